Context: an optimization exercise on an open-source flow, tuned for small area, a short achievable clock period and few clock cycles per item. The choices shown serve that exercise and are no tape-out recipe.
Where RTL was checked, it was by simulation tests only, not by an equivalence proof against the original.
Order is by start time. A run may have started before the one above it ended, and the first run may already hold edits.
Not every run is shown, and edits may drop behaviour that the tests do not exercise.
No functional check of the RTL was part of runs 6, 7, 9, 12, 15, 16, 19, 33 and 34.

## flow/design.v

```verilog
module can_frame_parser (
    input  wire        clk,
    input  wire        rst,
    input  wire        in_valid,
    output wire        in_ready,
    input  wire [10:0] in_id,
    input  wire [3:0]  in_dlc,
    input  wire [63:0] in_data,
    output wire        rd_valid,
    input  wire        rd_ready,
    output wire        rd_last,
    output reg  [7:0]  rd_field,
    output reg  [1:0]  rd_kind,
    output wire [16:0] rd_raw,
    output reg  [1:0]  rd_scale,
    output wire [55:0] rd_text,
    output reg  [2:0]  rd_textlen,
    output wire        tx_valid,
    output wire [10:0] tx_id,
    output wire [3:0]  tx_dlc,
    output wire [63:0] tx_data,
    output wire        done,
    output reg  [5:0]  fault_bits,
    output wire [15:0] fault_count
);
    localparam [1:0] SEL_IDLE = 2'd0, SEL_A = 2'd1, SEL_B = 2'd2, SEL_C = 2'd3;
    localparam [1:0] K_NUM = 2'd0, K_ONOFF = 2'd1, K_LABEL = 2'd2, K_TEXT = 2'd3;
    localparam [4:0] C_NONE = 5'd0,  C_DLC = 5'd1,  C_SHORT = 5'd2, C_282 = 5'd3,
                     C_381 = 5'd4,   C_382 = 5'd5,  C_481 = 5'd6,   C_PRA = 5'd7,
                     C_PRB = 5'd8,   C_PRC = 5'd9,  C_BAND = 5'd10, C_CONT = 5'd11,
                     C_OS0 = 5'd16;   
    localparam [3:0] P_NONE = 4'd0, P_282 = 4'd1, P_381 = 4'd2, P_382 = 4'd3,
                     P_481 = 4'd4, P_OS = 4'd5, P_A1 = 4'd6, P_A3 = 4'd7,
                     P_B1 = 4'd8, P_C2 = 4'd9, P_C4 = 4'd10, P_C5 = 4'd11,
                     P_C6 = 4'd12, P_C8 = 4'd13, P_C9 = 4'd14, P_C14 = 4'd15;
    reg [1:0]  sel;
    reg [3:0]  line;           
    reg        upload;
    reg        carry_valid;
    reg [7:0]  carry_byte;
    reg [15:0] fc;
    reg        busy;
    reg [2:0]  idx;
    reg [4:0]  cls;
    reg        st_id;          
    reg [3:0]  dlc;
    reg [63:0] dat;
    wire [7:0] d0 = dat[7:0],   d1 = dat[15:8],  d2 = dat[23:16], d3 = dat[31:24];
    wire [7:0] d4 = dat[39:32], d5 = dat[47:40], d6 = dat[55:48], d7 = dat[63:56];
    wire [7:0] i0 = in_data[7:0], i1 = in_data[15:8], i2 = in_data[23:16], i3 = in_data[31:24];
    reg  [4:0] in_cls;
    always @* begin
        in_cls = C_NONE;
        if (in_dlc > 4'd8)
            in_cls = C_DLC;
        else if (in_id == 11'h282)
            in_cls = (in_dlc < 4'd3) ? C_SHORT : C_282;
        else if (in_id == 11'h381)
            in_cls = (in_dlc < 4'd6) ? C_SHORT : C_381;
        else if (in_id == 11'h382)
            in_cls = (in_dlc < 4'd3) ? C_SHORT : C_382;
        else if (in_id == 11'h481)
            in_cls = (in_dlc < 4'd7) ? C_SHORT : C_481;
        else if (in_id == 11'h1c1 || in_id == 11'h1c2 || in_id == 11'h1c3) begin
            if (in_dlc >= 4'd3 && i0 == 8'h41 && i1 == 8'h3f && i2 == 8'h50)
                in_cls = C_PRA;
            else if (in_dlc >= 4'd3 && i0 == 8'h41 && i1 == 8'h0f && i2 == 8'h34)
                in_cls = C_PRB;
            else if (in_dlc >= 4'd3 && i0 == 8'h41 && i1 == 8'h1d && i2 == 8'h50)
                in_cls = C_PRC;
            else if (in_dlc >= 4'd1 && i0[7:4] == 4'h4) begin
                if (in_dlc >= 4'd4 && i0 == 8'h43 && i1 == 8'h30 && i2 == 8'h20 && i3 == 8'h01)
                    in_cls = (in_dlc < 4'd6) ? C_SHORT : C_OS0 + 5'd3;
                else if (in_dlc >= 4'd4 && i0 == 8'h43 && i1 == 8'h30 && i2 == 8'h20 && i3 == 8'h02)
                    in_cls = (in_dlc < 4'd6) ? C_SHORT : C_OS0 + 5'd4;
                else if (in_dlc >= 4'd3 && i0 == 8'h4B && i1 == 8'h10 && i2 == 8'h20)
                    in_cls = (in_dlc < 4'd6) ? C_SHORT : C_OS0 + 5'd0;
                else if (in_dlc >= 4'd3 && i0 == 8'h4B && i1 == 8'h11 && i2 == 8'h20)
                    in_cls = (in_dlc < 4'd6) ? C_SHORT : C_OS0 + 5'd1;
                else if (in_dlc >= 4'd3 && i0 == 8'h43 && i1 == 8'h20 && i2 == 8'h20)
                    in_cls = (in_dlc < 4'd6) ? C_SHORT : C_OS0 + 5'd2;
                else if (in_dlc >= 4'd3 && i0 == 8'h4F && i1 == 8'h40 && i2 == 8'h20)
                    in_cls = (in_dlc < 4'd5) ? C_SHORT : C_OS0 + 5'd5;
                else
                    in_cls = C_BAND;
            end else if (in_dlc >= 4'd1 && (i0 == 8'h00 || i0 == 8'h10))
                in_cls = C_CONT;
        end
    end
    wire dge2 = dlc >= 4'd2, dge4 = dlc >= 4'd4, dge6 = dlc >= 4'd6, dge8 = dlc >= 4'd8;
    reg [3:0] plan;
    reg       hard;
    reg [5:0] fbits;
    always @* begin
        plan  = P_NONE;
        hard  = 1'b0;
        fbits = 6'd0;
        case (cls)
            C_DLC:   begin hard = 1'b1; fbits[1] = 1'b1; end
            C_SHORT: begin hard = 1'b1; fbits[0] = 1'b1; end
            C_282:   plan = P_282;
            C_381:   plan = P_381;
            C_382:   plan = P_382;
            C_481:   begin
                plan = P_481;
                fbits[2] = d0 > 8'h0F;
                fbits[3] = d1 > 8'h1F;
            end
            C_CONT: begin
                case (sel)
                    SEL_A: begin
                        if (line == 4'd1) begin
                            if (!dge8) begin hard = 1'b1; fbits[0] = 1'b1; end
                            else plan = P_A1;
                        end else if (line == 4'd3) begin
                            if (!dge2) begin hard = 1'b1; fbits[0] = 1'b1; end
                            else plan = P_A3;
                        end
                    end
                    SEL_B: if (line == 4'd1) plan = P_B1;
                    SEL_C: begin
                        case (line)
                            4'd2: if (!dge6) begin hard = 1'b1; fbits[0] = 1'b1; end
                                  else plan = P_C2;
                            4'd4: if (!dge8) begin hard = 1'b1; fbits[0] = 1'b1; end
                                  else plan = P_C4;
                            4'd5: if (!dge8) begin hard = 1'b1; fbits[0] = 1'b1; end
                                  else begin plan = P_C5; fbits[4] = carry_valid; end
                            4'd6: if (!dge8) begin hard = 1'b1; fbits[0] = 1'b1; end
                                  else begin plan = P_C6; fbits[5] = !carry_valid; end
                            4'd7: if (!dge8) begin hard = 1'b1; fbits[0] = 1'b1; end
                                  else fbits[4] = carry_valid;
                            4'd8: if (!dge8) begin hard = 1'b1; fbits[0] = 1'b1; end
                                  else begin plan = P_C8; fbits[5] = !carry_valid; end
                            4'd9: if (!dge4) begin hard = 1'b1; fbits[0] = 1'b1; end
                                  else begin plan = P_C9; fbits[5] = !carry_valid; end
                            4'd14: if (!dge4) begin hard = 1'b1; fbits[0] = 1'b1; end
                                  else plan = P_C14;
                            default: ;
                        endcase
                    end
                    default: ;
                endcase
            end
            default: if (cls[4]) plan = P_OS;
        endcase
    end
    reg [5:0] vmask;
    reg [2:0] lastslot;
    always @* begin
        vmask    = 6'b111111;
        lastslot = 3'd0;
        case (plan)
            P_282, P_A1, P_C2, P_C4: lastslot = 3'd1;
            P_381, P_C5:             lastslot = 3'd2;
            P_481: begin lastslot = 3'd5; vmask[0] = ~fbits[2]; vmask[1] = ~fbits[3]; end
            P_C6:  begin lastslot = 3'd4; vmask[0] = carry_valid; end
            P_C8, P_C9: begin lastslot = 3'd1; vmask[0] = carry_valid; end
            default: lastslot = 3'd0;
        endcase
    end
    reg [2:0] slot;
    always @* begin
        slot = idx;
        if (slot == 3'd0 && !vmask[0]) slot = 3'd1;
        if (slot == 3'd1 && !vmask[1]) slot = 3'd2;
    end
    wire has_rd = (plan != P_NONE);
    assign rd_valid = busy && has_rd;
    assign rd_last  = (slot == lastslot);
    assign done     = busy && (!has_rd || (rd_ready && rd_last));
    assign in_ready = !busy || done;
    localparam [1:0] X_ZERO = 2'd0, X_SIGN = 2'd1, X_SEXT8 = 2'd2;
    reg [7:0] lo, hi;
    reg       sgn;      
    reg       s8;       
    always @* begin
        rd_field   = 8'd0;
        rd_kind    = K_NUM;
        rd_scale   = 2'd0;
        lo  = d0;
        hi  = 8'd0;
        sgn = 1'b0;
        s8  = 1'b0;
        case (plan)
            P_282: case (slot)
                3'd0: begin rd_field = 8'h01; lo = d0; end
                default: begin rd_field = 8'h02; lo = d1; hi = d2; sgn = 1'b1; rd_scale = 2'd2; end
            endcase
            P_381: begin
                rd_scale = 2'd2; sgn = 1'b1;
                case (slot)
                    3'd0: begin rd_field = 8'h03; lo = d0; hi = d1; end
                    3'd1: begin rd_field = 8'h04; lo = d2; hi = d3; end
                    default: begin rd_field = 8'h05; lo = d4; hi = d5; end
                endcase
            end
            P_382: begin rd_field = 8'h06; lo = d1; hi = d2; sgn = 1'b1; rd_scale = 2'd2; end
            P_481: case (slot)
                3'd0: begin rd_field = 8'h07; rd_kind = K_LABEL; lo = d0; end
                3'd1: begin rd_field = 8'h08; rd_kind = K_LABEL; lo = d1; end
                3'd2: begin rd_field = 8'h09; rd_kind = K_ONOFF; lo = {7'd0, d5[0]}; end
                3'd3: begin rd_field = 8'h0A; rd_kind = K_ONOFF; lo = {7'd0, d5[1]}; end
                3'd4: begin rd_field = 8'h0B; rd_kind = K_ONOFF; lo = {7'd0, d6[4]}; end
                default: begin rd_field = 8'h0C; rd_kind = K_ONOFF; lo = {7'd0, d6[0]}; end
            endcase
            P_OS: begin
                rd_field = {5'b10000, cls[2:0]};
                lo = d4;
                case (cls[2:0])
                    3'd0, 3'd1: begin hi = d5; sgn = 1'b1; rd_scale = 2'd2; end
                    3'd5:       ;
                    default:    hi = d5;
                endcase
            end
            P_A1: case (slot)
                3'd0: begin rd_field = 8'h10; lo = d5; rd_scale = 2'd1; end
                default: begin rd_field = 8'h11; lo = d6; hi = d7; sgn = 1'b1; rd_scale = 2'd2; end
            endcase
            P_A3: begin rd_field = 8'h12; lo = d1; s8 = 1'b1; end
            P_B1: begin rd_field = 8'h18; rd_kind = K_TEXT; end
            P_C2: begin
                sgn = 1'b1; rd_scale = 2'd2;
                case (slot)
                    3'd0: begin rd_field = 8'h20; lo = d2; hi = d3; end
                    default: begin rd_field = 8'h21; lo = d4; hi = d5; end
                endcase
            end
            P_C4: begin
                sgn = 1'b1; rd_scale = 2'd2;
                case (slot)
                    3'd0: begin rd_field = 8'h22; lo = d6; hi = d7; end
                    default: begin rd_field = 8'h23; lo = d4; hi = d5; end
                endcase
            end
            P_C5: begin
                sgn = 1'b1; rd_scale = 2'd2;
                case (slot)
                    3'd0: begin rd_field = 8'h24; lo = d1; hi = d2; end
                    3'd1: begin rd_field = 8'h25; lo = d3; hi = d4; end
                    default: begin rd_field = 8'h26; lo = d5; hi = d6; end
                endcase
            end
            P_C6: case (slot)
                3'd0: begin rd_field = 8'h27; lo = d1; hi = carry_byte; sgn = 1'b1; rd_scale = 2'd2; end
                3'd1: begin rd_field = 8'h28; lo = d2; hi = d3; end
                3'd2: begin rd_field = 8'h29; lo = d4; hi = d5; rd_scale = 2'd1; end
                3'd3: begin rd_field = 8'h2A; lo = d6; end
                default: begin rd_field = 8'h2B; lo = d7; end
            endcase
            P_C8: case (slot)
                3'd0: begin rd_field = 8'h2C; lo = d1; hi = carry_byte; rd_scale = 2'd1; end
                default: begin rd_field = 8'h2D; lo = d2; hi = d3; rd_scale = 2'd2; end
            endcase
            P_C9: begin
                rd_scale = 2'd3;
                case (slot)
                    3'd0: begin rd_field = 8'h2E; lo = d1; hi = carry_byte; end
                    default: begin rd_field = 8'h2F; lo = d2; hi = d3; end
                endcase
            end
            P_C14: begin rd_field = 8'h30; lo = d2; hi = d3; sgn = 1'b1; rd_scale = 2'd2; end
            default: ;
        endcase
    end
    assign rd_raw  = s8 ? {{9{lo[7]}}, lo} : {sgn & hi[7], hi, lo};
    assign rd_text = dat[63:8];
    integer j;
    always @* begin
        rd_textlen = 3'd0;
        for (j = 1; j < 8; j = j + 1)
            if (dat[8*j +: 8] != 8'd0 && j < dlc) rd_textlen = j[2:0];
    end
    reg       tx_req;
    reg [1:0] tx_code;        
    reg [1:0] n_sel;
    reg [3:0] n_line;
    reg       n_upload;
    reg       n_cv;
    reg       cstore;
    always @* begin
        tx_req   = 1'b0;
        tx_code  = 2'd0;
        n_sel    = sel;
        n_line   = line;
        n_upload = upload;
        n_cv     = carry_valid;
        cstore   = 1'b0;
        case (cls)
            C_PRA, C_PRB, C_PRC: begin
                n_sel    = (cls == C_PRA) ? SEL_A : (cls == C_PRB) ? SEL_B : SEL_C;
                n_line   = 4'd1;
                n_cv     = 1'b0;
                n_upload = 1'b0;
                if (st_id && cls == C_PRC) begin
                    n_upload = 1'b1;
                    tx_req   = 1'b1;
                end
            end
            C_CONT: begin
                if (sel != SEL_IDLE) begin
                    if (line != 4'd15) n_line = line + 4'd1;
                    if (sel == SEL_C) begin
                        case (line)
                            4'd5, 4'd7, 4'd8: begin n_cv = 1'b1; cstore = 1'b1; end
                            4'd6, 4'd9: n_cv = 1'b0;
                            default: ;
                        endcase
                    end
                end
                if (st_id && upload) begin
                    tx_req  = 1'b1;
                    tx_code = d0[4] ? 2'd2 : 2'd1;
                end
            end
            default: begin
                if (cls == C_BAND || cls[4]) begin
                    n_sel  = SEL_IDLE;
                    n_line = 4'd0;
                    n_cv   = 1'b0;
                end
                if (st_id) n_upload = 1'b0;
            end
        endcase
    end
    assign tx_valid = done && tx_req && !hard;
    assign tx_id    = 11'h241;
    assign tx_dlc   = 4'd8;
    assign tx_data  = {56'd0, 6'b101000, tx_code};
    wire        fault  = fbits != 6'd0;
    wire [15:0] fc_inc = (fc == 16'hFFFF) ? fc : fc + 16'd1;
    assign fault_count = fault ? fc_inc : fc;
    always @* fault_bits = fbits;
    always @(posedge clk) begin
        if (in_ready) begin
            cls   <= in_cls;
            st_id <= (in_id == 11'h1c1);
            dlc   <= in_dlc;
            dat   <= in_data;
            idx   <= 3'd0;
        end else if (rd_valid && rd_ready) begin
            idx   <= slot + 3'd1;
        end
        if (rst) begin
            busy        <= 1'b0;
            sel         <= SEL_IDLE;
            line        <= 4'd0;
            upload      <= 1'b0;
            carry_valid <= 1'b0;
            fc          <= 16'd0;
        end else begin
            if (in_ready) busy <= in_valid;
            if (done) begin
                fc <= fault_count;
                if (!hard) begin
                    sel         <= n_sel;
                    line        <= n_line;
                    upload      <= n_upload;
                    carry_valid <= n_cv;
                    if (cstore) carry_byte <= d7;
                end
            end
        end
    end
endmodule
```

## flow/run.sh

```bash
#!/bin/bash
# synth_recipe.tcl (not shown) runs the flow's synth.tcl, then flattens the netlist and writes it again
# the make line also repeats each setting of config.mk as NAME=value (left out here)
make -C /OpenROAD-flow-scripts/flow DESIGN_CONFIG=/design/flow/config.mk WORK_HOME=/design/flow/orfs CLKGATE_MAP_FILE= SYNTH_SCRIPT=/design/flow/synth_recipe.tcl finish
```

## flow/constraint.sdc

```tcl
create_clock -name core_clock -period 6.0 [get_ports {clk}]
set_input_delay 1.2000 -clock core_clock [delete_from_list [all_inputs] [get_ports {clk}]]
set_output_delay 1.2000 -clock core_clock [all_outputs]
set_load 0.01 [all_outputs]
```

## flow/config.mk

```make
export PLATFORM = sky130hd
export DESIGN_NAME = can_frame_parser
export DESIGN_NICKNAME = can_frame_parser
export VERILOG_FILES = /design/flow/design.v
export SDC_FILE = /design/flow/constraint.sdc
export NUM_CORES = 4
export LEC_CHECK = 0
export CAP_MARGIN = 20
export CORE_MARGIN = 2
export CORE_UTILIZATION = 40
export PLACE_DENSITY = 0.6
export SLEW_MARGIN = 20
```

==> results of run 1 <==
==> worst max path at each step <==
stage | end | slack, ns | depth (start not counted)
final | rd_raw[3] | -0.02 | 12
after global routing | rd_raw[3] | -0.08 | 12
after CTS | rd_raw[11] | 0.001 | 20
after detailed placement | rd_raw[10] | 0.07 | 19
after global placement | rd_raw[8] | 0.15 | 19
after floorplan | rd_raw[8] | 0.34 | 20
==> cells by family after synthesis <==
kind of cell    synth area share (%)
compound gates                  28.8
xor+xnor                        1.45
fa+ha+maj                       1.10
buf+inv                         10.3
flops                           33.3
mux                             2.17
other cells                   0.0828
simple gates                    22.7
==> timing repair <==
item                                    in CTS  in global routing
endpoints found under the hold margin        0                  0
pin swaps                                    3                  5
endpoints found under the setup margin      14                 17
resized for setup                           10                 25
setup buffers                                6                  1
==> Yosys cell counts, types with 14 or more instances <==
cell type | number | area [µm²]
nor2_1 | 90 | 338
nand2_1 | 84 | 315
edfxtp_1 | 82 | 2460
buf_4 | 80 | 601
a21oi_1 | 78 | 390
o21ai_0 | 62 | 310
nand3_1 | 42 | 210
clkbuf_1 | 39 | 146
dfxtp_1 | 28 | 561
inv_1 | 28 | 105
nor3_1 | 27 | 135
nor4_1 | 20 | 125
a221oi_1 | 19 | 166
a31oi_1 | 16 | 100
and2_1 | 16 | 100
or3_1 | 16 | 100
a22oi_1 | 15 | 113
and3_1 | 15 | 93.8
o31ai_1 | 15 | 113
mux2i_1 | 14 | 140
o22ai_1 | 14 | 87.6
==> final cells by class <==
cell class                      count  area (µm²)
Clock buffer                        9         225
Fill cell                        2146       10400
Multi-Input combinational cell    888        5520
Tap cell                          285         357
Timing Repair Buffer              291        2740
Inverter                           30         113
Clock inverter                      7        77.6
Sequential cell                   110        3030
==> metrics by stage <==
| step | util (%) | std cells | TNS [ns] | area, µm² | hold WS (ns) |
|---|---|---|---|---|---|
| final | 53.7 | 1620 | -0.0165 | 12100 | 0.511 |
| after global routing | 53.7 | 1620 | -0.284 | 12100 | 0.538 |
| after CTS | 53.3 | 1619 | 0 | 12000 | 0.511 |
| after detailed placement | 51.5 | 1597 | 0 | 11600 | 0.500 |
| after global placement | 51.5 | 1597 | 0 | 11600 | 0.482 |
| after floorplan | - | 1162 | 0 | 9350 | 0.455 |
==> sequential cells by signal, summed over array words and instances (netlist names) <==
name and cells:
fc 16, carry_byte 8, st_id 1, line 4, upload 1, sel 2, dat 64, idx 3
dlc 4, carry_valid 1, cls 5, busy 1
==> worst min-delay path: cells and delay by family, from the launching register on <==
family | cells | cell delay [ns]
flip-flops | 1 | 0.34
AO/OA/AOI/OAI | 2 | 0.13
==> layer usage <==
metal  vias up  GRT usage [%]
met5         -              0
met4         0           15.5
met3       137           6.70
met2       701           51.1
met1      4925           47.1
li1       4545              -
==> summary.md, run 1 <==
| Metric | Value |
|---|---|
| Final ANT Viol Nets | 0 |
| Critical Path Source Type | flop |
| CTS tree | done |
| RR Endpoint | dat[9] |
| Clock buffer depth | 2 |
| First drt pass iteration count | 6 |
| Number of diodes | 0 |
| Num ports | roughly 280 |
| Slew @ Worst Pin | roughly 1 ns |
| Critical Path Most Common Cell | nand2_1 |
| Clock Sink Count | 110 |
| GR Overflow Total | 0 |
| Predominant post-synthesis flop cell | edfxtp_1 |
| Die ar. | 23,900 µm² |
| Number of hold buffers added after cts | 0 |
| Area Growth Syn to Fin | 32.9% |
| Worst-path cell chain | or4_1, nand2_1, inv_1, nor3_2, buf_4, nand2_1, buf_4, nand2_1, o211ai_1, a2111oi_0, a31oi_1, clkdlybuf4s50_1 |
| Met2 routed WL | 17,900 µm |
| Post-synthesis async set-or-reset flop share | 0% |
| Residual DRC | 0 |
| Vias/cell | 6.36 |
| Nets | 1,421 |
| EDFF count, synth | 82 |
| Commonest non-fill, non-tap cell in the layout | clkdlybuf4s50_1 |
| Post-synthesis instance total | 1,086 |
| Top layer in use | met4 |
| Fmax | about 170 MHz |
| Min setup slack post-route | -0.0165 ns |
| SO Faults | negative setup slack |
| Wire per inst | 25.6 µm |
| Final Cycle Share | 100% |
| Status | finished with violations |
| Top delay family on crit path | simple AND/OR/NAND/NOR gates |
| Max FO, Critical Path | 16 |
| IO buf count | 198 |
| Root buffer cell | clkbuf_16 |
| Worst clock skew | ~0.017 ns |
| Worst min path class | flop to flop |
| Critical Path Sink Type | output pin |
| Crit path DAT | 4.82 ns |
| Hold Path Origin | fc[5] |
| R2R Path Start | cls[2] |
| Die height | around 150 µm |
| Die Width | 155 µm |
| Warnings, synthesis | 1 |
| Clock-pin slew on the worst setup and hold paths | 0.08 ns |
| Final Max Tran Viols | 0 |
| Vias in the first global route | 9,879 |
| Reg2Reg Setup Slack | 1.13 ns |
| Clock Latency Late Sink | about 0.38 ns |
| Synth cell types | 93 |
| Total wire length | 41,400 µm |
| Commonest cells after routing, fill and taps aside | 186 x clkdlybuf4s50_1, 90 x nor2_1, 90 x buf_4, 84 x nand2_1, 82 x edfxtp_1 |
| Initial antenna violation count | 1 |
| WS Path Type | flop to output pin |
| Core Area | approximately 22,000 µm² |
| Post-DP HPWL | about 32,000 µm |
| Tot GR Track Use | around 34% |
| FP Rows | 55 |
| Setup WS pre-CTS | 0.0682 ns |
| CP required | ~4.8 ns |
| WL met1 | 17,300 µm |
| Buffers & Inverters on Critical Path | 4 |
| Share of cells above drive strength 1 | 12.4% |
| Cts bufs inserted | 9 |
| Synthesized flop and latch total | 110 |
| R2R depth | 13 |
| Worst Setup SP | dat[6] |
| Worst path max stage delay | around 0.60 ns |
| Via count | 10,308 |
| Final setup viols | 1 |
| Max_cap viols | 0 |
| Initial core utilization | around 40% |
| Largest net degree at the start of global routing | 50 |
| Minimum clock period | 6.02 ns |
| Initial DRC Count | about 1,500 |
| Number of H-tree levels | 3 |
| Worst-path cell with the longest stage delay | or4_1 |
| Unrepaired setup endpoints after global routing | true |
| Post-Syn Area per Cell | ~8.4 µm² |
| Cells on Worst Hold Path | 2 |
| Register area share after synthesis | 33.3% |
| First-pass GRT wire length | just over 60,000 µm |
| Rel. slew slack | 34.3% |
| Netlist Area Pre-Place | just over 9000 µm² |
| GPL Wtd Cong | 1.04 |
| Hold EP | fc[5] |
| Final hold vios | 0 |
| DR WL met3 | ~4300 µm |
Testbench counts, summed over its fixed seeds: cycles 35,159, frames 20,000.
Power of run 1 is not shown: the default activity estimate is doubtful for this run.
==> inputs of run 2 (changes only) <==
--- a/flow/config.mk
+++ b/flow/config.mk
@@ -10,3 +10,4 @@
 export CORE_UTILIZATION = 40
 export PLACE_DENSITY = 0.6
+export SETUP_SLACK_MARGIN = 1
 export SLEW_MARGIN = 20
==> summary.md, run 2 <==
| Metric | Value |
|---|---|
| Vias in the first global route | 10,051 (was 9,879) |
| Critical Path Sink Type | output pin (unchanged) |
| Core Area | 22,400 µm² (unchanged) |
| Register area share after synthesis | 33.3% (unchanged) |
| Max FO, Critical Path | 21 (was 16) |
| Crit path DAT | 4.52 ns (was 4.82 ns) |
| Initial DRC Count | 1,507 (was 1,450) |
| Final hold vios | 0 (unchanged) |
| Most common cell in the netlist | nor2_1 (unchanged) |
| Synth cell count leaders | 90 x nor2_1, 84 x nand2_1, 82 x edfxtp_1 (unchanged) |
| Die Width | 155 µm (unchanged) |
| Largest Register | dat (unchanged) |
| Die height | 155 µm (unchanged) |
| Via count | 10,896 (was 10,308) |
| FP Rows | 55 (unchanged) |
| Number of H-tree levels | 3 (unchanged) |
| Xor and xnor area share after synthesis | 1.45% (unchanged) |
| Hold Path Origin | fc[5] (unchanged) |
| Met2 routed WL | 18,800 µm (was 17,900 µm) |
| Warnings, synthesis | 1 (unchanged) |
| WL met1 | 17,400 µm (was 17,300 µm) |
| Post-Syn Area per Cell | 8.35 µm² (unchanged) |
| Worst path max stage delay | 0.41 ns (was 0.60 ns) |
| Worst clock skew | 0.0143 ns (was 0.0170 ns) |
| Num ports | 277 (unchanged) |
| Final Max Tran Viols | 0 (unchanged) |
| EDFF count, synth | 82 (unchanged) |
| Max_cap viols | 0 (unchanged) |
| Netlist Area Pre-Place | 9070 µm² (unchanged) |
| RR Endpoint | dat[27] (was dat[9]) |
| Largest register FFs | 64 (unchanged) |
| Post-synthesis instance total | 1,086 (unchanged) |
| Largest family of logic cells by synthesized area | compound AO/OA/AOI/OAI gates (unchanged) |
| Synth top area share | 27.2% (unchanged) |
| Commonest non-fill, non-tap cell in the layout | clkdlybuf4s50_1 (unchanged) |
| Status | complete, no violations (was finished with violations) |
| Synth cell types | 93 (unchanged) |
| Initial antenna violation count | 0 (was 1) |
| Cells on Worst Hold Path | 2 (unchanged) |
| CTS tree | done (unchanged) |
| Tot GR Track Use | 34.3% (was 33.9%) |
| First drt pass iteration count | 7 (was 6) |
| Final Cycle Share | 95.4% (was 100%) |
| Critical Path Source Type | flop (unchanged) |
| Initial core utilization | 40.4% (unchanged) |
| R2R Path Start | line[1] (was cls[2]) |
| Root buffer cell | clkbuf_16 (unchanged) |
| Final ANT Viol Nets | 0 (unchanged) |
| Number of diodes | 0 (unchanged) |
| Unrepaired setup endpoints after global routing | true (unchanged) |
| R2R depth | 21 (was 13) |
| DR WL met3 | 4940 µm (was 4320 µm) |
| Commonest cells after routing, fill and taps aside | 161 x clkdlybuf4s50_1, 136 x buf_4, 84 x nor2_1, 82 x edfxtp_1, 78 x conb_1 (was 186 x clkdlybuf4s50_1, 90 x nor2_1, 90 x buf_4, 84 x nand2_1, 82 x edfxtp_1) |
| Wire per inst | 25.6 µm (about the same) |
| Largest area contributor in the netlist | edfxtp_1 (unchanged) |
| Slew @ Worst Pin | 0.942 ns (was 0.982 ns) |
| Ranking of synthesized cells by area | edfxtp_1 27%, buf_4 6.6%, dfxtp_1 6.2%, a21oi_1 4.3%, nor2_1 3.7% (unchanged) |
| GR Overflow Total | 0 (unchanged) |
| Post-route setup TNS | 0 ns (was -0.0165 ns) |
| Predominant post-synthesis flop cell | edfxtp_1 (unchanged) |
| Post-synthesis async set-or-reset flop share | 0% (unchanged) |
| Post-synthesis simple-gate area fraction | 22.7% (unchanged) |
| Clock Latency Late Sink | 0.38 ns (about the same) |
| Residual DRC | 0 (unchanged) |
| Share of cells above drive strength 1 | 25.3% (was 12.4%) |
| WHS | 0.513 ns (was 0.511 ns) |
| Placed cells | 1,596 (was 1,597) |
| CP required | 4.80 ns (about the same) |
| Finished Layout Cells | 1,698 (was 1,620) |
| Hold EP | fc[5] (unchanged) |
| First-pass GRT wire length | 62,300 µm (was 61,300 µm) |
| Worst-path cell chain | buf_6, nor2b_2, a221oi_4, a21oi_2, buf_4, a31oi_4, o21ai_4, a21oi_4, ha_4, nor2b_4, buf_12, buf_4, and2_4, a221o_1, a221o_1, o311ai_4, buf_6, buf_12, o2111ai_2, buf_2 (was or4_1, nand2_1, inv_1, nor3_2, buf_4, nand2_1, buf_4, nand2_1, o211ai_1, a2111oi_0, a31oi_1, clkdlybuf4s50_1) |
| Final setup viols | 0 (was 1) |
| Biggest regs | dat x64, fc x16, carry_byte x8 (unchanged) |
| Area Growth Syn to Fin | 48.1% (was 32.9%) |
| WS Path Type | flop to output pin (unchanged) |
| Worst-path cell with the longest stage delay | dfxtp_1 (was or4_1) |
| Reg2Reg Setup Slack | 1.35 ns (was 1.13 ns) |
| Rel. slew slack | 37.0% (was 34.3%) |
| Nets | 1,499 (was 1,421) |
| Vias/cell | 6.42 (was 6.36) |
| Multiplexer share of the synthesized area | 2.17% (unchanged) |
| Post-synthesis adder-cell area fraction | 1.10% (unchanged) |
| IO buf count | 198 (unchanged) |
| Post-DP HPWL | 31,600 µm (was 31,800 µm) |
| Top layer in use | met4 (unchanged) |
| Compound-cell area share of the yosys netlist | 28.8% (unchanged) |
| Fmax | 175 MHz (was 166 MHz) |
| GPL Wtd Cong | 1.04 (about the same) |
| Synthesized flop and latch total | 110 (unchanged) |
| Clock-pin slew on the worst setup and hold paths | 0.09 ns (was 0.08 ns) |
| Worst min path class | flop to flop (unchanged) |
| Largest net degree at the start of global routing | 53 (was 50) |
| Number of hold buffers added after cts | 0 (unchanged) |
| Clock Sink Count | 110 (unchanged) |
| Cts bufs inserted | 9 (unchanged) |
| Clock buffer depth | 2 (unchanged) |
| Minimum clock period | 5.72 ns (was 6.02 ns) |
| Total wire length | 43,500 µm (was 41,400 µm) |
| Die ar. | 23,900 µm² (unchanged) |
[run 2: worst max-delay path by stage]
stage	start	end	slack (ns)	cells past startpoint
after global routing	line[1]	rd_raw[11]	0.12	22
after global placement	line[1]	rd_raw[11]	0.08	17
after detailed placement	line[1]	rd_raw[14]	0.01	17
final	line[2]	rd_raw[10]	0.28	20
after floorplan	line[1]	rd_raw[8]	0.68	20
after CTS	line[1]	rd_raw[11]	0.37	22
[run 2: kinds of logic (layout without fill, tap and decap cells)]
| group | count (synthesis) | after routing |
|---|---|---|
| AOI/OAI and AO/OA | 369 | 369 |
| xor gates and xnor gates | 15 | 15 |
| adders and majority gates | 8 | 8 |
| buffers and inverters | 164 | 415 |
| DFF | 110 | 110 |
| muxes | 19 | 19 |
| other | 2 | 78 |
| and+or+nand+nor | 399 | 399 |
[run 2: cell type report]
cell class              count  area [µm²]
fillers                  2022        9000
multi-input cells         888        6210
repair buffers            369        3430
flip-flops and latches    110        3030
well taps                 285         357
clock buffers               9         225
inverters                  30         113
clock inverters             7        72.6
[run 2: what timing repair did]
| action | 4_1_cts | 5_1_grt |
|---|---|---|
| pin swaps | 44 | 23 |
| cloned | 1 | 2 |
| endpoints found under the setup margin | 46 | 46 |
| gates resized for setup | 199 | 96 |
| setup buffers | 54 | 29 |
[run 2: worst max-delay path, delay by kind of cell (launching register included)]
family / cells / cell delay [ns]
compound gates: 9 / 1.83
buf+inv: 7 / 1.11
simple gates: 3 / 0.59
fa+ha+maj: 1 / 0.18
flops: 1 / 0.41
[run 2: per-layer routing]
metal  up-vias  track usage (%)
met5         -                0
met4         0             15.9
met3       220             8.49
met2       838             51.5
met1      5124             46.5
li1       4714                -
[run 2: per-stage QoR]
| stage | cell area [µm²] | setup WS, ns | utilization [%] |
|---|---|---|---|
| finish | 13400 | 0.276 | 59.9 |
| global route | 13400 | 0.118 | 59.9 |
| CTS | 12800 | 0.369 | 57.1 |
| detailed placement | 11600 | 0.0127 | 51.8 |
| global placement | 11600 | 0.0810 | 51.8 |
| floorplan | 9440 | 0.680 | - |
Power of run 2 is not shown: the default activity estimate is doubtful for this run.
==> inputs of run 3 (changes only) <==
--- a/flow/config.mk
+++ b/flow/config.mk
@@ -10,4 +10,4 @@
 export CORE_UTILIZATION = 40
 export PLACE_DENSITY = 0.6
-export SETUP_SLACK_MARGIN = 1
+export SETUP_SLACK_MARGIN = 2.5
 export SLEW_MARGIN = 20
==> summary.md, run 3 <==
| Metric | Value |
|---|---|
| Tot GR Track Use | 34.8% (was 34.3%) |
| Die ar. | 23,900 µm² (unchanged) |
| Die height | 155 µm (unchanged) |
| Status | complete, no violations (unchanged) |
| Vias in the first global route | 9,995 (was 10,051) |
| Most common cell in the netlist | nor2_1 (unchanged) |
| Synth cell types | 93 (unchanged) |
| Netlist Area Pre-Place | 9070 µm² (unchanged) |
| Post-DP HPWL | 32,000 µm (was 31,600 µm) |
| GR Overflow Total | 0 (unchanged) |
| Largest register FFs | 64 (unchanged) |
| RR Endpoint | dat[9] (was dat[27]) |
| Final hold vios | 0 (unchanged) |
| IO buf count | 198 (unchanged) |
| Die Width | 155 µm (unchanged) |
| Fillers | 1,978 (was 2,022) |
| Warnings, synthesis | 1 (unchanged) |
| Share of cells above drive strength 1 | 30.9% (was 25.3%) |
| First drt pass iteration count | 6 (was 7) |
| Vias/cell | 6.37 (was 6.42) |
| Worst min path class | flop to flop (unchanged) |
| Initial core utilization | 40.4% (unchanged) |
| Post-synthesis instance total | 1,086 (unchanged) |
| Ranking of synthesized cells by area | edfxtp_1 27%, buf_4 6.6%, dfxtp_1 6.2%, a21oi_1 4.3%, nor2_1 3.7% (unchanged) |
| Min setup slack post-route | 0.266 ns (was 0.276 ns) |
| Synth top area share | 27.2% (unchanged) |
| Nets | 1,517 (was 1,499) |
| Critical Path Source Type | flop (unchanged) |
| Max FO, Critical Path | 15 (was 21) |
| CP required | 4.80 ns (about the same) |
| WS Path Type | flop to output pin (unchanged) |
| Largest net degree at the start of global routing | 51 (was 53) |
| Clock Sink Count | 110 (unchanged) |
| Predominant post-synthesis flop cell | edfxtp_1 (unchanged) |
| Fmax | 174 MHz (was 175 MHz) |
| Rel. slew slack | 44.9% (was 37.0%) |
| Residual DRC | 0 (unchanged) |
| Largest Register | dat (unchanged) |
| Max_cap viols | 0 (unchanged) |
| Num ports | 277 (unchanged) |
| Placed cells | 1,594 (was 1,596) |
| Initial antenna violation count | 0 (unchanged) |
| Total wire length | 44,000 µm (was 43,500 µm) |
| Area Growth Syn to Fin | 53.2% (was 48.1%) |
| Final setup viols | 0 (unchanged) |
| Setup WS pre-CTS | 0.0298 ns (was 0.0127 ns) |
| Core Area | 22,400 µm² (unchanged) |
| Post-Syn Area per Cell | 8.35 µm² (unchanged) |
| R2R depth | 13 (was 21) |
| Minimum clock period | 5.73 ns (was 5.72 ns) |
| R2R Path Start | line[2] (was line[1]) |
| Worst clock skew | 0.0218 ns (was 0.0143 ns) |
| GPL Wtd Cong | 1.06 (was 1.04) |
| Commonest non-fill, non-tap cell in the layout | buf_4 (was clkdlybuf4s50_1) |
| Crit path DAT | 4.53 ns (was 4.52 ns) |
| FP Rows | 55 (unchanged) |
| Final Cycle Share | 95.6% (was 95.4%) |
| CTS tree | done (unchanged) |
| Finished Layout Cells | 1,716 (was 1,698) |
| Critical Path Sink Type | output pin (unchanged) |
| Final ANT Viol Nets | 0 (unchanged) |
| Synth cell count leaders | 90 x nor2_1, 84 x nand2_1, 82 x edfxtp_1 (unchanged) |
| Unrepaired setup endpoints after global routing | true (unchanged) |
| First-pass GRT wire length | 62,800 µm (was 62,300 µm) |
| Clock Latency Late Sink | 0.39 ns (was 0.38 ns) |
| FF/Latch Area | 3040 µm² (was 3030 µm²) |
| Synthesized flop and latch total | 110 (unchanged) |
| Via count | 10,930 (was 10,896) |
| Worst Setup SP | line[2] (unchanged) |
| Wire per inst | 25.6 µm (about the same) |
| Register area share after synthesis | 33.3% (unchanged) |
| Root buffer cell | clkbuf_16 (unchanged) |
| EDFF count, synth | 82 (unchanged) |
| Largest area contributor in the netlist | edfxtp_1 (unchanged) |
| Commonest cells after routing, fill and taps aside | 154 x buf_4, 129 x clkdlybuf4s50_1, 82 x edfxtp_1, 78 x conb_1, 76 x nor2_1 (was 161 x clkdlybuf4s50_1, 136 x buf_4, 84 x nor2_1, 82 x edfxtp_1, 78 x conb_1) |
| Reg2Reg Setup Slack | 1.58 ns (was 1.35 ns) |
| Initial DRC Count | 1,483 (was 1,507) |
| WHS | 0.532 ns (was 0.513 ns) |
| Final Max Tran Viols | 0 (unchanged) |
| CP endpoint | rd_raw[0] (was rd_raw[10]) |
| Clock-pin slew on the worst setup and hold paths | 0.08 ns (was 0.09 ns) |
| Biggest regs | dat x64, fc x16, carry_byte x8 (unchanged) |
| Post-route setup TNS | 0 ns (unchanged) |
| Number of diodes | 0 (unchanged) |
| Slew @ Worst Pin | 0.818 ns (was 0.942 ns) |
| Cts bufs inserted | 9 (unchanged) |
| Clock buffer depth | 2 (unchanged) |
| Number of H-tree levels | 3 (unchanged) |
| Area of the multi-input gates | 6530 µm² (was 6210 µm²) |
| Post-synthesis async set-or-reset flop share | 0% (unchanged) |
run 3: cell types whose count changed in the layout (fill, tap and decap cells not counted), sizes merged:
| cell | previous run | this run |
|---|---|---|
| buf | 190 | 216 |
| clkinv | 3 | 5 |
| dlymetal6s2s | 12 | 25 |
| clkbuf | 13 | 18 |
| clkdlybuf4s15 | 2 | 5 |
| inv | 33 | 31 |
| clkdlybuf4s50 | 161 | 129 |
| bufbuf | 0 | 1 |
| dlygate4sd2 | 0 | 2 |
run 3: area by class of cell:
type	count	area share, %
clock buffer	9	1.62
clock inverter	7	0.603
inverter	30	0.855
multi-input combinational	888	47.0
sequential	110	21.8
tap	285	2.57
timing repair buffer	387	25.5
run 3: worst max-delay path, cell delays in order (launching register included):
cell       delay, ns
dfxtp_2         0.54
nor2b_1         0.41
a221oi_4        0.13
a21oi_2         0.19
buf_4           0.15
a31oi_4         0.10
o21ai_4         0.25
a21oi_4         0.10
ha_2            0.20
nor2b_4         0.14
buf_12          0.14
buf_4           0.14
bufbuf_16       0.28
and2_1          0.17
a221oi_2        0.21
nor2_1          0.08
a2111o_1        0.40
o32a_1          0.36
buf_2           0.16
run 3: logic make-up after synthesis:
group	count (synthesis)	share of synthesized area, %
other	2	0.0828
and+or+nand+nor	399	22.7
AOI/OAI and AO/OA	369	28.8
DFF	110	33.3
buffers and inverters	164	10.3
xor gates and xnor gates	15	1.45
muxes	19	2.17
adders and majority gates	8	1.10
run 3: how the worst min path moves through the flow:
stage,start,endpoint,slack (ns),cells after the start
after floorplan,carry_valid,carry_valid,0.45,2
final,fc[9],fc[9],0.53,2
after CTS,upload,upload,0.50,2
after global routing,fc[5],fc[5],0.56,2
after detailed placement,upload,upload,0.49,2
after global placement,upload,upload,0.48,2
run 3: per-layer routing:
metal  track usage, %  part of all wire, %
met2             52.0                   43
met3             8.43                   11
met4             16.3                  5.0
met1             47.6                   41
met5                0                    0
run 3: per-stage QoR:
step | area (µm²) | util (%)
3_5_place_dp | 11800 | 52.7
5_1_grt | 13900 | 61.9
4_1_cts | 13100 | 58.2
6_report | 13900 | 61.9
2_1_floorplan | 9750 | -
3_3_place_gp | 11800 | 52.7
run 3: what timing repair did:
item                       in CTS  in global routing
pin swaps                      48                 44
gates cloned                    1                  0
hold buffers                    0                  0
setup endpoints to repair     172                172
setup buffers                  58                 47
resized for setup             244                140
hold endpoints to repair        0                  0
Power of run 3 is not shown: the default activity estimate is doubtful for this run.
==> inputs of run 4 (changes only) <==
==> flow/design.v (replaced) <==
module can_frame_parser (
    input  wire        clk,
    input  wire        rst,
    input  wire        in_valid,
    output wire        in_ready,
    input  wire [10:0] in_id,
    input  wire [3:0]  in_dlc,
    input  wire [63:0] in_data,
    output wire        rd_valid,
    input  wire        rd_ready,
    output wire        rd_last,
    output reg  [7:0]  rd_field,
    output reg  [1:0]  rd_kind,
    output wire [16:0] rd_raw,
    output reg  [1:0]  rd_scale,
    output wire [55:0] rd_text,
    output wire [2:0]  rd_textlen,
    output wire        tx_valid,
    output wire [10:0] tx_id,
    output wire [3:0]  tx_dlc,
    output wire [63:0] tx_data,
    output wire        done,
    output reg  [5:0]  fault_bits,
    output wire [15:0] fault_count
);
    localparam [1:0] SEL_IDLE = 2'd0, SEL_A = 2'd1, SEL_B = 2'd2, SEL_C = 2'd3;
    localparam [1:0] K_NUM = 2'd0, K_ONOFF = 2'd1, K_LABEL = 2'd2, K_TEXT = 2'd3;
    localparam [4:0] C_NONE = 5'd0,  C_DLC = 5'd1,  C_SHORT = 5'd2, C_282 = 5'd3,
                     C_381 = 5'd4,   C_382 = 5'd5,  C_481 = 5'd6,   C_PRA = 5'd7,
                     C_PRB = 5'd8,   C_PRC = 5'd9,  C_BAND = 5'd10, C_CONT = 5'd11,
                     C_OS0 = 5'd16;   
    localparam [4:0] P_NONE = 5'd0, P_282 = 5'd1, P_381 = 5'd2, P_382 = 5'd3,
                     P_481 = 5'd4, P_A1 = 5'd6, P_A3 = 5'd7,
                     P_B1 = 5'd8, P_C2 = 5'd9, P_C4 = 5'd10, P_C5 = 5'd11,
                     P_C6 = 5'd12, P_C8 = 5'd13, P_C9 = 5'd14, P_C14 = 5'd15,
                     P_OS0 = 5'd16;   
    reg [1:0]  sel;
    reg [3:0]  line;           
    reg        upload;
    reg        carry_valid;
    reg [7:0]  carry_byte;     
    reg [15:0] fc;
    assign fault_count = fc;
    reg        busy;
    reg [2:0]  idx;            
    reg        last;           
    reg [4:0]  plan;
    reg        skip1;          
    reg        txp;            
    reg [1:0]  tx_code;
    reg        cst;            
    reg [2:0]  tlen;
    reg [55:0] dat;            
    wire [7:0] d1 = dat[7:0],   d2 = dat[15:8],  d3 = dat[23:16], d4 = dat[31:24];
    wire [7:0] d5 = dat[39:32], d6 = dat[47:40], d7 = dat[55:48];
    wire [7:0] i0 = in_data[7:0], i1 = in_data[15:8], i2 = in_data[23:16], i3 = in_data[31:24];
    wire       st_id = (in_id == 11'h1c1);
    reg  [4:0] in_cls;
    always @* begin
        in_cls = C_NONE;
        if (in_dlc > 4'd8)
            in_cls = C_DLC;
        else if (in_id == 11'h282)
            in_cls = (in_dlc < 4'd3) ? C_SHORT : C_282;
        else if (in_id == 11'h381)
            in_cls = (in_dlc < 4'd6) ? C_SHORT : C_381;
        else if (in_id == 11'h382)
            in_cls = (in_dlc < 4'd3) ? C_SHORT : C_382;
        else if (in_id == 11'h481)
            in_cls = (in_dlc < 4'd7) ? C_SHORT : C_481;
        else if (in_id == 11'h1c1 || in_id == 11'h1c2 || in_id == 11'h1c3) begin
            if (in_dlc >= 4'd3 && i0 == 8'h41 && i1 == 8'h3f && i2 == 8'h50)
                in_cls = C_PRA;
            else if (in_dlc >= 4'd3 && i0 == 8'h41 && i1 == 8'h0f && i2 == 8'h34)
                in_cls = C_PRB;
            else if (in_dlc >= 4'd3 && i0 == 8'h41 && i1 == 8'h1d && i2 == 8'h50)
                in_cls = C_PRC;
            else if (in_dlc >= 4'd1 && i0[7:4] == 4'h4) begin
                if (in_dlc >= 4'd4 && i0 == 8'h43 && i1 == 8'h30 && i2 == 8'h20 && i3 == 8'h01)
                    in_cls = (in_dlc < 4'd6) ? C_SHORT : C_OS0 + 5'd3;
                else if (in_dlc >= 4'd4 && i0 == 8'h43 && i1 == 8'h30 && i2 == 8'h20 && i3 == 8'h02)
                    in_cls = (in_dlc < 4'd6) ? C_SHORT : C_OS0 + 5'd4;
                else if (in_dlc >= 4'd3 && i0 == 8'h4B && i1 == 8'h10 && i2 == 8'h20)
                    in_cls = (in_dlc < 4'd6) ? C_SHORT : C_OS0 + 5'd0;
                else if (in_dlc >= 4'd3 && i0 == 8'h4B && i1 == 8'h11 && i2 == 8'h20)
                    in_cls = (in_dlc < 4'd6) ? C_SHORT : C_OS0 + 5'd1;
                else if (in_dlc >= 4'd3 && i0 == 8'h43 && i1 == 8'h20 && i2 == 8'h20)
                    in_cls = (in_dlc < 4'd6) ? C_SHORT : C_OS0 + 5'd2;
                else if (in_dlc >= 4'd3 && i0 == 8'h4F && i1 == 8'h40 && i2 == 8'h20)
                    in_cls = (in_dlc < 4'd5) ? C_SHORT : C_OS0 + 5'd5;
                else
                    in_cls = C_BAND;
            end else if (in_dlc >= 4'd1 && (i0 == 8'h00 || i0 == 8'h10))
                in_cls = C_CONT;
        end
    end
    wire dge2 = in_dlc >= 4'd2, dge4 = in_dlc >= 4'd4, dge6 = in_dlc >= 4'd6, dge8 = in_dlc >= 4'd8;
    reg [4:0] n_plan;
    reg       hard;
    reg [5:0] fbits;
    reg       n_tx;
    reg [1:0] n_code;       
    reg [1:0] n_sel;
    reg [3:0] n_line;
    reg       n_upload;
    reg       n_cv;
    reg       n_cst;
    always @* begin
        n_plan   = P_NONE;
        hard     = 1'b0;
        fbits    = 6'd0;
        n_tx     = 1'b0;
        n_code   = 2'd0;
        n_sel    = sel;
        n_line   = line;
        n_upload = upload;
        n_cv     = carry_valid;
        n_cst    = 1'b0;
        case (in_cls)
            C_DLC:   begin hard = 1'b1; fbits[1] = 1'b1; end
            C_SHORT: begin hard = 1'b1; fbits[0] = 1'b1; end
            C_282:   n_plan = P_282;
            C_381:   n_plan = P_381;
            C_382:   n_plan = P_382;
            C_481:   begin
                n_plan   = P_481;
                fbits[2] = i0 > 8'h0F;
                fbits[3] = i1 > 8'h1F;
            end
            C_PRA, C_PRB, C_PRC: begin
                n_sel    = (in_cls == C_PRA) ? SEL_A : (in_cls == C_PRB) ? SEL_B : SEL_C;
                n_line   = 4'd1;
                n_cv     = 1'b0;
                n_upload = 1'b0;
                if (st_id && in_cls == C_PRC) begin
                    n_upload = 1'b1;
                    n_tx     = 1'b1;
                end
            end
            C_CONT: begin
                if (sel != SEL_IDLE && line != 4'd15) n_line = line + 4'd1;
                case (sel)
                    SEL_A: begin
                        if (line == 4'd1) begin
                            if (!dge8) begin hard = 1'b1; fbits[0] = 1'b1; end
                            else n_plan = P_A1;
                        end else if (line == 4'd3) begin
                            if (!dge2) begin hard = 1'b1; fbits[0] = 1'b1; end
                            else n_plan = P_A3;
                        end
                    end
                    SEL_B: if (line == 4'd1) n_plan = P_B1;
                    SEL_C: begin
                        case (line)
                            4'd2: if (!dge6) begin hard = 1'b1; fbits[0] = 1'b1; end
                                  else n_plan = P_C2;
                            4'd4: if (!dge8) begin hard = 1'b1; fbits[0] = 1'b1; end
                                  else n_plan = P_C4;
                            4'd5: if (!dge8) begin hard = 1'b1; fbits[0] = 1'b1; end
                                  else begin
                                      n_plan = P_C5; fbits[4] = carry_valid;
                                      n_cv = 1'b1; n_cst = 1'b1;
                                  end
                            4'd6: if (!dge8) begin hard = 1'b1; fbits[0] = 1'b1; end
                                  else begin
                                      n_plan = P_C6; fbits[5] = !carry_valid;
                                      n_cv = 1'b0;
                                  end
                            4'd7: if (!dge8) begin hard = 1'b1; fbits[0] = 1'b1; end
                                  else begin
                                      fbits[4] = carry_valid;
                                      n_cv = 1'b1; n_cst = 1'b1;
                                  end
                            4'd8: if (!dge8) begin hard = 1'b1; fbits[0] = 1'b1; end
                                  else begin
                                      n_plan = P_C8; fbits[5] = !carry_valid;
                                      n_cv = 1'b1; n_cst = 1'b1;
                                  end
                            4'd9: if (!dge4) begin hard = 1'b1; fbits[0] = 1'b1; end
                                  else begin
                                      n_plan = P_C9; fbits[5] = !carry_valid;
                                      n_cv = 1'b0;
                                  end
                            4'd14: if (!dge4) begin hard = 1'b1; fbits[0] = 1'b1; end
                                  else n_plan = P_C14;
                            default: ;
                        endcase
                    end
                    default: ;
                endcase
                if (st_id && upload) begin
                    n_tx   = 1'b1;
                    n_code = i0[4] ? 2'd2 : 2'd1;
                end
            end
            default: begin
                if (in_cls == C_BAND || in_cls[4]) begin
                    n_sel  = SEL_IDLE;
                    n_line = 4'd0;
                    n_cv   = 1'b0;
                end
                if (in_cls[4]) n_plan = P_OS0 + {2'd0, in_cls[2:0]};
                if (st_id) n_upload = 1'b0;
            end
        endcase
    end
    reg [2:0] n_idx;
    reg       n_skip1;
    always @* begin
        n_idx   = 3'd0;
        n_skip1 = 1'b0;
        if (n_plan == P_481) begin
            n_skip1 = fbits[3];
            if (fbits[2]) n_idx = fbits[3] ? 3'd2 : 3'd1;
        end
        if ((n_plan == P_C6 || n_plan == P_C8 || n_plan == P_C9) && !carry_valid)
            n_idx = 3'd1;
    end
    function [2:0] lastslot(input [4:0] p);
        case (p)
            P_282, P_A1, P_C2, P_C4, P_C8, P_C9: lastslot = 3'd1;
            P_381, P_C5:                         lastslot = 3'd2;
            P_481:                               lastslot = 3'd5;
            P_C6:                                lastslot = 3'd4;
            default:                             lastslot = 3'd0;
        endcase
    endfunction
    reg [2:0] n_tlen;
    integer j;
    always @* begin
        n_tlen = 3'd0;
        for (j = 1; j < 8; j = j + 1)
            if (in_data[8*j +: 8] != 8'd0 && j < in_dlc) n_tlen = j[2:0];
    end
    wire has_rd = (plan != P_NONE);
    assign rd_valid = busy && has_rd;
    assign rd_last  = last;
    assign done     = busy && (!has_rd || (rd_ready && last));
    assign in_ready = !busy || done;
    wire   take     = in_valid && in_ready && !rst;
    wire [2:0] idx_nx = (idx == 3'd0 && skip1) ? 3'd2 : idx + 3'd1;
    reg [7:0] lo, hi;
    reg       sgn;      
    reg       s8;       
    always @* begin
        rd_field = 8'd0;
        rd_kind  = K_NUM;
        rd_scale = 2'd0;
        lo  = d7;
        hi  = 8'd0;
        sgn = 1'b0;
        s8  = 1'b0;
        case (plan)
            P_282: case (idx)
                3'd0: begin rd_field = 8'h01; lo = d7; end
                default: begin rd_field = 8'h02; lo = d1; hi = d2; sgn = 1'b1; rd_scale = 2'd2; end
            endcase
            P_381: begin
                rd_scale = 2'd2; sgn = 1'b1;
                case (idx)
                    3'd0: begin rd_field = 8'h03; lo = d7; hi = d1; end
                    3'd1: begin rd_field = 8'h04; lo = d2; hi = d3; end
                    default: begin rd_field = 8'h05; lo = d4; hi = d5; end
                endcase
            end
            P_382: begin rd_field = 8'h06; lo = d1; hi = d2; sgn = 1'b1; rd_scale = 2'd2; end
            P_481: case (idx)
                3'd0: begin rd_field = 8'h07; rd_kind = K_LABEL; lo = d7; end
                3'd1: begin rd_field = 8'h08; rd_kind = K_LABEL; lo = d1; end
                3'd2: begin rd_field = 8'h09; rd_kind = K_ONOFF; lo = {7'd0, d5[0]}; end
                3'd3: begin rd_field = 8'h0A; rd_kind = K_ONOFF; lo = {7'd0, d5[1]}; end
                3'd4: begin rd_field = 8'h0B; rd_kind = K_ONOFF; lo = {7'd0, d6[4]}; end
                default: begin rd_field = 8'h0C; rd_kind = K_ONOFF; lo = {7'd0, d6[0]}; end
            endcase
            P_A1: case (idx)
                3'd0: begin rd_field = 8'h10; lo = d5; rd_scale = 2'd1; end
                default: begin rd_field = 8'h11; lo = d6; hi = d7; sgn = 1'b1; rd_scale = 2'd2; end
            endcase
            P_A3: begin rd_field = 8'h12; lo = d1; s8 = 1'b1; end
            P_B1: begin rd_field = 8'h18; rd_kind = K_TEXT; end
            P_C2: begin
                sgn = 1'b1; rd_scale = 2'd2;
                case (idx)
                    3'd0: begin rd_field = 8'h20; lo = d2; hi = d3; end
                    default: begin rd_field = 8'h21; lo = d4; hi = d5; end
                endcase
            end
            P_C4: begin
                sgn = 1'b1; rd_scale = 2'd2;
                case (idx)
                    3'd0: begin rd_field = 8'h22; lo = d6; hi = d7; end
                    default: begin rd_field = 8'h23; lo = d4; hi = d5; end
                endcase
            end
            P_C5: begin
                sgn = 1'b1; rd_scale = 2'd2;
                case (idx)
                    3'd0: begin rd_field = 8'h24; lo = d1; hi = d2; end
                    3'd1: begin rd_field = 8'h25; lo = d3; hi = d4; end
                    default: begin rd_field = 8'h26; lo = d5; hi = d6; end
                endcase
            end
            P_C6: case (idx)
                3'd0: begin rd_field = 8'h27; lo = d1; hi = carry_byte; sgn = 1'b1; rd_scale = 2'd2; end
                3'd1: begin rd_field = 8'h28; lo = d2; hi = d3; end
                3'd2: begin rd_field = 8'h29; lo = d4; hi = d5; rd_scale = 2'd1; end
                3'd3: begin rd_field = 8'h2A; lo = d6; end
                default: begin rd_field = 8'h2B; lo = d7; end
            endcase
            P_C8: case (idx)
                3'd0: begin rd_field = 8'h2C; lo = d1; hi = carry_byte; rd_scale = 2'd1; end
                default: begin rd_field = 8'h2D; lo = d2; hi = d3; rd_scale = 2'd2; end
            endcase
            P_C9: begin
                rd_scale = 2'd3;
                case (idx)
                    3'd0: begin rd_field = 8'h2E; lo = d1; hi = carry_byte; end
                    default: begin rd_field = 8'h2F; lo = d2; hi = d3; end
                endcase
            end
            P_C14: begin rd_field = 8'h30; lo = d2; hi = d3; sgn = 1'b1; rd_scale = 2'd2; end
            default: if (plan[4]) begin
                rd_field = {5'b10000, plan[2:0]};
                lo = d4;
                case (plan[2:0])
                    3'd0, 3'd1: begin hi = d5; sgn = 1'b1; rd_scale = 2'd2; end
                    3'd5:       ;
                    default:    hi = d5;
                endcase
            end
        endcase
    end
    assign rd_raw     = s8 ? {{9{lo[7]}}, lo} : {sgn & hi[7], hi, lo};
    assign rd_text    = dat;
    assign rd_textlen = tlen;
    assign tx_valid = txp;
    assign tx_id    = 11'h241;
    assign tx_dlc   = 4'd8;
    assign tx_data  = {56'd0, 6'b101000, tx_code};
    wire        fault  = fbits != 6'd0;
    wire [15:0] fc_inc = (fc == 16'hFFFF) ? fc : fc + 16'd1;
    wire        single = (in_cls == C_282) || (in_cls == C_381) || (in_cls == C_481);
    always @(posedge clk) begin
        if (in_ready) begin
            plan       <= hard ? P_NONE : n_plan;
            skip1      <= n_skip1;
            idx        <= n_idx;
            last       <= (n_idx == lastslot(n_plan));
            tx_code    <= n_code;
            cst        <= n_cst && !hard;
            tlen       <= n_tlen;
            fault_bits <= fbits;
            dat        <= {single ? i0 : in_data[63:56], in_data[55:8]};
        end else if (rd_valid && rd_ready) begin
            idx  <= idx_nx;
            last <= (idx_nx == lastslot(plan));
        end
        if (done && cst) carry_byte <= d7;
        if (rst) begin
            busy        <= 1'b0;
            txp         <= 1'b0;
            sel         <= SEL_IDLE;
            line        <= 4'd0;
            upload      <= 1'b0;
            carry_valid <= 1'b0;
            fc          <= 16'd0;
        end else begin
            if (in_ready) busy <= in_valid;
            txp <= take && n_tx && !hard;
            if (take) begin
                if (fault) fc <= fc_inc;
                if (!hard) begin
                    sel         <= n_sel;
                    line        <= n_line;
                    upload      <= n_upload;
                    carry_valid <= n_cv;
                end
            end
        end
    end
endmodule
--- a/flow/config.mk
+++ b/flow/config.mk
@@ -10,4 +10,3 @@
 export CORE_UTILIZATION = 40
 export PLACE_DENSITY = 0.6
-export SETUP_SLACK_MARGIN = 2.5
 export SLEW_MARGIN = 20
==> summary.md, run 4 <==
| Metric | Value |
|---|---|
| Netlist Area Pre-Place | 10,100 µm² (was 9070 µm²) |
| Compound-cell area share of the yosys netlist | 26.6% (was 28.8%) |
| Critical Path Sink Type | output pin (unchanged) |
| Die height | 163 µm (was 155 µm) |
| Post-route setup TNS | 0 ns (unchanged) |
| Final Max Tran Viols | 0 (unchanged) |
| Largest area contributor in the netlist | edfxtp_1 (unchanged) |
| Initial core utilization | 40.3% (was 40.4%) |
| Largest family of logic cells by synthesized area | compound AO/OA/AOI/OAI gates (unchanged) |
| First drt pass iteration count | 6 (unchanged) |
| Core Area | 25,000 µm² (was 22,400 µm²) |
| RR Endpoint | fc[7] (was dat[9]) |
| Number of hold buffers added after cts | 0 (unchanged) |
| Synth cell count leaders | 137 x nand2_1, 103 x nor2_1, 101 x a21oi_1 (was 90 x nor2_1, 84 x nand2_1, 82 x edfxtp_1) |
| Share of cells above drive strength 1 | 10.2% (was 30.9%) |
| Finished Layout Cells | 1,786 (was 1,716) |
| Multiplexer share of the synthesized area | 2.92% (was 2.17%) |
| Nets | 1,544 (was 1,517) |
| Final hold vios | 0 (unchanged) |
| Post-synthesis async set-or-reset flop share | 0% (unchanged) |
| Post-synthesis adder-cell area fraction | 2.24% (was 1.10%) |
| Area Growth Syn to Fin | 29.0% (was 53.2%) |
| Root buffer cell | clkbuf_16 (unchanged) |
| Reg2Reg Setup Slack | 2.16 ns (was 1.58 ns) |
| Worst min path class | flop to flop (unchanged) |
| Max FO, Critical Path | 13 (was 15) |
| Clock buffer depth | 2 (unchanged) |
| CTS tree | done (unchanged) |
| Buffers & Inverters on Critical Path | 2 (was 5) |
| Rel. slew slack | 24.4% (was 44.9%) |
| Tot GR Track Use | 31.1% (was 34.8%) |
| Worst-path cell with the longest stage delay | nor3_1 (was dfxtp_2) |
| Met2 routed WL | 19,400 µm (was 19,000 µm) |
| Hold Path Origin | fc[12] (was fc[9]) |
| Minimum clock period | 5.65 ns (was 5.73 ns) |
| Clock Latency Late Sink | 0.42 ns (was 0.39 ns) |
| Post-synthesis instance total | 1,234 (was 1,086) |
| Final ANT Viol Nets | 0 (unchanged) |
| Placed cells | 1,754 (was 1,594) |
| Top layer in use | met4 (unchanged) |
| WL met1 | 17,300 µm (was 17,900 µm) |
| Final setup viols | 0 (unchanged) |
| Number of diodes | 0 (unchanged) |
| Unrepaired setup endpoints after global routing | false (was true) |
| Clock Sink Count | 115 (was 110) |
| Die Width | 163 µm (was 155 µm) |
| Largest Register | dat (unchanged) |
| Initial DRC Count | 1,459 (was 1,483) |
| Fmax | 177 MHz (was 174 MHz) |
| Max_cap viols | 0 (unchanged) |
| Fillers | 2,422 (was 1,978) |
| Post-DP HPWL | 32,100 µm (was 32,000 µm) |
| Post-synthesis simple-gate area fraction | 25.3% (was 22.7%) |
| Register area share after synthesis | 31.4% (was 33.3%) |
| Worst clock skew | 0.0150 ns (was 0.0218 ns) |
| Cts bufs inserted | 17 (was 9) |
| Ranking of synthesized cells by area | edfxtp_1 26%, buf_4 5.8%, dfxtp_1 5.8%, nand2_1 5.1%, a21oi_1 5.0% (was edfxtp_1 27%, buf_4 6.6%, dfxtp_1 6.2%, a21oi_1 4.3%, nor2_1 3.7%) |
| Biggest regs | dat x56, fc x16, carry_byte x8 (was dat x64, fc x16, carry_byte x8) |
| Number of H-tree levels | 4 (was 3) |
| Most common cell in the netlist | nand2_1 (was nor2_1) |
| Num ports | 277 (unchanged) |
| Post-Syn Area per Cell | 8.15 µm² (was 8.35 µm²) |
| Critical Path Most Common Cell | nand2_1 (was buf_4) |
| FP Rows | 58 (was 55) |
| CP required | 4.80 ns (about the same) |
| R2R depth | 11 (was 13) |
| Commonest cells after routing, fill and taps aside | 198 x clkdlybuf4s50_1, 137 x nand2_1, 101 x a21oi_1, 101 x nor2_1, 86 x edfxtp_1 (was 154 x buf_4, 129 x clkdlybuf4s50_1, 82 x edfxtp_1, 78 x conb_1, 76 x nor2_1) |
| Synth top area share | 25.7% (was 27.2%) |
| DR WL met3 | 3700 µm (was 4860 µm) |
| Worst path max stage delay | 0.65 ns (was 0.54 ns) |
| Final Cycle Share | 94.1% (was 95.6%) |
| Initial antenna violation count | 0 (unchanged) |
| Residual DRC | 0 (unchanged) |
| GR Overflow Total | 0 (unchanged) |
| GPL Wtd Cong | 1.00 (was 1.06) |
| Vias/cell | 6.20 (was 6.37) |
| Largest net degree at the start of global routing | 48 (was 51) |
| CTS resizes | 0 (was 244) |
| First-pass GRT wire length | 62,500 µm (was 62,800 µm) |
| Clock-pin slew on the worst setup and hold paths | 0.06 ns (was 0.08 ns) |
| Wire per inst | 23.6 µm (was 25.6 µm) |
| Synth cell types | 92 (was 93) |
| WS Path Type | flop to output pin (unchanged) |
| IO buf count | 198 (unchanged) |
| Hold EP | fc[12] (was fc[9]) |
| Total wire length | 42,100 µm (was 44,000 µm) |
| Top delay family on crit path | simple AND/OR/NAND/NOR gates (was compound AO/OA/AOI/OAI gates) |
| Xor and xnor area share after synthesis | 1.92% (was 1.45%) |
| EDFF count, synth | 86 (was 82) |
| Worst-path cell chain | buf_4, nor3_1, nand2_1, nor2_1, or3_1, nand2_1, a32oi_1, nand2_1, o31ai_1, clkdlybuf4s50_1 (was nor2b_1, a221oi_4, a21oi_2, buf_4, a31oi_4, o21ai_4, a21oi_4, ha_2, nor2b_4, buf_12, buf_4, bufbuf_16, and2_1, a221oi_2, nor2_1, a2111o_1, o32a_1, buf_2) |
| Critical Path Source Type | flop (unchanged) |
| Crit path DAT | 4.45 ns (was 4.53 ns) |
| Setup Buffers After CTS | 0 (was 58) |
| R2R Path Start | plan[2] (was line[2]) |
| Vias in the first global route | 10,173 (was 9,995) |
| Via count | 11,079 (was 10,930) |
| Commonest non-fill, non-tap cell in the layout | clkdlybuf4s50_1 (was buf_4) |
| Synthesized flop and latch total | 115 (was 110) |
| Largest register FFs | 56 (was 64) |
| Slew @ Worst Pin | 1.13 ns (was 0.818 ns) |
| Status | complete, no violations (unchanged) |
| Warnings, synthesis | 1 (unchanged) |
| Predominant post-synthesis flop cell | edfxtp_1 (unchanged) |
| Die ar. | 26,400 µm² (was 23,900 µm²) |
| Cells on Worst Hold Path | 2 (unchanged) |
run 4: worst max-delay path by stage:
stage / start / endpoint / cells after the start
global route: plan[2] / rd_raw[9] / 10
floorplan: in_data[1] / last / 15
CTS: idx[0] / rd_raw[9] / 12
detailed placement: in_data[4] / last / 15
global placement: in_data[27] / last / 16
finish: plan[2] / rd_raw[9] / 10
run 4: worst reg2reg max path, cell delays in order, from the launching register on:
cell and delay (ns):
edfxtp_1 0.58, buf_4 0.27, nor3_1 0.66, nand2_1 0.22, nand2_1 0.16, a21oi_1 0.08
nor3b_1 0.50, o21ai_0 0.31, a31oi_4 0.48, nand2_1 0.18, o21ai_0 0.19, o31ai_1 0.09
run 4: per-stage QoR:
| step | util, % | setup slack [ns] | hold slack (ns) | cell area (µm²) |
|---|---|---|---|---|
| 4_1_cts | 52.0 | 0.261 | 0.538 | 13000 |
| 2_1_floorplan | - | 1.58 | 0.487 | 10300 |
| 3_3_place_gp | 49.5 | 0.602 | 0.518 | 12400 |
| 6_report | 52.0 | 0.352 | 0.533 | 13000 |
| 3_5_place_dp | 49.5 | 0.558 | 0.524 | 12400 |
| 5_1_grt | 52.0 | 0.189 | 0.564 | 13000 |
run 4: layout make-up:
cell class	instances	area, µm²	area share [%]
multi-input cells	1024	6250	48.2
flip-flops and latches	115	3160	24.4
repair buffers	261	2450	18.9
clock buffers	17	425	3.28
well taps	330	413	3.18
clock inverters	15	180	1.39
inverters	24	91.3	0.704
run 4: cells by family after synthesis:
logic type,after synthesis
flops,115
simple gates,487
mux,28
xor+xnor,22
other cells,2
compound gates,391
fa+ha+maj,18
buf+inv,171
run 4: metal layers:
metal  track usage, %  vias up
met3             4.71      107
met4             13.3        0
met5                0        -
met2             49.9      720
met1             41.8     5233
li1                 -     5019
Testbench counts for the RTL of run 4, summed over its fixed seeds: cycles 35,159, frames 20,000.
Power of run 4 is not shown: the default activity estimate is doubtful for this run.
==> inputs of run 5 (changes only) <==
--- a/flow/config.mk
+++ b/flow/config.mk
@@ -6,4 +6,5 @@
 export NUM_CORES = 4
 export LEC_CHECK = 0
+export ABC_AREA = 1
 export CAP_MARGIN = 20
 export CORE_MARGIN = 2
==> summary.md, run 5 <==
| Metric | Value |
|---|---|
| Top layer in use | met4 (unchanged) |
| Finished Cell Area | 13,400 µm² (was 13,000 µm²) |
| FF/Latch Area | 3160 µm² (unchanged) |
| Largest family of logic cells by synthesized area | simple AND/OR/NAND/NOR gates (was compound AO/OA/AOI/OAI gates) |
| Crit path DAT | 4.42 ns (was 4.45 ns) |
| Vias/cell | 5.60 (was 6.20) |
| FP Rows | 59 (was 58) |
| Rel. slew slack | 38.7% (was 24.4%) |
| WHS | 0.478 ns (was 0.533 ns) |
| Root buffer cell | clkbuf_16 (unchanged) |
| Status | complete, no violations (unchanged) |
| Die height | 167 µm (was 163 µm) |
| Post-synthesis async set-or-reset flop share | 0% (unchanged) |
| CTS resizes | 0 (unchanged) |
| Initial core utilization | 40.7% (was 40.3%) |
| Worst-path cell with the longest stage delay | edfxtp_1 (was nor3_1) |
| Final setup viols | 0 (unchanged) |
| Initial antenna violation count | 0 (unchanged) |
| Multiplexer share of the synthesized area | 0.106% (was 2.92%) |
| Met2 routed WL | 19,300 µm (was 19,400 µm) |
| R2R Path Start | line[1] (was plan[2]) |
| Worst min path class | flop to flop (unchanged) |
| CP required | 4.80 ns (about the same) |
| Commonest cells after routing, fill and taps aside | 329 x nand2_1, 198 x clkdlybuf4s50_1, 190 x inv_1, 187 x nor2_1, 123 x o21ai_0 (was 198 x clkdlybuf4s50_1, 137 x nand2_1, 101 x a21oi_1, 101 x nor2_1, 86 x edfxtp_1) |
| Clock Sink Count | 115 (unchanged) |
| Die Width | 167 µm (was 163 µm) |
| Final Max Tran Viols | 0 (unchanged) |
| Final Cycle Share | 93.7% (was 94.1%) |
| Synth cell count leaders | 329 x nand2_1, 191 x inv_1, 188 x nor2_1 (was 137 x nand2_1, 103 x nor2_1, 101 x a21oi_1) |
| Tot GR Track Use | 30.3% (was 31.1%) |
| Register area share after synthesis | 29.8% (was 31.4%) |
| WP depth | 12 (was 10) |
| Xor and xnor area share after synthesis | 1.16% (was 1.92%) |
| Synth cell types | 62 (was 92) |
| Via count | 11,890 (was 11,079) |
| Number of H-tree levels | 4 (unchanged) |
| IO buf count | 198 (unchanged) |
| Max_cap viols | 0 (unchanged) |
| GR Overflow Total | 0 (unchanged) |
| First-pass GRT wire length | 65,400 µm (was 62,500 µm) |
| Unrepaired setup endpoints after global routing | false (unchanged) |
| First drt pass iteration count | 6 (unchanged) |
| GPL Wtd Cong | 0.998 (was 1.00) |
| RR Endpoint | fc[6] (was fc[7]) |
| Synth top area share | 24.4% (was 25.7%) |
| EDFF count, synth | 86 (unchanged) |
| Die ar. | 27,800 µm² (was 26,400 µm²) |
| CP endpoint | rd_raw[11] (was rd_raw[9]) |
| Area Growth Syn to Fin | 25.9% (was 29.0%) |
| Worst-path cell chain | inv_1, nand3_1, nor2_1, inv_1, nand2_1, nor2_1, and3_1, nor4_1, a32oi_1, nand2_1, nand3_1, clkdlybuf4s50_1 (was buf_4, nor3_1, nand2_1, nor2_1, or3_1, nand2_1, a32oi_1, nand2_1, o31ai_1, clkdlybuf4s50_1) |
| Num ports | 277 (unchanged) |
| Clock buffer depth | 2 (unchanged) |
| Most common cell in the netlist | nand2_1 (unchanged) |
| Post-synthesis simple-gate area fraction | 31.1% (was 25.3%) |
| Post-synthesis adder-cell area fraction | 2.12% (was 2.24%) |
| Biggest regs | dat x56, fc x16, carry_byte x8 (unchanged) |
| Largest Register | dat (unchanged) |
| Post-Syn Area per Cell | 6.70 µm² (was 8.15 µm²) |
| Largest net degree at the start of global routing | 67 (was 48) |
| Synthesized flop and latch total | 115 (unchanged) |
| Core Area | 26,100 µm² (was 25,000 µm²) |
| Ranking of synthesized cells by area | edfxtp_1 24%, nand2_1 12%, inv_1 6.8%, nor2_1 6.7%, o21ai_0 5.8% (was edfxtp_1 26%, buf_4 5.8%, dfxtp_1 5.8%, nand2_1 5.1%, a21oi_1 5.0%) |
| Final ANT Viol Nets | 0 (unchanged) |
| Post-synthesis instance total | 1,583 (was 1,234) |
| Minimum clock period | 5.62 ns (was 5.65 ns) |
| Placed cell area | 12,700 µm² (was 12,400 µm²) |
| Top delay family on crit path | simple AND/OR/NAND/NOR gates (unchanged) |
| Warnings, synthesis | 1 (unchanged) |
| Total wire length | 43,400 µm (was 42,100 µm) |
| Slew @ Worst Pin | 0.916 ns (was 1.13 ns) |
| Share of cells above drive strength 1 | 8.04% (was 10.2%) |
| Number of diodes | 0 (unchanged) |
| Critical Path Source Type | flop (unchanged) |
| Worst path max stage delay | 0.59 ns (was 0.65 ns) |
| Clock Latency Late Sink | 0.43 ns (was 0.42 ns) |
| Setup Buffers After CTS | 0 (unchanged) |
| Worst Setup SP | plan[4] (was plan[2]) |
| Area of the multi-input gates | 6160 µm² (was 6250 µm²) |
| R2R depth | 17 (was 11) |
| DR WL met3 | 3760 µm (was 3700 µm) |
| Largest register FFs | 56 (unchanged) |
| WL met1 | 19,100 µm (was 17,300 µm) |
| Residual DRC | 0 (unchanged) |
| Nets | 1,878 (was 1,544) |
| Final hold vios | 0 (unchanged) |
| Reg2Reg Setup Slack | 2.99 ns (was 2.16 ns) |
| Clock-pin slew on the worst setup and hold paths | 0.06 ns (about the same) |
| Compound-cell area share of the yosys netlist | 20.7% (was 26.6%) |
| Netlist Area Pre-Place | 10,600 µm² (was 10,100 µm²) |
| Number of hold buffers added after cts | 0 (unchanged) |
| Post-DP HPWL | 33,600 µm (was 32,100 µm) |
| Largest area contributor in the netlist | edfxtp_1 (unchanged) |
| Predominant post-synthesis flop cell | edfxtp_1 (unchanged) |
| Buffers & Inverters on Critical Path | 3 (was 2) |
| Fmax | 178 MHz (was 177 MHz) |
| Post-route setup TNS | 0 ns (unchanged) |
| Final core utilization | 51.2% (was 52.0%) |
| Vias in the first global route | 10,908 (was 10,173) |
| Fillers | 2,691 (was 2,422) |
| Worst clock skew | 0.0194 ns (was 0.0150 ns) |
| Cts bufs inserted | 17 (unchanged) |
| Critical Path Sink Type | output pin (unchanged) |
| CTS tree | done (unchanged) |
| Commonest non-fill, non-tap cell in the layout | nand2_1 (was clkdlybuf4s50_1) |
| Initial DRC Count | 1,637 (was 1,459) |
| Wire per inst | 20.4 µm (was 23.6 µm) |
| WS Path Type | flop to output pin (unchanged) |
| Max FO, Critical Path | 11 (was 13) |
==> run 5: changes by cell type after synthesis, sizes merged, moves of 17 or more <==
cell,change
clkbuf,-20
nor2b,-21
and3,-19
mux2i,-17
a31oi,-20
a22oi,-25
o21ai,+64
nand3,+52
nand2,+215
inv,+190
nor2,+101
==> run 5: cell families after synthesis <==
| logic type | Yosys count |
|---|---|
| muxes | 1 |
| buffers and inverters | 338 |
| DFF | 115 |
| adders and majority gates | 18 |
| xor gates and xnor gates | 14 |
| other | 2 |
| and+or+nand+nor | 744 |
| AOI/OAI and AO/OA | 351 |
==> run 5: worst min-delay path by stage <==
| stage | from | end | slack, ns | depth (start not counted) |
|---|---|---|---|---|
| 2_1_floorplan | upload | upload | 0.44 | 2 |
| 3_3_place_gp | upload | upload | 0.47 | 2 |
| 3_5_place_dp | upload | upload | 0.47 | 2 |
| 4_1_cts | upload | upload | 0.48 | 2 |
| 5_1_grt | upload | upload | 0.50 | 2 |
| 6_report | upload | upload | 0.48 | 2 |
==> run 5: tightest hold or removal path, cell delays in order (launching register included) <==
cell and delay [ns]:
dfxtp_1 0.32, nand2_1 0.06, a21oi_1 0.05
==> run 5: layout make-up <==
class	instances	share of cell area, %
sequential	115	23.7
inverter	212	5.99
clock inverter	15	1.54
timing repair buffer	225	16.4
clock buffer	17	3.19
tap	335	3.14
multi-input combinational	1206	46.1
==> run 5: per-stage QoR <==
stage | worst slack [ns] | cells
final | 0.377 | 2125
after global routing | 0.220 | 2125
after CTS | 0.439 | 2125
after detailed placement | 0.319 | 2093
after global placement | 0.372 | 2093
after floorplan | 0.914 | 1659
==> run 5: per-layer routing <==
layer / GRT usage [%] / vias to the layer above
li1: - / 5657
met2: 47.5 / 656
met4: 9.78 / 0
met3: 5.39 / 86
met1: 42.3 / 5491
met5: 0 / -
Power of run 5 is not shown: the default activity estimate is doubtful for this run.
==> inputs of run 6 (changes only) <==
--- a/flow/design.v
+++ b/flow/design.v
@@ -240,96 +240,106 @@
     wire   take     = in_valid && in_ready && !rst;
     wire [2:0] idx_nx = (idx == 3'd0 && skip1) ? 3'd2 : idx + 3'd1;
-    reg [7:0] lo, hi;
+    localparam [1:0] H_NEXT = 2'd0, H_CB = 2'd1, H_ZERO = 2'd2, H_SEXT = 2'd3;
+    reg [2:0] k;
+    reg [1:0] hm;
     reg       sgn;      
-    reg       s8;       
+    reg       bitm;     
+    reg [7:0] fbase;
     always @* begin
-        rd_field = 8'd0;
+        k     = 3'd1;
+        hm    = H_NEXT;
+        sgn   = 1'b0;
+        bitm  = 1'b0;
+        fbase = 8'd0;
         rd_kind  = K_NUM;
         rd_scale = 2'd0;
-        lo  = d7;
-        hi  = 8'd0;
-        sgn = 1'b0;
-        s8  = 1'b0;
         case (plan)
-            P_282: case (idx)
-                3'd0: begin rd_field = 8'h01; lo = d7; end
-                default: begin rd_field = 8'h02; lo = d1; hi = d2; sgn = 1'b1; rd_scale = 2'd2; end
-            endcase
+            P_282: begin
+                fbase = 8'h01;
+                if (idx[0]) begin k = 3'd1; sgn = 1'b1; rd_scale = 2'd2; end
+                else begin k = 3'd7; hm = H_ZERO; end
+            end
             P_381: begin
-                rd_scale = 2'd2; sgn = 1'b1;
-                case (idx)
-                    3'd0: begin rd_field = 8'h03; lo = d7; hi = d1; end
-                    3'd1: begin rd_field = 8'h04; lo = d2; hi = d3; end
-                    default: begin rd_field = 8'h05; lo = d4; hi = d5; end
-                endcase
+                fbase = 8'h03; sgn = 1'b1; rd_scale = 2'd2;
+                k = (idx == 3'd0) ? 3'd7 : (idx == 3'd1) ? 3'd2 : 3'd4;
             end
-            P_382: begin rd_field = 8'h06; lo = d1; hi = d2; sgn = 1'b1; rd_scale = 2'd2; end
-            P_481: case (idx)
-                3'd0: begin rd_field = 8'h07; rd_kind = K_LABEL; lo = d7; end
-                3'd1: begin rd_field = 8'h08; rd_kind = K_LABEL; lo = d1; end
-                3'd2: begin rd_field = 8'h09; rd_kind = K_ONOFF; lo = {7'd0, d5[0]}; end
-                3'd3: begin rd_field = 8'h0A; rd_kind = K_ONOFF; lo = {7'd0, d5[1]}; end
-                3'd4: begin rd_field = 8'h0B; rd_kind = K_ONOFF; lo = {7'd0, d6[4]}; end
-                default: begin rd_field = 8'h0C; rd_kind = K_ONOFF; lo = {7'd0, d6[0]}; end
-            endcase
-            P_A1: case (idx)
-                3'd0: begin rd_field = 8'h10; lo = d5; rd_scale = 2'd1; end
-                default: begin rd_field = 8'h11; lo = d6; hi = d7; sgn = 1'b1; rd_scale = 2'd2; end
-            endcase
-            P_A3: begin rd_field = 8'h12; lo = d1; s8 = 1'b1; end
-            P_B1: begin rd_field = 8'h18; rd_kind = K_TEXT; end
-            P_C2: begin
-                sgn = 1'b1; rd_scale = 2'd2;
+            P_382: begin fbase = 8'h06; k = 3'd1; sgn = 1'b1; rd_scale = 2'd2; end
+            P_481: begin
+                fbase = 8'h07; hm = H_ZERO;
                 case (idx)
-                    3'd0: begin rd_field = 8'h20; lo = d2; hi = d3; end
-                    default: begin rd_field = 8'h21; lo = d4; hi = d5; end
-                endcase
+                    3'd0: begin k = 3'd7; rd_kind = K_LABEL; end
+                    3'd1: begin k = 3'd1; rd_kind = K_LABEL; end
+                    3'd2: begin k = 3'd5; rd_kind = K_ONOFF; bitm = 1'b1; end
+                    3'd3: begin k = 3'd2; rd_kind = K_ONOFF; bitm = 1'b1; end
+                    3'd4: begin k = 3'd3; rd_kind = K_ONOFF; bitm = 1'b1; end
+                    default: begin k = 3'd6; rd_kind = K_ONOFF; bitm = 1'b1; end
+                endcase
+            end
+            P_A1: begin
+                fbase = 8'h10;
+                if (idx[0]) begin k = 3'd6; sgn = 1'b1; rd_scale = 2'd2; end
+                else begin k = 3'd5; hm = H_ZERO; rd_scale = 2'd1; end
+            end
+            P_A3: begin fbase = 8'h12; k = 3'd1; hm = H_SEXT; end
+            P_B1: begin fbase = 8'h18; rd_kind = K_TEXT; end
+            P_C2: begin fbase = 8'h20; sgn = 1'b1; rd_scale = 2'd2; k = idx[0] ? 3'd4 : 3'd2; end
+            P_C4: begin fbase = 8'h22; sgn = 1'b1; rd_scale = 2'd2; k = idx[0] ? 3'd4 : 3'd6; end
+            P_C5: begin
+                fbase = 8'h24; sgn = 1'b1; rd_scale = 2'd2;
+                k = (idx == 3'd0) ? 3'd1 : (idx == 3'd1) ? 3'd3 : 3'd5;
             end
-            P_C4: begin
-                sgn = 1'b1; rd_scale = 2'd2;
+            P_C6: begin
+                fbase = 8'h27;
                 case (idx)
-                    3'd0: begin rd_field = 8'h22; lo = d6; hi = d7; end
-                    default: begin rd_field = 8'h23; lo = d4; hi = d5; end
+                    3'd0: begin k = 3'd1; hm = H_CB; sgn = 1'b1; rd_scale = 2'd2; end
+                    3'd1: begin k = 3'd2; end
+                    3'd2: begin k = 3'd4; rd_scale = 2'd1; end
+                    3'd3: begin k = 3'd6; hm = H_ZERO; end
+                    default: begin k = 3'd7; hm = H_ZERO; end
                 endcase
             end
-            P_C5: begin
-                sgn = 1'b1; rd_scale = 2'd2;
-                case (idx)
-                    3'd0: begin rd_field = 8'h24; lo = d1; hi = d2; end
-                    3'd1: begin rd_field = 8'h25; lo = d3; hi = d4; end
-                    default: begin rd_field = 8'h26; lo = d5; hi = d6; end
-                endcase
+            P_C8: begin
+                fbase = 8'h2C;
+                if (idx[0]) begin k = 3'd2; rd_scale = 2'd2; end
+                else begin k = 3'd1; hm = H_CB; rd_scale = 2'd1; end
             end
-            P_C6: case (idx)
-                3'd0: begin rd_field = 8'h27; lo = d1; hi = carry_byte; sgn = 1'b1; rd_scale = 2'd2; end
-                3'd1: begin rd_field = 8'h28; lo = d2; hi = d3; end
-                3'd2: begin rd_field = 8'h29; lo = d4; hi = d5; rd_scale = 2'd1; end
-                3'd3: begin rd_field = 8'h2A; lo = d6; end
-                default: begin rd_field = 8'h2B; lo = d7; end
-            endcase
-            P_C8: case (idx)
-                3'd0: begin rd_field = 8'h2C; lo = d1; hi = carry_byte; rd_scale = 2'd1; end
-                default: begin rd_field = 8'h2D; lo = d2; hi = d3; rd_scale = 2'd2; end
-            endcase
             P_C9: begin
-                rd_scale = 2'd3;
-                case (idx)
-                    3'd0: begin rd_field = 8'h2E; lo = d1; hi = carry_byte; end
-                    default: begin rd_field = 8'h2F; lo = d2; hi = d3; end
-                endcase
+                fbase = 8'h2E; rd_scale = 2'd3;
+                if (idx[0]) k = 3'd2;
+                else begin k = 3'd1; hm = H_CB; end
             end
-            P_C14: begin rd_field = 8'h30; lo = d2; hi = d3; sgn = 1'b1; rd_scale = 2'd2; end
+            P_C14: begin fbase = 8'h30; k = 3'd2; sgn = 1'b1; rd_scale = 2'd2; end
             default: if (plan[4]) begin
-                rd_field = {5'b10000, plan[2:0]};
-                lo = d4;
+                fbase = {5'b10000, plan[2:0]};
+                k = 3'd4;
                 case (plan[2:0])
-                    3'd0, 3'd1: begin hi = d5; sgn = 1'b1; rd_scale = 2'd2; end
-                    3'd5:       ;
-                    default:    hi = d5;
+                    3'd0, 3'd1: begin sgn = 1'b1; rd_scale = 2'd2; end
+                    3'd5:       hm = H_ZERO;
+                    default:    ;
                 endcase
             end
         endcase
+        rd_field = fbase + {5'd0, idx};
+    end
+    reg [7:0] lo_b, hi_b, lo, hi;
+    always @* begin
+        case (k)
+            3'd1: begin lo_b = d1; hi_b = d2; end
+            3'd2: begin lo_b = d2; hi_b = d3; end
+            3'd3: begin lo_b = d3; hi_b = d4; end
+            3'd4: begin lo_b = d4; hi_b = d5; end
+            3'd5: begin lo_b = d5; hi_b = d6; end
+            3'd6: begin lo_b = d6; hi_b = d7; end
+            default: begin lo_b = d7; hi_b = d1; end
+        endcase
+        lo = bitm ? {7'd0, lo_b[0]} : lo_b;
+        case (hm)
+            H_NEXT:  hi = hi_b;
+            H_CB:    hi = carry_byte;
+            H_ZERO:  hi = 8'd0;
+            default: hi = {8{lo[7]}};
+        endcase
     end
-    assign rd_raw     = s8 ? {{9{lo[7]}}, lo} : {sgn & hi[7], hi, lo};
+    assign rd_raw     = {sgn & hi[7] | (hm == H_SEXT) & lo[7], hi, lo};
     assign rd_text    = dat;
     assign rd_textlen = tlen;
@@ -339,6 +349,6 @@
     assign tx_data  = {56'd0, 6'b101000, tx_code};
     wire        fault  = fbits != 6'd0;
-    wire [15:0] fc_inc = (fc == 16'hFFFF) ? fc : fc + 16'd1;
-    wire        single = (in_cls == C_282) || (in_cls == C_381) || (in_cls == C_481);
+    wire        single = (in_id == 11'h282) || (in_id == 11'h381) || (in_id == 11'h481);
+    wire        is481  = (in_id == 11'h481);
     always @(posedge clk) begin
         if (in_ready) begin
@@ -351,5 +361,7 @@
             tlen       <= n_tlen;
             fault_bits <= fbits;
-            dat        <= {single ? i0 : in_data[63:56], in_data[55:8]};
+            dat        <= {single ? i0 : in_data[63:56], in_data[55:25],
+                           is481 ? in_data[52] : in_data[24], in_data[23:17],
+                           is481 ? in_data[41] : in_data[16], in_data[15:8]};
         end else if (rd_valid && rd_ready) begin
             idx  <= idx_nx;
@@ -369,5 +381,5 @@
             txp <= take && n_tx && !hard;
             if (take) begin
-                if (fault) fc <= fc_inc;
+                if (fault && ~&fc) fc <= fc + 16'd1;
                 if (!hard) begin
                     sel         <= n_sel;
==> flow/flow/run.sh (new file) <==
#!/bin/bash
# Standard ORFS layout with fast port buffers and free cell resizing:
#  - ports are buffered with buf_2 instead of the default delay-buffer cell
#  - the resizer may swap a cell for any cell of the same function
#    (MATCH_CELL_FOOTPRINT=0), not only same-footprint ones.
set -euo pipefail
bash standard.sh MATCH_CELL_FOOTPRINT=0 \
  "BUFFER_PORTS_ARGS=-buffer_cell sky130_fd_sc_hd__buf_2" \
  finish > standard.log 2>&1
==> flow/standard.sh (new file) <==
#!/bin/bash
# synth_recipe.tcl (not shown) runs the flow's synth.tcl, then flattens the netlist and writes it again
# the make line also repeats each setting of config.mk as NAME=value (left out here)
make -C /OpenROAD-flow-scripts/flow DESIGN_CONFIG=/design/flow/config.mk WORK_HOME=/design/flow/orfs CLKGATE_MAP_FILE= SYNTH_SCRIPT=/design/flow/synth_recipe.tcl "${@:-finish}"
--- a/flow/config.mk
+++ b/flow/config.mk
@@ -6,8 +6,8 @@
 export NUM_CORES = 4
 export LEC_CHECK = 0
-export ABC_AREA = 1
 export CAP_MARGIN = 20
 export CORE_MARGIN = 2
-export CORE_UTILIZATION = 40
+export CORE_UTILIZATION = 30
 export PLACE_DENSITY = 0.6
+export SETUP_SLACK_MARGIN = 2.5
 export SLEW_MARGIN = 20
removed: flow/run.sh
==> summary.md, run 6 <==
| Metric | Value |
|---|---|
| Status | complete, no violations (unchanged) |
| Final ANT Viol Nets | 0 (unchanged) |
| Rel. slew slack | 17.2% (was 38.7%) |
| Netlist Area Pre-Place | 9070 µm² (was 10,600 µm²) |
| Clock Latency Late Sink | 0.43 ns (about the same) |
| Area of the multi-input gates | 6720 µm² (was 6160 µm²) |
| Post-synthesis instance total | 1,015 (was 1,583) |
| Crit path DAT | 3.45 ns (was 4.42 ns) |
| Compound-cell area share of the yosys netlist | 23.1% (was 20.7%) |
| Wire per inst | 21.1 µm (was 20.4 µm) |
| Final Cycle Share | 77.5% (was 93.7%) |
| Initial DRC Count | 1,069 (was 1,637) |
| Die height | 178 µm (was 167 µm) |
| Ranking of synthesized cells by area | edfxtp_1 28%, buf_4 6.5%, dfxtp_1 6.4%, nor2_1 3.3%, a21oi_1 3.1% (was edfxtp_1 24%, nand2_1 12%, inv_1 6.8%, nor2_1 6.7%, o21ai_0 5.8%) |
| Post-DP HPWL | 25,200 µm (was 33,600 µm) |
| Synth top area share | 28.5% (was 24.4%) |
| Worst clock skew | 0.0261 ns (was 0.0194 ns) |
| CTS tree | done (unchanged) |
| Clock-pin slew on the worst setup and hold paths | 0.06 ns (about the same) |
| Most common cell in the netlist | edfxtp_1 (was nand2_1) |
| Die Width | 178 µm (was 167 µm) |
| CP required | 4.80 ns (about the same) |
| Post-synthesis adder-cell area fraction | 3.12% (was 2.12%) |
| Minimum clock period | 4.65 ns (was 5.62 ns) |
| Num ports | 277 (unchanged) |
| Initial core utilization | 30.5% (was 40.7%) |
| Vias in the first global route | 9,414 (was 10,908) |
| GR Overflow Total | 0 (unchanged) |
| Critical Path Sink Type | output pin (unchanged) |
| Max_cap viols | 0 (unchanged) |
| Core Area | 29,700 µm² (was 26,100 µm²) |
| Largest register FFs | 56 (unchanged) |
| Vias/cell | 5.68 (was 5.60) |
| Largest Register | dat (unchanged) |
| Commonest non-fill, non-tap cell in the layout | buf_2 (was nand2_1) |
| Worst min path class | flop to flop (unchanged) |
| Critical Path Source Type | flop (unchanged) |
| Clock buffer depth | 2 (unchanged) |
| Share of cells above drive strength 1 | 47.9% (was 8.04%) |
| Largest area contributor in the netlist | edfxtp_1 (unchanged) |
| Clock Sink Count | 115 (unchanged) |
| Synthesized flop and latch total | 115 (unchanged) |
| IO buf count | 198 (unchanged) |
| Synth cell count leaders | 86 x edfxtp_1, 79 x nor2_1, 78 x buf_4 (was 329 x nand2_1, 191 x inv_1, 188 x nor2_1) |
| FF/Latch Area | 3160 µm² (unchanged) |
| Cts bufs inserted | 17 (unchanged) |
| Number of H-tree levels | 4 (unchanged) |
| Nets | 1,497 (was 1,878) |
| EDFF count, synth | 86 (unchanged) |
| Final Max Tran Viols | 0 (unchanged) |
| Residual DRC | 0 (unchanged) |
| Biggest regs | dat x56, fc x16, carry_byte x8 (unchanged) |
| Multiplexer share of the synthesized area | 3.92% (was 0.106%) |
| GPL Wtd Cong | 0.960 (was 0.998) |
| Via count | 10,197 (was 11,890) |
| Die ar. | 31,600 µm² (was 27,800 µm²) |
| WS Path Type | flop to output pin (unchanged) |
| R2R depth | 17 (unchanged) |
| Fmax | 215 MHz (was 178 MHz) |
| FP Rows | 63 (was 59) |
| Predominant post-synthesis flop cell | edfxtp_1 (unchanged) |
| Post-synthesis async set-or-reset flop share | 0% (unchanged) |
| Synth cell types | 103 (was 62) |
| Final setup viols | 0 (unchanged) |
| Initial antenna violation count | 1 (was 0) |
| Warnings, synthesis | 1 (unchanged) |
| Final hold vios | 0 (unchanged) |
| Slew @ Worst Pin | 1.23 ns (was 0.916 ns) |
| Largest net degree at the start of global routing | 72 (was 67) |
| Register area share after synthesis | 34.9% (was 29.8%) |
| Post-route setup TNS | 0 ns (unchanged) |
| Root buffer cell | clkbuf_16 (unchanged) |
| Post-Syn Area per Cell | 8.93 µm² (was 6.70 µm²) |
| Post-synthesis simple-gate area fraction | 24.0% (was 31.1%) |
| Xor and xnor area share after synthesis | 0.869% (was 1.16%) |
| Max FO, Critical Path | 7 (was 11) |
| Total wire length | 37,800 µm (was 43,400 µm) |
| Area Growth Syn to Fin | 55.2% (was 25.9%) |
| First-pass GRT wire length | 54,800 µm (was 65,400 µm) |
| Unrepaired setup endpoints after global routing | true (was false) |
| Largest family of logic cells by synthesized area | simple AND/OR/NAND/NOR gates (unchanged) |
| Commonest cells after routing, fill and taps aside | 174 x buf_2, 143 x buf_4, 86 x edfxtp_1, 78 x conb_1, 78 x buf_6 (was 329 x nand2_1, 198 x clkdlybuf4s50_1, 190 x inv_1, 187 x nor2_1, 123 x o21ai_0) |
| Cells on Worst Hold Path | 2 (unchanged) |
| Tot GR Track Use | 22.6% (was 30.3%) |
| First drt pass iteration count | 6 (unchanged) |
| Fillers | 2,720 (was 2,691) |
-- run 6: layout make-up --
type | instances | area share, %
diodes | 1 | 0.0178
clock buffers | 18 | 3.05
clock inverters | 14 | 1.08
inverters | 29 | 0.836
multi-input cells | 824 | 47.7
flip-flops and latches | 115 | 22.5
well taps | 390 | 3.47
repair buffers | 405 | 21.4
-- run 6: worst max-delay path: stages, from the launching register on --
cell      delay (ns)
edfxtp_1        0.53
buf_6           0.17
buf_6           0.11
nand2b_4        0.06
o221a_4         0.24
o21ai_2         0.16
a21oi_2         0.09
or3_4           0.46
nor2b_4         0.20
a222oi_1        0.32
nand2_1         0.18
a221oi_2        0.30
nor2_2          0.07
buf_2           0.14
-- run 6: stage by stage --
step                instances  hold WS (ns)  cell area, µm²  util [%]  worst slack (ns)
floorplan                1091         0.449            9750         -              1.30
global placement         1568         0.463           10500      35.2             0.676
detailed placement       1568         0.470           10500      35.2             0.557
CTS                      1748         0.493           13200      44.3              1.43
global route             1796         0.525           14100      47.4              1.24
finish                   1796         0.493           14100      47.4              1.35
-- run 6: cell families after synthesis --
kind of cell             count (synthesis)
AND/OR/NAND/NOR                        383
adder cells (fa/ha/maj)                 22
buffers and inverters                  156
multiplexers                            34
other                                    2
XOR/XNOR                                 9
AO/OA/AOI/OAI                          294
flip-flops                             115
-- run 6: per-layer routing --
metal / track usage, % / part of all wire (%) / wire length (µm)
met4: 8.06 / 3.3 / 1250
met1: 29.4 / 39 / 14800
met2: 37.4 / 48 / 18300
met3: 4.31 / 9.1 / 3430
met5: 0 / 0 / 0
-- run 6: worst paths after layout --
check                             start    endpoint  slack [ns]
worst max-delay path            plan[0]  rd_raw[14]        1.35
worst min-delay path             fc[15]      fc[15]        0.49
worst max register to register  line[0]        last        2.30
worst min register to register   fc[15]      fc[15]        0.49
-- run 6: repair_timing --
item	CTS	global route
pin swaps	103	103
setup buffers	143	46
gates cloned	5	1
setup endpoints to repair	70	68
hold buffers	0	0
resized for setup	211	127
Power of run 6 is not shown: the default activity estimate is doubtful for this run.
==> inputs of run 7 (changes only) <==
--- a/flow/design.v
+++ b/flow/design.v
@@ -42,7 +42,9 @@
     reg [15:0] fc;
     assign fault_count = fc;
-    reg        busy;
+    reg        em;             
+    reg        nem;            
+    reg        zd;             
+    reg        eml;            
     reg [2:0]  idx;            
-    reg        last;           
     reg [4:0]  plan;
     reg        skip1;          
@@ -205,15 +207,23 @@
         endcase
     end
+    reg [4:0] f_plan;
     reg [2:0] n_idx;
     reg       n_skip1;
+    reg       n_last;
     always @* begin
+        f_plan  = hard ? P_NONE : n_plan;
         n_idx   = 3'd0;
         n_skip1 = 1'b0;
-        if (n_plan == P_481) begin
-            n_skip1 = fbits[3];
-            if (fbits[2]) n_idx = fbits[3] ? 3'd2 : 3'd1;
-        end
-        if ((n_plan == P_C6 || n_plan == P_C8 || n_plan == P_C9) && !carry_valid)
-            n_idx = 3'd1;
+        n_last  = 1'b0;
+        case (f_plan)
+            P_481: begin
+                n_skip1 = fbits[3];
+                if (fbits[2]) n_idx = fbits[3] ? 3'd2 : 3'd1;
+            end
+            P_C6: if (!carry_valid) n_idx = 3'd1;
+            P_C8, P_C9: if (!carry_valid) begin n_idx = 3'd1; n_last = 1'b1; end
+            P_382, P_A3, P_B1, P_C14: n_last = 1'b1;
+            default: if (f_plan[4]) n_last = 1'b1;
+        endcase
     end
     function [2:0] lastslot(input [4:0] p);
@@ -233,18 +243,19 @@
             if (in_data[8*j +: 8] != 8'd0 && j < in_dlc) n_tlen = j[2:0];
     end
-    wire has_rd = (plan != P_NONE);
-    assign rd_valid = busy && has_rd;
-    assign rd_last  = last;
-    assign done     = busy && (!has_rd || (rd_ready && last));
-    assign in_ready = !busy || done;
+    assign rd_valid = em;
+    assign rd_last  = eml;
+    assign done     = zd || (eml && rd_ready);
+    assign in_ready = nem || (eml && rd_ready);
     wire   take     = in_valid && in_ready && !rst;
     wire [2:0] idx_nx = (idx == 3'd0 && skip1) ? 3'd2 : idx + 3'd1;
     localparam [1:0] H_NEXT = 2'd0, H_CB = 2'd1, H_ZERO = 2'd2, H_SEXT = 2'd3;
-    reg [2:0] k;
-    reg [1:0] hm;
-    reg       sgn;      
-    reg       bitm;     
-    reg [7:0] fbase;
-    always @* begin
+    function [18:0] desc(input [4:0] plan, input [2:0] idx);
+        reg [2:0] k;
+        reg [1:0] hm;
+        reg       sgn;      
+        reg       bitm;     
+        reg [7:0] fbase;
+        reg [1:0] kd, sc;
+    begin
         k     = 3'd1;
         hm    = H_NEXT;
@@ -252,39 +263,39 @@
         bitm  = 1'b0;
         fbase = 8'd0;
-        rd_kind  = K_NUM;
-        rd_scale = 2'd0;
+        kd  = K_NUM;
+        sc = 2'd0;
         case (plan)
             P_282: begin
                 fbase = 8'h01;
-                if (idx[0]) begin k = 3'd1; sgn = 1'b1; rd_scale = 2'd2; end
+                if (idx[0]) begin k = 3'd1; sgn = 1'b1; sc = 2'd2; end
                 else begin k = 3'd7; hm = H_ZERO; end
             end
             P_381: begin
-                fbase = 8'h03; sgn = 1'b1; rd_scale = 2'd2;
+                fbase = 8'h03; sgn = 1'b1; sc = 2'd2;
                 k = (idx == 3'd0) ? 3'd7 : (idx == 3'd1) ? 3'd2 : 3'd4;
             end
-            P_382: begin fbase = 8'h06; k = 3'd1; sgn = 1'b1; rd_scale = 2'd2; end
+            P_382: begin fbase = 8'h06; k = 3'd1; sgn = 1'b1; sc = 2'd2; end
             P_481: begin
                 fbase = 8'h07; hm = H_ZERO;
                 case (idx)
-                    3'd0: begin k = 3'd7; rd_kind = K_LABEL; end
-                    3'd1: begin k = 3'd1; rd_kind = K_LABEL; end
-                    3'd2: begin k = 3'd5; rd_kind = K_ONOFF; bitm = 1'b1; end
-                    3'd3: begin k = 3'd2; rd_kind = K_ONOFF; bitm = 1'b1; end
-                    3'd4: begin k = 3'd3; rd_kind = K_ONOFF; bitm = 1'b1; end
-                    default: begin k = 3'd6; rd_kind = K_ONOFF; bitm = 1'b1; end
+                    3'd0: begin k = 3'd7; kd = K_LABEL; end
+                    3'd1: begin k = 3'd1; kd = K_LABEL; end
+                    3'd2: begin k = 3'd5; kd = K_ONOFF; bitm = 1'b1; end
+                    3'd3: begin k = 3'd2; kd = K_ONOFF; bitm = 1'b1; end
+                    3'd4: begin k = 3'd3; kd = K_ONOFF; bitm = 1'b1; end
+                    default: begin k = 3'd6; kd = K_ONOFF; bitm = 1'b1; end
                 endcase
             end
             P_A1: begin
                 fbase = 8'h10;
-                if (idx[0]) begin k = 3'd6; sgn = 1'b1; rd_scale = 2'd2; end
-                else begin k = 3'd5; hm = H_ZERO; rd_scale = 2'd1; end
+                if (idx[0]) begin k = 3'd6; sgn = 1'b1; sc = 2'd2; end
+                else begin k = 3'd5; hm = H_ZERO; sc = 2'd1; end
             end
             P_A3: begin fbase = 8'h12; k = 3'd1; hm = H_SEXT; end
-            P_B1: begin fbase = 8'h18; rd_kind = K_TEXT; end
-            P_C2: begin fbase = 8'h20; sgn = 1'b1; rd_scale = 2'd2; k = idx[0] ? 3'd4 : 3'd2; end
-            P_C4: begin fbase = 8'h22; sgn = 1'b1; rd_scale = 2'd2; k = idx[0] ? 3'd4 : 3'd6; end
+            P_B1: begin fbase = 8'h18; kd = K_TEXT; end
+            P_C2: begin fbase = 8'h20; sgn = 1'b1; sc = 2'd2; k = idx[0] ? 3'd4 : 3'd2; end
+            P_C4: begin fbase = 8'h22; sgn = 1'b1; sc = 2'd2; k = idx[0] ? 3'd4 : 3'd6; end
             P_C5: begin
-                fbase = 8'h24; sgn = 1'b1; rd_scale = 2'd2;
+                fbase = 8'h24; sgn = 1'b1; sc = 2'd2;
                 k = (idx == 3'd0) ? 3'd1 : (idx == 3'd1) ? 3'd3 : 3'd5;
             end
@@ -292,7 +303,7 @@
                 fbase = 8'h27;
                 case (idx)
-                    3'd0: begin k = 3'd1; hm = H_CB; sgn = 1'b1; rd_scale = 2'd2; end
+                    3'd0: begin k = 3'd1; hm = H_CB; sgn = 1'b1; sc = 2'd2; end
                     3'd1: begin k = 3'd2; end
-                    3'd2: begin k = 3'd4; rd_scale = 2'd1; end
+                    3'd2: begin k = 3'd4; sc = 2'd1; end
                     3'd3: begin k = 3'd6; hm = H_ZERO; end
                     default: begin k = 3'd7; hm = H_ZERO; end
@@ -301,18 +312,18 @@
             P_C8: begin
                 fbase = 8'h2C;
-                if (idx[0]) begin k = 3'd2; rd_scale = 2'd2; end
-                else begin k = 3'd1; hm = H_CB; rd_scale = 2'd1; end
+                if (idx[0]) begin k = 3'd2; sc = 2'd2; end
+                else begin k = 3'd1; hm = H_CB; sc = 2'd1; end
             end
             P_C9: begin
-                fbase = 8'h2E; rd_scale = 2'd3;
+                fbase = 8'h2E; sc = 2'd3;
                 if (idx[0]) k = 3'd2;
                 else begin k = 3'd1; hm = H_CB; end
             end
-            P_C14: begin fbase = 8'h30; k = 3'd2; sgn = 1'b1; rd_scale = 2'd2; end
+            P_C14: begin fbase = 8'h30; k = 3'd2; sgn = 1'b1; sc = 2'd2; end
             default: if (plan[4]) begin
                 fbase = {5'b10000, plan[2:0]};
                 k = 3'd4;
                 case (plan[2:0])
-                    3'd0, 3'd1: begin sgn = 1'b1; rd_scale = 2'd2; end
+                    3'd0, 3'd1: begin sgn = 1'b1; sc = 2'd2; end
                     3'd5:       hm = H_ZERO;
                     default:    ;
@@ -320,9 +331,15 @@
             end
         endcase
-        rd_field = fbase + {5'd0, idx};
+        desc = {fbase + {5'd0, idx}, kd, sc, k, hm, sgn, bitm};
     end
+    endfunction
+    reg [2:0] r_k;
+    reg [1:0] r_hm;
+    reg       r_sgn, r_bitm;
+    wire [18:0] desc_first = desc(f_plan, n_idx);
+    wire [18:0] desc_next  = desc(plan, idx_nx);
     reg [7:0] lo_b, hi_b, lo, hi;
     always @* begin
-        case (k)
+        case (r_k)
             3'd1: begin lo_b = d1; hi_b = d2; end
             3'd2: begin lo_b = d2; hi_b = d3; end
@@ -333,6 +350,6 @@
             default: begin lo_b = d7; hi_b = d1; end
         endcase
-        lo = bitm ? {7'd0, lo_b[0]} : lo_b;
-        case (hm)
+        lo = r_bitm ? {7'd0, lo_b[0]} : lo_b;
+        case (r_hm)
             H_NEXT:  hi = hi_b;
             H_CB:    hi = carry_byte;
@@ -341,5 +358,5 @@
         endcase
     end
-    assign rd_raw     = {sgn & hi[7] | (hm == H_SEXT) & lo[7], hi, lo};
+    assign rd_raw     = {r_sgn & hi[7] | (r_hm == H_SEXT) & lo[7], hi, lo};
     assign rd_text    = dat;
     assign rd_textlen = tlen;
@@ -353,8 +370,8 @@
     always @(posedge clk) begin
         if (in_ready) begin
-            plan       <= hard ? P_NONE : n_plan;
+            plan       <= f_plan;
             skip1      <= n_skip1;
             idx        <= n_idx;
-            last       <= (n_idx == lastslot(n_plan));
+            {rd_field, rd_kind, rd_scale, r_k, r_hm, r_sgn, r_bitm} <= desc_first;
             tx_code    <= n_code;
             cst        <= n_cst && !hard;
@@ -364,11 +381,14 @@
                            is481 ? in_data[52] : in_data[24], in_data[23:17],
                            is481 ? in_data[41] : in_data[16], in_data[15:8]};
-        end else if (rd_valid && rd_ready) begin
+        end else if (rd_ready) begin
             idx  <= idx_nx;
-            last <= (idx_nx == lastslot(plan));
+            {rd_field, rd_kind, rd_scale, r_k, r_hm, r_sgn, r_bitm} <= desc_next;
         end
         if (done && cst) carry_byte <= d7;
         if (rst) begin
-            busy        <= 1'b0;
+            em          <= 1'b0;
+            nem         <= 1'b1;
+            zd          <= 1'b0;
+            eml         <= 1'b0;
             txp         <= 1'b0;
             sel         <= SEL_IDLE;
@@ -378,5 +398,12 @@
             fc          <= 16'd0;
         end else begin
-            if (in_ready) busy <= in_valid;
+            if (in_ready) begin
+                em  <= in_valid && (f_plan != P_NONE);
+                nem <= !(in_valid && (f_plan != P_NONE));
+                zd  <= in_valid && (f_plan == P_NONE);
+                eml <= in_valid && (f_plan != P_NONE) && n_last;
+            end else if (rd_ready) begin
+                eml <= (idx_nx == lastslot(plan));
+            end
             txp <= take && n_tx && !hard;
             if (take) begin
==> summary.md, run 7 <==
| Metric | Value |
|---|---|
| Status | complete, no violations (unchanged) |
| Final ANT Viol Nets | 0 (unchanged) |
| Largest area contributor in the netlist | edfxtp_1 (unchanged) |
| Synth top area share | 29.7% (was 28.5%) |
| Clock-pin slew on the worst setup and hold paths | 0.07 ns (was 0.06 ns) |
| Final hold vios | 0 (unchanged) |
| R2R depth | 19 (was 17) |
| Residual DRC | 0 (unchanged) |
| RR Endpoint | rd_field[4] (was last) |
| Ranking of synthesized cells by area | edfxtp_1 30%, dfxtp_1 6.1%, buf_4 5.5%, nor2_1 4.7%, a21oi_1 4.5% (was edfxtp_1 28%, buf_4 6.5%, dfxtp_1 6.4%, nor2_1 3.3%, a21oi_1 3.1%) |
| Netlist Area Pre-Place | 10,500 µm² (was 9070 µm²) |
| Min setup slack post-route | 1.08 ns (was 1.35 ns) |
| GR Layer Usage met2 | 37.8% (was 37.4%) |
| Post-route setup TNS | 0 ns (unchanged) |
| Critical Path Sink Type | flop (was output pin) |
| Warnings, synthesis | 1 (unchanged) |
| Cells on Worst Hold Path | 2 (unchanged) |
| EDFF count, synth | 104 (was 86) |
| Root buffer cell | clkbuf_16 (unchanged) |
| Biggest regs | dat x56, fc x16 (was dat x56, fc x16, carry_byte x8) |
| Top delay family on crit path | simple AND/OR/NAND/NOR gates (was compound AO/OA/AOI/OAI gates) |
| Buffers & Inverters on Critical Path | 2 (was 3) |
| Commonest cells after routing, fill and taps aside | 194 x buf_2, 140 x buf_4, 109 x nor2_1, 104 x edfxtp_1, 93 x nand2_1 (was 174 x buf_2, 143 x buf_4, 86 x edfxtp_1, 78 x conb_1, 78 x buf_6) |
| R2R Path Start | line[0] (unchanged) |
| Cts bufs inserted | 17 (unchanged) |
| Hold EP | zd (was fc[15]) |
| IO buf count | 199 (was 198) |
| Initial DRC Count | 1,237 (was 1,069) |
| Hold Path Origin | zd (was fc[15]) |
| Synth cell count leaders | 131 x nor2_1, 110 x nand2_1, 104 x edfxtp_1 (was 86 x edfxtp_1, 79 x nor2_1, 78 x buf_4) |
| GPL Wtd Cong | 0.971 (was 0.960) |
| Number of H-tree levels | 4 (unchanged) |
| Predominant post-synthesis flop cell | edfxtp_1 (unchanged) |
| Fmax | 203 MHz (was 215 MHz) |
| Crit path DAT | 5.11 ns (was 3.45 ns) |
| FP Rows | 68 (was 63) |
| Nets | 1,687 (was 1,497) |
| Slew @ Worst Pin | 1.08 ns (was 1.23 ns) |
| Final setup viols | 0 (unchanged) |
| Vias/cell | 5.63 (was 5.68) |
| First drt pass iteration count | 5 (was 6) |
| First-pass GRT wire length | 63,700 µm (was 54,800 µm) |
| GR Overflow Total | 0 (unchanged) |
| Met3 GRT Util | 4.55% (was 4.31%) |
| Worst-path cell chain | buf_8, or4b_1, or4_4, o311ai_4, nor3_2, a32o_2, or4_4, a21oi_4, nand3_2, nand4_1, inv_2, a221o_1, ha_2, fa_2, nand3_2, nand2_2, o31a_1 (was buf_6, buf_6, nand2b_4, o221a_4, o21ai_2, a21oi_2, or3_4, nor2b_4, a222oi_1, nand2_1, a221oi_2, nor2_2, buf_2) |
| Most common cell in the netlist | nor2_1 (was edfxtp_1) |
| Rel. slew slack | 27.8% (was 17.2%) |
| Worst clock skew | 0.0186 ns (was 0.0261 ns) |
| Post-synthesis async set-or-reset flop share | 0% (unchanged) |
| Register area share after synthesis | 35.8% (was 34.9%) |
| Fillers | 3,286 (was 2,720) |
| Initial core utilization | 30.4% (was 30.5%) |
| Critical Path Source Type | input pin (was flop) |
| Clock Latency Late Sink | 0.45 ns (was 0.43 ns) |
| Clock buffer depth | 2 (unchanged) |
| Max_cap viols | 0 (unchanged) |
| Post-Syn Area per Cell | 8.56 µm² (was 8.93 µm²) |
| Via count | 11,538 (was 10,197) |
| WS Path Type | input pin to flop (was flop to output pin) |
| Core Area | 34,500 µm² (was 29,700 µm²) |
| Final Max Tran Viols | 0 (unchanged) |
| Reg2Reg Setup Slack | 1.65 ns (was 2.30 ns) |
| Worst path max stage delay | 0.54 ns (was 0.53 ns) |
| Final Cycle Share | 82.0% (was 77.5%) |
| Area Growth Syn to Fin | 44.5% (was 55.2%) |
| Synthesized flop and latch total | 136 (was 115) |
| Clock Sink Count | 136 (was 115) |
| GR Layer Usage met1 | 28.7% (was 29.4%) |
| Largest net degree at the start of global routing | 79 (was 72) |
| Die ar. | 36,600 µm² (was 31,600 µm²) |
| Post-synthesis instance total | 1,229 (was 1,015) |
| Share of cells above drive strength 1 | 41.6% (was 47.9%) |
| Total wire length | 43,400 µm (was 37,800 µm) |
| Num ports | 277 (unchanged) |
| Largest register FFs | 56 (unchanged) |
| Unrepaired setup endpoints after global routing | true (unchanged) |
| Finished Cell Area | 15,200 µm² (was 14,100 µm²) |
| Wire per inst | 21.2 µm (was 21.1 µm) |
| Tot GR Track Use | 22.6% (about the same) |
| Setup WS pre-CTS | 0.369 ns (was 0.557 ns) |
| CP required | 6.19 ns (was 4.80 ns) |
| Die Width | 191 µm (was 178 µm) |
| Largest Register | dat (unchanged) |
| Commonest non-fill, non-tap cell in the layout | buf_2 (unchanged) |
| Minimum clock period | 4.92 ns (was 4.65 ns) |
| Die height | 191 µm (was 178 µm) |
| Worst-path cell with the longest stage delay | or4_4 (was edfxtp_1) |
| CTS tree | done (unchanged) |
| Vias in the first global route | 10,795 (was 9,414) |
| Worst min path class | flop to flop (unchanged) |
| Grt peak-use layer | met2 (unchanged) |
| Initial antenna violation count | 3 (was 1) |
| Placed cell area | 12,200 µm² (was 10,500 µm²) |
| Max FO, Critical Path | 5 (was 7) |
| Post-DP HPWL | 30,900 µm (was 25,200 µm) |
| Synth cell types | 94 (was 103) |
## run 7: per-stage QoR
step / cells / hold slack (ns) / utilization, %
global route: 2045 / 0.498 / 44.0
CTS: 2003 / 0.465 / 41.5
floorplan: 1305 / 0.437 / -
global placement: 1875 / 0.450 / 35.4
detailed placement: 1875 / 0.456 / 35.4
finish: 2048 / 0.472 / 44.0
## run 7: repair_timing
| action | in CTS | in global routing |
|---|---|---|
| hold buffers | 0 | 0 |
| setup buffers | 90 | 41 |
| endpoints found under the setup margin | 76 | 75 |
| gates resized for setup | 156 | 124 |
| cloned | 6 | 1 |
| pin swaps | 52 | 33 |
## run 7: how the worst max path moves through the flow
stage                            from     endpoint  slack (ns)  depth (start not counted)
after floorplan            in_data[4]  rd_field[4]        0.82                         16
after global placement      in_dlc[0]  rd_field[4]        0.41                         20
after detailed placement  in_data[12]  rd_field[3]        0.37                         17
after CTS                  in_data[4]  rd_field[4]        1.14                         17
after global routing      in_data[29]  rd_field[3]        0.96                         19
final                      in_data[4]  rd_field[4]        1.08                         17
## run 7: cell type report
cell class                 count  area (µm²)  share of cell area (%)
sequential                   136        3760                    24.8
timing repair buffer         385        2730                    18.0
multi-input combinational    999        7360                    48.4
clock buffer                  19         433                    2.85
tap                          455         569                    3.75
antenna                        3        7.51                  0.0494
clock inverter                13         168                    1.10
inverter                      38         165                    1.09
## run 7: cells by family after synthesis
group,share of synthesized area (%)
DFF,35.8
buffers and inverters,8.98
AOI/OAI and AO/OA,20.5
muxes,5.40
other,0.0714
and+or+nand+nor,23.8
xor gates and xnor gates,1.83
adders and majority gates,3.64
## run 7: worst register-to-register path, delay by kind of cell (launching register included)
kind / cells / cell delay, ns
AOI/OAI and AO/OA: 5 / 1.10
and+or+nand+nor: 7 / 1.24
adders and majority gates: 3 / 0.89
buffers and inverters: 4 / 0.46
DFF: 1 / 0.42
## run 7: routing by layer
layer  vias up  part of all wire, %
met5         -                0.074
met4         4                  4.1
met3       132                  9.5
met2       724                   47
met1      5505                   39
li1       5173                    -
Power of run 7 is not shown: the default activity estimate is doubtful for this run.
==> inputs of run 8 (changes only) <==
==> flow/design.v: back to that of run 4 <==
--- a/flow/config.mk
+++ b/flow/config.mk
@@ -8,6 +8,6 @@
 export CAP_MARGIN = 20
 export CORE_MARGIN = 2
-export CORE_UTILIZATION = 30
+export CORE_UTILIZATION = 40
 export PLACE_DENSITY = 0.6
-export SETUP_SLACK_MARGIN = 2.5
+export SETUP_SLACK_MARGIN = 2
 export SLEW_MARGIN = 20
==> summary.md, run 8 <==
| Metric | Value |
|---|---|
| Status | complete, no violations (unchanged) |
| Post-synthesis instance total | 1,234 (was 1,229) |
| Fmax | 232 MHz (was 203 MHz) |
| Commonest non-fill, non-tap cell in the layout | buf_2 (unchanged) |
| Setup WS pre-CTS | 0.828 ns (was 0.369 ns) |
| Fillers | 2,304 (was 3,286) |
| Ranking of synthesized cells by area | edfxtp_1 26%, buf_4 5.8%, dfxtp_1 5.8%, nand2_1 5.1%, a21oi_1 5.0% (was edfxtp_1 30%, dfxtp_1 6.1%, buf_4 5.5%, nor2_1 4.7%, a21oi_1 4.5%) |
| CTS tree | done (unchanged) |
| Min setup slack post-route | 1.70 ns (was 1.08 ns) |
| Die Width | 163 µm (was 191 µm) |
| Predominant post-synthesis flop cell | edfxtp_1 (unchanged) |
| Residual DRC | 0 (unchanged) |
| Largest net degree at the start of global routing | 67 (was 79) |
| Finished Cell Area | 14,100 µm² (was 15,200 µm²) |
| Initial antenna violation count | 1 (was 3) |
| Netlist Area Pre-Place | 10,100 µm² (was 10,500 µm²) |
| Vias/cell | 6.29 (was 5.63) |
| Post-DP HPWL | 30,800 µm (was 30,900 µm) |
| Unrepaired setup endpoints after global routing | true (unchanged) |
| Initial DRC Count | 1,543 (was 1,237) |
| Area Growth Syn to Fin | 40.1% (was 44.5%) |
| DR WL met3 | 4590 µm (was 4120 µm) |
| IO buf count | 198 (was 199) |
| Post-Syn Area per Cell | 8.15 µm² (was 8.56 µm²) |
| Number of H-tree levels | 4 (unchanged) |
| Final ANT Viol Nets | 0 (unchanged) |
| Die height | 163 µm (was 191 µm) |
| Final core utilization | 56.4% (was 44.0%) |
| Top layer in use | met5 (unchanged) |
| Minimum clock period | 4.30 ns (was 4.92 ns) |
| Largest area contributor in the netlist | edfxtp_1 (unchanged) |
| Synth cell types | 92 (was 94) |
| Register area share after synthesis | 31.4% (was 35.8%) |
| Initial core utilization | 40.3% (was 30.4%) |
| Slew @ Worst Pin | 1.41 ns (was 1.08 ns) |
| First drt pass iteration count | 8 (was 5) |
| Rel. slew slack | 5.26% (was 27.8%) |
| Tot GR Track Use | 31.6% (was 22.6%) |
| Cts bufs inserted | 17 (unchanged) |
| Most common cell in the netlist | nand2_1 (was nor2_1) |
| Biggest regs | dat x56, fc x16, carry_byte x8 (was dat x56, fc x16) |
| Worst min path class | flop to flop (unchanged) |
| Vias in the first global route | 10,602 (was 10,795) |
| Warnings, synthesis | 1 (unchanged) |
| First-pass GRT wire length | 63,800 µm (was 63,700 µm) |
| Largest Register | dat (unchanged) |
| Clock-pin slew on the worst setup and hold paths | 0.06 ns (was 0.07 ns) |
| FP Rows | 58 (was 68) |
| Critical Path Source Type | flop (was input pin) |
| Max_cap viols | 0 (unchanged) |
| Clock Sink Count | 115 (was 136) |
| WS Path Type | flop to output pin (was input pin to flop) |
| Nets | 1,625 (was 1,687) |
| Synth top area share | 25.7% (was 29.7%) |
| Final setup viols | 0 (unchanged) |
| Worst Setup SP | idx[1] (was in_data[4]) |
| R2R depth | 17 (was 19) |
| Clock buffer depth | 2 (unchanged) |
| Number of hold buffers added after cts | 0 (unchanged) |
| Wire per inst | 23.6 µm (was 21.2 µm) |
| Post-route setup TNS | 0 ns (unchanged) |
| Final Max Tran Viols | 0 (unchanged) |
| Largest register FFs | 56 (unchanged) |
| Final Cycle Share | 71.7% (was 82.0%) |
| Worst-path cell chain | inv_2, ha_4, buf_8, clkinvlp_4, nor2_4, buf_12, nor2_4, buf_12, clkbuf_4, nand2_1, nand3_2, a221oi_2, nand2_1, a221oi_2, a32oi_2, buf_2 (was buf_8, or4b_1, or4_4, o311ai_4, nor3_2, a32o_2, or4_4, a21oi_4, nand3_2, nand4_1, inv_2, a221o_1, ha_2, fa_2, nand3_2, nand2_2, o31a_1) |
| CP required | 4.80 ns (was 6.19 ns) |
| RR Endpoint | last (was rd_field[4]) |
| Crit path DAT | 3.10 ns (was 5.11 ns) |
| EDFF count, synth | 86 (was 104) |
| Share of cells above drive strength 1 | 38.4% (was 41.6%) |
| Worst clock skew | 0.0165 ns (was 0.0186 ns) |
| Synthesized flop and latch total | 115 (was 136) |
| Die ar. | 26,400 µm² (was 36,600 µm²) |
| Via count | 11,757 (was 11,538) |
| Final hold vios | 0 (unchanged) |
| Post-synthesis async set-or-reset flop share | 0% (unchanged) |
| WL met1 | 17,600 µm (was 17,000 µm) |
| Placed cell area | 11,200 µm² (was 12,200 µm²) |
| Worst-path cell with the longest stage delay | edfxtp_1 (was or4_4) |
| Reg2Reg Setup Slack | 2.28 ns (was 1.65 ns) |
| GPL Wtd Cong | 1.03 (was 0.971) |
| Max FO, Critical Path | 7 (was 5) |
| Synth cell count leaders | 137 x nand2_1, 103 x nor2_1, 101 x a21oi_1 (was 131 x nor2_1, 110 x nand2_1, 104 x edfxtp_1) |
| Num ports | 277 (unchanged) |
| Critical Path Sink Type | output pin (was flop) |
| Met2 routed WL | 19,500 µm (was 20,500 µm) |
| Commonest cells after routing, fill and taps aside | 182 x buf_2, 125 x buf_4, 123 x nand2_1, 86 x edfxtp_1, 85 x nor2_1 (was 194 x buf_2, 140 x buf_4, 109 x nor2_1, 104 x edfxtp_1, 93 x nand2_1) |
| Clock Latency Late Sink | 0.42 ns (was 0.45 ns) |
| GR Overflow Total | 0 (unchanged) |
| Worst path max stage delay | 0.40 ns (was 0.54 ns) |
| Root buffer cell | clkbuf_16 (unchanged) |
| Core Area | 25,000 µm² (was 34,500 µm²) |
| CP endpoint | rd_raw[0] (was rd_field[4]) |
| R2R Path Start | line[1] (was line[0]) |
| Total wire length | 44,000 µm (was 43,400 µm) |
## run 8: cell types whose count changed in the layout (fill, tap and decap cells not counted), sizes merged, moves of 11 or more
cell,before,now
a221oi,4,23
a22oi,4,38
and3,9,21
buf,380,335
edfxtp,104,86
inv,37,20
mux4,13,0
nand2,111,138
nor2,131,103
nor2b,10,21
o21ai,96,62
## run 8: critical path, delay by kind of cell, from the launching register on
kind,cells,cell delay [ns]
adder cells (fa/ha/maj),1,0.14
AO/OA/AOI/OAI,3,0.63
buffers and inverters,7,1.01
AND/OR/NAND/NOR,5,0.50
flip-flops,1,0.40
## run 8: kinds of logic after synthesis
kind of cell | share of synthesized area [%]
AOI/OAI and AO/OA | 26.6
adders and majority gates | 2.24
buffers and inverters | 9.45
xor gates and xnor gates | 1.92
other | 0.0747
and+or+nand+nor | 25.3
muxes | 2.92
DFF | 31.4
## run 8: cell type report
cell class,count,area [µm²],share of cell area (%)
multi-input cells,1025,7430,52.8
flip-flops and latches,115,3160,22.5
repair buffers,341,2320,16.5
clock buffers,18,429,3.05
well taps,330,413,2.93
clock inverters,14,210,1.49
inverters,24,111,0.790
diodes,2,5.00,0.0355
## run 8: worst min path at each step
stage	endpoint	cells past startpoint	slack [ns]	from
floorplan	txp	2	0.49	upload
global placement	fc[7]	1	0.51	fc[7]
detailed placement	fc[7]	1	0.52	fc[7]
CTS	fc[7]	1	0.53	fc[7]
global route	fc[8]	2	0.56	fc[8]
finish	fc[7]	1	0.52	fc[7]
## run 8: stage by stage
step / cells / hold WS (ns)
after detailed placement: 1717 / 0.521
after global placement: 1717 / 0.511
after CTS: 1823 / 0.535
final: 1869 / 0.525
after floorplan: 1310 / 0.487
after global routing: 1867 / 0.562
## run 8: layer usage
layer | up-vias | global-route usage (%)
met5 | - | 1.33
met2 | 820 | 48.4
met1 | 5578 | 41.6
met4 | 2 | 16.1
met3 | 179 | 7.51
li1 | 5178 | -
## run 8: repair_timing
action	in CTS	in global routing
setup buffers	72	43
cloned	2	1
gates resized for setup	188	104
setup endpoints to repair	64	52
pin swaps	68	55
Testbench counts for the RTL of run 8, summed over its fixed seeds: cycles 35,159, frames 20,000.
Power of run 8 is not shown: the default activity estimate is doubtful for this run.
==> inputs of run 9 (changes only) <==
==> flow/design.v (replaced) <==
module can_frame_parser (
    input  wire        clk,
    input  wire        rst,
    input  wire        in_valid,
    output wire        in_ready,
    input  wire [10:0] in_id,
    input  wire [3:0]  in_dlc,
    input  wire [63:0] in_data,
    output wire        rd_valid,
    input  wire        rd_ready,
    output wire        rd_last,
    output reg  [7:0]  rd_field,
    output reg  [1:0]  rd_kind,
    output wire [16:0] rd_raw,
    output reg  [1:0]  rd_scale,
    output wire [55:0] rd_text,
    output wire [2:0]  rd_textlen,
    output wire        tx_valid,
    output wire [10:0] tx_id,
    output wire [3:0]  tx_dlc,
    output wire [63:0] tx_data,
    output wire        done,
    output reg  [5:0]  fault_bits,
    output wire [15:0] fault_count
);
    localparam [1:0] SEL_IDLE = 2'd0, SEL_A = 2'd1, SEL_B = 2'd2, SEL_C = 2'd3;
    localparam [1:0] K_NUM = 2'd0, K_ONOFF = 2'd1, K_LABEL = 2'd2, K_TEXT = 2'd3;
    localparam [4:0] P_NONE = 5'd0, P_282 = 5'd1, P_381 = 5'd2, P_382 = 5'd3,
                     P_481 = 5'd4, P_A1 = 5'd6, P_A3 = 5'd7,
                     P_B1 = 5'd8, P_C2 = 5'd9, P_C4 = 5'd10, P_C5 = 5'd11,
                     P_C6 = 5'd12, P_C8 = 5'd13, P_C9 = 5'd14, P_C14 = 5'd15,
                     P_OS0 = 5'd16;   
    reg [1:0]  sel;
    reg [3:0]  line;           
    reg        upload;
    reg        carry_valid;
    reg [7:0]  carry_byte;     
    reg [15:0] fc;
    assign fault_count = fc;
    reg        em;             
    reg        nem;            
    reg        zd;             
    reg        eml;            
    reg [2:0]  idx;            
    reg [4:0]  plan;
    reg        skip1;          
    reg        txp;            
    reg [1:0]  tx_code;
    reg        cst;            
    reg [2:0]  tlen;
    reg [55:0] dat;            
    wire [7:0] d1 = dat[7:0],   d2 = dat[15:8],  d3 = dat[23:16], d4 = dat[31:24];
    wire [7:0] d5 = dat[39:32], d6 = dat[47:40], d7 = dat[55:48];
    localparam [1:0] H_NEXT = 2'd0, H_CB = 2'd1, H_ZERO = 2'd2, H_SEXT = 2'd3;
    function [18:0] desc(input [4:0] plan, input [2:0] idx);
        reg [2:0] k;
        reg [1:0] hm;
        reg       sgn;      
        reg       bitm;     
        reg [7:0] fbase;
        reg [1:0] kd, sc;
    begin
        k     = 3'd1;
        hm    = H_NEXT;
        sgn   = 1'b0;
        bitm  = 1'b0;
        fbase = 8'd0;
        kd  = K_NUM;
        sc = 2'd0;
        case (plan)
            P_282: begin
                fbase = 8'h01;
                if (idx[0]) begin k = 3'd1; sgn = 1'b1; sc = 2'd2; end
                else begin k = 3'd7; hm = H_ZERO; end
            end
            P_381: begin
                fbase = 8'h03; sgn = 1'b1; sc = 2'd2;
                k = (idx == 3'd0) ? 3'd7 : (idx == 3'd1) ? 3'd2 : 3'd4;
            end
            P_382: begin fbase = 8'h06; k = 3'd1; sgn = 1'b1; sc = 2'd2; end
            P_481: begin
                fbase = 8'h07; hm = H_ZERO;
                case (idx)
                    3'd0: begin k = 3'd7; kd = K_LABEL; end
                    3'd1: begin k = 3'd1; kd = K_LABEL; end
                    3'd2: begin k = 3'd5; kd = K_ONOFF; bitm = 1'b1; end
                    3'd3: begin k = 3'd2; kd = K_ONOFF; bitm = 1'b1; end
                    3'd4: begin k = 3'd3; kd = K_ONOFF; bitm = 1'b1; end
                    default: begin k = 3'd6; kd = K_ONOFF; bitm = 1'b1; end
                endcase
            end
            P_A1: begin
                fbase = 8'h10;
                if (idx[0]) begin k = 3'd6; sgn = 1'b1; sc = 2'd2; end
                else begin k = 3'd5; hm = H_ZERO; sc = 2'd1; end
            end
            P_A3: begin fbase = 8'h12; k = 3'd1; hm = H_SEXT; end
            P_B1: begin fbase = 8'h18; kd = K_TEXT; end
            P_C2: begin fbase = 8'h20; sgn = 1'b1; sc = 2'd2; k = idx[0] ? 3'd4 : 3'd2; end
            P_C4: begin fbase = 8'h22; sgn = 1'b1; sc = 2'd2; k = idx[0] ? 3'd4 : 3'd6; end
            P_C5: begin
                fbase = 8'h24; sgn = 1'b1; sc = 2'd2;
                k = (idx == 3'd0) ? 3'd1 : (idx == 3'd1) ? 3'd3 : 3'd5;
            end
            P_C6: begin
                fbase = 8'h27;
                case (idx)
                    3'd0: begin k = 3'd1; hm = H_CB; sgn = 1'b1; sc = 2'd2; end
                    3'd1: begin k = 3'd2; end
                    3'd2: begin k = 3'd4; sc = 2'd1; end
                    3'd3: begin k = 3'd6; hm = H_ZERO; end
                    default: begin k = 3'd7; hm = H_ZERO; end
                endcase
            end
            P_C8: begin
                fbase = 8'h2C;
                if (idx[0]) begin k = 3'd2; sc = 2'd2; end
                else begin k = 3'd1; hm = H_CB; sc = 2'd1; end
            end
            P_C9: begin
                fbase = 8'h2E; sc = 2'd3;
                if (idx[0]) k = 3'd2;
                else begin k = 3'd1; hm = H_CB; end
            end
            P_C14: begin fbase = 8'h30; k = 3'd2; sgn = 1'b1; sc = 2'd2; end
            default: if (plan[4]) begin
                fbase = {5'b10000, plan[2:0]};
                k = 3'd4;
                case (plan[2:0])
                    3'd0, 3'd1: begin sgn = 1'b1; sc = 2'd2; end
                    3'd5:       hm = H_ZERO;
                    default:    ;
                endcase
            end
        endcase
        desc = {fbase + {5'd0, idx}, kd, sc, k, hm, sgn, bitm};
    end
    endfunction
    function [2:0] lastslot(input [4:0] p);
        case (p)
            P_282, P_A1, P_C2, P_C4, P_C8, P_C9: lastslot = 3'd1;
            P_381, P_C5:                         lastslot = 3'd2;
            P_481:                               lastslot = 3'd5;
            P_C6:                                lastslot = 3'd4;
            default:                             lastslot = 3'd0;
        endcase
    endfunction
    reg [4:0] c_plan;       
    reg [2:0] c_idx;        
    reg       c_last;       
    reg [3:0] c_min;        
    reg       c_f4, c_f5;   
    reg       c_ncv;        
    reg       c_cst;        
    always @* begin
        c_plan = P_NONE;
        c_idx  = 3'd0;
        c_last = 1'b0;
        c_min  = 4'd0;
        c_f4   = 1'b0;
        c_f5   = 1'b0;
        c_ncv  = carry_valid;
        c_cst  = 1'b0;
        case (sel)
            SEL_A: case (line)
                4'd1: begin c_plan = P_A1; c_min = 4'd8; end
                4'd3: begin c_plan = P_A3; c_min = 4'd2; c_last = 1'b1; end
                default: ;
            endcase
            SEL_B: if (line == 4'd1) begin c_plan = P_B1; c_last = 1'b1; end
            SEL_C: case (line)
                4'd2:  begin c_plan = P_C2; c_min = 4'd6; end
                4'd4:  begin c_plan = P_C4; c_min = 4'd8; end
                4'd5:  begin c_plan = P_C5; c_min = 4'd8; c_f4 = carry_valid;
                             c_ncv = 1'b1; c_cst = 1'b1; end
                4'd6:  begin c_plan = P_C6; c_min = 4'd8; c_f5 = !carry_valid;
                             c_ncv = 1'b0; c_idx = {2'd0, !carry_valid}; end
                4'd7:  begin c_min = 4'd8; c_f4 = carry_valid;
                             c_ncv = 1'b1; c_cst = 1'b1; end
                4'd8:  begin c_plan = P_C8; c_min = 4'd8; c_f5 = !carry_valid;
                             c_ncv = 1'b1; c_cst = 1'b1; c_idx = {2'd0, !carry_valid};
                             c_last = !carry_valid; end
                4'd9:  begin c_plan = P_C9; c_min = 4'd4; c_f5 = !carry_valid;
                             c_ncv = 1'b0; c_idx = {2'd0, !carry_valid};
                             c_last = !carry_valid; end
                4'd14: begin c_plan = P_C14; c_min = 4'd4; c_last = 1'b1; end
                default: ;
            endcase
            default: ;
        endcase
    end
    wire [18:0] c_desc    = desc(c_plan, c_idx);
    wire [3:0]  line_inc  = (line == 4'd15) ? line : line + 4'd1;
    wire [7:0] i0 = in_data[7:0], i1 = in_data[15:8], i2 = in_data[23:16], i3 = in_data[31:24];
    wire       dge1 = in_dlc >= 4'd1, dge3 = in_dlc >= 4'd3, dge4 = in_dlc >= 4'd4;
    wire       dge5 = in_dlc >= 4'd5, dge6 = in_dlc >= 4'd6, dge7 = in_dlc >= 4'd7;
    wire       dok  = in_dlc <= 4'd8;
    wire id282 = in_id == 11'h282, id381 = in_id == 11'h381;
    wire id382 = in_id == 11'h382, id481 = in_id == 11'h481;
    wire id_st = in_id == 11'h1c1;
    wire idfam = id_st || in_id == 11'h1c2 || in_id == 11'h1c3;
    wire c282 = dok && id282 && dge3;
    wire c381 = dok && id381 && dge6;
    wire c382 = dok && id382 && dge3;
    wire c481 = dok && id481 && dge7;
    wire s_short = dok && ((id282 && !dge3) || (id381 && !dge6) ||
                           (id382 && !dge3) || (id481 && !dge7));
    wire fam   = dok && idfam;
    wire pre_a = dge3 && i0 == 8'h41 && i1 == 8'h3f && i2 == 8'h50;
    wire pre_b = dge3 && i0 == 8'h41 && i1 == 8'h0f && i2 == 8'h34;
    wire pre_c = dge3 && i0 == 8'h41 && i1 == 8'h1d && i2 == 8'h50;
    wire pre   = fam && (pre_a || pre_b || pre_c);
    wire band  = fam && dge1 && i0[7:4] == 4'h4 && !(pre_a || pre_b || pre_c);
    wire cont  = fam && dge1 && (i0 == 8'h00 || i0 == 8'h10);
    wire t3 = dge4 && i0 == 8'h43 && i1 == 8'h30 && i2 == 8'h20 && i3 == 8'h01;
    wire t4 = dge4 && i0 == 8'h43 && i1 == 8'h30 && i2 == 8'h20 && i3 == 8'h02;
    wire t0 = dge3 && i0 == 8'h4B && i1 == 8'h10 && i2 == 8'h20;
    wire t1 = dge3 && i0 == 8'h4B && i1 == 8'h11 && i2 == 8'h20;
    wire t2 = dge3 && i0 == 8'h43 && i1 == 8'h20 && i2 == 8'h20;
    wire t5 = dge3 && i0 == 8'h4F && i1 == 8'h40 && i2 == 8'h20;
    wire t_fit   = (t0 || t1 || t2 || t3 || t4) ? dge6 : dge5;
    wire hit     = t0 || t1 || t2 || t3 || t4 || t5;
    wire os_ok   = band && hit && t_fit;
    wire os_short = band && hit && !t_fit;
    wire [2:0] t_idx = {t4 || t5, t2 || t3, t1 || t3 || t5};
    wire c_act   = cont && sel != SEL_IDLE;
    wire c_fit   = in_dlc >= c_min;
    wire c_ok    = c_act && c_fit;
    wire c_short = c_act && !c_fit;
    wire hard    = !dok || s_short || os_short || c_short;
    wire lk0 = i0 > 8'h0F, lk1 = i1 > 8'h1F;
    wire [5:0] fbits = {c_ok && c_f5, c_ok && c_f4, c481 && lk1, c481 && lk0,
                        !dok, s_short || os_short || c_short};
    wire       fault = !dok || s_short || os_short || c_short ||
                       (c481 && (lk0 || lk1)) || (c_ok && (c_f4 || c_f5));
    wire [2:0]  idx481  = lk0 ? (lk1 ? 3'd2 : 3'd1) : 3'd0;
    wire        c_rd    = c_ok && (c_plan != P_NONE);
    wire        has_rd  = c282 || c381 || c382 || c481 || os_ok || c_rd;
    wire        f_last  = c382 || os_ok || (c_rd && c_last);
    wire [4:0]  os_plan = P_OS0 + {2'd0, t_idx};
    wire [4:0]  f_plan  = ({5{c282}}  & P_282) | ({5{c381}} & P_381) |
                          ({5{c382}}  & P_382) | ({5{c481}} & P_481) |
                          ({5{os_ok}} & os_plan) | ({5{c_ok}} & c_plan);
    wire [2:0]  f_idx   = ({3{c481}} & idx481) | ({3{c_ok}} & c_idx);
    wire [18:0] f_desc  = ({19{c282}}  & desc(P_282, 3'd0)) |
                          ({19{c381}}  & desc(P_381, 3'd0)) |
                          ({19{c382}}  & desc(P_382, 3'd0)) |
                          ({19{c481}}  & desc(P_481, idx481)) |
                          ({19{os_ok}} & desc(os_plan, 3'd0)) |
                          ({19{c_ok}}  & c_desc);
    wire       n_tx    = !hard && id_st && ((pre && pre_c) || (cont && upload));
    wire [1:0] n_code  = pre ? 2'd0 : (i0[4] ? 2'd2 : 2'd1);
    wire       n_cst   = c_ok && c_cst;
    reg [1:0] n_sel;
    reg [3:0] n_line;
    reg       n_upload;
    reg       n_cv;
    always @* begin
        n_sel    = sel;
        n_line   = line;
        n_upload = upload;
        n_cv     = carry_valid;
        if (pre) begin
            n_sel    = pre_a ? SEL_A : pre_b ? SEL_B : SEL_C;
            n_line   = 4'd1;
            n_cv     = 1'b0;
            n_upload = id_st && pre_c;
        end else if (band) begin
            n_sel    = SEL_IDLE;
            n_line   = 4'd0;
            n_cv     = 1'b0;
            n_upload = upload && !id_st;
        end else if (cont) begin
            if (c_act) begin
                n_line = line_inc;
                n_cv   = c_ncv;
            end
        end else if (id_st) begin
            n_upload = 1'b0;
        end
    end
    reg [2:0] n_tlen;
    integer j;
    always @* begin
        n_tlen = 3'd0;
        for (j = 1; j < 8; j = j + 1)
            if (in_data[8*j +: 8] != 8'd0 && j < in_dlc) n_tlen = j[2:0];
    end
    assign rd_valid = em;
    assign rd_last  = eml;
    assign done     = zd || (eml && rd_ready);
    assign in_ready = nem || (eml && rd_ready);
    wire   take     = in_valid && in_ready && !rst;
    wire [2:0]  idx_nx  = (idx == 3'd0 && skip1) ? 3'd2 : idx + 3'd1;
    wire [18:0] desc_nx = desc(plan, idx_nx);
    reg [2:0] r_k;
    reg [1:0] r_hm;
    reg       r_sgn, r_bitm;
    reg [7:0] lo_b, hi_b, lo, hi;
    always @* begin
        case (r_k)
            3'd1: begin lo_b = d1; hi_b = d2; end
            3'd2: begin lo_b = d2; hi_b = d3; end
            3'd3: begin lo_b = d3; hi_b = d4; end
            3'd4: begin lo_b = d4; hi_b = d5; end
            3'd5: begin lo_b = d5; hi_b = d6; end
            3'd6: begin lo_b = d6; hi_b = d7; end
            default: begin lo_b = d7; hi_b = d1; end
        endcase
        lo = r_bitm ? {7'd0, lo_b[0]} : lo_b;
        case (r_hm)
            H_NEXT:  hi = hi_b;
            H_CB:    hi = carry_byte;
            H_ZERO:  hi = 8'd0;
            default: hi = {8{lo[7]}};
        endcase
    end
    assign rd_raw     = {r_sgn & hi[7] | (r_hm == H_SEXT) & lo[7], hi, lo};
    assign rd_text    = dat;
    assign rd_textlen = tlen;
    assign tx_valid = txp;
    assign tx_id    = 11'h241;
    assign tx_dlc   = 4'd8;
    assign tx_data  = {56'd0, 6'b101000, tx_code};
    wire single = id282 || id381 || id481;
    always @(posedge clk) begin
        if (in_ready) begin
            plan       <= f_plan;
            skip1      <= c481 && lk1;
            idx        <= f_idx;
            {rd_field, rd_kind, rd_scale, r_k, r_hm, r_sgn, r_bitm} <= f_desc;
            tx_code    <= n_code;
            cst        <= n_cst;
            tlen       <= n_tlen;
            fault_bits <= fbits;
            dat        <= {single ? i0 : in_data[63:56], in_data[55:25],
                           id481 ? in_data[52] : in_data[24], in_data[23:17],
                           id481 ? in_data[41] : in_data[16], in_data[15:8]};
        end else if (rd_ready) begin
            idx  <= idx_nx;
            {rd_field, rd_kind, rd_scale, r_k, r_hm, r_sgn, r_bitm} <= desc_nx;
        end
        if (done && cst) carry_byte <= d7;
        if (rst) begin
            em          <= 1'b0;
            nem         <= 1'b1;
            zd          <= 1'b0;
            eml         <= 1'b0;
            txp         <= 1'b0;
            sel         <= SEL_IDLE;
            line        <= 4'd0;
            upload      <= 1'b0;
            carry_valid <= 1'b0;
            fc          <= 16'd0;
        end else begin
            if (in_ready) begin
                em  <= in_valid && has_rd;
                nem <= !(in_valid && has_rd);
                zd  <= in_valid && !has_rd;
                eml <= in_valid && f_last;
            end else if (rd_ready) begin
                eml <= (idx_nx == lastslot(plan));
            end
            txp <= take && n_tx;
            if (take) begin
                if (fault && ~&fc) fc <= fc + 16'd1;
                if (!hard) begin
                    sel         <= n_sel;
                    line        <= n_line;
                    upload      <= n_upload;
                    carry_valid <= n_cv;
                end
            end
        end
    end
endmodule
--- a/flow/config.mk
+++ b/flow/config.mk
@@ -8,6 +8,6 @@
 export CAP_MARGIN = 20
 export CORE_MARGIN = 2
-export CORE_UTILIZATION = 40
+export CORE_UTILIZATION = 35
 export PLACE_DENSITY = 0.6
-export SETUP_SLACK_MARGIN = 2
+export SETUP_SLACK_MARGIN = 2.5
 export SLEW_MARGIN = 20
==> summary.md, run 9 <==
| Metric | Value |
|---|---|
| Min setup slack post-route | 2.38 ns (was 1.70 ns) |
| Share of cells above drive strength 1 | 34.8% (was 38.4%) |
| Max FO, Critical Path | 10 (was 7) |
| Reg2Reg Setup Slack | 2.48 ns (was 2.28 ns) |
| Clock Latency Late Sink | 0.43 ns (was 0.42 ns) |
| Final ANT Viol Nets | 0 (unchanged) |
| Clock-pin slew on the worst setup and hold paths | 0.06 ns (about the same) |
| Post-synthesis instance total | 1,110 (was 1,234) |
| Synth cell count leaders | 111 x nor2_1, 103 x edfxtp_1, 96 x nand2_1 (was 137 x nand2_1, 103 x nor2_1, 101 x a21oi_1) |
| R2R Path Start | line[0] (was line[1]) |
| Finished Layout Cells | 1,740 (was 1,869) |
| FP Rows | 61 (was 58) |
| Worst Setup SP | r_k[0] (was idx[1]) |
| Rel. slew slack | 26.7% (was 5.26%) |
| Placed cells | 1,640 (was 1,717) |
| Largest register FFs | 56 (unchanged) |
| Fmax | 276 MHz (was 232 MHz) |
| CP required | 4.80 ns (about the same) |
| Num ports | 277 (unchanged) |
| Netlist Area Pre-Place | 9800 µm² (was 10,100 µm²) |
| First-pass GRT wire length | 52,100 µm (was 63,800 µm) |
| Area Growth Syn to Fin | 31.0% (was 40.1%) |
| Post-route setup TNS | 0 ns (unchanged) |
| Die Width | 171 µm (was 163 µm) |
| Nets | 1,450 (was 1,625) |
| IO buf count | 199 (was 198) |
| Initial core utilization | 35.4% (was 40.3%) |
| Final Max Tran Viols | 0 (unchanged) |
| Cts bufs inserted | 17 (unchanged) |
| Via count | 9,879 (was 11,757) |
| Post-synthesis async set-or-reset flop share | 0% (unchanged) |
| Final setup viols | 0 (unchanged) |
| Initial antenna violation count | 4 (was 1) |
| GPL Wtd Cong | 0.943 (was 1.03) |
| Commonest cells after routing, fill and taps aside | 196 x buf_2, 104 x nor2_1, 103 x edfxtp_1, 89 x nand2_1, 78 x conb_1 (was 182 x buf_2, 125 x buf_4, 123 x nand2_1, 86 x edfxtp_1, 85 x nor2_1) |
| Setup WS pre-CTS | 1.61 ns (was 0.828 ns) |
| Max_cap viols | 0 (unchanged) |
| Most common cell in the netlist | nor2_1 (was nand2_1) |
| R2R depth | 19 (was 17) |
| Final Cycle Share | 60.4% (was 71.7%) |
| Die height | 171 µm (was 163 µm) |
| Placed cell area | 10,900 µm² (was 11,200 µm²) |
| Largest net degree at the start of global routing | 68 (was 67) |
| WS Path Type | flop to output pin (unchanged) |
| Die ar. | 29,300 µm² (was 26,400 µm²) |
| Minimum clock period | 3.62 ns (was 4.30 ns) |
| Synthesized flop and latch total | 135 (was 115) |
| CP endpoint | rd_raw[14] (was rd_raw[0]) |
| Root buffer cell | clkbuf_16 (unchanged) |
| Core Area | 27,700 µm² (was 25,000 µm²) |
| Worst clock skew | 0.0116 ns (was 0.0165 ns) |
| Synth cell types | 83 (was 92) |
| Predominant post-synthesis flop cell | edfxtp_1 (unchanged) |
| Vias in the first global route | 8,901 (was 10,602) |
| Unrepaired setup endpoints after global routing | true (unchanged) |
| Worst min path class | flop to flop (unchanged) |
| Post-DP HPWL | 26,700 µm (was 30,800 µm) |
| Final hold vios | 0 (unchanged) |
| Commonest non-fill, non-tap cell in the layout | buf_2 (unchanged) |
| Critical Path Source Type | flop (unchanged) |
| Critical Path Sink Type | output pin (unchanged) |
| Crit path DAT | 2.42 ns (was 3.10 ns) |
| GR Overflow Total | 0 (unchanged) |
| Synth top area share | 31.6% (was 25.7%) |
| Warnings, synthesis | 1 (unchanged) |
| Number of H-tree levels | 4 (unchanged) |
| Initial DRC Count | 1,105 (was 1,543) |
| Post-Syn Area per Cell | 8.83 µm² (was 8.15 µm²) |
| Finished Cell Area | 12,800 µm² (was 14,100 µm²) |
| Largest area contributor in the netlist | edfxtp_1 (unchanged) |
| Clock Sink Count | 135 (was 115) |
| Wire per inst | 20.8 µm (was 23.6 µm) |
| Status | complete, no violations (unchanged) |
| First drt pass iteration count | 6 (was 8) |
| Clock buffer depth | 2 (unchanged) |
| EDFF count, synth | 103 (was 86) |
| Fillers | 2,684 (was 2,304) |
| Tot GR Track Use | 23.6% (was 31.6%) |
| Largest Register | dat (unchanged) |
| Slew @ Worst Pin | 1.09 ns (was 1.41 ns) |
| Biggest regs | dat x56, fc x16 (was dat x56, fc x16, carry_byte x8) |
| Ranking of synthesized cells by area | edfxtp_1 32%, dfxtp_1 6.5%, buf_4 6.0%, a21oi_1 4.4%, nor2_1 4.3% (was edfxtp_1 26%, buf_4 5.8%, dfxtp_1 5.8%, nand2_1 5.1%, a21oi_1 5.0%) |
| CTS tree | done (unchanged) |
| Total wire length | 36,300 µm (was 44,000 µm) |
| Register area share after synthesis | 38.1% (was 31.4%) |
| Residual DRC | 0 (unchanged) |
| Vias/cell | 5.68 (was 6.29) |
## run 9: how the worst min path moves through the flow
stage | from | endpoint | slack [ns] | depth (start not counted)
after floorplan | upload | upload | 0.44 | 2
after global placement | upload | upload | 0.44 | 2
after detailed placement | upload | upload | 0.45 | 2
after CTS | upload | upload | 0.46 | 2
after global routing | upload | upload | 0.48 | 2
final | upload | upload | 0.45 | 2
## run 9: per-layer routing
metal,routed length [µm],vias to the layer above,part of all wire [%],GRT usage (%)
li1,-,4510,-,-
met1,14900,4763,41,30.9
met2,17000,532,47,38.2
met3,3270,74,9.0,4.83
met4,1100,0,3.0,8.92
met5,0,-,0,0
## run 9: per-stage QoR
stage,utilization [%],hold slack (ns)
after global routing,46.3,0.485
after global placement,39.5,0.443
final,46.3,0.454
after floorplan,-,0.437
after detailed placement,39.5,0.451
after CTS,43.8,0.460
## run 9: cell families after synthesis
| logic type | Yosys count | share of synthesized area [%] |
|---|---|---|
| muxes | 47 | 6.03 |
| other | 2 | 0.0767 |
| xor gates and xnor gates | 11 | 0.983 |
| AOI/OAI and AO/OA | 295 | 19.8 |
| buffers and inverters | 167 | 9.46 |
| and+or+nand+nor | 431 | 22.7 |
| adders and majority gates | 22 | 2.89 |
| DFF | 135 | 38.1 |
## run 9: what timing repair did
action | CTS | global route
resized for setup | 82 | 105
hold buffers | 0 | 0
setup endpoints to repair | 70 | 53
pin swaps | 25 | 32
setup buffers | 29 | 30
gates cloned | 3 | 2
## run 9: cell type report
class / count / area, µm² / area share, %
Antenna cell: 4 / 10.0 / 0.0780
Clock buffer: 18 / 429 / 3.34
Clock inverter: 14 / 131 / 1.02
Inverter: 33 / 143 / 1.11
Multi-Input combinational cell: 885 / 6210 / 48.4
Sequential cell: 135 / 3750 / 29.2
Tap cell: 378 / 473 / 3.68
Timing Repair Buffer: 273 / 1690 / 13.2
## run 9: critical path, cell delays in order, from the launching register on
cell and delay (ns):
edfxtp_1 0.45, buf_6 0.15, buf_12 0.12, mux4_2 0.51, mux2i_2 0.26, nor2_1 0.08
a21oi_1 0.15, o21ai_0 0.09, buf_2 0.17
Power of run 9 is not shown: the default activity estimate is doubtful for this run.
==> inputs of run 10 (changes only) <==
--- a/flow/design.v
+++ b/flow/design.v
@@ -52,5 +52,5 @@
     wire [7:0] d1 = dat[7:0],   d2 = dat[15:8],  d3 = dat[23:16], d4 = dat[31:24];
     wire [7:0] d5 = dat[39:32], d6 = dat[47:40], d7 = dat[55:48];
-    localparam [1:0] H_NEXT = 2'd0, H_CB = 2'd1, H_ZERO = 2'd2, H_SEXT = 2'd3;
+    localparam [1:0] H_NEXT = 2'd0, H_ZERO = 2'd2, H_SEXT = 2'd3;
     function [18:0] desc(input [4:0] plan, input [2:0] idx);
         reg [2:0] k;
@@ -95,5 +95,5 @@
                 else begin k = 3'd5; hm = H_ZERO; sc = 2'd1; end
             end
-            P_A3: begin fbase = 8'h12; k = 3'd1; hm = H_SEXT; end
+            P_A3: begin fbase = 8'h12; k = 3'd1; hm = H_SEXT; sgn = 1'b1; end
             P_B1: begin fbase = 8'h18; kd = K_TEXT; end
             P_C2: begin fbase = 8'h20; sgn = 1'b1; sc = 2'd2; k = idx[0] ? 3'd4 : 3'd2; end
@@ -106,5 +106,5 @@
                 fbase = 8'h27;
                 case (idx)
-                    3'd0: begin k = 3'd1; hm = H_CB; sgn = 1'b1; sc = 2'd2; end
+                    3'd0: begin k = 3'd0; sgn = 1'b1; sc = 2'd2; end
                     3'd1: begin k = 3'd2; end
                     3'd2: begin k = 3'd4; sc = 2'd1; end
@@ -116,10 +116,10 @@
                 fbase = 8'h2C;
                 if (idx[0]) begin k = 3'd2; sc = 2'd2; end
-                else begin k = 3'd1; hm = H_CB; sc = 2'd1; end
+                else begin k = 3'd0; sc = 2'd1; end
             end
             P_C9: begin
                 fbase = 8'h2E; sc = 2'd3;
                 if (idx[0]) k = 3'd2;
-                else begin k = 3'd1; hm = H_CB; end
+                else k = 3'd0;
             end
             P_C14: begin fbase = 8'h30; k = 3'd2; sgn = 1'b1; sc = 2'd2; end
@@ -292,5 +292,6 @@
     assign in_ready = nem || (eml && rd_ready);
     wire   take     = in_valid && in_ready && !rst;
-    wire [2:0]  idx_nx  = (idx == 3'd0 && skip1) ? 3'd2 : idx + 3'd1;
+    wire        skip    = idx == 3'd0 && skip1;
+    wire [2:0]  idx_nx  = skip ? 3'd2 : idx + 3'd1;
     wire [18:0] desc_nx = desc(plan, idx_nx);
     reg [2:0] r_k;
@@ -300,4 +301,5 @@
     always @* begin
         case (r_k)
+            3'd0: begin lo_b = d1; hi_b = carry_byte; end
             3'd1: begin lo_b = d1; hi_b = d2; end
             3'd2: begin lo_b = d2; hi_b = d3; end
@@ -310,11 +312,10 @@
         lo = r_bitm ? {7'd0, lo_b[0]} : lo_b;
         case (r_hm)
-            H_NEXT:  hi = hi_b;
-            H_CB:    hi = carry_byte;
             H_ZERO:  hi = 8'd0;
-            default: hi = {8{lo[7]}};
+            H_SEXT:  hi = {8{lo[7]}};
+            default: hi = hi_b;
         endcase
     end
-    assign rd_raw     = {r_sgn & hi[7] | (r_hm == H_SEXT) & lo[7], hi, lo};
+    assign rd_raw     = {r_sgn & hi[7], hi, lo};
     assign rd_text    = dat;
     assign rd_textlen = tlen;
==> summary.md, run 10 <==
| Metric | Value |
|---|---|
| GR Overflow Total | 0 (unchanged) |
| Largest register FFs | 56 (unchanged) |
| Hold Path Origin | zd (was upload) |
| Clock Sink Count | 135 (unchanged) |
| Root buffer cell | clkbuf_16 (unchanged) |
| Worst min path class | flop to flop (unchanged) |
| Warnings, synthesis | 1 (unchanged) |
| Number of H-tree levels | 4 (unchanged) |
| Nets | 1,418 (was 1,450) |
| R2R Path Start | line[0] (unchanged) |
| Worst clock skew | 0.0122 ns (was 0.0116 ns) |
| Slew @ Worst Pin | 0.946 ns (was 1.09 ns) |
| First-pass GRT wire length | 51,200 µm (was 52,100 µm) |
| Minimum clock period | 3.63 ns (was 3.62 ns) |
| Finished Cell Area | 12,400 µm² (was 12,800 µm²) |
| R2R depth | 17 (was 19) |
| Die Width | 170 µm (was 171 µm) |
| Final setup viols | 0 (unchanged) |
| Clock buffer depth | 2 (unchanged) |
| CP endpoint | fc[14] (was rd_raw[14]) |
| Ranking of synthesized cells by area | edfxtp_1 32%, dfxtp_1 6.6%, buf_4 6.2%, nor2_1 4.4%, o21ai_0 4.0% (was edfxtp_1 32%, dfxtp_1 6.5%, buf_4 6.0%, a21oi_1 4.4%, nor2_1 4.3%) |
| WHS | 0.452 ns (was 0.454 ns) |
| Commonest cells after routing, fill and taps aside | 198 x buf_2, 112 x nor2_1, 103 x edfxtp_1, 87 x nand2_1, 78 x conb_1 (was 196 x buf_2, 104 x nor2_1, 103 x edfxtp_1, 89 x nand2_1, 78 x conb_1) |
| Placed cell area | 10,700 µm² (was 10,900 µm²) |
| FP Rows | 60 (was 61) |
| Xor and xnor area share after synthesis | 1.63% (was 0.983%) |
| Largest family of logic cells by synthesized area | simple AND/OR/NAND/NOR gates (unchanged) |
| Setup WS pre-CTS | 1.50 ns (was 1.61 ns) |
| Post-Syn Area per Cell | 8.89 µm² (was 8.83 µm²) |
| Synthesized flop and latch total | 135 (unchanged) |
| Netlist Area Pre-Place | 9690 µm² (was 9800 µm²) |
| Cts bufs inserted | 17 (unchanged) |
| Wire per inst | 20.5 µm (was 20.8 µm) |
| Clock-pin slew on the worst setup and hold paths | 0.07 ns (was 0.06 ns) |
| Clock Latency Late Sink | 0.44 ns (was 0.43 ns) |
| Largest Register | dat (unchanged) |
| Unrepaired setup endpoints after global routing | true (unchanged) |
| Synth top area share | 31.9% (was 31.6%) |
| Rel. slew slack | 36.9% (was 26.7%) |
| Reg2Reg Setup Slack | 2.37 ns (was 2.48 ns) |
| Share of cells above drive strength 1 | 32.6% (was 34.8%) |
| CTS tree | done (unchanged) |
| EDFF count, synth | 103 (unchanged) |
| Predominant post-synthesis flop cell | edfxtp_1 (unchanged) |
| Final ANT Viol Nets | 0 (unchanged) |
| Biggest regs | dat x56, fc x16 (unchanged) |
| Compound-cell area share of the yosys netlist | 19.0% (was 19.8%) |
| Num ports | 277 (unchanged) |
| Largest net degree at the start of global routing | 77 (was 68) |
| Post-synthesis instance total | 1,090 (was 1,110) |
| Post-DP HPWL | 25,500 µm (was 26,700 µm) |
| Most common cell in the netlist | nor2_1 (unchanged) |
| Commonest non-fill, non-tap cell in the layout | buf_2 (unchanged) |
| Worst Setup SP | line[0] (was r_k[0]) |
| Critical Path Sink Type | flop (was output pin) |
| Area Growth Syn to Fin | 28.4% (was 31.0%) |
| Via count | 9,509 (was 9,879) |
| Tot GR Track Use | 23.3% (was 23.6%) |
| Residual DRC | 0 (unchanged) |
| CP required | 6.33 ns (was 4.80 ns) |
| Register area share after synthesis | 38.5% (was 38.1%) |
| Critical Path Source Type | flop (unchanged) |
| Largest area contributor in the netlist | edfxtp_1 (unchanged) |
| Fmax | 275 MHz (was 276 MHz) |
| Min setup slack post-route | 2.37 ns (was 2.38 ns) |
| Synth cell count leaders | 114 x nor2_1, 103 x edfxtp_1, 91 x nand2_1 (was 111 x nor2_1, 103 x edfxtp_1, 96 x nand2_1) |
| Vias/cell | 5.59 (was 5.68) |
| IO buf count | 199 (unchanged) |
| Post-route setup TNS | 0 ns (unchanged) |
| Total wire length | 34,900 µm (was 36,300 µm) |
| Max_cap viols | 0 (unchanged) |
| GPL Wtd Cong | 0.969 (was 0.943) |
| First drt pass iteration count | 5 (was 6) |
| Final hold vios | 0 (unchanged) |
| Synth cell types | 90 (was 83) |
| Vias in the first global route | 8,686 (was 8,901) |
| Status | complete, no violations (unchanged) |
| Initial core utilization | 35.8% (was 35.4%) |
| WS Path Type | flop to flop (was flop to output pin) |
| Final Max Tran Viols | 0 (unchanged) |
| Crit path DAT | 3.96 ns (was 2.42 ns) |
| Initial antenna violation count | 3 (was 4) |
| Die ar. | 29,000 µm² (was 29,300 µm²) |
| RR Endpoint | fc[14] |
| Post-synthesis async set-or-reset flop share | 0% (unchanged) |
| Core Area | 27,100 µm² (was 27,700 µm²) |
| Post-synthesis adder-cell area fraction | 2.92% (was 2.89%) |
| Final Cycle Share | 60.5% (was 60.4%) |
| Max FO, Critical Path | 10 (unchanged) |
| Initial DRC Count | 954 (was 1,105) |
| Post-synthesis simple-gate area fraction | 23.9% (was 22.7%) |
| Multiplexer share of the synthesized area | 4.34% (was 6.03%) |
| Die height | 170 µm (was 171 µm) |
| Fillers | 2,647 (was 2,684) |
-- run 10: area by class of cell --
type	count	area, µm²	area share (%)
Antenna cell	3	7.51	0.0603
Sequential cell	135	3740	30.1
Inverter	26	113	0.905
Tap cell	372	465	3.74
Clock buffer	17	425	3.42
Clock inverter	14	163	1.31
Timing Repair Buffer	264	1600	12.8
Multi-Input combinational cell	869	5930	47.7
-- run 10: critical path: stages (launching register included) --
cell	delay, ns
dfxtp_4	0.37
clkinvlp_4	0.15
ha_4	0.21
mux4_2	0.45
and2_4	0.18
nand2_4	0.07
nor3_4	0.05
or2_4	0.23
ha_4	0.26
nand2b_1	0.05
a21o_1	0.19
buf_6	0.12
a2111oi_4	0.30
a22oi_2	0.12
nand3_4	0.16
nand2_8	0.09
nor4_4	0.19
mux2_4	0.32
-- run 10: layer usage --
metal	global-route usage, %	vias up	wire [µm]
li1	-	4356	-
met1	30.2	4566	14700
met2	38.0	517	16300
met3	5.00	68	2700
met4	9.25	2	1120
met5	0	-	13
-- run 10: logic make-up (layout without fill, tap and decap cells) --
logic type | after synthesis | count (layout)
AO/OA/AOI/OAI | 285 | 285
other | 2 | 81
AND/OR/NAND/NOR | 430 | 430
multiplexers | 36 | 36
buffers and inverters | 162 | 321
flip-flops | 135 | 135
XOR/XNOR | 18 | 18
adder cells (fa/ha/maj) | 22 | 22
-- run 10: worst min-delay path by stage --
| stage | slack (ns) | cells after the start | end |
|---|---|---|---|
| floorplan | 0.43 | 2 | zd |
| global placement | 0.44 | 2 | zd |
| detailed placement | 0.44 | 2 | zd |
| CTS | 0.45 | 2 | zd |
| global route | 0.47 | 2 | zd |
| finish | 0.45 | 2 | zd |
-- run 10: repair_timing --
action	in CTS	in global routing
setup buffers	37	20
resized for setup	108	38
hold buffers	0	0
endpoints found under the setup margin	71	57
pin swaps	25	32
cloned	3	0
-- run 10: through the flow --
step	utilization, %	cells
2_1_floorplan	-	1166
3_3_place_gp	39.4	1606
3_5_place_dp	39.4	1606
4_1_cts	44.7	1677
5_1_grt	45.9	1698
6_report	45.9	1700
Testbench counts for the RTL of run 10, summed over its fixed seeds: cycles 35,159, frames 20,000.
Power of run 10 is not shown: the default activity estimate is doubtful for this run.
==> inputs of run 11 (changes only) <==
==> flow/flow/run.sh (replaced) <==
#!/bin/bash
# Standard ORFS layout with fast port buffers and free cell resizing:
#  - ports are buffered with buf_1 instead of the default delay-buffer cell
#  - the resizer may swap a cell for any cell of the same function
#    (MATCH_CELL_FOOTPRINT=0), not only same-footprint ones.
set -euo pipefail
bash standard.sh MATCH_CELL_FOOTPRINT=0 \
  "BUFFER_PORTS_ARGS=-buffer_cell sky130_fd_sc_hd__buf_1" \
  finish > standard.log 2>&1
--- a/flow/config.mk
+++ b/flow/config.mk
@@ -9,4 +9,6 @@
 export CORE_MARGIN = 2
 export CORE_UTILIZATION = 35
+export CTS_BUF_LIST = sky130_fd_sc_hd__clkbuf_8
+export CTS_CLUSTER_SIZE = 30
 export PLACE_DENSITY = 0.6
 export SETUP_SLACK_MARGIN = 2.5
==> summary.md, run 11 <==
| Metric | Value |
|---|---|
| Status | complete, no violations (unchanged) |
| Worst min path class | flop to flop (unchanged) |
| Post-synthesis async set-or-reset flop share | 0% (unchanged) |
| Buffers & Inverters on Critical Path | 4 (was 2) |
| Nets | 1,421 (was 1,418) |
| Root buffer cell | clkbuf_8 (was clkbuf_16) |
| Synth cell types | 90 (unchanged) |
| Post-route setup TNS | 0 ns (unchanged) |
| GPL Wtd Cong | 0.977 (was 0.969) |
| Final setup viols | 0 (unchanged) |
| WS Path Type | flop to output pin (was flop to flop) |
| Number of H-tree levels | 4 (unchanged) |
| WHS | 0.457 ns (was 0.452 ns) |
| Post-Syn Area per Cell | 8.89 µm² (unchanged) |
| Commonest cells after routing, fill and taps aside | 187 x buf_1, 112 x nor2_1, 103 x edfxtp_1, 86 x nand2_1, 78 x conb_1 (was 198 x buf_2, 112 x nor2_1, 103 x edfxtp_1, 87 x nand2_1, 78 x conb_1) |
| Commonest non-fill, non-tap cell in the layout | buf_1 (was buf_2) |
| Crit path DAT | 2.59 ns (was 3.96 ns) |
| FP Rows | 60 (unchanged) |
| Most common cell in the netlist | nor2_1 (unchanged) |
| Wire per inst | 20.5 µm (about the same) |
| Netlist Area Pre-Place | 9690 µm² (unchanged) |
| Worst path max stage delay | 0.47 ns (was 0.45 ns) |
| WP depth | 10 (was 17) |
| Residual DRC | 0 (unchanged) |
| Max_cap viols | 0 (unchanged) |
| Ranking of synthesized cells by area | edfxtp_1 32%, dfxtp_1 6.6%, buf_4 6.2%, nor2_1 4.4%, o21ai_0 4.0% (unchanged) |
| Final Cycle Share | 63.2% (was 60.5%) |
| Die ar. | 29,000 µm² (unchanged) |
| Share of cells above drive strength 1 | 19.5% (was 32.6%) |
| Die Width | 170 µm (unchanged) |
| Clock buffer depth | 2 (unchanged) |
| Tot GR Track Use | 22.9% (was 23.3%) |
| CP endpoint | rd_raw[13] (was fc[14]) |
| GR Overflow Total | 0 (unchanged) |
| Rel. slew slack | 33.8% (was 36.9%) |
| Num ports | 277 (unchanged) |
| Core Area | 27,100 µm² (unchanged) |
| EDFF count, synth | 103 (unchanged) |
| Reg2Reg Setup Slack | 2.21 ns (was 2.37 ns) |
| Worst clock skew | 0.0219 ns (was 0.0122 ns) |
| CP required | 4.80 ns (was 6.33 ns) |
| Post-DP HPWL | 25,100 µm (was 25,500 µm) |
| Final core utilization | 45.0% (was 45.9%) |
| Critical Path Sink Type | output pin (was flop) |
| Final Max Tran Viols | 0 (unchanged) |
| Synthesized flop and latch total | 135 (unchanged) |
| Die height | 170 µm (unchanged) |
| Setup WS pre-CTS | 1.52 ns (was 1.50 ns) |
| Largest area contributor in the netlist | edfxtp_1 (unchanged) |
| First drt pass iteration count | 6 (was 5) |
| Fmax | 264 MHz (was 275 MHz) |
| Worst-path cell with the longest stage delay | edfxtp_1 (was mux4_2) |
| Warnings, synthesis | 1 (unchanged) |
| Vias in the first global route | 8,553 (was 8,686) |
| Cts bufs inserted | 17 (unchanged) |
| Vias/cell | 5.62 (was 5.59) |
| Clock Sink Count | 135 (unchanged) |
| Largest net degree at the start of global routing | 78 (was 77) |
| IO buf count | 199 (unchanged) |
| R2R Path Start | line[0] (unchanged) |
| Post-synthesis instance total | 1,090 (unchanged) |
| Synth top area share | 31.9% (unchanged) |
| RR Endpoint | fc[9] (was fc[14]) |
| Via count | 9,562 (was 9,509) |
| Initial DRC Count | 1,088 (was 954) |
| Max FO, Critical Path | 12 (was 10) |
| R2R depth | 18 (was 17) |
| Total wire length | 34,800 µm (was 34,900 µm) |
| Slew @ Worst Pin | 0.980 ns (was 0.946 ns) |
| Clock Latency Late Sink | 0.47 ns (was 0.44 ns) |
| Synth cell count leaders | 114 x nor2_1, 103 x edfxtp_1, 91 x nand2_1 (unchanged) |
| Unrepaired setup endpoints after global routing | true (unchanged) |
| Critical Path Source Type | flop (unchanged) |
| Biggest regs | dat x56, fc x16 (unchanged) |
| Top delay family on crit path | buffers and inverters (was simple AND/OR/NAND/NOR gates) |
| Worst Setup SP | r_k[1] (was line[0]) |
| Largest Register | dat (unchanged) |
| Final ANT Viol Nets | 0 (unchanged) |
| Initial core utilization | 35.8% (unchanged) |
| Clock-pin slew on the worst setup and hold paths | 0.09 ns (was 0.07 ns) |
| Predominant post-synthesis flop cell | edfxtp_1 (unchanged) |
| Min setup slack post-route | 2.21 ns (was 2.37 ns) |
| Fillers | 2,654 (was 2,647) |
| Final hold vios | 0 (unchanged) |
| First-pass GRT wire length | 50,200 µm (was 51,200 µm) |
| CTS tree | done (unchanged) |
| Worst-path cell chain | buf_12, mux2i_1, o211ai_1, o21ai_1, a211oi_2, buf_4, nand3_4, buf_6, o31ai_2, buf_2 (was clkinvlp_4, ha_4, mux4_2, and2_4, nand2_4, nor3_4, or2_4, ha_4, nand2b_1, a21o_1, buf_6, a2111oi_4, a22oi_2, nand3_4, nand2_8, nor4_4, mux2_4) |
| Area Growth Syn to Fin | 25.8% (was 28.4%) |
| Largest register FFs | 56 (unchanged) |
| Initial antenna violation count | 3 (unchanged) |
| Minimum clock period | 3.79 ns (was 3.63 ns) |
| Register area share after synthesis | 38.5% (unchanged) |
## run 11: cell counts after synthesis
Identical to the previous run, type by type.
## run 11: worst min path at each step
stage,startpoint,to,slack [ns],depth (start not counted)
global route,zd,zd,0.47,2
global placement,zd,zd,0.44,2
finish,zd,zd,0.46,2
floorplan,zd,zd,0.43,2
CTS,zd,zd,0.46,2
detailed placement,zd,zd,0.45,2
## run 11: through the flow
step	std cells	instance area [µm²]
final	1702	12200
after global routing	1700	12200
after CTS	1680	11700
after detailed placement	1607	10400
after global placement	1607	10400
after floorplan	1166	10000
## run 11: logic make-up after synthesis
logic type / count (synthesis) / synth area share, %
fa+ha+maj: 22 / 2.92
flops: 135 / 38.5
mux: 36 / 4.34
xor+xnor: 18 / 1.63
buf+inv: 162 / 9.67
simple gates: 430 / 23.9
compound gates: 285 / 19.0
other cells: 2 / 0.0775
## run 11: area by class of cell
type / count / area, µm² / area share, %
inverter: 26 / 110 / 0.903
timing repair buffer: 266 / 1440 / 11.8
clock inverter: 14 / 189 / 1.55
clock buffer: 17 / 234 / 1.92
multi-input combinational: 870 / 6000 / 49.2
antenna: 2 / 5.00 / 0.0411
tap: 372 / 465 / 3.82
sequential: 135 / 3740 / 30.7
## run 11: tightest hold or removal path, stage by stage, from the launching register on
cell	delay [ns]
dfxtp_1	0.32
nand2_1	0.05
a21oi_1	0.05
## run 11: per-layer routing
metal / share of wire (%) / track usage (%) / wire (µm) / vias up
met3: 8.7 / 5.49 / 3030 / 83
met2: 47 / 36.9 / 16200 / 581
met1: 42 / 30.0 / 14500 / 4537
li1: - / - / - / 4359
met4: 2.8 / 8.03 / 988 / 2
met5: 0.046 / 0 / 16 / -
## run 11: what timing repair did
action                                  CTS  global route
pin swaps                                34            29
endpoints found under the setup margin   69            58
resized for setup                       123            64
setup buffers                            38            19
hold buffers                              0             0
gates cloned                              4             1
Power of run 11 is not shown: the default activity estimate is doubtful for this run.
==> inputs of run 12 (changes only) <==
--- a/flow/design.v
+++ b/flow/design.v
@@ -146,16 +146,13 @@
         endcase
     endfunction
-    reg [4:0] c_plan;       
-    reg [2:0] c_idx;        
-    reg       c_last;       
-    reg [3:0] c_min;        
-    reg       c_f4, c_f5;   
-    reg       c_ncv;        
-    reg       c_cst;        
-    always @* begin
+    function [14:0] cfun(input [1:0] sel, input [3:0] line, input carry_valid);
+        reg [4:0] c_plan;
+        reg       c_idx, c_last, c_f4, c_f5, c_ncv, c_cst;
+        reg [3:0] c_min;
+    begin
         c_plan = P_NONE;
-        c_idx  = 3'd0;
+        c_idx  = 1'b0;
         c_last = 1'b0;
-        c_min  = 4'd0;
+        c_min  = 4'b0000;
         c_f4   = 1'b0;
         c_f5   = 1'b0;
@@ -164,30 +161,36 @@
         case (sel)
             SEL_A: case (line)
-                4'd1: begin c_plan = P_A1; c_min = 4'd8; end
-                4'd3: begin c_plan = P_A3; c_min = 4'd2; c_last = 1'b1; end
+                4'd1: begin c_plan = P_A1; c_min = 4'b1000; end
+                4'd3: begin c_plan = P_A3; c_min = 4'b0001; c_last = 1'b1; end
                 default: ;
             endcase
             SEL_B: if (line == 4'd1) begin c_plan = P_B1; c_last = 1'b1; end
             SEL_C: case (line)
-                4'd2:  begin c_plan = P_C2; c_min = 4'd6; end
-                4'd4:  begin c_plan = P_C4; c_min = 4'd8; end
-                4'd5:  begin c_plan = P_C5; c_min = 4'd8; c_f4 = carry_valid;
+                4'd2:  begin c_plan = P_C2; c_min = 4'b0100; end
+                4'd4:  begin c_plan = P_C4; c_min = 4'b1000; end
+                4'd5:  begin c_plan = P_C5; c_min = 4'b1000; c_f4 = carry_valid;
                              c_ncv = 1'b1; c_cst = 1'b1; end
-                4'd6:  begin c_plan = P_C6; c_min = 4'd8; c_f5 = !carry_valid;
-                             c_ncv = 1'b0; c_idx = {2'd0, !carry_valid}; end
-                4'd7:  begin c_min = 4'd8; c_f4 = carry_valid;
+                4'd6:  begin c_plan = P_C6; c_min = 4'b1000; c_f5 = !carry_valid;
+                             c_ncv = 1'b0; c_idx = !carry_valid; end
+                4'd7:  begin c_min = 4'b1000; c_f4 = carry_valid;
                              c_ncv = 1'b1; c_cst = 1'b1; end
-                4'd8:  begin c_plan = P_C8; c_min = 4'd8; c_f5 = !carry_valid;
-                             c_ncv = 1'b1; c_cst = 1'b1; c_idx = {2'd0, !carry_valid};
+                4'd8:  begin c_plan = P_C8; c_min = 4'b1000; c_f5 = !carry_valid;
+                             c_ncv = 1'b1; c_cst = 1'b1; c_idx = !carry_valid;
                              c_last = !carry_valid; end
-                4'd9:  begin c_plan = P_C9; c_min = 4'd4; c_f5 = !carry_valid;
-                             c_ncv = 1'b0; c_idx = {2'd0, !carry_valid};
+                4'd9:  begin c_plan = P_C9; c_min = 4'b0010; c_f5 = !carry_valid;
+                             c_ncv = 1'b0; c_idx = !carry_valid;
                              c_last = !carry_valid; end
-                4'd14: begin c_plan = P_C14; c_min = 4'd4; c_last = 1'b1; end
+                4'd14: begin c_plan = P_C14; c_min = 4'b0010; c_last = 1'b1; end
                 default: ;
             endcase
             default: ;
         endcase
+        cfun = {c_plan, c_idx, c_last, c_min, c_f5, c_f4, c_ncv, c_cst};
     end
+    endfunction
+    reg [4:0] c_plan;
+    reg       c_idx0, c_last, c_f4, c_f5, c_ncv, c_cst;
+    reg [3:0] c_min;
+    wire [2:0] c_idx = {2'd0, c_idx0};
     wire [18:0] c_desc    = desc(c_plan, c_idx);
     wire [3:0]  line_inc  = (line == 4'd15) ? line : line + 4'd1;
@@ -225,5 +228,7 @@
     wire [2:0] t_idx = {t4 || t5, t2 || t3, t1 || t3 || t5};
     wire c_act   = cont && sel != SEL_IDLE;
-    wire c_fit   = in_dlc >= c_min;
+    wire dge2 = in_dlc >= 4'd2, dge8 = in_dlc >= 4'd8;
+    wire c_fit   = !((c_min[3] && !dge8) || (c_min[2] && !dge6) ||
+                     (c_min[1] && !dge4) || (c_min[0] && !dge2));
     wire c_ok    = c_act && c_fit;
     wire c_short = c_act && !c_fit;
@@ -354,4 +359,5 @@
             carry_valid <= 1'b0;
             fc          <= 16'd0;
+            {c_plan, c_idx0, c_last, c_min, c_f5, c_f4, c_ncv, c_cst} <= 15'd0;
         end else begin
             if (in_ready) begin
@@ -364,4 +370,14 @@
             end
             txp <= take && n_tx;
+            if (take && !hard) begin
+                if (pre)
+                    {c_plan, c_idx0, c_last, c_min, c_f5, c_f4, c_ncv, c_cst} <=
+                        cfun(pre_a ? SEL_A : pre_b ? SEL_B : SEL_C, 4'd1, 1'b0);
+                else if (band)
+                    {c_plan, c_idx0, c_last, c_min, c_f5, c_f4, c_ncv, c_cst} <= 15'd0;
+                else if (c_act)
+                    {c_plan, c_idx0, c_last, c_min, c_f5, c_f4, c_ncv, c_cst} <=
+                        cfun(sel, line_inc, c_ncv);
+            end
             if (take) begin
                 if (fault && ~&fc) fc <= fc + 16'd1;
==> flow/flow/run.sh (replaced) <==
#!/bin/bash
# Standard ORFS layout with fast port buffers and free cell resizing:
#  - ports are buffered with buf_2 instead of the default delay-buffer cell
#  - the resizer may swap a cell for any cell of the same function
#    (MATCH_CELL_FOOTPRINT=0), not only same-footprint ones.
set -euo pipefail
bash standard.sh MATCH_CELL_FOOTPRINT=0 \
  "BUFFER_PORTS_ARGS=-buffer_cell sky130_fd_sc_hd__buf_2" \
  finish > standard.log 2>&1
--- a/flow/config.mk
+++ b/flow/config.mk
@@ -9,6 +9,4 @@
 export CORE_MARGIN = 2
 export CORE_UTILIZATION = 35
-export CTS_BUF_LIST = sky130_fd_sc_hd__clkbuf_8
-export CTS_CLUSTER_SIZE = 30
 export PLACE_DENSITY = 0.6
 export SETUP_SLACK_MARGIN = 2.5
==> summary.md, run 12 <==
| Metric | Value |
|---|---|
| Status | complete, no violations (unchanged) |
| Crit path DAT | 3.99 ns (was 2.59 ns) |
| IO buf count | 199 (unchanged) |
| Max_cap viols | 0 (unchanged) |
| Post-Syn Area per Cell | 8.63 µm² (was 8.89 µm²) |
| Clock Sink Count | 147 (was 135) |
| Clock buffer depth | 2 (unchanged) |
| Cells on Worst Hold Path | 2 (unchanged) |
| CTS tree | done (unchanged) |
| Finished Cell Area | 13,100 µm² (was 12,200 µm²) |
| Biggest regs | dat x56, fc x16 (unchanged) |
| Final ANT Viol Nets | 0 (unchanged) |
| Post-synthesis async set-or-reset flop share | 0% (unchanged) |
| Post-route setup TNS | 0 ns (unchanged) |
| Largest Register | dat (unchanged) |
| Max FO, Critical Path | 4 (was 12) |
| Clock-pin slew on the worst setup and hold paths | 0.06 ns (was 0.09 ns) |
| Netlist Area Pre-Place | 10,400 µm² (was 9690 µm²) |
| Most common cell in the netlist | nor2_1 (unchanged) |
| Slew @ Worst Pin | 1.09 ns (was 0.980 ns) |
| Warnings, synthesis | 1 (unchanged) |
| CP required | 6.32 ns (was 4.80 ns) |
| Number of H-tree levels | 4 (unchanged) |
| Critical Path Source Type | input pin (was flop) |
| Initial core utilization | 35.4% (was 35.8%) |
| First drt pass iteration count | 6 (unchanged) |
| Final Max Tran Viols | 0 (unchanged) |
| Commonest cells after routing, fill and taps aside | 192 x buf_2, 131 x nor2_1, 103 x edfxtp_1, 100 x nand2_1, 89 x a21oi_1 (was 187 x buf_1, 112 x nor2_1, 103 x edfxtp_1, 86 x nand2_1, 78 x conb_1) |
| Synth cell types | 94 (was 90) |
| Largest register FFs | 56 (unchanged) |
| FP Rows | 63 (was 60) |
| Predominant post-synthesis flop cell | edfxtp_1 (unchanged) |
| Commonest non-fill, non-tap cell in the layout | buf_2 (was buf_1) |
| Initial DRC Count | 1,178 (was 1,088) |
| Vias/cell | 5.67 (was 5.62) |
| EDFF count, synth | 103 (unchanged) |
| Fmax | 272 MHz (was 264 MHz) |
| Minimum clock period | 3.67 ns (was 3.79 ns) |
| Worst clock skew | 0.0173 ns (was 0.0219 ns) |
| Total wire length | 36,200 µm (was 34,800 µm) |
| Cts bufs inserted | 17 (unchanged) |
| Root buffer cell | clkbuf_16 (was clkbuf_8) |
| Tot GR Track Use | 22.0% (was 22.9%) |
| Post-synthesis instance total | 1,211 (was 1,090) |
| Unrepaired setup endpoints after global routing | true (unchanged) |
| Nets | 1,526 (was 1,421) |
| Synth cell count leaders | 136 x nor2_1, 103 x edfxtp_1, 101 x nand2_1 (was 114 x nor2_1, 103 x edfxtp_1, 91 x nand2_1) |
| Wire per inst | 19.8 µm (was 20.5 µm) |
| Die ar. | 31,200 µm² (was 29,000 µm²) |
| Largest net degree at the start of global routing | 59 (was 78) |
| Die Width | 177 µm (was 170 µm) |
| GR Overflow Total | 0 (unchanged) |
| Register area share after synthesis | 38.0% (was 38.5%) |
| Final core utilization | 44.4% (was 45.0%) |
| Placed cell area | 11,400 µm² (was 10,400 µm²) |
| Via count | 10,378 (was 9,562) |
| Post-DP HPWL | 26,200 µm (was 25,100 µm) |
| Vias in the first global route | 9,118 (was 8,553) |
| Num ports | 277 (unchanged) |
| Share of cells above drive strength 1 | 28.2% (was 19.5%) |
| Core Area | 29,500 µm² (was 27,100 µm²) |
| R2R depth | 14 (was 18) |
| Ranking of synthesized cells by area | edfxtp_1 30%, dfxtp_1 8.4%, buf_4 5.6%, nor2_1 4.9%, a21oi_1 4.6% (was edfxtp_1 32%, dfxtp_1 6.6%, buf_4 6.2%, nor2_1 4.4%, o21ai_0 4.0%) |
| Synthesized flop and latch total | 147 (was 135) |
| Die height | 177 µm (was 170 µm) |
| Clock Latency Late Sink | 0.44 ns (was 0.47 ns) |
| Rel. slew slack | 26.7% (was 33.8%) |
| GPL Wtd Cong | 0.871 (was 0.977) |
| Residual DRC | 0 (unchanged) |
| Worst min path class | flop to flop (unchanged) |
| Number of hold buffers added after cts | 0 (unchanged) |
| Final hold vios | 0 (unchanged) |
| Initial antenna violation count | 3 (unchanged) |
| Area Growth Syn to Fin | 25.4% (was 25.8%) |
| First-pass GRT wire length | 53,100 µm (was 50,200 µm) |
| Final setup viols | 0 (unchanged) |
| Synth top area share | 29.6% (was 31.9%) |
| WS Path Type | input pin to flop (was flop to output pin) |
| Final Cycle Share | 61.2% (was 63.2%) |
| Critical Path Sink Type | flop (was output pin) |
| Largest area contributor in the netlist | edfxtp_1 (unchanged) |
[run 12: worst paths after layout]
| kind | start | endpoint | slack (ns) |
|---|---|---|---|
| setup / recovery | in_data[10] | flop | 2.33 |
| hold / removal | upload | upload | 0.48 |
| setup reg to reg | plan[2] | rd_field[4] | 2.82 |
| hold reg to reg | upload | upload | 0.48 |
[run 12: layout make-up]
cell class                      instances  area, µm²
Fill cell                            2925      16400
Multi-Input combinational cell        961       6240
Sequential cell                       147       3970
Timing Repair Buffer                  260       1620
Tap cell                              390        488
Clock buffer                           17        425
Clock inverter                         15        193
Inverter                               38        155
Antenna cell                            2       5.00
[run 12: kinds of logic after synthesis]
logic type / share of synthesized area (%)
adders and majority gates: 2.23
and+or+nand+nor: 22.3
DFF: 38.0
muxes: 5.20
xor gates and xnor gates: 1.09
other: 0.0719
AOI/OAI and AO/OA: 21.4
buffers and inverters: 9.65
[run 12: through the flow]
stage | std cells | worst slack (ns) | hold slack [ns]
2_1_floorplan | 1287 | 2.34 | 0.446
3_3_place_gp | 1741 | 1.50 | 0.463
3_5_place_dp | 1741 | 1.44 | 0.463
4_1_cts | 1790 | 2.41 | 0.475
5_1_grt | 1828 | 2.26 | 0.527
6_report | 1830 | 2.33 | 0.477
[run 12: per-layer routing]
metal,part of all wire (%),vias up,global-route usage [%]
met5,0.030,-,0
met4,3.1,2,7.61
met3,8.6,83,3.99
met2,46,560,35.7
met1,42,4943,29.5
li1,-,4790,-
[run 12: what timing repair did]
action                                  CTS  global route
cloned                                    1             2
pin swaps                                 8            30
resized for setup                        36            89
setup buffers                            16            36
endpoints found under the setup margin   59            63
[run 12: critical path, cell delays in order]
cell,delay [ns]
buf_8,0.10
or4b_4,0.55
nor4_2,0.26
nand4b_1,0.19
o21a_1,0.28
mux2i_4,0.24
nor2_1,0.11
a221o_1,0.36
o21bai_4,0.21
ha_4,0.23
mux2_4,0.26
Power of run 12 is not shown: the default activity estimate is doubtful for this run.
==> inputs of run 13 (changes only) <==
==> flow/design.v: back to that of run 10 <==
--- a/flow/config.mk
+++ b/flow/config.mk
@@ -10,4 +10,4 @@
 export CORE_UTILIZATION = 35
 export PLACE_DENSITY = 0.6
-export SETUP_SLACK_MARGIN = 2.5
+export SETUP_SLACK_MARGIN = 3.5
 export SLEW_MARGIN = 20
==> summary.md, run 13 <==
| Metric | Value |
|---|---|
| Status | complete, no violations (unchanged) |
| Clock buffer depth | 2 (unchanged) |
| Clock Sink Count | 135 (was 147) |
| Area Growth Syn to Fin | 39.3% (was 25.4%) |
| Number of H-tree levels | 4 (unchanged) |
| Register area share after synthesis | 38.5% (was 38.0%) |
| Die ar. | 29,000 µm² (was 31,200 µm²) |
| FF/Latch Area | 3740 µm² (was 3970 µm²) |
| R2R Path Start | line[0] (was plan[2]) |
| Synth top area share | 31.9% (was 29.6%) |
| Worst clock skew | 0.0106 ns (was 0.0173 ns) |
| Warnings, synthesis | 1 (unchanged) |
| FP Rows | 60 (was 63) |
| Commonest non-fill, non-tap cell in the layout | buf_2 (unchanged) |
| Synth cell types | 90 (was 94) |
| WS Path Type | flop to flop (was input pin to flop) |
| Core Area | 27,100 µm² (was 29,500 µm²) |
| Vias/cell | 5.68 (was 5.67) |
| IO buf count | 199 (unchanged) |
| Worst-path cell chain | clkinvlp_4, ha_4, mux4_2, and2_4, nand2_4, nor3_4, or2_4, ha_4, nand2b_1, a21o_1, buf_4, nand2_4, nand3_4, o211ai_1, a21boi_1, ha_2, mux2i_1, nor2_1 (was buf_8, or4b_4, nor4_2, nand4b_1, o21a_1, mux2i_4, nor2_1, a221o_1, o21bai_4, ha_4, mux2_4) |
| Post-DP HPWL | 25,300 µm (was 26,200 µm) |
| Ranking of synthesized cells by area | edfxtp_1 32%, dfxtp_1 6.6%, buf_4 6.2%, nor2_1 4.4%, o21ai_0 4.0% (was edfxtp_1 30%, dfxtp_1 8.4%, buf_4 5.6%, nor2_1 4.9%, a21oi_1 4.6%) |
| Slew @ Worst Pin | 0.944 ns (was 1.09 ns) |
| Clock Latency Late Sink | 0.43 ns (was 0.44 ns) |
| Die height | 170 µm (was 177 µm) |
| Max_cap viols | 0 (unchanged) |
| Largest area contributor in the netlist | edfxtp_1 (unchanged) |
| Worst-path cell with the longest stage delay | mux4_2 (was or4b_4) |
| Post-synthesis async set-or-reset flop share | 0% (unchanged) |
| Initial DRC Count | 1,091 (was 1,178) |
| Fmax | 270 MHz (was 272 MHz) |
| Hold EP | em (was upload) |
| Synthesized flop and latch total | 135 (was 147) |
| GR Overflow Total | 0 (unchanged) |
| Num ports | 277 (unchanged) |
| EDFF count, synth | 103 (unchanged) |
| Unrepaired setup endpoints after global routing | true (unchanged) |
| Via count | 9,845 (was 10,378) |
| Root buffer cell | clkbuf_16 (unchanged) |
| Critical Path Sink Type | flop (unchanged) |
| Largest Register | dat (unchanged) |
| First-pass GRT wire length | 53,900 µm (was 53,100 µm) |
| Final hold vios | 0 (unchanged) |
| Most common cell in the netlist | nor2_1 (unchanged) |
| Share of cells above drive strength 1 | 40.4% (was 28.2%) |
| Post-synthesis instance total | 1,090 (was 1,211) |
| Cts bufs inserted | 17 (unchanged) |
| Final setup viols | 0 (unchanged) |
| Hold Path Origin | em (was upload) |
| GPL Wtd Cong | 0.947 (was 0.871) |
| Residual DRC | 0 (unchanged) |
| Largest net degree at the start of global routing | 79 (was 59) |
| Worst path max stage delay | 0.46 ns (was 0.55 ns) |
| Clock-pin slew on the worst setup and hold paths | 0.07 ns (was 0.06 ns) |
| Rel. slew slack | 37.1% (was 26.7%) |
| Die Width | 170 µm (was 177 µm) |
| Minimum clock period | 3.71 ns (was 3.67 ns) |
| Crit path DAT | 4.07 ns (was 3.99 ns) |
| Synth cell count leaders | 114 x nor2_1, 103 x edfxtp_1, 91 x nand2_1 (was 136 x nor2_1, 103 x edfxtp_1, 101 x nand2_1) |
| CTS tree | done (unchanged) |
| Fillers | 2,428 (was 2,925) |
| R2R depth | 18 (was 14) |
| Worst min path class | flop to flop (unchanged) |
| First drt pass iteration count | 6 (unchanged) |
| Commonest cells after routing, fill and taps aside | 195 x buf_2, 104 x nor2_1, 103 x edfxtp_1, 83 x nand2_1, 78 x conb_1 (was 192 x buf_2, 131 x nor2_1, 103 x edfxtp_1, 100 x nand2_1, 89 x a21oi_1) |
| Netlist Area Pre-Place | 9690 µm² (was 10,400 µm²) |
| Critical Path Source Type | flop (was input pin) |
| Nets | 1,450 (was 1,526) |
| Post-Syn Area per Cell | 8.89 µm² (was 8.63 µm²) |
| Biggest regs | dat x56, fc x16 (unchanged) |
| Predominant post-synthesis flop cell | edfxtp_1 (unchanged) |
| Initial core utilization | 35.8% (was 35.4%) |
| Largest register FFs | 56 (unchanged) |
| Cells on Worst Hold Path | 2 (unchanged) |
| Tot GR Track Use | 24.3% (was 22.0%) |
| Max FO, Critical Path | 7 (was 4) |
| Final Cycle Share | 61.8% (was 61.2%) |
| CP required | 6.36 ns (was 6.32 ns) |
| Reg2Reg Setup Slack | 2.29 ns (was 2.82 ns) |
| Wire per inst | 20.9 µm (was 19.8 µm) |
| Number of hold buffers added after cts | 0 (unchanged) |
| Total wire length | 36,200 µm (about the same) |
| Post-route setup TNS | 0 ns (unchanged) |
| Area of the multi-input gates | 6550 µm² (was 6240 µm²) |
| Initial antenna violation count | 4 (was 3) |
| Vias in the first global route | 9,102 (was 9,118) |
| Final Max Tran Viols | 0 (unchanged) |
| Final ANT Viol Nets | 0 (unchanged) |
run 13: cell count changes in the layout (fill, tap and decap cells not counted), moves of 12 or more:
cell / delta
o21ai_0: -36
nand2_1: -17
buf_6: +22
nand3_1: -14
a21oi_1: -34
nor2_1: -27
inv_1: -12
dfxtp_1: -16
o21ai_1: +15
o31ai_1: -15
run 13: metal layers:
metal / part of all wire [%] / vias up / track usage, % / routed length (µm)
met4: 3.0 / 4 / 7.25 / 1110
met2: 49 / 500 / 41.8 / 17600
met5: 0.074 / - / 0 / 27
met3: 7.5 / 94 / 4.86 / 2700
li1: - / 4422 / - / -
met1: 41 / 4825 / 30.7 / 14800
run 13: worst max-delay path by stage:
stage                            from  endpoint  slack [ns]  depth (start not counted)
after floorplan               line[1]   line[3]        2.60                         18
after global placement    in_data[17]      flop        1.80                         13
after detailed placement      line[3]    sel[0]        1.73                         13
after CTS                     line[0]    fc[14]        2.34                         16
after global routing          line[0]      flop        2.14                         18
final                         line[0]      flop        2.29                         18
run 13: logic make-up after synthesis:
logic type                 synth area share [%]
DFF                                        38.5
other                                    0.0775
buffers and inverters                      9.67
xor gates and xnor gates                   1.63
muxes                                      4.34
AOI/OAI and AO/OA                          19.0
and+or+nand+nor                            23.9
adders and majority gates                  2.92
run 13: area by class of cell:
| cell class | count | share of cell area [%] |
|---|---|---|
| clock inverters | 15 | 1.31 |
| inverters | 26 | 0.983 |
| multi-input cells | 870 | 48.5 |
| clock buffers | 17 | 3.15 |
| diodes | 2 | 0.0371 |
| well taps | 372 | 3.45 |
| repair inverters | 1 | 0.0649 |
| repair buffers | 294 | 14.8 |
| flip-flops and latches | 135 | 27.7 |
run 13: through the flow:
stage / utilization, % / area [µm²] / worst slack (ns) / hold WS (ns) / cells
finish: 49.8 / 13500 / 2.29 / 0.465 / 1732
global route: 49.8 / 13500 / 2.14 / 0.483 / 1731
CTS: 48.6 / 13200 / 2.34 / 0.455 / 1716
detailed placement: 41.3 / 11200 / 1.73 / 0.447 / 1608
global placement: 41.3 / 11200 / 1.80 / 0.442 / 1608
floorplan: - / 10600 / 2.60 / 0.437 / 1166
run 13: timing repair:
action | 4_1_cts | 5_1_grt
endpoints found under the setup margin | 149 | 92
pin swaps | 42 | 30
gates resized for setup | 150 | 46
cloned | 8 | 0
setup buffers | 68 | 14
run 13: worst max-delay path: cells and delay by family, from the launching register on:
| kind | cells | cell delay [ns] |
|---|---|---|
| DFF | 1 | 0.36 |
| buffers and inverters | 2 | 0.31 |
| adders and majority gates | 3 | 0.68 |
| muxes | 2 | 0.52 |
| and+or+nand+nor | 8 | 0.91 |
| AOI/OAI and AO/OA | 3 | 0.86 |
Testbench counts for the RTL of run 13, summed over its fixed seeds: cycles 35,159, frames 20,000.
Power of run 13 is not shown: the default activity estimate is doubtful for this run.
==> inputs of run 14 (changes only) <==
--- a/flow/config.mk
+++ b/flow/config.mk
@@ -10,4 +10,4 @@
 export CORE_UTILIZATION = 35
 export PLACE_DENSITY = 0.6
-export SETUP_SLACK_MARGIN = 3.5
+export SETUP_SLACK_MARGIN = 2.0
 export SLEW_MARGIN = 20
==> summary.md, run 14 <==
| Metric | Value |
|---|---|
| Status | complete, no violations (unchanged) |
| Vias/cell | 5.55 (was 5.68) |
| Final ANT Viol Nets | 0 (unchanged) |
| Post-route setup TNS | 0 ns (unchanged) |
| Root buffer cell | clkbuf_16 (unchanged) |
| Largest area contributor in the netlist | edfxtp_1 (unchanged) |
| Max_cap viols | 0 (unchanged) |
| Initial core utilization | 35.8% (unchanged) |
| Max FO, Critical Path | 31 (was 7) |
| Commonest cells after routing, fill and taps aside | 199 x buf_2, 113 x nor2_1, 103 x edfxtp_1, 88 x nand2_1, 78 x conb_1 (was 195 x buf_2, 104 x nor2_1, 103 x edfxtp_1, 83 x nand2_1, 78 x conb_1) |
| Commonest non-fill, non-tap cell in the layout | buf_2 (unchanged) |
| Clock Latency Late Sink | 0.44 ns (was 0.43 ns) |
| Ranking of synthesized cells by area | edfxtp_1 32%, dfxtp_1 6.6%, buf_4 6.2%, nor2_1 4.4%, o21ai_0 4.0% (unchanged) |
| Die height | 170 µm (unchanged) |
| Clock buffer depth | 2 (unchanged) |
| Slew @ Worst Pin | 1.15 ns (was 0.944 ns) |
| Core Area | 27,100 µm² (unchanged) |
| Register area share after synthesis | 38.5% (unchanged) |
| FP Rows | 60 (unchanged) |
| Final Cycle Share | 64.2% (was 61.8%) |
| Final hold vios | 0 (unchanged) |
| FF/Latch Area | 3740 µm² (about the same) |
| Residual DRC | 0 (unchanged) |
| Rel. slew slack | 22.4% (was 37.1%) |
| Synth cell types | 90 (unchanged) |
| Wire per inst | 20.3 µm (was 20.9 µm) |
| Netlist Area Pre-Place | 9690 µm² (unchanged) |
| Initial DRC Count | 963 (was 1,091) |
| Tot GR Track Use | 22.9% (was 24.3%) |
| Largest register FFs | 56 (unchanged) |
| Fillers | 2,716 (was 2,428) |
| Synth top area share | 31.9% (unchanged) |
| Worst clock skew | 0.0188 ns (was 0.0106 ns) |
| Final Max Tran Viols | 0 (unchanged) |
| Critical Path Sink Type | output pin (was flop) |
| CTS tree | done (unchanged) |
| Worst min path class | flop to flop (unchanged) |
| Fmax | 259 MHz (was 270 MHz) |
| Predominant post-synthesis flop cell | edfxtp_1 (unchanged) |
| Biggest regs | dat x56, fc x16 (unchanged) |
| Minimum clock period | 3.85 ns (was 3.71 ns) |
| Nets | 1,380 (was 1,450) |
| Total wire length | 33,900 µm (was 36,200 µm) |
| Synth cell count leaders | 114 x nor2_1, 103 x edfxtp_1, 91 x nand2_1 (unchanged) |
| Largest Register | dat (unchanged) |
| Post-synthesis async set-or-reset flop share | 0% (unchanged) |
| Post-synthesis instance total | 1,090 (unchanged) |
| Warnings, synthesis | 1 (unchanged) |
| IO buf count | 199 (unchanged) |
| Area of the multi-input gates | 5480 µm² (was 6550 µm²) |
| GR Overflow Total | 0 (unchanged) |
| Clock Sink Count | 135 (unchanged) |
| Die ar. | 29,000 µm² (unchanged) |
| Post-DP HPWL | 25,700 µm (was 25,300 µm) |
| Final setup viols | 0 (unchanged) |
| Synthesized flop and latch total | 135 (unchanged) |
| Unrepaired setup endpoints after global routing | false (was true) |
| CP required | 4.80 ns (was 6.36 ns) |
| Area Growth Syn to Fin | 20.2% (was 39.3%) |
| Number of hold buffers added after cts | 0 (unchanged) |
| Clock-pin slew on the worst setup and hold paths | 0.07 ns (about the same) |
| Critical Path Source Type | flop (unchanged) |
| Cts bufs inserted | 17 (unchanged) |
| GPL Wtd Cong | 0.934 (was 0.947) |
| Share of cells above drive strength 1 | 26.6% (was 40.4%) |
| Die Width | 170 µm (unchanged) |
| EDFF count, synth | 103 (unchanged) |
| Crit path DAT | 2.65 ns (was 4.07 ns) |
| Via count | 9,246 (was 9,845) |
| WS Path Type | flop to output pin (was flop to flop) |
| First drt pass iteration count | 8 (was 6) |
| Largest net degree at the start of global routing | 78 (was 79) |
| First-pass GRT wire length | 50,200 µm (was 53,900 µm) |
| Num ports | 277 (unchanged) |
| Number of H-tree levels | 4 (unchanged) |
| Initial antenna violation count | 7 (was 4) |
| Most common cell in the netlist | nor2_1 (unchanged) |
| Post-Syn Area per Cell | 8.89 µm² (unchanged) |
| Vias in the first global route | 8,390 (was 9,102) |
[run 14: cells by family (layout without fill, tap and decap cells)]
family | count (synthesis) | after routing | synth area share (%)
and+or+nand+nor | 430 | 430 | 23.9
AOI/OAI and AO/OA | 285 | 285 | 19.0
buffers and inverters | 162 | 284 | 9.67
DFF | 135 | 135 | 38.5
muxes | 36 | 36 | 4.34
adders and majority gates | 22 | 22 | 2.92
xor gates and xnor gates | 18 | 18 | 1.63
other | 2 | 84 | 0.0775
[run 14: what timing repair did]
action,4_1_cts,5_1_grt
setup buffers,8,12
resized for setup,15,36
pin swaps,1,6
endpoints found under the setup margin,45,45
[run 14: final cells by class]
class	instances	area share (%)
diodes	6	0.129
clock buffers	17	3.65
clock inverters	15	1.74
inverters	26	0.870
multi-input cells	869	47.1
flip-flops and latches	135	32.1
well taps	372	4.00
repair buffers	226	10.4
[run 14: per-layer routing]
| metal | part of all wire [%] | vias up | track usage [%] |
|---|---|---|---|
| li1 | - | 4290 | - |
| met4 | 3.1 | 2 | 9.40 |
| met5 | 0.038 | - | 0 |
| met2 | 46 | 466 | 36.6 |
| met1 | 43 | 4430 | 30.3 |
| met3 | 7.7 | 58 | 4.70 |
[run 14: through the flow]
stage / util, % / cells / hold WS [ns] / area (µm²) / setup WS (ns)
after floorplan: - / 1166 / 0.432 / 9980 / 2.12
after global placement: 39.3 / 1608 / 0.440 / 10700 / 1.62
after detailed placement: 39.3 / 1608 / 0.448 / 10700 / 1.57
after CTS: 42.0 / 1648 / 0.457 / 11400 / 1.98
after global routing: 42.9 / 1663 / 0.474 / 11600 / 1.98
final: 43.0 / 1666 / 0.452 / 11600 / 2.15
[run 14: final timing paths]
check,startpoint,to,slack (ns),depth (start not counted)
max,r_k[0],rd_raw[16],2.15,11
min,em,em,0.45,2
max reg2reg,line[1],sel[0],2.16,17
min reg2reg,em,em,0.45,2
[run 14: worst max-delay path, stage by stage, from the launching register on]
cell      delay, ns
edfxtp_1       0.46
buf_4          0.28
nor2b_4        0.24
nand2_1        0.08
o21ai_0        0.07
o21ai_1        0.10
a211oi_2       0.23
buf_4          0.16
nand3_4        0.15
o31ai_2        0.15
and2_1         0.16
buf_2          0.12
Power of run 14 is not shown: the default activity estimate is doubtful for this run.
==> inputs of run 15 (changes only) <==
--- a/flow/design.v
+++ b/flow/design.v
@@ -239,45 +239,21 @@
     wire        f_last  = c382 || os_ok || (c_rd && c_last);
     wire [4:0]  os_plan = P_OS0 + {2'd0, t_idx};
-    wire [4:0]  f_plan  = ({5{c282}}  & P_282) | ({5{c381}} & P_381) |
-                          ({5{c382}}  & P_382) | ({5{c481}} & P_481) |
-                          ({5{os_ok}} & os_plan) | ({5{c_ok}} & c_plan);
-    wire [2:0]  f_idx   = ({3{c481}} & idx481) | ({3{c_ok}} & c_idx);
-    wire [18:0] f_desc  = ({19{c282}}  & desc(P_282, 3'd0)) |
-                          ({19{c381}}  & desc(P_381, 3'd0)) |
-                          ({19{c382}}  & desc(P_382, 3'd0)) |
-                          ({19{c481}}  & desc(P_481, idx481)) |
-                          ({19{os_ok}} & desc(os_plan, 3'd0)) |
-                          ({19{c_ok}}  & c_desc);
-    wire       n_tx    = !hard && id_st && ((pre && pre_c) || (cont && upload));
+    wire        q_os    = idfam && i0[7:4] == 4'h4;
+    wire        q_cont  = idfam && (i0 == 8'h00 || i0 == 8'h10);
+    wire [4:0]  f_plan  = ({5{id282}}  & P_282) | ({5{id381}} & P_381) |
+                          ({5{id382}}  & P_382) | ({5{id481}} & P_481) |
+                          ({5{q_os}}   & os_plan) | ({5{q_cont}} & c_plan);
+    wire [2:0]  f_idx   = ({3{id481}} & idx481) | ({3{q_cont}} & c_idx);
+    wire [18:0] f_desc  = ({19{id282}} & desc(P_282, 3'd0)) |
+                          ({19{id381}} & desc(P_381, 3'd0)) |
+                          ({19{id382}} & desc(P_382, 3'd0)) |
+                          ({19{id481}} & desc(P_481, idx481)) |
+                          ({19{q_os}}  & desc(os_plan, 3'd0)) |
+                          ({19{q_cont}} & c_desc);
+    wire       n_tx    = id_st && ((pre && pre_c) || (cont && upload && !c_short));
     wire [1:0] n_code  = pre ? 2'd0 : (i0[4] ? 2'd2 : 2'd1);
     wire       n_cst   = c_ok && c_cst;
-    reg [1:0] n_sel;
-    reg [3:0] n_line;
-    reg       n_upload;
-    reg       n_cv;
-    always @* begin
-        n_sel    = sel;
-        n_line   = line;
-        n_upload = upload;
-        n_cv     = carry_valid;
-        if (pre) begin
-            n_sel    = pre_a ? SEL_A : pre_b ? SEL_B : SEL_C;
-            n_line   = 4'd1;
-            n_cv     = 1'b0;
-            n_upload = id_st && pre_c;
-        end else if (band) begin
-            n_sel    = SEL_IDLE;
-            n_line   = 4'd0;
-            n_cv     = 1'b0;
-            n_upload = upload && !id_st;
-        end else if (cont) begin
-            if (c_act) begin
-                n_line = line_inc;
-                n_cv   = c_ncv;
-            end
-        end else if (id_st) begin
-            n_upload = 1'b0;
-        end
-    end
+    wire       u_band  = band && !os_short;
+    wire       u_off   = id_st && dok && !cont && !os_short;
     reg [2:0] n_tlen;
     integer j;
@@ -328,5 +304,5 @@
         if (in_ready) begin
             plan       <= f_plan;
-            skip1      <= c481 && lk1;
+            skip1      <= id481 && lk1;
             idx        <= f_idx;
             {rd_field, rd_kind, rd_scale, r_k, r_hm, r_sgn, r_bitm} <= f_desc;
@@ -366,10 +342,20 @@
             if (take) begin
                 if (fault && ~&fc) fc <= fc + 16'd1;
-                if (!hard) begin
-                    sel         <= n_sel;
-                    line        <= n_line;
-                    upload      <= n_upload;
-                    carry_valid <= n_cv;
+                if (pre) begin
+                    sel         <= pre_a ? SEL_A : pre_b ? SEL_B : SEL_C;
+                    line        <= 4'd1;
+                    carry_valid <= 1'b0;
+                end else if (u_band) begin
+                    sel         <= SEL_IDLE;
+                    line        <= 4'd0;
+                    carry_valid <= 1'b0;
+                end else if (c_ok) begin
+                    line        <= line_inc;
+                    carry_valid <= c_ncv;
                 end
+                if (pre)
+                    upload <= id_st && pre_c;
+                else if (u_off)
+                    upload <= 1'b0;
             end
         end
--- a/flow/config.mk
+++ b/flow/config.mk
@@ -10,4 +10,4 @@
 export CORE_UTILIZATION = 35
 export PLACE_DENSITY = 0.6
-export SETUP_SLACK_MARGIN = 2.0
+export SETUP_SLACK_MARGIN = 2.5
 export SLEW_MARGIN = 20
==> summary.md, run 15 <==
| Metric | Value |
|---|---|
| Status | complete, no violations (unchanged) |
| GPL Wtd Cong | 0.929 (was 0.934) |
| Area Growth Syn to Fin | 23.3% (was 20.2%) |
| Residual DRC | 0 (unchanged) |
| R2R Path Start | plan[2] (was line[1]) |
| Initial DRC Count | 855 (was 963) |
| Initial antenna violation count | 2 (was 7) |
| Cells on Worst Hold Path | 2 (unchanged) |
| Post-route setup TNS | 0 ns (unchanged) |
| Nets | 1,404 (was 1,380) |
| Ranking of synthesized cells by area | edfxtp_1 32%, dfxtp_1 6.6%, buf_4 5.9%, a21oi_1 4.3%, o21ai_0 4.0% (was edfxtp_1 32%, dfxtp_1 6.6%, buf_4 6.2%, nor2_1 4.4%, o21ai_0 4.0%) |
| Die ar. | 29,200 µm² (was 29,000 µm²) |
| Final Max Tran Viols | 0 (unchanged) |
| Hold EP | fc[14] (was em) |
| Predominant post-synthesis flop cell | edfxtp_1 (unchanged) |
| Tot GR Track Use | 23.2% (was 22.9%) |
| IO buf count | 199 (unchanged) |
| Wire per inst | 20.8 µm (was 20.3 µm) |
| Fmax | 275 MHz (was 259 MHz) |
| Worst min path class | flop to flop (unchanged) |
| Crit path DAT | 2.44 ns (was 2.65 ns) |
| Synth top area share | 32.1% (was 31.9%) |
| Clock-pin slew on the worst setup and hold paths | 0.07 ns (about the same) |
| R2R depth | 10 (was 17) |
| Vias/cell | 5.73 (was 5.55) |
| Largest register FFs | 56 (unchanged) |
| Total wire length | 35,100 µm (was 33,900 µm) |
| Final ANT Viol Nets | 0 (unchanged) |
| Num ports | 277 (unchanged) |
| Biggest regs | dat x56, fc x16 (unchanged) |
| First drt pass iteration count | 5 (was 8) |
| Reg2Reg Setup Slack | 2.61 ns (was 2.16 ns) |
| Max FO, Critical Path | 7 (was 31) |
| Placed cells | 1,631 (was 1,608) |
| Via count | 9,696 (was 9,246) |
| WS Path Type | flop to output pin (unchanged) |
| FP Rows | 61 (was 60) |
| Clock buffer depth | 2 (unchanged) |
| Critical Path Sink Type | output pin (unchanged) |
| Initial core utilization | 35.3% (was 35.8%) |
| Register area share after synthesis | 38.7% (was 38.5%) |
| Finished Layout Cells | 1,692 (was 1,666) |
| Final Cycle Share | 60.7% (was 64.2%) |
| CP required | 4.80 ns (about the same) |
| Post-synthesis instance total | 1,110 (was 1,090) |
| CTS tree | done (unchanged) |
| Post-Syn Area per Cell | 8.77 µm² (was 8.89 µm²) |
| Slew @ Worst Pin | 1.10 ns (was 1.15 ns) |
| Synth cell count leaders | 104 x edfxtp_1, 101 x nor2_1, 98 x nand2_1 (was 114 x nor2_1, 103 x edfxtp_1, 91 x nand2_1) |
| Commonest non-fill, non-tap cell in the layout | buf_2 (unchanged) |
| Final core utilization | 43.6% (was 43.0%) |
| Die Width | 171 µm (was 170 µm) |
| EDFF count, synth | 104 (was 103) |
| Worst clock skew | 0.0110 ns (was 0.0188 ns) |
| RR Endpoint | rd_field[4] (was sel[0]) |
| Synthesized flop and latch total | 136 (was 135) |
| Post-synthesis async set-or-reset flop share | 0% (unchanged) |
| Setup WS pre-CTS | 1.83 ns (was 1.57 ns) |
| Clock Latency Late Sink | 0.44 ns (about the same) |
| Minimum clock period | 3.64 ns (was 3.85 ns) |
| Cts bufs inserted | 17 (unchanged) |
| Most common cell in the netlist | edfxtp_1 (was nor2_1) |
| Netlist Area Pre-Place | 9730 µm² (was 9690 µm²) |
| Largest net degree at the start of global routing | 71 (was 78) |
| Number of H-tree levels | 4 (unchanged) |
| Post-DP HPWL | 25,700 µm (about the same) |
| Number of hold buffers added after cts | 0 (unchanged) |
| Hold Path Origin | fc[14] (was em) |
| Max_cap viols | 0 (unchanged) |
| Rel. slew slack | 25.8% (was 22.4%) |
| Final setup viols | 0 (unchanged) |
| Share of cells above drive strength 1 | 26.9% (was 26.6%) |
| Synth cell types | 83 (was 90) |
| Core Area | 27,600 µm² (was 27,100 µm²) |
| Die height | 171 µm (was 170 µm) |
| Unrepaired setup endpoints after global routing | true (was false) |
| Largest area contributor in the netlist | edfxtp_1 (unchanged) |
| Largest Register | dat (unchanged) |
| Min setup slack post-route | 2.36 ns (was 2.15 ns) |
| Warnings, synthesis | 1 (unchanged) |
| Clock Sink Count | 136 (was 135) |
| Root buffer cell | clkbuf_16 (unchanged) |
| Vias in the first global route | 8,740 (was 8,390) |
| Commonest cells after routing, fill and taps aside | 199 x buf_2, 104 x edfxtp_1, 99 x nor2_1, 96 x nand2_1 (was 199 x buf_2, 113 x nor2_1, 103 x edfxtp_1, 88 x nand2_1, 78 x conb_1) |
| Critical Path Source Type | flop (unchanged) |
| Final hold vios | 0 (unchanged) |
| First-pass GRT wire length | 51,500 µm (was 50,200 µm) |
| GR Overflow Total | 0 (unchanged) |
==> run 15: cell types whose count changed in the layout (fill, tap and decap cells not counted), moves of 6 or more <==
| cell | previous run | this run |
|---|---|---|
| nand3_1 | 22 | 40 |
| nor2_1 | 113 | 99 |
| a21o_1 | 12 | 6 |
| and4_1 | 1 | 7 |
| nand2_1 | 88 | 96 |
| and3_1 | 8 | 15 |
| nor3_1 | 35 | 25 |
| xnor2_1 | 12 | 6 |
==> run 15: final cells by class <==
cell class,instances,area (µm²)
fillers,2701,15600
multi-input cells,888,5730
flip-flops and latches,136,3770
repair buffers,232,1310
well taps,378,473
clock buffers,17,425
clock inverters,15,180
inverters,25,108
diodes,1,2.50
==> run 15: repair_timing <==
action	in CTS	in global routing
hold endpoints to repair	0	0
setup buffers	13	12
pin swaps	3	5
gates cloned	1	2
setup endpoints to repair	39	43
gates resized for setup	55	30
==> run 15: critical path, stage by stage (launching register included) <==
cell and delay, ns:
edfxtp_1 0.51, buf_12 0.19, mux2i_1 0.12, o211ai_1 0.20
nand2_1 0.12, a211oi_4 0.28, nand3_4 0.13, buf_12 0.22
o31ai_4 0.06, buf_2 0.18
==> run 15: layer usage <==
metal / GRT usage (%) / part of all wire (%) / vias up
met5: 0 / 0.037 / -
met4: 8.14 / 2.6 / 2
met3: 4.77 / 8.6 / 68
met2: 37.9 / 46 / 502
met1: 30.5 / 42 / 4668
li1: - / - / 4456
==> run 15: cell families (layout without fill, tap and decap cells) <==
| family | count (synthesis) | in the layout | synth area share, % |
|---|---|---|---|
| AND/OR/NAND/NOR | 426 | 426 | 22.8 |
| AO/OA/AOI/OAI | 315 | 317 | 21.0 |
| buffers and inverters | 164 | 289 | 9.42 |
| flip-flops | 136 | 136 | 38.7 |
| multiplexers | 36 | 36 | 4.38 |
| adder cells (fa/ha/maj) | 22 | 22 | 2.88 |
| XOR/XNOR | 9 | 9 | 0.810 |
| other | 2 | 79 | 0.0772 |
==> run 15: through the flow <==
step	hold slack [ns]	cell area (µm²)
global placement	0.468	10700
global route	0.520	12000
detailed placement	0.481	10700
floorplan	0.455	10000
CTS	0.494	11700
finish	0.490	12000
==> run 15: how the worst max path moves through the flow <==
stage,startpoint,end,slack (ns),cells after the start
2_1_floorplan,rd_ready,in_ready,2.39,4
3_3_place_gp,in_data[27],fc[8],1.88,8
3_5_place_dp,in_data[27],fc[7],1.83,8
4_1_cts,r_k[1],rd_raw[8],2.40,9
5_1_grt,r_k[1],rd_raw[10],2.29,9
6_report,r_k[1],rd_raw[10],2.36,9
Power of run 15 is not shown: the default activity estimate is doubtful for this run.
==> inputs of run 16 (changes only) <==
--- a/flow/config.mk
+++ b/flow/config.mk
@@ -10,4 +10,4 @@
 export CORE_UTILIZATION = 35
 export PLACE_DENSITY = 0.6
-export SETUP_SLACK_MARGIN = 2.5
+export SETUP_SLACK_MARGIN = 2.0
 export SLEW_MARGIN = 20
==> summary.md, run 16 <==
| Metric | Value |
|---|---|
| Minimum clock period | 3.79 ns (was 3.64 ns) |
| Most common cell in the netlist | edfxtp_1 (unchanged) |
| Synth cell types | 83 (unchanged) |
| Largest Register | dat (unchanged) |
| Worst min path class | flop to flop (unchanged) |
| Post-DP HPWL | 26,100 µm (was 25,700 µm) |
| First-pass GRT wire length | 52,300 µm (was 51,500 µm) |
| Wire per inst | 20.7 µm (was 20.8 µm) |
| Core Area | 27,600 µm² (unchanged) |
| Post-synthesis instance total | 1,110 (unchanged) |
| Max_cap viols | 0 (unchanged) |
| Initial core utilization | 35.3% (unchanged) |
| Die Width | 171 µm (unchanged) |
| Biggest regs | dat x56, fc x16 (unchanged) |
| Final ANT Viol Nets | 0 (unchanged) |
| WS Path Type | input pin to flop (was flop to output pin) |
| Synthesized flop and latch total | 136 (unchanged) |
| Clock Sink Count | 136 (unchanged) |
| CTS tree | done (unchanged) |
| Post-Syn Area per Cell | 8.77 µm² (unchanged) |
| Vias/cell | 5.79 (was 5.73) |
| Register area share after synthesis | 38.7% (unchanged) |
| Residual DRC | 0 (unchanged) |
| Netlist Area Pre-Place | 9730 µm² (unchanged) |
| Commonest non-fill, non-tap cell in the layout | buf_2 (unchanged) |
| CP required | 6.36 ns (was 4.80 ns) |
| Nets | 1,379 (was 1,404) |
| Clock-pin slew on the worst setup and hold paths | 0.07 ns (about the same) |
| Largest area contributor in the netlist | edfxtp_1 (unchanged) |
| Final Max Tran Viols | 0 (unchanged) |
| Crit path DAT | 4.16 ns (was 2.44 ns) |
| Warnings, synthesis | 1 (unchanged) |
| Unrepaired setup endpoints after global routing | false (was true) |
| Initial DRC Count | 979 (was 855) |
| Predominant post-synthesis flop cell | edfxtp_1 (unchanged) |
| FP Rows | 61 (unchanged) |
| Cts bufs inserted | 17 (unchanged) |
| Largest register FFs | 56 (unchanged) |
| Post-synthesis async set-or-reset flop share | 0% (unchanged) |
| Largest net degree at the start of global routing | 86 (was 71) |
| Tot GR Track Use | 23.4% (was 23.2%) |
| Via count | 9,646 (was 9,696) |
| Number of H-tree levels | 4 (unchanged) |
| Die ar. | 29,200 µm² (unchanged) |
| Final Cycle Share | 63.2% (was 60.7%) |
| Die height | 171 µm (unchanged) |
| Clock Latency Late Sink | 0.43 ns (was 0.44 ns) |
| Root buffer cell | clkbuf_16 (unchanged) |
| Share of cells above drive strength 1 | 22.3% (was 26.9%) |
| Vias in the first global route | 8,831 (was 8,740) |
| Number of diodes | 0 (was 1) |
| Fmax | 264 MHz (was 275 MHz) |
| Critical Path Sink Type | flop (was output pin) |
| Ranking of synthesized cells by area | edfxtp_1 32%, dfxtp_1 6.6%, buf_4 5.9%, a21oi_1 4.3%, o21ai_0 4.0% (unchanged) |
| Status | complete, no violations (unchanged) |
| Worst clock skew | 0.00827 ns (was 0.0110 ns) |
| Post-route setup TNS | 0 ns (unchanged) |
| IO buf count | 199 (unchanged) |
| Rel. slew slack | 27.8% (was 25.8%) |
| EDFF count, synth | 104 (unchanged) |
| Initial antenna violation count | 0 (was 2) |
| GPL Wtd Cong | 0.922 (was 0.929) |
| Commonest cells after routing, fill and taps aside | 199 x buf_2, 104 x edfxtp_1, 101 x nor2_1, 97 x nand2_1, 83 x a21oi_1 (was 199 x buf_2, 104 x edfxtp_1, 99 x nor2_1, 96 x nand2_1) |
| Area Growth Syn to Fin | 17.2% (was 23.3%) |
| Clock buffer depth | 2 (unchanged) |
| Total wire length | 34,500 µm (was 35,100 µm) |
| Critical Path Source Type | input pin (was flop) |
| Num ports | 277 (unchanged) |
| Slew @ Worst Pin | 1.08 ns (was 1.10 ns) |
| Final setup viols | 0 (unchanged) |
| First drt pass iteration count | 6 (was 5) |
| Fillers | 2,807 (was 2,701) |
| GR Overflow Total | 0 (unchanged) |
| Synth cell count leaders | 104 x edfxtp_1, 101 x nor2_1, 98 x nand2_1 (unchanged) |
| Synth top area share | 32.1% (unchanged) |
| Max FO, Critical Path | 31 (was 7) |
| Final hold vios | 0 (unchanged) |
run 16: kinds of logic (layout without fill, tap and decap cells):
family	count (synthesis)	in the layout	synth area share, %
adder cells (fa/ha/maj)	22	22	2.88
AND/OR/NAND/NOR	426	426	22.8
flip-flops	136	136	38.7
multiplexers	36	36	4.38
XOR/XNOR	9	9	0.810
buffers and inverters	164	266	9.42
AO/OA/AOI/OAI	315	315	21.0
other	2	78	0.0772
run 16: path summary, 6_finish.rpt:
kind                 start     end  slack (ns)  depth (start not counted)
hold reg to reg     upload  upload        0.49                          2
hold / removal      upload  upload        0.49                          2
setup / recovery  in_id[3]  fc[12]        2.21                          9
setup reg to reg   line[0]  fc[12]        2.28                         13
run 16: metrics by stage:
| stage | hold WS [ns] | instances | cell area [µm²] | util, % | setup WS, ns |
|---|---|---|---|---|---|
| floorplan | 0.455 | 1186 | 10000 | - | 2.01 |
| global placement | 0.473 | 1632 | 10700 | 38.9 | 1.74 |
| detailed placement | 0.481 | 1632 | 10700 | 38.9 | 1.74 |
| CTS | 0.493 | 1666 | 11400 | 41.2 | 1.95 |
| global route | 0.514 | 1666 | 11400 | 41.4 | 2.01 |
| finish | 0.492 | 1666 | 11400 | 41.4 | 2.21 |
run 16: what timing repair did:
item,in CTS,in global routing
setup buffers,2,0
resized for setup,3,9
pin swaps,0,0
endpoints found under the setup margin,26,24
hold buffers,0,0
run 16: cell type report:
type / instances / area (µm²) / share of cell area (%)
Multi-Input combinational cell: 886 / 5390 / 47.2
Sequential cell: 136 / 3760 / 33.0
Timing Repair Buffer: 209 / 1080 / 9.45
Tap cell: 378 / 473 / 4.14
Clock buffer: 17 / 425 / 3.73
Clock inverter: 15 / 185 / 1.62
Inverter: 25 / 100 / 0.877
run 16: critical path, cell delays in order:
cell	delay, ns
buf_2	0.12
nor4_4	0.36
o2111ai_2	0.37
nand2b_1	0.39
inv_1	0.26
nand4_1	0.24
o211a_2	0.50
or4_1	0.56
a21oi_1	0.15
run 16: routing by layer:
layer	vias to the layer above	routed length [µm]	global-route usage (%)	share of wire (%)
met5	-	0	0	0
met2	518	16300	38.2	47
met4	0	773	7.10	2.2
met3	50	2830	3.49	8.2
li1	4400	-	-	-
met1	4678	14600	32.1	42
Power of run 16 is not shown: the default activity estimate is doubtful for this run.
==> inputs of run 17 (changes only) <==
--- a/flow/design.v
+++ b/flow/design.v
@@ -39,9 +39,6 @@
     assign fault_count = fc;
     reg        em;             
-    reg        nem;            
     reg        zd;             
     reg        eml;            
-    reg [2:0]  idx;            
-    reg [4:0]  plan;
     reg        skip1;          
     reg        txp;            
@@ -53,5 +50,5 @@
     wire [7:0] d5 = dat[39:32], d6 = dat[47:40], d7 = dat[55:48];
     localparam [1:0] H_NEXT = 2'd0, H_ZERO = 2'd2, H_SEXT = 2'd3;
-    function [18:0] desc(input [4:0] plan, input [2:0] idx);
+    function [23:0] desc(input [4:0] plan, input [2:0] idx);
         reg [2:0] k;
         reg [1:0] hm;
@@ -134,14 +131,48 @@
             end
         endcase
-        desc = {fbase + {5'd0, idx}, kd, sc, k, hm, sgn, bitm};
+        desc = {fbase + {5'd0, idx}, kd, sc, 8'd1 << k, hm, sgn, bitm};
     end
     endfunction
-    function [2:0] lastslot(input [4:0] p);
-        case (p)
-            P_282, P_A1, P_C2, P_C4, P_C8, P_C9: lastslot = 3'd1;
-            P_381, P_C5:                         lastslot = 3'd2;
-            P_481:                               lastslot = 3'd5;
-            P_C6:                                lastslot = 3'd4;
-            default:                             lastslot = 3'd0;
+    function [15:0] descf(input [7:0] f);
+        reg [2:0] k;
+        reg [1:0] hm, kd, sc;
+        reg       sgn, bitm;
+    begin
+        k    = 3'd2;
+        hm   = H_NEXT;
+        kd   = K_NUM;
+        sc   = 2'd2;
+        sgn  = 1'b1;
+        bitm = 1'b0;
+        case (f)
+            8'h02: k = 3'd1;                                    
+            8'h04: k = 3'd2;                                    
+            8'h05: k = 3'd4;                                    
+            8'h08: begin k = 3'd1; hm = H_ZERO; kd = K_LABEL; sc = 2'd0; sgn = 1'b0; end
+            8'h09: begin k = 3'd5; hm = H_ZERO; kd = K_ONOFF; sc = 2'd0; sgn = 1'b0; bitm = 1'b1; end
+            8'h0A: begin k = 3'd2; hm = H_ZERO; kd = K_ONOFF; sc = 2'd0; sgn = 1'b0; bitm = 1'b1; end
+            8'h0B: begin k = 3'd3; hm = H_ZERO; kd = K_ONOFF; sc = 2'd0; sgn = 1'b0; bitm = 1'b1; end
+            8'h0C: begin k = 3'd6; hm = H_ZERO; kd = K_ONOFF; sc = 2'd0; sgn = 1'b0; bitm = 1'b1; end
+            8'h11: k = 3'd6;                                    
+            8'h21: k = 3'd4;                                    
+            8'h23: k = 3'd4;                                    
+            8'h25: k = 3'd3;                                    
+            8'h26: k = 3'd5;                                    
+            8'h28: begin k = 3'd2; sc = 2'd0; sgn = 1'b0; end   
+            8'h29: begin k = 3'd4; sc = 2'd1; sgn = 1'b0; end   
+            8'h2A: begin k = 3'd6; hm = H_ZERO; sc = 2'd0; sgn = 1'b0; end
+            8'h2B: begin k = 3'd7; hm = H_ZERO; sc = 2'd0; sgn = 1'b0; end
+            8'h2D: begin k = 3'd2; sgn = 1'b0; end              
+            8'h2F: begin k = 3'd2; sc = 2'd3; sgn = 1'b0; end   
+            default: ;
+        endcase
+        descf = {kd, sc, 8'd1 << k, hm, sgn, bitm};
+    end
+    endfunction
+    function flast(input [7:0] f);
+        case (f)
+            8'h02, 8'h05, 8'h0C, 8'h11, 8'h21, 8'h23, 8'h26, 8'h2B, 8'h2D, 8'h2F:
+                flast = 1'b1;
+            default: flast = 1'b0;
         endcase
     endfunction
@@ -190,5 +221,5 @@
         endcase
     end
-    wire [18:0] c_desc    = desc(c_plan, c_idx);
+    wire [23:0] c_desc    = desc(c_plan, c_idx);
     wire [3:0]  line_inc  = (line == 4'd15) ? line : line + 4'd1;
     wire [7:0] i0 = in_data[7:0], i1 = in_data[15:8], i2 = in_data[23:16], i3 = in_data[31:24];
@@ -241,14 +272,10 @@
     wire        q_os    = idfam && i0[7:4] == 4'h4;
     wire        q_cont  = idfam && (i0 == 8'h00 || i0 == 8'h10);
-    wire [4:0]  f_plan  = ({5{id282}}  & P_282) | ({5{id381}} & P_381) |
-                          ({5{id382}}  & P_382) | ({5{id481}} & P_481) |
-                          ({5{q_os}}   & os_plan) | ({5{q_cont}} & c_plan);
-    wire [2:0]  f_idx   = ({3{id481}} & idx481) | ({3{q_cont}} & c_idx);
-    wire [18:0] f_desc  = ({19{id282}} & desc(P_282, 3'd0)) |
-                          ({19{id381}} & desc(P_381, 3'd0)) |
-                          ({19{id382}} & desc(P_382, 3'd0)) |
-                          ({19{id481}} & desc(P_481, idx481)) |
-                          ({19{q_os}}  & desc(os_plan, 3'd0)) |
-                          ({19{q_cont}} & c_desc);
+    wire [23:0] f_desc  = ({24{id282}} & desc(P_282, 3'd0)) |
+                          ({24{id381}} & desc(P_381, 3'd0)) |
+                          ({24{id382}} & desc(P_382, 3'd0)) |
+                          ({24{id481}} & desc(P_481, idx481)) |
+                          ({24{q_os}}  & desc(os_plan, 3'd0)) |
+                          ({24{q_cont}} & c_desc);
     wire       n_tx    = id_st && ((pre && pre_c) || (cont && upload && !c_short));
     wire [1:0] n_code  = pre ? 2'd0 : (i0[4] ? 2'd2 : 2'd1);
@@ -266,24 +293,20 @@
     assign rd_last  = eml;
     assign done     = zd || (eml && rd_ready);
-    assign in_ready = nem || (eml && rd_ready);
+    assign in_ready = !em || (eml && rd_ready);
     wire   take     = in_valid && in_ready && !rst;
-    wire        skip    = idx == 3'd0 && skip1;
-    wire [2:0]  idx_nx  = skip ? 3'd2 : idx + 3'd1;
-    wire [18:0] desc_nx = desc(plan, idx_nx);
-    reg [2:0] r_k;
+    wire        skip    = rd_field == 8'h07 && skip1;
+    wire [7:0]  fld_nx  = rd_field + {6'd0, skip, !skip};
+    wire [23:0] desc_nx = {fld_nx, descf(fld_nx)};
+    reg [7:0] r_k;        
     reg [1:0] r_hm;
     reg       r_sgn, r_bitm;
     reg [7:0] lo_b, hi_b, lo, hi;
     always @* begin
-        case (r_k)
-            3'd0: begin lo_b = d1; hi_b = carry_byte; end
-            3'd1: begin lo_b = d1; hi_b = d2; end
-            3'd2: begin lo_b = d2; hi_b = d3; end
-            3'd3: begin lo_b = d3; hi_b = d4; end
-            3'd4: begin lo_b = d4; hi_b = d5; end
-            3'd5: begin lo_b = d5; hi_b = d6; end
-            3'd6: begin lo_b = d6; hi_b = d7; end
-            default: begin lo_b = d7; hi_b = d1; end
-        endcase
+        lo_b = ({8{r_k[0] | r_k[1]}} & d1) | ({8{r_k[2]}} & d2) | ({8{r_k[3]}} & d3) |
+               ({8{r_k[4]}} & d4) | ({8{r_k[5]}} & d5) | ({8{r_k[6]}} & d6) |
+               ({8{r_k[7]}} & d7);
+        hi_b = ({8{r_k[0]}} & carry_byte) | ({8{r_k[1]}} & d2) | ({8{r_k[2]}} & d3) |
+               ({8{r_k[3]}} & d4) | ({8{r_k[4]}} & d5) | ({8{r_k[5]}} & d6) |
+               ({8{r_k[6]}} & d7) | ({8{r_k[7]}} & d1);
         lo = r_bitm ? {7'd0, lo_b[0]} : lo_b;
         case (r_hm)
@@ -303,7 +326,5 @@
     always @(posedge clk) begin
         if (in_ready) begin
-            plan       <= f_plan;
             skip1      <= id481 && lk1;
-            idx        <= f_idx;
             {rd_field, rd_kind, rd_scale, r_k, r_hm, r_sgn, r_bitm} <= f_desc;
             tx_code    <= n_code;
@@ -315,5 +336,4 @@
                            id481 ? in_data[41] : in_data[16], in_data[15:8]};
         end else if (rd_ready) begin
-            idx  <= idx_nx;
             {rd_field, rd_kind, rd_scale, r_k, r_hm, r_sgn, r_bitm} <= desc_nx;
         end
@@ -321,5 +341,4 @@
         if (rst) begin
             em          <= 1'b0;
-            nem         <= 1'b1;
             zd          <= 1'b0;
             eml         <= 1'b0;
@@ -333,9 +352,8 @@
             if (in_ready) begin
                 em  <= in_valid && has_rd;
-                nem <= !(in_valid && has_rd);
                 zd  <= in_valid && !has_rd;
                 eml <= in_valid && f_last;
             end else if (rd_ready) begin
-                eml <= (idx_nx == lastslot(plan));
+                eml <= flast(fld_nx);
             end
             txp <= take && n_tx;
--- a/flow/config.mk
+++ b/flow/config.mk
@@ -10,4 +10,4 @@
 export CORE_UTILIZATION = 35
 export PLACE_DENSITY = 0.6
-export SETUP_SLACK_MARGIN = 2.0
+export SETUP_SLACK_MARGIN = 2.5
 export SLEW_MARGIN = 20
==> summary.md, run 17 <==
| Metric | Value |
|---|---|
| Status | complete, no violations (unchanged) |
| Finished Layout Cells | 1,568 (was 1,666) |
| Crit path DAT | 3.95 ns (was 4.16 ns) |
| Register area share after synthesis | 39.5% (was 38.7%) |
| Most common cell in the netlist | edfxtp_1 (unchanged) |
| Final setup viols | 0 (unchanged) |
| CTS tree | done (unchanged) |
| Die Width | 165 µm (was 171 µm) |
| Post-synthesis instance total | 996 (was 1,110) |
| R2R depth | 17 (was 13) |
| Die height | 165 µm (was 171 µm) |
| Clock buffer depth | 2 (unchanged) |
| Residual DRC | 0 (unchanged) |
| Initial DRC Count | 1,129 (was 979) |
| Final hold vios | 0 (unchanged) |
| Total wire length | 34,100 µm (was 34,500 µm) |
| Warnings, synthesis | 1 (unchanged) |
| Synth top area share | 33.3% (was 32.1%) |
| FP Rows | 59 (was 61) |
| Max_cap viols | 0 (unchanged) |
| Clock Latency Late Sink | 0.43 ns (about the same) |
| Num ports | 277 (unchanged) |
| Vias/cell | 5.85 (was 5.79) |
| Initial core utilization | 35.3% (about the same) |
| Number of H-tree levels | 4 (unchanged) |
| Post-synthesis async set-or-reset flop share | 0% (unchanged) |
| Root buffer cell | clkbuf_16 (unchanged) |
| First-pass GRT wire length | 49,900 µm (was 52,300 µm) |
| Placed cells | 1,480 (was 1,632) |
| Wire per inst | 21.7 µm (was 20.7 µm) |
| Largest area contributor in the netlist | edfxtp_1 (unchanged) |
| Cts bufs inserted | 17 (unchanged) |
| Final Cycle Share | 60.5% (was 63.2%) |
| Share of cells above drive strength 1 | 30.4% (was 22.3%) |
| Final Max Tran Viols | 0 (unchanged) |
| GR Overflow Total | 0 (unchanged) |
| Die ar. | 27,300 µm² (was 29,200 µm²) |
| Post-Syn Area per Cell | 9.13 µm² (was 8.77 µm²) |
| Largest register FFs | 56 (unchanged) |
| Netlist Area Pre-Place | 9100 µm² (was 9730 µm²) |
| Post-route setup TNS | 0 ns (unchanged) |
| EDFF count, synth | 101 (was 104) |
| Fillers | 2,534 (was 2,807) |
| Cells on Worst Hold Path | 2 (unchanged) |
| Largest Register | dat (unchanged) |
| Slew @ Worst Pin | 1.17 ns (was 1.08 ns) |
| Largest net degree at the start of global routing | 66 (was 86) |
| Post-DP HPWL | 24,900 µm (was 26,100 µm) |
| Predominant post-synthesis flop cell | edfxtp_1 (unchanged) |
| Clock-pin slew on the worst setup and hold paths | 0.06 ns (was 0.07 ns) |
| Via count | 9,170 (was 9,646) |
| Synth cell types | 91 (was 83) |
| CP required | 6.32 ns (was 6.36 ns) |
| Synthesized flop and latch total | 129 (was 136) |
| First drt pass iteration count | 6 (unchanged) |
| Worst min path class | flop to flop (unchanged) |
| Critical Path Sink Type | flop (unchanged) |
| Area Growth Syn to Fin | 25.9% (was 17.2%) |
| Nets | 1,321 (was 1,379) |
| Critical Path Source Type | flop (was input pin) |
| Core Area | 25,800 µm² (was 27,600 µm²) |
| Ranking of synthesized cells by area | edfxtp_1 33%, buf_4 6.4%, dfxtp_1 6.2%, a22oi_1 4.5%, nand2_1 3.3% (was edfxtp_1 32%, dfxtp_1 6.6%, buf_4 5.9%, a21oi_1 4.3%, o21ai_0 4.0%) |
| Tot GR Track Use | 24.1% (was 23.4%) |
| Fmax | 275 MHz (was 264 MHz) |
| GPL Wtd Cong | 0.957 (was 0.922) |
| Commonest cells after routing, fill and taps aside | 199 x buf_2, 101 x edfxtp_1, 79 x nand2_1, 77 x conb_1, 66 x nor2_1 (was 199 x buf_2, 104 x edfxtp_1, 101 x nor2_1, 97 x nand2_1, 83 x a21oi_1) |
| Biggest regs | dat x56, fc x16 (unchanged) |
| Final ANT Viol Nets | 0 (unchanged) |
| Clock Sink Count | 129 (was 136) |
| IO buf count | 199 (unchanged) |
| Minimum clock period | 3.63 ns (was 3.79 ns) |
| Rel. slew slack | 21.4% (was 27.8%) |
| Synth cell count leaders | 101 x edfxtp_1, 80 x nand2_1, 77 x buf_4 (was 104 x edfxtp_1, 101 x nor2_1, 98 x nand2_1) |
| Vias in the first global route | 8,426 (was 8,831) |
| WS Path Type | flop to flop (was input pin to flop) |
| Worst clock skew | 0.0172 ns (was 0.00827 ns) |
| Unrepaired setup endpoints after global routing | true (was false) |
| Initial antenna violation count | 2 (was 0) |
| Commonest non-fill, non-tap cell in the layout | buf_2 (unchanged) |
| Max FO, Critical Path | 6 (was 31) |
==> run 17: area by class of cell <==
class	instances	area (µm²)	area share, %
diodes	1	2.50	0.0219
clock buffers	17	425	3.72
clock inverters	14	176	1.54
inverters	32	128	1.11
multi-input cells	781	5230	45.7
flip-flops and latches	129	3610	31.5
well taps	335	419	3.66
repair buffers	259	1460	12.8
==> run 17: logic make-up after synthesis <==
kind of cell               after synthesis  share of synthesized area (%)
AOI/OAI and AO/OA                      297                           23.3
xor gates and xnor gates                15                           1.44
adders and majority gates               19                           2.59
buffers and inverters                  163                           10.0
DFF                                    129                           39.5
muxes                                   17                           2.02
other                                    2                         0.0826
and+or+nand+nor                        354                           21.0
==> run 17: through the flow <==
stage	worst slack (ns)	area [µm²]	util, %	hold WS, ns
2_1_floorplan	2.51	9410	-	0.457
3_3_place_gp	1.85	10100	39.1	0.472
3_5_place_dp	1.81	10100	39.1	0.488
4_1_cts	2.50	11100	42.9	0.498
5_1_grt	2.26	11400	44.4	0.516
6_report	2.37	11400	44.4	0.505
==> run 17: worst paths after layout <==
path                            slack (ns)     end  startpoint
worst min register to register        0.51   fc[9]       fc[9]
worst min-delay path                  0.51   fc[9]       fc[9]
worst max register to register        2.37  fc[12]     line[1]
worst max-delay path                  2.37  fc[12]     line[1]
==> run 17: critical path: stages, from the launching register on <==
cell,delay (ns)
dfxtp_4,0.37
inv_4,0.09
ha_4,0.17
mux2i_1,0.09
mux2_4,0.28
o21a_1,0.20
nor3_2,0.18
o21ai_1,0.10
a21boi_2,0.17
ha_1,0.27
nand2_1,0.06
a21oi_2,0.17
buf_4,0.16
nor3_4,0.05
a211oi_4,0.38
o211a_4,0.28
and4b_1,0.22
mux2_4,0.29
==> run 17: timing repair <==
| item | in CTS | in global routing |
|---|---|---|
| gates cloned | 2 | 0 |
| resized for setup | 36 | 43 |
| pin swaps | 11 | 34 |
| hold buffers | 0 | 0 |
| setup buffers | 30 | 24 |
| setup endpoints to repair | 43 | 34 |
==> run 17: metal layers <==
metal  track usage [%]  part of all wire [%]  wire length, µm  up-vias
met4              7.83                   2.3              782        2
li1                  -                     -                -     4162
met1              30.7                    41            14000     4426
met3              5.07                   8.4             2870       53
met5                 0                 0.032               11        -
met2              40.6                    48            16400      527
Testbench counts for the RTL of run 17, summed over its fixed seeds: cycles 35,159, frames 20,000.
Power of run 17 is not shown: the default activity estimate is doubtful for this run.
==> inputs of run 18 (changes only) <==
--- a/flow/config.mk
+++ b/flow/config.mk
@@ -10,4 +10,4 @@
 export CORE_UTILIZATION = 35
 export PLACE_DENSITY = 0.6
-export SETUP_SLACK_MARGIN = 2.5
+export SETUP_SLACK_MARGIN = 2.0
 export SLEW_MARGIN = 20
==> summary.md, run 18 <==
| Metric | Value |
|---|---|
| Share of cells above drive strength 1 | 24.6% (was 30.4%) |
| Cells on Worst Hold Path | 2 (unchanged) |
| Die height | 165 µm (unchanged) |
| Biggest regs | dat x56, fc x16 (unchanged) |
| Clock buffer depth | 2 (unchanged) |
| Number of H-tree levels | 4 (unchanged) |
| Largest Register | dat (unchanged) |
| Post-DP HPWL | 24,500 µm (was 24,900 µm) |
| Worst-path cell chain | or2_2, a222oi_1, a31oi_1, nand3_2, nand2_1, and2_1, buf_2 (was inv_4, ha_4, mux2i_1, mux2_4, o21a_1, nor3_2, o21ai_1, a21boi_2, ha_1, nand2_1, a21oi_2, buf_4, nor3_4, a211oi_4, o211a_4, and4b_1, mux2_4) |
| Final Max Tran Viols | 0 (unchanged) |
| Final core utilization | 42.0% (was 44.4%) |
| Final Cycle Share | 63.8% (was 60.5%) |
| Post-route setup TNS | 0 ns (unchanged) |
| Largest net degree at the start of global routing | 63 (was 66) |
| Post-synthesis instance total | 996 (unchanged) |
| GPL Wtd Cong | 0.923 (was 0.957) |
| CP required | 4.80 ns (was 6.32 ns) |
| EDFF count, synth | 101 (unchanged) |
| Minimum clock period | 3.83 ns (was 3.63 ns) |
| Final hold vios | 0 (unchanged) |
| Crit path DAT | 2.63 ns (was 3.95 ns) |
| Post-Syn Area per Cell | 9.13 µm² (unchanged) |
| Post-synthesis async set-or-reset flop share | 0% (unchanged) |
| Fmax | 261 MHz (was 275 MHz) |
| Register area share after synthesis | 39.5% (unchanged) |
| Status | complete, no violations (unchanged) |
| Critical Path Source Type | flop (unchanged) |
| Area Growth Syn to Fin | 19.0% (was 25.9%) |
| Ranking of synthesized cells by area | edfxtp_1 33%, buf_4 6.4%, dfxtp_1 6.2%, a22oi_1 4.5%, nand2_1 3.3% (unchanged) |
| Max_cap viols | 0 (unchanged) |
| Residual DRC | 0 (unchanged) |
| Initial core utilization | 35.3% (unchanged) |
| Die ar. | 27,300 µm² (unchanged) |
| Cts bufs inserted | 17 (unchanged) |
| Clock Sink Count | 129 (unchanged) |
| Worst path max stage delay | 0.58 ns (was 0.38 ns) |
| Slew @ Worst Pin | 1.08 ns (was 1.17 ns) |
| Commonest cells after routing, fill and taps aside | 199 x buf_2, 101 x edfxtp_1, 80 x nand2_1, 77 x conb_1, 68 x nor2_1 (was 199 x buf_2, 101 x edfxtp_1, 79 x nand2_1, 77 x conb_1, 66 x nor2_1) |
| Number of hold buffers added after cts | 0 (unchanged) |
| Die Width | 165 µm (unchanged) |
| IO buf count | 199 (unchanged) |
| Clock Latency Late Sink | 0.43 ns (about the same) |
| R2R depth | 16 (was 17) |
| Worst min path class | flop to flop (unchanged) |
| Predominant post-synthesis flop cell | edfxtp_1 (unchanged) |
| Netlist Area Pre-Place | 9100 µm² (unchanged) |
| Vias/cell | 5.85 (about the same) |
| Unrepaired setup endpoints after global routing | false (was true) |
| Vias in the first global route | 8,129 (was 8,426) |
| Num ports | 277 (unchanged) |
| Rel. slew slack | 28.1% (was 21.4%) |
| Root buffer cell | clkbuf_16 (unchanged) |
| Worst clock skew | 0.00862 ns (was 0.0172 ns) |
| Nets | 1,268 (was 1,321) |
| Clock-pin slew on the worst setup and hold paths | 0.06 ns (about the same) |
| FP Rows | 59 (unchanged) |
| Synth cell types | 91 (unchanged) |
| Worst-path cell with the longest stage delay | edfxtp_1 (was a211oi_4) |
| Core Area | 25,800 µm² (unchanged) |
| Synthesized flop and latch total | 129 (unchanged) |
| GR Overflow Total | 0 (unchanged) |
| Largest area contributor in the netlist | edfxtp_1 (unchanged) |
| Warnings, synthesis | 1 (unchanged) |
| Max FO, Critical Path | 9 (was 6) |
| Final ANT Viol Nets | 0 (unchanged) |
| Commonest non-fill, non-tap cell in the layout | buf_2 (unchanged) |
| Tot GR Track Use | 22.7% (was 24.1%) |
| Final setup viols | 0 (unchanged) |
| WS Path Type | flop to output pin (was flop to flop) |
| CTS tree | done (unchanged) |
| Total wire length | 32,100 µm (was 34,100 µm) |
| Initial DRC Count | 1,224 (was 1,129) |
| First drt pass iteration count | 8 (was 6) |
| Critical Path Sink Type | output pin (was flop) |
| Wire per inst | 21.2 µm (was 21.7 µm) |
| Largest register FFs | 56 (unchanged) |
| Initial antenna violation count | 3 (was 2) |
| Synth top area share | 33.3% (unchanged) |
| First-pass GRT wire length | 47,000 µm (was 49,900 µm) |
| Via count | 8,867 (was 9,170) |
| Synth cell count leaders | 101 x edfxtp_1, 80 x nand2_1, 77 x buf_4 (unchanged) |
| Most common cell in the netlist | edfxtp_1 (unchanged) |
run 18: cell types whose count changed in the layout (fill, tap and decap cells not counted), sizes merged:
cell / before / now
buf: 258 / 206
inv: 38 / 35
bufinv: 3 / 5
clkinv: 4 / 6
clkbuf: 18 / 17
clkinvlp: 1 / 0
diode: 1 / 2
run 18: cell type report:
class / instances / area (µm²)
Antenna cell: 2 / 5.00
Clock buffer: 17 / 425
Clock inverter: 14 / 228
Fill cell: 2563 / 14900
Inverter: 32 / 121
Multi-Input combinational cell: 781 / 4980
Sequential cell: 129 / 3600
Tap cell: 335 / 419
Timing Repair Buffer: 206 / 1050
run 18: stage by stage:
| stage | cells | cell area [µm²] | hold WS [ns] | setup WS, ns |
|---|---|---|---|---|
| finish | 1516 | 10800 | 0.493 | 2.17 |
| global route | 1516 | 10800 | 0.533 | 2.01 |
| CTS | 1511 | 10700 | 0.499 | 2.00 |
| detailed placement | 1480 | 10000 | 0.487 | 1.47 |
| global placement | 1480 | 10000 | 0.471 | 1.60 |
| floorplan | 1071 | 9380 | 0.457 | 2.03 |
run 18: kinds of logic (layout without fill, tap and decap cells):
| kind of cell | count (synthesis) | after routing | synth area share [%] |
|---|---|---|---|
| other cells | 2 | 79 | 0.0826 |
| buf+inv | 163 | 269 | 10.0 |
| compound gates | 297 | 299 | 23.3 |
| fa+ha+maj | 19 | 19 | 2.59 |
| flops | 129 | 129 | 39.5 |
| xor+xnor | 15 | 15 | 1.44 |
| mux | 17 | 17 | 2.02 |
| simple gates | 354 | 354 | 21.0 |
run 18: what timing repair did:
item                                    in CTS  in global routing
gates cloned                                 0                  2
pin swaps                                    1                  4
endpoints found under the setup margin      19                 25
setup buffers                                0                  1
resized for setup                            8                 15
run 18: final timing paths:
kind / start / end / slack, ns
worst max-delay path: r_k[0] / rd_raw[16] / 2.17
worst min register to register: fc[9] / fc[9] / 0.49
worst max register to register: line[0] / fc[11] / 2.23
worst min-delay path: fc[9] / fc[9] / 0.49
run 18: layer usage:
layer  global-route usage (%)  wire length [µm]  share of wire (%)  vias up
met4                     7.31               792                2.5        2
met5                        0                 7              0.022        -
met2                     38.3             15200                 48      470
met3                     5.00              2520                7.8       62
met1                     28.9             13500                 42     4272
li1                         -                 -                  -     4061
run 18: worst max-delay path: cells and delay by family, from the launching register on:
| family | cells | cell delay (ns) |
|---|---|---|
| AND/OR/NAND/NOR | 4 | 1.00 |
| flip-flops | 1 | 0.58 |
| AO/OA/AOI/OAI | 2 | 0.47 |
| buffers and inverters | 1 | 0.14 |
Power of run 18 is not shown: the default activity estimate is doubtful for this run.
==> inputs of run 19 (changes only) <==
--- a/flow/design.v
+++ b/flow/design.v
@@ -10,5 +10,5 @@
     input  wire        rd_ready,
     output wire        rd_last,
-    output reg  [7:0]  rd_field,
+    output wire [7:0]  rd_field,
     output reg  [1:0]  rd_kind,
     output wire [16:0] rd_raw,
@@ -296,7 +296,10 @@
     wire   take     = in_valid && in_ready && !rst;
     wire        skip    = rd_field == 8'h07 && skip1;
-    wire [7:0]  fld_nx  = rd_field + {6'd0, skip, !skip};
+    wire [7:0]  fld_nx  = {2'b00, rd_field[5:0] + {4'd0, skip, !skip}};
     wire [23:0] desc_nx = {fld_nx, descf(fld_nx)};
     reg [7:0] r_k;        
+    reg       r_f7;       
+    reg [5:0] r_f;        
+    assign rd_field = {r_f7, 1'b0, r_f};
     reg [1:0] r_hm;
     reg       r_sgn, r_bitm;
@@ -327,5 +330,6 @@
         if (in_ready) begin
             skip1      <= id481 && lk1;
-            {rd_field, rd_kind, rd_scale, r_k, r_hm, r_sgn, r_bitm} <= f_desc;
+            {r_f7, r_f} <= {f_desc[23], f_desc[21:16]};
+            {rd_kind, rd_scale, r_k, r_hm, r_sgn, r_bitm} <= f_desc[15:0];
             tx_code    <= n_code;
             cst        <= n_cst;
@@ -336,5 +340,6 @@
                            id481 ? in_data[41] : in_data[16], in_data[15:8]};
         end else if (rd_ready) begin
-            {rd_field, rd_kind, rd_scale, r_k, r_hm, r_sgn, r_bitm} <= desc_nx;
+            {r_f7, r_f} <= {desc_nx[23], desc_nx[21:16]};
+            {rd_kind, rd_scale, r_k, r_hm, r_sgn, r_bitm} <= desc_nx[15:0];
         end
         if (done && cst) carry_byte <= d7;
==> summary.md, run 19 <==
| Metric | Value |
|---|---|
| Max FO, Critical Path | 8 (was 9) |
| Crit path DAT | 4.22 ns (was 2.63 ns) |
| Fmax | 260 MHz (was 261 MHz) |
| Final Max Tran Viols | 0 (unchanged) |
| Final ANT Viol Nets | 0 (unchanged) |
| Initial antenna violation count | 4 (was 3) |
| Synthesized flop and latch total | 128 (was 129) |
| Tot GR Track Use | 21.6% (was 22.7%) |
| Fillers | 2,509 (was 2,563) |
| Cts bufs inserted | 17 (unchanged) |
| Wire per inst | 19.8 µm (was 21.2 µm) |
| Initial DRC Count | 851 (was 1,224) |
| Nets | 1,261 (was 1,268) |
| Post-Syn Area per Cell | 9.10 µm² (was 9.13 µm²) |
| EDFF count, synth | 100 (was 101) |
| Clock-pin slew on the worst setup and hold paths | 0.07 ns (was 0.06 ns) |
| First drt pass iteration count | 6 (was 8) |
| Clock Sink Count | 128 (was 129) |
| GPL Wtd Cong | 0.951 (was 0.923) |
| Final Cycle Share | 64.2% (was 63.8%) |
| Final core utilization | 42.8% (was 42.0%) |
| Via count | 8,508 (was 8,867) |
| CTS tree | done (unchanged) |
| Synth cell count leaders | 100 x edfxtp_1, 86 x nand2_1, 79 x buf_4 (was 101 x edfxtp_1, 80 x nand2_1, 77 x buf_4) |
| Final setup viols | 0 (unchanged) |
| IO buf count | 198 (was 199) |
| Final hold vios | 0 (unchanged) |
| Largest Register | dat (unchanged) |
| Post-DP HPWL | 22,400 µm (was 24,500 µm) |
| Vias/cell | 5.65 (was 5.85) |
| Vias in the first global route | 7,828 (was 8,129) |
| FP Rows | 58 (was 59) |
| Critical Path Sink Type | flop (was output pin) |
| Largest register FFs | 56 (unchanged) |
| Post-route setup TNS | 0 ns (unchanged) |
| Register area share after synthesis | 40.4% (was 39.5%) |
| Setup WS pre-CTS | 1.52 ns (was 1.47 ns) |
| Synth cell types | 83 (was 91) |
| Die Width | 163 µm (was 165 µm) |
| Max_cap viols | 0 (unchanged) |
| Predominant post-synthesis flop cell | edfxtp_1 (unchanged) |
| Post-synthesis async set-or-reset flop share | 0% (unchanged) |
| Initial core utilization | 35.4% (was 35.3%) |
| Post-synthesis instance total | 970 (was 996) |
| Clock buffer depth | 2 (unchanged) |
| R2R Path Start | line[1] (was line[0]) |
| CP required | 6.37 ns (was 4.80 ns) |
| First-pass GRT wire length | 44,100 µm (was 47,000 µm) |
| Num ports | 277 (unchanged) |
| Worst Setup SP | line[1] (was r_k[0]) |
| Core Area | 25,000 µm² (was 25,800 µm²) |
| Root buffer cell | clkbuf_16 (unchanged) |
| Worst clock skew | 0.0149 ns (was 0.00862 ns) |
| Ranking of synthesized cells by area | edfxtp_1 34%, buf_4 6.7%, dfxtp_1 6.3%, a22oi_1 4.3%, nand2_1 3.7% (was edfxtp_1 33%, buf_4 6.4%, dfxtp_1 6.2%, a22oi_1 4.5%, nand2_1 3.3%) |
| Warnings, synthesis | 1 (unchanged) |
| Most common cell in the netlist | edfxtp_1 (unchanged) |
| Biggest regs | dat x56, fc x16 (unchanged) |
| Rel. slew slack | 30.7% (was 28.1%) |
| Commonest non-fill, non-tap cell in the layout | buf_2 (unchanged) |
| WS Path Type | flop to flop (was flop to output pin) |
| Share of cells above drive strength 1 | 26.5% (was 24.6%) |
| Min setup slack post-route | 2.15 ns (was 2.17 ns) |
| Worst min path class | flop to flop (unchanged) |
| Total wire length | 29,900 µm (was 32,100 µm) |
| Slew @ Worst Pin | 1.04 ns (was 1.08 ns) |
| Clock Latency Late Sink | 0.43 ns (about the same) |
| GR Overflow Total | 0 (unchanged) |
| Largest area contributor in the netlist | edfxtp_1 (unchanged) |
| Number of H-tree levels | 4 (unchanged) |
| Unrepaired setup endpoints after global routing | false (unchanged) |
| Commonest cells after routing, fill and taps aside | 198 x buf_2, 100 x edfxtp_1, 84 x nand2_1, 78 x conb_1, 70 x nor2_1 (was 199 x buf_2, 101 x edfxtp_1, 80 x nand2_1, 77 x conb_1, 68 x nor2_1) |
| Critical Path Source Type | flop (unchanged) |
| Netlist Area Pre-Place | 8830 µm² (was 9100 µm²) |
| Status | complete, no violations (unchanged) |
| Residual DRC | 0 (unchanged) |
| Die ar. | 26,500 µm² (was 27,300 µm²) |
| Die height | 163 µm (was 165 µm) |
| Minimum clock period | 3.85 ns (was 3.83 ns) |
| Hold Path Origin | zd (was fc[9]) |
| Largest net degree at the start of global routing | 66 (was 63) |
| Synth top area share | 34.0% (was 33.3%) |
| Area Growth Syn to Fin | 21.1% (was 19.0%) |
run 19: cell types whose count changed after synthesis, sizes merged, moves of 6 or more:
cell | before | now
a211oi | 3 | 10
o31ai | 17 | 8
nor2b | 15 | 8
o32ai | 7 | 1
or3 | 11 | 18
o21ai | 39 | 47
a31oi | 26 | 20
o22ai | 12 | 6
run 19: final timing paths:
path | end | slack [ns] | cells past startpoint
min reg2reg | zd | 0.50 | 2
max | fc[12] | 2.15 | 16
max reg2reg | fc[12] | 2.15 | 16
min | zd | 0.50 | 2
run 19: per-stage QoR:
stage	hold WS (ns)	cell area, µm²	std cells
floorplan	0.458	9130	1046
global placement	0.485	9800	1453
detailed placement	0.491	9800	1453
CTS	0.501	10500	1487
global route	0.516	10700	1503
finish	0.505	10700	1505
run 19: critical path, stage by stage (launching register included):
cell      delay [ns]
dfxtp_4         0.37
inv_4           0.07
ha_4            0.17
nor2_2          0.08
or3_4           0.34
a31oi_4         0.23
nand3_4         0.11
or2_4           0.27
nand2_1         0.08
ha_1            0.22
nand2b_1        0.07
a21oi_1         0.09
a211o_1         0.34
o311ai_4        0.50
o211ai_1        0.26
or3_1           0.44
a21oi_2         0.12
run 19: what timing repair did:
item | CTS | global route
endpoints found under the setup margin | 23 | 30
pin swaps | 3 | 8
hold buffers | 0 | 0
setup buffers | 1 | 14
gates cloned | 1 | 1
resized for setup | 10 | 31
run 19: cell families (layout without fill, tap and decap cells):
| group | Yosys count | after routing | share of synthesized area [%] |
|---|---|---|---|
| simple gates | 355 | 355 | 21.3 |
| buf+inv | 159 | 283 | 10.2 |
| xor+xnor | 15 | 15 | 1.49 |
| other cells | 2 | 81 | 0.0850 |
| compound gates | 272 | 274 | 21.5 |
| flops | 128 | 128 | 40.4 |
| fa+ha+maj | 20 | 20 | 2.81 |
| mux | 19 | 19 | 2.31 |
run 19: final cells by class:
cell class | count | area, µm² | share of cell area, %
multi-input cells | 761 | 4830 | 45.2
clock buffers | 17 | 425 | 3.98
well taps | 330 | 413 | 3.86
diodes | 3 | 7.51 | 0.0702
repair buffers | 221 | 1160 | 10.9
inverters | 30 | 120 | 1.12
clock inverters | 15 | 163 | 1.52
flip-flops and latches | 128 | 3580 | 33.4
run 19: per-layer routing:
metal / GRT usage [%] / up-vias / share of wire (%)
met4: 9.25 / 2 / 2.9
met5: 0 / - / 0.044
met3: 5.27 / 66 / 8.0
met2: 34.8 / 407 / 47
li1: - / 3953 / -
met1: 27.7 / 4080 / 42
Power of run 19 is not shown: the default activity estimate is doubtful for this run.
==> inputs of run 20 (changes only) <==
--- a/flow/design.v
+++ b/flow/design.v
@@ -50,5 +50,15 @@
     wire [7:0] d5 = dat[39:32], d6 = dat[47:40], d7 = dat[55:48];
     localparam [1:0] H_NEXT = 2'd0, H_ZERO = 2'd2, H_SEXT = 2'd3;
-    function [23:0] desc(input [4:0] plan, input [2:0] idx);
+    function [21:0] enc(input [1:0] kd, input [1:0] sc, input [2:0] k, input [1:0] hm,
+                        input sgn, input bitm);
+        reg [6:0] ls;
+        reg [7:0] hs;
+    begin
+        ls = (k == 3'd0) ? 7'd1 : (7'd1 << (k - 3'd1));
+        hs = (hm == H_NEXT) ? (8'd1 << k) : 8'd0;
+        enc = {kd, sc, ls, bitm, hs, hm == H_SEXT, sgn};
+    end
+    endfunction
+    function [29:0] desc(input [4:0] plan, input [2:0] idx);
         reg [2:0] k;
         reg [1:0] hm;
@@ -131,8 +141,8 @@
             end
         endcase
-        desc = {fbase + {5'd0, idx}, kd, sc, 8'd1 << k, hm, sgn, bitm};
+        desc = {fbase + {5'd0, idx}, enc(kd, sc, k, hm, sgn, bitm)};
     end
     endfunction
-    function [15:0] descf(input [7:0] f);
+    function [21:0] descf(input [7:0] f);
         reg [2:0] k;
         reg [1:0] hm, kd, sc;
@@ -167,5 +177,5 @@
             default: ;
         endcase
-        descf = {kd, sc, 8'd1 << k, hm, sgn, bitm};
+        descf = enc(kd, sc, k, hm, sgn, bitm);
     end
     endfunction
@@ -188,5 +198,5 @@
         c_idx  = 3'd0;
         c_last = 1'b0;
-        c_min  = 4'd0;
+        c_min  = 4'b0000;
         c_f4   = 1'b0;
         c_f5   = 1'b0;
@@ -195,25 +205,25 @@
         case (sel)
             SEL_A: case (line)
-                4'd1: begin c_plan = P_A1; c_min = 4'd8; end
-                4'd3: begin c_plan = P_A3; c_min = 4'd2; c_last = 1'b1; end
+                4'd1: begin c_plan = P_A1; c_min = 4'b1000; end
+                4'd3: begin c_plan = P_A3; c_min = 4'b0001; c_last = 1'b1; end
                 default: ;
             endcase
             SEL_B: if (line == 4'd1) begin c_plan = P_B1; c_last = 1'b1; end
             SEL_C: case (line)
-                4'd2:  begin c_plan = P_C2; c_min = 4'd6; end
-                4'd4:  begin c_plan = P_C4; c_min = 4'd8; end
-                4'd5:  begin c_plan = P_C5; c_min = 4'd8; c_f4 = carry_valid;
+                4'd2:  begin c_plan = P_C2; c_min = 4'b0100; end
+                4'd4:  begin c_plan = P_C4; c_min = 4'b1000; end
+                4'd5:  begin c_plan = P_C5; c_min = 4'b1000; c_f4 = carry_valid;
                              c_ncv = 1'b1; c_cst = 1'b1; end
-                4'd6:  begin c_plan = P_C6; c_min = 4'd8; c_f5 = !carry_valid;
+                4'd6:  begin c_plan = P_C6; c_min = 4'b1000; c_f5 = !carry_valid;
                              c_ncv = 1'b0; c_idx = {2'd0, !carry_valid}; end
-                4'd7:  begin c_min = 4'd8; c_f4 = carry_valid;
+                4'd7:  begin c_min = 4'b1000; c_f4 = carry_valid;
                              c_ncv = 1'b1; c_cst = 1'b1; end
-                4'd8:  begin c_plan = P_C8; c_min = 4'd8; c_f5 = !carry_valid;
+                4'd8:  begin c_plan = P_C8; c_min = 4'b1000; c_f5 = !carry_valid;
                              c_ncv = 1'b1; c_cst = 1'b1; c_idx = {2'd0, !carry_valid};
                              c_last = !carry_valid; end
-                4'd9:  begin c_plan = P_C9; c_min = 4'd4; c_f5 = !carry_valid;
+                4'd9:  begin c_plan = P_C9; c_min = 4'b0010; c_f5 = !carry_valid;
                              c_ncv = 1'b0; c_idx = {2'd0, !carry_valid};
                              c_last = !carry_valid; end
-                4'd14: begin c_plan = P_C14; c_min = 4'd4; c_last = 1'b1; end
+                4'd14: begin c_plan = P_C14; c_min = 4'b0010; c_last = 1'b1; end
                 default: ;
             endcase
@@ -221,5 +231,5 @@
         endcase
     end
-    wire [23:0] c_desc    = desc(c_plan, c_idx);
+    wire [29:0] c_desc    = desc(c_plan, c_idx);
     wire [3:0]  line_inc  = (line == 4'd15) ? line : line + 4'd1;
     wire [7:0] i0 = in_data[7:0], i1 = in_data[15:8], i2 = in_data[23:16], i3 = in_data[31:24];
@@ -256,5 +266,7 @@
     wire [2:0] t_idx = {t4 || t5, t2 || t3, t1 || t3 || t5};
     wire c_act   = cont && sel != SEL_IDLE;
-    wire c_fit   = in_dlc >= c_min;
+    wire dge2 = in_dlc >= 4'd2, dge8 = in_dlc >= 4'd8;
+    wire c_fit   = !((c_min[3] && !dge8) || (c_min[2] && !dge6) ||
+                     (c_min[1] && !dge4) || (c_min[0] && !dge2));
     wire c_ok    = c_act && c_fit;
     wire c_short = c_act && !c_fit;
@@ -272,10 +284,10 @@
     wire        q_os    = idfam && i0[7:4] == 4'h4;
     wire        q_cont  = idfam && (i0 == 8'h00 || i0 == 8'h10);
-    wire [23:0] f_desc  = ({24{id282}} & desc(P_282, 3'd0)) |
-                          ({24{id381}} & desc(P_381, 3'd0)) |
-                          ({24{id382}} & desc(P_382, 3'd0)) |
-                          ({24{id481}} & desc(P_481, idx481)) |
-                          ({24{q_os}}  & desc(os_plan, 3'd0)) |
-                          ({24{q_cont}} & c_desc);
+    wire [29:0] f_desc  = ({30{id282}} & desc(P_282, 3'd0)) |
+                          ({30{id381}} & desc(P_381, 3'd0)) |
+                          ({30{id382}} & desc(P_382, 3'd0)) |
+                          ({30{id481}} & desc(P_481, idx481)) |
+                          ({30{q_os}}  & desc(os_plan, 3'd0)) |
+                          ({30{q_cont}} & c_desc);
     wire       n_tx    = id_st && ((pre && pre_c) || (cont && upload && !c_short));
     wire [1:0] n_code  = pre ? 2'd0 : (i0[4] ? 2'd2 : 2'd1);
@@ -293,29 +305,27 @@
     assign rd_last  = eml;
     assign done     = zd || (eml && rd_ready);
-    assign in_ready = !em || (eml && rd_ready);
-    wire   take     = in_valid && in_ready && !rst;
+    assign in_ready = (!em && !eml) || (eml && rd_ready);
+    wire   ce       = !em || (eml && rd_ready);
+    wire   take     = in_valid && ce && !rst;
     wire        skip    = rd_field == 8'h07 && skip1;
     wire [7:0]  fld_nx  = {2'b00, rd_field[5:0] + {4'd0, skip, !skip}};
-    wire [23:0] desc_nx = {fld_nx, descf(fld_nx)};
-    reg [7:0] r_k;        
+    wire [29:0] desc_nx = {fld_nx, descf(fld_nx)};
+    reg [6:0] r_ls;       
+    reg [7:0] r_hs;       
+    reg       r_hx;       
+    reg       r_sgn, r_bitm;
     reg       r_f7;       
     reg [5:0] r_f;        
     assign rd_field = {r_f7, 1'b0, r_f};
-    reg [1:0] r_hm;
-    reg       r_sgn, r_bitm;
     reg [7:0] lo_b, hi_b, lo, hi;
     always @* begin
-        lo_b = ({8{r_k[0] | r_k[1]}} & d1) | ({8{r_k[2]}} & d2) | ({8{r_k[3]}} & d3) |
-               ({8{r_k[4]}} & d4) | ({8{r_k[5]}} & d5) | ({8{r_k[6]}} & d6) |
-               ({8{r_k[7]}} & d7);
-        hi_b = ({8{r_k[0]}} & carry_byte) | ({8{r_k[1]}} & d2) | ({8{r_k[2]}} & d3) |
-               ({8{r_k[3]}} & d4) | ({8{r_k[4]}} & d5) | ({8{r_k[5]}} & d6) |
-               ({8{r_k[6]}} & d7) | ({8{r_k[7]}} & d1);
-        lo = r_bitm ? {7'd0, lo_b[0]} : lo_b;
-        case (r_hm)
-            H_ZERO:  hi = 8'd0;
-            H_SEXT:  hi = {8{lo[7]}};
-            default: hi = hi_b;
-        endcase
+        lo_b = ({8{r_ls[0]}} & d1) | ({8{r_ls[1]}} & d2) | ({8{r_ls[2]}} & d3) |
+               ({8{r_ls[3]}} & d4) | ({8{r_ls[4]}} & d5) | ({8{r_ls[5]}} & d6) |
+               ({8{r_ls[6]}} & d7);
+        hi_b = ({8{r_hs[0]}} & carry_byte) | ({8{r_hs[1]}} & d2) | ({8{r_hs[2]}} & d3) |
+               ({8{r_hs[3]}} & d4) | ({8{r_hs[4]}} & d5) | ({8{r_hs[5]}} & d6) |
+               ({8{r_hs[6]}} & d7) | ({8{r_hs[7]}} & d1);
+        lo = {lo_b[7:1] & {7{!r_bitm}}, lo_b[0]};
+        hi = hi_b | {8{r_hx & lo[7]}};
     end
     assign rd_raw     = {r_sgn & hi[7], hi, lo};
@@ -328,8 +338,8 @@
     wire single = id282 || id381 || id481;
     always @(posedge clk) begin
-        if (in_ready) begin
+        if (ce) begin
             skip1      <= id481 && lk1;
-            {r_f7, r_f} <= {f_desc[23], f_desc[21:16]};
-            {rd_kind, rd_scale, r_k, r_hm, r_sgn, r_bitm} <= f_desc[15:0];
+            {r_f7, r_f} <= {f_desc[29], f_desc[27:22]};
+            {rd_kind, rd_scale, r_ls, r_bitm, r_hs, r_hx, r_sgn} <= f_desc[21:0];
             tx_code    <= n_code;
             cst        <= n_cst;
@@ -340,6 +350,6 @@
                            id481 ? in_data[41] : in_data[16], in_data[15:8]};
         end else if (rd_ready) begin
-            {r_f7, r_f} <= {desc_nx[23], desc_nx[21:16]};
-            {rd_kind, rd_scale, r_k, r_hm, r_sgn, r_bitm} <= desc_nx[15:0];
+            {r_f7, r_f} <= {desc_nx[29], desc_nx[27:22]};
+            {rd_kind, rd_scale, r_ls, r_bitm, r_hs, r_hx, r_sgn} <= desc_nx[21:0];
         end
         if (done && cst) carry_byte <= d7;
@@ -355,5 +365,5 @@
             fc          <= 16'd0;
         end else begin
-            if (in_ready) begin
+            if (ce) begin
                 em  <= in_valid && has_rd;
                 zd  <= in_valid && !has_rd;
==> summary.md, run 20 <==
| Metric | Value |
|---|---|
| EDFF count, synth | 106 (was 100) |
| Final core utilization | 41.8% (was 42.8%) |
| Initial core utilization | 35.8% (was 35.4%) |
| Crit path DAT | 2.43 ns (was 4.22 ns) |
| Ranking of synthesized cells by area | edfxtp_1 35%, buf_4 6.6%, dfxtp_1 6.2%, a22oi_1 3.0%, nor2_1 2.7% (was edfxtp_1 34%, buf_4 6.7%, dfxtp_1 6.3%, a22oi_1 4.3%, nand2_1 3.7%) |
| R2R Path Start | r_f[0] (was line[1]) |
| Die height | 165 µm (was 163 µm) |
| FP Rows | 58 (unchanged) |
| Root buffer cell | clkbuf_16 (unchanged) |
| Clock Latency Late Sink | 0.43 ns (about the same) |
| RR Endpoint | r_hs[0] (was fc[12]) |
| Initial antenna violation count | 4 (unchanged) |
| Die Width | 165 µm (was 163 µm) |
| First-pass GRT wire length | 45,000 µm (was 44,100 µm) |
| Unrepaired setup endpoints after global routing | false (unchanged) |
| Final hold vios | 0 (unchanged) |
| Post-synthesis instance total | 918 (was 970) |
| GR Layer Usage met1 | 28.7% (was 27.7%) |
| Vias/cell | 5.74 (was 5.65) |
| GPL Wtd Cong | 0.905 (was 0.951) |
| Largest net degree at the start of global routing | 60 (was 66) |
| Post-DP HPWL | 24,300 µm (was 22,400 µm) |
| Status | complete, no violations (unchanged) |
| Fillers | 2,506 (was 2,509) |
| WHS | 0.485 ns (was 0.505 ns) |
| Largest register FFs | 56 (unchanged) |
| Critical Path Sink Type | output pin (was flop) |
| Residual DRC | 0 (unchanged) |
| Worst clock skew | 0.0179 ns (was 0.0149 ns) |
| Commonest cells after routing, fill and taps aside | 198 x buf_2, 106 x edfxtp_1, 78 x conb_1, 64 x nor2_1, 60 x nand2_1 (was 198 x buf_2, 100 x edfxtp_1, 84 x nand2_1, 78 x conb_1, 70 x nor2_1) |
| Nets | 1,186 (was 1,261) |
| Final ANT Viol Nets | 0 (unchanged) |
| Via count | 8,235 (was 8,508) |
| Final Cycle Share | 60.6% (was 64.2%) |
| Vias in the first global route | 7,512 (was 7,828) |
| Synth cell types | 106 (was 83) |
| WS Path Type | flop to output pin (was flop to flop) |
| Wire per inst | 21.6 µm (was 19.8 µm) |
| Clock Sink Count | 134 (was 128) |
| Num ports | 277 (unchanged) |
| Max FO, Critical Path | 8 (unchanged) |
| Post-synthesis async set-or-reset flop share | 0% (unchanged) |
| Cts bufs inserted | 17 (unchanged) |
| Slew @ Worst Pin | 1.07 ns (was 1.04 ns) |
| GR Overflow Total | 0 (unchanged) |
| Worst path max stage delay | 0.55 ns (was 0.50 ns) |
| Final setup viols | 0 (unchanged) |
| Synth top area share | 35.2% (was 34.0%) |
| Setup Buffers After CTS | 0 (was 1) |
| Worst-path cell chain | a222oi_1, a31oi_1, nand2_1, nand4_1, and2_1, buf_2 (was inv_4, ha_4, nor2_2, or3_4, a31oi_4, nand3_4, or2_4, nand2_1, ha_1, nand2b_1, a21oi_1, a211o_1, o311ai_4, o211ai_1, or3_1, a21oi_2) |
| Post-Syn Area per Cell | 9.85 µm² (was 9.10 µm²) |
| Share of cells above drive strength 1 | 27.4% (was 26.5%) |
| Netlist Area Pre-Place | 9050 µm² (was 8830 µm²) |
| Max_cap viols | 0 (unchanged) |
| GR Layer Usage met2 | 35.7% (was 34.8%) |
| Reg2Reg Setup Slack | 2.37 ns (was 2.15 ns) |
| Tot GR Track Use | 22.0% (was 21.6%) |
| Initial DRC Count | 1,083 (was 851) |
| CP required | 4.80 ns (was 6.37 ns) |
| Register area share after synthesis | 41.4% (was 40.4%) |
| Post-route setup TNS | 0 ns (unchanged) |
| Met3 GRT Util | 5.32% (was 5.27%) |
| Minimum clock period | 3.63 ns (was 3.85 ns) |
| Clock buffer depth | 2 (unchanged) |
| R2R depth | 13 (was 16) |
| Core Area | 25,300 µm² (was 25,000 µm²) |
| Largest area contributor in the netlist | edfxtp_1 (unchanged) |
| Fmax | 275 MHz (was 260 MHz) |
| Largest Register | dat (unchanged) |
| Biggest regs | dat x56, fc x16 (unchanged) |
| Synth cell count leaders | 106 x edfxtp_1, 80 x buf_4, 64 x nor2_1 (was 100 x edfxtp_1, 86 x nand2_1, 79 x buf_4) |
| Critical Path Source Type | flop (unchanged) |
| Area Growth Syn to Fin | 16.8% (was 21.1%) |
| Commonest non-fill, non-tap cell in the layout | buf_2 (unchanged) |
| Worst min path class | flop to flop (unchanged) |
| Number of H-tree levels | 4 (unchanged) |
| CTS tree | done (unchanged) |
| Synthesized flop and latch total | 134 (was 128) |
| Worst Setup SP | r_ls[0] (was line[1]) |
| First drt pass iteration count | 6 (unchanged) |
| Warnings, synthesis | 1 (unchanged) |
| Clock-pin slew on the worst setup and hold paths | 0.07 ns (about the same) |
| Predominant post-synthesis flop cell | edfxtp_1 (unchanged) |
| Total wire length | 31,100 µm (was 29,900 µm) |
| Final Max Tran Viols | 0 (unchanged) |
| IO buf count | 198 (unchanged) |
| Most common cell in the netlist | edfxtp_1 (unchanged) |
| Worst-path cell with the longest stage delay | edfxtp_1 (was o311ai_4) |
| Die ar. | 27,100 µm² (was 26,500 µm²) |
| CP endpoint | rd_raw[16] (was fc[12]) |
| Rel. slew slack | 27.6% (was 30.7%) |
| Grt peak-use layer | met2 (unchanged) |
[run 20: cell types whose count changed after synthesis, moves of 10 or more]
cell	previous run	this run
nand2_1	86	60
nand4_1	13	35
clkbuf_1	46	27
o21ai_0	46	27
a22oi_1	51	36
nor2b_1	8	19
a21oi_1	51	41
inv_1	29	19
or4_1	11	1
[run 20: kinds of logic (layout without fill, tap and decap cells)]
group,count (synthesis),after routing,share of synthesized area [%]
other cells,2,83,0.0830
xor+xnor,17,17,1.73
mux,24,24,3.32
flops,134,134,41.4
simple gates,319,319,19.4
compound gates,256,256,21.6
fa+ha+maj,18,18,2.43
buf+inv,148,254,10.1
[run 20: stage by stage]
step / instances / instance area, µm² / setup slack [ns]
6_report: 1435 / 10600 / 2.37
4_1_cts: 1430 / 10500 / 2.02
3_5_place_dp: 1398 / 9940 / 2.00
2_1_floorplan: 994 / 9330 / 2.68
5_1_grt: 1430 / 10600 / 2.07
3_3_place_gp: 1398 / 9930 / 1.62
[run 20: worst min-delay path by stage]
stage / from / end / cells past startpoint
6_report: upload / upload / 2
5_1_grt: upload / upload / 2
4_1_cts: upload / upload / 2
2_1_floorplan: upload / upload / 2
3_5_place_dp: upload / upload / 2
3_3_place_gp: upload / upload / 2
[run 20: routing by layer]
metal	vias to the layer above	part of all wire [%]
met5	-	0.023
li1	3743	-
met1	3983	41
met3	60	8.7
met4	2	2.6
met2	447	47
[run 20: layout make-up]
cell class,instances,area [µm²],area share [%]
inverter,21,80.1,0.758
tap,330,413,3.91
antenna,5,12.5,0.118
sequential,134,3740,35.4
clock inverter,14,164,1.55
clock buffer,18,429,4.06
timing repair buffer,201,1010,9.59
multi-input combinational,712,4710,44.6
[run 20: worst max-delay path, delay by kind of cell (launching register included)]
kind,cells,cell delay (ns)
flip-flops,1,0.55
buffers and inverters,1,0.14
AO/OA/AOI/OAI,2,0.60
AND/OR/NAND/NOR,3,0.72
[run 20: timing repair]
item / CTS / global route
hold buffers: 0 / 0
setup endpoints to repair: 0 / 16
gates resized for setup: 0 / 3
Testbench counts for the RTL of run 20, summed over its fixed seeds: cycles 35,159, frames 20,000.
Power of run 20 is not shown: the default activity estimate is doubtful for this run.
==> inputs of run 21 (changes only) <==
--- a/flow/design.v
+++ b/flow/design.v
@@ -50,15 +50,5 @@
     wire [7:0] d5 = dat[39:32], d6 = dat[47:40], d7 = dat[55:48];
     localparam [1:0] H_NEXT = 2'd0, H_ZERO = 2'd2, H_SEXT = 2'd3;
-    function [21:0] enc(input [1:0] kd, input [1:0] sc, input [2:0] k, input [1:0] hm,
-                        input sgn, input bitm);
-        reg [6:0] ls;
-        reg [7:0] hs;
-    begin
-        ls = (k == 3'd0) ? 7'd1 : (7'd1 << (k - 3'd1));
-        hs = (hm == H_NEXT) ? (8'd1 << k) : 8'd0;
-        enc = {kd, sc, ls, bitm, hs, hm == H_SEXT, sgn};
-    end
-    endfunction
-    function [29:0] desc(input [4:0] plan, input [2:0] idx);
+    function [23:0] desc(input [4:0] plan, input [2:0] idx);
         reg [2:0] k;
         reg [1:0] hm;
@@ -141,8 +131,8 @@
             end
         endcase
-        desc = {fbase + {5'd0, idx}, enc(kd, sc, k, hm, sgn, bitm)};
+        desc = {fbase + {5'd0, idx}, kd, sc, 8'd1 << k, hm, sgn, bitm};
     end
     endfunction
-    function [21:0] descf(input [7:0] f);
+    function [15:0] descf(input [7:0] f);
         reg [2:0] k;
         reg [1:0] hm, kd, sc;
@@ -177,5 +167,5 @@
             default: ;
         endcase
-        descf = enc(kd, sc, k, hm, sgn, bitm);
+        descf = {kd, sc, 8'd1 << k, hm, sgn, bitm};
     end
     endfunction
@@ -231,5 +221,5 @@
         endcase
     end
-    wire [29:0] c_desc    = desc(c_plan, c_idx);
+    wire [23:0] c_desc    = desc(c_plan, c_idx);
     wire [3:0]  line_inc  = (line == 4'd15) ? line : line + 4'd1;
     wire [7:0] i0 = in_data[7:0], i1 = in_data[15:8], i2 = in_data[23:16], i3 = in_data[31:24];
@@ -284,10 +274,10 @@
     wire        q_os    = idfam && i0[7:4] == 4'h4;
     wire        q_cont  = idfam && (i0 == 8'h00 || i0 == 8'h10);
-    wire [29:0] f_desc  = ({30{id282}} & desc(P_282, 3'd0)) |
-                          ({30{id381}} & desc(P_381, 3'd0)) |
-                          ({30{id382}} & desc(P_382, 3'd0)) |
-                          ({30{id481}} & desc(P_481, idx481)) |
-                          ({30{q_os}}  & desc(os_plan, 3'd0)) |
-                          ({30{q_cont}} & c_desc);
+    wire [23:0] f_desc  = ({24{id282}} & desc(P_282, 3'd0)) |
+                          ({24{id381}} & desc(P_381, 3'd0)) |
+                          ({24{id382}} & desc(P_382, 3'd0)) |
+                          ({24{id481}} & desc(P_481, idx481)) |
+                          ({24{q_os}}  & desc(os_plan, 3'd0)) |
+                          ({24{q_cont}} & c_desc);
     wire       n_tx    = id_st && ((pre && pre_c) || (cont && upload && !c_short));
     wire [1:0] n_code  = pre ? 2'd0 : (i0[4] ? 2'd2 : 2'd1);
@@ -310,22 +300,25 @@
     wire        skip    = rd_field == 8'h07 && skip1;
     wire [7:0]  fld_nx  = {2'b00, rd_field[5:0] + {4'd0, skip, !skip}};
-    wire [29:0] desc_nx = {fld_nx, descf(fld_nx)};
-    reg [6:0] r_ls;       
-    reg [7:0] r_hs;       
-    reg       r_hx;       
-    reg       r_sgn, r_bitm;
+    wire [23:0] desc_nx = {fld_nx, descf(fld_nx)};
+    reg [7:0] r_k;        
     reg       r_f7;       
     reg [5:0] r_f;        
     assign rd_field = {r_f7, 1'b0, r_f};
+    reg [1:0] r_hm;
+    reg       r_sgn, r_bitm;
     reg [7:0] lo_b, hi_b, lo, hi;
     always @* begin
-        lo_b = ({8{r_ls[0]}} & d1) | ({8{r_ls[1]}} & d2) | ({8{r_ls[2]}} & d3) |
-               ({8{r_ls[3]}} & d4) | ({8{r_ls[4]}} & d5) | ({8{r_ls[5]}} & d6) |
-               ({8{r_ls[6]}} & d7);
-        hi_b = ({8{r_hs[0]}} & carry_byte) | ({8{r_hs[1]}} & d2) | ({8{r_hs[2]}} & d3) |
-               ({8{r_hs[3]}} & d4) | ({8{r_hs[4]}} & d5) | ({8{r_hs[5]}} & d6) |
-               ({8{r_hs[6]}} & d7) | ({8{r_hs[7]}} & d1);
-        lo = {lo_b[7:1] & {7{!r_bitm}}, lo_b[0]};
-        hi = hi_b | {8{r_hx & lo[7]}};
+        lo_b = ({8{r_k[0] | r_k[1]}} & d1) | ({8{r_k[2]}} & d2) | ({8{r_k[3]}} & d3) |
+               ({8{r_k[4]}} & d4) | ({8{r_k[5]}} & d5) | ({8{r_k[6]}} & d6) |
+               ({8{r_k[7]}} & d7);
+        hi_b = ({8{r_k[0]}} & carry_byte) | ({8{r_k[1]}} & d2) | ({8{r_k[2]}} & d3) |
+               ({8{r_k[3]}} & d4) | ({8{r_k[4]}} & d5) | ({8{r_k[5]}} & d6) |
+               ({8{r_k[6]}} & d7) | ({8{r_k[7]}} & d1);
+        lo = r_bitm ? {7'd0, lo_b[0]} : lo_b;
+        case (r_hm)
+            H_ZERO:  hi = 8'd0;
+            H_SEXT:  hi = {8{lo[7]}};
+            default: hi = hi_b;
+        endcase
     end
     assign rd_raw     = {r_sgn & hi[7], hi, lo};
@@ -340,6 +333,6 @@
         if (ce) begin
             skip1      <= id481 && lk1;
-            {r_f7, r_f} <= {f_desc[29], f_desc[27:22]};
-            {rd_kind, rd_scale, r_ls, r_bitm, r_hs, r_hx, r_sgn} <= f_desc[21:0];
+            {r_f7, r_f} <= {f_desc[23], f_desc[21:16]};
+            {rd_kind, rd_scale, r_k, r_hm, r_sgn, r_bitm} <= f_desc[15:0];
             tx_code    <= n_code;
             cst        <= n_cst;
@@ -350,6 +343,6 @@
                            id481 ? in_data[41] : in_data[16], in_data[15:8]};
         end else if (rd_ready) begin
-            {r_f7, r_f} <= {desc_nx[29], desc_nx[27:22]};
-            {rd_kind, rd_scale, r_ls, r_bitm, r_hs, r_hx, r_sgn} <= desc_nx[21:0];
+            {r_f7, r_f} <= {desc_nx[23], desc_nx[21:16]};
+            {rd_kind, rd_scale, r_k, r_hm, r_sgn, r_bitm} <= desc_nx[15:0];
         end
         if (done && cst) carry_byte <= d7;
==> summary.md, run 21 <==
| Metric | Value |
|---|---|
| Cells on Worst Hold Path | 2 (unchanged) |
| Worst min path class | flop to flop (unchanged) |
| Clock Latency Late Sink | 0.43 ns (about the same) |
| First-pass GRT wire length | 43,600 µm (was 45,000 µm) |
| Biggest regs | dat x56, fc x16 (unchanged) |
| Synth cell types | 88 (was 106) |
| WS Path Type | flop to output pin (unchanged) |
| Critical Path Sink Type | output pin (unchanged) |
| Initial core utilization | 35.7% (was 35.8%) |
| Commonest cells after routing, fill and taps aside | 198 x buf_2, 100 x edfxtp_1, 78 x conb_1, 72 x nand2_1, 68 x nor2_1 (was 198 x buf_2, 106 x edfxtp_1, 78 x conb_1, 64 x nor2_1, 60 x nand2_1) |
| IO buf count | 198 (unchanged) |
| Initial antenna violation count | 2 (was 4) |
| Post-synthesis async set-or-reset flop share | 0% (unchanged) |
| Clock buffer depth | 2 (unchanged) |
| Slew @ Worst Pin | 1.04 ns (was 1.07 ns) |
| Number of H-tree levels | 4 (unchanged) |
| Post-synthesis instance total | 917 (was 918) |
| Post-Syn Area per Cell | 9.46 µm² (was 9.85 µm²) |
| Nets | 1,192 (was 1,186) |
| Clock Sink Count | 128 (was 134) |
| Post-DP HPWL | 22,300 µm (was 24,300 µm) |
| Largest area contributor in the netlist | edfxtp_1 (unchanged) |
| Initial DRC Count | 1,164 (was 1,083) |
| Number of hold buffers added after cts | 0 (unchanged) |
| Final setup viols | 0 (unchanged) |
| Crit path DAT | 2.65 ns (was 2.43 ns) |
| Final ANT Viol Nets | 0 (unchanged) |
| CP required | 4.80 ns (about the same) |
| Worst-path cell chain | a22oi_1, a31oi_1, nand3_2, nand2_1, and2_1, buf_2 (was a222oi_1, a31oi_1, nand2_1, nand4_1, and2_1, buf_2) |
| Worst clock skew | 0.0126 ns (was 0.0179 ns) |
| Max FO, Critical Path | 16 (was 8) |
| Worst path max stage delay | 0.81 ns (was 0.55 ns) |
| Largest Register | dat (unchanged) |
| EDFF count, synth | 100 (was 106) |
| Register area share after synthesis | 41.1% (was 41.4%) |
| Wire per inst | 20.4 µm (was 21.6 µm) |
| Rel. slew slack | 30.1% (was 27.6%) |
| Ranking of synthesized cells by area | edfxtp_1 35%, buf_4 7.0%, dfxtp_1 6.5%, a22oi_1 4.5%, nand2_1 3.1% (was edfxtp_1 35%, buf_4 6.6%, dfxtp_1 6.2%, a22oi_1 3.0%, nor2_1 2.7%) |
| Synth cell count leaders | 100 x edfxtp_1, 81 x buf_4, 72 x nand2_1 (was 106 x edfxtp_1, 80 x buf_4, 64 x nor2_1) |
| Total wire length | 29,200 µm (was 31,100 µm) |
| Vias/cell | 5.63 (was 5.74) |
| Most common cell in the netlist | edfxtp_1 (unchanged) |
| Area Growth Syn to Fin | 18.4% (was 16.8%) |
| Final hold vios | 0 (unchanged) |
| Status | complete, no violations (unchanged) |
| Minimum clock period | 3.85 ns (was 3.63 ns) |
| Warnings, synthesis | 1 (unchanged) |
| Die height | 161 µm (was 165 µm) |
| Synth top area share | 34.6% (was 35.2%) |
| FP Rows | 57 (was 58) |
| Cts bufs inserted | 17 (unchanged) |
| Fmax | 260 MHz (was 275 MHz) |
| Final Cycle Share | 64.1% (was 60.6%) |
| Via count | 8,057 (was 8,235) |
| Synthesized flop and latch total | 128 (was 134) |
| Vias in the first global route | 7,521 (was 7,512) |
| Max_cap viols | 0 (unchanged) |
| Critical Path Source Type | flop (unchanged) |
| CTS tree | done (unchanged) |
| GPL Wtd Cong | 0.932 (was 0.905) |
| Share of cells above drive strength 1 | 26.2% (was 27.4%) |
| Clock-pin slew on the worst setup and hold paths | 0.07 ns (about the same) |
| R2R depth | 11 (was 13) |
| Netlist Area Pre-Place | 8680 µm² (was 9050 µm²) |
| Worst-path cell with the longest stage delay | edfxtp_1 (unchanged) |
| Commonest non-fill, non-tap cell in the layout | buf_2 (unchanged) |
| GR Overflow Total | 0 (unchanged) |
| Min setup slack post-route | 2.15 ns (was 2.37 ns) |
| Root buffer cell | clkbuf_16 (unchanged) |
| Tot GR Track Use | 21.8% (was 22.0%) |
| Num ports | 277 (unchanged) |
| Die Width | 161 µm (was 165 µm) |
| Post-route setup TNS | 0 ns (unchanged) |
| Predominant post-synthesis flop cell | edfxtp_1 (unchanged) |
| Core Area | 24,300 µm² (was 25,300 µm²) |
| Largest register FFs | 56 (unchanged) |
| First drt pass iteration count | 6 (unchanged) |
| Largest net degree at the start of global routing | 73 (was 60) |
| Setup WS pre-CTS | 1.55 ns (was 2.00 ns) |
| Residual DRC | 0 (unchanged) |
| Unrepaired setup endpoints after global routing | false (unchanged) |
| Final Max Tran Viols | 0 (unchanged) |
| Die ar. | 26,100 µm² (was 27,100 µm²) |
## run 21: cell type report
cell class | count | area, µm²
tap | 324 | 405
clock buffer | 17 | 425
multi-input combinational | 719 | 4590
timing repair buffer | 204 | 1040
fill | 2429 | 14000
antenna | 2 | 5.00
inverter | 23 | 86.3
clock inverter | 15 | 168
sequential | 128 | 3560
## run 21: cell families after synthesis
family / Yosys count / synth area share [%]
and+or+nand+nor: 332 / 20.4
AOI/OAI and AO/OA: 246 / 20.9
buffers and inverters: 146 / 9.86
DFF: 128 / 41.1
muxes: 24 / 3.00
xor gates and xnor gates: 23 / 2.32
adders and majority gates: 16 / 2.31
other: 2 / 0.0865
## run 21: worst max-delay path, delay by kind of cell (launching register included)
kind                   cells  cell delay [ns]
and+or+nand+nor            3             0.70
buffers and inverters      1             0.14
DFF                        1             0.81
AOI/OAI and AO/OA          2             0.56
## run 21: layer usage
layer  wire length (µm)  part of all wire [%]  global-route usage, %
met1              12100                    41                   28.0
met2              13400                    46                   34.7
met3               2670                   9.1                   6.09
met4                983                   3.4                   8.85
met5                 11                 0.038                      0
## run 21: worst paths after layout
| kind | start | end | slack (ns) |
|---|---|---|---|
| worst min-delay path | upload | upload | 0.48 |
| worst max-delay path | r_k[7] | rd_raw[16] | 2.15 |
| worst max register to register | r_f[0] | r_k[6] | 2.36 |
| worst min register to register | upload | upload | 0.48 |
## run 21: timing repair
action	4_1_cts	5_1_grt
gates resized for setup	3	3
setup endpoints to repair	9	10
setup buffers	0	3
pin swaps	0	0
## run 21: metrics by stage
stage / std cells / instance area [µm²] / hold WS [ns] / utilization, %
floorplan: 993 / 8960 / 0.450 / -
CTS: 1427 / 10200 / 0.477 / 42.0
global route: 1430 / 10300 / 0.509 / 42.2
finish: 1432 / 10300 / 0.476 / 42.3
global placement: 1395 / 9610 / 0.461 / 39.5
detailed placement: 1395 / 9610 / 0.465 / 39.5
Testbench counts for the RTL of run 21, summed over its fixed seeds: cycles 35,159, frames 20,000.
Power of run 21 is not shown: the default activity estimate is doubtful for this run.
==> inputs of run 22 (changes only) <==
--- a/flow/config.mk
+++ b/flow/config.mk
@@ -9,4 +9,7 @@
 export CORE_MARGIN = 2
 export CORE_UTILIZATION = 35
+export CTS_BUF_LIST = sky130_fd_sc_hd__clkbuf_8
+export CTS_CLUSTER_DIAMETER = 150
+export CTS_CLUSTER_SIZE = 40
 export PLACE_DENSITY = 0.6
 export SETUP_SLACK_MARGIN = 2.0
==> summary.md, run 22 <==
| Metric | Value |
|---|---|
| Status | complete, no violations (unchanged) |
| Vias in the first global route | 7,465 (was 7,521) |
| Largest net degree at the start of global routing | 73 (unchanged) |
| Num ports | 277 (unchanged) |
| Post-Syn Area per Cell | 9.46 µm² (unchanged) |
| Commonest cells after routing, fill and taps aside | 198 x buf_2, 100 x edfxtp_1, 78 x conb_1, 72 x nand2_1, 68 x nor2_1 (unchanged) |
| CP endpoint | rd_raw[16] (unchanged) |
| Worst min path class | flop to flop (unchanged) |
| Cts bufs inserted | 17 (unchanged) |
| Post-route setup TNS | 0 ns (unchanged) |
| Rel. slew slack | 28.9% (was 30.1%) |
| Placed cell area | 9610 µm² (unchanged) |
| Final hold vios | 0 (unchanged) |
| Synth cell types | 88 (unchanged) |
| EDFF count, synth | 100 (unchanged) |
| Nets | 1,200 (was 1,192) |
| Crit path DAT | 2.68 ns (was 2.65 ns) |
| Vias/cell | 5.67 (was 5.63) |
| Unrepaired setup endpoints after global routing | false (unchanged) |
| Area Growth Syn to Fin | 16.9% (was 18.4%) |
| Final Cycle Share | 64.6% (was 64.1%) |
| Tot GR Track Use | 21.7% (was 21.8%) |
| Residual DRC | 0 (unchanged) |
| Wire per inst | 20.3 µm (was 20.4 µm) |
| Commonest non-fill, non-tap cell in the layout | buf_2 (unchanged) |
| Final Max Tran Viols | 0 (unchanged) |
| Clock Latency Late Sink | 0.47 ns (was 0.43 ns) |
| Initial core utilization | 35.7% (unchanged) |
| Post-DP HPWL | 22,300 µm (unchanged) |
| CP required | 4.80 ns (about the same) |
| GPL Wtd Cong | 0.932 (unchanged) |
| Share of cells above drive strength 1 | 26.8% (was 26.2%) |
| First drt pass iteration count | 7 (was 6) |
| WHS | 0.481 ns (was 0.476 ns) |
| Max_cap viols | 0 (unchanged) |
| Ranking of synthesized cells by area | edfxtp_1 35%, buf_4 7.0%, dfxtp_1 6.5%, a22oi_1 4.5%, nand2_1 3.1% (unchanged) |
| Predominant post-synthesis flop cell | edfxtp_1 (unchanged) |
| Synth top area share | 34.6% (unchanged) |
| Critical Path Source Type | flop (unchanged) |
| Synthesized flop and latch total | 128 (unchanged) |
| Die Width | 161 µm (unchanged) |
| Reg2Reg Setup Slack | 2.39 ns (was 2.36 ns) |
| Initial DRC Count | 1,086 (was 1,164) |
| RR Endpoint | r_k[6] (unchanged) |
| Root buffer cell | clkbuf_8 (was clkbuf_16) |
| Largest area contributor in the netlist | edfxtp_1 (unchanged) |
| Fillers | 2,452 (was 2,429) |
| Biggest regs | dat x56, fc x16 (unchanged) |
| GR Overflow Total | 0 (unchanged) |
| R2R Path Start | r_f[0] (unchanged) |
| Clock Sink Count | 128 (unchanged) |
| FP Rows | 57 (unchanged) |
| Total wire length | 29,200 µm (about the same) |
| Critical Path Sink Type | output pin (unchanged) |
| Most common cell in the netlist | edfxtp_1 (unchanged) |
| Clock-pin slew on the worst setup and hold paths | 0.10 ns (was 0.07 ns) |
| Number of hold buffers added after cts | 0 (unchanged) |
| Post-synthesis instance total | 917 (unchanged) |
| Netlist Area Pre-Place | 8680 µm² (unchanged) |
| Finished Cell Area | 10,100 µm² (was 10,300 µm²) |
| Fmax | 258 MHz (was 260 MHz) |
| Final ANT Viol Nets | 0 (unchanged) |
| Final setup viols | 0 (unchanged) |
| Via count | 8,163 (was 8,057) |
| Final core utilization | 41.7% (was 42.3%) |
| CTS tree | done (unchanged) |
| Die height | 161 µm (unchanged) |
| Number of H-tree levels | 4 (unchanged) |
| Core Area | 24,300 µm² (unchanged) |
| Max FO, Critical Path | 16 (unchanged) |
| Worst clock skew | 0.0207 ns (was 0.0126 ns) |
| Register area share after synthesis | 41.1% (unchanged) |
| IO buf count | 198 (unchanged) |
| R2R depth | 11 (unchanged) |
| Die ar. | 26,100 µm² (unchanged) |
| First-pass GRT wire length | 43,400 µm (was 43,600 µm) |
| Slew @ Worst Pin | 1.06 ns (was 1.04 ns) |
| Minimum clock period | 3.88 ns (was 3.85 ns) |
| Worst Setup SP | r_k[7] (unchanged) |
| Clock buffer depth | 2 (unchanged) |
| WS Path Type | flop to output pin (unchanged) |
| Synth cell count leaders | 100 x edfxtp_1, 81 x buf_4, 72 x nand2_1 (unchanged) |
| Warnings, synthesis | 1 (unchanged) |
| Largest Register | dat (unchanged) |
| Largest register FFs | 56 (unchanged) |
| Post-synthesis async set-or-reset flop share | 0% (unchanged) |
| Initial antenna violation count | 2 (unchanged) |
## run 22: how the worst min path moves through the flow
stage	startpoint	to	slack (ns)	cells past startpoint
after global routing	upload	upload	0.51	2
after floorplan	upload	upload	0.45	2
after CTS	upload	upload	0.48	2
after detailed placement	upload	upload	0.47	2
after global placement	upload	upload	0.46	2
final	upload	upload	0.48	2
## run 22: area by class of cell
| type | instances | area (µm²) | share of cell area, % |
|---|---|---|---|
| Multi-Input combinational cell | 719 | 4590 | 45.2 |
| Timing Repair Buffer | 212 | 1100 | 10.8 |
| Clock buffer | 17 | 234 | 2.31 |
| Clock inverter | 15 | 168 | 1.65 |
| Inverter | 23 | 86.3 | 0.851 |
| Tap cell | 324 | 405 | 4.00 |
| Sequential cell | 128 | 3560 | 35.1 |
| Antenna cell | 1 | 2.50 | 0.0247 |
## run 22: cell families (layout without fill, tap and decap cells)
| logic type | count (synthesis) | after routing | share of synthesized area, % |
|---|---|---|---|
| AND/OR/NAND/NOR | 332 | 332 | 20.4 |
| flip-flops | 128 | 128 | 41.1 |
| AO/OA/AOI/OAI | 246 | 246 | 20.9 |
| other | 2 | 79 | 0.0865 |
| XOR/XNOR | 23 | 23 | 2.32 |
| buffers and inverters | 146 | 267 | 9.86 |
| adder cells (fa/ha/maj) | 16 | 16 | 2.31 |
| multiplexers | 24 | 24 | 3.00 |
## run 22: repair_timing
action | in CTS | in global routing
gates cloned | 0 | 0
endpoints found under the setup margin | 9 | 17
setup buffers | 0 | 11
gates resized for setup | 2 | 4
## run 22: metrics by stage
step           std cells  setup slack, ns
2_1_floorplan        993             2.39
3_3_place_gp        1395             1.68
3_5_place_dp        1395             1.55
4_1_cts             1427             2.01
5_1_grt             1438             2.01
6_report            1439             2.12
## run 22: metal layers
layer  share of wire, %  vias to the layer above  GRT usage, %  wire (µm)
met5              0.038                        -             0         11
met4                3.1                        2          8.89        918
met3                9.6                       73          5.83       2800
met2                 46                      487          34.7      13500
met1                 41                     3869          27.8      12000
li1                   -                     3732             -          -
## run 22: worst max-delay path: stages (launching register included)
cell	delay [ns]
edfxtp_1	0.81
a22oi_1	0.17
a31oi_1	0.40
nand3_2	0.29
nand2_1	0.23
and2_1	0.16
buf_2	0.13
Power of run 22 is not shown: the default activity estimate is doubtful for this run.
==> inputs of run 23 (changes only) <==
==> flow/design.v: back to that of run 20 <==
--- a/flow/config.mk
+++ b/flow/config.mk
@@ -8,9 +8,6 @@
 export CAP_MARGIN = 20
 export CORE_MARGIN = 2
-export CORE_UTILIZATION = 35
-export CTS_BUF_LIST = sky130_fd_sc_hd__clkbuf_8
-export CTS_CLUSTER_DIAMETER = 150
-export CTS_CLUSTER_SIZE = 40
-export PLACE_DENSITY = 0.6
+export CORE_UTILIZATION = 50
+export PLACE_DENSITY = 0.75
 export SETUP_SLACK_MARGIN = 2.0
 export SLEW_MARGIN = 20
==> summary.md, run 23 <==
| Metric | Value |
|---|---|
| Post-synthesis async set-or-reset flop share | 0% (unchanged) |
| Worst path max stage delay | 0.57 ns (was 0.81 ns) |
| Min setup slack post-route | 2.33 ns (was 2.12 ns) |
| Largest Register | dat (unchanged) |
| Synth cell count leaders | 106 x edfxtp_1, 80 x buf_4, 64 x nor2_1 (was 100 x edfxtp_1, 81 x buf_4, 72 x nand2_1) |
| Setup Buffers After CTS | 0 (unchanged) |
| Post-synthesis simple-gate area fraction | 19.4% (was 20.4%) |
| Synthesized flop and latch total | 134 (was 128) |
| Largest net degree at the start of global routing | 57 (was 73) |
| First-pass GRT wire length | 43,500 µm (was 43,400 µm) |
| Worst-path cell chain | a222oi_1, a31oi_1, nand2_1, nand4_1, and2_1, buf_2 (was a22oi_1, a31oi_1, nand3_2, nand2_1, and2_1, buf_2) |
| Die height | 139 µm (was 161 µm) |
| Clock Sink Count | 134 (was 128) |
| Status | complete, no violations (unchanged) |
| Critical Path Sink Type | output pin (unchanged) |
| Setup WS pre-CTS | 1.99 ns (was 1.55 ns) |
| Residual DRC | 0 (unchanged) |
| Critical Path Source Type | flop (unchanged) |
| Fillers | 1,594 (was 2,452) |
| Final Cycle Share | 61.2% (was 64.6%) |
| Largest register FFs | 56 (unchanged) |
| FP Rows | 49 (was 57) |
| Vias/cell | 6.28 (was 5.67) |
| Area Growth Syn to Fin | 15.3% (was 16.9%) |
| Rel. slew slack | 40.8% (was 28.9%) |
| Ranking of synthesized cells by area | edfxtp_1 35%, buf_4 6.6%, dfxtp_1 6.2%, a22oi_1 3.0%, nor2_1 2.7% (was edfxtp_1 35%, buf_4 7.0%, dfxtp_1 6.5%, a22oi_1 4.5%, nand2_1 3.1%) |
| EDFF count, synth | 106 (was 100) |
| Post-synthesis adder-cell area fraction | 2.43% (was 2.31%) |
| Num ports | 277 (unchanged) |
| CP required | 4.80 ns (about the same) |
| Finished Layout Cells | 1,330 (was 1,439) |
| Worst min path class | flop to flop (unchanged) |
| Predominant post-synthesis flop cell | edfxtp_1 (unchanged) |
| Netlist Area Pre-Place | 9050 µm² (was 8680 µm²) |
| Worst clock skew | 0.0114 ns (was 0.0207 ns) |
| Number of hold buffers added after cts | 0 (unchanged) |
| Xor and xnor area share after synthesis | 1.73% (was 2.32%) |
| Finished Cell Area | 10,400 µm² (was 10,100 µm²) |
| Crit path DAT | 2.47 ns (was 2.68 ns) |
| Final hold vios | 0 (unchanged) |
| Cts bufs inserted | 17 (unchanged) |
| Area of the multi-input gates | 4700 µm² (was 4590 µm²) |
| Initial core utilization | 50.7% (was 35.7%) |
| Initial antenna violation count | 2 (unchanged) |
| Warnings, synthesis | 1 (unchanged) |
| WS Path Type | flop to output pin (unchanged) |
| FF/Latch Area | 3740 µm² (was 3560 µm²) |
| Total wire length | 28,800 µm (was 29,200 µm) |
| Post-DP HPWL | 22,000 µm (was 22,300 µm) |
| Commonest non-fill, non-tap cell in the layout | buf_2 (unchanged) |
| Fmax | 272 MHz (was 258 MHz) |
| Post-route setup TNS | 0 ns (unchanged) |
| Clock buffer depth | 2 (unchanged) |
| Multiplexer share of the synthesized area | 3.32% (was 3.00%) |
| Register area share after synthesis | 41.4% (was 41.1%) |
| Clock-pin slew on the worst setup and hold paths | 0.06 ns (was 0.10 ns) |
| Synth top area share | 35.2% (was 34.6%) |
| Core Area | 17,800 µm² (was 24,300 µm²) |
| Post-Syn Area per Cell | 9.85 µm² (was 9.46 µm²) |
| Minimum clock period | 3.67 ns (was 3.88 ns) |
| CTS tree | done (unchanged) |
| Largest area contributor in the netlist | edfxtp_1 (unchanged) |
| Placed cell area | 9810 µm² (was 9610 µm²) |
| Max_cap viols | 0 (unchanged) |
| First drt pass iteration count | 6 (was 7) |
| Post-synthesis instance total | 918 (was 917) |
| Wire per inst | 21.7 µm (was 20.3 µm) |
| Die ar. | 19,200 µm² (was 26,100 µm²) |
| Synth cell types | 106 (was 88) |
| Max FO, Critical Path | 8 (was 16) |
| Vias in the first global route | 7,686 (was 7,465) |
| Initial DRC Count | 871 (was 1,086) |
| Placed cells | 1,297 (was 1,395) |
| Final setup viols | 0 (unchanged) |
| Worst-path cell with the longest stage delay | edfxtp_1 (unchanged) |
| Nets | 1,186 (was 1,200) |
| Most common cell in the netlist | edfxtp_1 (unchanged) |
| Commonest cells after routing, fill and taps aside | 198 x buf_2, 106 x edfxtp_1, 78 x conb_1, 64 x nor2_1, 60 x nand2_1 (was 198 x buf_2, 100 x edfxtp_1, 78 x conb_1, 72 x nand2_1, 68 x nor2_1) |
| Largest family of logic cells by synthesized area | compound AO/OA/AOI/OAI gates (unchanged) |
| Tot GR Track Use | 28.9% (was 21.7%) |
| Via count | 8,346 (was 8,163) |
| Root buffer cell | clkbuf_16 (was clkbuf_8) |
| Final Max Tran Viols | 0 (unchanged) |
| Final ANT Viol Nets | 0 (unchanged) |
| Die Width | 139 µm (was 161 µm) |
| Biggest regs | dat x56, fc x16 (unchanged) |
| GPL Wtd Cong | 0.959 (was 0.932) |
| Compound-cell area share of the yosys netlist | 21.6% (was 20.9%) |
| Slew @ Worst Pin | 0.888 ns (was 1.06 ns) |
| Clock Latency Late Sink | 0.43 ns (was 0.47 ns) |
| IO buf count | 198 (unchanged) |
| GR Overflow Total | 0 (unchanged) |
| Unrepaired setup endpoints after global routing | false (unchanged) |
| Share of cells above drive strength 1 | 27.3% (was 26.8%) |
| Number of H-tree levels | 4 (unchanged) |
## run 23: cell types whose count changed after synthesis, sizes merged, moves of 9 or more
cell and change:
nand4 +24, clkbuf -9, a221oi +10, a21oi +10, buf +13, a22oi -16, nand3 -11, nand2 -10
## run 23: layout make-up
| cell class | count | area share (%) |
|---|---|---|
| diodes | 1 | 0.0240 |
| repair buffers | 201 | 9.72 |
| flip-flops and latches | 134 | 35.9 |
| inverters | 21 | 0.768 |
| clock inverters | 15 | 1.72 |
| multi-input cells | 712 | 45.0 |
| well taps | 229 | 2.75 |
| clock buffers | 17 | 4.08 |
## run 23: path summary, 6_finish.rpt
check	from	end	slack, ns	depth (start not counted)
max	r_ls[0]	rd_raw[16]	2.33	6
min	upload	upload	0.48	2
max reg2reg	r_f[0]	eml	2.37	13
min reg2reg	upload	upload	0.48	2
## run 23: worst max-delay path, delay by kind of cell (launching register included)
kind | cells | cell delay (ns)
and+or+nand+nor | 3 | 0.73
AOI/OAI and AO/OA | 2 | 0.61
DFF | 1 | 0.57
buffers and inverters | 1 | 0.14
## run 23: kinds of logic (layout without fill, tap and decap cells)
logic type               Yosys count  count (layout)
multiplexers                      24              24
flip-flops                       134             134
other                              2              79
XOR/XNOR                          17              17
adder cells (fa/ha/maj)           18              18
AO/OA/AOI/OAI                    256             256
buffers and inverters            148             254
AND/OR/NAND/NOR                  319             319
## run 23: stage by stage
stage | hold slack, ns | util (%)
after global placement | 0.464 | 54.9
after global routing | 0.509 | 58.4
final | 0.480 | 58.4
after detailed placement | 0.474 | 55.0
after floorplan | 0.444 | -
after CTS | 0.484 | 58.4
## run 23: layer usage
layer / wire (µm) / global-route usage, %
met5: 13 / 0
met4: 1010 / 10.3
met3: 2940 / 6.79
met2: 13600 / 46.6
met1: 11200 / 38.2
## run 23: timing repair
action,4_1_cts,5_1_grt
gates resized for setup,0,2
endpoints found under the setup margin,0,16
endpoints found under the hold margin,0,0
Testbench counts for the RTL of run 23, summed over its fixed seeds: cycles 35,159, frames 20,000.
Power of run 23 is not shown: the default activity estimate is doubtful for this run.
==> inputs of run 24 (changes only) <==
--- a/flow/config.mk
+++ b/flow/config.mk
@@ -8,6 +8,9 @@
 export CAP_MARGIN = 20
 export CORE_MARGIN = 2
-export CORE_UTILIZATION = 50
-export PLACE_DENSITY = 0.75
+export CORE_UTILIZATION = 35
+export CTS_BUF_LIST = sky130_fd_sc_hd__clkbuf_8
+export CTS_CLUSTER_DIAMETER = 150
+export CTS_CLUSTER_SIZE = 40
+export PLACE_DENSITY = 0.6
 export SETUP_SLACK_MARGIN = 2.0
 export SLEW_MARGIN = 20
==> summary.md, run 24 <==
| Metric | Value |
|---|---|
| Final hold vios | 0 (unchanged) |
| GPL Wtd Cong | 0.905 (was 0.959) |
| Fillers | 2,529 (was 1,594) |
| CTS tree | done (unchanged) |
| Biggest regs | dat x56, fc x16 (unchanged) |
| Post-synthesis instance total | 918 (unchanged) |
| Wire per inst | 21.6 µm (was 21.7 µm) |
| Post-Syn Area per Cell | 9.85 µm² (unchanged) |
| Post-route setup TNS | 0 ns (unchanged) |
| Final ANT Viol Nets | 0 (unchanged) |
| Synthesized flop and latch total | 134 (unchanged) |
| Clock Latency Late Sink | 0.46 ns (was 0.43 ns) |
| Die ar. | 27,100 µm² (was 19,200 µm²) |
| Vias/cell | 5.72 (was 6.28) |
| Predominant post-synthesis flop cell | edfxtp_1 (unchanged) |
| Clock-pin slew on the worst setup and hold paths | 0.09 ns (was 0.06 ns) |
| Core Area | 25,300 µm² (was 17,800 µm²) |
| Clock buffer depth | 2 (unchanged) |
| Area of the multi-input gates | 4710 µm² (was 4700 µm²) |
| Nets | 1,186 (unchanged) |
| Rel. slew slack | 30.5% (was 40.8%) |
| IO buf count | 198 (unchanged) |
| First drt pass iteration count | 6 (unchanged) |
| Buffers & Inverters on Critical Path | 1 (unchanged) |
| Clock Sink Count | 134 (unchanged) |
| Initial core utilization | 35.8% (was 50.7%) |
| Most common cell in the netlist | edfxtp_1 (unchanged) |
| Status | complete, no violations (unchanged) |
| Minimum clock period | 3.67 ns (about the same) |
| Share of cells above drive strength 1 | 27.4% (was 27.3%) |
| Residual DRC | 0 (unchanged) |
| Die Width | 165 µm (was 139 µm) |
| Post-synthesis async set-or-reset flop share | 0% (unchanged) |
| Post-DP HPWL | 24,300 µm (was 22,000 µm) |
| Commonest non-fill, non-tap cell in the layout | buf_2 (unchanged) |
| Commonest cells after routing, fill and taps aside | 198 x buf_2, 106 x edfxtp_1, 78 x conb_1, 64 x nor2_1, 60 x nand2_1 (unchanged) |
| Largest net degree at the start of global routing | 60 (was 57) |
| FF/Latch Area | 3740 µm² (unchanged) |
| Vias in the first global route | 7,531 (was 7,686) |
| WL met1 | 13,000 µm (was 11,200 µm) |
| Die height | 165 µm (was 139 µm) |
| Fmax | 272 MHz (about the same) |
| R2R depth | 13 (unchanged) |
| Final Cycle Share | 61.2% (about the same) |
| Worst min path class | flop to flop (unchanged) |
| Tot GR Track Use | 21.9% (was 28.9%) |
| Synth cell types | 106 (unchanged) |
| Critical Path Source Type | flop (unchanged) |
| Critical Path Sink Type | output pin (unchanged) |
| Ranking of synthesized cells by area | edfxtp_1 35%, buf_4 6.6%, dfxtp_1 6.2%, a22oi_1 3.0%, nor2_1 2.7% (unchanged) |
| Cells on Worst Hold Path | 1 (was 2) |
| Top delay family on crit path | simple AND/OR/NAND/NOR gates (unchanged) |
| First-pass GRT wire length | 44,800 µm (was 43,500 µm) |
| Worst clock skew | 0.0163 ns (was 0.0114 ns) |
| Largest register FFs | 56 (unchanged) |
| Synth cell count leaders | 106 x edfxtp_1, 80 x buf_4, 64 x nor2_1 (unchanged) |
| Area Growth Syn to Fin | 14.6% (was 15.3%) |
| Unrepaired setup endpoints after global routing | false (unchanged) |
| Crit path DAT | 2.47 ns (about the same) |
| Via count | 8,214 (was 8,346) |
| Largest area contributor in the netlist | edfxtp_1 (unchanged) |
| Initial antenna violation count | 4 (was 2) |
| Slew @ Worst Pin | 1.03 ns (was 0.888 ns) |
| Final core utilization | 41.1% (was 58.4%) |
| Met2 routed WL | 14,700 µm (was 13,600 µm) |
| WP depth | 6 (unchanged) |
| CP required | 4.80 ns (about the same) |
| Num ports | 277 (unchanged) |
| Number of H-tree levels | 4 (unchanged) |
| Worst-path cell with the longest stage delay | edfxtp_1 (unchanged) |
| DR WL met3 | 2570 µm (was 2940 µm) |
| Initial DRC Count | 987 (was 871) |
| FP Rows | 58 (was 49) |
| Root buffer cell | clkbuf_8 (was clkbuf_16) |
| Final Max Tran Viols | 0 (unchanged) |
| Top layer in use | met5 (unchanged) |
| Cts bufs inserted | 17 (unchanged) |
| Worst-path cell chain | a222oi_1, a31oi_1, nand2_1, nand4_1, and2_1, buf_2 (unchanged) |
| Final setup viols | 0 (unchanged) |
| Synth top area share | 35.2% (unchanged) |
| Total wire length | 31,100 µm (was 28,800 µm) |
| EDFF count, synth | 106 (unchanged) |
| Max FO, Critical Path | 8 (unchanged) |
| Max_cap viols | 0 (unchanged) |
| GR Overflow Total | 0 (unchanged) |
| Warnings, synthesis | 1 (unchanged) |
| WS Path Type | flop to output pin (unchanged) |
| Netlist Area Pre-Place | 9050 µm² (unchanged) |
| Register area share after synthesis | 41.4% (unchanged) |
| Largest Register | dat (unchanged) |
| Worst path max stage delay | 0.56 ns (was 0.57 ns) |
[run 24: cell count changes in the layout (fill, tap and decap cells not counted), moves of 2 or more]
cell / change
clkbuf_16: -17
clkbuf_8: +17
clkinv_1: -2
clkinv_4: -3
diode_2: +4
inv_6: +3
inv_8: +2
[run 24: kinds of logic after synthesis]
group,count (synthesis),synth area share (%)
mux,24,3.32
buf+inv,148,10.1
xor+xnor,17,1.73
compound gates,256,21.6
fa+ha+maj,18,2.43
other cells,2,0.0830
flops,134,41.4
simple gates,319,19.4
[run 24: worst paths after layout]
kind              startpoint    endpoint  slack, ns
setup / recovery     r_ls[0]  rd_raw[16]       2.33
hold / removal         fc[0]       fc[0]       0.51
setup reg to reg      r_f[0]     r_hs[0]       2.40
hold reg to reg        fc[0]       fc[0]       0.51
[run 24: area by class of cell]
class,count,share of cell area [%]
well taps,330,3.98
clock buffers,17,2.26
clock inverters,15,1.62
inverters,21,0.772
flip-flops and latches,134,36.1
diodes,5,0.121
multi-input cells,712,45.4
repair buffers,201,9.77
[run 24: layer usage]
metal / vias to the layer above / GRT usage, %
met2: 455 / 35.9
met4: 2 / 7.39
met3: 61 / 4.90
li1: 3743 / -
met1: 3953 / 28.7
met5: - / 0
[run 24: what timing repair did]
item                       CTS  global route
hold buffers                 0             0
gates resized for setup      0             3
setup buffers                0             0
setup endpoints to repair    0            16
[run 24: through the flow]
| step | worst slack [ns] | area [µm²] | instances | hold slack, ns |
|---|---|---|---|---|
| floorplan | 2.68 | 9330 | 994 | 0.444 |
| global placement | 1.62 | 9930 | 1398 | 0.460 |
| detailed placement | 2.00 | 9940 | 1398 | 0.471 |
| CTS | 2.01 | 10300 | 1430 | 0.506 |
| global route | 2.08 | 10400 | 1430 | 0.520 |
| finish | 2.33 | 10400 | 1435 | 0.506 |
Power of run 24 is not shown: the default activity estimate is doubtful for this run.
==> inputs of run 25 (changes only) <==
==> flow/flow/run.sh (replaced) <==
#!/bin/bash
# Standard ORFS layout with fast port buffers and free cell resizing:
#  - ports are buffered with buf_1 instead of the default delay-buffer cell
#  - the resizer may swap a cell for any cell of the same function
#    (MATCH_CELL_FOOTPRINT=0), not only same-footprint ones.
set -euo pipefail
bash standard.sh MATCH_CELL_FOOTPRINT=0 \
  "BUFFER_PORTS_ARGS=-buffer_cell sky130_fd_sc_hd__buf_1" \
  finish > standard.log 2>&1
--- a/flow/config.mk
+++ b/flow/config.mk
@@ -9,7 +9,4 @@
 export CORE_MARGIN = 2
 export CORE_UTILIZATION = 35
-export CTS_BUF_LIST = sky130_fd_sc_hd__clkbuf_8
-export CTS_CLUSTER_DIAMETER = 150
-export CTS_CLUSTER_SIZE = 40
 export PLACE_DENSITY = 0.6
 export SETUP_SLACK_MARGIN = 2.0
==> summary.md, run 25 <==
| Metric | Value |
|---|---|
| Status | complete, no violations (unchanged) |
| IO buf count | 198 (unchanged) |
| Largest Register | dat (unchanged) |
| Rel. slew slack | 31.4% (was 30.5%) |
| Clock-pin slew on the worst setup and hold paths | 0.07 ns (was 0.09 ns) |
| EDFF count, synth | 106 (unchanged) |
| Final setup viols | 0 (unchanged) |
| First-pass GRT wire length | 45,400 µm (was 44,800 µm) |
| FP Rows | 58 (unchanged) |
| CP required | 4.80 ns (about the same) |
| Total wire length | 31,000 µm (was 31,100 µm) |
| Biggest regs | dat x56, fc x16 (unchanged) |
| First drt pass iteration count | 6 (unchanged) |
| Core Area | 25,300 µm² (unchanged) |
| Crit path DAT | 2.45 ns (was 2.47 ns) |
| Finished Cell Area | 10,300 µm² (was 10,400 µm²) |
| Post-synthesis instance total | 918 (unchanged) |
| Post-Syn Area per Cell | 9.85 µm² (unchanged) |
| Area Growth Syn to Fin | 14.4% (was 14.6%) |
| Clock Latency Late Sink | 0.43 ns (was 0.46 ns) |
| Worst path max stage delay | 0.55 ns (was 0.56 ns) |
| Synth top area share | 35.2% (unchanged) |
| Worst-path cell with the longest stage delay | edfxtp_1 (unchanged) |
| Minimum clock period | 3.65 ns (was 3.67 ns) |
| WS Path Type | flop to output pin (unchanged) |
| Critical Path Source Type | flop (unchanged) |
| Die ar. | 27,100 µm² (unchanged) |
| Initial core utilization | 35.8% (unchanged) |
| Synth cell types | 106 (unchanged) |
| Placed cell area | 9700 µm² (was 9940 µm²) |
| Largest net degree at the start of global routing | 66 (was 60) |
| Largest area contributor in the netlist | edfxtp_1 (unchanged) |
| Fillers | 2,564 (was 2,529) |
| CTS tree | done (unchanged) |
| Max FO, Critical Path | 8 (unchanged) |
| Tot GR Track Use | 22.2% (was 21.9%) |
| Synth cell count leaders | 106 x edfxtp_1, 80 x buf_4, 64 x nor2_1 (unchanged) |
| Netlist Area Pre-Place | 9050 µm² (unchanged) |
| Num ports | 277 (unchanged) |
| Post-route setup TNS | 0 ns (unchanged) |
| Initial DRC Count | 961 (was 987) |
| Cts bufs inserted | 17 (unchanged) |
| Vias in the first global route | 7,589 (was 7,531) |
| Initial antenna violation count | 2 (was 4) |
| Share of cells above drive strength 1 | 9.70% (was 27.4%) |
| Worst clock skew | 0.0123 ns (was 0.0163 ns) |
| Slew @ Worst Pin | 1.01 ns (was 1.03 ns) |
| Warnings, synthesis | 1 (unchanged) |
| Via count | 8,140 (was 8,214) |
| Synthesized flop and latch total | 134 (unchanged) |
| Root buffer cell | clkbuf_16 (was clkbuf_8) |
| Final Max Tran Viols | 0 (unchanged) |
| Die height | 165 µm (unchanged) |
| Final Cycle Share | 60.8% (was 61.2%) |
| Final ANT Viol Nets | 0 (unchanged) |
| Wire per inst | 21.6 µm (about the same) |
| GR Overflow Total | 0 (unchanged) |
| Nets | 1,189 (was 1,186) |
| Clock buffer depth | 2 (unchanged) |
| Unrepaired setup endpoints after global routing | false (unchanged) |
| GPL Wtd Cong | 0.937 (was 0.905) |
| Worst min path class | flop to flop (unchanged) |
| Post-synthesis async set-or-reset flop share | 0% (unchanged) |
| Clock Sink Count | 134 (unchanged) |
| Final core utilization | 41.0% (was 41.1%) |
| Critical Path Sink Type | output pin (unchanged) |
| Number of H-tree levels | 4 (unchanged) |
| Residual DRC | 0 (unchanged) |
| Commonest non-fill, non-tap cell in the layout | buf_1 (was buf_2) |
| Final hold vios | 0 (unchanged) |
| Die Width | 165 µm (unchanged) |
| Number of hold buffers added after cts | 0 (unchanged) |
| Largest register FFs | 56 (unchanged) |
| Vias/cell | 5.67 (was 5.72) |
| Fmax | 274 MHz (was 272 MHz) |
| Most common cell in the netlist | edfxtp_1 (unchanged) |
| Register area share after synthesis | 41.4% (unchanged) |
| Ranking of synthesized cells by area | edfxtp_1 35%, buf_4 6.6%, dfxtp_1 6.2%, a22oi_1 3.0%, nor2_1 2.7% (unchanged) |
| Max_cap viols | 0 (unchanged) |
| Worst-path cell chain | a222oi_1, a31oi_1, nand2_1, nand4_1, and2_1, buf_1 (was a222oi_1, a31oi_1, nand2_1, nand4_1, and2_1, buf_2) |
| Post-DP HPWL | 24,100 µm (was 24,300 µm) |
| Predominant post-synthesis flop cell | edfxtp_1 (unchanged) |
| Commonest cells after routing, fill and taps aside | 198 x buf_1, 106 x edfxtp_1, 78 x conb_1, 64 x nor2_1, 60 x nand2_1 (was 198 x buf_2, 106 x edfxtp_1, 78 x conb_1, 64 x nor2_1, 60 x nand2_1) |
==> run 25: worst max-delay path: cells and delay by family, from the launching register on <==
kind,cells,cell delay (ns)
AOI/OAI and AO/OA,2,0.57
buffers and inverters,1,0.13
DFF,1,0.55
and+or+nand+nor,3,0.77
==> run 25: worst paths after layout <==
path | from | endpoint | slack (ns) | cells after the start
setup / recovery | r_ls[0] | rd_raw[16] | 2.35 | 6
setup reg to reg | r_f[0] | eml | 2.46 | 13
hold reg to reg | upload | upload | 0.48 | 2
hold / removal | upload | upload | 0.48 | 2
==> run 25: final cells by class <==
class / count / area (µm²) / share of cell area, %
repair buffers: 204 / 788 / 7.62
well taps: 330 / 413 / 3.99
clock buffers: 18 / 429 / 4.15
flip-flops and latches: 134 / 3740 / 36.2
multi-input cells: 712 / 4700 / 45.4
diodes: 2 / 5.00 / 0.0484
clock inverters: 14 / 186 / 1.80
inverters: 21 / 80.1 / 0.774
==> run 25: per-layer routing <==
metal,GRT usage [%],vias up,share of wire [%]
met5,0,-,0
met4,8.77,0,3.4
met3,5.50,64,8.7
met2,36.4,447,47
met1,28.2,3881,41
li1,-,3748,-
==> run 25: logic make-up (layout without fill, tap and decap cells) <==
group / count (synthesis) / in the layout / synth area share, %
and+or+nand+nor: 319 / 319 / 19.4
DFF: 134 / 134 / 41.4
other: 2 / 80 / 0.0830
AOI/OAI and AO/OA: 256 / 256 / 21.6
xor gates and xnor gates: 17 / 17 / 1.73
buffers and inverters: 148 / 257 / 10.1
adders and majority gates: 18 / 18 / 2.43
muxes: 24 / 24 / 3.32
==> run 25: repair_timing <==
action,4_1_cts,5_1_grt
endpoints found under the setup margin,0,14
setup buffers,0,1
resized for setup,0,3
==> run 25: through the flow <==
step | worst slack [ns] | instances | hold slack, ns
3_3_place_gp | 1.70 | 1400 | 0.463
5_1_grt | 2.07 | 1433 | 0.509
4_1_cts | 2.18 | 1432 | 0.474
2_1_floorplan | 2.68 | 994 | 0.444
3_5_place_dp | 1.75 | 1400 | 0.465
6_report | 2.35 | 1435 | 0.480
Power of run 25 is not shown: the default activity estimate is doubtful for this run.
==> inputs of run 26 (changes only) <==
--- a/flow/design.v
+++ b/flow/design.v
@@ -180,9 +180,26 @@
     end
     endfunction
-    function flast(input [7:0] f);
+    function [22:0] descn(input [7:0] f, input skip1);
         case (f)
-            8'h02, 8'h05, 8'h0C, 8'h11, 8'h21, 8'h23, 8'h26, 8'h2B, 8'h2D, 8'h2F:
-                flast = 1'b1;
-            default: flast = 1'b0;
+            8'h07: descn = skip1 ? {1'b0, descf(8'h09)} : {1'b0, descf(8'h08)};
+            8'h01: descn = {1'b1, descf(8'h02)};
+            8'h03: descn = {1'b0, descf(8'h04)};
+            8'h04: descn = {1'b1, descf(8'h05)};
+            8'h08: descn = {1'b0, descf(8'h09)};
+            8'h09: descn = {1'b0, descf(8'h0A)};
+            8'h0A: descn = {1'b0, descf(8'h0B)};
+            8'h0B: descn = {1'b1, descf(8'h0C)};
+            8'h10: descn = {1'b1, descf(8'h11)};
+            8'h20: descn = {1'b1, descf(8'h21)};
+            8'h22: descn = {1'b1, descf(8'h23)};
+            8'h24: descn = {1'b0, descf(8'h25)};
+            8'h25: descn = {1'b1, descf(8'h26)};
+            8'h27: descn = {1'b0, descf(8'h28)};
+            8'h28: descn = {1'b0, descf(8'h29)};
+            8'h29: descn = {1'b0, descf(8'h2A)};
+            8'h2A: descn = {1'b1, descf(8'h2B)};
+            8'h2C: descn = {1'b1, descf(8'h2D)};
+            8'h2E: descn = {1'b1, descf(8'h2F)};
+            default: descn = {1'b0, descf(8'h00)};
         endcase
     endfunction
@@ -262,6 +279,6 @@
     wire t_fit   = (t0 || t1 || t2 || t3 || t4) ? dge6 : dge5;
     wire hit     = t0 || t1 || t2 || t3 || t4 || t5;
-    wire os_ok   = band && hit && t_fit;
-    wire os_short = band && hit && !t_fit;
+    wire os_ok   = fam && hit && t_fit;
+    wire os_short = fam && hit && !t_fit;
     wire [2:0] t_idx = {t4 || t5, t2 || t3, t1 || t3 || t5};
     wire c_act   = cont && sel != SEL_IDLE;
@@ -275,6 +292,6 @@
     wire [5:0] fbits = {c_ok && c_f5, c_ok && c_f4, c481 && lk1, c481 && lk0,
                         !dok, s_short || os_short || c_short};
-    wire       fault = !dok || s_short || os_short || c_short ||
-                       (c481 && (lk0 || lk1)) || (c_ok && (c_f4 || c_f5));
+    wire       fault = !dok || s_short || os_short || (c_act && (!c_fit || c_f4 || c_f5)) ||
+                       (c481 && (lk0 || lk1));
     wire [2:0]  idx481  = lk0 ? (lk1 ? 3'd2 : 3'd1) : 3'd0;
     wire        c_rd    = c_ok && (c_plan != P_NONE);
@@ -310,5 +327,6 @@
     wire        skip    = rd_field == 8'h07 && skip1;
     wire [7:0]  fld_nx  = {2'b00, rd_field[5:0] + {4'd0, skip, !skip}};
-    wire [29:0] desc_nx = {fld_nx, descf(fld_nx)};
+    wire [22:0] dn      = descn(rd_field, skip1);
+    wire [29:0] desc_nx = {fld_nx, dn[21:0]};
     reg [6:0] r_ls;       
     reg [7:0] r_hs;       
@@ -327,7 +345,7 @@
                ({8{r_hs[6]}} & d7) | ({8{r_hs[7]}} & d1);
         lo = {lo_b[7:1] & {7{!r_bitm}}, lo_b[0]};
-        hi = hi_b | {8{r_hx & lo[7]}};
+        hi = hi_b | {8{r_hx & lo_b[7]}};
     end
-    assign rd_raw     = {r_sgn & hi[7], hi, lo};
+    assign rd_raw     = {(r_sgn & hi_b[7]) | (r_hx & lo_b[7]), hi, lo};
     assign rd_text    = dat;
     assign rd_textlen = tlen;
@@ -370,5 +388,5 @@
                 eml <= in_valid && f_last;
             end else if (rd_ready) begin
-                eml <= flast(fld_nx);
+                eml <= dn[22];
             end
             txp <= take && n_tx;
==> flow/flow/run.sh (replaced) <==
#!/bin/bash
# Standard ORFS layout with fast port buffers and free cell resizing:
#  - ports are buffered with buf_2 instead of the default delay-buffer cell
#  - the resizer may swap a cell for any cell of the same function
#    (MATCH_CELL_FOOTPRINT=0), not only same-footprint ones.
set -euo pipefail
bash standard.sh MATCH_CELL_FOOTPRINT=0 \
  "BUFFER_PORTS_ARGS=-buffer_cell sky130_fd_sc_hd__buf_2" \
  finish > standard.log 2>&1
--- a/flow/config.mk
+++ b/flow/config.mk
@@ -9,5 +9,8 @@
 export CORE_MARGIN = 2
 export CORE_UTILIZATION = 35
+export CTS_BUF_LIST = sky130_fd_sc_hd__clkbuf_8
+export CTS_CLUSTER_DIAMETER = 150
+export CTS_CLUSTER_SIZE = 40
 export PLACE_DENSITY = 0.6
-export SETUP_SLACK_MARGIN = 2.0
+export SETUP_SLACK_MARGIN = 2.25
 export SLEW_MARGIN = 20
==> summary.md, run 26 <==
| Metric | Value |
|---|---|
| WHS | 0.504 ns (was 0.480 ns) |
| Final hold vios | 0 (unchanged) |
| Wire per inst | 21.8 µm (was 21.6 µm) |
| Nets | 1,191 (was 1,189) |
| FP Rows | 57 (was 58) |
| First-pass GRT wire length | 46,000 µm (was 45,400 µm) |
| Final Max Tran Viols | 0 (unchanged) |
| Clock-pin slew on the worst setup and hold paths | 0.09 ns (was 0.07 ns) |
| GPL Wtd Cong | 0.923 (was 0.937) |
| Critical Path Source Type | input pin (was flop) |
| Root buffer cell | clkbuf_8 (was clkbuf_16) |
| Die ar. | 25,900 µm² (was 27,100 µm²) |
| Commonest non-fill, non-tap cell in the layout | buf_2 (was buf_1) |
| Synth cell count leaders | 106 x edfxtp_1, 80 x buf_4, 77 x nor2_1 (was 106 x edfxtp_1, 80 x buf_4, 64 x nor2_1) |
| Die height | 161 µm (was 165 µm) |
| Final ANT Viol Nets | 0 (unchanged) |
| Top delay family on crit path | simple AND/OR/NAND/NOR gates (unchanged) |
| Max FO, Critical Path | 13 (was 8) |
| Worst clock skew | 0.0147 ns (was 0.0123 ns) |
| Num ports | 277 (unchanged) |
| Area Growth Syn to Fin | 16.6% (was 14.4%) |
| Total wire length | 31,200 µm (was 31,000 µm) |
| Share of cells above drive strength 1 | 24.4% (was 9.70%) |
| Clock buffer depth | 2 (unchanged) |
| First drt pass iteration count | 6 (unchanged) |
| IO buf count | 198 (unchanged) |
| Residual DRC | 0 (unchanged) |
| Die Width | 161 µm (was 165 µm) |
| Post-route setup TNS | 0 ns (unchanged) |
| Largest area contributor in the netlist | edfxtp_1 (unchanged) |
| CTS tree | done (unchanged) |
| Register area share after synthesis | 43.4% (was 41.4%) |
| Predominant post-synthesis flop cell | edfxtp_1 (unchanged) |
| Warnings, synthesis | 1 (unchanged) |
| Worst path max stage delay | 0.57 ns (was 0.55 ns) |
| Initial core utilization | 35.6% (was 35.8%) |
| Initial DRC Count | 1,252 (was 961) |
| Commonest cells after routing, fill and taps aside | 198 x buf_2, 106 x edfxtp_1, 78 x conb_1, 77 x nor2_1, 65 x nand2_1 (was 198 x buf_1, 106 x edfxtp_1, 78 x conb_1, 64 x nor2_1, 60 x nand2_1) |
| Unrepaired setup endpoints after global routing | false (unchanged) |
| CP required | 6.35 ns (was 4.80 ns) |
| Largest net degree at the start of global routing | 53 (was 66) |
| Final setup viols | 0 (unchanged) |
| Vias in the first global route | 7,503 (was 7,589) |
| Ranking of synthesized cells by area | edfxtp_1 37%, buf_4 7.0%, dfxtp_1 6.5%, nor2_1 3.3%, a22oi_1 3.3% (was edfxtp_1 35%, buf_4 6.6%, dfxtp_1 6.2%, a22oi_1 3.0%, nor2_1 2.7%) |
| Fillers | 2,469 (was 2,564) |
| Synthesized flop and latch total | 134 (unchanged) |
| Largest register FFs | 56 (unchanged) |
| Fmax | 273 MHz (was 274 MHz) |
| WS Path Type | input pin to flop (was flop to output pin) |
| Core Area | 24,200 µm² (was 25,300 µm²) |
| Rel. slew slack | 35.3% (was 31.4%) |
| Tot GR Track Use | 23.3% (was 22.2%) |
| Via count | 8,231 (was 8,140) |
| Post-synthesis instance total | 915 (was 918) |
| Worst min path class | flop to flop (unchanged) |
| Worst-path cell with the longest stage delay | or4b_4 (was edfxtp_1) |
| Biggest regs | dat x56, fc x16 (unchanged) |
| Post-Syn Area per Cell | 9.43 µm² (was 9.85 µm²) |
| Clock Sink Count | 134 (unchanged) |
| Clock Latency Late Sink | 0.46 ns (was 0.43 ns) |
| Netlist Area Pre-Place | 8630 µm² (was 9050 µm²) |
| Synth cell types | 81 (was 106) |
| GR Overflow Total | 0 (unchanged) |
| Vias/cell | 5.74 (was 5.67) |
| Post-DP HPWL | 24,000 µm (was 24,100 µm) |
| EDFF count, synth | 106 (unchanged) |
| Slew @ Worst Pin | 0.967 ns (was 1.01 ns) |
| Buffers & Inverters on Critical Path | 2 (was 1) |
| Post-synthesis async set-or-reset flop share | 0% (unchanged) |
| Max_cap viols | 0 (unchanged) |
| Crit path DAT | 4.02 ns (was 2.45 ns) |
| Final Cycle Share | 61.1% (was 60.8%) |
| Minimum clock period | 3.67 ns (was 3.65 ns) |
| Most common cell in the netlist | edfxtp_1 (unchanged) |
| Initial antenna violation count | 3 (was 2) |
| Cts bufs inserted | 17 (unchanged) |
| Critical Path Sink Type | flop (was output pin) |
| Synth top area share | 36.9% (was 35.2%) |
| Status | complete, no violations (unchanged) |
| Number of H-tree levels | 4 (unchanged) |
| Worst-path cell chain | buf_2, or4bb_1, nor4_4, or4b_4, a211oi_2, nor3_1, a31oi_4, buf_12, nand4_1, mux2_2 (was a222oi_1, a31oi_1, nand2_1, nand4_1, and2_1, buf_1) |
| Largest Register | dat (unchanged) |
[run 26: cell count changes after synthesis, sizes merged, moves of 5 or more]
cell,previous run,this run
a21o,6,12
and3,11,16
buf,98,87
clkbuf,29,34
mux2,21,12
mux2i,3,9
nand4,35,21
nor2,64,77
nor2b,20,13
nor3,22,33
nor4,17,24
nor4b,9,4
xor2,7,2
[run 26: path summary, 6_finish.rpt]
| path | start | endpoint | slack, ns | cells past startpoint |
|---|---|---|---|---|
| setup / recovery | in_id[9] | fc[9] | 2.33 | 10 |
| hold reg to reg | zd | zd | 0.50 | 1 |
| hold / removal | zd | zd | 0.50 | 1 |
| setup reg to reg | line[0] | r_ls[1] | 2.47 | 8 |
[run 26: final cells by class]
class / count / area [µm²] / area share [%]
clock inverters: 15 / 166 / 1.65
repair buffers: 204 / 1050 / 10.4
diodes: 2 / 5.00 / 0.0498
flip-flops and latches: 134 / 3740 / 37.2
well taps: 324 / 405 / 4.03
inverters: 27 / 104 / 1.03
multi-input cells: 710 / 4350 / 43.3
clock buffers: 17 / 234 / 2.33
[run 26: routing by layer]
metal / track usage (%) / vias up / share of wire, %
li1: - / 3712 / -
met3: 5.24 / 52 / 8.7
met4: 5.88 / 0 / 1.9
met1: 30.8 / 3973 / 42
met2: 38.8 / 494 / 48
met5: 0 / - / 0
[run 26: kinds of logic (layout without fill, tap and decap cells)]
family	after synthesis	after routing	share of synthesized area, %
multiplexers	21	21	2.61
AO/OA/AOI/OAI	243	244	19.6
other	2	80	0.0870
adder cells (fa/ha/maj)	14	14	2.12
AND/OR/NAND/NOR	344	344	21.3
flip-flops	134	134	43.4
buffers and inverters	148	263	10.0
XOR/XNOR	9	9	0.914
[run 26: stage by stage]
stage	util [%]	setup WS (ns)	instance area, µm²	cells
after floorplan	-	2.34	8910	991
after global placement	39.5	1.61	9580	1396
after detailed placement	39.5	1.48	9580	1396
after CTS	41.4	2.27	10000	1431
after global routing	41.5	2.27	10100	1432
final	41.5	2.33	10100	1433
[run 26: repair_timing]
action                     4_1_cts  5_1_grt
gates cloned                     1        0
setup endpoints to repair       18       18
resized for setup                3        3
setup buffers                    2        0
pin swaps                        1        0
hold buffers                     0        0
Testbench counts for the RTL of run 26, summed over its fixed seeds: cycles 35,159, frames 20,000.
Power of run 26 is not shown: the default activity estimate is doubtful for this run.
==> inputs of run 27 (changes only) <==
==> flow/design.v: back to that of run 20 <==
==> summary.md, run 27 <==
| Metric | Value |
|---|---|
| Num ports | 277 (unchanged) |
| Synth cell types | 106 (was 81) |
| Clock-pin slew on the worst setup and hold paths | 0.09 ns (about the same) |
| First drt pass iteration count | 6 (unchanged) |
| CP required | 6.36 ns (was 6.35 ns) |
| Status | complete, no violations (unchanged) |
| First-pass GRT wire length | 44,800 µm (was 46,000 µm) |
| Clock Sink Count | 134 (unchanged) |
| FP Rows | 58 (was 57) |
| Initial antenna violation count | 4 (was 3) |
| IO buf count | 198 (unchanged) |
| Root buffer cell | clkbuf_8 (unchanged) |
| Final hold vios | 0 (unchanged) |
| Commonest cells after routing, fill and taps aside | 198 x buf_2, 106 x edfxtp_1, 78 x conb_1, 64 x nor2_1, 59 x nand2_1 (was 198 x buf_2, 106 x edfxtp_1, 78 x conb_1, 77 x nor2_1, 65 x nand2_1) |
| Final Max Tran Viols | 0 (unchanged) |
| Tot GR Track Use | 21.9% (was 23.3%) |
| Worst clock skew | 0.0172 ns (was 0.0147 ns) |
| GR Overflow Total | 0 (unchanged) |
| WS Path Type | input pin to flop (unchanged) |
| Area Growth Syn to Fin | 15.3% (was 16.6%) |
| Final core utilization | 41.3% (was 41.5%) |
| Initial DRC Count | 1,048 (was 1,252) |
| Initial core utilization | 35.8% (was 35.6%) |
| Largest register FFs | 56 (unchanged) |
| Synth cell count leaders | 106 x edfxtp_1, 80 x buf_4, 64 x nor2_1 (was 106 x edfxtp_1, 80 x buf_4, 77 x nor2_1) |
| Max_cap viols | 0 (unchanged) |
| Die Width | 165 µm (was 161 µm) |
| Max FO, Critical Path | 13 (unchanged) |
| Placed cell area | 9940 µm² (was 9580 µm²) |
| Synthesized flop and latch total | 134 (unchanged) |
| Warnings, synthesis | 1 (unchanged) |
| Nets | 1,189 (was 1,191) |
| Ranking of synthesized cells by area | edfxtp_1 35%, buf_4 6.6%, dfxtp_1 6.2%, a22oi_1 3.0%, nor2_1 2.7% (was edfxtp_1 37%, buf_4 7.0%, dfxtp_1 6.5%, nor2_1 3.3%, a22oi_1 3.3%) |
| Number of H-tree levels | 4 (unchanged) |
| Clock Latency Late Sink | 0.46 ns (about the same) |
| Register area share after synthesis | 41.4% (was 43.4%) |
| Post-route setup TNS | 0 ns (unchanged) |
| Vias/cell | 5.72 (was 5.74) |
| Final setup viols | 0 (unchanged) |
| Number of hold buffers added after cts | 0 (unchanged) |
| Residual DRC | 0 (unchanged) |
| Fmax | 281 MHz (was 273 MHz) |
| Slew @ Worst Pin | 1.03 ns (was 0.967 ns) |
| Post-Syn Area per Cell | 9.85 µm² (was 9.43 µm²) |
| Via count | 8,224 (was 8,231) |
| Reg2Reg Setup Slack | 2.47 ns (about the same) |
| Clock buffer depth | 2 (unchanged) |
| Vias in the first global route | 7,543 (was 7,503) |
| Critical Path Source Type | input pin (unchanged) |
| Setup WS pre-CTS | 2.00 ns (was 1.48 ns) |
| Rel. slew slack | 30.1% (was 35.3%) |
| CTS tree | done (unchanged) |
| Biggest regs | dat x56, fc x16 (unchanged) |
| Critical Path Sink Type | flop (unchanged) |
| Wire per inst | 21.6 µm (was 21.8 µm) |
| Largest net degree at the start of global routing | 60 (was 53) |
| Core Area | 25,300 µm² (was 24,200 µm²) |
| Cts bufs inserted | 17 (unchanged) |
| Final ANT Viol Nets | 0 (unchanged) |
| Post-synthesis instance total | 918 (was 915) |
| Worst min path class | flop to flop (unchanged) |
| Total wire length | 31,000 µm (was 31,200 µm) |
| Crit path DAT | 3.91 ns (was 4.02 ns) |
| GPL Wtd Cong | 0.905 (was 0.923) |
| Most common cell in the netlist | edfxtp_1 (unchanged) |
| Largest area contributor in the netlist | edfxtp_1 (unchanged) |
| Share of cells above drive strength 1 | 27.9% (was 24.4%) |
| Final Cycle Share | 59.3% (was 61.1%) |
| Post-synthesis async set-or-reset flop share | 0% (unchanged) |
| Min setup slack post-route | 2.44 ns (was 2.33 ns) |
| Largest Register | dat (unchanged) |
| EDFF count, synth | 106 (unchanged) |
| Minimum clock period | 3.56 ns (was 3.67 ns) |
| Commonest non-fill, non-tap cell in the layout | buf_2 (unchanged) |
| Die ar. | 27,100 µm² (was 25,900 µm²) |
| Die height | 165 µm (was 161 µm) |
| Synth top area share | 35.2% (was 36.9%) |
| Unrepaired setup endpoints after global routing | false (unchanged) |
| Netlist Area Pre-Place | 9050 µm² (was 8630 µm²) |
| Finished Cell Area | 10,400 µm² (was 10,100 µm²) |
| Predominant post-synthesis flop cell | edfxtp_1 (unchanged) |
| Post-DP HPWL | 24,300 µm (was 24,000 µm) |
-- run 27: cell types whose count changed after synthesis, moves of 8 or more --
cell / change
a21oi_1: -9
a21oi_2: +9
buf_2: +8
mux2_4: +9
nand4_1: +14
nor2_1: -13
nor3_1: -12
nor4_1: -8
o21ai_0: -11
o21ai_1: +9
-- run 27: kinds of logic after synthesis --
group / Yosys count / share of synthesized area (%)
buffers and inverters: 148 / 10.1
adders and majority gates: 18 / 2.43
xor gates and xnor gates: 17 / 1.73
muxes: 24 / 3.32
AOI/OAI and AO/OA: 256 / 21.6
other: 2 / 0.0830
and+or+nand+nor: 319 / 19.4
DFF: 134 / 41.4
-- run 27: final cells by class --
class                           count  area (µm²)
Antenna cell                        5        12.5
Clock buffer                       17         234
Clock inverter                     15         168
Fill cell                        2527       14800
Inverter                           21        80.1
Multi-Input combinational cell    712        4740
Sequential cell                   134        3740
Tap cell                          330         413
Timing Repair Buffer              204        1040
-- run 27: through the flow --
stage	cells	hold WS, ns
2_1_floorplan	994	0.444
3_3_place_gp	1398	0.460
3_5_place_dp	1398	0.471
4_1_cts	1430	0.506
5_1_grt	1433	0.520
6_report	1438	0.506
-- run 27: path summary, 6_finish.rpt --
| path | startpoint | depth (start not counted) | to |
|---|---|---|---|
| worst min-delay path | fc[0] | 1 | fc[0] |
| worst max-delay path | in_id[5] | 8 | fc[15] |
| worst max register to register | line[2] | 10 | r_f[4] |
| worst min register to register | fc[0] | 1 | fc[0] |
-- run 27: metal layers --
layer  global-route usage, %  part of all wire, %  up-vias  routed length (µm)
li1                        -                    -     3757                   -
met1                    28.7                   42     3953               13000
met2                    35.7                   47      444               14500
met3                    4.90                  8.0       68                2490
met4                    7.83                  3.1        2                 954
met5                       0                0.023        -                   7
-- run 27: what timing repair did --
action | CTS | global route
setup buffers | 0 | 3
pin swaps | 0 | 0
resized for setup | 1 | 9
endpoints found under the setup margin | 14 | 18
-- run 27: worst max-delay path, stage by stage --
cell and delay, ns:
buf_2 0.11, nor3b_2 0.42, o2111ai_2 0.31, nor3_2 0.44, o211ai_2 0.28, o21a_1 0.51
a21oi_1 0.28, mux2_2 0.35
Testbench counts for the RTL of run 27, summed over its fixed seeds: cycles 35,159, frames 20,000.
Power of run 27 is not shown: the default activity estimate is doubtful for this run.
==> inputs of run 28 (changes only) <==
==> flow/design.v: back to that of run 26 <==
==> flow/flow/run.sh (replaced) <==
#!/bin/bash
# Standard ORFS layout with fast port buffers and free cell resizing:
#  - ports are buffered with buf_1 instead of the default delay-buffer cell
#  - the resizer may swap a cell for any cell of the same function
#    (MATCH_CELL_FOOTPRINT=0), not only same-footprint ones.
set -euo pipefail
bash standard.sh MATCH_CELL_FOOTPRINT=0 \
  "BUFFER_PORTS_ARGS=-buffer_cell sky130_fd_sc_hd__buf_1" \
  finish > standard.log 2>&1
==> summary.md, run 28 <==
| Metric | Value |
|---|---|
| Post-synthesis adder-cell area fraction | 2.12% (was 2.43%) |
| Worst clock skew | 0.0128 ns (was 0.0172 ns) |
| Die ar. | 25,900 µm² (was 27,100 µm²) |
| Tot GR Track Use | 23.2% (was 21.9%) |
| Share of cells above drive strength 1 | 7.03% (was 27.9%) |
| Warnings, synthesis | 1 (unchanged) |
| Die Width | 161 µm (was 165 µm) |
| Clock buffer depth | 2 (unchanged) |
| Xor and xnor area share after synthesis | 0.914% (was 1.73%) |
| Worst-path cell chain | buf_1, or4bb_1, nor4_4, or4b_4, a211oi_2, nor3_1, a31oi_4, buf_12, nand4_1, mux2_2 (was buf_2, nor3b_2, o2111ai_2, nor3_2, o211ai_2, o21a_1, a21oi_1, mux2_2) |
| Post-DP HPWL | 24,100 µm (was 24,300 µm) |
| Setup WS pre-CTS | 1.51 ns (was 2.00 ns) |
| Num ports | 277 (unchanged) |
| Post-route setup TNS | 0 ns (unchanged) |
| Synth cell count leaders | 106 x edfxtp_1, 80 x buf_4, 77 x nor2_1 (was 106 x edfxtp_1, 80 x buf_4, 64 x nor2_1) |
| Synth cell types | 81 (was 106) |
| Largest Register | dat (unchanged) |
| FP Rows | 57 (was 58) |
| Worst min path class | flop to flop (unchanged) |
| Clock Latency Late Sink | 0.47 ns (was 0.46 ns) |
| Cts bufs inserted | 17 (unchanged) |
| Final Max Tran Viols | 0 (unchanged) |
| Biggest regs | dat x56, fc x16 (unchanged) |
| Clock-pin slew on the worst setup and hold paths | 0.08 ns (was 0.09 ns) |
| Commonest non-fill, non-tap cell in the layout | buf_1 (was buf_2) |
| Minimum clock period | 3.68 ns (was 3.56 ns) |
| Number of diodes | 0 (was 5) |
| Crit path DAT | 4.04 ns (was 3.91 ns) |
| EDFF count, synth | 106 (unchanged) |
| Top delay family on crit path | simple AND/OR/NAND/NOR gates (was compound AO/OA/AOI/OAI gates) |
| Synth top area share | 36.9% (was 35.2%) |
| Status | complete, no violations (unchanged) |
| Core Area | 24,200 µm² (was 25,300 µm²) |
| Via count | 8,236 (was 8,224) |
| Max FO, Critical Path | 13 (unchanged) |
| Vias in the first global route | 7,551 (was 7,543) |
| Compound-cell area share of the yosys netlist | 19.6% (was 21.6%) |
| Final setup viols | 0 (unchanged) |
| Critical Path Sink Type | flop (unchanged) |
| Die height | 161 µm (was 165 µm) |
| Worst path max stage delay | 0.57 ns (was 0.51 ns) |
| Commonest cells after routing, fill and taps aside | 197 x buf_1, 106 x edfxtp_1, 78 x conb_1, 77 x nor2_1, 65 x nand2_1 (was 198 x buf_2, 106 x edfxtp_1, 78 x conb_1, 64 x nor2_1, 59 x nand2_1) |
| Register area share after synthesis | 43.4% (was 41.4%) |
| Largest register FFs | 56 (unchanged) |
| Largest family of logic cells by synthesized area | simple AND/OR/NAND/NOR gates (was compound AO/OA/AOI/OAI gates) |
| Multiplexer share of the synthesized area | 2.61% (was 3.32%) |
| Max_cap viols | 0 (unchanged) |
| Largest net degree at the start of global routing | 60 (unchanged) |
| Unrepaired setup endpoints after global routing | false (unchanged) |
| Slew @ Worst Pin | 0.952 ns (was 1.03 ns) |
| Largest area contributor in the netlist | edfxtp_1 (unchanged) |
| Worst-path cell with the longest stage delay | or4bb_1 (was o21a_1) |
| Vias/cell | 5.74 (was 5.72) |
| Fmax | 272 MHz (was 281 MHz) |
| CTS tree | done (unchanged) |
| Final Cycle Share | 61.4% (was 59.3%) |
| Predominant post-synthesis flop cell | edfxtp_1 (unchanged) |
| GR Overflow Total | 0 (unchanged) |
| Post-synthesis instance total | 915 (was 918) |
| Final hold vios | 0 (unchanged) |
| Post-synthesis async set-or-reset flop share | 0% (unchanged) |
| Post-Syn Area per Cell | 9.43 µm² (was 9.85 µm²) |
| IO buf count | 198 (unchanged) |
| Synthesized flop and latch total | 134 (unchanged) |
| Netlist Area Pre-Place | 8630 µm² (was 9050 µm²) |
| Wire per inst | 21.7 µm (was 21.6 µm) |
| Post-synthesis simple-gate area fraction | 21.3% (was 19.4%) |
| Final ANT Viol Nets | 0 (unchanged) |
| Clock Sink Count | 134 (unchanged) |
| Rel. slew slack | 36.3% (was 30.1%) |
| Finished Cell Area | 9810 µm² (was 10,400 µm²) |
| Total wire length | 31,200 µm (was 31,000 µm) |
| Area of the multi-input gates | 4360 µm² (was 4740 µm²) |
| Critical Path Source Type | input pin (unchanged) |
| FF/Latch Area | 3740 µm² (unchanged) |
| Ranking of synthesized cells by area | edfxtp_1 37%, buf_4 7.0%, dfxtp_1 6.5%, nor2_1 3.3%, a22oi_1 3.3% (was edfxtp_1 35%, buf_4 6.6%, dfxtp_1 6.2%, a22oi_1 3.0%, nor2_1 2.7%) |
| GPL Wtd Cong | 0.913 (was 0.905) |
| Buffers & Inverters on Critical Path | 2 (was 1) |
| WS Path Type | input pin to flop (unchanged) |
| Nets | 1,194 (was 1,189) |
| Area Growth Syn to Fin | 13.7% (was 15.3%) |
| Initial DRC Count | 1,351 (was 1,048) |
| Residual DRC | 0 (unchanged) |
| Initial antenna violation count | 0 (was 4) |
| Fillers | 2,494 (was 2,527) |
| Most common cell in the netlist | edfxtp_1 (unchanged) |
| Number of H-tree levels | 4 (unchanged) |
| First-pass GRT wire length | 45,900 µm (was 44,800 µm) |
| CP required | 6.36 ns (about the same) |
| Root buffer cell | clkbuf_8 (unchanged) |
| Initial core utilization | 35.6% (was 35.8%) |
| Min setup slack post-route | 2.32 ns (was 2.44 ns) |
| Placed cell area | 9350 µm² (was 9940 µm²) |
| First drt pass iteration count | 6 (unchanged) |
## run 28: cell types whose count changed in the layout (fill, tap and decap cells not counted), moves of 11 or more
cell and delta:
o21ai_0 +11, buf_1 +197, buf_2 -198, nor2_1 +13, nand4_1 -14
## run 28: cell families after synthesis
family | count (synthesis)
other | 2
muxes | 21
DFF | 134
buffers and inverters | 148
and+or+nand+nor | 344
xor gates and xnor gates | 9
adders and majority gates | 14
AOI/OAI and AO/OA | 243
## run 28: layout make-up
| type | count | area share (%) |
|---|---|---|
| multi-input cells | 710 | 44.4 |
| flip-flops and latches | 134 | 38.2 |
| repair buffers | 207 | 8.41 |
| well taps | 324 | 4.13 |
| clock buffers | 17 | 2.39 |
| clock inverters | 15 | 1.44 |
| inverters | 27 | 1.05 |
## run 28: path summary, 6_finish.rpt
check / from / endpoint / slack [ns] / depth (start not counted)
hold reg to reg: upload / upload / 0.48 / 2
setup reg to reg: line[0] / r_ls[1] / 2.52 / 8
hold / removal: upload / upload / 0.48 / 2
setup / recovery: in_id[6] / fc[9] / 2.32 / 10
## run 28: through the flow
step	hold slack (ns)	utilization [%]	std cells
floorplan	0.449	-	991
global placement	0.466	38.5	1398
detailed placement	0.483	38.5	1398
CTS	0.495	40.3	1433
global route	0.521	40.5	1434
finish	0.483	40.5	1434
## run 28: worst min-delay path: cells and delay by family, from the launching register on
family | cells | cell delay (ns)
AOI/OAI and AO/OA | 2 | 0.13
DFF | 1 | 0.32
## run 28: repair_timing
item                                   4_1_cts  5_1_grt
endpoints found under the hold margin        0        0
gates cloned                                 1        0
setup buffers                                2        1
pin swaps                                    1        1
resized for setup                            1        8
hold buffers                                 0        0
setup endpoints to repair                   16       19
## run 28: layer usage
layer | part of all wire [%] | track usage (%) | up-vias
met5 | 0 | 0 | -
met4 | 2.6 | 7.39 | 0
met3 | 8.1 | 4.96 | 66
met2 | 47 | 37.8 | 474
met1 | 42 | 30.9 | 3982
li1 | - | - | 3714
Testbench counts for the RTL of run 28, summed over its fixed seeds: cycles 35,159, frames 20,000.
Power of run 28 is not shown: the default activity estimate is doubtful for this run.
==> inputs of run 29 (changes only) <==
--- a/flow/config.mk
+++ b/flow/config.mk
@@ -13,4 +13,4 @@
 export CTS_CLUSTER_SIZE = 40
 export PLACE_DENSITY = 0.6
-export SETUP_SLACK_MARGIN = 2.25
+export SETUP_SLACK_MARGIN = 2.5
 export SLEW_MARGIN = 20
==> summary.md, run 29 <==
| Metric | Value |
|---|---|
| Cells on Worst Hold Path | 2 (unchanged) |
| Largest net degree at the start of global routing | 43 (was 60) |
| Core Area | 24,200 µm² (unchanged) |
| Final Cycle Share | 58.8% (was 61.4%) |
| Minimum clock period | 3.53 ns (was 3.68 ns) |
| First-pass GRT wire length | 46,100 µm (was 45,900 µm) |
| Hold EP | upload (unchanged) |
| Cts bufs inserted | 17 (unchanged) |
| R2R Path Start | line[0] (unchanged) |
| Area Growth Syn to Fin | 17.2% (was 13.7%) |
| Synth top area share | 36.9% (unchanged) |
| Critical Path Most Common Cell | or4b_4 |
| Post-synthesis instance total | 915 (unchanged) |
| Critical Path Source Type | input pin (unchanged) |
| Synthesized flop and latch total | 134 (unchanged) |
| Ranking of synthesized cells by area | edfxtp_1 37%, buf_4 7.0%, dfxtp_1 6.5%, nor2_1 3.3%, a22oi_1 3.3% (unchanged) |
| Most common cell in the netlist | edfxtp_1 (unchanged) |
| Synth cell types | 81 (unchanged) |
| Rel. slew slack | 34.9% (was 36.3%) |
| WS Path Type | input pin to flop (unchanged) |
| WHS | 0.484 ns (was 0.483 ns) |
| Largest area contributor in the netlist | edfxtp_1 (unchanged) |
| Worst-path cell chain | buf_1, or4b_4, nor4_4, or4b_4, a211oi_4, nor3_4, a31oi_4, buf_12, nand4_1, mux2_4 (was buf_1, or4bb_1, nor4_4, or4b_4, a211oi_2, nor3_1, a31oi_4, buf_12, nand4_1, mux2_2) |
| Unrepaired setup endpoints after global routing | true (was false) |
| Clock-pin slew on the worst setup and hold paths | 0.09 ns (was 0.08 ns) |
| Hold Path Origin | upload (unchanged) |
| Num ports | 277 (unchanged) |
| Final Max Tran Viols | 0 (unchanged) |
| Die height | 161 µm (unchanged) |
| Status | complete, no violations (unchanged) |
| First drt pass iteration count | 7 (was 6) |
| Initial core utilization | 35.6% (unchanged) |
| CP required | 6.35 ns (was 6.36 ns) |
| Crit path DAT | 3.87 ns (was 4.04 ns) |
| GR Overflow Total | 0 (unchanged) |
| Initial antenna violation count | 1 (was 0) |
| Root buffer cell | clkbuf_8 (unchanged) |
| Post-Syn Area per Cell | 9.43 µm² (unchanged) |
| IO buf count | 198 (unchanged) |
| Fmax | 284 MHz (was 272 MHz) |
| Residual DRC | 0 (unchanged) |
| Number of hold buffers added after cts | 0 (unchanged) |
| Number of H-tree levels | 4 (unchanged) |
| Final hold vios | 0 (unchanged) |
| Largest Register | dat (unchanged) |
| Final ANT Viol Nets | 0 (unchanged) |
| Total wire length | 31,500 µm (was 31,200 µm) |
| Post-DP HPWL | 23,900 µm (was 24,100 µm) |
| Die ar. | 25,900 µm² (unchanged) |
| Predominant post-synthesis flop cell | edfxtp_1 (unchanged) |
| Clock Sink Count | 134 (unchanged) |
| Vias in the first global route | 7,587 (was 7,551) |
| Placed cell area | 9350 µm² (about the same) |
| Vias/cell | 5.81 (was 5.74) |
| Synth cell count leaders | 106 x edfxtp_1, 80 x buf_4, 77 x nor2_1 (unchanged) |
| Worst clock skew | 0.0143 ns (was 0.0128 ns) |
| EDFF count, synth | 106 (unchanged) |
| Warnings, synthesis | 1 (unchanged) |
| Worst min path class | flop to flop (unchanged) |
| Die Width | 161 µm (unchanged) |
| Wire per inst | 21.7 µm (about the same) |
| Worst path max stage delay | 0.57 ns (about the same) |
| Post-synthesis async set-or-reset flop share | 0% (unchanged) |
| Nets | 1,210 (was 1,194) |
| Finished Cell Area | 10,100 µm² (was 9810 µm²) |
| Tot GR Track Use | 23.3% (was 23.2%) |
| RR Endpoint | r_ls[1] (unchanged) |
| Max_cap viols | 0 (unchanged) |
| Biggest regs | dat x56, fc x16 (unchanged) |
| Commonest cells after routing, fill and taps aside | 194 x buf_1, 106 x edfxtp_1, 78 x conb_1, 77 x nor2_1, 64 x nand2_1 (was 197 x buf_1, 106 x edfxtp_1, 78 x conb_1, 77 x nor2_1, 65 x nand2_1) |
| Post-route setup TNS | 0 ns (unchanged) |
| FP Rows | 57 (unchanged) |
| GPL Wtd Cong | 0.957 (was 0.913) |
| Clock buffer depth | 2 (unchanged) |
| CTS tree | done (unchanged) |
| Initial DRC Count | 1,293 (was 1,351) |
| Via count | 8,426 (was 8,236) |
| Commonest non-fill, non-tap cell in the layout | buf_1 (unchanged) |
| Register area share after synthesis | 43.4% (unchanged) |
| Share of cells above drive strength 1 | 10.0% (was 7.03%) |
| Largest register FFs | 56 (unchanged) |
| Reg2Reg Setup Slack | 2.72 ns (was 2.52 ns) |
| Clock Latency Late Sink | 0.46 ns (was 0.47 ns) |
| R2R depth | 8 (unchanged) |
| Slew @ Worst Pin | 0.973 ns (was 0.952 ns) |
| Netlist Area Pre-Place | 8630 µm² (unchanged) |
| Max FO, Critical Path | 6 (was 13) |
| Worst-path cell with the longest stage delay | or4b_4 (was or4bb_1) |
| Critical Path Sink Type | flop (unchanged) |
| Final setup viols | 0 (unchanged) |
## run 29: cell count changes in the layout (fill, tap and decap cells not counted), moves of 2 or more
cell,delta
clkinv_4,+2
clkbuf_2,+2
nor4_2,+2
buf_4,+15
clkinv_2,-3
nor3_1,-2
buf_1,-3
nor4_1,-3
## run 29: cells by family (layout without fill, tap and decap cells)
group | Yosys count | in the layout | share of synthesized area [%]
compound gates | 243 | 244 | 19.6
xor+xnor | 9 | 9 | 0.914
fa+ha+maj | 14 | 14 | 2.12
buf+inv | 148 | 282 | 10.0
flops | 134 | 134 | 43.4
mux | 21 | 21 | 2.61
other cells | 2 | 79 | 0.0870
simple gates | 344 | 344 | 21.3
## run 29: layout make-up
cell class,count,area (µm²)
fillers,2460,14100
multi-input cells,710,4460
flip-flops and latches,134,3740
repair buffers,223,981
well taps,324,405
clock buffers,17,234
clock inverters,15,185
inverters,27,103
diodes,1,2.50
## run 29: worst max path at each step
stage,cells past startpoint,start,end,slack [ns]
2_1_floorplan,9,in_id[3],fc[3],2.38
3_3_place_gp,9,in_id[8],fc[5],1.69
3_5_place_dp,9,in_id[3],fc[9],1.58
4_1_cts,10,in_id[9],fc[5],2.50
5_1_grt,9,in_dlc[3],zd,2.44
6_report,10,in_id[3],fc[5],2.47
## run 29: critical path: cells and delay by family
kind,cells,cell delay [ns]
and+or+nand+nor,5,1.69
AOI/OAI and AO/OA,2,0.44
muxes,1,0.31
buffers and inverters,2,0.21
## run 29: stage by stage
step                      utilization (%)  cells  setup slack (ns)
after floorplan                         -    991              2.38
after global placement               38.6   1398              1.69
after detailed placement             38.6   1398              1.58
after CTS                            41.0   1439              2.50
after global routing                 41.7   1451              2.44
final                                41.7   1451              2.47
## run 29: timing repair
action | in CTS | in global routing
setup endpoints to repair | 25 | 38
setup buffers | 7 | 11
gates resized for setup | 16 | 17
pin swaps | 6 | 2
cloned | 2 | 0
## run 29: routing by layer
metal | GRT usage, % | wire, µm | vias to the layer above
met5 | 0 | 0 | -
met1 | 30.5 | 12900 | 4062
met4 | 6.94 | 782 | 0
li1 | - | - | 3743
met2 | 38.3 | 14900 | 548
met3 | 5.57 | 2890 | 73
Power of run 29 is not shown: the default activity estimate is doubtful for this run.
==> inputs of run 30 (changes only) <==
--- a/flow/design.v
+++ b/flow/design.v
@@ -36,6 +36,7 @@
     reg        carry_valid;
     reg [7:0]  carry_byte;     
-    reg [15:0] fc;
-    assign fault_count = fc;
+    reg [15:0] fc;             
+    reg        fpend;          
+    assign fault_count = (fpend && ~&fc) ? fc + 16'd1 : fc;
     reg        em;             
     reg        zd;             
@@ -382,4 +383,5 @@
             carry_valid <= 1'b0;
             fc          <= 16'd0;
+            fpend       <= 1'b0;
         end else begin
             if (ce) begin
@@ -391,6 +393,7 @@
             end
             txp <= take && n_tx;
+            fc    <= fault_count;
+            fpend <= take && fault;
             if (take) begin
-                if (fault && ~&fc) fc <= fc + 16'd1;
                 if (pre) begin
                     sel         <= pre_a ? SEL_A : pre_b ? SEL_B : SEL_C;
--- a/flow/config.mk
+++ b/flow/config.mk
@@ -13,4 +13,4 @@
 export CTS_CLUSTER_SIZE = 40
 export PLACE_DENSITY = 0.6
-export SETUP_SLACK_MARGIN = 2.5
+export SETUP_SLACK_MARGIN = 2.25
 export SLEW_MARGIN = 20
==> summary.md, run 30 <==
| Metric | Value |
|---|---|
| Status | complete, no violations (unchanged) |
| GPL Wtd Cong | 0.898 (was 0.957) |
| Number of H-tree levels | 4 (unchanged) |
| Initial core utilization | 35.3% (was 35.6%) |
| Post-synthesis async set-or-reset flop share | 0% (unchanged) |
| Final Cycle Share | 59.7% (was 58.8%) |
| Residual DRC | 0 (unchanged) |
| Worst min path class | flop to flop (unchanged) |
| Die Width | 160 µm (was 161 µm) |
| CP required | 4.80 ns (was 6.35 ns) |
| Rel. slew slack | 33.5% (was 34.9%) |
| R2R depth | 12 (was 8) |
| RR Endpoint | r_f[4] (was r_ls[1]) |
| Hold Path Origin | upload (unchanged) |
| Tot GR Track Use | 22.3% (was 23.3%) |
| Finished Cell Area | 9750 µm² (was 10,100 µm²) |
| First drt pass iteration count | 6 (was 7) |
| Nets | 1,154 (was 1,210) |
| Post-Syn Area per Cell | 9.65 µm² (was 9.43 µm²) |
| Wire per inst | 21.0 µm (was 21.7 µm) |
| Area Growth Syn to Fin | 14.1% (was 17.2%) |
| Vias in the first global route | 7,312 (was 7,587) |
| Number of hold buffers added after cts | 0 (unchanged) |
| Initial antenna violation count | 0 (was 1) |
| Final ANT Viol Nets | 0 (unchanged) |
| Minimum clock period | 3.58 ns (was 3.53 ns) |
| Biggest regs | dat x56, fc x16 (unchanged) |
| Share of cells above drive strength 1 | 7.10% (was 10.0%) |
| Cts bufs inserted | 17 (unchanged) |
| Vias/cell | 5.59 (was 5.81) |
| Netlist Area Pre-Place | 8550 µm² (was 8630 µm²) |
| Die ar. | 25,700 µm² (was 25,900 µm²) |
| Post-route setup TNS | 0 ns (unchanged) |
| Commonest non-fill, non-tap cell in the layout | buf_1 (unchanged) |
| Root buffer cell | clkbuf_8 (unchanged) |
| Synth top area share | 37.2% (was 36.9%) |
| Hold EP | upload (unchanged) |
| Fmax | 279 MHz (was 284 MHz) |
| Final hold vios | 0 (unchanged) |
| Clock Latency Late Sink | 0.47 ns (was 0.46 ns) |
| Initial DRC Count | 895 (was 1,293) |
| Max FO, Critical Path | 6 (unchanged) |
| Max_cap viols | 0 (unchanged) |
| Most common cell in the netlist | edfxtp_1 (unchanged) |
| Worst-path cell with the longest stage delay | nor4_2 (was or4b_4) |
| Largest Register | dat (unchanged) |
| Via count | 7,795 (was 8,426) |
| Cells on Worst Hold Path | 2 (unchanged) |
| Synth cell count leaders | 106 x edfxtp_1, 79 x buf_4, 75 x nand2_1 (was 106 x edfxtp_1, 80 x buf_4, 77 x nor2_1) |
| Final setup viols | 0 (unchanged) |
| Final core utilization | 40.3% (was 41.7%) |
| IO buf count | 198 (unchanged) |
| Unrepaired setup endpoints after global routing | true (unchanged) |
| Final Max Tran Viols | 0 (unchanged) |
| Core Area | 24,200 µm² (about the same) |
| Largest area contributor in the netlist | edfxtp_1 (unchanged) |
| Clock Sink Count | 135 (was 134) |
| Critical Path Source Type | flop (was input pin) |
| Crit path DAT | 2.38 ns (was 3.87 ns) |
| Largest register FFs | 56 (unchanged) |
| Placed cell area | 9230 µm² (was 9350 µm²) |
| Register area share after synthesis | 44.0% (was 43.4%) |
| EDFF count, synth | 106 (unchanged) |
| Post-synthesis instance total | 886 (was 915) |
| Worst path max stage delay | 0.42 ns (was 0.57 ns) |
| Synthesized flop and latch total | 135 (was 134) |
| Predominant post-synthesis flop cell | edfxtp_1 (unchanged) |
| Die height | 160 µm (was 161 µm) |
| Synth cell types | 78 (was 81) |
| Clock buffer depth | 2 (unchanged) |
| Clock-pin slew on the worst setup and hold paths | 0.09 ns (about the same) |
| GR Overflow Total | 0 (unchanged) |
| Largest net degree at the start of global routing | 79 (was 43) |
| Ranking of synthesized cells by area | edfxtp_1 37%, buf_4 6.9%, dfxtp_1 6.8%, nand2_1 3.3%, a22oi_1 3.2% (was edfxtp_1 37%, buf_4 7.0%, dfxtp_1 6.5%, nor2_1 3.3%, a22oi_1 3.3%) |
| Worst clock skew | 0.0239 ns (was 0.0143 ns) |
| CTS tree | done (unchanged) |
| Num ports | 277 (unchanged) |
| Worst-path cell chain | nand3_1, or3_4, nor4_2, nor2b_1, xor2_1, buf_1 (was buf_1, or4b_4, nor4_4, or4b_4, a211oi_4, nor3_4, a31oi_4, buf_12, nand4_1, mux2_4) |
| First-pass GRT wire length | 43,900 µm (was 46,100 µm) |
| R2R Path Start | line[0] (unchanged) |
| Slew @ Worst Pin | 0.997 ns (was 0.973 ns) |
| Commonest cells after routing, fill and taps aside | 195 x buf_1, 106 x edfxtp_1, 78 x conb_1, 75 x nand2_1, 63 x nor2_1 (was 194 x buf_1, 106 x edfxtp_1, 78 x conb_1, 77 x nor2_1, 64 x nand2_1) |
| Critical Path Sink Type | output pin (was flop) |
| Total wire length | 29,300 µm (was 31,500 µm) |
| Warnings, synthesis | 1 (unchanged) |
| Post-DP HPWL | 22,600 µm (was 23,900 µm) |
| Number of diodes | 0 (was 1) |
| WS Path Type | flop to output pin (was input pin to flop) |
| Reg2Reg Setup Slack | 2.75 ns (was 2.72 ns) |
| Fillers | 2,460 (unchanged) |
| FP Rows | 57 (unchanged) |
-- run 30: cell types whose count changed after synthesis, sizes merged, moves of 10 or more --
cell / before / now
clkbuf: 34 / 45
nand2: 65 / 76
a21oi: 50 / 26
nor2b: 13 / 24
nor2: 77 / 63
and3: 16 / 6
-- run 30: through the flow --
stage                     hold WS (ns)  cells  worst slack, ns
final                            0.492   1395             2.42
after global routing             0.542   1395             2.22
after floorplan                  0.450    962             2.50
after detailed placement         0.478   1360             1.78
after global placement           0.465   1360             1.81
after CTS                        0.494   1392             2.26
-- run 30: what timing repair did --
| action | 4_1_cts | 5_1_grt |
|---|---|---|
| pin swaps | 0 | 5 |
| setup endpoints to repair | 9 | 16 |
| setup buffers | 0 | 3 |
| gates resized for setup | 4 | 10 |
-- run 30: kinds of logic (layout without fill, tap and decap cells) --
logic type	after synthesis	in the layout	share of synthesized area [%]
DFF	135	135	44.0
xor gates and xnor gates	26	26	2.66
AOI/OAI and AO/OA	216	216	18.3
muxes	14	14	1.77
and+or+nand+nor	333	333	21.2
buffers and inverters	147	256	9.99
adders and majority gates	13	13	1.99
other	2	78	0.0879
-- run 30: worst max-delay path by stage --
| stage | from | endpoint | slack (ns) | cells past startpoint |
|---|---|---|---|---|
| final | fc[5] | fault_count[15] | 2.42 | 6 |
| after global routing | in_dlc[3] | line[2] | 2.22 | 8 |
| after CTS | fc[4] | fault_count[12] | 2.26 | 7 |
| after detailed placement | in_data[17] | line[2] | 1.78 | 8 |
| after global placement | in_data[17] | line[2] | 1.81 | 8 |
| after floorplan | rd_ready | r_f[5] | 2.50 | 7 |
-- run 30: area by class of cell --
cell class	count	area [µm²]	area share, %
clock buffers	17	234	2.40
clock inverters	15	190	1.95
inverters	18	68.8	0.706
multi-input cells	680	4280	43.8
flip-flops and latches	135	3760	38.6
well taps	324	405	4.16
repair buffers	206	812	8.33
-- run 30: metal layers --
| layer | global-route usage, % | vias up | share of wire, % |
|---|---|---|---|
| met5 | 0 | - | 0 |
| met4 | 8.72 | 0 | 3.4 |
| met3 | 5.58 | 71 | 7.6 |
| met2 | 37.4 | 443 | 48 |
| met1 | 27.7 | 3701 | 41 |
| li1 | - | 3580 | - |
-- run 30: critical path: cells and delay by family, from the launching register on --
| kind | cells | cell delay (ns) |
|---|---|---|
| flip-flops | 1 | 0.37 |
| XOR/XNOR | 1 | 0.21 |
| buffers and inverters | 1 | 0.19 |
| AND/OR/NAND/NOR | 4 | 1.16 |
Testbench counts for the RTL of run 30, summed over its fixed seeds: cycles 35,159, frames 20,000.
Power of run 30 is not shown: the default activity estimate is doubtful for this run.
==> inputs of run 31 (changes only) <==
--- a/flow/config.mk
+++ b/flow/config.mk
@@ -13,4 +13,4 @@
 export CTS_CLUSTER_SIZE = 40
 export PLACE_DENSITY = 0.6
-export SETUP_SLACK_MARGIN = 2.25
+export SETUP_SLACK_MARGIN = 2.5
 export SLEW_MARGIN = 20
==> summary.md, run 31 <==
| Metric | Value |
|---|---|
| Vias/cell | 5.57 (was 5.59) |
| Initial antenna violation count | 0 (unchanged) |
| Number of diodes | 0 (unchanged) |
| Slew @ Worst Pin | 0.993 ns (was 0.997 ns) |
| Die height | 160 µm (unchanged) |
| Final Cycle Share | 58.6% (was 59.7%) |
| IO buf count | 198 (unchanged) |
| Synth top area share | 37.2% (unchanged) |
| Synthesized flop and latch total | 135 (unchanged) |
| CP required | 4.80 ns (about the same) |
| Predominant post-synthesis flop cell | edfxtp_1 (unchanged) |
| First-pass GRT wire length | 44,200 µm (was 43,900 µm) |
| Fillers | 2,433 (was 2,460) |
| Minimum clock period | 3.52 ns (was 3.58 ns) |
| Cts bufs inserted | 17 (unchanged) |
| Largest Register | dat (unchanged) |
| Final Max Tran Viols | 0 (unchanged) |
| Via count | 7,824 (was 7,795) |
| Post-synthesis instance total | 886 (unchanged) |
| WHS | 0.495 ns (was 0.492 ns) |
| Total wire length | 29,500 µm (was 29,300 µm) |
| Most common cell in the netlist | edfxtp_1 (unchanged) |
| Unrepaired setup endpoints after global routing | true (unchanged) |
| Critical Path Source Type | flop (unchanged) |
| WS Path Type | flop to output pin (unchanged) |
| GPL Wtd Cong | 0.898 (unchanged) |
| Final hold vios | 0 (unchanged) |
| Initial DRC Count | 875 (was 895) |
| Core Area | 24,200 µm² (unchanged) |
| Post-synthesis async set-or-reset flop share | 0% (unchanged) |
| Post-route setup TNS | 0 ns (unchanged) |
| Crit path DAT | 2.32 ns (was 2.38 ns) |
| Post-DP HPWL | 22,600 µm (unchanged) |
| Nets | 1,163 (was 1,154) |
| Critical Path Sink Type | output pin (unchanged) |
| Max_cap viols | 0 (unchanged) |
| Clock buffer depth | 2 (unchanged) |
| Largest net degree at the start of global routing | 79 (unchanged) |
| Area Growth Syn to Fin | 16.1% (was 14.1%) |
| Vias in the first global route | 7,377 (was 7,312) |
| Tot GR Track Use | 22.5% (was 22.3%) |
| Synth cell types | 78 (unchanged) |
| Reg2Reg Setup Slack | 2.76 ns (was 2.75 ns) |
| Synth cell count leaders | 106 x edfxtp_1, 79 x buf_4, 75 x nand2_1 (unchanged) |
| Largest register FFs | 56 (unchanged) |
| Residual DRC | 0 (unchanged) |
| Status | complete, no violations (unchanged) |
| Worst clock skew | 0.0274 ns (was 0.0239 ns) |
| Post-Syn Area per Cell | 9.65 µm² (unchanged) |
| Register area share after synthesis | 44.0% (unchanged) |
| Ranking of synthesized cells by area | edfxtp_1 37%, buf_4 6.9%, dfxtp_1 6.8%, nand2_1 3.3%, a22oi_1 3.2% (unchanged) |
| Num ports | 277 (unchanged) |
| Root buffer cell | clkbuf_8 (unchanged) |
| Biggest regs | dat x56, fc x16 (unchanged) |
| Die Width | 160 µm (unchanged) |
| Number of hold buffers added after cts | 0 (unchanged) |
| Wire per inst | 21.0 µm (about the same) |
| Commonest cells after routing, fill and taps aside | 185 x buf_1, 106 x edfxtp_1, 78 x conb_1, 74 x nand2_1, 62 x nor2_1 (was 195 x buf_1, 106 x edfxtp_1, 78 x conb_1, 75 x nand2_1, 63 x nor2_1) |
| Commonest non-fill, non-tap cell in the layout | buf_1 (unchanged) |
| Largest area contributor in the netlist | edfxtp_1 (unchanged) |
| CTS tree | done (unchanged) |
| FP Rows | 57 (unchanged) |
| Fmax | 284 MHz (was 279 MHz) |
| First drt pass iteration count | 6 (unchanged) |
| Rel. slew slack | 33.8% (was 33.5%) |
| Clock-pin slew on the worst setup and hold paths | 0.09 ns (about the same) |
| Number of H-tree levels | 4 (unchanged) |
| Die ar. | 25,700 µm² (unchanged) |
| Initial core utilization | 35.3% (unchanged) |
| Final setup viols | 0 (unchanged) |
| GR Overflow Total | 0 (unchanged) |
| Warnings, synthesis | 1 (unchanged) |
| Clock Latency Late Sink | 0.47 ns (about the same) |
| EDFF count, synth | 106 (unchanged) |
| Final ANT Viol Nets | 0 (unchanged) |
| Max FO, Critical Path | 4 (was 6) |
| Netlist Area Pre-Place | 8550 µm² (unchanged) |
| Share of cells above drive strength 1 | 10.1% (was 7.10%) |
| Clock Sink Count | 135 (unchanged) |
| Worst min path class | flop to flop (unchanged) |
==> run 31: cell types whose count changed in the layout (fill, tap and decap cells not counted), moves of 3 or more <==
cell | previous run | this run
buf_1 | 195 | 185
buf_2 | 0 | 7
buf_4 | 8 | 15
clkbuf_2 | 2 | 6
dfxtp_1 | 28 | 25
dfxtp_4 | 0 | 3
==> run 31: worst paths after layout <==
| check | start | to | depth (start not counted) |
|---|---|---|---|
| worst min-delay path | upload | upload | 2 |
| worst min register to register | upload | upload | 2 |
| worst max-delay path | fc[5] | fault_count[8] | 8 |
| worst max register to register | line[0] | r_f[4] | 12 |
==> run 31: per-stage QoR <==
stage                     worst slack [ns]  util (%)  area [µm²]  cells
after floorplan                       2.50         -        8830    962
after global placement                1.81      38.2        9230   1360
after detailed placement              1.78      38.2        9230   1360
after CTS                             2.51      40.5        9800   1399
after global routing                  2.35      41.0        9920   1404
final                                 2.48      41.0        9920   1404
==> run 31: repair_timing <==
action                     CTS  global route
setup buffers                7             5
pin swaps                    8             5
resized for setup           23            33
setup endpoints to repair   20            34
==> run 31: critical path: stages, from the launching register on <==
cell and delay (ns):
dfxtp_4 0.38, nand3_4 0.08, or3_4 0.41, o31a_1 0.26
nand4_1 0.17, buf_6 0.14, nor3_1 0.05, xor2_1 0.20
buf_2 0.16
==> run 31: layer usage <==
metal	track usage, %	part of all wire, %
met2	37.9	48
met1	27.9	41
met4	8.39	3.5
met3	5.48	7.4
met5	0	0
==> run 31: final cells by class <==
cell class / instances / area (µm²) / area share (%)
Timing Repair Buffer: 215 / 895 / 9.02
Multi-Input combinational cell: 680 / 4350 / 43.9
Inverter: 18 / 68.8 / 0.694
Sequential cell: 135 / 3780 / 38.1
Clock buffer: 17 / 234 / 2.36
Clock inverter: 15 / 190 / 1.92
Tap cell: 324 / 405 / 4.09
==> run 31: kinds of logic (layout without fill, tap and decap cells) <==
logic type / count (synthesis) / in the layout / share of synthesized area, %
AND/OR/NAND/NOR: 333 / 333 / 21.2
AO/OA/AOI/OAI: 216 / 216 / 18.3
buffers and inverters: 147 / 265 / 9.99
flip-flops: 135 / 135 / 44.0
XOR/XNOR: 26 / 26 / 2.66
multiplexers: 14 / 14 / 1.77
adder cells (fa/ha/maj): 13 / 13 / 1.99
other: 2 / 78 / 0.0879
Power of run 31 is not shown: the default activity estimate is doubtful for this run.
==> inputs of run 32 (changes only) <==
--- a/flow/config.mk
+++ b/flow/config.mk
@@ -13,4 +13,4 @@
 export CTS_CLUSTER_SIZE = 40
 export PLACE_DENSITY = 0.6
-export SETUP_SLACK_MARGIN = 2.5
+export SETUP_SLACK_MARGIN = 2.75
 export SLEW_MARGIN = 20
==> summary.md, run 32 <==
| Metric | Value |
|---|---|
| Status | complete, no violations (unchanged) |
| Critical Path Source Type | flop (unchanged) |
| Clock-pin slew on the worst setup and hold paths | 0.10 ns (was 0.09 ns) |
| GR Overflow Total | 0 (unchanged) |
| Reg2Reg Setup Slack | 2.96 ns (was 2.76 ns) |
| Most common cell in the netlist | edfxtp_1 (unchanged) |
| CP endpoint | fault_count[15] (was fault_count[8]) |
| CP required | 4.80 ns (about the same) |
| Biggest regs | dat x56, fc x16 (unchanged) |
| Largest Register | dat (unchanged) |
| Warnings, synthesis | 1 (unchanged) |
| Initial DRC Count | 969 (was 875) |
| Post-synthesis async set-or-reset flop share | 0% (unchanged) |
| Largest register FFs | 56 (unchanged) |
| Initial core utilization | 35.3% (unchanged) |
| Slew @ Worst Pin | 0.943 ns (was 0.993 ns) |
| R2R Path Start | r_f[5] (was line[0]) |
| Worst clock skew | 0.0234 ns (was 0.0274 ns) |
| Final Cycle Share | 58.1% (was 58.6%) |
| CTS tree | done (unchanged) |
| Final core utilization | 43.8% (was 41.0%) |
| Vias in the first global route | 7,640 (was 7,377) |
| Ranking of synthesized cells by area | edfxtp_1 37%, buf_4 6.9%, dfxtp_1 6.8%, nand2_1 3.3%, a22oi_1 3.2% (unchanged) |
| Number of H-tree levels | 4 (unchanged) |
| Worst min path class | flop to flop (unchanged) |
| Final Max Tran Viols | 0 (unchanged) |
| Synth cell count leaders | 106 x edfxtp_1, 79 x buf_4, 75 x nand2_1 (unchanged) |
| Synth top area share | 37.2% (unchanged) |
| Netlist Area Pre-Place | 8550 µm² (unchanged) |
| Commonest cells after routing, fill and taps aside | 166 x buf_1, 106 x edfxtp_1, 78 x conb_1, 70 x nand2_1, 61 x nor2_1 (was 185 x buf_1, 106 x edfxtp_1, 78 x conb_1, 74 x nand2_1, 62 x nor2_1) |
| Post-DP HPWL | 22,600 µm (about the same) |
| Commonest non-fill, non-tap cell in the layout | buf_1 (unchanged) |
| Critical Path Sink Type | output pin (unchanged) |
| Die ar. | 25,700 µm² (unchanged) |
| Clock Latency Late Sink | 0.47 ns (about the same) |
| Number of diodes | 0 (unchanged) |
| Root buffer cell | clkbuf_8 (unchanged) |
| WS Path Type | flop to output pin (unchanged) |
| RR Endpoint | r_sgn (was r_f[4]) |
| EDFF count, synth | 106 (unchanged) |
| Post-route setup TNS | 0 ns (unchanged) |
| Max FO, Critical Path | 4 (unchanged) |
| Largest area contributor in the netlist | edfxtp_1 (unchanged) |
| First-pass GRT wire length | 46,400 µm (was 44,200 µm) |
| Final ANT Viol Nets | 0 (unchanged) |
| Max_cap viols | 0 (unchanged) |
| First drt pass iteration count | 6 (unchanged) |
| Register area share after synthesis | 44.0% (unchanged) |
| GPL Wtd Cong | 0.936 (was 0.898) |
| Unrepaired setup endpoints after global routing | true (unchanged) |
| Cts bufs inserted | 17 (unchanged) |
| Worst Setup SP | fc[4] (was fc[5]) |
| Total wire length | 31,000 µm (was 29,500 µm) |
| Nets | 1,213 (was 1,163) |
| Die Width | 160 µm (unchanged) |
| Synth cell types | 78 (unchanged) |
| Post-Syn Area per Cell | 9.65 µm² (unchanged) |
| Number of hold buffers added after cts | 0 (unchanged) |
| Via count | 8,295 (was 7,824) |
| Final hold vios | 0 (unchanged) |
| Num ports | 277 (unchanged) |
| R2R depth | 7 (was 12) |
| Initial antenna violation count | 1 (was 0) |
| Predominant post-synthesis flop cell | edfxtp_1 (unchanged) |
| Fmax | 287 MHz (was 284 MHz) |
| Synthesized flop and latch total | 135 (unchanged) |
| Rel. slew slack | 36.6% (was 33.8%) |
| Vias/cell | 5.70 (was 5.57) |
| Final setup viols | 0 (unchanged) |
| Area Growth Syn to Fin | 23.8% (was 16.1%) |
| IO buf count | 198 (unchanged) |
| Wire per inst | 21.3 µm (was 21.0 µm) |
| FP Rows | 57 (unchanged) |
| Clock Sink Count | 135 (unchanged) |
| Post-synthesis instance total | 886 (unchanged) |
| Clock buffer depth | 2 (unchanged) |
| Share of cells above drive strength 1 | 19.9% (was 10.1%) |
| Minimum clock period | 3.49 ns (was 3.52 ns) |
| Tot GR Track Use | 23.4% (was 22.5%) |
| Crit path DAT | 2.29 ns (was 2.32 ns) |
| Die height | 160 µm (unchanged) |
| Largest net degree at the start of global routing | 51 (was 79) |
| Core Area | 24,200 µm² (unchanged) |
| Residual DRC | 0 (unchanged) |
run 32: cell counts after synthesis:
Identical to the previous run, type by type.
run 32: kinds of logic (layout without fill, tap and decap cells):
logic type / count (synthesis) / count (layout) / synth area share (%)
AOI/OAI and AO/OA: 216 / 216 / 18.3
DFF: 135 / 135 / 44.0
adders and majority gates: 13 / 13 / 1.99
other: 2 / 78 / 0.0879
and+or+nand+nor: 333 / 334 / 21.2
muxes: 14 / 14 / 1.77
xor gates and xnor gates: 26 / 26 / 2.66
buffers and inverters: 147 / 314 / 9.99
run 32: timing repair:
item	in CTS	in global routing
setup buffers	26	33
resized for setup	72	82
pin swaps	21	28
hold endpoints to repair	0	0
gates cloned	0	1
endpoints found under the setup margin	48	48
run 32: how the worst min path moves through the flow:
stage                start     end  slack [ns]  cells past startpoint
floorplan           upload  upload        0.45                      2
global placement    upload  upload        0.46                      2
detailed placement  upload  upload        0.47                      2
CTS                 upload  upload        0.49                      2
global route        upload  upload        0.51                      2
finish              upload  upload        0.49                      2
run 32: worst max-delay path, cell delays in order, from the launching register on:
cell	delay (ns)
dfxtp_2	0.35
nand3_2	0.09
or3_4	0.38
o31ai_4	0.26
buf_6	0.16
nor4_4	0.04
nor2b_2	0.16
xor2_1	0.20
buf_2	0.17
run 32: through the flow:
step / hold WS [ns] / std cells / cell area (µm²) / worst slack, ns
2_1_floorplan: 0.450 / 962 / 8830 / 2.59
3_3_place_gp: 0.465 / 1362 / 9250 / 1.78
3_5_place_dp: 0.475 / 1362 / 9250 / 1.72
4_1_cts: 0.491 / 1420 / 10000 / 2.52
5_1_grt: 0.509 / 1454 / 10600 / 2.42
6_report: 0.490 / 1454 / 10600 / 2.51
run 32: cell type report:
class / instances / area [µm²]
timing repair buffer: 264 / 1330
fill: 2390 / 13600
sequential: 135 / 3780
inverter: 18 / 68.8
tap: 324 / 405
clock inverter: 15 / 135
multi-input combinational: 681 / 4630
clock buffer: 17 / 234
run 32: layer usage:
layer  track usage, %  share of wire [%]  wire length, µm
met2             39.4                 49            15100
met1             29.6                 40            12500
met3             5.09                7.9             2440
met5                0                  0                0
met4             8.60                3.0              940
Power of run 32 is not shown: the default activity estimate is doubtful for this run.
==> inputs of run 33 (changes only) <==
--- a/flow/design.v
+++ b/flow/design.v
@@ -38,5 +38,15 @@
     reg [15:0] fc;             
     reg        fpend;          
-    assign fault_count = (fpend && ~&fc) ? fc + 16'd1 : fc;
+    reg [3:0]  fc_g;           
+    wire        fc_inc = fpend && !(&fc_g);
+    wire [3:0]  fc_ci  = {fc_inc && fc_g[0] && fc_g[1] && fc_g[2],
+                          fc_inc && fc_g[0] && fc_g[1], fc_inc && fc_g[0], fc_inc};
+    reg  [15:0] fc_cy;
+    integer     n;
+    always @* begin
+        for (n = 0; n < 4; n = n + 1)
+            fc_cy[4*n +: 4] = {4{fc_ci[n]}} & {&fc[4*n +: 3], &fc[4*n +: 2], fc[4*n], 1'b1};
+    end
+    assign fault_count = fc ^ fc_cy;
     reg        em;             
     reg        zd;             
@@ -384,4 +394,5 @@
             fc          <= 16'd0;
             fpend       <= 1'b0;
+            fc_g        <= 4'd0;
         end else begin
             if (ce) begin
@@ -394,4 +405,5 @@
             txp <= take && n_tx;
             fc    <= fault_count;
+            fc_g  <= {&fault_count[15:12], &fault_count[11:8], &fault_count[7:4], &fault_count[3:0]};
             fpend <= take && fault;
             if (take) begin
--- a/flow/config.mk
+++ b/flow/config.mk
@@ -13,4 +13,4 @@
 export CTS_CLUSTER_SIZE = 40
 export PLACE_DENSITY = 0.6
-export SETUP_SLACK_MARGIN = 2.75
+export SETUP_SLACK_MARGIN = 2.5
 export SLEW_MARGIN = 20
==> summary.md, run 33 <==
| Metric | Value |
|---|---|
| Residual DRC | 0 (unchanged) |
| Root buffer cell | clkbuf_8 (unchanged) |
| Initial core utilization | 35.8% (was 35.3%) |
| Cts bufs inserted | 17 (unchanged) |
| Most common cell in the netlist | edfxtp_1 (unchanged) |
| EDFF count, synth | 106 (unchanged) |
| Warnings, synthesis | 1 (unchanged) |
| Clock Latency Late Sink | 0.45 ns (was 0.47 ns) |
| GR Layer Usage met2 | 35.7% (was 39.4%) |
| Largest net degree at the start of global routing | 52 (was 51) |
| Register area share after synthesis | 42.5% (was 44.0%) |
| Cells on Worst Hold Path | 2 (unchanged) |
| Core Area | 25,300 µm² (was 24,200 µm²) |
| Number of H-tree levels | 4 (unchanged) |
| Vias/cell | 5.73 (was 5.70) |
| Crit path DAT | 3.68 ns (was 2.29 ns) |
| GR Layer Usage met1 | 28.7% (was 29.6%) |
| Largest area contributor in the netlist | edfxtp_1 (unchanged) |
| Share of cells above drive strength 1 | 7.28% (was 19.9%) |
| First-pass GRT wire length | 44,800 µm (was 46,400 µm) |
| Worst min path class | flop to flop (unchanged) |
| Total wire length | 31,000 µm (about the same) |
| Post-synthesis instance total | 944 (was 886) |
| Post-DP HPWL | 24,100 µm (was 22,600 µm) |
| Post-Syn Area per Cell | 9.58 µm² (was 9.65 µm²) |
| Synth cell types | 87 (was 78) |
| Tot GR Track Use | 22.0% (was 23.4%) |
| Netlist Area Pre-Place | 9050 µm² (was 8550 µm²) |
| Final Cycle Share | 56.3% (was 58.1%) |
| Vias in the first global route | 7,454 (was 7,640) |
| Placed cell area | 9710 µm² (was 9250 µm²) |
| Final hold vios | 0 (unchanged) |
| Slew @ Worst Pin | 0.934 ns (was 0.943 ns) |
| Final Max Tran Viols | 0 (unchanged) |
| Final ANT Viol Nets | 0 (unchanged) |
| Largest register FFs | 56 (unchanged) |
| Rel. slew slack | 36.8% (was 36.6%) |
| CP required | 6.30 ns (was 4.80 ns) |
| Status | complete, no violations (unchanged) |
| GR Overflow Total | 0 (unchanged) |
| Critical Path Source Type | input pin (was flop) |
| Synth top area share | 35.2% (was 37.2%) |
| IO buf count | 198 (unchanged) |
| Final core utilization | 40.0% (was 43.8%) |
| Initial DRC Count | 1,266 (was 969) |
| CTS tree | done (unchanged) |
| Predominant post-synthesis flop cell | edfxtp_1 (unchanged) |
| Num ports | 277 (unchanged) |
| WHS | 0.505 ns (was 0.490 ns) |
| Wire per inst | 21.2 µm (was 21.3 µm) |
| Finished Cell Area | 10,100 µm² (was 10,600 µm²) |
| Via count | 8,360 (was 8,295) |
| Clock buffer depth | 2 (unchanged) |
| Critical Path Sink Type | flop (was output pin) |
| Minimum clock period | 3.38 ns (was 3.49 ns) |
| Final setup viols | 0 (unchanged) |
| Synthesized flop and latch total | 139 (was 135) |
| Biggest regs | dat x56, fc x16 (unchanged) |
| Largest Register | dat (unchanged) |
| Max_cap viols | 0 (unchanged) |
| Die Width | 165 µm (was 160 µm) |
| Nets | 1,216 (was 1,213) |
| Die ar. | 27,100 µm² (was 25,700 µm²) |
| Commonest cells after routing, fill and taps aside | 196 x buf_1, 106 x edfxtp_1, 78 x conb_1, 69 x nand2_1, 69 x nor2_1 (was 166 x buf_1, 106 x edfxtp_1, 78 x conb_1, 70 x nand2_1, 61 x nor2_1) |
| Unrepaired setup endpoints after global routing | false (was true) |
| R2R depth | 10 (was 7) |
| Max FO, Critical Path | 10 (was 4) |
| Synth cell count leaders | 106 x edfxtp_1, 83 x buf_4, 70 x nand2_1 (was 106 x edfxtp_1, 79 x buf_4, 75 x nand2_1) |
| Number of hold buffers added after cts | 0 (unchanged) |
| Area Growth Syn to Fin | 11.8% (was 23.8%) |
| Grt peak-use layer | met2 (unchanged) |
| FP Rows | 58 (was 57) |
| Worst clock skew | 0.0177 ns (was 0.0234 ns) |
| First drt pass iteration count | 6 (unchanged) |
| Met3 GRT Util | 4.92% (was 5.09%) |
| Clock Sink Count | 139 (was 135) |
| Ranking of synthesized cells by area | edfxtp_1 35%, dfxtp_1 7.3%, buf_4 6.9%, a22oi_1 2.9%, nand2_1 2.9% (was edfxtp_1 37%, buf_4 6.9%, dfxtp_1 6.8%, nand2_1 3.3%, a22oi_1 3.2%) |
| Initial antenna violation count | 3 (was 1) |
| Post-synthesis async set-or-reset flop share | 0% (unchanged) |
| WS Path Type | input pin to flop (was flop to output pin) |
| Die height | 165 µm (was 160 µm) |
| Post-route setup TNS | 0 ns (unchanged) |
| GPL Wtd Cong | 0.929 (was 0.936) |
| Fmax | 296 MHz (was 287 MHz) |
| Commonest non-fill, non-tap cell in the layout | buf_1 (unchanged) |
| Clock-pin slew on the worst setup and hold paths | 0.08 ns (was 0.10 ns) |
[run 33: area by class of cell]
cell class              count  area, µm²
repair buffers            206        806
diodes                      2       5.00
flip-flops and latches    139       3840
inverters                  32        123
multi-input cells         718       4560
fillers                  2604      15100
clock inverters            15        129
clock buffers              17        234
well taps                 330        413
[run 33: what timing repair did]
| item | in CTS | in global routing |
|---|---|---|
| pin swaps | 0 | 1 |
| resized for setup | 1 | 5 |
| setup buffers | 0 | 2 |
| setup endpoints to repair | 1 | 25 |
[run 33: logic make-up (layout without fill, tap and decap cells)]
group | Yosys count | after routing | synth area share, %
other | 2 | 80 | 0.0830
DFF | 139 | 139 | 42.5
adders and majority gates | 19 | 19 | 2.63
buffers and inverters | 163 | 270 | 10.5
AOI/OAI and AO/OA | 234 | 234 | 18.7
and+or+nand+nor | 354 | 354 | 22.1
muxes | 14 | 14 | 1.67
xor gates and xnor gates | 19 | 19 | 1.84
[run 33: final timing paths]
check	slack (ns)	from	endpoint
setup / recovery	2.62	in_data[12]	zd
hold / removal	0.50	zd	zd
setup reg to reg	2.77	line[2]	r_f[4]
hold reg to reg	0.50	zd	zd
[run 33: worst max-delay path, cell delays in order]
cell       delay [ns]
buf_1            0.33
nor3b_1          0.44
nand4b_1         0.14
a2111oi_0        0.68
or2_2            0.25
o21ai_0          0.07
o32ai_1          0.41
o31ai_1          0.16
[run 33: per-stage QoR]
step / instances / worst slack (ns)
after floorplan: 1020 / 2.60
after global placement: 1423 / 2.11
after detailed placement: 1423 / 2.05
after CTS: 1455 / 2.51
after global routing: 1458 / 2.50
final: 1459 / 2.62
[run 33: routing by layer]
metal  routed length (µm)  up-vias  share of wire, %
li1                     -     3784                 -
met1                12800     4004                41
met2                14500      493                47
met3                 2710       77               8.7
met4                 1050        2               3.4
met5                   11        -             0.036
Power of run 33 is not shown: the default activity estimate is doubtful for this run.
==> inputs of run 34 (changes only) <==
--- a/flow/design.v
+++ b/flow/design.v
@@ -11,7 +11,7 @@
     output wire        rd_last,
     output wire [7:0]  rd_field,
-    output reg  [1:0]  rd_kind,
+    output wire [1:0]  rd_kind,
     output wire [16:0] rd_raw,
-    output reg  [1:0]  rd_scale,
+    output wire [1:0]  rd_scale,
     output wire [55:0] rd_text,
     output wire [2:0]  rd_textlen,
@@ -38,15 +38,5 @@
     reg [15:0] fc;             
     reg        fpend;          
-    reg [3:0]  fc_g;           
-    wire        fc_inc = fpend && !(&fc_g);
-    wire [3:0]  fc_ci  = {fc_inc && fc_g[0] && fc_g[1] && fc_g[2],
-                          fc_inc && fc_g[0] && fc_g[1], fc_inc && fc_g[0], fc_inc};
-    reg  [15:0] fc_cy;
-    integer     n;
-    always @* begin
-        for (n = 0; n < 4; n = n + 1)
-            fc_cy[4*n +: 4] = {4{fc_ci[n]}} & {&fc[4*n +: 3], &fc[4*n +: 2], fc[4*n], 1'b1};
-    end
-    assign fault_count = fc ^ fc_cy;
+    assign fault_count = (fpend && ~&fc) ? fc + 16'd1 : fc;
     reg        em;             
     reg        zd;             
@@ -347,4 +337,17 @@
     reg [5:0] r_f;        
     assign rd_field = {r_f7, 1'b0, r_f};
+    function [3:0] kind_scale(input [7:0] f);
+        case (f)
+            8'h07, 8'h08:               kind_scale = {K_LABEL, 2'd0};
+            8'h09, 8'h0A, 8'h0B, 8'h0C: kind_scale = {K_ONOFF, 2'd0};
+            8'h18:                      kind_scale = {K_TEXT, 2'd0};
+            8'h10, 8'h29, 8'h2C:        kind_scale = {K_NUM, 2'd1};
+            8'h2E, 8'h2F:               kind_scale = {K_NUM, 2'd3};
+            8'h01, 8'h12, 8'h28, 8'h2A, 8'h2B, 8'h82, 8'h83, 8'h84, 8'h85:
+                                        kind_scale = {K_NUM, 2'd0};
+            default:                    kind_scale = {K_NUM, 2'd2};
+        endcase
+    endfunction
+    assign {rd_kind, rd_scale} = kind_scale(rd_field);
     reg [7:0] lo_b, hi_b, lo, hi;
     always @* begin
@@ -370,5 +373,5 @@
             skip1      <= id481 && lk1;
             {r_f7, r_f} <= {f_desc[29], f_desc[27:22]};
-            {rd_kind, rd_scale, r_ls, r_bitm, r_hs, r_hx, r_sgn} <= f_desc[21:0];
+            {r_ls, r_bitm, r_hs, r_hx, r_sgn} <= f_desc[17:0];
             tx_code    <= n_code;
             cst        <= n_cst;
@@ -380,5 +383,5 @@
         end else if (rd_ready) begin
             {r_f7, r_f} <= {desc_nx[29], desc_nx[27:22]};
-            {rd_kind, rd_scale, r_ls, r_bitm, r_hs, r_hx, r_sgn} <= desc_nx[21:0];
+            {r_ls, r_bitm, r_hs, r_hx, r_sgn} <= desc_nx[17:0];
         end
         if (done && cst) carry_byte <= d7;
@@ -394,5 +397,4 @@
             fc          <= 16'd0;
             fpend       <= 1'b0;
-            fc_g        <= 4'd0;
         end else begin
             if (ce) begin
@@ -405,5 +407,4 @@
             txp <= take && n_tx;
             fc    <= fault_count;
-            fc_g  <= {&fault_count[15:12], &fault_count[11:8], &fault_count[7:4], &fault_count[3:0]};
             fpend <= take && fault;
             if (take) begin
==> summary.md, run 34 <==
| Metric | Value |
|---|---|
| Critical Path Source Type | flop (was input pin) |
| Residual DRC | 0 (unchanged) |
| GR Layer Usage met1 | 30.1% (was 28.7%) |
| Area Growth Syn to Fin | 17.1% (was 11.8%) |
| Met3 GRT Util | 4.52% (was 4.92%) |
| Status | complete, no violations (unchanged) |
| Initial core utilization | 35.7% (was 35.8%) |
| Final Max Tran Viols | 0 (unchanged) |
| Fmax | 283 MHz (was 296 MHz) |
| Final hold vios | 0 (unchanged) |
| R2R depth | 9 (was 10) |
| WS Path Type | flop to output pin (was input pin to flop) |
| Cts bufs inserted | 17 (unchanged) |
| Worst-path cell chain | inv_2, ha_4, nor3_4, nand2_1, o21ai_1, o21ai_1, or3_4, o32ai_2, buf_2 (was buf_1, nor3b_1, nand4b_1, a2111oi_0, or2_2, o21ai_0, o32ai_1, o31ai_1) |
| Area of the multi-input gates | 4630 µm² (was 4560 µm²) |
| Clock buffer depth | 2 (unchanged) |
| First-pass GRT wire length | 45,700 µm (was 44,800 µm) |
| Critical Path Most Common Cell | o21ai_1 |
| Most common cell in the netlist | edfxtp_1 (unchanged) |
| Final setup viols | 0 (unchanged) |
| Slew @ Worst Pin | 0.955 ns (was 0.934 ns) |
| Wire per inst | 21.3 µm (was 21.2 µm) |
| Worst clock skew | 0.0163 ns (was 0.0177 ns) |
| Root buffer cell | clkbuf_8 (unchanged) |
| Top delay family on crit path | simple AND/OR/NAND/NOR gates (was compound AO/OA/AOI/OAI gates) |
| Hold EP | zd (unchanged) |
| Initial antenna violation count | 0 (was 3) |
| Biggest regs | dat x56, fc x16 (unchanged) |
| Initial DRC Count | 911 (was 1,266) |
| Max FO, Critical Path | 4 (was 10) |
| Largest area contributor in the netlist | edfxtp_1 (unchanged) |
| Clock-pin slew on the worst setup and hold paths | 0.09 ns (was 0.08 ns) |
| Post-synthesis instance total | 906 (was 944) |
| Nets | 1,214 (was 1,216) |
| Worst min path class | flop to flop (unchanged) |
| Final Cycle Share | 59.0% (was 56.3%) |
| IO buf count | 198 (unchanged) |
| Worst path max stage delay | 0.50 ns (was 0.68 ns) |
| Fillers | 2,468 (was 2,604) |
| Largest net degree at the start of global routing | 63 (was 52) |
| WHS | 0.500 ns (was 0.505 ns) |
| Final core utilization | 41.8% (was 40.0%) |
| Commonest non-fill, non-tap cell in the layout | buf_1 (unchanged) |
| Hold Path Origin | zd (unchanged) |
| Tot GR Track Use | 22.8% (was 22.0%) |
| FF/Latch Area | 3660 µm² (was 3840 µm²) |
| Core Area | 24,400 µm² (was 25,300 µm²) |
| GR Layer Usage met2 | 38.0% (was 35.7%) |
| EDFF count, synth | 102 (was 106) |
| Buffers & Inverters on Critical Path | 2 (was 1) |
| Commonest cells after routing, fill and taps aside | 193 x buf_1, 102 x edfxtp_1, 78 x conb_1, 75 x nand2_1, 60 x nor2_1 (was 196 x buf_1, 106 x edfxtp_1, 78 x conb_1, 69 x nand2_1, 69 x nor2_1) |
| GPL Wtd Cong | 0.891 (was 0.929) |
| Crit path DAT | 2.34 ns (was 3.68 ns) |
| Rel. slew slack | 35.7% (was 36.8%) |
| Post-route setup TNS | 0 ns (unchanged) |
| Total wire length | 30,900 µm (was 31,000 µm) |
| Largest Register | dat (unchanged) |
| Netlist Area Pre-Place | 8700 µm² (was 9050 µm²) |
| Grt peak-use layer | met2 (unchanged) |
| Warnings, synthesis | 1 (unchanged) |
| FP Rows | 57 (was 58) |
| Ranking of synthesized cells by area | edfxtp_1 35%, buf_4 6.9%, dfxtp_1 6.7%, nand2_1 3.4%, a22oi_1 3.1% (was edfxtp_1 35%, dfxtp_1 7.3%, buf_4 6.9%, a22oi_1 2.9%, nand2_1 2.9%) |
| Clock Latency Late Sink | 0.45 ns (about the same) |
| Worst-path cell with the longest stage delay | edfxtp_1 (was a2111oi_0) |
| Minimum clock period | 3.54 ns (was 3.38 ns) |
| First drt pass iteration count | 6 (unchanged) |
| Die ar. | 26,100 µm² (was 27,100 µm²) |
| Num ports | 277 (unchanged) |
| R2R Path Start | line[0] (was line[2]) |
| Finished Layout Cells | 1,452 (was 1,459) |
| Post-Syn Area per Cell | 9.60 µm² (was 9.58 µm²) |
| Predominant post-synthesis flop cell | edfxtp_1 (unchanged) |
| Largest register FFs | 56 (unchanged) |
| Share of cells above drive strength 1 | 13.8% (was 7.28%) |
| Cells on Worst Hold Path | 1 (was 2) |
| Synth cell count leaders | 102 x edfxtp_1, 80 x buf_4, 78 x nand2_1 (was 106 x edfxtp_1, 83 x buf_4, 70 x nand2_1) |
| Vias in the first global route | 7,623 (was 7,454) |
| Synthesized flop and latch total | 131 (was 139) |
| Critical Path Sink Type | output pin (was flop) |
| Vias/cell | 5.61 (was 5.73) |
| Synth cell types | 96 (was 87) |
| Reg2Reg Setup Slack | 2.73 ns (was 2.77 ns) |
| Synth top area share | 35.2% (about the same) |
| Placed cells | 1,385 (was 1,423) |
| Final ANT Viol Nets | 0 (unchanged) |
| CTS tree | done (unchanged) |
| GR Overflow Total | 0 (unchanged) |
| Clock Sink Count | 131 (was 139) |
| Die Width | 162 µm (was 165 µm) |
| Number of H-tree levels | 4 (unchanged) |
| Register area share after synthesis | 41.9% (was 42.5%) |
| CP required | 4.80 ns (was 6.30 ns) |
| Post-synthesis async set-or-reset flop share | 0% (unchanged) |
| Die height | 162 µm (was 165 µm) |
| Via count | 8,146 (was 8,360) |
| Max_cap viols | 0 (unchanged) |
| RR Endpoint | r_f[2] (was r_f[4]) |
| Post-DP HPWL | 23,600 µm (was 24,100 µm) |
| Unrepaired setup endpoints after global routing | true (was false) |
-- run 34: metrics by stage --
step	setup slack (ns)	instance area, µm²
finish	2.46	10200
global route	2.32	10200
CTS	2.49	10100
detailed placement	2.21	9370
global placement	2.31	9370
floorplan	2.77	8990
-- run 34: cell type report --
class | instances | share of cell area, %
multi-input cells | 702 | 45.4
well taps | 324 | 3.98
clock inverters | 15 | 1.22
repair buffers | 237 | 10.3
clock buffers | 17 | 2.30
inverters | 25 | 0.945
flip-flops and latches | 131 | 35.9
diodes | 1 | 0.0246
-- run 34: cell families after synthesis --
kind of cell | Yosys count | synth area share (%)
mux | 13 | 1.65
fa+ha+maj | 17 | 2.44
compound gates | 224 | 19.6
other cells | 2 | 0.0863
xor+xnor | 27 | 2.80
flops | 131 | 41.9
buf+inv | 149 | 10.3
simple gates | 343 | 21.2
-- run 34: per-layer routing --
| metal | wire (µm) | part of all wire [%] |
|---|---|---|
| met5 | 0 | 0 |
| met4 | 729 | 2.4 |
| met3 | 2680 | 8.7 |
| met2 | 14800 | 48 |
| met1 | 12700 | 41 |
-- run 34: worst max-delay path by stage --
stage | from | end | slack (ns) | depth (start not counted)
finish | r_f[0] | rd_scale[1] | 2.46 | 9
detailed placement | in_data[17] | line[3] | 2.21 | 8
global route | r_f[0] | rd_scale[1] | 2.32 | 9
global placement | rd_ready | r_ls[0] | 2.31 | 8
CTS | fc[9] | fault_count[13] | 2.49 | 7
floorplan | r_f[0] | rd_scale[1] | 2.77 | 9
-- run 34: repair_timing --
item / in CTS / in global routing
setup buffers: 32 / 2
hold buffers: 0 / 0
setup endpoints to repair: 19 / 26
pin swaps: 8 / 7
resized for setup: 43 / 12
Power of run 34 is not shown: the default activity estimate is doubtful for this run.
==> inputs of run 35 (changes only) <==
--- a/flow/design.v
+++ b/flow/design.v
@@ -38,5 +38,15 @@
     reg [15:0] fc;             
     reg        fpend;          
-    assign fault_count = (fpend && ~&fc) ? fc + 16'd1 : fc;
+    reg [3:0]  fc_g;           
+    wire        fc_inc = fpend && !(&fc_g);
+    wire [3:0]  fc_ci  = {fc_inc && fc_g[0] && fc_g[1] && fc_g[2],
+                          fc_inc && fc_g[0] && fc_g[1], fc_inc && fc_g[0], fc_inc};
+    reg  [15:0] fc_cy;
+    integer     n;
+    always @* begin
+        for (n = 0; n < 4; n = n + 1)
+            fc_cy[4*n +: 4] = {4{fc_ci[n]}} & {&fc[4*n +: 3], &fc[4*n +: 2], fc[4*n], 1'b1};
+    end
+    assign fault_count = fc ^ fc_cy;
     reg        em;             
     reg        zd;             
@@ -397,4 +407,5 @@
             fc          <= 16'd0;
             fpend       <= 1'b0;
+            fc_g        <= 4'd0;
         end else begin
             if (ce) begin
@@ -407,4 +418,5 @@
             txp <= take && n_tx;
             fc    <= fault_count;
+            fc_g  <= {&fault_count[15:12], &fault_count[11:8], &fault_count[7:4], &fault_count[3:0]};
             fpend <= take && fault;
             if (take) begin
==> summary.md, run 35 <==
| Metric | Value |
|---|---|
| Status | complete, no violations (unchanged) |
| Tot GR Track Use | 22.6% (was 22.8%) |
| Post-synthesis instance total | 896 (was 906) |
| Rel. slew slack | 25.6% (was 35.7%) |
| First-pass GRT wire length | 44,000 µm (was 45,700 µm) |
| Area Growth Syn to Fin | 15.0% (was 17.1%) |
| Final hold vios | 0 (unchanged) |
| Reg2Reg Setup Slack | 2.72 ns (was 2.73 ns) |
| Worst-path cell with the longest stage delay | edfxtp_1 (unchanged) |
| Worst Setup SP | r_f[0] (unchanged) |
| Post-DP HPWL | 23,000 µm (was 23,600 µm) |
| Slew @ Worst Pin | 1.10 ns (was 0.955 ns) |
| Biggest regs | dat x56, fc x16 (unchanged) |
| CP required | 4.80 ns (about the same) |
| Largest net degree at the start of global routing | 56 (was 63) |
| Residual DRC | 0 (unchanged) |
| Max FO, Critical Path | 11 (was 4) |
| Largest area contributor in the netlist | edfxtp_1 (unchanged) |
| Via count | 8,135 (was 8,146) |
| RR Endpoint | r_f[1] (was r_f[2]) |
| Unrepaired setup endpoints after global routing | true (unchanged) |
| Initial antenna violation count | 2 (was 0) |
| Ranking of synthesized cells by area | edfxtp_1 36%, dfxtp_1 7.7%, buf_4 6.9%, nor2_1 3.3%, a22oi_1 3.0% (was edfxtp_1 35%, buf_4 6.9%, dfxtp_1 6.7%, nand2_1 3.4%, a22oi_1 3.1%) |
| Final core utilization | 40.7% (was 41.8%) |
| Buffers & Inverters on Critical Path | 2 (unchanged) |
| GR Overflow Total | 0 (unchanged) |
| Number of H-tree levels | 4 (unchanged) |
| Hold Path Origin | upload (was zd) |
| Post-route setup TNS | 0 ns (unchanged) |
| Placed cell area | 9240 µm² (was 9370 µm²) |
| Largest register FFs | 56 (unchanged) |
| Hold EP | upload (was zd) |
| Critical Path Source Type | flop (unchanged) |
| Clock Sink Count | 135 (was 131) |
| Num ports | 277 (unchanged) |
| Final ANT Viol Nets | 0 (unchanged) |
| Clock buffer depth | 2 (unchanged) |
| IO buf count | 198 (unchanged) |
| EDFF count, synth | 102 (unchanged) |
| Cells on Worst Hold Path | 2 (was 1) |
| Total wire length | 30,500 µm (was 30,900 µm) |
| Share of cells above drive strength 1 | 7.34% (was 13.8%) |
| Setup WS pre-CTS | 1.94 ns (was 2.21 ns) |
| Initial DRC Count | 1,109 (was 911) |
| Worst clock skew | 0.0174 ns (was 0.0163 ns) |
| Worst path max stage delay | 0.63 ns (was 0.50 ns) |
| Critical Path Sink Type | output pin (unchanged) |
| Commonest cells after routing, fill and taps aside | 196 x buf_1, 102 x edfxtp_1, 78 x conb_1, 74 x nor2_1, 61 x nand2_1 (was 193 x buf_1, 102 x edfxtp_1, 78 x conb_1, 75 x nand2_1, 60 x nor2_1) |
| Synth top area share | 35.9% (was 35.2%) |
| Synth cell count leaders | 102 x edfxtp_1, 79 x buf_4, 74 x nor2_1 (was 102 x edfxtp_1, 80 x buf_4, 78 x nand2_1) |
| Wire per inst | 21.3 µm (about the same) |
| First drt pass iteration count | 8 (was 6) |
| CTS tree | done (unchanged) |
| Initial core utilization | 35.4% (was 35.7%) |
| Die ar. | 25,700 µm² (was 26,100 µm²) |
| Largest Register | dat (unchanged) |
| Nets | 1,192 (was 1,214) |
| Clock-pin slew on the worst setup and hold paths | 0.09 ns (about the same) |
| GPL Wtd Cong | 0.914 (was 0.891) |
| GR Layer Usage met1 | 29.0% (was 30.1%) |
| Worst-path cell chain | inv_1, o31ai_1, a32oi_1, o22ai_1, o21ai_0, and3b_1, buf_1 (was inv_2, ha_4, nor3_4, nand2_1, o21ai_1, o21ai_1, or3_4, o32ai_2, buf_2) |
| Minimum clock period | 3.42 ns (was 3.54 ns) |
| FP Rows | 57 (unchanged) |
| GR Layer Usage met2 | 37.7% (was 38.0%) |
| Number of hold buffers added after cts | 0 (unchanged) |
| Synth cell types | 79 (was 96) |
| Final Max Tran Viols | 0 (unchanged) |
| Commonest non-fill, non-tap cell in the layout | buf_1 (unchanged) |
| WS Path Type | flop to output pin (unchanged) |
| Netlist Area Pre-Place | 8540 µm² (was 8700 µm²) |
| Final setup viols | 0 (unchanged) |
| Post-Syn Area per Cell | 9.53 µm² (was 9.60 µm²) |
| Grt peak-use layer | met2 (unchanged) |
| Crit path DAT | 2.22 ns (was 2.34 ns) |
| Die Width | 160 µm (was 162 µm) |
| Vias/cell | 5.70 (was 5.61) |
| Fmax | 292 MHz (was 283 MHz) |
| Predominant post-synthesis flop cell | edfxtp_1 (unchanged) |
| Finished Cell Area | 9820 µm² (was 10,200 µm²) |
| Min setup slack post-route | 2.58 ns (was 2.46 ns) |
| R2R Path Start | line[0] (unchanged) |
| Most common cell in the netlist | edfxtp_1 (unchanged) |
| Worst min path class | flop to flop (unchanged) |
| Root buffer cell | clkbuf_8 (unchanged) |
| Core Area | 24,100 µm² (was 24,400 µm²) |
| Cts bufs inserted | 17 (unchanged) |
| Die height | 160 µm (was 162 µm) |
| Clock Latency Late Sink | 0.46 ns (was 0.45 ns) |
| Vias in the first global route | 7,277 (was 7,623) |
| Final Cycle Share | 57.0% (was 59.0%) |
| Post-synthesis async set-or-reset flop share | 0% (unchanged) |
| Synthesized flop and latch total | 135 (was 131) |
| R2R depth | 11 (was 9) |
| Max_cap viols | 0 (unchanged) |
| Top delay family on crit path | flip-flops (was simple AND/OR/NAND/NOR gates) |
| Warnings, synthesis | 1 (unchanged) |
| Register area share after synthesis | 43.6% (was 41.9%) |
| Met3 GRT Util | 4.78% (was 4.52%) |
[run 35: cell count changes in the layout (fill, tap and decap cells not counted), sizes merged, moves of 11 or more]
| cell | before | now |
|---|---|---|
| and2 | 26 | 9 |
| and3 | 3 | 14 |
| buf | 234 | 223 |
| nand2 | 79 | 62 |
| nor2 | 62 | 74 |
| nor3 | 37 | 23 |
[run 35: layer usage]
layer / share of wire, % / vias to the layer above
li1: - / 3640
met1: 41 / 3872
met2: 47 / 540
met3: 9.0 / 81
met4: 3.0 / 2
met5: 0.043 / -
[run 35: how the worst max path moves through the flow]
| stage | end | slack, ns | cells after the start |
|---|---|---|---|
| 3_5_place_dp | r_ls[5] | 1.94 | 7 |
| 3_3_place_gp | r_ls[5] | 2.06 | 7 |
| 2_1_floorplan | r_f[0] | 2.55 | 7 |
| 4_1_cts | rd_scale[1] | 2.46 | 6 |
| 6_report | rd_scale[1] | 2.58 | 7 |
| 5_1_grt | rd_scale[1] | 2.44 | 7 |
[run 35: kinds of logic after synthesis]
| kind of cell | Yosys count | share of synthesized area [%] |
|---|---|---|
| AOI/OAI and AO/OA | 226 | 18.9 |
| buffers and inverters | 159 | 10.5 |
| adders and majority gates | 16 | 2.43 |
| xor gates and xnor gates | 24 | 2.46 |
| other | 2 | 0.0879 |
| and+or+nand+nor | 320 | 20.2 |
| muxes | 14 | 1.79 |
| DFF | 135 | 43.6 |
[run 35: repair_timing]
action	CTS	global route
gates cloned	0	0
setup buffers	5	19
pin swaps	0	2
resized for setup	2	6
setup endpoints to repair	12	22
[run 35: area by class of cell]
| cell class | instances | area [µm²] |
|---|---|---|
| well taps | 324 | 405 |
| multi-input cells | 678 | 4230 |
| clock buffers | 17 | 234 |
| diodes | 1 | 2.50 |
| flip-flops and latches | 135 | 3720 |
| clock inverters | 12 | 131 |
| inverters | 34 | 130 |
| fillers | 2475 | 14300 |
| repair buffers | 227 | 963 |
[run 35: stage by stage]
step | std cells | hold WS (ns)
floorplan | 972 | 0.450
global placement | 1374 | 0.511
detailed placement | 1374 | 0.512
CTS | 1408 | 0.524
global route | 1427 | 0.547
finish | 1428 | 0.517
[run 35: worst reg2reg max path, cell delays in order, from the launching register on]
cell	delay (ns)
dfxtp_1	0.42
ha_1	0.49
o21ai_1	0.20
a2111oi_4	0.33
buf_4	0.20
nand2b_1	0.24
nor2_1	0.07
ha_1	0.22
ha_1	0.32
a211oi_1	0.27
o21a_1	0.16
o22ai_1	0.08
Testbench counts for the RTL of run 35, summed over its fixed seeds: cycles 35,159, frames 20,000.
Power of run 35 is not shown: the default activity estimate is doubtful for this run.
==> inputs of run 36 (changes only) <==
--- a/flow/config.mk
+++ b/flow/config.mk
@@ -13,4 +13,4 @@
 export CTS_CLUSTER_SIZE = 40
 export PLACE_DENSITY = 0.6
-export SETUP_SLACK_MARGIN = 2.5
+export SETUP_SLACK_MARGIN = 2.25
 export SLEW_MARGIN = 20
==> summary.md, run 36 <==
| Metric | Value |
|---|---|
| Final ANT Viol Nets | 0 (unchanged) |
| Total wire length | 30,200 µm (was 30,500 µm) |
| Minimum clock period | 3.55 ns (was 3.42 ns) |
| Vias/cell | 5.71 (was 5.70) |
| Post-synthesis instance total | 896 (unchanged) |
| Worst min path class | flop to flop (unchanged) |
| Crit path DAT | 2.35 ns (was 2.22 ns) |
| Post-synthesis async set-or-reset flop share | 0% (unchanged) |
| Biggest regs | dat x56, fc x16 (unchanged) |
| Num ports | 277 (unchanged) |
| Initial antenna violation count | 2 (unchanged) |
| IO buf count | 198 (unchanged) |
| R2R Path Start | line[0] (unchanged) |
| Clock-pin slew on the worst setup and hold paths | 0.09 ns (about the same) |
| Largest register FFs | 56 (unchanged) |
| Die ar. | 25,700 µm² (unchanged) |
| Critical Path Sink Type | output pin (unchanged) |
| R2R depth | 10 (was 11) |
| Die Width | 160 µm (unchanged) |
| Largest net degree at the start of global routing | 56 (unchanged) |
| Slew @ Worst Pin | 1.16 ns (was 1.10 ns) |
| Reg2Reg Setup Slack | 2.46 ns (was 2.72 ns) |
| Finished Layout Cells | 1,411 (was 1,428) |
| Netlist Area Pre-Place | 8540 µm² (unchanged) |
| WS Path Type | flop to output pin (unchanged) |
| Unrepaired setup endpoints after global routing | true (unchanged) |
| Final Cycle Share | 59.1% (was 57.0%) |
| Placed cell area | 9240 µm² (unchanged) |
| Worst clock skew | 0.0198 ns (was 0.0174 ns) |
| Clock buffer depth | 2 (unchanged) |
| Synth cell types | 79 (unchanged) |
| Core Area | 24,100 µm² (unchanged) |
| Critical Path Source Type | flop (unchanged) |
| Warnings, synthesis | 1 (unchanged) |
| Cells on Worst Hold Path | 2 (unchanged) |
| CP required | 4.80 ns (about the same) |
| Commonest cells after routing, fill and taps aside | 198 x buf_1, 102 x edfxtp_1, 78 x conb_1, 74 x nor2_1, 61 x nand2_1 (was 196 x buf_1, 102 x edfxtp_1, 78 x conb_1, 74 x nor2_1, 61 x nand2_1) |
| FP Rows | 57 (unchanged) |
| GPL Wtd Cong | 0.914 (unchanged) |
| Nets | 1,175 (was 1,192) |
| Fmax | 282 MHz (was 292 MHz) |
| GR Overflow Total | 0 (unchanged) |
| Rel. slew slack | 21.7% (was 25.6%) |
| EDFF count, synth | 102 (unchanged) |
| Synthesized flop and latch total | 135 (unchanged) |
| Post-route setup TNS | 0 ns (unchanged) |
| Root buffer cell | clkbuf_8 (unchanged) |
| Share of cells above drive strength 1 | 5.43% (was 7.34%) |
| CTS tree | done (unchanged) |
| Via count | 8,063 (was 8,135) |
| Most common cell in the netlist | edfxtp_1 (unchanged) |
| Vias in the first global route | 7,251 (was 7,277) |
| Die height | 160 µm (unchanged) |
| Initial DRC Count | 1,176 (was 1,109) |
| Finished Cell Area | 9670 µm² (was 9820 µm²) |
| Ranking of synthesized cells by area | edfxtp_1 36%, dfxtp_1 7.7%, buf_4 6.9%, nor2_1 3.3%, a22oi_1 3.0% (unchanged) |
| Synth top area share | 35.9% (unchanged) |
| Final hold vios | 0 (unchanged) |
| Tot GR Track Use | 22.5% (was 22.6%) |
| First-pass GRT wire length | 43,900 µm (was 44,000 µm) |
| Register area share after synthesis | 43.6% (unchanged) |
| Hold EP | upload (unchanged) |
| Synth cell count leaders | 102 x edfxtp_1, 79 x buf_4, 74 x nor2_1 (unchanged) |
| Post-Syn Area per Cell | 9.53 µm² (unchanged) |
| Clock Latency Late Sink | 0.46 ns (about the same) |
| Final setup viols | 0 (unchanged) |
| Initial core utilization | 35.4% (unchanged) |
| Cts bufs inserted | 17 (unchanged) |
| Status | complete, no violations (unchanged) |
| RR Endpoint | r_f[1] (unchanged) |
| Predominant post-synthesis flop cell | edfxtp_1 (unchanged) |
| Number of hold buffers added after cts | 0 (unchanged) |
| Area Growth Syn to Fin | 13.2% (was 15.0%) |
| Clock Sink Count | 135 (unchanged) |
| Placed cells | 1,374 (unchanged) |
| Final Max Tran Viols | 0 (unchanged) |
| Residual DRC | 0 (unchanged) |
| Largest area contributor in the netlist | edfxtp_1 (unchanged) |
| Commonest non-fill, non-tap cell in the layout | buf_1 (unchanged) |
| First drt pass iteration count | 6 (was 8) |
| Hold Path Origin | upload (unchanged) |
| Wire per inst | 21.4 µm (was 21.3 µm) |
| Max_cap viols | 0 (unchanged) |
| Largest Register | dat (unchanged) |
| Number of H-tree levels | 4 (unchanged) |
| Post-DP HPWL | 23,000 µm (unchanged) |
| Max FO, Critical Path | 26 (was 11) |
-- run 36: cell count changes in the layout (fill, tap and decap cells not counted), moves of 2 or more --
cell | before | now
nor4_1 | 22 | 24
nor4_2 | 2 | 0
buf_1 | 196 | 198
clkbuf_2 | 2 | 0
buf_4 | 27 | 11
-- run 36: per-layer routing --
metal  GRT usage, %  wire [µm]
met1           29.0      12400
met2           37.5      14400
met3           4.73       2480
met4           7.78        848
met5              0         13
-- run 36: worst max-delay path by stage --
stage	depth (start not counted)	from	to
2_1_floorplan	7	rd_ready	r_f[0]
4_1_cts	7	r_f[0]	rd_scale[1]
3_5_place_dp	7	rd_ready	r_ls[5]
3_3_place_gp	7	rd_ready	r_ls[5]
5_1_grt	6	r_f[1]	rd_scale[1]
6_report	4	r_f[2]	rd_scale[1]
-- run 36: area by class of cell --
cell class	count	area (µm²)
Multi-Input combinational cell	678	4210
Clock buffer	17	234
Timing Repair Buffer	210	833
Tap cell	324	405
Fill cell	2489	14400
Sequential cell	135	3720
Inverter	34	130
Antenna cell	1	2.50
Clock inverter	12	131
-- run 36: kinds of logic after synthesis --
family / synth area share (%)
other cells: 0.0879
fa+ha+maj: 2.43
mux: 1.79
buf+inv: 10.5
compound gates: 18.9
xor+xnor: 2.46
simple gates: 20.2
flops: 43.6
-- run 36: critical path, stage by stage, from the launching register on --
cell and delay, ns:
edfxtp_1 0.93, nor2_1 0.20, a32oi_1 0.40, and3b_1 0.21, buf_1 0.14
-- run 36: per-stage QoR --
step	utilization, %	setup slack, ns	hold WS [ns]
floorplan	-	2.55	0.450
global placement	38.3	2.06	0.511
detailed placement	38.3	1.94	0.512
CTS	39.9	2.27	0.524
global route	40.1	2.24	0.547
finish	40.1	2.45	0.517
-- run 36: repair_timing --
| action | in CTS | in global routing |
|---|---|---|
| setup buffers | 0 | 7 |
| gates resized for setup | 0 | 2 |
| setup endpoints to repair | 0 | 5 |
Power of run 36 is not shown: the default activity estimate is doubtful for this run.
==> inputs of run 37 (changes only) <==
--- a/flow/config.mk
+++ b/flow/config.mk
@@ -8,9 +8,9 @@
 export CAP_MARGIN = 20
 export CORE_MARGIN = 2
-export CORE_UTILIZATION = 35
+export CORE_UTILIZATION = 45
 export CTS_BUF_LIST = sky130_fd_sc_hd__clkbuf_8
 export CTS_CLUSTER_DIAMETER = 150
 export CTS_CLUSTER_SIZE = 40
-export PLACE_DENSITY = 0.6
-export SETUP_SLACK_MARGIN = 2.25
+export PLACE_DENSITY = 0.75
+export SETUP_SLACK_MARGIN = 2.5
 export SLEW_MARGIN = 20
==> summary.md, run 37 <==
| Metric | Value |
|---|---|
| Residual DRC | 0 (unchanged) |
| Synth top area share | 35.9% (unchanged) |
| R2R depth | 11 (was 10) |
| Post-synthesis instance total | 896 (unchanged) |
| Synthesized flop and latch total | 135 (unchanged) |
| Fillers | 1,731 (was 2,489) |
| Via count | 8,228 (was 8,063) |
| First drt pass iteration count | 8 (was 6) |
| CTS tree | done (unchanged) |
| Clock buffer depth | 2 (unchanged) |
| WS Path Type | flop to output pin (unchanged) |
| EDFF count, synth | 102 (unchanged) |
| Minimum clock period | 3.46 ns (was 3.55 ns) |
| Final Max Tran Viols | 0 (unchanged) |
| Worst min path class | flop to flop (unchanged) |
| Finished Cell Area | 9770 µm² (was 9670 µm²) |
| Worst-path cell with the longest stage delay | a222oi_1 (was edfxtp_1) |
| Total wire length | 28,500 µm (was 30,200 µm) |
| RR Endpoint | r_f[1] (unchanged) |
| FP Rows | 50 (was 57) |
| Xor and xnor area share after synthesis | 2.46% (unchanged) |
| Hold EP | upload (unchanged) |
| R2R Path Start | line[0] (unchanged) |
| Slew @ Worst Pin | 0.916 ns (was 1.16 ns) |
| Status | complete, no violations (unchanged) |
| Hold Path Origin | upload (unchanged) |
| First-pass GRT wire length | 41,600 µm (was 43,900 µm) |
| Clock Sink Count | 135 (unchanged) |
| Tot GR Track Use | 27.0% (was 22.5%) |
| Vias in the first global route | 7,311 (was 7,251) |
| Clock-pin slew on the worst setup and hold paths | 0.08 ns (was 0.09 ns) |
| Die ar. | 20,100 µm² (was 25,700 µm²) |
| Post-synthesis adder-cell area fraction | 2.43% (unchanged) |
| Post-synthesis async set-or-reset flop share | 0% (unchanged) |
| Crit path DAT | 2.26 ns (was 2.35 ns) |
| Core Area | 18,600 µm² (was 24,100 µm²) |
| Biggest regs | dat x56, fc x16 (unchanged) |
| Final ANT Viol Nets | 0 (unchanged) |
| Die height | 142 µm (was 160 µm) |
| Worst-path cell chain | buf_4, a222oi_1, nand3_1, nand2_2, o21ai_0, buf_1 (was nor2_1, a32oi_1, and3b_1, buf_1) |
| Largest Register | dat (unchanged) |
| CP required | 4.80 ns (about the same) |
| Worst path max stage delay | 0.42 ns (was 0.93 ns) |
| IO buf count | 198 (unchanged) |
| GPL Wtd Cong | 1.05 (was 0.914) |
| Initial DRC Count | 1,002 (was 1,176) |
| Top delay family on crit path | compound AO/OA/AOI/OAI gates (was flip-flops) |
| Reg2Reg Setup Slack | 2.85 ns (was 2.46 ns) |
| Largest net degree at the start of global routing | 53 (was 56) |
| Initial antenna violation count | 2 (unchanged) |
| Largest register FFs | 56 (unchanged) |
| Warnings, synthesis | 1 (unchanged) |
| Placed cell area | 9130 µm² (was 9240 µm²) |
| Register area share after synthesis | 43.6% (unchanged) |
| Wire per inst | 21.1 µm (was 21.4 µm) |
| Max_cap viols | 0 (unchanged) |
| Post-Syn Area per Cell | 9.53 µm² (unchanged) |
| Clock Latency Late Sink | 0.47 ns (was 0.46 ns) |
| Ranking of synthesized cells by area | edfxtp_1 36%, dfxtp_1 7.7%, buf_4 6.9%, nor2_1 3.3%, a22oi_1 3.0% (unchanged) |
| Largest family of logic cells by synthesized area | simple AND/OR/NAND/NOR gates (unchanged) |
| Vias/cell | 6.10 (was 5.71) |
| Num ports | 277 (unchanged) |
| Nets | 1,198 (was 1,175) |
| Critical Path Source Type | flop (unchanged) |
| Number of hold buffers added after cts | 0 (unchanged) |
| GR Overflow Total | 0 (unchanged) |
| Die Width | 142 µm (was 160 µm) |
| Area Growth Syn to Fin | 14.4% (was 13.2%) |
| Rel. slew slack | 38.7% (was 21.7%) |
| FF/Latch Area | 3720 µm² (about the same) |
| Critical Path Sink Type | output pin (unchanged) |
| Commonest cells after routing, fill and taps aside | 197 x buf_1, 102 x edfxtp_1, 78 x conb_1, 74 x nor2_1, 61 x nand2_1 (was 198 x buf_1, 102 x edfxtp_1, 78 x conb_1, 74 x nor2_1, 61 x nand2_1) |
| Fmax | 289 MHz (was 282 MHz) |
| Unrepaired setup endpoints after global routing | false (was true) |
| Final setup viols | 0 (unchanged) |
| Number of H-tree levels | 4 (unchanged) |
| Most common cell in the netlist | edfxtp_1 (unchanged) |
| Multiplexer share of the synthesized area | 1.79% (unchanged) |
| Max FO, Critical Path | 9 (was 26) |
| Compound-cell area share of the yosys netlist | 18.9% (unchanged) |
| Final hold vios | 0 (unchanged) |
| Netlist Area Pre-Place | 8540 µm² (unchanged) |
| Share of cells above drive strength 1 | 8.00% (was 5.43%) |
| Area of the multi-input gates | 4220 µm² (was 4210 µm²) |
| Largest area contributor in the netlist | edfxtp_1 (unchanged) |
| Commonest non-fill, non-tap cell in the layout | buf_1 (unchanged) |
| Worst clock skew | 0.0203 ns (was 0.0198 ns) |
| Synth cell types | 79 (unchanged) |
| Post-synthesis simple-gate area fraction | 20.2% (unchanged) |
| Initial core utilization | 45.8% (was 35.4%) |
| Cells on Worst Hold Path | 2 (unchanged) |
| Cts bufs inserted | 17 (unchanged) |
| Post-route setup TNS | 0 ns (unchanged) |
| Post-DP HPWL | 21,300 µm (was 23,000 µm) |
| Synth cell count leaders | 102 x edfxtp_1, 79 x buf_4, 74 x nor2_1 (unchanged) |
| Final Cycle Share | 57.7% (was 59.1%) |
| Predominant post-synthesis flop cell | edfxtp_1 (unchanged) |
| Buffers & Inverters on Critical Path | 2 (was 1) |
| Root buffer cell | clkbuf_8 (unchanged) |
-- run 37: cell counts after synthesis --
No cell type changed its count.
-- run 37: worst min-delay path, cell delays in order, from the launching register on --
cell,delay (ns)
dfxtp_1,0.32
o21ai_0,0.07
a21oi_1,0.06
-- run 37: layer usage --
layer  GRT usage, %  vias up  wire [µm]  part of all wire (%)
met2           44.3      634      13500                    47
li1               -     3656          -                     -
met5              0        -          0                     0
met3           6.92       87       3100                    11
met1           34.3     3851      10900                    38
met4           10.7        0       1050                   3.7
-- run 37: area by class of cell --
class | instances | area share (%)
clock inverters | 15 | 1.55
multi-input cells | 678 | 43.2
well taps | 234 | 3.00
clock buffers | 17 | 2.39
repair buffers | 233 | 10.3
inverters | 34 | 1.33
flip-flops and latches | 135 | 38.1
diodes | 2 | 0.0512
-- run 37: how the worst max path moves through the flow --
stage | depth (start not counted) | start | to
final | 6 | r_ls[5] | rd_raw[16]
after global routing | 6 | r_ls[5] | rd_raw[16]
after CTS | 6 | r_f[1] | rd_scale[1]
after detailed placement | 7 | rd_ready | r_ls[5]
after global placement | 7 | rd_ready | r_ls[5]
after floorplan | 7 | rd_ready | r_f[0]
-- run 37: cell families (layout without fill, tap and decap cells) --
family,after synthesis,count (layout)
fa+ha+maj,16,16
xor+xnor,24,24
compound gates,226,226
other cells,2,80
simple gates,320,320
buf+inv,159,299
mux,14,14
flops,135,135
-- run 37: stage by stage --
stage	worst slack [ns]	instances	utilization, %	hold slack, ns
6_report	2.54	1348	52.4	0.499
5_1_grt	2.44	1346	52.4	0.530
4_1_cts	2.46	1320	51.2	0.497
3_5_place_dp	2.09	1284	49.0	0.486
3_3_place_gp	2.19	1284	49.0	0.471
2_1_floorplan	2.55	972	-	0.450
-- run 37: repair_timing --
item,in CTS,in global routing
pin swaps,0,2
endpoints found under the hold margin,0,0
endpoints found under the setup margin,11,29
setup buffers,4,26
gates resized for setup,1,6
Power of run 37 is not shown: the default activity estimate is doubtful for this run.

[re-timing with driven ports]
The flow's constraints put no driver on any port. The routed layouts listed below were extracted and timed again, unchanged, in two steps.
Step 1: set_driving_cell puts a clkbuf_16 on clk and a buf_2 on each other input, an assumption about the parent block.
Step 2 times the ports against the registers' clock, not the clock port: input delays grow and output delays shrink by t, the midpoint of the rising clock arrivals with the driver on.
a / b / c = ideal / step 1 / step 2; a / b = the first two.
run	t, ns	setup WS [ns]	worst slew at a driven data input, ns
run 1	0.419	-0.017 / -0.067 / 0.352	0.07
run 2	0.420	0.276 / 0.227 / 0.647	0.06
run 3	0.431	0.266 / 0.217 / 0.648	0.06
run 4	0.462	0.352 / 0.304 / 0.466	0.06
run 5	0.473	0.377 / 0.328 / 0.187	0.06
run 6	0.468	1.350 / 1.301 / 0.908	0.10
run 7	0.482	1.082 / 1.089 / 0.607	0.10
run 8	0.464	1.698 / 1.649 / 1.274	0.06
run 9	0.476	2.376 / 2.326 / 1.984	0.10
run 10	0.476	2.370 / 2.370 / 2.021	0.10
run 11	0.507	2.208 / 2.162 / 1.891	0.10
run 12	0.475	2.330 / 2.324 / 1.849	0.07
run 13	0.475	2.290 / 2.290 / 1.907	0.07
run 14	0.485	2.146 / 2.097 / 1.808	0.10
run 15	0.485	2.357 / 2.307 / 2.127	0.06
run 16	0.475	2.205 / 2.159 / 1.761	0.05
run 17	0.475	2.368 / 2.368 / 2.044	0.07
run 18	0.469	2.173 / 2.126 / 1.918	0.07
run 19	0.475	2.151 / 2.151 / 1.722	0.07
run 20	0.472	2.365 / 2.318 / 1.934	0.07
run 21	0.472	2.151 / 2.108 / 1.763	0.08
run 22	0.502	2.124 / 2.081 / 1.810	0.08
run 23	0.466	2.326 / 2.281 / 1.917	0.07
run 24	0.491	2.326 / 2.283 / 1.973	0.06
run 25	0.469	2.350 / 2.302 / 1.893	0.07
run 26	0.491	2.331 / 2.355 / 1.863	0.08
run 27	0.494	2.444 / 2.432 / 1.969	0.07
run 28	0.506	2.318 / 2.340 / 1.834	0.08
run 29	0.497	2.475 / 2.502 / 2.005	0.10
run 30	0.501	2.417 / 2.374 / 1.935	0.07
run 31	0.502	2.482 / 2.438 / 2.079	0.07
run 32	0.502	2.514 / 2.470 / 2.324	0.06
run 33	0.482	2.621 / 2.606 / 2.124	0.09
run 34	0.487	2.461 / 2.420 / 2.290	0.09
run 35	0.486	2.580 / 2.543 / 2.162	0.07
run 36	0.487	2.452 / 2.414 / 1.955	0.08
run 37	0.496	2.540 / 2.502 / 2.133	0.08
